Context: an optimization exercise on an open-source flow, tuned for small area, a short achievable clock period and few clock cycles. The choices shown serve that exercise and are no tape-out recipe.
At most, simulation tests tie the RTL to the original design; equivalence was not proved.
Order is by start time. A run may have started before the one above it ended, and the first run may already hold edits.
Some runs may be left out. An edit can pass the tests and still lose a function that they never use.
No functional check of the RTL was part of runs 8 to 13, 17, 27, 30 and 35.

==> flow/run.sh <==
#!/bin/bash
# synth_recipe.tcl (not shown) runs the flow's synth.tcl, then flattens the netlist and writes it again
# the make line also repeats each setting of config.mk as NAME=value (left out here)
make -C /OpenROAD-flow-scripts/flow DESIGN_CONFIG=/design/flow/config.mk WORK_HOME=/design/flow/orfs CLKGATE_MAP_FILE= SYNTH_SCRIPT=/design/flow/synth_recipe.tcl finish
==> flow/config.mk <==
export PLATFORM = sky130hd
export DESIGN_NAME = sdr_frame_tx
export DESIGN_NICKNAME = sdr_frame_tx
export VERILOG_FILES = /design/flow/design.v
export SDC_FILE = /design/flow/constraint.sdc
export NUM_CORES = 4
export LEC_CHECK = 0
export CAP_MARGIN = 20
export CORE_MARGIN = 2
export CORE_UTILIZATION = 40
export SETUP_SLACK_MARGIN = 0.5
export SLEW_MARGIN = 20
==> flow/constraint.sdc <==
create_clock -name core_clock -period 15.0 [get_ports {clk}]
set_input_delay 3.0000 -clock core_clock [delete_from_list [all_inputs] [get_ports {clk}]]
set_output_delay 3.0000 -clock core_clock [all_outputs]
set_load 0.01 [all_outputs]
==> flow/design.v <==
module sdr_frame_tx (
    input  wire       clk,
    input  wire       rst,
    input  wire       in_valid,
    output wire       in_ready,
    input  wire [7:0] in_data,
    output wire       out_valid,
    input  wire       out_ready,
    output reg  [7:0] out_data,
    output wire       done
);
    localparam integer L       = 10;            
    localparam integer G       = 4;             
    localparam integer P       = 16;            
    localparam integer R       = 3 + 2*L + 4;   
    localparam integer F       = 48;            
    localparam integer N_TRAIN = 4;
    localparam integer N_START = 3;
    localparam integer N_END   = 3;
    localparam [31:0]  SYNC    = 32'h1ACFFC1D;
    localparam [8*L-1:0] EOS_PATTERN = 80'h454F5300FF454F5300FF;
    localparam [7:0]   TYPE_TRAINING = 8'h01, TYPE_START = 8'h02, TYPE_DATA = 8'h03,
                       TYPE_PARITY = 8'h04, TYPE_END = 8'h05;
    localparam [8*R-1:0] KEYSTREAM = {
        8'hFE, 8'h3B, 8'h14, 8'hBE, 8'hA8, 8'h5B, 8'hCE, 8'h56, 8'h60,
        8'hDA, 8'hE8, 8'hC8, 8'h81, 8'h26, 8'h9E, 8'hE1, 8'hFC, 8'h76,
        8'h29, 8'h7D, 8'h50, 8'hB7, 8'h9C, 8'hAC, 8'hC1, 8'hB5, 8'hD1};
    localparam [2:0] S_TRAIN  = 3'd0,    
                     S_START  = 3'd1,    
                     S_FILL   = 3'd2,    
                     S_DATA   = 3'd3,    
                     S_PARITY = 3'd4,    
                     S_END    = 3'd5,    
                     S_DONE   = 3'd6;
    function automatic [6:0] ham_enc(input [3:0] d);
        ham_enc = {d, d[3] ^ d[2] ^ d[0], d[3] ^ d[1] ^ d[0], d[2] ^ d[1] ^ d[0]};
    endfunction
    function automatic [31:0] crc32_payload(input [8*L-1:0] data);
        integer i, j;
        reg [31:0] r;
        begin
            r = 32'hFFFFFFFF;
            for (i = 0; i < L; i = i + 1) begin
                r = r ^ {24'd0, data[8*(L-1-i) +: 8]};
                for (j = 0; j < 8; j = j + 1)
                    r = r[0] ? ((r >> 1) ^ 32'hEDB88320) : (r >> 1);
            end
            crc32_payload = r ^ 32'hFFFFFFFF;
        end
    endfunction
    reg  [2:0]     state_q;
    reg  [5:0]     fidx_q;         
    reg  [1:0]     rep_q;          
    reg  [3:0]     fill_q;         
    reg  [8*L-1:0] stage_q;        
    reg  [8*L-1:0] acc_q;          
    reg  [2:0]     slot_q;         
    reg  [7:0]     gid_q;
    reg            eos_q;          
    reg [7:0]     f_type, f_gid, f_sid;
    reg [8*L-1:0] f_payload;
    always @* begin
        f_gid     = 8'd0;
        f_sid     = 8'd0;
        f_payload = {8*L{1'b0}};
        case (state_q)
            S_TRAIN: f_type = TYPE_TRAINING;
            S_START: f_type = TYPE_START;
            S_DATA: begin
                f_type    = TYPE_DATA;
                f_gid     = gid_q;
                f_sid     = {5'd0, slot_q};
                f_payload = stage_q;
            end
            S_PARITY: begin
                f_type    = TYPE_PARITY;
                f_gid     = gid_q;
                f_sid     = G[7:0];
                f_payload = acc_q;
            end
            default: f_type = TYPE_END;
        endcase
    end
    wire [31:0]    f_crc = crc32_payload(f_payload);
    wire [8*R-1:0] region;         
    genvar gi;
    generate
        for (gi = 0; gi < L; gi = gi + 1) begin : g_fec
            assign region[8*(R-4-2*gi) +: 8] = {1'b0, ham_enc(f_payload[8*(L-1-gi)+4 +: 4])};
            assign region[8*(R-5-2*gi) +: 8] = {1'b0, ham_enc(f_payload[8*(L-1-gi) +: 4])};
        end
    endgenerate
    assign region[8*R-1 -: 24] = {f_type, f_gid, f_sid};
    assign region[31:0]        = f_crc;
    wire [8*R-1:0] sregion = region ^ KEYSTREAM;
    integer ri;
    always @* begin
        out_data = 8'h00;
        if (fidx_q < P)
            out_data = 8'hAA;
        else if (fidx_q < P + 4)
            out_data = SYNC[8*(P+3-fidx_q) +: 8];
        else if (fidx_q < P + 4 + R) begin
            for (ri = 0; ri < R; ri = ri + 1)
                if (fidx_q == P + 4 + ri) out_data = sregion[8*(R-1-ri) +: 8];
        end
    end
    wire sending = (state_q == S_TRAIN) || (state_q == S_START) || (state_q == S_DATA) ||
                   (state_q == S_PARITY) || (state_q == S_END);
    assign out_valid = sending;
    assign in_ready  = (state_q == S_FILL) || (state_q == S_DONE);
    assign done      = (state_q == S_DONE);
    wire sent_byte  = sending && out_ready;
    wire frame_end  = sent_byte && (fidx_q == F - 1);
    wire take       = in_valid && in_ready && (state_q == S_FILL);
    wire [8*L-1:0] chunk = {stage_q[8*L-9:0], in_data};
    always @(posedge clk) begin
        if (rst) begin
            state_q <= (N_TRAIN > 0) ? S_TRAIN : S_START;
            fidx_q  <= 6'd0;
            rep_q   <= 2'd0;
            fill_q  <= 4'd0;
            acc_q   <= {8*L{1'b0}};
            slot_q  <= 3'd0;
            gid_q   <= 8'd1;
            eos_q   <= 1'b0;
        end else begin
            if (sent_byte)
                fidx_q <= frame_end ? 6'd0 : fidx_q + 6'd1;
            if (take) begin
                stage_q <= chunk;
                fill_q  <= (fill_q == L - 1) ? 4'd0 : fill_q + 4'd1;
            end
            case (state_q)
                S_TRAIN, S_START, S_END: if (frame_end) begin
                    if ((state_q == S_TRAIN && rep_q == N_TRAIN - 1) ||
                        (state_q == S_START && rep_q == N_START - 1) ||
                        (state_q == S_END   && rep_q == N_END - 1)) begin
                        rep_q   <= 2'd0;
                        state_q <= (state_q == S_TRAIN) ? S_START :
                                   (state_q == S_START) ? S_FILL : S_DONE;
                    end else
                        rep_q <= rep_q + 2'd1;
                end
                S_FILL: if (take && fill_q == L - 1) begin
                    if (chunk == EOS_PATTERN) begin
                        eos_q   <= 1'b1;
                        state_q <= (slot_q != 3'd0) ? S_PARITY : S_END;
                    end else
                        state_q <= S_DATA;
                end
                S_DATA: if (frame_end) begin
                    acc_q   <= acc_q ^ stage_q;
                    slot_q  <= slot_q + 3'd1;
                    state_q <= (slot_q == G - 1) ? S_PARITY : S_FILL;
                end
                S_PARITY: if (frame_end) begin
                    acc_q   <= {8*L{1'b0}};
                    slot_q  <= 3'd0;
                    gid_q   <= (gid_q == 8'd255) ? 8'd1 : gid_q + 8'd1;
                    state_q <= eos_q ? S_END : S_FILL;
                end
                default: ;
            endcase
        end
    end
endmodule
==> results.tsv, run 1 <==
metric	value	unit
gp_congestion	0.9437	
postSynthAreaPerCell	10.74	um2
dpl.cell_count	2404	
wl_met2	26890	um
drt-vias-per-instance	5.615	
io_buffer_count	22	
cts_max_level	4	
synth-async-reset-ratio	0	%
report.final.setup_viol	0	
fin_crit	13.53	ns
synth_top_area_cell	xnor3_1	
yosysSeqAreaShare	23.19	%
holdBufCountCts	0	
required	12.00	ns
syn-instance-count	1825	
wirelength	57070	um
worst_pin_slew	1.120	ns
dp_hpwl	44120	um
clk_path_buf_depth	2	
drv_slew	0	
setup-tns-final	0	ns
critPathLaunchType	flop	
antenna_left	0	
drt_pass1_iterations	5	
grt_antenna_before_repair	1	
yosys-top-cells-area	xnor3_1 (18%), xnor2_1 (16%), edfxtp_1 (12%), dfxtp_1 (11%), xor2_1 (9.4%)	
crit_fanout	46	
synth_most_common_cell	xnor2_1	
hold_end	stage_q[37]	
diodes	0	
ios	23	
worst_ep_arrival_time	10.53	ns
critPathKind	reg2out	
syn_area	0.01960	mm2
die_w	225.3	um
regToRegSetupSlack	10.77	ns
hold_depth	0	
die_area	0.05077	mm2
min_path_type	reg2reg	
hold_slack	0.5082	ns
netlist.area_leader.share	17.70	%
grt_pass1_wl	86920	um
cts_tree	done	
yosysWarnings	1	
cts.sinks	187	
yosys-top-cells-count	xnor2_1 (353), xor2_1 (210), xnor3_1 (154)	
clk_latency	0.45	ns
layout-drive-gt1-share	8.269	%
finClkSkew	0.01515	ns
die_h	225.3	um
first_iter_violations	1339	
start_util	40.28	%
syn_to_final_growth	7.017	%
cts-root-buf	clkbuf_16	
syn-num-nets	1852	
synth-seq-cells	187	
synth_edf_count	80	
grt_max_degree	82	
cts_resized	0	
drc	0	
cap_violations	0	
dp_worst_setup_slack	2.011	ns
fmax	73.90	MHz
status	finished clean	
r2r_start	fidx_q[5]	
top_layer	met4	
layout.nets	1828	
hold_violations	0	
synth_flop_cell	dfxtp_1	
fin_crit_sh	90.21	%
path_clk_slew	0.07	ns
m1WireLength	26390	um
layout.cells.non_filler	2436	
via_count	13680	
globalRouteTotalUtil	22.67	%
wire_per_inst	23.43	um
r2r_cells	6	
num_rows	81	
core-area	0.04865	mm2
dr_wl_met3	2901	um
grt_pass1_vias	13580	
hold_start	stage_q[29]	
post-cts-setup-buffers	0	
rsz0062_at_grt	false	
fin_ws	1.468	ns
worstSetupEndpointType	primary output	
slew_headroom	24.26	%
synth.distinct_cells	73	
fillerInstances	4599	
overflow	0	
cts_buffers	17	
r2r-end	acc_q[1]	
## layer usage
metal,vias up,track usage (%)
met5,-,0
li1,6349,-
met2,443,37.23
met4,0,4.379
met3,59,2.542
met1,6827,32.36
## cells in the final DEF (no fill, tap or decap), types with 6 or more instances in the layout
master,n
xnor2_1,353
xor2_1,210
xnor3_1,154
nor2_1,129
nand2_1,116
dfxtp_1,107
edfxtp_1,80
a21oi_1,76
o21ai_0,72
a22oi_1,66
nand3_1,38
and3_1,30
xnor2_2,24
xnor3_2,24
clkdlybuf4s50_1,22
o211ai_1,19
buf_4,18
clkbuf_16,17
a211oi_1,16
nor3_1,15
ha_1,15
inv_1,14
xor3_1,14
xnor2_4,13
a22oi_2,12
xor2_2,10
o221ai_1,9
o22ai_1,9
nor4_1,8
nand4_1,8
a31oi_1,7
nand2b_1,7
nand4b_1,6
a221oi_1,6
## cell families (layout without fill, tap and decap cells)
group | after synthesis | in the layout | synth area share, %
AO/OA/AOI/OAI | 330 | 330 | 11.35
XOR/XNOR | 810 | 810 | 53.21
adder cells (fa/ha/maj) | 15 | 15 | 0.9578
buffers and inverters | 97 | 86 | 2.088
flip-flops | 187 | 187 | 23.19
multiplexers | 1 | 1 | 0.05108
AND/OR/NAND/NOR | 385 | 385 | 9.150
## sequential cells by signal, indices dropped and copies added (netlist names)
register / flops
acc_q: 80
stage_q: 80
gid_q: 8
fidx_q: 6
fill_q: 4
slot_q: 3
state_q: 3
rep_q: 2
eos_q: 1
## stage by stage
stage / cell area [um2] / utilization (%)
final: 20970 / 43.11
after floorplan: 19600 / -
after global placement: 20400 / 41.93
after CTS: 20970 / 43.11
after detailed placement: 20400 / 41.93
after global routing: 20970 / 43.11
## final cells by class
class | count | area, um2 | share of cell area (%)
Tap cell | 622 | 778.2 | 3.711
Multi-Input combinational cell | 1541 | 14670 | 69.94
Clock inverter | 13 | 140.1 | 0.6683
Clock buffer | 19 | 432.9 | 2.064
Inverter | 14 | 52.55 | 0.2506
Timing Repair Buffer | 40 | 355.3 | 1.695
Sequential cell | 187 | 4544 | 21.67
## worst max-delay path by stage
stage	endpoint	slack, ns	from
CTS	out_data[1]	1.46	state_q[0]
floorplan	out_data[1]	4.13	state_q[2]
finish	out_data[1]	1.47	state_q[0]
detailed placement	out_data[1]	2.01	state_q[0]
global route	out_data[1]	0.76	state_q[0]
global placement	out_data[1]	2.06	state_q[0]
## critical path: stages, from the launching register on
cell	delay, ns
dfxtp_1	0.67
and3b_4	0.80
a22oi_2	0.09
buf_4	0.26
xnor2_1	0.45
xnor2_1	0.30
xnor3_1	0.58
xor2_1	0.65
xor2_1	0.21
xnor2_2	0.54
xnor3_2	0.66
xnor2_4	0.33
xnor3_1	0.64
xnor3_1	0.36
xor2_2	0.44
xor2_1	0.36
xnor3_1	0.49
xor2_1	0.52
xor3_1	0.51
a211oi_1	0.24
a211oi_1	0.08
o31ai_1	0.23
clkdlybuf4s50_1	0.58
Testbench counts, summed over its fixed seeds: cycles 37,520.
Power of run 1 is not shown: the default activity estimate is doubtful for this run.
==> run 2: changes to the inputs <==
==> flow/design.v (replaced) <==
module sdr_frame_tx (
    input  wire       clk,
    input  wire       rst,
    input  wire       in_valid,
    output wire       in_ready,
    input  wire [7:0] in_data,
    output wire       out_valid,
    input  wire       out_ready,
    output wire [7:0] out_data,
    output wire       done
);
    localparam [79:0] EOS_PATTERN = 80'h454F5300FF454F5300FF;
    localparam [2:0]  T_NONE = 3'd0,    
                      T_TRAIN = 3'd1, T_START = 3'd2, T_DATA = 3'd3,
                      T_PARITY = 3'd4, T_END = 3'd5, T_DONE = 3'd6;
    function automatic [7:0] frame_const(input [5:0] c);
        case (c)
            6'd16: frame_const = 8'h1A; 6'd17: frame_const = 8'hCF;
            6'd18: frame_const = 8'hFC; 6'd19: frame_const = 8'h1D;
            6'd20: frame_const = 8'hFE; 6'd21: frame_const = 8'h3B;
            6'd22: frame_const = 8'h14; 6'd23: frame_const = 8'hBE;
            6'd24: frame_const = 8'hA8; 6'd25: frame_const = 8'h5B;
            6'd26: frame_const = 8'hCE; 6'd27: frame_const = 8'h56;
            6'd28: frame_const = 8'h60; 6'd29: frame_const = 8'hDA;
            6'd30: frame_const = 8'hE8; 6'd31: frame_const = 8'hC8;
            6'd32: frame_const = 8'h81; 6'd33: frame_const = 8'h26;
            6'd34: frame_const = 8'h9E; 6'd35: frame_const = 8'hE1;
            6'd36: frame_const = 8'hFC; 6'd37: frame_const = 8'h76;
            6'd38: frame_const = 8'h29; 6'd39: frame_const = 8'h7D;
            6'd40: frame_const = 8'h50; 6'd41: frame_const = 8'hB7;
            6'd42: frame_const = 8'h9C; 6'd43: frame_const = 8'hAC;
            6'd44: frame_const = 8'hC1; 6'd45: frame_const = 8'hB5;
            6'd46: frame_const = 8'hD1; 6'd47: frame_const = 8'h00;
            default: frame_const = 8'hAA;
        endcase
    endfunction
    function automatic [6:0] ham_enc(input [3:0] d);
        ham_enc = {d, d[3] ^ d[2] ^ d[0], d[3] ^ d[1] ^ d[0], d[2] ^ d[1] ^ d[0]};
    endfunction
    function automatic [31:0] crc_nib(input [31:0] r0, input [3:0] d);
        integer j;
        reg [31:0] r;
        begin
            r = r0 ^ {28'd0, d};
            for (j = 0; j < 4; j = j + 1)
                r = r[0] ? ((r >> 1) ^ 32'hEDB88320) : (r >> 1);
            crc_nib = r;
        end
    endfunction
    reg  [79:0] buf_q;     
    reg  [79:0] acc_q;     
    reg  [31:0] crc_q;
    reg  [5:0]  cur_q;     
    reg  [7:0]  od_q;
    reg         ov_q;
    reg  [2:0]  ft_q;      
    reg  [1:0]  rep_q;
    reg  [2:0]  slot_q;
    reg  [7:0]  gid_q;
    reg         eos_q;
    reg  [3:0]  fill_q;
    reg         full_q;
    reg         done_q;
    assign out_valid = ov_q;
    assign out_data  = od_q;
    assign in_ready  = ~full_q;
    assign done      = done_q;
    wire is_d = (ft_q == T_DATA);
    wire is_p = (ft_q == T_PARITY);
    wire pay  = (cur_q >= 6'd23) && (cur_q <= 6'd42);
    wire hi   = cur_q[0];
    wire ld   = (ft_q != T_DONE) && !(ft_q == T_NONE && cur_q == 6'd20) && (!ov_q || out_ready);
    wire take = in_valid && !full_q;
    wire [7:0] pb  = (is_d ? buf_q[79:72] : 8'h00) | (is_p ? acc_q[79:72] : 8'h00);
    wire [3:0] onib = hi ? pb[7:4] : pb[3:0];
    wire [3:0] cnib = hi ? pb[3:0] : pb[7:4];
    wire [31:0] crc_f = ~crc_q;
    reg [7:0] vb;
    always @* begin
        vb = 8'h00;
        if (pay)
            vb = {1'b0, ham_enc(onib)};
        else case (cur_q)
            6'd20: vb = {5'd0, ft_q};
            6'd21: vb = (is_d || is_p) ? gid_q : 8'h00;
            6'd22: vb = {5'd0, is_p, 1'b0, 1'b0} | (is_d ? {5'd0, slot_q} : 8'h00);
            6'd43: vb = crc_f[31:24];
            6'd44: vb = crc_f[23:16];
            6'd45: vb = crc_f[15:8];
            6'd46: vb = crc_f[7:0];
            default: vb = 8'h00;
        endcase
    end
    wire shift_out = ld && pay && !hi;    
    wire frame_end = ld && (cur_q == 6'd47);
    always @(posedge clk) begin
        if (take || (shift_out && is_d))
            buf_q <= {buf_q[71:0], in_data};
        if (shift_out)
            acc_q <= {acc_q[71:0], (slot_q != 3'd0 ? acc_q[79:72] : 8'h00) ^ buf_q[79:72]};
        if (ld && !(cur_q >= 6'd43 && cur_q <= 6'd46))
            crc_q <= pay ? crc_nib(crc_q, cnib) : 32'hFFFFFFFF;
        if (rst)
            od_q <= 8'hAA;
        else if (ld)
            od_q <= frame_const(cur_q) ^ vb;
    end
    always @(posedge clk) begin
        if (rst) begin
            cur_q  <= 6'd1;
            ov_q   <= 1'b1;
            ft_q   <= T_TRAIN;
            rep_q  <= 2'd0;
            slot_q <= 3'd0;
            gid_q  <= 8'd1;
            eos_q  <= 1'b0;
            fill_q <= 4'd0;
            full_q <= 1'b0;
            done_q <= 1'b0;
        end else begin
            done_q <= (ft_q == T_DONE) && !ov_q;
            if (ld)
                ov_q <= 1'b1;
            else if (out_ready)
                ov_q <= 1'b0;
            if (ld)
                cur_q <= (cur_q == 6'd47) ? 6'd0 : cur_q + 6'd1;
            if (take) begin
                fill_q <= (fill_q == 4'd9) ? 4'd0 : fill_q + 4'd1;
                if (fill_q == 4'd9)
                    full_q <= 1'b1;
            end
            if (shift_out && is_d && cur_q == 6'd42)
                full_q <= 1'b0;
            if (ft_q == T_NONE && full_q) begin
                if (buf_q == EOS_PATTERN) begin
                    eos_q <= 1'b1;
                    ft_q  <= (slot_q != 3'd0) ? T_PARITY : T_END;
                end else
                    ft_q  <= T_DATA;
            end
            if (frame_end) begin
                case (ft_q)
                    T_TRAIN: begin
                        rep_q <= rep_q + 2'd1;
                        if (rep_q == 2'd3) ft_q <= T_START;
                    end
                    T_START: begin
                        rep_q <= (rep_q == 2'd2) ? 2'd0 : rep_q + 2'd1;
                        if (rep_q == 2'd2) ft_q <= T_NONE;
                    end
                    T_DATA: begin
                        slot_q <= slot_q + 3'd1;
                        ft_q   <= (slot_q == 3'd3) ? T_PARITY : T_NONE;
                    end
                    T_PARITY: begin
                        slot_q <= 3'd0;
                        gid_q  <= (gid_q == 8'd255) ? 8'd1 : gid_q + 8'd1;
                        ft_q   <= eos_q ? T_END : T_NONE;
                    end
                    default: begin
                        rep_q <= rep_q + 2'd1;
                        if (rep_q == 2'd2) ft_q <= T_DONE;
                    end
                endcase
            end
        end
    end
endmodule
==> run 2 against run 1 <==
Net effect:
- wire length fell by 65%
- fmax up 130%
- highest routed layer unchanged
- critical path type is now in2reg
- non-clock buffer count is 12 lower
- setup slack improved by 7.6 ns
- die area down 47%
- clock skew shrank 0.0090 ns
- synthesized cell count shrank 57%
==> results.tsv, run 2 <==
metric	value	unit	change
cts_resized	0		unchanged
drt-vias-per-instance	5.422		-3.4%
crit_fanout	82		+78%
start_util	40.85	%	+0.57 points
num_rows	58		-28%
hold_start	acc_q[39]		
yosys-top-cells-count	edfxtp_1 (192), nand2_1 (70), dfxtp_1 (46)		
syn-num-nets	803		-57%
r2r_cells	7		+1
first_iter_violations	553		-59%
critPathLaunchType	input pin		
syn-instance-count	776		-57%
drt_pass1_iterations	5		unchanged
cts_tree	done		
hold_depth	0		unchanged
grt_pass1_wl	32690	um	-62%
required	15.15	ns	+3.15 ns
die_h	164.4	um	-27%
yosys-top-cells-area	edfxtp_1 (56%), dfxtp_1 (9.0%), xnor2_1 (2.7%), nand2_1 (2.6%), ha_1 (1.8%)		
cts-root-buf	clkbuf_16		
syn_to_final_growth	13.78	%	
core-area	0.02518	mm2	-48%
ios	23		unchanged
synth.distinct_cells	84		+15%
final_cell_mix	edfxtp_1 (192), nand2_1 (70), dfxtp_1 (46)		
setup-tns-final	0	ns	unchanged
via_count	6224		-54%
die_w	164.4	um	-27%
post-cts-setup-buffers	0		unchanged
critPathKind	in2reg		
rsz0062_at_grt	false		
finClkSkew	0.006191	ns	-0.008961 ns
cts.sinks	238		+27%
hold_violations	0		unchanged
fmax	167.4	MHz	+130%
antenna_left	0		unchanged
yosysSeqAreaShare	65.00	%	+42 points
die_area	0.02701	mm2	-47%
netlist.area_leader.share	56.05	%	+38 points
final_common_cell	edfxtp_1		
r2r_start	cur_q[0]		
reg_top3	acc_q x80, buf_q x80, crc_q x32		
syn_area	0.01029	mm2	-48%
gp_congestion	0.8669		-8.1%
synth_most_common_cell	edfxtp_1		
post-route-util	46.48	%	+3.4 points
cts_max_level	1		-3
synth_flop_cell	edfxtp_1		
fin_crit_sh	39.83	%	-50 points
yosysWarnings	1		unchanged
synth-async-reset-ratio	0	%	unchanged
postSynthAreaPerCell	13.26	um2	+23%
status	finished clean		
synth-seq-cells	238		+27%
hold_slack	0.4170	ns	-0.09118 ns
drc	0		unchanged
hold_end	acc_q[47]		
diodes	0		unchanged
synth_edf_count	192		+140%
cap_violations	0		unchanged
min_path_type	reg2reg		
path_clk_slew	0.06	ns	about the same
slew_headroom	32.78	%	+8.5 points
cts_buffers	26		+9
regToRegSetupSlack	10.36	ns	-0.41 ns
r2r-end	buf_q[72]		
synth_top_area_cell	edfxtp_1		
wire_per_inst	17.48	um	-25%
worst_ep_arrival_time	6.12	ns	-4.41 ns
worst_pin_slew	1.008	ns	-0.1119 ns
layout-drive-gt1-share	9.658	%	+1.4 points
clk_path_buf_depth	3		+1
io_buffer_count	22		unchanged
grt_max_degree	83		+1.2%
dp_hpwl	13230	um	-70%
globalRouteTotalUtil	15.29	%	-7.4 points
layout.nets	825		-55%
clk_latency	0.52	ns	+0.07 ns
drv_slew	0		unchanged
fin_crit	5.974	ns	-7.558 ns
wirelength	20070	um	-65%
grt_pass1_vias	6011		-56%
overflow	0		unchanged
holdBufCountCts	0		unchanged
grt_antenna_before_repair	0		-1
report.final.setup_viol	0		unchanged
worstSetupEndpointType	flop		
## run 2: kinds of logic (layout without fill, tap and decap cells)
logic type | Yosys count | after routing | synth area share [%]
AO/OA/AOI/OAI | 157 | 157 | 10.69
XOR/XNOR | 64 | 64 | 6.630
adder cells (fa/ha/maj) | 15 | 15 | 1.825
buffers and inverters | 54 | 96 | 2.238
flip-flops | 238 | 238 | 65.00
multiplexers | 14 | 14 | 1.435
AND/OR/NAND/NOR | 234 | 234 | 12.18
## run 2: how the worst max path moves through the flow
stage,slack [ns],cells after the start,startpoint,endpoint
detailed placement,8.40,6,out_ready,buf_q[8]
floorplan,3.08,7,out_ready,buf_q[0]
global route,8.71,6,out_ready,buf_q[51]
finish,9.03,6,out_ready,buf_q[72]
global placement,8.40,6,out_ready,buf_q[0]
CTS,8.96,6,out_ready,buf_q[1]
## run 2: critical path, cell delays in order
cell and delay (ns):
clkdlybuf4s50_1 0.45, nor2b_1 0.13, a211o_1 0.60, nor3_2 0.26
buf_4 0.75, a21o_4 0.84
## run 2: through the flow
step | cells | area, um2 | worst slack (ns)
floorplan | 776 | 10290 | 3.079
global placement | 1100 | 10850 | 8.405
detailed placement | 1100 | 10850 | 8.398
CTS | 1148 | 11700 | 8.957
global route | 1148 | 11700 | 8.712
finish | 1148 | 11700 | 9.026
## run 2: routing by layer
metal  share of wire (%)  track usage (%)  up-vias  wire, um
met5                   0                0        -         0
met4                 2.2            4.067        0       447
met3                 5.2            2.601       36      1052
met2                  45            23.07      160      9085
met1                  47            22.85     3022      9484
li1                    -                -     3006         -
## run 2: layout make-up
cell class | count | area, um2
clock inverters | 19 | 168.9
repair buffers | 28 | 265.3
well taps | 330 | 412.9
fillers | 2248 | 13480
inverters | 20 | 75.07
clock buffers | 29 | 683.2
flip-flops and latches | 238 | 6686
multi-input cells | 484 | 3412
Testbench counts for the RTL of run 2, summed over its fixed seeds: cycles 32,640.
Power of run 2 is not shown: the default activity estimate is doubtful for this run.
==> run 3: changes to the inputs <==
--- a/flow/design.v
+++ b/flow/design.v
@@ -51,26 +51,33 @@
     reg  [79:0] acc_q;     
     reg  [31:0] crc_q;
     reg  [5:0]  cur_q;     
-    reg  [7:0]  od_q;
+    reg  [7:0]  od_q;      
     reg         ov_q;
+    reg  [7:0]  sk_q;      
+    reg         skv_q;
+    reg  [7:0]  id_q;      
+    reg         iv_q;
     reg  [2:0]  ft_q;      
     reg  [1:0]  rep_q;
     reg  [2:0]  slot_q;
     reg  [7:0]  gid_q;
     reg         eos_q;
     reg  [3:0]  fill_q;
-    reg         full_q;
+    reg         full_q;    
+    reg         rdy_q;     
+    reg         chunk_q;   
     reg         done_q;
     assign out_valid = ov_q;
     assign out_data  = od_q;
-    assign in_ready  = ~full_q;
+    assign in_ready  = rdy_q;
     assign done      = done_q;
     wire is_d = (ft_q == T_DATA);
     wire is_p = (ft_q == T_PARITY);
     wire pay  = (cur_q >= 6'd23) && (cur_q <= 6'd42);
     wire hi   = cur_q[0];
-    wire ld   = (ft_q != T_DONE) && !(ft_q == T_NONE && cur_q == 6'd20) && (!ov_q || out_ready);
-    wire take = in_valid && !full_q;
+    wire ld   = (ft_q != T_DONE) && !(ft_q == T_NONE && cur_q == 6'd20) && !skv_q;
+    wire take = in_valid && rdy_q;
+    wire main_free = !ov_q || out_ready;
     wire [7:0] pb  = (is_d ? buf_q[79:72] : 8'h00) | (is_p ? acc_q[79:72] : 8'h00);
     wire [3:0] onib = hi ? pb[7:4] : pb[3:0];
     wire [3:0] cnib = hi ? pb[3:0] : pb[7:4];
@@ -94,16 +101,19 @@
     wire shift_out = ld && pay && !hi;    
     wire frame_end = ld && (cur_q == 6'd47);
     always @(posedge clk) begin
-        if (take || (shift_out && is_d))
-            buf_q <= {buf_q[71:0], in_data};
+        id_q <= in_data;
+        if (iv_q || (shift_out && is_d))
+            buf_q <= {buf_q[71:0], id_q};
         if (shift_out)
             acc_q <= {acc_q[71:0], (slot_q != 3'd0 ? acc_q[79:72] : 8'h00) ^ buf_q[79:72]};
         if (ld && !(cur_q >= 6'd43 && cur_q <= 6'd46))
             crc_q <= pay ? crc_nib(crc_q, cnib) : 32'hFFFFFFFF;
         if (rst)
             od_q <= 8'hAA;
-        else if (ld)
-            od_q <= frame_const(cur_q) ^ vb;
+        else if (main_free)
+            od_q <= skv_q ? sk_q : frame_const(cur_q) ^ vb;
+        if (ld && !main_free)
+            sk_q <= frame_const(cur_q) ^ vb;
     end
     always @(posedge clk) begin
         if (rst) begin
@@ -116,23 +126,35 @@
             eos_q  <= 1'b0;
             fill_q <= 4'd0;
             full_q <= 1'b0;
+            rdy_q  <= 1'b1;
+            chunk_q <= 1'b0;
+            skv_q  <= 1'b0;
+            iv_q   <= 1'b0;
             done_q <= 1'b0;
         end else begin
-            done_q <= (ft_q == T_DONE) && !ov_q;
-            if (ld)
-                ov_q <= 1'b1;
-            else if (out_ready)
-                ov_q <= 1'b0;
+            done_q <= (ft_q == T_DONE) && !ov_q && !skv_q;
+            iv_q <= take;
+            if (main_free)
+                ov_q <= skv_q || ld;
+            if (skv_q)
+                skv_q <= !main_free;
+            else
+                skv_q <= ld && !main_free;
             if (ld)
                 cur_q <= (cur_q == 6'd47) ? 6'd0 : cur_q + 6'd1;
             if (take) begin
                 fill_q <= (fill_q == 4'd9) ? 4'd0 : fill_q + 4'd1;
-                if (fill_q == 4'd9)
+                if (fill_q == 4'd9) begin
                     full_q <= 1'b1;
+                    rdy_q  <= 1'b0;
+                end
             end
-            if (shift_out && is_d && cur_q == 6'd42)
+            chunk_q <= full_q;
+            if (shift_out && is_d && cur_q == 6'd42) begin
                 full_q <= 1'b0;
-            if (ft_q == T_NONE && full_q) begin
+                rdy_q  <= 1'b1;
+            end
+            if (ft_q == T_NONE && chunk_q) begin
                 if (buf_q == EOS_PATTERN) begin
                     eos_q <= 1'b1;
                     ft_q  <= (slot_q != 3'd0) ? T_PARITY : T_END;
==> run 3 against run 2 <==
Net effect:
- clock skew rose by 0.020 ns
- synthesized cell count rose by 3.4%
- fmax rose by 22%
- setup slack improved by 1.1 ns
- first-iteration DRC count rose by 6.7%
- core utilization fell by 0.40 points
- hold slack got worse by 0.013 ns
- final cell count rose by 3.3%
- final area rose by 5.8%
- via count rose by 3.5%
- die area rose by 5.8%
- critical path type unchanged
==> results.tsv, run 3 <==
metric	value	unit	change
status	finished clean		
io_buffer_count	22		unchanged
drt-vias-per-instance	5.431		+0.17%
post-cts-setup-buffers	0		unchanged
rsz0062_at_grt	false		
grt_pass1_wl	33600	um	+2.8%
globalRouteTotalUtil	14.73	%	-0.56 points
diodes	0		unchanged
cap_violations	0		unchanged
core-area	0.02688	mm2	+6.7%
synth-async-reset-ratio	0	%	unchanged
clk_latency	0.55	ns	+0.03 ns
via_count	6441		+3.5%
cts-root-buf	clkbuf_16		
path_clk_slew	0.06	ns	about the same
synth-seq-cells	258		+8.4%
drc	0		unchanged
place_area	0.01139	mm2	+5.0%
ios	23		unchanged
overflow	0		unchanged
final_common_cell	edfxtp_1		
dp_hpwl	13680	um	+3.4%
post-route-util	46.08	%	-0.40 points
grt_pass1_vias	6177		+2.8%
drt_pass1_iterations	5		unchanged
cts_max_level	1		unchanged
slew_headroom	28.53	%	-4.2 points
cts_resized	0		unchanged
cts_tree	done		
worst_pin_slew	1.072	ns	+0.06372 ns
netlist.area_leader.share	55.12	%	-0.93 points
first_iter_violations	590		+6.7%
drv_slew	0		unchanged
layout.nets	846		+2.5%
syn_to_final_growth	13.65	%	
required	15.42	ns	+0.27 ns
finClkSkew	0.02596	ns	+0.01977 ns
hold_violations	0		unchanged
syn-instance-count	802		+3.4%
cts_buffers	28		+7.7%
min_path_type	reg2reg		
synth_most_common_cell	edfxtp_1		
clk_path_buf_depth	3		unchanged
fmax	204.5	MHz	+22%
crit_fanout	51		-38%
synth_top_area_cell	edfxtp_1		
syn-num-nets	825		+2.7%
wire_per_inst	17.78	um	+1.7%
start_util	40.54	%	-0.31 points
die_w	169.0	um	+2.8%
yosysSeqAreaShare	65.78	%	+0.77 points
reg_top3	acc_q x80, buf_q x80, crc_q x32		
layout-drive-gt1-share	10.30	%	+0.64 points
gp_congestion	0.8701		+0.37%
yosys-top-cells-area	edfxtp_1 (55%), dfxtp_1 (11%), nand2_1 (2.3%), xnor2_1 (2.3%), xor2_1 (2.1%)		
synth.distinct_cells	90		+7.1%
num_rows	60		+3.4%
holdBufCountCts	0		unchanged
setup-tns-final	0	ns	unchanged
report.final.setup_viol	0		unchanged
cts.sinks	258		+8.4%
critPathLaunchType	input pin		
synth_edf_count	200		+4.2%
wirelength	21090	um	+5.1%
yosys-top-cells-count	edfxtp_1 (200), nand2_1 (66), dfxtp_1 (58)		
syn_area	0.01090	mm2	+5.9%
synth_flop_cell	edfxtp_1		
fin_crit	4.891	ns	-1.083 ns
yosysWarnings	1		unchanged
die_h	169.0	um	+2.8%
stdcell_area	0.01238	mm2	+5.8%
worst_ep_arrival_time	5.31	ns	-0.81 ns
postSynthAreaPerCell	13.59	um2	+2.5%
dpl.cell_count	1134		+3.1%
final_cell_mix	edfxtp_1 (200), nand2_1 (66), dfxtp_1 (58)		
layout.cells.non_filler	1186		+3.3%
die_area	0.02857	mm2	+5.8%
grt_max_degree	82		-1.2%
fin_crit_sh	32.61	%	-7.2 points
critPathKind	in2reg		
worstSetupEndpointType	flop		
antenna_left	0		unchanged
grt_antenna_before_repair	0		unchanged
## run 3: cell types whose count changed after synthesis, moves of 7 or more
cell      change
edfxtp_1      +8
mux2i_1       +7
nand3_1      -12
dfxtp_1      +12
## run 3: layout make-up
type | count | area, um2
fill | 2437 | 14490
sequential | 258 | 7167
multi-input combinational | 489 | 3475
clock buffer | 36 | 812.0
tap | 341 | 426.7
timing repair buffer | 26 | 245.2
clock inverter | 16 | 180.2
inverter | 20 | 77.57
## run 3: per-stage QoR
| step | setup slack, ns | hold slack (ns) |
|---|---|---|
| global route | 9.941 | 0.4167 |
| floorplan | 6.148 | 0.3855 |
| finish | 10.11 | 0.4042 |
| detailed placement | 9.597 | 0.3905 |
| global placement | 9.605 | 0.3871 |
| CTS | 10.16 | 0.4050 |
## run 3: worst max-delay path: stages
cell,delay (ns)
buf_2,0.73
nor2b_1,0.18
a21oi_4,0.46
inv_2,0.27
or3_1,0.40
a21oi_1,0.15
o32ai_1,0.10
## run 3: layer usage
metal  track usage [%]  vias to the layer above  wire length, um
li1                  -                     3076                -
met3             2.315                       41              919
met2             22.63                      156             9601
met1             21.77                     3168            10060
met5                 0                        -                0
met4             4.162                        0              513
## run 3: final timing paths
check | startpoint | endpoint | slack, ns | cells after the start
max | rst | flop | 10.11 | 7
min | id_q[0] | buf_q[0] | 0.40 | 0
max reg2reg | cur_q[1] | buf_q[76] | 10.85 | 8
min reg2reg | id_q[0] | buf_q[0] | 0.40 | 0
## run 3: logic make-up (layout without fill, tap and decap cells)
kind of cell,Yosys count,after routing,synth area share [%]
AOI/OAI and AO/OA,153,153,9.945
xor gates and xnor gates,66,66,6.706
adders and majority gates,11,11,1.263
buffers and inverters,55,98,2.446
DFF,258,258,65.78
muxes,21,21,2.136
and+or+nand+nor,238,238,11.72
Testbench counts for the RTL of run 3, summed over its fixed seeds: cycles 32,640.
Power of run 3 is not shown: the default activity estimate is doubtful for this run.
==> run 4: changes to the inputs <==
==> flow/flow/run.sh (new file) <==
#!/bin/bash
# Standard layout, with timing repair aimed well below the 15 ns clock period
# (the constraints are unchanged; only repair_timing's setup margin grows).
set -euo pipefail
cd "$(dirname "$0")/.."
export SETUP_SLACK_MARGIN=11
bash standard.sh > standard_make.log 2>&1
==> flow/standard.sh (new file) <==
#!/bin/bash
# synth_recipe.tcl (not shown) runs the flow's synth.tcl, then flattens the netlist and writes it again
# the make line also repeats each setting of config.mk as NAME=value (left out here)
make -C /OpenROAD-flow-scripts/flow DESIGN_CONFIG=/design/flow/config.mk WORK_HOME=/design/flow/orfs CLKGATE_MAP_FILE= SYNTH_SCRIPT=/design/flow/synth_recipe.tcl "${@:-finish}"
--- a/flow/config.mk
+++ b/flow/config.mk
@@ -8,5 +8,4 @@
 export CAP_MARGIN = 20
 export CORE_MARGIN = 2
 export CORE_UTILIZATION = 40
-export SETUP_SLACK_MARGIN = 0.5
 export SLEW_MARGIN = 20
removed: flow/run.sh
==> run 4 against run 3 <==
Net effect:
- die area unchanged
- highest routed layer unchanged
- largest cell class unchanged
- sequential share of layout area decreased by 0.27 points
- wire length decreased by 0.68%
- still clean
==> results.tsv, run 4 <==
metric	value	unit	change
finClkSkew	0.02808	ns	+0.002124 ns
synth-async-reset-ratio	0	%	unchanged
wire_per_inst	17.59	um	-1.1%
die_w	169.0	um	unchanged
report.final.setup_viol	0		unchanged
regToRegSetupSlack	11.16	ns	+0.31 ns
final_cell_mix	edfxtp_1 (200), nand2_1 (66), dfxtp_1 (46)		
post-route-util	46.39	%	+0.31 points
cap_violations	0		unchanged
wirelength	20950	um	-0.68%
worstSetupEndpointType	primary output		
postSynthAreaPerCell	13.59	um2	unchanged
die_h	169.0	um	unchanged
grt_pass1_vias	6278		+1.6%
drt-vias-per-instance	5.431		about the same
cts-root-buf	clkbuf_16		
layout.nets	852		+0.71%
hold_violations	0		unchanged
cts_buffers	28		unchanged
critPathSlowestCell	dfxtp_2		
syn-num-nets	825		unchanged
antenna_left	0		unchanged
critPathKind	reg2out		
grt_antenna_before_repair	0		unchanged
max_stage_delay	0.33	ns	-0.40 ns
dp_hpwl	13300	um	-2.8%
clk_latency	0.56	ns	about the same
cp_cell_sequence	buf_6		
reg_top3	acc_q x80, buf_q x80, crc_q x32		
fillerInstances	2405		-1.3%
drv_slew	0		unchanged
grt_pass1_wl	33670	um	+0.23%
cts.sinks	258		unchanged
core-area	0.02688	mm2	unchanged
cts_max_level	1		unchanged
min_path_type	reg2reg		
fin_crit	3.994	ns	-0.8971 ns
ios	23		unchanged
globalRouteTotalUtil	14.72	%	about the same
layout-drive-gt1-share	13.88	%	+3.6 points
grt_max_degree	82		unchanged
synth_most_common_cell	edfxtp_1		
synth_flop_cell	edfxtp_1		
yosysWarnings	1		unchanged
crit_fanout	2		-96%
status	finished clean		
syn-instance-count	802		unchanged
critPathTopFamily	flip-flops		
synth_top_area_cell	edfxtp_1		
yosys-top-cells-area	edfxtp_1 (55%), dfxtp_1 (11%), nand2_1 (2.3%), xnor2_1 (2.3%), xor2_1 (2.1%)		
critPathLaunchType	flop		
slew_headroom	34.30	%	+5.8 points
synth-seq-cells	258		unchanged
num_rows	60		unchanged
netlist.area_leader.share	55.12	%	unchanged
yosys-top-cells-count	edfxtp_1 (200), nand2_1 (66), dfxtp_1 (58)		
final_common_cell	edfxtp_1		
syn_area	0.01090	mm2	unchanged
gp_congestion	0.8432		-3.1%
synth_edf_count	200		unchanged
fmax	250.4	MHz	+22%
start_util	40.54	%	unchanged
required	12.00	ns	-3.42 ns
syn_to_final_growth	14.42	%	
rsz0062_at_grt	true		
drc	0		unchanged
yosysSeqAreaShare	65.78	%	unchanged
io_buffer_count	22		unchanged
fin_crit_sh	26.63	%	-6.0 points
setup-tns-final	0	ns	unchanged
worst_ep_arrival_time	0.99	ns	-4.32 ns
path_clk_slew	0.06	ns	about the same
drt_pass1_iterations	5		unchanged
path_buf_inv	1		-1
synth.distinct_cells	90		unchanged
diodes	0		unchanged
via_count	6468		+0.42%
worst_pin_slew	0.9813	ns	-0.09083 ns
overflow	0		unchanged
clk_path_buf_depth	3		unchanged
die_area	0.02857	mm2	unchanged
first_iter_violations	621		+5.3%
holdBufCountCts	0		unchanged
cts_tree	done		
==> run 4: cell types whose count changed in the layout (fill, tap and decap cells not counted), moves of 3 or more <==
cell,before,now
clkdlybuf4s50_1,21,10
dfxtp_2,0,12
clkbuf_1,1,10
ha_1,11,7
buf_4,4,8
clkbuf_8,6,3
ha_4,0,3
buf_6,0,11
dfxtp_1,58,46
inv_4,1,4
==> run 4: stage by stage <==
| stage | instance area, um2 | setup WS [ns] | std cells | hold slack [ns] |
|---|---|---|---|---|
| 2_1_floorplan | 11010 | 10.62 | 802 | 0.3855 |
| 3_3_place_gp | 11470 | 9.574 | 1133 | 0.3869 |
| 3_5_place_dp | 11470 | 9.557 | 1133 | 0.3904 |
| 4_1_cts | 12420 | 10.98 | 1188 | 0.4042 |
| 5_1_grt | 12470 | 10.97 | 1191 | 0.4068 |
| 6_report | 12470 | 11.01 | 1191 | 0.4021 |
==> run 4: path summary, 6_finish.rpt <==
check	from	end	cells after the start
max	od_q[4]	out_data[4]	1
min	id_q[2]	buf_q[2]	0
max reg2reg	ft_q[2]	od_q[1]	7
min reg2reg	id_q[2]	buf_q[2]	0
==> run 4: kinds of logic after synthesis <==
kind of cell | after synthesis | synth area share [%]
XOR/XNOR | 66 | 6.706
multiplexers | 21 | 2.136
buffers and inverters | 55 | 2.446
AND/OR/NAND/NOR | 238 | 11.72
adder cells (fa/ha/maj) | 11 | 1.263
flip-flops | 258 | 65.78
AO/OA/AOI/OAI | 153 | 9.945
==> run 4: area by class of cell <==
cell class | count | area (um2) | area share [%]
flip-flops and latches | 258 | 7182 | 57.61
multi-input cells | 490 | 3578 | 28.70
clock buffers | 42 | 804.5 | 6.453
well taps | 341 | 426.7 | 3.422
repair buffers | 31 | 309.0 | 2.479
inverters | 20 | 85.08 | 0.6825
clock inverters | 9 | 81.33 | 0.6523
==> run 4: repair_timing <==
action | in CTS | in global routing
cloned | 1 | 0
setup buffers | 3 | 3
setup endpoints to repair | 113 | 63
resized for setup | 70 | 6
pin swaps | 2 | 0
==> run 4: layer usage <==
layer	vias to the layer above	track usage, %	wire [um]
met1	3182	21.53	9885
met2	168	22.75	9686
met4	0	4.496	517
li1	3083	-	-
met3	35	2.268	859
met5	-	0	0
Power of run 4 is not shown: the default activity estimate is doubtful for this run.
==> run 5: changes to the inputs <==
==> flow/flow/run.sh (replaced) <==
#!/bin/bash
# Standard layout, with timing repair aimed well below the 15 ns clock period
# (the constraints are unchanged; only repair_timing's setup margin grows).
set -euo pipefail
cd "$(dirname "$0")/.."
export SETUP_SLACK_MARGIN=10.5
bash standard.sh > standard_make.log 2>&1
==> run 5 against run 4 <==
Net effect:
- hold slack got worse by 0.00067 ns
- critical endpoint is now out_data[5]
- register-to-register slack got worse by 0.31 ns
- first-iteration DRC count fell by 17%
- final area fell by 0.66%
- die area did not move
- largest cell class unchanged
- wire length rose by 0.21%
- synthesized cell count did not move
- final cell count fell by 0.42%
- sequential cell count did not move
==> results.tsv, run 5 <==
metric	value	unit	change
status	finished clean		
critPathTopFamily	buffers and inverters		
synth-async-reset-ratio	0	%	unchanged
crit_fanout	2		unchanged
synth_most_common_cell	edfxtp_1		
synthXorXnorAreaFrac	6.706	%	unchanged
fin_ws	10.54	ns	-0.4622 ns
reg_top3	acc_q x80, buf_q x80, crc_q x32		
holdBufCountCts	0		unchanged
first_iter_violations	517		-17%
rsz0062_at_grt	false		
worst_pin_slew	0.9222	ns	-0.05907 ns
dp_worst_setup_slack	9.821	ns	+0.2644 ns
gp_congestion	0.8665		+2.8%
critPathLaunchType	flop		
num_rows	60		unchanged
synth-simple-area-share	11.72	%	unchanged
grt_pass1_wl	33780	um	+0.31%
dp_hpwl	13510	um	+1.6%
yosys-top-cells-count	edfxtp_1 (200), nand2_1 (66), dfxtp_1 (58)		
die_area	0.02857	mm2	unchanged
yosysSeqAreaShare	65.78	%	unchanged
hold_violations	0		unchanged
syn_area	0.01090	mm2	unchanged
ios	23		unchanged
yosysWarnings	1		unchanged
multi_input_area	0.003502	mm2	-2.1%
clk_path_buf_depth	3		unchanged
wire_per_inst	17.70	um	+0.63%
drt-vias-per-instance	5.384		-0.85%
overflow	0		unchanged
syn-num-nets	825		unchanged
core-area	0.02688	mm2	unchanged
cp-startpoint	od_q[5]		
netlist.area_leader.share	55.12	%	unchanged
drv_slew	0		unchanged
critPathSlowestCell	clkdlybuf4s50_1		
grt_antenna_before_repair	0		unchanged
r2r-end	buf_q[24]		
r2r_cells	8		+1
cts_tree	done		
fin_crit_sh	29.71	%	+3.1 points
max_stage_delay	0.56	ns	+0.23 ns
synth_flop_cell	edfxtp_1		
min_path_type	reg2reg		
via_count	6386		-1.3%
muxShareOfSynthArea	2.136	%	unchanged
worstSetupEndpointType	primary output		
io_buffer_count	22		unchanged
fillerInstances	2440		+1.5%
synth_edf_count	200		unchanged
final_cell_mix	edfxtp_1 (200), nand2_1 (66), dfxtp_1 (57)		
cts.sinks	258		unchanged
r2r_start	cur_q[0]		
finClkSkew	0.01618	ns	-0.01190 ns
synth_comb_area_leader	simple AND/OR/NAND/NOR gates		
fin_crit	4.456	ns	+0.4622 ns
grt_max_degree	82		unchanged
die_w	169.0	um	unchanged
report.final.setup_viol	0		unchanged
layout-drive-gt1-share	10.53	%	-3.3 points
syn-instance-count	802		unchanged
postSynthAreaPerCell	13.59	um2	unchanged
hold_end	buf_q[0]		
cap_violations	0		unchanged
cts_buffers	27		-3.6%
layout.nets	848		-0.47%
fmax	224.4	MHz	-10%
path_clk_slew	0.06	ns	about the same
setup-tns-final	0	ns	unchanged
stdcell_area	0.01238	mm2	-0.66%
yosys-top-cells-area	edfxtp_1 (55%), dfxtp_1 (11%), nand2_1 (2.3%), xnor2_1 (2.3%), xor2_1 (2.1%)		
required	12.00	ns	about the same
start_util	40.54	%	unchanged
wirelength	20990	um	+0.21%
critPathKind	reg2out		
syn_to_final_growth	13.67	%	
globalRouteTotalUtil	14.80	%	+0.078 points
hold_start	id_q[0]		
die_h	169.0	um	unchanged
cp_cell_sequence	clkdlybuf4s50_1		
cts_max_level	1		unchanged
drt_pass1_iterations	5		unchanged
drc	0		unchanged
antenna_left	0		unchanged
worst_ep_arrival_time	1.46	ns	+0.47 ns
synth-seq-cells	258		unchanged
synth_top_area_cell	edfxtp_1		
regToRegSetupSlack	10.85	ns	-0.31 ns
diodes	0		unchanged
place_area	0.01141	mm2	-0.48%
path_buf_inv	1		unchanged
synth.distinct_cells	90		unchanged
grt_pass1_vias	6268		-0.16%
cts-root-buf	clkbuf_16		
slew_headroom	38.52	%	+4.2 points
synth_compound_area_share	9.945	%	unchanged
clk_latency	0.56	ns	about the same
seq_area	0.007168	mm2	-0.19%
final_common_cell	edfxtp_1		
hold_depth	0		unchanged
synthAdderAreaFrac	1.263	%	unchanged
==> run 5: what timing repair did <==
action                                  in CTS  in global routing
setup buffers                                0                  2
endpoints found under the hold margin        0                  0
pin swaps                                    0                  2
cloned                                       0                  1
endpoints found under the setup margin       4                 83
resized for setup                            3                  2
==> run 5: cell families (layout without fill, tap and decap cells) <==
group,after synthesis,in the layout
flops,258,258
compound gates,153,153
mux,21,21
simple gates,238,239
xor+xnor,66,66
fa+ha+maj,11,11
buf+inv,55,97
==> run 5: cell type report <==
| class | instances | share of cell area [%] |
|---|---|---|
| sequential | 258 | 57.88 |
| multi-input combinational | 490 | 28.28 |
| inverter | 20 | 0.6264 |
| tap | 341 | 3.445 |
| clock buffer | 32 | 5.688 |
| clock inverter | 17 | 1.909 |
| timing repair buffer | 28 | 2.172 |
==> run 5: worst register-to-register path, cell delays in order (launching register included) <==
cell     delay, ns
dfxtp_1       0.80
ha_1          0.39
a21oi_1       0.10
nor3b_1       0.27
a21oi_1       0.25
nor3_4        0.23
buf_6         0.57
and2_1        0.39
or2_2         0.77
==> run 5: layer usage <==
metal | up-vias | part of all wire [%] | global-route usage [%]
met1 | 3133 | 48 | 21.36
met2 | 133 | 46 | 23.04
li1 | 3079 | - | -
met5 | - | 0 | 0
met4 | 0 | 2.4 | 4.719
met3 | 41 | 4.5 | 2.385
==> run 5: how the worst max path moves through the flow <==
stage | cells past startpoint | slack [ns] | to
after global routing | 1 | 10.50 | out_data[5]
after global placement | 8 | 9.88 | flop
after floorplan | 8 | 10.52 | buf_q[0]
after CTS | 1 | 10.52 | in_ready
final | 1 | 10.54 | out_data[5]
after detailed placement | 8 | 9.82 | flop
==> run 5: per-stage QoR <==
| step | std cells | utilization [%] | hold slack [ns] |
|---|---|---|---|
| global placement | 1134 | 42.46 | 0.3872 |
| detailed placement | 1134 | 42.46 | 0.3906 |
| global route | 1186 | 46.08 | 0.4087 |
| finish | 1186 | 46.08 | 0.4014 |
| floorplan | 802 | - | 0.3855 |
| CTS | 1183 | 45.98 | 0.4056 |
Power of run 5 is not shown: the default activity estimate is doubtful for this run.
==> run 6: changes to the inputs <==
==> flow/flow/run.sh (replaced) <==
#!/bin/bash
# Standard layout, with timing repair aimed well below the 15 ns clock period
# (the constraints are unchanged; only repair_timing's setup margin grows).
set -euo pipefail
cd "$(dirname "$0")/.."
export SETUP_SLACK_MARGIN=11.8
bash standard.sh > standard_make.log 2>&1
==> run 6 against run 5 <==
Net effect:
- hold slack better by 0.0011 ns
- still clean on timing, DRC and antenna
- non-clock buffer count up 69
- sequential cell count unchanged
- final cell count up 6.6%
- highest routed layer unchanged
- largest cell class unchanged
- critical path type unchanged
- area after synthesis unchanged
- critical endpoint is now in_ready
- final area up 11%
==> results.tsv, run 6 <==
metric	value	unit	change
cts_buffers	28		+3.7%
final_common_cell	edfxtp_1		
die_area	0.02857	mm2	unchanged
crit_fanout	2		unchanged
hold_violations	0		unchanged
synth_edf_count	200		unchanged
num_rows	60		unchanged
fin_crit_sh	26.66	%	-3.0 points
required	12.00	ns	about the same
drt_pass1_iterations	5		unchanged
synth_compound_area_share	9.945	%	unchanged
synth-seq-cells	258		unchanged
grt_pass1_vias	6535		+4.3%
worst_ep_arrival_time	1.00	ns	-0.46 ns
critPathLaunchType	flop		
die_w	169.0	um	unchanged
first_iter_violations	582		+13%
grt_pass1_wl	36000	um	+6.6%
clk_path_buf_depth	3		unchanged
syn-num-nets	825		unchanged
layout-drive-gt1-share	28.93	%	+18 points
cp-startpoint	rdy_q		
cp_cell_sequence	buf_6		
slew_headroom	40.75	%	+2.2 points
diodes	0		unchanged
wire_per_inst	18.54	um	+4.8%
final_cell_mix	edfxtp_1 (200), nand2_1 (65), dfxtp_1 (42)		
via_count	6862		+7.5%
synth_flop_cell	edfxtp_1		
dp_hpwl	13630	um	+0.86%
ios	23		unchanged
synthXorXnorAreaFrac	6.706	%	unchanged
drv_slew	0		unchanged
grt_max_degree	82		unchanged
synth_comb_area_leader	simple AND/OR/NAND/NOR gates		
synth_top_area_cell	edfxtp_1		
layout.nets	924		+9.0%
setup-tns-final	0	ns	unchanged
cts-root-buf	clkbuf_16		
report.final.setup_viol	0		unchanged
yosysWarnings	1		unchanged
synth-simple-area-share	11.72	%	unchanged
fmax	250.0	MHz	+11%
cts_tree	done		
drc	0		unchanged
muxShareOfSynthArea	2.136	%	unchanged
netlist.area_leader.share	55.12	%	unchanged
reg_top3	acc_q x80, buf_q x80, crc_q x32		
cts_max_level	1		unchanged
die_h	169.0	um	unchanged
antenna_left	0		unchanged
max_stage_delay	0.35	ns	-0.21 ns
io_buffer_count	22		unchanged
critPathKind	reg2out		
postSynthAreaPerCell	13.59	um2	unchanged
synth_most_common_cell	edfxtp_1		
fillerInstances	2314		-5.2%
cap_violations	0		unchanged
cts.sinks	258		unchanged
worst_pin_slew	0.8824	ns	-0.03980 ns
synth.distinct_cells	90		unchanged
synthAdderAreaFrac	1.263	%	unchanged
path_buf_inv	1		unchanged
critPathSlowestCell	dfxtp_4		
syn-instance-count	802		unchanged
rsz0062_at_grt	true		
yosys-top-cells-area	edfxtp_1 (55%), dfxtp_1 (11%), nand2_1 (2.3%), xnor2_1 (2.3%), xor2_1 (2.1%)		
status	finished clean		
fin_crit	3.999	ns	-0.4565 ns
syn_area	0.01090	mm2	unchanged
holdBufCountCts	0		unchanged
wirelength	23440	um	+12%
overflow	0		unchanged
critPathTopFamily	flip-flops		
start_util	40.54	%	unchanged
hold_start	id_q[6]		
core-area	0.02688	mm2	unchanged
syn_to_final_growth	26.48	%	
path_clk_slew	0.07	ns	about the same
yosysSeqAreaShare	65.78	%	unchanged
synth-async-reset-ratio	0	%	unchanged
min_path_type	reg2reg		
finClkSkew	0.01490	ns	-0.001278 ns
globalRouteTotalUtil	15.88	%	+1.1 points
yosys-top-cells-count	edfxtp_1 (200), nand2_1 (66), dfxtp_1 (58)		
gp_congestion	0.8664		about the same
drt-vias-per-instance	5.429		+0.82%
clk_latency	0.54	ns	-0.02 ns
r2r_start	cur_q[0]		
grt_antenna_before_repair	0		unchanged
worstSetupEndpointType	primary output		
-- run 6: changes by cell type in the layout (fill, tap and decap cells not counted), moves of 14 or more --
cell,delta
buf_4,+33
dfxtp_1,-15
nor2_1,-14
a21oi_1,-19
a21oi_2,+18
buf_6,+32
-- run 6: final timing paths --
path	endpoint	slack, ns	depth (start not counted)
worst max-delay path	in_ready	11.00	1
worst min-delay path	buf_q[6]	0.40	0
worst max register to register	flop	11.74	10
worst min register to register	buf_q[6]	0.40	0
-- run 6: logic make-up after synthesis --
| family | count (synthesis) |
|---|---|
| AOI/OAI and AO/OA | 153 |
| xor gates and xnor gates | 66 |
| adders and majority gates | 11 |
| buffers and inverters | 55 |
| DFF | 258 |
| muxes | 21 |
| and+or+nand+nor | 238 |
-- run 6: metrics by stage --
stage                     util (%)  hold WS, ns  setup WS, ns  instance area [um2]  cells
after floorplan                  -       0.3855         10.62                11210    802
after global placement       43.14       0.3865         9.703                11590   1134
after detailed placement     43.14       0.3887         9.705                11590   1134
after CTS                    49.63       0.4031         10.98                13340   1243
after global routing         51.28       0.4113         10.98                13780   1264
final                        51.28       0.4026         11.00                13780   1264
-- run 6: layout make-up --
type,count,area (um2),share of cell area [%]
Clock buffer,38,769.5,5.584
Inverter,20,95.09,0.6900
Clock inverter,14,122.6,0.8898
Timing Repair inverter,1,11.26,0.08171
Sequential cell,258,7192,52.19
Timing Repair Buffer,97,1094,7.935
Tap cell,341,426.7,3.096
Multi-Input combinational cell,495,4070,29.54
-- run 6: repair_timing --
item / in CTS / in global routing
resized for setup: 151 / 59
endpoints found under the setup margin: 170 / 160
gates cloned: 10 / 3
setup buffers: 47 / 18
pin swaps: 25 / 16
-- run 6: worst register-to-register path: stages, from the launching register on --
cell	delay, ns
dfxtp_4	0.42
inv_2	0.24
ha_4	0.23
or4b_4	0.50
o211a_2	0.33
mux2i_1	0.46
nand2b_4	0.21
buf_4	0.20
nor2_1	0.28
a22o_1	0.22
o31ai_2	0.06
-- run 6: layer usage --
layer | part of all wire (%) | global-route usage, % | up-vias
li1 | - | - | 3249
met1 | 46 | 22.29 | 3413
met2 | 46 | 25.55 | 158
met3 | 4.7 | 2.969 | 42
met4 | 2.5 | 4.125 | 0
met5 | 0 | 0 | -
Power of run 6 is not shown: the default activity estimate is doubtful for this run.
==> run 7: changes to the inputs <==
==> flow/flow/run.sh (replaced) <==
#!/bin/bash
# Standard layout, with timing repair aimed well below the 15 ns clock period
# (the constraints are unchanged; only repair_timing's setup margin grows).
set -euo pipefail
cd "$(dirname "$0")/.."
export SETUP_SLACK_MARGIN=11.4
bash standard.sh > standard_make.log 2>&1
==> run 7 against run 6 <==
Net effect:
- die area unchanged
- area after synthesis did not move
- first-iteration DRC count increased by 1.2%
- largest cell class unchanged
- highest routed layer unchanged
==> results.tsv, run 7 <==
metric	value	unit	change
fillerInstances	2343		+1.3%
worst_pin_slew	0.9447	ns	+0.06234 ns
netlist.area_leader.share	55.12	%	unchanged
cp_cell_sequence	buf_12 -> buf_12 -> nor4b_4 -> a21oi_4 -> buf_8 -> nor3_1 -> a211oi_2 -> o22ai_1		
syn-instance-count	802		unchanged
gp_congestion	0.8495		-2.0%
yosysWarnings	1		unchanged
syn-num-nets	825		unchanged
diodes	0		unchanged
clk_path_buf_depth	3		unchanged
via_count	6814		-0.70%
path_clk_slew	0.06	ns	about the same
cts-root-buf	clkbuf_16		
path_common_cell	buf_12		
synth_flop_cell	edfxtp_1		
globalRouteTotalUtil	15.76	%	-0.12 points
synth-async-reset-ratio	0	%	unchanged
stdcell_area	0.01339	mm2	-2.9%
synth-seq-cells	258		unchanged
core-area	0.02688	mm2	unchanged
final_cell_mix	edfxtp_1 (200), nand2_1 (66), dfxtp_1 (45)		
die_w	169.0	um	unchanged
fmax	249.4	MHz	-0.24%
cts_max_level	1		unchanged
min_path_type	reg2reg		
grt_pass1_vias	6611		+1.2%
first_iter_violations	589		+1.2%
required	15.48	ns	+3.48 ns
synth_edf_count	200		unchanged
report.final.setup_viol	0		unchanged
overflow	0		unchanged
final_common_cell	edfxtp_1		
path_buf_inv	3		+2
layout.nets	899		-2.7%
grt_pass1_wl	35790	um	-0.59%
yosysSeqAreaShare	65.78	%	unchanged
slew_headroom	36.56	%	-4.2 points
cts_buffers	28		unchanged
postSynthAreaPerCell	13.59	um2	unchanged
yosys-top-cells-area	edfxtp_1 (55%), dfxtp_1 (11%), nand2_1 (2.3%), xnor2_1 (2.3%), xor2_1 (2.1%)		
grt_max_degree	82		unchanged
worst_ep_arrival_time	4.49	ns	+3.49 ns
drc	0		unchanged
die_h	169.0	um	unchanged
dp_worst_setup_slack	9.785	ns	+0.07998 ns
fin_crit	4.009	ns	+0.009700 ns
cts.sinks	258		unchanged
synth_most_common_cell	edfxtp_1		
start_util	40.54	%	unchanged
critPathSlowestCell	nor3_1		
drv_slew	0		unchanged
wirelength	23130	um	-1.3%
die_area	0.02857	mm2	unchanged
critPathTopFamily	simple AND/OR/NAND/NOR gates		
drt-vias-per-instance	5.500		+1.3%
hold_violations	0		unchanged
dp_hpwl	13530	um	-0.68%
critPathLaunchType	input pin		
crit_fanout	8		+6
io_buffer_count	22		unchanged
syn_to_final_growth	22.86	%	
wire_per_inst	18.67	um	+0.66%
synth_top_area_cell	edfxtp_1		
yosys-top-cells-count	edfxtp_1 (200), nand2_1 (66), dfxtp_1 (58)		
grt_antenna_before_repair	0		unchanged
cap_violations	0		unchanged
status	finished clean		
max_stage_delay	0.36	ns	about the same
finClkSkew	0.02978	ns	+0.01488 ns
post-route-util	49.81	%	-1.5 points
cts_tree	done		
synth.distinct_cells	90		unchanged
worstSetupEndpointType	flop		
antenna_left	0		unchanged
setup-tns-final	0	ns	unchanged
num_rows	60		unchanged
rsz0062_at_grt	true		
ios	23		unchanged
reg_top3	acc_q x80, buf_q x80, crc_q x32		
layout-drive-gt1-share	23.94	%	-5.0 points
fin_ws	10.99	ns	-0.009700 ns
syn_area	0.01090	mm2	unchanged
fin_crit_sh	26.73	%	+0.065 points
clk_latency	0.56	ns	+0.02 ns
critPathKind	in2reg		
place_area	0.01152	mm2	-0.60%
drt_pass1_iterations	6		+1
run 7: cell types whose count changed in the layout (fill, tap and decap cells not counted), sizes merged:
cell / before / now
clkinv: 12 / 13
or2: 6 / 4
bufbuf: 0 / 1
inv: 20 / 21
bufinv: 2 / 4
clkinvlp: 1 / 2
clkbuf: 39 / 36
buf: 88 / 61
dlymetal6s2s: 0 / 1
run 7: kinds of logic after synthesis:
kind of cell / share of synthesized area, %
multiplexers: 2.136
AO/OA/AOI/OAI: 9.945
flip-flops: 65.78
adder cells (fa/ha/maj): 1.263
XOR/XNOR: 6.706
AND/OR/NAND/NOR: 11.72
buffers and inverters: 2.446
run 7: worst register-to-register path: stages, from the launching register on:
cell and delay [ns]:
dfxtp_2 0.59, ha_1 0.34, a21oi_1 0.09, nor3b_1 0.36, a21oi_2 0.18, nor3_4 0.19
buf_12 0.37, and2_1 0.40, or2_2 0.51
run 7: final timing paths:
check	startpoint	end	slack, ns	depth (start not counted)
max	rst	flop	10.99	8
min	id_q[2]	buf_q[2]	0.40	0
max reg2reg	cur_q[0]	buf_q[7]	11.61	8
min reg2reg	id_q[2]	buf_q[2]	0.40	0
run 7: what timing repair did:
action	4_1_cts	5_1_grt
setup buffers	31	12
pin swaps	19	25
resized for setup	120	38
hold endpoints to repair	0	0
hold buffers	0	0
setup endpoints to repair	127	113
gates cloned	8	2
run 7: cell type report:
class / count / area (um2) / share of cell area (%)
Inverter: 20 / 97.59 / 0.7290
Tap cell: 341 / 426.7 / 3.187
Clock buffer: 35 / 777.0 / 5.804
Sequential cell: 258 / 7183 / 53.66
Clock inverter: 17 / 214.0 / 1.598
Timing Repair inverter: 3 / 30.03 / 0.2243
Timing Repair Buffer: 72 / 810.8 / 6.057
Multi-Input combinational cell: 493 / 3847 / 28.74
run 7: metal layers:
layer | part of all wire (%) | track usage, %
met4 | 3.4 | 5.203
met5 | 0 | 0
met3 | 4.4 | 2.432
met1 | 45 | 22.06
met2 | 47 | 25.30
run 7: stage by stage:
| stage | hold slack, ns | cells |
|---|---|---|
| 2_1_floorplan | 0.3855 | 802 |
| 3_3_place_gp | 0.3876 | 1134 |
| 3_5_place_dp | 0.3887 | 1134 |
| 4_1_cts | 0.4007 | 1225 |
| 5_1_grt | 0.4016 | 1239 |
| 6_report | 0.3966 | 1239 |
Power of run 7 is not shown: the default activity estimate is doubtful for this run.
==> run 8: changes to the inputs <==
--- a/flow/design.v
+++ b/flow/design.v
@@ -51,21 +51,15 @@
     reg  [79:0] acc_q;     
     reg  [31:0] crc_q;
     reg  [5:0]  cur_q;     
-    reg  [7:0]  od_q;      
+    reg  [7:0]  od_q;
     reg         ov_q;
-    reg  [7:0]  sk_q;      
-    reg         skv_q;
-    reg  [7:0]  id_q;      
-    reg         iv_q;
     reg  [2:0]  ft_q;      
     reg  [1:0]  rep_q;
     reg  [2:0]  slot_q;
     reg  [7:0]  gid_q;
     reg         eos_q;
     reg  [3:0]  fill_q;
-    reg         full_q;    
     reg         rdy_q;     
-    reg         chunk_q;   
     reg         done_q;
     assign out_valid = ov_q;
     assign out_data  = od_q;
@@ -75,9 +69,8 @@
     wire is_p = (ft_q == T_PARITY);
     wire pay  = (cur_q >= 6'd23) && (cur_q <= 6'd42);
     wire hi   = cur_q[0];
-    wire ld   = (ft_q != T_DONE) && !(ft_q == T_NONE && cur_q == 6'd20) && !skv_q;
+    wire ld   = (ft_q != T_DONE) && !(ft_q == T_NONE && cur_q == 6'd20) && (!ov_q || out_ready);
     wire take = in_valid && rdy_q;
-    wire main_free = !ov_q || out_ready;
     wire [7:0] pb  = (is_d ? buf_q[79:72] : 8'h00) | (is_p ? acc_q[79:72] : 8'h00);
     wire [3:0] onib = hi ? pb[7:4] : pb[3:0];
     wire [3:0] cnib = hi ? pb[3:0] : pb[7:4];
@@ -101,19 +94,16 @@
     wire shift_out = ld && pay && !hi;    
     wire frame_end = ld && (cur_q == 6'd47);
     always @(posedge clk) begin
-        id_q <= in_data;
-        if (iv_q || (shift_out && is_d))
-            buf_q <= {buf_q[71:0], id_q};
+        if (take || (shift_out && is_d))
+            buf_q <= {buf_q[71:0], in_data};
         if (shift_out)
             acc_q <= {acc_q[71:0], (slot_q != 3'd0 ? acc_q[79:72] : 8'h00) ^ buf_q[79:72]};
         if (ld && !(cur_q >= 6'd43 && cur_q <= 6'd46))
             crc_q <= pay ? crc_nib(crc_q, cnib) : 32'hFFFFFFFF;
         if (rst)
             od_q <= 8'hAA;
-        else if (main_free)
-            od_q <= skv_q ? sk_q : frame_const(cur_q) ^ vb;
-        if (ld && !main_free)
-            sk_q <= frame_const(cur_q) ^ vb;
+        else if (ld)
+            od_q <= frame_const(cur_q) ^ vb;
     end
     always @(posedge clk) begin
         if (rst) begin
@@ -125,36 +115,24 @@
             gid_q  <= 8'd1;
             eos_q  <= 1'b0;
             fill_q <= 4'd0;
-            full_q <= 1'b0;
             rdy_q  <= 1'b1;
-            chunk_q <= 1'b0;
-            skv_q  <= 1'b0;
-            iv_q   <= 1'b0;
             done_q <= 1'b0;
         end else begin
-            done_q <= (ft_q == T_DONE) && !ov_q && !skv_q;
-            iv_q <= take;
-            if (main_free)
-                ov_q <= skv_q || ld;
-            if (skv_q)
-                skv_q <= !main_free;
-            else
-                skv_q <= ld && !main_free;
+            done_q <= (ft_q == T_DONE) && !ov_q;
+            if (ld)
+                ov_q <= 1'b1;
+            else if (out_ready)
+                ov_q <= 1'b0;
             if (ld)
                 cur_q <= (cur_q == 6'd47) ? 6'd0 : cur_q + 6'd1;
             if (take) begin
                 fill_q <= (fill_q == 4'd9) ? 4'd0 : fill_q + 4'd1;
-                if (fill_q == 4'd9) begin
-                    full_q <= 1'b1;
-                    rdy_q  <= 1'b0;
-                end
+                if (fill_q == 4'd9)
+                    rdy_q <= 1'b0;
             end
-            chunk_q <= full_q;
-            if (shift_out && is_d && cur_q == 6'd42) begin
-                full_q <= 1'b0;
-                rdy_q  <= 1'b1;
-            end
-            if (ft_q == T_NONE && chunk_q) begin
+            if (shift_out && is_d && cur_q == 6'd42)
+                rdy_q <= 1'b1;
+            if (ft_q == T_NONE && !rdy_q) begin
                 if (buf_q == EOS_PATTERN) begin
                     eos_q <= 1'b1;
                     ft_q  <= (slot_q != 3'd0) ? T_PARITY : T_END;
==> flow/flow/run.sh (replaced) <==
#!/bin/bash
# Standard layout, with timing repair aimed well below the 15 ns clock period
# (the constraints are unchanged; only repair_timing's setup margin grows).
set -euo pipefail
cd "$(dirname "$0")/.."
export SETUP_SLACK_MARGIN=11
bash standard.sh > standard_make.log 2>&1
==> run 8 against run 7 <==
Net effect:
- setup slack lost 0.33 ns
- wire length grew 2.5%
- core utilization grew 2.5 points
- sequential share of layout area shrank 2.9 points
- count of clock-buffer cells in the layout shrank 6
- global-route usage grew 1.3 points
- critical path depth grew 4
- register-to-register slack lost 0.50 ns
- non-clock buffer count grew 8
- area after synthesis shrank 5.0%
- synthesized cell count shrank 2.1%
- critical path type unchanged
- highest routed layer unchanged
==> results.tsv, run 8 <==
metric	value	unit	change
status	finished clean		
worstSetupEndpointType	flop		
first_iter_violations	561		-4.8%
path_buf_inv	4		+1
hold_slack	0.4139	ns	+0.01729 ns
dpl.cell_count	1105		-2.6%
syn_area	0.01035	mm2	-5.0%
layout.cells.non_filler	1226		-1.0%
path_common_cell	buf_6		
synth_top_area_cell	edfxtp_1		
die_area	0.02717	mm2	-4.9%
clk_path_buf_depth	3		unchanged
die_h	164.8	um	-2.5%
grt_pass1_wl	36020	um	+0.64%
drt-vias-per-instance	5.591		+1.7%
synth_edf_count	192		-4.0%
syn-instance-count	785		-2.1%
diodes	0		unchanged
num_rows	58		-3.3%
core-area	0.02525	mm2	-6.0%
critPathSlowestCell	a211o_4		
postSynthAreaPerCell	13.18	um2	-3.0%
syn-num-nets	812		-1.6%
globalRouteTotalUtil	17.03	%	+1.3 points
yosysSeqAreaShare	64.63	%	-1.2 points
cp_cell_sequence	buf_6 -> nand2b_4 -> o311ai_4 -> buf_12 -> nor3_4 -> a211o_4 -> buf_6 -> inv_6 -> ha_4 -> a21o_1 -> o22ai_1 -> a32o_2		
final_common_cell	edfxtp_1		
die_w	164.8	um	-2.5%
dp_hpwl	13120	um	-3.1%
synth_flop_cell	edfxtp_1		
synth-async-reset-ratio	0	%	unchanged
clk_latency	0.54	ns	-0.02 ns
crit_fanout	5		-3
grt_max_degree	41		-50%
wire_per_inst	19.34	um	+3.6%
layout.nets	903		+0.44%
antenna_left	0		unchanged
netlist.area_leader.share	55.73	%	+0.60 points
cts_tree	done		
worst_ep_arrival_time	4.77	ns	+0.28 ns
grt_antenna_before_repair	0		unchanged
synth-seq-cells	238		-7.8%
critPathLaunchType	input pin		
critPathTopFamily	compound AO/OA/AOI/OAI gates		
cts_max_level	1		unchanged
min_path_type	reg2reg		
fmax	230.7	MHz	-7.5%
cts.sinks	238		-7.8%
cts-root-buf	clkbuf_16		
layout-drive-gt1-share	24.89	%	+0.95 points
yosys-top-cells-count	edfxtp_1 (192), nand2_1 (76), dfxtp_1 (46)		
slew_headroom	37.12	%	+0.55 points
synth.distinct_cells	88		-2.2%
setup-tns-final	0	ns	unchanged
start_util	40.97	%	+0.43 points
critPathKind	in2reg		
synth_most_common_cell	edfxtp_1		
yosys-top-cells-area	edfxtp_1 (56%), dfxtp_1 (8.9%), nand2_1 (2.8%), xnor2_1 (2.7%), ha_1 (1.8%)		
required	15.44	ns	-0.04 ns
reg_top3	acc_q x80, buf_q x80, crc_q x32		
drc	0		unchanged
via_count	6855		+0.60%
drt_pass1_iterations	6		unchanged
overflow	0		unchanged
fin_crit	4.335	ns	+0.3261 ns
report.final.setup_viol	0		unchanged
post-route-util	52.28	%	+2.5 points
io_buffer_count	22		unchanged
worst_pin_slew	0.9306	ns	-0.01418 ns
wirelength	23720	um	+2.5%
grt_pass1_vias	6563		-0.73%
holdBufCountCts	0		unchanged
cap_violations	0		unchanged
gp_congestion	0.8448		-0.55%
ios	23		unchanged
yosysWarnings	1		unchanged
final_cell_mix	edfxtp_1 (192), nand2_1 (72), nor2_1 (38)		
rsz0062_at_grt	true		
max_stage_delay	0.32	ns	-0.04 ns
finClkSkew	0.01038	ns	-0.01940 ns
drv_slew	0		unchanged
hold_violations	0		unchanged
path_clk_slew	0.06	ns	about the same
syn_to_final_growth	27.61	%	
fin_crit_sh	28.90	%	+2.2 points
cts_buffers	26		-7.1%
run 8: cell type report:
cell class                 count  area [um2]
fill                        2141       12050
tap                          330       412.9
timing repair inverter         2       11.26
multi-input combinational    509        4153
timing repair buffer          80       935.9
clock buffer                  29       661.9
clock inverter                19       220.2
sequential                   238        6705
inverter                      19       102.6
run 8: kinds of logic after synthesis:
kind of cell | after synthesis | share of synthesized area [%]
and+or+nand+nor | 239 | 11.94
buffers and inverters | 56 | 2.564
DFF | 238 | 64.63
adders and majority gates | 15 | 1.814
muxes | 18 | 1.862
AOI/OAI and AO/OA | 158 | 10.81
xor gates and xnor gates | 61 | 6.385
run 8: metrics by stage:
| step | setup slack (ns) | instance area (um2) |
|---|---|---|
| finish | 10.66 | 13200 |
| CTS | 10.76 | 12780 |
| global route | 10.63 | 13200 |
| detailed placement | 8.913 | 10930 |
| global placement | 8.968 | 10930 |
| floorplan | 8.043 | 10470 |
run 8: what timing repair did:
action / 4_1_cts / 5_1_grt
endpoints found under the setup margin: 236 / 206
pin swaps: 35 / 23
setup buffers: 37 / 8
gates resized for setup: 156 / 34
cloned: 15 / 13
run 8: worst reg2reg max path: cells and delay by family (launching register included):
| family | cells | cell delay (ns) |
|---|---|---|
| xor+xnor | 3 | 1.26 |
| simple gates | 2 | 1.04 |
| flops | 1 | 0.81 |
| mux | 1 | 0.26 |
| compound gates | 1 | 0.26 |
run 8: path summary, 6_finish.rpt:
path	from	endpoint	slack, ns	cells past startpoint
worst min register to register	acc_q[14]	acc_q[22]	0.41	0
worst max register to register	ft_q[2]	crc_q[19]	11.11	7
worst max-delay path	out_ready	flop	10.66	12
worst min-delay path	acc_q[14]	acc_q[22]	0.41	0
run 8: layer usage:
layer  GRT usage, %  vias up  part of all wire, %
li1               -     3213                    -
met1          23.63     3402                   45
met2          27.62      198                   47
met3          3.014       42                  5.3
met4          4.822        0                  2.3
met5              0        -                    0
Power of run 8 is not shown: the default activity estimate is doubtful for this run.
==> run 9: changes to the inputs <==
--- a/flow/design.v
+++ b/flow/design.v
@@ -13,26 +13,15 @@
     localparam [2:0]  T_NONE = 3'd0,    
                       T_TRAIN = 3'd1, T_START = 3'd2, T_DATA = 3'd3,
                       T_PARITY = 3'd4, T_END = 3'd5, T_DONE = 3'd6;
-    function automatic [7:0] frame_const(input [5:0] c);
-        case (c)
-            6'd16: frame_const = 8'h1A; 6'd17: frame_const = 8'hCF;
-            6'd18: frame_const = 8'hFC; 6'd19: frame_const = 8'h1D;
-            6'd20: frame_const = 8'hFE; 6'd21: frame_const = 8'h3B;
-            6'd22: frame_const = 8'h14; 6'd23: frame_const = 8'hBE;
-            6'd24: frame_const = 8'hA8; 6'd25: frame_const = 8'h5B;
-            6'd26: frame_const = 8'hCE; 6'd27: frame_const = 8'h56;
-            6'd28: frame_const = 8'h60; 6'd29: frame_const = 8'hDA;
-            6'd30: frame_const = 8'hE8; 6'd31: frame_const = 8'hC8;
-            6'd32: frame_const = 8'h81; 6'd33: frame_const = 8'h26;
-            6'd34: frame_const = 8'h9E; 6'd35: frame_const = 8'hE1;
-            6'd36: frame_const = 8'hFC; 6'd37: frame_const = 8'h76;
-            6'd38: frame_const = 8'h29; 6'd39: frame_const = 8'h7D;
-            6'd40: frame_const = 8'h50; 6'd41: frame_const = 8'hB7;
-            6'd42: frame_const = 8'h9C; 6'd43: frame_const = 8'hAC;
-            6'd44: frame_const = 8'hC1; 6'd45: frame_const = 8'hB5;
-            6'd46: frame_const = 8'hD1; 6'd47: frame_const = 8'h00;
-            default: frame_const = 8'hAA;
-        endcase
+    function automatic [6:0] lfsr8(input [6:0] st);
+        integer j;
+        reg [6:0] r;
+        begin
+            r = st;
+            for (j = 0; j < 8; j = j + 1)
+                r = {r[0] ^ r[4], r[6:1]};
+            lfsr8 = r;
+        end
     endfunction
     function automatic [6:0] ham_enc(input [3:0] d);
         ham_enc = {d, d[3] ^ d[2] ^ d[0], d[3] ^ d[1] ^ d[0], d[2] ^ d[1] ^ d[0]};
@@ -50,16 +39,23 @@
     reg  [79:0] buf_q;     
     reg  [79:0] acc_q;     
     reg  [31:0] crc_q;
+    reg  [6:0]  ks_q;      
     reg  [5:0]  cur_q;     
-    reg  [7:0]  od_q;
+    reg  [7:0]  od_q;      
     reg         ov_q;
+    reg  [7:0]  sk_q;      
+    reg         skv_q;
+    reg  [7:0]  id_q;      
+    reg         iv_q;
     reg  [2:0]  ft_q;      
     reg  [1:0]  rep_q;
     reg  [2:0]  slot_q;
     reg  [7:0]  gid_q;
     reg         eos_q;
     reg  [3:0]  fill_q;
+    reg         full_q;    
     reg         rdy_q;     
+    reg         chunk_q;   
     reg         done_q;
     assign out_valid = ov_q;
     assign out_data  = od_q;
@@ -69,12 +65,28 @@
     wire is_p = (ft_q == T_PARITY);
     wire pay  = (cur_q >= 6'd23) && (cur_q <= 6'd42);
     wire hi   = cur_q[0];
-    wire ld   = (ft_q != T_DONE) && !(ft_q == T_NONE && cur_q == 6'd20) && (!ov_q || out_ready);
+    wire ld   = (ft_q != T_DONE) && !(ft_q == T_NONE && cur_q == 6'd20) && !skv_q;
     wire take = in_valid && rdy_q;
+    wire main_free = !ov_q || out_ready;
     wire [7:0] pb  = (is_d ? buf_q[79:72] : 8'h00) | (is_p ? acc_q[79:72] : 8'h00);
     wire [3:0] onib = hi ? pb[7:4] : pb[3:0];
     wire [3:0] cnib = hi ? pb[3:0] : pb[7:4];
     wire [31:0] crc_f = ~crc_q;
+    wire [7:0]  key   = {ks_q[0], ks_q[1], ks_q[2], ks_q[3], ks_q[4], ks_q[5], ks_q[6],
+                         ks_q[0] ^ ks_q[4]};
+    wire        scr   = (cur_q >= 6'd20) && (cur_q <= 6'd46);
+    reg [7:0] fb;
+    always @* begin
+        if (scr)
+            fb = key ^ vb;
+        else if (cur_q == 6'd47)
+            fb = 8'h00;
+        else if (cur_q[5:2] == 4'd4)
+            fb = (cur_q[1:0] == 2'd0) ? 8'h1A : (cur_q[1:0] == 2'd1) ? 8'hCF :
+                 (cur_q[1:0] == 2'd2) ? 8'hFC : 8'h1D;
+        else
+            fb = 8'hAA;
+    end
     reg [7:0] vb;
     always @* begin
         vb = 8'h00;
@@ -94,16 +106,21 @@
     wire shift_out = ld && pay && !hi;    
     wire frame_end = ld && (cur_q == 6'd47);
     always @(posedge clk) begin
-        if (take || (shift_out && is_d))
-            buf_q <= {buf_q[71:0], in_data};
+        id_q <= in_data;
+        if (iv_q || (shift_out && is_d))
+            buf_q <= {buf_q[71:0], id_q};
         if (shift_out)
             acc_q <= {acc_q[71:0], (slot_q != 3'd0 ? acc_q[79:72] : 8'h00) ^ buf_q[79:72]};
         if (ld && !(cur_q >= 6'd43 && cur_q <= 6'd46))
             crc_q <= pay ? crc_nib(crc_q, cnib) : 32'hFFFFFFFF;
+        if (ld)
+            ks_q <= scr ? lfsr8(ks_q) : 7'h7F;
         if (rst)
             od_q <= 8'hAA;
-        else if (ld)
-            od_q <= frame_const(cur_q) ^ vb;
+        else if (main_free)
+            od_q <= skv_q ? sk_q : fb;
+        if (ld && !main_free)
+            sk_q <= fb;
     end
     always @(posedge clk) begin
         if (rst) begin
@@ -115,24 +132,36 @@
             gid_q  <= 8'd1;
             eos_q  <= 1'b0;
             fill_q <= 4'd0;
+            full_q <= 1'b0;
             rdy_q  <= 1'b1;
+            chunk_q <= 1'b0;
+            skv_q  <= 1'b0;
+            iv_q   <= 1'b0;
             done_q <= 1'b0;
         end else begin
-            done_q <= (ft_q == T_DONE) && !ov_q;
-            if (ld)
-                ov_q <= 1'b1;
-            else if (out_ready)
-                ov_q <= 1'b0;
+            done_q <= (ft_q == T_DONE) && !ov_q && !skv_q;
+            iv_q <= take;
+            if (main_free)
+                ov_q <= skv_q || ld;
+            if (skv_q)
+                skv_q <= !main_free;
+            else
+                skv_q <= ld && !main_free;
             if (ld)
                 cur_q <= (cur_q == 6'd47) ? 6'd0 : cur_q + 6'd1;
             if (take) begin
                 fill_q <= (fill_q == 4'd9) ? 4'd0 : fill_q + 4'd1;
-                if (fill_q == 4'd9)
-                    rdy_q <= 1'b0;
+                if (fill_q == 4'd9) begin
+                    full_q <= 1'b1;
+                    rdy_q  <= 1'b0;
+                end
             end
-            if (shift_out && is_d && cur_q == 6'd42)
-                rdy_q <= 1'b1;
-            if (ft_q == T_NONE && !rdy_q) begin
+            chunk_q <= full_q;
+            if (shift_out && is_d && cur_q == 6'd42) begin
+                full_q <= 1'b0;
+                rdy_q  <= 1'b1;
+            end
+            if (ft_q == T_NONE && chunk_q) begin
                 if (buf_q == EOS_PATTERN) begin
                     eos_q <= 1'b1;
                     ft_q  <= (slot_q != 3'd0) ? T_PARITY : T_END;
==> run 9 against run 8 <==
Net effect:
- first-iteration DRC count down 12%
- hold slack worse by 0.012 ns
- sequential share of layout area up 8.3 points
- fmax up 7.9%
- critical path depth down 11
==> results.tsv, run 9 <==
metric	value	unit	change
clk_latency	0.56	ns	+0.02 ns
hold_violations	0		unchanged
synth-simple-area-share	13.37	%	+1.4 points
fmax	248.9	MHz	+7.9%
syn_to_final_growth	14.81	%	
drt_pass1_iterations	5		-1
synth_flop_cell	edfxtp_1		
cp_cell_sequence	buf_6		
num_rows	59		+1.7%
postSynthAreaPerCell	13.73	um2	+4.2%
drt-vias-per-instance	5.303		-5.2%
via_count	6204		-9.5%
overflow	0		unchanged
layout-drive-gt1-share	13.77	%	-11 points
rsz0062_at_grt	true		
die_h	167.3	um	+1.5%
finClkSkew	0.03658	ns	+0.02620 ns
slew_headroom	35.36	%	-1.8 points
muxShareOfSynthArea	1.208	%	-0.65 points
yosys-top-cells-area	edfxtp_1 (58%), dfxtp_1 (9.4%), xnor2_1 (2.6%), nand2_1 (2.5%), xor2_1 (2.5%)		
io_buffer_count	22		unchanged
worst_ep_arrival_time	1.02	ns	-3.75 ns
synth-async-reset-ratio	0	%	unchanged
worst_pin_slew	0.9682	ns	+0.03769 ns
first_iter_violations	493		-12%
dp_hpwl	13060	um	-0.43%
fin_crit	4.018	ns	-0.3175 ns
netlist.area_leader.share	58.28	%	+2.5 points
path_buf_inv	1		-3
synth_edf_count	207		+7.8%
cts_tree	done		
syn-num-nets	798		-1.7%
layout.nets	837		-7.3%
grt_max_degree	81		+98%
max_stage_delay	0.35	ns	+0.03 ns
antenna_left	0		unchanged
clk_path_buf_depth	3		unchanged
report.final.setup_viol	0		unchanged
status	finished clean		
synthAdderAreaFrac	1.056	%	-0.76 points
cts_buffers	28		+7.7%
synth.distinct_cells	77		-13%
hold_depth	0		unchanged
critPathKind	reg2out		
path_depth	1		-11
final_common_cell	edfxtp_1		
critPathLaunchType	flop		
wirelength	20310	um	-14%
die_w	167.3	um	+1.5%
worstSetupEndpointType	primary output		
grt_pass1_wl	33090	um	-8.1%
cts_max_level	1		unchanged
critPathSlowestCell	dfxtp_2		
min_path_type	reg2reg		
syn-instance-count	777		-1.0%
fillerInstances	2363		+10%
wire_per_inst	17.36	um	-10%
drv_slew	0		unchanged
grt_pass1_vias	6134		-6.5%
reg_top3	acc_q x80, buf_q x80, crc_q x32		
setup-tns-final	0	ns	unchanged
diodes	0		unchanged
r2r_cells	9		+2
yosys-top-cells-count	edfxtp_1 (207), nand2_1 (72), dfxtp_1 (50)		
synth_top_area_cell	edfxtp_1		
cts.sinks	257		+8.0%
fin_crit_sh	26.79	%	-2.1 points
synthXorXnorAreaFrac	7.050	%	+0.66 points
synth-seq-cells	257		+8.0%
place_area	0.01125	mm2	+2.9%
stdcell_area	0.01225	mm2	-7.2%
drc	0		unchanged
path_clk_slew	0.06	ns	about the same
crit_fanout	2		-3
final_cell_mix	edfxtp_1 (207), nand2_1 (72), nor2_1 (39)		
synth_comb_area_leader	simple AND/OR/NAND/NOR gates		
yosysWarnings	1		unchanged
grt_antenna_before_repair	0		unchanged
globalRouteTotalUtil	14.77	%	-2.3 points
core-area	0.02613	mm2	+3.5%
gp_congestion	0.8494		+0.54%
critPathTopFamily	flip-flops		
synth_most_common_cell	edfxtp_1		
synth_compound_area_share	7.930	%	-2.9 points
start_util	40.82	%	-0.15 points
syn_area	0.01067	mm2	+3.1%
ios	23		unchanged
holdBufCountCts	0		unchanged
die_area	0.02799	mm2	+3.0%
cts-root-buf	clkbuf_16		
required	12.00	ns	-3.44 ns
yosysSeqAreaShare	67.66	%	+3.0 points
cap_violations	0		unchanged
run 9: cell count changes after synthesis, moves of 7 or more:
cell      change
edfxtp_1     +15
nand2b_1     +14
xor2_1       +10
a22oi_1       -9
nand3_1       -8
a211oi_1      -7
nor3_1        +7
o22ai_1       +7
run 9: worst paths after layout:
| kind | startpoint | end | slack [ns] |
|---|---|---|---|
| worst max-delay path | od_q[2] | out_data[2] | 10.98 |
| worst min-delay path | id_q[1] | buf_q[1] | 0.40 |
| worst max register to register | cur_q[0] | sk_q[1] | 11.48 |
| worst min register to register | id_q[1] | buf_q[1] | 0.40 |
run 9: cells by family after synthesis:
family | count (synthesis)
DFF | 257
buffers and inverters | 42
muxes | 11
AOI/OAI and AO/OA | 127
and+or+nand+nor | 260
xor gates and xnor gates | 71
adders and majority gates | 9
run 9: area by class of cell:
type,instances,area (um2),share of cell area (%)
clock inverters,15,135.1,1.103
repair buffers,40,399.1,3.259
multi-input cells,478,3293,26.89
clock buffers,34,723.2,5.905
well taps,335,419.2,3.423
flip-flops and latches,257,7232,59.05
inverters,11,45.04,0.3678
run 9: metrics by stage:
stage / hold WS [ns] / setup WS [ns] / utilization [%] / cells
after floorplan: 0.3855 / 11.05 / - / 777
after global placement: 0.3855 / 10.34 / 43.04 / 1111
after detailed placement: 0.3897 / 10.27 / 43.04 / 1111
after CTS: 0.4043 / 10.96 / 46.52 / 1164
after global routing: 0.4108 / 10.94 / 46.86 / 1170
final: 0.4021 / 10.98 / 46.86 / 1170
run 9: layer usage:
layer / vias up / GRT usage (%) / routed length (um)
met3: 38 / 2.387 / 863
li1: 3004 / - / -
met5: - / 0 / 0
met4: 0 / 4.764 / 624
met1: 3025 / 21.95 / 10040
met2: 137 / 22.26 / 8780
run 9: what timing repair did:
| item | CTS | global route |
|---|---|---|
| gates cloned | 0 | 0 |
| setup endpoints to repair | 13 | 18 |
| gates resized for setup | 65 | 7 |
| setup buffers | 4 | 5 |
Power of run 9 is not shown: the default activity estimate is doubtful for this run.
==> run 10: changes to the inputs <==
--- a/flow/design.v
+++ b/flow/design.v
@@ -9,7 +9,6 @@
     output wire [7:0] out_data,
     output wire       done
 );
-    localparam [79:0] EOS_PATTERN = 80'h454F5300FF454F5300FF;
     localparam [2:0]  T_NONE = 3'd0,    
                       T_TRAIN = 3'd1, T_START = 3'd2, T_DATA = 3'd3,
                       T_PARITY = 3'd4, T_END = 3'd5, T_DONE = 3'd6;
@@ -36,8 +35,18 @@
             crc_nib = r;
         end
     endfunction
-    reg  [79:0] buf_q;     
-    reg  [79:0] acc_q;     
+    function automatic [7:0] eos_byte(input [3:0] j);
+        case (j)
+            4'd0, 4'd5: eos_byte = 8'h45;
+            4'd1, 4'd6: eos_byte = 8'h4F;
+            4'd2, 4'd7: eos_byte = 8'h53;
+            4'd3, 4'd8: eos_byte = 8'h00;
+            default:    eos_byte = 8'hFF;
+        endcase
+    endfunction
+    reg  [95:0] br_q;      
+    reg  [95:0] ar_q;      
+    reg  [4:0]  ph_q;      
     reg  [31:0] crc_q;
     reg  [6:0]  ks_q;      
     reg  [5:0]  cur_q;     
@@ -45,17 +54,15 @@
     reg         ov_q;
     reg  [7:0]  sk_q;      
     reg         skv_q;
-    reg  [7:0]  id_q;      
-    reg         iv_q;
     reg  [2:0]  ft_q;      
     reg  [1:0]  rep_q;
     reg  [2:0]  slot_q;
     reg  [7:0]  gid_q;
-    reg         eos_q;
-    reg  [3:0]  fill_q;
+    reg         eos_q;     
+    reg         eosm_q;    
+    reg  [3:0]  fill_q;    
     reg         full_q;    
     reg         rdy_q;     
-    reg         chunk_q;   
     reg         done_q;
     assign out_valid = ov_q;
     assign out_data  = od_q;
@@ -64,29 +71,19 @@
     wire is_d = (ft_q == T_DATA);
     wire is_p = (ft_q == T_PARITY);
     wire pay  = (cur_q >= 6'd23) && (cur_q <= 6'd42);
-    wire hi   = cur_q[0];
-    wire ld   = (ft_q != T_DONE) && !(ft_q == T_NONE && cur_q == 6'd20) && !skv_q;
+    wire [5:0] pidx = cur_q - 6'd23;
+    wire aligned = (ph_q == pidx[4:0]);
+    wire ld   = (ft_q != T_DONE) && !(ft_q == T_NONE && cur_q == 6'd20) && !skv_q &&
+                (!pay || aligned);
     wire take = in_valid && rdy_q;
     wire main_free = !ov_q || out_ready;
-    wire [7:0] pb  = (is_d ? buf_q[79:72] : 8'h00) | (is_p ? acc_q[79:72] : 8'h00);
-    wire [3:0] onib = hi ? pb[7:4] : pb[3:0];
-    wire [3:0] cnib = hi ? pb[3:0] : pb[7:4];
+    wire [3:0] onib = (is_d ? br_q[95:92] : 4'd0) | (is_p ? ar_q[95:92] : 4'd0);
+    wire [3:0] cnib = ph_q[0] ? ((is_d ? br_q[3:0] : 4'd0) | (is_p ? ar_q[3:0] : 4'd0))
+                              : ((is_d ? br_q[91:88] : 4'd0) | (is_p ? ar_q[91:88] : 4'd0));
     wire [31:0] crc_f = ~crc_q;
     wire [7:0]  key   = {ks_q[0], ks_q[1], ks_q[2], ks_q[3], ks_q[4], ks_q[5], ks_q[6],
                          ks_q[0] ^ ks_q[4]};
     wire        scr   = (cur_q >= 6'd20) && (cur_q <= 6'd46);
-    reg [7:0] fb;
-    always @* begin
-        if (scr)
-            fb = key ^ vb;
-        else if (cur_q == 6'd47)
-            fb = 8'h00;
-        else if (cur_q[5:2] == 4'd4)
-            fb = (cur_q[1:0] == 2'd0) ? 8'h1A : (cur_q[1:0] == 2'd1) ? 8'hCF :
-                 (cur_q[1:0] == 2'd2) ? 8'hFC : 8'h1D;
-        else
-            fb = 8'hAA;
-    end
     reg [7:0] vb;
     always @* begin
         vb = 8'h00;
@@ -103,14 +100,25 @@
             default: vb = 8'h00;
         endcase
     end
-    wire shift_out = ld && pay && !hi;    
+    reg [7:0] fb;
+    always @* begin
+        if (scr)
+            fb = key ^ vb;
+        else if (cur_q == 6'd47)
+            fb = 8'h00;
+        else if (cur_q[5:2] == 4'd4)
+            fb = (cur_q[1:0] == 2'd0) ? 8'h1A : (cur_q[1:0] == 2'd1) ? 8'hCF :
+                 (cur_q[1:0] == 2'd2) ? 8'hFC : 8'h1D;
+        else
+            fb = 8'hAA;
+    end
+    wire upd       = ld && pay && is_d;             
     wire frame_end = ld && (cur_q == 6'd47);
+    wire [3:0] ahead = (slot_q != 3'd0) ? ar_q[95:92] : 4'd0;
     always @(posedge clk) begin
-        id_q <= in_data;
-        if (iv_q || (shift_out && is_d))
-            buf_q <= {buf_q[71:0], id_q};
-        if (shift_out)
-            acc_q <= {acc_q[71:0], (slot_q != 3'd0 ? acc_q[79:72] : 8'h00) ^ buf_q[79:72]};
+        br_q <= {take ? in_data[3:0] : br_q[91:88], br_q[87:0],
+                 take ? in_data[7:4] : br_q[95:92]};
+        ar_q <= {ar_q[91:0], upd ? ahead ^ br_q[95:92] : ar_q[95:92]};
         if (ld && !(cur_q >= 6'd43 && cur_q <= 6'd46))
             crc_q <= pay ? crc_nib(crc_q, cnib) : 32'hFFFFFFFF;
         if (ld)
@@ -122,8 +130,12 @@
         if (ld && !main_free)
             sk_q <= fb;
     end
+    wire [4:0] ph_n   = (ph_q == 5'd23) ? 5'd0 : ph_q + 5'd1;
+    wire [3:0] fill_n = take ? ((fill_q == 4'd9) ? 4'd0 : fill_q + 4'd1) : fill_q;
+    wire       full_n = take ? (fill_q == 4'd9) : (full_q && !(upd && cur_q == 6'd42));
     always @(posedge clk) begin
         if (rst) begin
+            ph_q   <= 5'd2;      
             cur_q  <= 6'd1;
             ov_q   <= 1'b1;
             ft_q   <= T_TRAIN;
@@ -133,14 +145,15 @@
             eos_q  <= 1'b0;
             fill_q <= 4'd0;
             full_q <= 1'b0;
-            rdy_q  <= 1'b1;
-            chunk_q <= 1'b0;
+            rdy_q  <= 1'b0;
             skv_q  <= 1'b0;
-            iv_q   <= 1'b0;
             done_q <= 1'b0;
         end else begin
+            ph_q   <= ph_n;
+            fill_q <= fill_n;
+            full_q <= full_n;
+            rdy_q  <= !full_n && (ph_n == {fill_n, 1'b0});
             done_q <= (ft_q == T_DONE) && !ov_q && !skv_q;
-            iv_q <= take;
             if (main_free)
                 ov_q <= skv_q || ld;
             if (skv_q)
@@ -149,20 +162,8 @@
                 skv_q <= ld && !main_free;
             if (ld)
                 cur_q <= (cur_q == 6'd47) ? 6'd0 : cur_q + 6'd1;
-            if (take) begin
-                fill_q <= (fill_q == 4'd9) ? 4'd0 : fill_q + 4'd1;
-                if (fill_q == 4'd9) begin
-                    full_q <= 1'b1;
-                    rdy_q  <= 1'b0;
-                end
-            end
-            chunk_q <= full_q;
-            if (shift_out && is_d && cur_q == 6'd42) begin
-                full_q <= 1'b0;
-                rdy_q  <= 1'b1;
-            end
-            if (ft_q == T_NONE && chunk_q) begin
-                if (buf_q == EOS_PATTERN) begin
+            if (ft_q == T_NONE && full_q) begin
+                if (eosm_q) begin
                     eos_q <= 1'b1;
                     ft_q  <= (slot_q != 3'd0) ? T_PARITY : T_END;
                 end else
@@ -195,4 +196,7 @@
             end
         end
     end
+    always @(posedge clk)
+        if (take)
+            eosm_q <= (fill_q == 4'd0 || eosm_q) && (in_data == eos_byte(fill_q));
 endmodule
==> run 10 against run 9 <==
Net effect:
- still clean on timing, DRC and antenna
- global-route usage is 1.1 points higher
- die area decreased by 3.6%
- non-clock buffer count fell by 4
- clock skew is 0.028 ns lower
- setup slack better by 0.0079 ns
- wire length is 4.4% higher
- area after synthesis shrank 3.7%
- final area is 2.1% lower
- sequential share of layout area fell by 6.3 points
- register-to-register slack worse by 0.21 ns
- first-iteration DRC count grew 30%
- critical path depth unchanged
- largest cell class unchanged
- highest routed layer unchanged
==> results.tsv, run 10 <==
metric	value	unit	change
synth_flop_cell	dfxtp_1		
cp-startpoint	rdy_q		
grt_max_degree	39		-52%
cts_max_level	1		unchanged
synthXorXnorAreaFrac	7.089	%	+0.039 points
core-area	0.02518	mm2	-3.6%
seq_area	0.006321	mm2	-13%
path_depth	1		unchanged
slew_headroom	28.85	%	-6.5 points
path_clk_slew	0.07	ns	about the same
r2r_start	ft_q[2]		
num_rows	58		-1.7%
clk_path_buf_depth	3		unchanged
final_cell_mix	dfxtp_1 (233), nand2_1 (70), edfxtp_1 (48)		
yosysSeqAreaShare	61.39	%	-6.3 points
synth_most_common_cell	dfxtp_1		
crit_end	in_ready		
yosys-top-cells-area	dfxtp_1 (47%), edfxtp_1 (14%), xor2_1 (3.1%), nand2_1 (2.6%), o21ai_0 (2.2%)		
critPathSlowestCell	dfxtp_4		
grt_antenna_before_repair	0		unchanged
synth-seq-cells	291		+13%
die_h	164.3	um	-1.8%
die_area	0.02698	mm2	-3.6%
reg_top3	ar_q x96, br_q x96, crc_q x32		
required	12.00	ns	about the same
io_buffer_count	22		unchanged
status	finished clean		
drc	0		unchanged
cts_buffers	29		+3.6%
max_stage_delay	0.36	ns	about the same
setup-tns-final	0	ns	unchanged
synth_comb_area_leader	simple AND/OR/NAND/NOR gates		
post-route-util	47.59	%	+0.73 points
postSynthAreaPerCell	11.48	um2	-16%
min_path_type	reg2reg		
multi_input_area	0.003839	mm2	+17%
hold_violations	0		unchanged
netlist.area_leader.share	47.36	%	-11 points
gp_congestion	0.8494		unchanged
first_iter_violations	643		+30%
drt_pass1_iterations	5		unchanged
yosys-top-cells-count	dfxtp_1 (243), nand2_1 (71), nor2_1 (52)		
hold_depth	0		unchanged
antenna_left	0		unchanged
overflow	0		unchanged
worstSetupEndpointType	primary output		
drv_slew	0		unchanged
path_buf_inv	1		unchanged
grt_pass1_vias	6048		-1.4%
synth-simple-area-share	12.87	%	-0.50 points
r2r_cells	7		-2
yosysWarnings	1		unchanged
critPathLaunchType	flop		
layout-drive-gt1-share	14.79	%	+1.0 points
final_common_cell	dfxtp_1		
start_util	40.79	%	about the same
synthAdderAreaFrac	1.827	%	+0.77 points
cts-root-buf	clkbuf_16		
synth_edf_count	48		-77%
fillerInstances	2240		-5.2%
ios	23		unchanged
dp_hpwl	13980	um	+7.1%
globalRouteTotalUtil	15.89	%	+1.1 points
synth_compound_area_share	12.38	%	+4.4 points
fin_crit_sh	26.73	%	-0.053 points
syn-instance-count	895		+15%
die_w	164.3	um	-1.8%
drt-vias-per-instance	5.108		-3.7%
synth_top_area_cell	dfxtp_1		
finClkSkew	0.009064	ns	-0.02751 ns
worst_ep_arrival_time	1.01	ns	about the same
fin_crit	4.010	ns	-0.007900 ns
cp_cell_sequence	buf_6		
report.final.setup_viol	0		unchanged
layout.nets	944		+13%
dp_worst_setup_slack	9.755	ns	-0.5108 ns
critPathKind	reg2out		
synth.distinct_cells	75		-2.6%
grt_pass1_wl	33590	um	+1.5%
cts.sinks	291		+13%
fmax	249.4	MHz	+0.20%
syn_to_final_growth	16.66	%	
critPathTopFamily	flip-flops		
cts_tree	done		
worst_pin_slew	1.063	ns	+0.09431 ns
rsz0062_at_grt	true		
cap_violations	0		unchanged
syn-num-nets	922		+16%
r2r-end	crc_q[21]		
synth-async-reset-ratio	0	%	unchanged
muxShareOfSynthArea	1.790	%	+0.58 points
clk_latency	0.54	ns	-0.02 ns
wirelength	21200	um	+4.4%
crit_fanout	2		unchanged
fin_ws	10.99	ns	+0.007900 ns
regToRegSetupSlack	11.27	ns	-0.21 ns
syn_area	0.01027	mm2	-3.7%
wire_per_inst	16.68	um	-3.9%
via_count	6492		+4.6%
hold_slack	0.3229	ns	-0.07916 ns
-- run 10: worst min-delay path by stage --
| stage | startpoint | to |
|---|---|---|
| after CTS | ar_q[83] | ar_q[87] |
| after global routing | ar_q[38] | ar_q[42] |
| final | ar_q[19] | ar_q[23] |
| after floorplan | ar_q[6] | ar_q[10] |
| after global placement | ar_q[9] | ar_q[13] |
| after detailed placement | ar_q[9] | ar_q[13] |
-- run 10: per-stage QoR --
stage                     cells  area (um2)
final                      1271       11980
after global routing       1270       11980
after CTS                  1267       11920
after detailed placement   1205       10800
after global placement     1205       10800
after floorplan             895       10340
-- run 10: repair_timing --
item                                    in CTS  in global routing
endpoints found under the setup margin      28                 23
setup buffers                                7                  3
resized for setup                           79                  8
cloned                                       1                  0
hold buffers                                 0                  0
pin swaps                                    1                  3
-- run 10: cell families (layout without fill, tap and decap cells) --
kind of cell             count (synthesis)  in the layout
AO/OA/AOI/OAI                          184            184
XOR/XNOR                                69             69
adder cells (fa/ha/maj)                 15             15
buffers and inverters                   63            108
flip-flops                             291            291
multiplexers                            17             17
other                                    0              1
AND/OR/NAND/NOR                        256            256
-- run 10: per-layer routing --
| metal | global-route usage [%] | wire length [um] | share of wire (%) | vias to the layer above |
|---|---|---|---|---|
| met5 | 0 | 0 | 0 | - |
| met3 | 2.399 | 948 | 4.5 | 33 |
| li1 | - | - | - | 3203 |
| met1 | 23.18 | 10560 | 50 | 3096 |
| met4 | 4.864 | 536 | 2.5 | 0 |
| met2 | 24.29 | 9151 | 43 | 160 |
-- run 10: layout make-up --
cell class	instances	share of cell area (%)
Antenna cell	1	0.02088
Clock buffer	35	6.411
Clock inverter	19	1.691
Inverter	18	0.5951
Multi-Input combinational cell	541	32.03
Sequential cell	291	52.75
Tap cell	330	3.445
Timing Repair Buffer	36	3.059
Power of run 10 is not shown: the default activity estimate is doubtful for this run.
==> run 11: changes to the inputs <==
--- a/flow/design.v
+++ b/flow/design.v
@@ -52,8 +52,6 @@
     reg  [5:0]  cur_q;     
     reg  [7:0]  od_q;      
     reg         ov_q;
-    reg  [7:0]  sk_q;      
-    reg         skv_q;
     reg  [2:0]  ft_q;      
     reg  [1:0]  rep_q;
     reg  [2:0]  slot_q;
@@ -73,10 +71,10 @@
     wire pay  = (cur_q >= 6'd23) && (cur_q <= 6'd42);
     wire [5:0] pidx = cur_q - 6'd23;
     wire aligned = (ph_q == pidx[4:0]);
-    wire ld   = (ft_q != T_DONE) && !(ft_q == T_NONE && cur_q == 6'd20) && !skv_q &&
+    wire main_free = !ov_q || out_ready;
+    wire ld   = (ft_q != T_DONE) && !(ft_q == T_NONE && cur_q == 6'd20) && main_free &&
                 (!pay || aligned);
     wire take = in_valid && rdy_q;
-    wire main_free = !ov_q || out_ready;
     wire [3:0] onib = (is_d ? br_q[95:92] : 4'd0) | (is_p ? ar_q[95:92] : 4'd0);
     wire [3:0] cnib = ph_q[0] ? ((is_d ? br_q[3:0] : 4'd0) | (is_p ? ar_q[3:0] : 4'd0))
                               : ((is_d ? br_q[91:88] : 4'd0) | (is_p ? ar_q[91:88] : 4'd0));
@@ -125,10 +123,8 @@
             ks_q <= scr ? lfsr8(ks_q) : 7'h7F;
         if (rst)
             od_q <= 8'hAA;
-        else if (main_free)
-            od_q <= skv_q ? sk_q : fb;
-        if (ld && !main_free)
-            sk_q <= fb;
+        else if (ld)
+            od_q <= fb;
     end
     wire [4:0] ph_n   = (ph_q == 5'd23) ? 5'd0 : ph_q + 5'd1;
     wire [3:0] fill_n = take ? ((fill_q == 4'd9) ? 4'd0 : fill_q + 4'd1) : fill_q;
@@ -146,20 +142,15 @@
             fill_q <= 4'd0;
             full_q <= 1'b0;
             rdy_q  <= 1'b0;
-            skv_q  <= 1'b0;
             done_q <= 1'b0;
         end else begin
             ph_q   <= ph_n;
             fill_q <= fill_n;
             full_q <= full_n;
             rdy_q  <= !full_n && (ph_n == {fill_n, 1'b0});
-            done_q <= (ft_q == T_DONE) && !ov_q && !skv_q;
+            done_q <= (ft_q == T_DONE) && !ov_q;
             if (main_free)
-                ov_q <= skv_q || ld;
-            if (skv_q)
-                skv_q <= !main_free;
-            else
-                skv_q <= ld && !main_free;
+                ov_q <= ld;
             if (ld)
                 cur_q <= (cur_q == 6'd47) ? 6'd0 : cur_q + 6'd1;
             if (ft_q == T_NONE && full_q) begin
==> run 11 against run 10 <==
Net effect:
- sequential share of layout area fell by 2.4 points
- clock skew grew 0.0012 ns
- fmax down 1.9%
- count of clock-buffer cells in the layout increased by 4
- critical path type is now in2reg
- critical endpoint is now ov_q
- highest routed layer unchanged
==> results.tsv, run 11 <==
metric	value	unit	change
drv_slew	0		unchanged
regToRegSetupSlack	11.29	ns	+0.02 ns
clk_path_buf_depth	3		unchanged
final_cell_mix	dfxtp_1 (232), nand2_1 (60), nor2_1 (48)		
required	15.42	ns	+3.42 ns
synth-async-reset-ratio	0	%	unchanged
rsz0062_at_grt	true		
hold_end	br_q[65]		
grt_max_degree	57		+46%
postSynthAreaPerCell	11.42	um2	-0.54%
critPathKind	in2reg		
grt_antenna_before_repair	0		unchanged
yosysWarnings	1		unchanged
fin_crit_sh	27.24	%	+0.51 points
synth_top_area_cell	dfxtp_1		
critPathSlowestCell	nor2_4		
overflow	0		unchanged
antenna_left	0		unchanged
hold_violations	0		unchanged
drt-vias-per-instance	5.083		-0.48%
netlist.area_leader.share	49.46	%	+2.1 points
layout.nets	946		+0.21%
die_w	160.5	um	-2.3%
yosys-top-cells-area	dfxtp_1 (49%), edfxtp_1 (12%), xnor2_1 (3.0%), xor2_1 (2.8%), nand2_1 (2.5%)		
yosys-top-cells-count	dfxtp_1 (242), nand2_1 (65), nor2_1 (57)		
synth_edf_count	40		-17%
via_count	6420		-1.1%
die_h	160.5	um	-2.3%
layout-drive-gt1-share	21.41	%	+6.6 points
worst_pin_slew	0.8527	ns	-0.2099 ns
report.final.setup_viol	0		unchanged
path_clk_slew	0.06	ns	about the same
wirelength	21050	um	-0.69%
dp_hpwl	13100	um	-6.3%
max_stage_delay	0.34	ns	-0.02 ns
start_util	40.51	%	-0.28 points
globalRouteTotalUtil	15.92	%	+0.028 points
syn_area	0.009794	mm2	-4.7%
r2r_start	ft_q[0]		
worstSetupEndpointType	flop		
cts_buffers	28		-3.4%
hold_depth	0		unchanged
status	finished clean		
finClkSkew	0.01023	ns	+0.001162 ns
cp_cell_sequence	buf_6 -> nor2b_4 -> a311o_4 -> a2111oi_4 -> buf_4 -> nor2_4 -> buf_12 -> clkinv_8 -> or3_1		
setup-tns-final	0	ns	unchanged
fmax	244.7	MHz	-1.9%
crit_fanout	6		+4
core-area	0.02418	mm2	-4.0%
synth-seq-cells	282		-3.1%
grt_pass1_wl	32950	um	-1.9%
wire_per_inst	16.67	um	about the same
gp_congestion	0.8063		-5.1%
grt_pass1_vias	6212		+2.7%
critPathLaunchType	input pin		
cts_tree	done		
clk_latency	0.54	ns	about the same
slew_headroom	43.08	%	+14 points
drc	0		unchanged
syn-num-nets	885		-4.0%
syn_to_final_growth	22.98	%	
io_buffer_count	22		unchanged
cts.sinks	282		-3.1%
fin_crit	4.086	ns	+0.07610 ns
synth_most_common_cell	dfxtp_1		
cts_max_level	1		unchanged
worst_ep_arrival_time	4.50	ns	+3.49 ns
yosysSeqAreaShare	61.73	%	+0.34 points
final_common_cell	dfxtp_1		
min_path_type	reg2reg		
cts-root-buf	clkbuf_16		
drt_pass1_iterations	5		unchanged
num_rows	57		-1.7%
synth_flop_cell	dfxtp_1		
reg_top3	ar_q x96, br_q x96, crc_q x32		
diodes	0		-1
r2r-end	crc_q[21]		
hold_start	br_q[61]		
syn-instance-count	858		-4.1%
die_area	0.02575	mm2	-4.5%
cap_violations	0		unchanged
r2r_cells	7		unchanged
ios	23		unchanged
first_iter_violations	360		-44%
synth.distinct_cells	80		+6.7%
run 11: cell count changes after synthesis, moves of 6 or more:
cell | previous run | this run
nand2_1 | 71 | 65
o21ai_0 | 46 | 36
a21oi_1 | 34 | 44
buf_2 | 8 | 2
xnor2_1 | 25 | 33
edfxtp_1 | 48 | 40
nor3_1 | 15 | 21
a211oi_1 | 10 | 3
nand2b_1 | 23 | 16
run 11: worst max path at each step:
| stage | startpoint | endpoint | slack, ns | cells past startpoint |
|---|---|---|---|---|
| after detailed placement | out_ready | crc_q[23] | 9.12 | 6 |
| after global placement | out_ready | crc_q[23] | 9.17 | 6 |
| final | out_ready | ov_q | 10.91 | 9 |
| after CTS | out_ready | od_q[1] | 10.82 | 9 |
| after global routing | out_ready | ov_q | 10.86 | 9 |
| after floorplan | out_ready | crc_q[0] | 10.05 | 5 |
run 11: critical path: cells and delay by family:
family	cells	cell delay, ns
buffers and inverters	4	0.52
AND/OR/NAND/NOR	3	0.77
AO/OA/AOI/OAI	2	0.20
run 11: metrics by stage:
| stage | instance area, um2 | setup WS, ns | hold slack (ns) | instances | utilization, % |
|---|---|---|---|---|---|
| finish | 12050 | 10.91 | 0.3223 | 1263 | 49.82 |
| global route | 12050 | 10.86 | 0.3288 | 1263 | 49.82 |
| CTS | 11800 | 10.82 | 0.3099 | 1254 | 48.79 |
| detailed placement | 10430 | 9.122 | 0.3121 | 1173 | 43.13 |
| global placement | 10430 | 9.167 | 0.3102 | 1173 | 43.13 |
| floorplan | 9955 | 10.05 | 0.3096 | 858 | - |
run 11: kinds of logic after synthesis:
logic type,share of synthesized area (%)
buf+inv,2.223
flops,61.73
mux,1.137
fa+ha+maj,1.916
xor+xnor,6.988
compound gates,11.82
simple gates,14.19
run 11: cell type report:
type | count | area (um2)
well taps | 324 | 405.4
multi-input cells | 526 | 3924
repair buffers | 63 | 650.6
repair inverters | 2 | 32.53
fillers | 2150 | 12130
inverters | 16 | 77.57
clock buffers | 39 | 792.0
flip-flops and latches | 282 | 6061
clock inverters | 11 | 102.6
run 11: routing by layer:
| layer | vias to the layer above | wire [um] | GRT usage (%) |
|---|---|---|---|
| met4 | 0 | 603 | 5.364 |
| met3 | 41 | 838 | 2.712 |
| met5 | - | 0 | 0 |
| met1 | 3107 | 10070 | 22.51 |
| li1 | 3154 | - | - |
| met2 | 118 | 9538 | 24.84 |
run 11: repair_timing:
| item | CTS | global route |
|---|---|---|
| resized for setup | 117 | 34 |
| setup endpoints to repair | 95 | 84 |
| hold buffers | 0 | 0 |
| pin swaps | 26 | 15 |
| gates cloned | 3 | 2 |
| setup buffers | 28 | 7 |
Power of run 11 is not shown: the default activity estimate is doubtful for this run.
==> run 12: changes to the inputs <==
--- a/flow/design.v
+++ b/flow/design.v
@@ -52,11 +52,11 @@
     reg  [5:0]  cur_q;     
     reg  [7:0]  od_q;      
     reg         ov_q;
+    reg  [7:0]  sk_q;      
+    reg         skv_q;
     reg  [2:0]  ft_q;      
-    reg  [1:0]  rep_q;
-    reg  [2:0]  slot_q;
+    reg  [2:0]  slot_q;    
     reg  [7:0]  gid_q;
-    reg         eos_q;     
     reg         eosm_q;    
     reg  [3:0]  fill_q;    
     reg         full_q;    
@@ -71,10 +71,10 @@
     wire pay  = (cur_q >= 6'd23) && (cur_q <= 6'd42);
     wire [5:0] pidx = cur_q - 6'd23;
     wire aligned = (ph_q == pidx[4:0]);
-    wire main_free = !ov_q || out_ready;
-    wire ld   = (ft_q != T_DONE) && !(ft_q == T_NONE && cur_q == 6'd20) && main_free &&
+    wire ld   = (ft_q != T_DONE) && !(ft_q == T_NONE && cur_q == 6'd20) && !skv_q &&
                 (!pay || aligned);
     wire take = in_valid && rdy_q;
+    wire main_free = !ov_q || out_ready;
     wire [3:0] onib = (is_d ? br_q[95:92] : 4'd0) | (is_p ? ar_q[95:92] : 4'd0);
     wire [3:0] cnib = ph_q[0] ? ((is_d ? br_q[3:0] : 4'd0) | (is_p ? ar_q[3:0] : 4'd0))
                               : ((is_d ? br_q[91:88] : 4'd0) | (is_p ? ar_q[91:88] : 4'd0));
@@ -121,54 +121,56 @@
             crc_q <= pay ? crc_nib(crc_q, cnib) : 32'hFFFFFFFF;
         if (ld)
             ks_q <= scr ? lfsr8(ks_q) : 7'h7F;
-        if (rst)
-            od_q <= 8'hAA;
-        else if (ld)
-            od_q <= fb;
+        if (main_free)
+            od_q <= skv_q ? sk_q : fb;
+        if (ld && !main_free)
+            sk_q <= fb;
     end
     wire [4:0] ph_n   = (ph_q == 5'd23) ? 5'd0 : ph_q + 5'd1;
     wire [3:0] fill_n = take ? ((fill_q == 4'd9) ? 4'd0 : fill_q + 4'd1) : fill_q;
     wire       full_n = take ? (fill_q == 4'd9) : (full_q && !(upd && cur_q == 6'd42));
     always @(posedge clk) begin
         if (rst) begin
-            ph_q   <= 5'd2;      
-            cur_q  <= 6'd1;
-            ov_q   <= 1'b1;
+            ph_q   <= 5'd1;      
+            cur_q  <= 6'd0;
+            ov_q   <= 1'b0;
             ft_q   <= T_TRAIN;
-            rep_q  <= 2'd0;
             slot_q <= 3'd0;
             gid_q  <= 8'd1;
-            eos_q  <= 1'b0;
             fill_q <= 4'd0;
             full_q <= 1'b0;
             rdy_q  <= 1'b0;
+            skv_q  <= 1'b0;
             done_q <= 1'b0;
         end else begin
             ph_q   <= ph_n;
             fill_q <= fill_n;
             full_q <= full_n;
             rdy_q  <= !full_n && (ph_n == {fill_n, 1'b0});
-            done_q <= (ft_q == T_DONE) && !ov_q;
+            done_q <= (ft_q == T_DONE) && !ov_q && !skv_q;
             if (main_free)
-                ov_q <= ld;
+                ov_q <= skv_q || ld;
+            if (skv_q)
+                skv_q <= !main_free;
+            else
+                skv_q <= ld && !main_free;
             if (ld)
                 cur_q <= (cur_q == 6'd47) ? 6'd0 : cur_q + 6'd1;
             if (ft_q == T_NONE && full_q) begin
-                if (eosm_q) begin
-                    eos_q <= 1'b1;
+                if (eosm_q)
                     ft_q  <= (slot_q != 3'd0) ? T_PARITY : T_END;
-                end else
+                else
                     ft_q  <= T_DATA;
             end
             if (frame_end) begin
                 case (ft_q)
                     T_TRAIN: begin
-                        rep_q <= rep_q + 2'd1;
-                        if (rep_q == 2'd3) ft_q <= T_START;
+                        slot_q <= (slot_q == 3'd3) ? 3'd0 : slot_q + 3'd1;
+                        if (slot_q == 3'd3) ft_q <= T_START;
                     end
                     T_START: begin
-                        rep_q <= (rep_q == 2'd2) ? 2'd0 : rep_q + 2'd1;
-                        if (rep_q == 2'd2) ft_q <= T_NONE;
+                        slot_q <= (slot_q == 3'd2) ? 3'd0 : slot_q + 3'd1;
+                        if (slot_q == 3'd2) ft_q <= T_NONE;
                     end
                     T_DATA: begin
                         slot_q <= slot_q + 3'd1;
@@ -177,11 +179,11 @@
                     T_PARITY: begin
                         slot_q <= 3'd0;
                         gid_q  <= (gid_q == 8'd255) ? 8'd1 : gid_q + 8'd1;
-                        ft_q   <= eos_q ? T_END : T_NONE;
+                        ft_q   <= T_NONE;    
                     end
                     default: begin
-                        rep_q <= rep_q + 2'd1;
-                        if (rep_q == 2'd2) ft_q <= T_DONE;
+                        slot_q <= slot_q + 3'd1;
+                        if (slot_q == 3'd2) ft_q <= T_DONE;
                     end
                 endcase
             end
==> run 12 against run 11 <==
Net effect:
- still clean
- wire length shrank 6.0%
- critical path depth is 8 lower
- setup slack improved by 0.041 ns
- non-clock buffer count shrank 28
- area after synthesis increased by 3.6%
- clock skew increased by 0.0036 ns
- critical path type is now reg2out
==> results.tsv, run 12 <==
metric	value	unit	change
status	finished clean		
clk_latency	0.55	ns	about the same
report.final.setup_viol	0		unchanged
slew_headroom	42.78	%	-0.30 points
yosysWarnings	1		unchanged
die_w	163.3	um	+1.7%
critPathLaunchType	flop		
cts_max_level	1		unchanged
setup-tns-final	0	ns	unchanged
final_common_cell	dfxtp_1		
fin_crit_sh	26.97	%	-0.27 points
worstSetupEndpointType	primary output		
overflow	0		unchanged
synth_most_common_cell	dfxtp_1		
path_buf_inv	1		-3
start_util	40.53	%	about the same
syn_to_final_growth	16.80	%	
layout.nets	914		-3.4%
wire_per_inst	15.99	um	-4.0%
synth_edf_count	56		+40%
rsz0062_at_grt	true		
die_h	163.3	um	+1.7%
synth.distinct_cells	72		-10%
drc	0		unchanged
yosys-top-cells-count	dfxtp_1 (232), edfxtp_1 (56), nand2_1 (56)		
via_count	6106		-4.9%
wirelength	19780	um	-6.0%
cp_cell_sequence	buf_2		
fmax	247.2	MHz	+1.0%
syn-instance-count	855		-0.35%
grt_antenna_before_repair	1		+1
globalRouteTotalUtil	15.24	%	-0.68 points
crit_fanout	1		-5
postSynthAreaPerCell	11.87	um2	+4.0%
syn_area	0.01015	mm2	+3.6%
grt_pass1_vias	5910		-4.9%
place_area	0.01077	mm2	+3.3%
cts_tree	done		
fillerInstances	2228		+3.6%
top_layer	met4		
cts_buffers	28		unchanged
cts-root-buf	clkbuf_16		
reg_top3	ar_q x96, br_q x96, crc_q x32		
synth-async-reset-ratio	0	%	unchanged
final_cell_mix	dfxtp_1 (230), edfxtp_1 (56), nand2_1 (54)		
hold_violations	0		unchanged
stdcell_area	0.01185	mm2	-1.6%
dp_hpwl	12770	um	-2.5%
syn-num-nets	884		-0.11%
drt-vias-per-instance	4.936		-2.9%
required	12.00	ns	-3.42 ns
worst_ep_arrival_time	1.05	ns	-3.45 ns
worst_pin_slew	0.8584	ns	+0.005696 ns
critPathTopFamily	flip-flops		
netlist.area_leader.share	45.77	%	-3.7 points
critPathKind	reg2out		
antenna_left	0		unchanged
multi_input_area	0.003736	mm2	-4.8%
grt_max_degree	35		-39%
finClkSkew	0.01384	ns	+0.003618 ns
wl_met2	8771	um	-8.0%
ios	23		unchanged
cap_violations	0		unchanged
grt_pass1_wl	32020	um	-2.8%
die_area	0.02666	mm2	+3.5%
drv_slew	0		unchanged
m1WireLength	9738	um	-3.3%
seq_area	0.006331	mm2	+4.5%
synth_flop_cell	dfxtp_1		
first_iter_violations	460		+28%
num_rows	58		+1.8%
yosys-top-cells-area	dfxtp_1 (46%), edfxtp_1 (17%), xor2_1 (3.0%), xnor2_1 (2.4%), ha_1 (2.1%)		
gp_congestion	0.8522		+5.7%
max_stage_delay	0.36	ns	+0.02 ns
dr_wl_met3	753	um	-10%
drt_pass1_iterations	5		unchanged
core-area	0.02504	mm2	+3.6%
path_clk_slew	0.06	ns	about the same
min_path_type	reg2reg		
cts.sinks	288		+2.1%
layout-drive-gt1-share	14.35	%	-7.1 points
critPathSlowestCell	edfxtp_1		
io_buffer_count	22		unchanged
clk_path_buf_depth	3		unchanged
yosysSeqAreaShare	62.34	%	+0.61 points
fin_crit	4.045	ns	-0.04090 ns
synth_top_area_cell	dfxtp_1		
synth-seq-cells	288		+2.1%
[run 12: cell count changes after synthesis, moves of 7 or more]
| cell | before | now |
|---|---|---|
| nor3_1 | 21 | 12 |
| nor2_1 | 57 | 50 |
| a21oi_1 | 44 | 28 |
| edfxtp_1 | 40 | 56 |
| nand2b_1 | 16 | 28 |
| inv_1 | 13 | 20 |
| nand2_1 | 65 | 56 |
| mux2i_1 | 1 | 10 |
| dfxtp_1 | 242 | 232 |
[run 12: what timing repair did]
action | CTS | global route
hold buffers | 0 | 0
setup endpoints to repair | 28 | 17
endpoints found under the hold margin | 0 | 0
cloned | 1 | 0
pin swaps | 2 | 3
setup buffers | 2 | 3
resized for setup | 62 | 5
[run 12: cell families after synthesis]
kind of cell	share of synthesized area (%)
buffers and inverters	2.293
adders and majority gates	2.096
DFF	62.34
xor gates and xnor gates	7.693
muxes	2.540
and+or+nand+nor	12.54
AOI/OAI and AO/OA	10.50
[run 12: cell type report]
cell class,instances,share of cell area [%]
sequential,288,53.41
multi-input combinational,511,31.52
clock buffer,41,7.368
tap,330,3.483
timing repair buffer,35,2.586
clock inverter,10,0.9500
inverter,21,0.6650
antenna,1,0.02111
[run 12: routing by layer]
| layer | GRT usage [%] | up-vias |
|---|---|---|
| met2 | 24.01 | 124 |
| met4 | 4.827 | 0 |
| li1 | - | 3049 |
| met3 | 2.514 | 39 |
| met1 | 21.46 | 2894 |
| met5 | 0 | - |
[run 12: worst paths after layout]
path              startpoint     endpoint  slack, ns  cells past startpoint
hold / removal      ar_q[38]     ar_q[42]       0.32                      0
setup / recovery     od_q[1]  out_data[1]      10.95                      1
hold reg to reg     ar_q[38]     ar_q[42]       0.32                      0
setup reg to reg    cur_q[0]    crc_q[16]      11.31                      9
[run 12: per-stage QoR]
stage	hold slack [ns]	std cells	setup slack, ns	utilization, %
after floorplan	0.3096	855	10.78	-
after global placement	0.3100	1179	9.985	43.00
after detailed placement	0.3121	1179	9.955	43.00
after CTS	0.3241	1233	10.93	47.09
after global routing	0.3292	1236	10.90	47.34
final	0.3199	1237	10.95	47.35
Power of run 12 is not shown: the default activity estimate is doubtful for this run.
==> run 13: changes to the inputs <==
--- a/flow/config.mk
+++ b/flow/config.mk
@@ -8,4 +8,6 @@
 export CAP_MARGIN = 20
 export CORE_MARGIN = 2
 export CORE_UTILIZATION = 40
+export CTS_CLUSTER_DIAMETER = 60
+export CTS_CLUSTER_SIZE = 20
 export SLEW_MARGIN = 20
==> run 13 against run 12 <==
Net effect:
- still clean on timing, DRC and antenna
- hold slack lost 0.010 ns
- wire length is 1.0% lower
- sequential cell count did not move
==> results.tsv, run 13 <==
metric	value	unit	change
status	finished clean		
reg_top3	ar_q x96, br_q x96, crc_q x32		
netlist.area_leader.share	45.77	%	unchanged
cts_buffers	24		-14%
rsz0062_at_grt	true		
worstSetupEndpointType	primary output		
final_common_cell	dfxtp_1		
die_area	0.02666	mm2	unchanged
grt_antenna_before_repair	1		unchanged
multi_input_area	0.003736	mm2	unchanged
path_clk_slew	0.08	ns	+0.02 ns
finClkSkew	0.02942	ns	+0.01558 ns
synth_compound_area_share	10.50	%	unchanged
seq_area	0.006331	mm2	unchanged
hold_depth	0		unchanged
synth-seq-cells	288		unchanged
die_w	163.3	um	unchanged
report.final.setup_viol	0		unchanged
start_util	40.53	%	unchanged
postSynthAreaPerCell	11.87	um2	unchanged
gp_congestion	0.8522		unchanged
io_buffer_count	22		unchanged
fin_crit	4.034	ns	-0.01140 ns
synth_top_area_cell	dfxtp_1		
core-area	0.02504	mm2	unchanged
wirelength	19580	um	-1.0%
critPathKind	reg2out		
synthAdderAreaFrac	2.096	%	unchanged
max_stage_delay	0.36	ns	about the same
required	12.00	ns	about the same
min_path_type	reg2reg		
hold_violations	0		unchanged
drt-vias-per-instance	4.984		+0.96%
crit_fanout	1		unchanged
yosysSeqAreaShare	62.34	%	unchanged
stdcell_area	0.01168	mm2	-1.4%
overflow	0		unchanged
slew_headroom	45.11	%	+2.3 points
synth_most_common_cell	dfxtp_1		
path_buf_inv	1		unchanged
post-route-util	46.66	%	-0.68 points
layout-drive-gt1-share	13.42	%	-0.93 points
setup-tns-final	0	ns	unchanged
yosys-top-cells-area	dfxtp_1 (46%), edfxtp_1 (17%), xor2_1 (3.0%), xnor2_1 (2.4%), ha_1 (2.1%)		
critPathLaunchType	flop		
r2r_start	cur_q[0]		
globalRouteTotalUtil	15.02	%	-0.22 points
path_depth	1		unchanged
cts_tree	done		
grt_pass1_vias	5811		-1.7%
cts_max_level	1		unchanged
fmax	247.9	MHz	+0.28%
drt_pass1_iterations	7		+2
worst_pin_slew	0.8233	ns	-0.03502 ns
grt_max_degree	35		unchanged
clk_path_buf_depth	3		unchanged
cp-startpoint	od_q[5]		
place_area	0.01077	mm2	unchanged
num_rows	58		unchanged
cts.sinks	288		unchanged
synth_flop_cell	dfxtp_1		
final_cell_mix	dfxtp_1 (230), edfxtp_1 (56), nand2_1 (54)		
syn_area	0.01015	mm2	unchanged
cp_cell_sequence	buf_2		
clk_latency	0.53	ns	-0.02 ns
drv_slew	0		unchanged
yosys-top-cells-count	dfxtp_1 (232), edfxtp_1 (56), nand2_1 (56)		
synth-simple-area-share	12.54	%	unchanged
antenna_left	0		unchanged
cts-root-buf	clkbuf_16		
muxShareOfSynthArea	2.540	%	unchanged
via_count	6105		-0.016%
worst_ep_arrival_time	1.03	ns	-0.02 ns
grt_pass1_wl	31620	um	-1.2%
yosysWarnings	1		unchanged
first_iter_violations	359		-22%
synth_comb_area_leader	simple AND/OR/NAND/NOR gates		
synth.distinct_cells	72		unchanged
cap_violations	0		unchanged
drc	0		unchanged
syn_to_final_growth	15.12	%	
synth_edf_count	56		unchanged
r2r_cells	9		unchanged
dp_hpwl	12770	um	unchanged
holdBufCountCts	0		unchanged
synthXorXnorAreaFrac	7.693	%	unchanged
ios	23		unchanged
synth-async-reset-ratio	0	%	unchanged
regToRegSetupSlack	11.31	ns	about the same
critPathTopFamily	flip-flops		
r2r-end	crc_q[17]		
fin_crit_sh	26.89	%	-0.076 points
die_h	163.3	um	unchanged
syn-instance-count	855		unchanged
syn-num-nets	884		unchanged
critPathSlowestCell	edfxtp_1		
wire_per_inst	15.98	um	about the same
crit_end	out_data[5]		
fillerInstances	2250		+0.99%
layout.nets	912		-0.22%
-- run 13: changes by cell type in the layout (fill, tap and decap cells not counted), moves of 3 or more --
| cell | delta |
|---|---|
| clkbuf_16 | -4 |
| inv_12 | +6 |
| clkbuf_8 | -8 |
| inv_6 | +3 |
| clkinv_2 | -3 |
-- run 13: how the worst min path moves through the flow --
stage	from	endpoint	slack, ns
after floorplan	ar_q[6]	ar_q[10]	0.31
after global placement	ar_q[83]	ar_q[87]	0.31
after detailed placement	br_q[7]	br_q[11]	0.31
after CTS	br_q[68]	br_q[72]	0.32
after global routing	br_q[68]	br_q[72]	0.32
final	br_q[68]	br_q[72]	0.31
-- run 13: kinds of logic (layout without fill, tap and decap cells) --
family / after synthesis / count (layout)
compound gates: 158 / 158
xor+xnor: 72 / 72
fa+ha+maj: 17 / 17
buf+inv: 56 / 95
flops: 288 / 288
mux: 24 / 24
other cells: 0 / 1
simple gates: 240 / 240
-- run 13: repair_timing --
item / in CTS / in global routing
setup endpoints to repair: 28 / 16
setup buffers: 2 / 5
gates cloned: 1 / 0
pin swaps: 2 / 5
resized for setup: 60 / 8
endpoints found under the hold margin: 0 / 0
-- run 13: cell type report --
type / instances / area share (%)
inverters: 21 / 0.6747
clock buffers: 26 / 5.569
repair buffers: 37 / 2.774
well taps: 330 / 3.534
multi-input cells: 511 / 31.98
flip-flops and latches: 288 / 54.19
clock inverters: 11 / 1.253
diodes: 1 / 0.02142
-- run 13: layer usage --
metal / vias to the layer above / share of wire (%) / GRT usage [%]
li1: 3052 / - / -
met1: 2880 / 48 / 21.32
met2: 136 / 45 / 23.67
met3: 37 / 3.9 / 2.311
met4: 0 / 3.0 / 4.586
met5: - / 0 / 0
-- run 13: through the flow --
step                std cells  hold slack [ns]  setup WS, ns
floorplan                 855           0.3096         10.78
global placement         1179           0.3100         9.985
detailed placement       1179           0.3121         9.955
CTS                      1219           0.3161         10.91
global route             1224           0.3220         10.91
finish                   1225           0.3098         10.97
-- run 13: worst register-to-register path: stages (launching register included) --
cell	delay, ns
dfxtp_1	0.66
ha_1	0.47
xor2_1	0.14
o21a_1	0.18
o21ai_0	0.13
nand2_1	0.13
o41a_1	0.54
inv_1	0.45
o31a_1	0.22
buf_4	0.38
Power of run 13 is not shown: the default activity estimate is doubtful for this run.
==> run 14: changes to the inputs <==
--- a/flow/design.v
+++ b/flow/design.v
@@ -69,10 +69,11 @@
     wire is_d = (ft_q == T_DATA);
     wire is_p = (ft_q == T_PARITY);
     wire pay  = (cur_q >= 6'd23) && (cur_q <= 6'd42);
+    wire ring = (cur_q >= 6'd23) && (cur_q <= 6'd46);    
     wire [5:0] pidx = cur_q - 6'd23;
     wire aligned = (ph_q == pidx[4:0]);
     wire ld   = (ft_q != T_DONE) && !(ft_q == T_NONE && cur_q == 6'd20) && !skv_q &&
-                (!pay || aligned);
+                (!ring || aligned);
     wire take = in_valid && rdy_q;
     wire main_free = !ov_q || out_ready;
     wire [3:0] onib = (is_d ? br_q[95:92] : 4'd0) | (is_p ? ar_q[95:92] : 4'd0);
@@ -91,10 +92,7 @@
             6'd20: vb = {5'd0, ft_q};
             6'd21: vb = (is_d || is_p) ? gid_q : 8'h00;
             6'd22: vb = {5'd0, is_p, 1'b0, 1'b0} | (is_d ? {5'd0, slot_q} : 8'h00);
-            6'd43: vb = crc_f[31:24];
-            6'd44: vb = crc_f[23:16];
-            6'd45: vb = crc_f[15:8];
-            6'd46: vb = crc_f[7:0];
+            6'd43, 6'd44, 6'd45, 6'd46: vb = crc_f[31:24];
             default: vb = 8'h00;
         endcase
     end
@@ -117,8 +115,7 @@
         br_q <= {take ? in_data[3:0] : br_q[91:88], br_q[87:0],
                  take ? in_data[7:4] : br_q[95:92]};
         ar_q <= {ar_q[91:0], upd ? ahead ^ br_q[95:92] : ar_q[95:92]};
-        if (ld && !(cur_q >= 6'd43 && cur_q <= 6'd46))
-            crc_q <= pay ? crc_nib(crc_q, cnib) : 32'hFFFFFFFF;
+        crc_q <= (ph_q < 5'd20) ? crc_nib(crc_q, cnib) : {crc_q[23:0], 8'hFF};
         if (ld)
             ks_q <= scr ? lfsr8(ks_q) : 7'h7F;
         if (main_free)
@@ -128,7 +125,7 @@
     end
     wire [4:0] ph_n   = (ph_q == 5'd23) ? 5'd0 : ph_q + 5'd1;
     wire [3:0] fill_n = take ? ((fill_q == 4'd9) ? 4'd0 : fill_q + 4'd1) : fill_q;
-    wire       full_n = take ? (fill_q == 4'd9) : (full_q && !(upd && cur_q == 6'd42));
+    wire       full_n = take ? (fill_q == 4'd9) : (full_q && !(ld && is_d && cur_q == 6'd46));
     always @(posedge clk) begin
         if (rst) begin
             ph_q   <= 5'd1;      
==> run 14 against run 13 <==
Net effect:
- count of clock-buffer cells in the layout decreased by 3
- fmax rose by 0.34%
- largest cell class unchanged
- area after synthesis decreased by 5.7%
- clock skew is 0.011 ns lower
- highest routed layer unchanged
- die area down 5.6%
- critical path type unchanged
- setup slack improved by 0.014 ns
- wire length fell by 14%
- critical path depth stayed put
==> results.tsv, run 14 <==
metric	value	unit	change
syn-num-nets	846		-4.3%
die_area	0.02518	mm2	-5.6%
worst_pin_slew	0.9639	ns	+0.1405 ns
cap_violations	0		unchanged
diodes	0		-1
yosysSeqAreaShare	62.75	%	+0.42 points
min_path_type	reg2reg		
yosys-top-cells-count	dfxtp_1 (264), nand2_1 (52), xnor2_1 (49)		
required	12.00	ns	about the same
synthAdderAreaFrac	2.353	%	+0.26 points
synth_compound_area_share	9.792	%	-0.71 points
final_cell_mix	dfxtp_1 (262), nand2_1 (50), xnor2_1 (49)		
drc	0		unchanged
globalRouteTotalUtil	13.77	%	-1.2 points
drt_pass1_iterations	5		-2
wire_per_inst	14.31	um	-10%
antenna_left	0		unchanged
core-area	0.02347	mm2	-6.2%
critPathSlowestCell	edfxtp_1		
rsz0062_at_grt	true		
path_buf_inv	1		unchanged
ios	23		unchanged
dp_hpwl	10970	um	-14%
reg_top3	ar_q x96, br_q x96, crc_q x32		
synth_most_common_cell	dfxtp_1		
worstSetupEndpointType	primary output		
num_rows	56		-3.4%
drt-vias-per-instance	4.795		-3.8%
critPathTopFamily	flip-flops		
finClkSkew	0.01808	ns	-0.01135 ns
synthXorXnorAreaFrac	9.178	%	+1.5 points
yosysWarnings	1		unchanged
synth.distinct_cells	69		-4.2%
synth-async-reset-ratio	0	%	unchanged
clk_path_buf_depth	3		unchanged
cts-root-buf	clkbuf_16		
path_clk_slew	0.08	ns	about the same
via_count	5615		-8.0%
cts_buffers	21		-13%
die_h	158.7	um	-2.8%
synth-simple-area-share	10.52	%	-2.0 points
netlist.area_leader.share	55.22	%	+9.5 points
cts_tree	done		
syn_area	0.009570	mm2	-5.7%
holdBufCountCts	0		unchanged
slew_headroom	35.21	%	-9.9 points
postSynthAreaPerCell	11.73	um2	-1.2%
status	finished clean		
fin_crit	4.020	ns	-0.01360 ns
grt_antenna_before_repair	0		-1
gp_congestion	0.7756		-9.0%
cts.sinks	288		unchanged
worst_ep_arrival_time	1.02	ns	about the same
critPathLaunchType	flop		
setup-tns-final	0	ns	unchanged
critPathKind	reg2out		
synth_comb_area_leader	simple AND/OR/NAND/NOR gates		
max_stage_delay	0.37	ns	about the same
grt_max_degree	54		+54%
first_iter_violations	292		-19%
cp_cell_sequence	buf_2		
start_util	40.77	%	+0.24 points
drv_slew	0		unchanged
fin_crit_sh	26.80	%	-0.091 points
clk_latency	0.52	ns	about the same
cts_max_level	1		unchanged
fillerInstances	2152		-4.4%
io_buffer_count	22		unchanged
hold_violations	0		unchanged
grt_pass1_wl	27810	um	-12%
synth-seq-cells	288		unchanged
overflow	0		unchanged
die_w	158.7	um	-2.8%
layout-drive-gt1-share	13.73	%	+0.31 points
muxShareOfSynthArea	3.138	%	+0.60 points
report.final.setup_viol	0		unchanged
final_common_cell	dfxtp_1		
syn-instance-count	816		-4.6%
fmax	248.8	MHz	+0.34%
grt_pass1_vias	5342		-8.1%
crit_fanout	1		unchanged
synth_flop_cell	dfxtp_1		
synth_top_area_cell	dfxtp_1		
synth_edf_count	24		-57%
yosys-top-cells-area	dfxtp_1 (55%), edfxtp_1 (7.5%), xnor2_1 (4.5%), xor2_1 (2.6%), a21oi_1 (2.5%)		
syn_to_final_growth	14.45	%	
layout.nets	872		-4.4%
wirelength	16760	um	-14%
[run 14: per-stage QoR]
stage	setup WS, ns	utilization [%]	cell area (um2)	cells	hold WS, ns
after global placement	9.928	43.30	10160	1131	0.3108
final	10.98	46.66	10950	1171	0.3175
after floorplan	10.84	-	9635	816	0.3096
after CTS	10.95	46.35	10880	1168	0.3160
after global routing	10.93	46.66	10950	1171	0.3176
after detailed placement	9.858	43.30	10160	1131	0.3121
[run 14: logic make-up after synthesis]
logic type / after synthesis
DFF: 288
xor gates and xnor gates: 86
muxes: 28
buffers and inverters: 53
adders and majority gates: 18
and+or+nand+nor: 200
AOI/OAI and AO/OA: 143
[run 14: final timing paths]
path	startpoint	endpoint	slack (ns)	cells past startpoint
min	ar_q[50]	ar_q[54]	0.32	0
max	od_q[6]	out_data[6]	10.98	1
min reg2reg	ar_q[50]	ar_q[54]	0.32	0
max reg2reg	cur_q[0]	ar_q[0]	11.62	10
[run 14: per-layer routing]
metal,global-route usage [%],up-vias,wire (um)
li1,-,2859,-
met1,21.42,2637,8778
met2,19.85,99,6963
met3,2.559,20,795
met4,2.703,0,218
met5,0,-,0
[run 14: layout make-up]
class	instances	area [um2]	share of cell area [%]
Inverter	21	81.33	0.7425
Timing Repair Buffer	35	302.8	2.764
Sequential cell	288	6013	54.90
Clock buffer	23	564.3	5.152
Clock inverter	10	122.6	1.119
Multi-Input combinational cell	475	3470	31.68
Tap cell	319	399.1	3.644
[run 14: timing repair]
action | CTS | global route
setup endpoints to repair | 26 | 16
gates resized for setup | 60 | 7
setup buffers | 4 | 2
cloned | 0 | 1
pin swaps | 3 | 1
Testbench counts for the RTL of run 14, summed over its fixed seeds: cycles 32,648.
Power of run 14 is not shown: the default activity estimate is doubtful for this run.
==> run 15: changes to the inputs <==
--- a/flow/config.mk
+++ b/flow/config.mk
@@ -8,6 +8,6 @@
 export CAP_MARGIN = 20
 export CORE_MARGIN = 2
 export CORE_UTILIZATION = 40
-export CTS_CLUSTER_DIAMETER = 60
-export CTS_CLUSTER_SIZE = 20
+export CTS_CLUSTER_DIAMETER = 70
+export CTS_CLUSTER_SIZE = 28
 export SLEW_MARGIN = 20
==> run 15 against run 14 <==
Net effect:
- still clean on timing, DRC and antenna
- final cell count down 0.60%
- synthesized cell count unchanged
- sequential cell count unchanged
- non-clock buffer count unchanged
- count of clock-buffer cells in the layout down 5
- critical path depth unchanged
- final area down 1.3%
- global-route usage up 0.22 points
- fmax up 0.43%
- critical path type unchanged
==> results.tsv, run 15 <==
metric	value	unit	change
worst_ep_arrival_time	1.00	ns	-0.02 ns
wl_met2	6995	um	+0.46%
required	12.00	ns	about the same
postSynthAreaPerCell	11.73	um2	unchanged
cap_violations	0		unchanged
post-route-util	46.07	%	-0.59 points
reg_top3	ar_q x96, br_q x96, crc_q x32		
netlist.area_leader.share	55.22	%	unchanged
dp_hpwl	10970	um	unchanged
die_w	158.7	um	unchanged
overflow	0		unchanged
slew_headroom	35.52	%	+0.31 points
syn-num-nets	846		unchanged
report.final.setup_viol	0		unchanged
via_count	5577		-0.68%
setup-tns-final	0	ns	unchanged
layout-drive-gt1-share	13.02	%	-0.71 points
m1WireLength	8743	um	-0.40%
path_buf_inv	1		unchanged
cts.sinks	288		unchanged
synth.distinct_cells	69		unchanged
drv_slew	0		unchanged
grt_max_degree	54		unchanged
synth-simple-area-share	10.52	%	unchanged
drt-vias-per-instance	4.791		about the same
stdcell_area	0.01081	mm2	-1.3%
yosysSeqAreaShare	62.75	%	unchanged
min_path_type	reg2reg		
fin_crit_sh	26.69	%	-0.11 points
syn-instance-count	816		unchanged
synthXorXnorAreaFrac	9.178	%	unchanged
ios	23		unchanged
cts-root-buf	clkbuf_16		
antenna_left	0		unchanged
wire_per_inst	14.44	um	+0.93%
top_layer	met4		
crit_fanout	1		unchanged
die_h	158.7	um	unchanged
synth_comb_area_leader	simple AND/OR/NAND/NOR gates		
holdBufCountCts	0		unchanged
diodes	0		unchanged
fillerInstances	2162		+0.46%
final_cell_mix	dfxtp_1 (262), nand2_1 (50), xnor2_1 (49)		
wirelength	16810	um	+0.33%
synth_edf_count	24		unchanged
gp_congestion	0.7756		unchanged
muxShareOfSynthArea	3.138	%	unchanged
synth_compound_area_share	9.792	%	unchanged
max_stage_delay	0.37	ns	about the same
synth_most_common_cell	dfxtp_1		
num_rows	56		unchanged
fmax	249.8	MHz	+0.43%
synth-async-reset-ratio	0	%	unchanged
synthAdderAreaFrac	2.353	%	unchanged
synth_top_area_cell	dfxtp_1		
rsz0062_at_grt	true		
layout.nets	868		-0.46%
fin_crit	4.003	ns	-0.01710 ns
grt_pass1_wl	28020	um	+0.77%
grt_antenna_before_repair	0		unchanged
drt_pass1_iterations	4		-1
critPathLaunchType	flop		
status	finished clean		
yosysWarnings	1		unchanged
start_util	40.77	%	unchanged
yosys-top-cells-area	dfxtp_1 (55%), edfxtp_1 (7.5%), xnor2_1 (4.5%), xor2_1 (2.6%), a21oi_1 (2.5%)		
critPathSlowestCell	edfxtp_1		
worstSetupEndpointType	primary output		
synth_flop_cell	dfxtp_1		
finClkSkew	0.02111	ns	+0.003035 ns
final_common_cell	dfxtp_1		
clk_path_buf_depth	3		unchanged
syn_area	0.009570	mm2	unchanged
critPathKind	reg2out		
cts_max_level	1		unchanged
first_iter_violations	284		-2.7%
layout.cells.non_filler	1164		-0.60%
die_area	0.02518	mm2	unchanged
drc	0		unchanged
io_buffer_count	22		unchanged
worst_pin_slew	0.9592	ns	-0.004653 ns
dr_wl_met3	815	um	+2.5%
path_clk_slew	0.09	ns	about the same
yosys-top-cells-count	dfxtp_1 (264), nand2_1 (52), xnor2_1 (49)		
cts_tree	done		
cp_cell_sequence	buf_2		
globalRouteTotalUtil	13.99	%	+0.22 points
clk_latency	0.51	ns	about the same
cts_buffers	17		-19%
syn_to_final_growth	12.99	%	
hold_violations	0		unchanged
critPathTopFamily	flip-flops		
synth-seq-cells	288		unchanged
core-area	0.02347	mm2	unchanged
dpl.cell_count	1131		unchanged
grt_pass1_vias	5357		+0.28%
place_area	0.01016	mm2	unchanged
run 15: final cells by class:
type                    count  area, um2  area share, %
multi-input cells         475       3458          31.98
inverters                  21      81.33         0.7521
flip-flops and latches    288       6013          55.61
clock inverters             8      116.4          1.076
clock buffers              18      439.2          4.061
well taps                 319      399.1          3.691
repair buffers             35      306.5          2.835
run 15: per-stage QoR:
stage | setup slack [ns] | hold slack (ns)
3_3_place_gp | 9.928 | 0.3108
6_report | 11.00 | 0.3230
5_1_grt | 10.95 | 0.3248
4_1_cts | 10.97 | 0.3270
3_5_place_dp | 9.858 | 0.3121
2_1_floorplan | 10.84 | 0.3096
run 15: cells by family after synthesis:
group,after synthesis
flip-flops,288
buffers and inverters,53
AO/OA/AOI/OAI,143
adder cells (fa/ha/maj),18
multiplexers,28
AND/OR/NAND/NOR,200
XOR/XNOR,86
run 15: path summary, 6_finish.rpt:
| path | start | slack, ns | to | cells after the start |
|---|---|---|---|---|
| min reg2reg | br_q[61] | 0.32 | br_q[65] | 0 |
| max reg2reg | cur_q[0] | 11.63 | ar_q[0] | 10 |
| min | br_q[61] | 0.32 | br_q[65] | 0 |
| max | od_q[6] | 11.00 | out_data[6] | 1 |
run 15: per-layer routing:
layer / track usage (%) / vias to the layer above
li1: - / 2846
met1: 21.48 / 2612
met2: 20.43 / 96
met3: 2.368 / 23
met4: 3.260 / 0
met5: 0 / -
run 15: what timing repair did:
| item | CTS | global route |
|---|---|---|
| gates cloned | 1 | 0 |
| endpoints found under the hold margin | 0 | 0 |
| setup endpoints to repair | 26 | 16 |
| pin swaps | 3 | 1 |
| setup buffers | 4 | 2 |
| resized for setup | 60 | 7 |
Power of run 15 is not shown: the default activity estimate is doubtful for this run.
==> run 16: changes to the inputs <==
--- a/flow/config.mk
+++ b/flow/config.mk
@@ -9,5 +9,5 @@
 export CORE_MARGIN = 2
 export CORE_UTILIZATION = 40
 export CTS_CLUSTER_DIAMETER = 70
-export CTS_CLUSTER_SIZE = 28
+export CTS_CLUSTER_SIZE = 32
 export SLEW_MARGIN = 20
==> run 16 against run 15 <==
Net effect:
- area after synthesis is the same
- fmax shrank 0.11%
- synthesized cell count is the same
- first-iteration DRC count shrank 2.1%
- count of clock-buffer cells in the layout is the same
- die area is the same
- sequential share of layout area shrank 0.19 points
- global-route usage shrank 0.18 points
- core utilization grew 0.15 points
- critical endpoint unchanged
==> results.tsv, run 16 <==
metric	value	unit	change
path_buf_inv	1		unchanged
reg_top3	ar_q x96, br_q x96, crc_q x32		
fin_crit	4.007	ns	+0.004200 ns
fmax	249.6	MHz	-0.11%
crit_fanout	1		unchanged
synth_edf_count	24		unchanged
syn_to_final_growth	13.37	%	
critPathLaunchType	flop		
syn_area	0.009570	mm2	unchanged
clk_path_buf_depth	3		unchanged
via_count	5552		-0.45%
dpl.cell_count	1131		unchanged
slew_headroom	37.06	%	+1.5 points
place_area	0.01016	mm2	unchanged
cts.sinks	288		unchanged
yosys-top-cells-area	dfxtp_1 (55%), edfxtp_1 (7.5%), xnor2_1 (4.5%), xor2_1 (2.6%), a21oi_1 (2.5%)		
worstSetupEndpointType	primary output		
min_path_type	reg2reg		
synth-seq-cells	288		unchanged
finClkSkew	0.01657	ns	-0.004539 ns
cts_tree	done		
num_rows	56		unchanged
clk_latency	0.50	ns	about the same
stdcell_area	0.01085	mm2	+0.34%
antenna_left	0		unchanged
netlist.area_leader.share	55.22	%	unchanged
dp_hpwl	10970	um	unchanged
critPathKind	reg2out		
synth.distinct_cells	69		unchanged
postSynthAreaPerCell	11.73	um2	unchanged
hold_violations	0		unchanged
die_area	0.02518	mm2	unchanged
drv_slew	0		unchanged
max_stage_delay	0.37	ns	about the same
holdBufCountCts	0		unchanged
yosysWarnings	1		unchanged
cts_buffers	16		-1
layout.cells.non_filler	1164		unchanged
grt_max_degree	54		unchanged
status	finished clean		
fin_crit_sh	26.71	%	+0.028 points
syn-instance-count	816		unchanged
layout-drive-gt1-share	13.02	%	unchanged
die_h	158.7	um	unchanged
io_buffer_count	22		unchanged
wirelength	16700	um	-0.66%
overflow	0		unchanged
setup-tns-final	0	ns	unchanged
worst_ep_arrival_time	1.01	ns	about the same
cap_violations	0		unchanged
drc	0		unchanged
rsz0062_at_grt	true		
diodes	0		unchanged
syn-num-nets	846		unchanged
cp_cell_sequence	buf_2		
final_common_cell	dfxtp_1		
path_clk_slew	0.10	ns	about the same
grt_pass1_vias	5296		-1.1%
die_w	158.7	um	unchanged
start_util	40.77	%	unchanged
first_iter_violations	278		-2.1%
yosysSeqAreaShare	62.75	%	unchanged
cts_max_level	1		unchanged
grt_pass1_wl	27830	um	-0.69%
worst_pin_slew	0.9363	ns	-0.02297 ns
critPathSlowestCell	edfxtp_1		
wire_per_inst	14.35	um	-0.66%
layout.nets	867		-0.12%
synth-async-reset-ratio	0	%	unchanged
required	12.00	ns	about the same
yosys-top-cells-count	dfxtp_1 (264), nand2_1 (52), xnor2_1 (49)		
synth_most_common_cell	dfxtp_1		
synth_top_area_cell	dfxtp_1		
synth_flop_cell	dfxtp_1		
drt_pass1_iterations	4		unchanged
final_cell_mix	dfxtp_1 (262), nand2_1 (50), xnor2_1 (49)		
gp_congestion	0.7756		unchanged
cts-root-buf	clkbuf_16		
drt-vias-per-instance	4.770		-0.45%
core-area	0.02347	mm2	unchanged
critPathTopFamily	flip-flops		
grt_antenna_before_repair	0		unchanged
ios	23		unchanged
globalRouteTotalUtil	13.81	%	-0.18 points
report.final.setup_viol	0		unchanged
==> run 16: layout make-up <==
cell class,instances,area (um2)
Clock buffer,18,439.2
Clock inverter,8,156.4
Fill cell,2149,12620
Inverter,21,81.33
Multi-Input combinational cell,475,3458
Sequential cell,288,6013
Tap cell,319,399.1
Timing Repair Buffer,35,302.8
==> run 16: routing by layer <==
| layer | global-route usage (%) | vias to the layer above | routed length [um] |
|---|---|---|---|
| met5 | 0 | - | 0 |
| met4 | 2.874 | 0 | 266 |
| met3 | 2.259 | 14 | 811 |
| met2 | 20.20 | 91 | 7028 |
| met1 | 21.37 | 2608 | 8592 |
| li1 | - | 2839 | - |
==> run 16: repair_timing <==
| item | CTS | global route |
|---|---|---|
| setup buffers | 4 | 2 |
| setup endpoints to repair | 26 | 16 |
| pin swaps | 3 | 1 |
| gates resized for setup | 59 | 8 |
| gates cloned | 0 | 1 |
==> run 16: per-stage QoR <==
step | setup WS, ns | hold slack [ns] | util, %
after detailed placement | 9.858 | 0.3121 | 43.30
after floorplan | 10.84 | 0.3096 | -
after global routing | 10.95 | 0.3351 | 46.23
after CTS | 10.95 | 0.3294 | 45.93
after global placement | 9.928 | 0.3108 | 43.30
final | 10.99 | 0.3298 | 46.23
==> run 16: worst paths after layout <==
kind / start / end / slack, ns / cells past startpoint
setup reg to reg: cur_q[0] / ar_q[0] / 11.64 / 10
hold / removal: ar_q[50] / ar_q[54] / 0.33 / 0
setup / recovery: od_q[6] / out_data[6] / 10.99 / 1
hold reg to reg: ar_q[50] / ar_q[54] / 0.33 / 0
==> run 16: kinds of logic (layout without fill, tap and decap cells) <==
logic type      count (synthesis)  after routing  synth area share (%)
flops                         288            288                 62.75
simple gates                  200            200                 10.52
compound gates                143            143                 9.792
xor+xnor                       86             86                 9.178
buf+inv                        53             82                 2.262
mux                            28             28                 3.138
fa+ha+maj                      18             18                 2.353
Power of run 16 is not shown: the default activity estimate is doubtful for this run.
==> run 17: changes to the inputs <==
--- a/flow/design.v
+++ b/flow/design.v
@@ -52,8 +52,6 @@
     reg  [5:0]  cur_q;     
     reg  [7:0]  od_q;      
     reg         ov_q;
-    reg  [7:0]  sk_q;      
-    reg         skv_q;
     reg  [2:0]  ft_q;      
     reg  [2:0]  slot_q;    
     reg  [7:0]  gid_q;
@@ -72,10 +70,11 @@
     wire ring = (cur_q >= 6'd23) && (cur_q <= 6'd46);    
     wire [5:0] pidx = cur_q - 6'd23;
     wire aligned = (ph_q == pidx[4:0]);
-    wire ld   = (ft_q != T_DONE) && !(ft_q == T_NONE && cur_q == 6'd20) && !skv_q &&
+    wire can  = (ft_q != T_DONE) && !(ft_q == T_NONE && cur_q == 6'd20) &&
                 (!ring || aligned);
+    wire main_free = !ov_q || out_ready;
+    wire ld   = can && main_free;
     wire take = in_valid && rdy_q;
-    wire main_free = !ov_q || out_ready;
     wire [3:0] onib = (is_d ? br_q[95:92] : 4'd0) | (is_p ? ar_q[95:92] : 4'd0);
     wire [3:0] cnib = ph_q[0] ? ((is_d ? br_q[3:0] : 4'd0) | (is_p ? ar_q[3:0] : 4'd0))
                               : ((is_d ? br_q[91:88] : 4'd0) | (is_p ? ar_q[91:88] : 4'd0));
@@ -118,10 +117,8 @@
         crc_q <= (ph_q < 5'd20) ? crc_nib(crc_q, cnib) : {crc_q[23:0], 8'hFF};
         if (ld)
             ks_q <= scr ? lfsr8(ks_q) : 7'h7F;
-        if (main_free)
-            od_q <= skv_q ? sk_q : fb;
-        if (ld && !main_free)
-            sk_q <= fb;
+        if (ld)
+            od_q <= fb;
     end
     wire [4:0] ph_n   = (ph_q == 5'd23) ? 5'd0 : ph_q + 5'd1;
     wire [3:0] fill_n = take ? ((fill_q == 4'd9) ? 4'd0 : fill_q + 4'd1) : fill_q;
@@ -137,20 +134,15 @@
             fill_q <= 4'd0;
             full_q <= 1'b0;
             rdy_q  <= 1'b0;
-            skv_q  <= 1'b0;
             done_q <= 1'b0;
         end else begin
             ph_q   <= ph_n;
             fill_q <= fill_n;
             full_q <= full_n;
             rdy_q  <= !full_n && (ph_n == {fill_n, 1'b0});
-            done_q <= (ft_q == T_DONE) && !ov_q && !skv_q;
+            done_q <= (ft_q == T_DONE) && !ov_q;
             if (main_free)
-                ov_q <= skv_q || ld;
-            if (skv_q)
-                skv_q <= !main_free;
-            else
-                skv_q <= ld && !main_free;
+                ov_q <= ld;
             if (ld)
                 cur_q <= (cur_q == 6'd47) ? 6'd0 : cur_q + 6'd1;
             if (ft_q == T_NONE && full_q) begin
--- a/flow/config.mk
+++ b/flow/config.mk
@@ -9,5 +9,5 @@
 export CORE_MARGIN = 2
 export CORE_UTILIZATION = 40
 export CTS_CLUSTER_DIAMETER = 70
-export CTS_CLUSTER_SIZE = 32
+export CTS_CLUSTER_SIZE = 28
 export SLEW_MARGIN = 20
==> run 17 against run 16 <==
Net effect:
- area after synthesis fell by 1.9%
- sequential cell count fell by 9
- non-clock buffer count rose by 5
- critical path depth rose by 12
- die area fell by 1.8%
- setup slack got worse by 0.043 ns
- fmax fell by 1.1%
==> results.tsv, run 17 <==
metric	value	unit	change
synth.distinct_cells	74		+7.2%
holdBufCountCts	0		unchanged
layout.nets	867		unchanged
clk_latency	0.50	ns	about the same
finClkSkew	0.01889	ns	+0.002317 ns
die_area	0.02472	mm2	-1.8%
yosys-top-cells-area	dfxtp_1 (56%), edfxtp_1 (5.1%), xnor2_1 (3.5%), a21oi_1 (3.3%), xor2_1 (2.4%)		
syn_area	0.009390	mm2	-1.9%
synth_flop_cell	dfxtp_1		
yosys-top-cells-count	dfxtp_1 (263), a21oi_1 (62), nor2_1 (56)		
hold_violations	0		unchanged
synth-async-reset-ratio	0	%	unchanged
io_buffer_count	22		unchanged
synth_most_common_cell	dfxtp_1		
multi_input_area	0.003607	mm2	+4.3%
drv_slew	0		unchanged
yosysWarnings	1		unchanged
layout-drive-gt1-share	14.45	%	+1.4 points
synth_edf_count	16		-33%
final_common_cell	dfxtp_1		
reg_top3	ar_q x96, br_q x96, crc_q x32		
required	15.40	ns	+3.40 ns
seq_area	0.005751	mm2	-4.4%
gp_congestion	0.7745		-0.14%
grt_pass1_vias	5208		-1.7%
grt_pass1_wl	27590	um	-0.84%
fin_ws	10.95	ns	-0.04270 ns
cts-root-buf	clkbuf_16		
fillerInstances	2157		+0.37%
drt-vias-per-instance	4.767		about the same
antenna_left	0		unchanged
post-route-util	45.73	%	-0.49 points
overflow	0		unchanged
postSynthAreaPerCell	11.54	um2	-1.6%
final_cell_mix	dfxtp_1 (261), a21oi_1 (61), nor2_1 (53)		
grt_max_degree	53		-1.9%
cts_buffers	15		-1
cts_tree	done		
syn-num-nets	843		-0.35%
min_path_type	reg2reg		
num_rows	56		unchanged
clk_path_buf_depth	3		unchanged
drc	0		unchanged
status	finished clean		
cap_violations	0		unchanged
worstSetupEndpointType	flop		
worst_ep_arrival_time	4.45	ns	+3.44 ns
drt_pass1_iterations	5		+1
path_clk_slew	0.11	ns	about the same
first_iter_violations	320		+15%
core-area	0.02326	mm2	-0.90%
fin_crit	4.050	ns	+0.04270 ns
critPathKind	in2reg		
ios	23		unchanged
crit_fanout	3		+2
wire_per_inst	14.46	um	+0.79%
dp_hpwl	11000	um	+0.31%
die_w	157.2	um	-0.92%
wirelength	16820	um	+0.70%
synth_top_area_cell	dfxtp_1		
cts.sinks	279		-3.1%
fin_crit_sh	27.00	%	+0.28 points
grt_antenna_before_repair	1		+1
diodes	0		unchanged
yosysSeqAreaShare	61.19	%	-1.6 points
critPathLaunchType	input pin		
worst_pin_slew	0.7698	ns	-0.1665 ns
cts_max_level	1		unchanged
rsz0062_at_grt	true		
dp_worst_setup_slack	9.765	ns	-0.09319 ns
die_h	157.2	um	-0.92%
start_util	40.37	%	-0.41 points
setup-tns-final	0	ns	unchanged
syn_to_final_growth	13.30	%	about the same
report.final.setup_viol	0		unchanged
globalRouteTotalUtil	13.89	%	+0.073 points
synth-seq-cells	279		-3.1%
slew_headroom	48.61	%	+12 points
fmax	246.9	MHz	-1.1%
via_count	5544		-0.14%
netlist.area_leader.share	56.07	%	+0.85 points
syn-instance-count	814		-0.25%
-- run 17: critical path, stage by stage --
cell	delay [ns]
buf_4	0.14
nand3_4	0.08
nor3_2	0.06
a21oi_4	0.18
nor2_4	0.06
inv_2	0.08
ha_4	0.14
nand3_2	0.07
o21ai_2	0.08
a21oi_1	0.05
a211oi_1	0.23
a31oi_1	0.06
or2_4	0.22
-- run 17: final cells by class --
type	count	area share [%]
Sequential cell	279	54.05
Multi-Input combinational cell	485	33.91
Tap cell	319	3.752
Clock buffer	17	3.599
Timing Repair Buffer	40	3.175
Clock inverter	6	0.9173
Inverter	17	0.5998
-- run 17: repair_timing --
| action | CTS | global route |
|---|---|---|
| endpoints found under the hold margin | 0 | 0 |
| pin swaps | 9 | 2 |
| setup buffers | 10 | 2 |
| gates resized for setup | 70 | 6 |
| setup endpoints to repair | 56 | 15 |
| cloned | 2 | 0 |
-- run 17: stage by stage --
| stage | instance area [um2] | std cells | hold slack [ns] |
|---|---|---|---|
| 2_1_floorplan | 9529 | 814 | 0.3096 |
| 3_3_place_gp | 10000 | 1126 | 0.3099 |
| 3_5_place_dp | 10000 | 1126 | 0.3121 |
| 4_1_cts | 10610 | 1161 | 0.3274 |
| 5_1_grt | 10640 | 1163 | 0.3295 |
| 6_report | 10640 | 1163 | 0.3265 |
-- run 17: worst paths after layout --
path | slack [ns] | from | end | cells after the start
worst max-delay path | 10.95 | in_valid | flop | 13
worst min-delay path | 0.33 | br_q[60] | br_q[64] | 0
worst max register to register | 11.63 | ft_q[0] | crc_q[21] | 7
worst min register to register | 0.33 | br_q[60] | br_q[64] | 0
-- run 17: logic make-up after synthesis --
kind of cell | after synthesis | share of synthesized area [%]
compound gates | 169 | 11.91
flops | 279 | 61.19
buf+inv | 51 | 2.425
fa+ha+maj | 17 | 2.265
mux | 23 | 2.652
xor+xnor | 74 | 8.514
simple gates | 201 | 11.05
-- run 17: per-layer routing --
metal / vias to the layer above / part of all wire, % / GRT usage, %
li1: 2848 / - / -
met1: 2565 / 49 / 19.60
met2: 103 / 45 / 22.00
met3: 26 / 4.0 / 2.643
met4: 2 / 1.9 / 3.420
met5: - / 0.054 / 0
Power of run 17 is not shown: the default activity estimate is doubtful for this run.
==> run 18: changes to the inputs <==
--- a/flow/design.v
+++ b/flow/design.v
@@ -36,13 +36,10 @@
         end
     endfunction
     function automatic [7:0] eos_byte(input [3:0] j);
-        case (j)
-            4'd0, 4'd5: eos_byte = 8'h45;
-            4'd1, 4'd6: eos_byte = 8'h4F;
-            4'd2, 4'd7: eos_byte = 8'h53;
-            4'd3, 4'd8: eos_byte = 8'h00;
-            default:    eos_byte = 8'hFF;
-        endcase
+        eos_byte = (j == 4'd0 || j == 4'd5) ? 8'h45 :
+                   (j == 4'd1 || j == 4'd6) ? 8'h4F :
+                   (j == 4'd2 || j == 4'd7) ? 8'h53 :
+                   (j == 4'd3 || j == 4'd8) ? 8'h00 : 8'hFF;
     endfunction
     reg  [95:0] br_q;      
     reg  [95:0] ar_q;      
@@ -54,7 +51,7 @@
     reg         ov_q;
     reg  [2:0]  ft_q;      
     reg  [2:0]  slot_q;    
-    reg  [7:0]  gid_q;
+    reg         gini_q;    
     reg         eosm_q;    
     reg  [3:0]  fill_q;    
     reg         full_q;    
@@ -68,10 +65,11 @@
     wire is_p = (ft_q == T_PARITY);
     wire pay  = (cur_q >= 6'd23) && (cur_q <= 6'd42);
     wire ring = (cur_q >= 6'd23) && (cur_q <= 6'd46);    
-    wire [5:0] pidx = cur_q - 6'd23;
+    wire [5:0] pidx = (cur_q >= 6'd23) ? cur_q - 6'd23 : cur_q + 6'd1;
     wire aligned = (ph_q == pidx[4:0]);
+    wire [7:0] gid = br_q[95:88];     
     wire can  = (ft_q != T_DONE) && !(ft_q == T_NONE && cur_q == 6'd20) &&
-                (!ring || aligned);
+                (cur_q < 6'd21 || cur_q > 6'd46 || aligned);
     wire main_free = !ov_q || out_ready;
     wire ld   = can && main_free;
     wire take = in_valid && rdy_q;
@@ -81,7 +79,6 @@
     wire [31:0] crc_f = ~crc_q;
     wire [7:0]  key   = {ks_q[0], ks_q[1], ks_q[2], ks_q[3], ks_q[4], ks_q[5], ks_q[6],
                          ks_q[0] ^ ks_q[4]};
-    wire        scr   = (cur_q >= 6'd20) && (cur_q <= 6'd46);
     reg [7:0] vb;
     always @* begin
         vb = 8'h00;
@@ -89,7 +86,7 @@
             vb = {1'b0, ham_enc(onib)};
         else case (cur_q)
             6'd20: vb = {5'd0, ft_q};
-            6'd21: vb = (is_d || is_p) ? gid_q : 8'h00;
+            6'd21: vb = (is_d || is_p) ? gid : 8'h00;
             6'd22: vb = {5'd0, is_p, 1'b0, 1'b0} | (is_d ? {5'd0, slot_q} : 8'h00);
             6'd43, 6'd44, 6'd45, 6'd46: vb = crc_f[31:24];
             default: vb = 8'h00;
@@ -97,8 +94,14 @@
     end
     reg [7:0] fb;
     always @* begin
-        if (scr)
+        if (ring)
             fb = key ^ vb;
+        else if (cur_q == 6'd20)
+            fb = 8'hFE ^ vb;
+        else if (cur_q == 6'd21)
+            fb = 8'h3B ^ vb;
+        else if (cur_q == 6'd22)
+            fb = 8'h14 ^ vb;
         else if (cur_q == 6'd47)
             fb = 8'h00;
         else if (cur_q[5:2] == 4'd4)
@@ -109,14 +112,15 @@
     end
     wire upd       = ld && pay && is_d;             
     wire frame_end = ld && (cur_q == 6'd47);
+    wire       gw    = (ph_q == 5'd22) && (gini_q || (ld && is_p && cur_q == 6'd21));
+    wire [7:0] gid_w = (gini_q || gid == 8'd255) ? 8'd1 : gid + 8'd1;
     wire [3:0] ahead = (slot_q != 3'd0) ? ar_q[95:92] : 4'd0;
     always @(posedge clk) begin
-        br_q <= {take ? in_data[3:0] : br_q[91:88], br_q[87:0],
-                 take ? in_data[7:4] : br_q[95:92]};
+        br_q <= {take ? in_data[3:0] : gw ? gid_w[3:0] : br_q[91:88], br_q[87:0],
+                 take ? in_data[7:4] : gw ? gid_w[7:4] : br_q[95:92]};
         ar_q <= {ar_q[91:0], upd ? ahead ^ br_q[95:92] : ar_q[95:92]};
         crc_q <= (ph_q < 5'd20) ? crc_nib(crc_q, cnib) : {crc_q[23:0], 8'hFF};
-        if (ld)
-            ks_q <= scr ? lfsr8(ks_q) : 7'h7F;
+        ks_q <= (ph_q == 5'd23) ? 7'h7D : lfsr8(ks_q);
         if (ld)
             od_q <= fb;
     end
@@ -130,13 +134,15 @@
             ov_q   <= 1'b0;
             ft_q   <= T_TRAIN;
             slot_q <= 3'd0;
-            gid_q  <= 8'd1;
+            gini_q <= 1'b1;
             fill_q <= 4'd0;
             full_q <= 1'b0;
             rdy_q  <= 1'b0;
             done_q <= 1'b0;
         end else begin
             ph_q   <= ph_n;
+            if (ph_q == 5'd22)
+                gini_q <= 1'b0;
             fill_q <= fill_n;
             full_q <= full_n;
             rdy_q  <= !full_n && (ph_n == {fill_n, 1'b0});
@@ -167,7 +173,6 @@
                     end
                     T_PARITY: begin
                         slot_q <= 3'd0;
-                        gid_q  <= (gid_q == 8'd255) ? 8'd1 : gid_q + 8'd1;
                         ft_q   <= T_NONE;    
                     end
                     default: begin
==> flow/flow/run.sh (replaced) <==
#!/bin/bash
# Standard layout (standard.sh's make command), with two changes that keep the
# constraints as they are:
#  - synthesis maps the logic with an area-oriented ABC script (area.abc);
#  - timing repair aims well below the 15 ns clock period (setup margin 11 ns).
set -euo pipefail
cd "$(dirname "$0")/.."
W=$(pwd)
export SETUP_SLACK_MARGIN=11
export AREA_ABC_SCRIPT=$W/flow/area.abc
export FLOW_SYNTH_TCL=$W/synth_recipe.tcl
sed "s#SYNTH_SCRIPT=[^ ]*synth_recipe.tcl#SYNTH_SCRIPT=$W/flow/area_synth.tcl#" standard.sh > area_standard.sh
grep -q "SYNTH_SCRIPT=$W/flow/area_synth.tcl" area_standard.sh
bash area_standard.sh > standard_make.log 2>&1
==> flow/flow/area.abc (new file) <==
&get -n
&st
&dch
&nf -R 1000 -p
&put
==> flow/flow/area_synth.tcl (new file) <==
# The standard flow's synthesis (synth_recipe.tcl, sourced unchanged), with only the ABC
# mapping script replaced by an area-oriented one (flow/area.abc). The
# registers, their names and cell types come out as in the standard
# synthesis; only the combinational mapping differs.
proc abc {args} {
  set i [lsearch $args -script]
  if {$i >= 0} {
    set args [lreplace $args [expr {$i + 1}] [expr {$i + 1}] $::env(AREA_ABC_SCRIPT)]
  }
  yosys abc {*}$args
}
source $::env(FLOW_SYNTH_TCL)
--- a/flow/config.mk
+++ b/flow/config.mk
@@ -7,7 +7,7 @@
 export LEC_CHECK = 0
 export CAP_MARGIN = 20
 export CORE_MARGIN = 2
-export CORE_UTILIZATION = 40
+export CORE_UTILIZATION = 65
 export CTS_CLUSTER_DIAMETER = 70
 export CTS_CLUSTER_SIZE = 28
 export SLEW_MARGIN = 20
==> run 18 against run 17 <==
Net effect:
- still clean on timing, DRC and antenna
- register-to-register slack lost 0.25 ns
- count of clock-buffer cells in the layout shrank 2
- critical path type is now reg2out
- via count grew 1.5%
==> results.tsv, run 18 <==
metric	value	unit	change
final_common_cell	dfxtp_1		
cp_cell_sequence	buf_2		
status	finished clean		
via_count	5627		+1.5%
diodes	0		unchanged
grt_pass1_wl	30130	um	+9.2%
clk_path_buf_depth	3		unchanged
synth.distinct_cells	45		-39%
r2r_start	ft_q[2]		
die_area	0.01382	mm2	-44%
grt_antenna_before_repair	0		-1
crit_fanout	1		-2
start_util	66.42	%	+26 points
syn_to_final_growth	12.93	%	
r2r-end	crc_q[19]		
overflow	0		unchanged
drc	0		unchanged
syn_area	0.008382	mm2	-11%
core-area	0.01262	mm2	-46%
globalRouteTotalUtil	27.01	%	+13 points
antenna_left	0		unchanged
fin_crit_sh	26.70	%	-0.30 points
drt_pass1_iterations	5		unchanged
grt_pass1_vias	5594		+7.4%
path_clk_slew	0.11	ns	about the same
postSynthAreaPerCell	11.09	um2	-3.9%
critPathTopFamily	flip-flops		
first_iter_violations	610		+91%
hold_violations	0		unchanged
io_buffer_count	22		unchanged
max_stage_delay	0.38	ns	+0.15 ns
seq_area	0.005420	mm2	-5.7%
syn-num-nets	782		-7.2%
worst_ep_arrival_time	1.00	ns	-3.45 ns
syn-instance-count	756		-7.1%
path_buf_inv	1		-1
clk_latency	0.50	ns	about the same
stdcell_area	0.009465	mm2	-11%
place_area	0.008959	mm2	-10%
critPathLaunchType	flop		
wirelength	18250	um	+8.5%
dp_hpwl	11500	um	+4.6%
synth_edf_count	9		-7
synth_most_common_cell	dfxtp_1		
multi_input_area	0.003048	mm2	-16%
min_path_type	reg2reg		
yosys-top-cells-area	dfxtp_1 (61%), xnor2_1 (5.2%), a21oi_1 (3.8%), xor2_1 (3.6%), nor2_1 (3.3%)		
fmax	249.7	MHz	+1.1%
synth_top_area_cell	dfxtp_1		
final_cell_mix	dfxtp_1 (255), nor2_1 (73), a21oi_1 (63)		
cp-startpoint	od_q[4]		
report.final.setup_viol	0		unchanged
path_depth	1		-12
reg_top3	ar_q x96, br_q x96, crc_q x32		
critPathKind	reg2out		
cap_violations	0		unchanged
cts_buffers	14		-1
crit_end	out_data[4]		
regToRegSetupSlack	11.38	ns	-0.25 ns
netlist.area_leader.share	61.38	%	+5.3 points
yosysWarnings	1		unchanged
setup-tns-final	0	ns	unchanged
ios	23		unchanged
cts_tree	done		
critPathSlowestCell	edfxtp_1		
yosys-top-cells-count	dfxtp_1 (257), nor2_1 (73), a21oi_1 (63)		
num_rows	41		-27%
grt_max_degree	53		unchanged
post-route-util	75.01	%	+29 points
die_w	117.6	um	-25%
wire_per_inst	18.45	um	+28%
fillerInstances	857		-60%
finClkSkew	0.02889	ns	+0.009996 ns
worst_pin_slew	1.046	ns	+0.2763 ns
dp_worst_setup_slack	10.09	ns	+0.3225 ns
cts-root-buf	clkbuf_16		
fin_crit	4.005	ns	-0.04530 ns
rsz0062_at_grt	true		
layout-drive-gt1-share	8.446	%	-6.0 points
r2r_cells	9		+2
cts_max_level	1		unchanged
slew_headroom	30.03	%	-19 points
yosysSeqAreaShare	64.61	%	+3.4 points
die_h	117.6	um	-25%
gp_congestion	0.9057		+17%
layout.nets	840		-3.1%
drt-vias-per-instance	5.690		+19%
required	12.00	ns	-3.40 ns
synth-async-reset-ratio	0	%	unchanged
drv_slew	0		unchanged
fin_ws	11.00	ns	+0.04530 ns
worstSetupEndpointType	primary output		
synth-seq-cells	266		-4.7%
cts.sinks	266		-4.7%
synth_flop_cell	dfxtp_1		
[run 18: logic make-up after synthesis]
| logic type | after synthesis | share of synthesized area [%] |
|---|---|---|
| AO/OA/AOI/OAI | 167 | 11.97 |
| XOR/XNOR | 84 | 8.777 |
| adder cells (fa/ha/maj) | 14 | 2.090 |
| buffers and inverters | 15 | 0.6717 |
| flip-flops | 266 | 64.61 |
| multiplexers | 6 | 0.7762 |
| AND/OR/NAND/NOR | 204 | 11.11 |
[run 18: metal layers]
| layer | track usage, % | part of all wire, % |
|---|---|---|
| met5 | 0 | 0 |
| met3 | 3.295 | 4.2 |
| met4 | 7.003 | 2.4 |
| met2 | 45.39 | 49 |
| met1 | 37.44 | 45 |
[run 18: layout make-up]
cell class	instances	area share (%)
Tap cell	172	2.274
Inverter	15	0.7403
Sequential cell	266	57.26
Clock inverter	4	0.6874
Timing Repair Buffer	40	3.093
Multi-Input combinational cell	477	32.20
Clock buffer	15	3.741
[run 18: how the worst min path moves through the flow]
stage                     startpoint        to  depth (start not counted)
final                       br_q[61]  br_q[65]                          0
after detailed placement    ar_q[12]  ar_q[16]                          0
after global routing        br_q[12]  br_q[16]                          0
after floorplan              ar_q[6]  ar_q[10]                          0
after global placement      ar_q[85]  ar_q[89]                          0
after CTS                   br_q[37]  br_q[41]                          0
[run 18: what timing repair did]
action | in CTS | in global routing
endpoints found under the setup margin | 36 | 18
setup buffers | 10 | 2
pin swaps | 7 | 3
resized for setup | 48 | 10
gates cloned | 2 | 0
hold buffers | 0 | 0
[run 18: metrics by stage]
step	instances	hold WS [ns]
finish	989	0.3211
CTS	987	0.3282
global placement	956	0.3105
detailed placement	956	0.3121
global route	989	0.3291
floorplan	756	0.3096
Testbench counts for the RTL of run 18, summed over its fixed seeds: cycles 32,648.
Power of run 18 is not shown: the default activity estimate is doubtful for this run.
==> run 19: changes to the inputs <==
--- a/flow/design.v
+++ b/flow/design.v
@@ -121,7 +121,9 @@
         ar_q <= {ar_q[91:0], upd ? ahead ^ br_q[95:92] : ar_q[95:92]};
         crc_q <= (ph_q < 5'd20) ? crc_nib(crc_q, cnib) : {crc_q[23:0], 8'hFF};
         ks_q <= (ph_q == 5'd23) ? 7'h7D : lfsr8(ks_q);
-        if (ld)
+        if (rst)
+            od_q <= 8'h00;
+        else if (ld)
             od_q <= fb;
     end
     wire [4:0] ph_n   = (ph_q == 5'd23) ? 5'd0 : ph_q + 5'd1;
==> run 19 against run 18 <==
Net effect:
- synthesized cell count grew 1.7%
- register-to-register slack better by 0.14 ns
- count of clock-buffer cells in the layout unchanged
- via count increased by 1.5%
- fmax up 1.4%
==> results.tsv, run 19 <==
metric	value	unit	change
grt_max_degree	53		unchanged
synth_flop_cell	dfxtp_1		
drc	0		unchanged
syn-num-nets	795		+1.7%
grt_pass1_wl	29680	um	-1.5%
min_path_type	reg2reg		
clk_latency	0.49	ns	about the same
regToRegSetupSlack	11.52	ns	+0.14 ns
report.final.setup_viol	0		unchanged
layout-drive-gt1-share	9.288	%	+0.84 points
num_rows	41		unchanged
wire_per_inst	17.82	um	-3.4%
r2r_cells	10		+1
clk_path_buf_depth	3		unchanged
first_iter_violations	522		-14%
yosys-top-cells-area	dfxtp_1 (63%), xnor2_1 (5.6%), a21oi_1 (3.3%), nor2_1 (3.3%), xor2_1 (3.1%)		
hold_end	br_q[59]		
wirelength	17850	um	-2.1%
dp_hpwl	10790	um	-6.2%
crit_fanout	2		+1
die_w	117.7	um	+0.15%
worstSetupEndpointType	primary output		
drv_slew	0		unchanged
max_stage_delay	0.34	ns	-0.04 ns
io_buffer_count	22		unchanged
synth-seq-cells	266		unchanged
fin_crit	3.949	ns	-0.05600 ns
fmax	253.3	MHz	+1.4%
fin_crit_sh	26.32	%	-0.37 points
die_area	0.01386	mm2	+0.31%
core-area	0.01262	mm2	unchanged
final_cell_mix	dfxtp_1 (254), nor2_1 (72), nand2_1 (60)		
layout.nets	851		+1.3%
slew_headroom	48.14	%	+18 points
finClkSkew	0.01930	ns	-0.009586 ns
ios	23		unchanged
worst_ep_arrival_time	0.95	ns	-0.05 ns
status	finished clean		
cts_tree	done		
yosysSeqAreaShare	63.45	%	-1.2 points
cts.sinks	266		unchanged
path_clk_slew	0.10	ns	about the same
r2r-end	od_q[2]		
synth_most_common_cell	dfxtp_1		
antenna_left	0		unchanged
critPathKind	reg2out		
hold_start	br_q[55]		
path_buf_inv	1		unchanged
holdBufCountCts	0		unchanged
synth.distinct_cells	45		unchanged
gp_congestion	0.9167		+1.2%
setup-tns-final	0	ns	unchanged
critPathTopFamily	flip-flops		
final_common_cell	dfxtp_1		
synth-async-reset-ratio	0	%	unchanged
rsz0062_at_grt	false		
yosys-top-cells-count	dfxtp_1 (265), nor2_1 (73), nand2_1 (62)		
hold_depth	0		unchanged
start_util	66.63	%	+0.21 points
globalRouteTotalUtil	26.44	%	-0.56 points
critPathLaunchType	flop		
cap_violations	0		unchanged
worst_pin_slew	0.7724	ns	-0.2736 ns
drt-vias-per-instance	5.701		+0.19%
die_h	117.7	um	+0.15%
reg_top3	ar_q x96, br_q x96, crc_q x32		
netlist.area_leader.share	63.10	%	+1.7 points
overflow	0		unchanged
r2r_start	cur_q[2]		
yosysWarnings	1		unchanged
postSynthAreaPerCell	10.93	um2	-1.4%
syn_to_final_growth	12.77	%	
syn_area	0.008408	mm2	+0.31%
syn-instance-count	769		+1.7%
cts_max_level	1		unchanged
cp_cell_sequence	buf_2		
via_count	5712		+1.5%
cts-root-buf	clkbuf_16		
cts_buffers	14		unchanged
drt_pass1_iterations	5		unchanged
synth_edf_count	1		-8
hold_violations	0		unchanged
synth_top_area_cell	dfxtp_1		
grt_antenna_before_repair	0		unchanged
critPathSlowestCell	dfxtp_2		
required	12.00	ns	about the same
grt_pass1_vias	5710		+2.1%
## run 19: cell types whose count changed in the layout (fill, tap and decap cells not counted), moves of 3 or more
cell,previous run,this run
a21oi_1,63,56
a22oi_1,8,11
buf_4,18,14
clkbuf_2,3,0
clkinv_1,13,10
clkinv_8,3,0
dfxtp_2,1,11
edfxtp_1,9,1
nor2b_1,11,14
nor3_1,12,15
o211ai_1,5,9
o21ai_0,32,42
xnor2_1,50,53
xor2_1,33,29
## run 19: layout make-up
cell class	instances	area [um2]
fill	844	3138
clock inverter	5	52.55
antenna	1	2.502
clock buffer	15	375.4
multi-input combinational	494	3151
sequential	266	5349
inverter	11	46.29
tap	172	215.2
timing repair buffer	38	290.3
## run 19: cells by family after synthesis
family	after synthesis	synth area share [%]
buffers and inverters	11	0.4911
AOI/OAI and AO/OA	174	12.57
DFF	266	63.45
adders and majority gates	14	2.083
and+or+nand+nor	212	11.62
muxes	8	1.027
xor gates and xnor gates	84	8.750
## run 19: repair_timing
item,in CTS,in global routing
setup buffers,9,0
pin swaps,5,1
gates cloned,2,0
gates resized for setup,63,3
setup endpoints to repair,35,3
## run 19: through the flow
| step | hold slack, ns | worst slack [ns] | util [%] | instance area (um2) | cells |
|---|---|---|---|---|---|
| 5_1_grt | 0.3247 | 11.02 | 75.11 | 9479 | 1001 |
| 6_report | 0.3204 | 11.05 | 75.13 | 9482 | 1002 |
| 3_5_place_dp | 0.3121 | 10.11 | 71.09 | 8971 | 970 |
| 2_1_floorplan | 0.3096 | 10.80 | - | 8464 | 769 |
| 3_3_place_gp | 0.3096 | 10.19 | 71.03 | 8964 | 970 |
| 4_1_cts | 0.3206 | 11.03 | 74.96 | 9459 | 1001 |
## run 19: worst max path at each step
stage               startpoint        to  slack, ns  cells past startpoint
floorplan            out_ready   br_q[0]      10.80                      7
global placement     out_ready   br_q[2]      10.19                      8
detailed placement   out_ready   br_q[0]      10.11                      8
CTS                   in_valid     rdy_q      11.03                      8
global route         out_ready   br_q[0]      11.02                      8
finish                   rdy_q  in_ready      11.05                      1
## run 19: metal layers
layer  part of all wire (%)  track usage [%]  vias to the layer above
met3                    4.9            4.215                       31
met2                     51            46.66                      184
li1                       -                -                     2762
met1                     42            33.90                     2735
met5                      0                0                        -
met4                    2.2            6.928                        0
Testbench counts for the RTL of run 19, summed over its fixed seeds: cycles 32,648.
Power of run 19 is not shown: the default activity estimate is doubtful for this run.
==> run 20: changes to the inputs <==
--- a/flow/config.mk
+++ b/flow/config.mk
@@ -7,7 +7,7 @@
 export LEC_CHECK = 0
 export CAP_MARGIN = 20
 export CORE_MARGIN = 2
-export CORE_UTILIZATION = 65
+export CORE_UTILIZATION = 75
 export CTS_CLUSTER_DIAMETER = 70
 export CTS_CLUSTER_SIZE = 28
 export SLEW_MARGIN = 20
==> run 20 against run 19 <==
Net effect:
- still clean
- hold slack better by 0.0021 ns
- final area up 1.0%
- core utilization rose by 13 points
- register-to-register slack worse by 0.23 ns
- sequential cell count unchanged
- via count grew 11%
- die area shrank 13%
- count of clock-buffer cells in the layout down 1
- final cell count is 2.9% lower
- wire length is 24% higher
- synthesized cell count is the same
- critical path type unchanged
- largest cell class unchanged
==> results.tsv, run 20 <==
metric	value	unit	change
drv_slew	0		unchanged
synth_flop_cell	dfxtp_1		
netlist.area_leader.share	63.10	%	unchanged
regToRegSetupSlack	11.29	ns	-0.23 ns
yosys-top-cells-area	dfxtp_1 (63%), xnor2_1 (5.6%), a21oi_1 (3.3%), nor2_1 (3.3%), xor2_1 (3.1%)		
synth_compound_area_share	12.57	%	unchanged
worstSetupEndpointType	primary output		
die_w	109.9	um	-6.7%
reg_top3	ar_q x96, br_q x96, crc_q x32		
clk_latency	0.55	ns	+0.06 ns
gp_congestion	0.9567		+4.4%
layout.nets	855		+0.47%
min_path_type	reg2reg		
drc	0		unchanged
via_count	6361		+11%
cp-startpoint	od_q[1]		
yosysSeqAreaShare	63.45	%	unchanged
critPathTopFamily	flip-flops		
multi_input_area	0.003219	mm2	+2.2%
synth-seq-cells	266		unchanged
seq_area	0.005349	mm2	unchanged
crit_end	out_data[1]		
rsz0062_at_grt	true		
ios	23		unchanged
worst_ep_arrival_time	1.01	ns	+0.06 ns
grt_antenna_before_repair	1		+1
postSynthAreaPerCell	10.93	um2	unchanged
cts_buffers	14		unchanged
cts.sinks	266		unchanged
setup-tns-final	0	ns	unchanged
synth_most_common_cell	dfxtp_1		
yosysWarnings	1		unchanged
cp_cell_sequence	buf_6		
drt-vias-per-instance	6.538		+15%
required	12.00	ns	about the same
status	finished clean		
r2r_start	cur_q[1]		
dp_hpwl	12000	um	+11%
crit_fanout	2		unchanged
die_h	109.9	um	-6.7%
fin_crit	4.009	ns	+0.06010 ns
synth_comb_area_leader	compound AO/OA/AOI/OAI gates		
yosys-top-cells-count	dfxtp_1 (265), nor2_1 (73), nand2_1 (62)		
syn-num-nets	795		unchanged
hold_violations	0		unchanged
grt_pass1_wl	33460	um	+13%
start_util	77.22	%	+11 points
critPathLaunchType	flop		
final_common_cell	dfxtp_1		
cap_violations	0		unchanged
r2r_cells	17		+7
grt_max_degree	53		unchanged
syn_to_final_growth	13.93	%	
dr_wl_met3	2038	um	+130%
holdBufCountCts	0		unchanged
path_clk_slew	0.11	ns	about the same
cts_max_level	1		unchanged
clk_path_buf_depth	3		unchanged
r2r-end	br_q[0]		
synth_top_area_cell	dfxtp_1		
wirelength	22190	um	+24%
io_buffer_count	22		unchanged
top_layer	met4		
post-route-util	87.98	%	+13 points
synth.distinct_cells	45		unchanged
overflow	0		unchanged
report.final.setup_viol	0		unchanged
drt_pass1_iterations	9		+4
critPathSlowestCell	dfxtp_2		
num_rows	38		-7.3%
max_stage_delay	0.34	ns	about the same
layout-drive-gt1-share	11.06	%	+1.8 points
grt_pass1_vias	5942		+4.1%
slew_headroom	43.03	%	-5.1 points
muxShareOfSynthArea	1.027	%	unchanged
fillerInstances	402		-52%
path_buf_inv	1		unchanged
first_iter_violations	1083		+110%
synth-simple-area-share	11.62	%	unchanged
synth-async-reset-ratio	0	%	unchanged
syn-instance-count	769		unchanged
worst_pin_slew	0.8504	ns	+0.07800 ns
wl_met2	10350	um	+15%
die_area	0.01207	mm2	-13%
cts_tree	done		
final_cell_mix	dfxtp_1 (254), nor2_1 (72), nand2_1 (60)		
cts-root-buf	clkbuf_8		
antenna_left	0		unchanged
synthAdderAreaFrac	2.083	%	unchanged
synthXorXnorAreaFrac	8.750	%	unchanged
syn_area	0.008408	mm2	unchanged
wire_per_inst	22.81	um	+28%
core-area	0.01089	mm2	-14%
path_depth	1		unchanged
finClkSkew	0.01919	ns	-0.0001101 ns
critPathKind	reg2out		
globalRouteTotalUtil	37.17	%	+11 points
fmax	249.5	MHz	-1.5%
fin_crit_sh	26.72	%	+0.40 points
m1WireLength	8372	um	+11%
synth_edf_count	1		unchanged
-- run 20: cell counts after synthesis --
Identical to the previous run, type by type.
-- run 20: layout make-up --
cell class	count	share of cell area [%]
Antenna cell	1	0.02612
Clock buffer	14	3.305
Clock inverter	5	0.7053
Inverter	11	0.4833
Multi-Input combinational cell	493	33.61
Sequential cell	266	55.84
Tap cell	140	1.829
Timing Repair Buffer	43	4.206
-- run 20: worst min path at each step --
stage,startpoint,end,slack [ns],depth (start not counted)
after global routing,ar_q[57],ar_q[61],0.34,0
after detailed placement,ar_q[7],ar_q[11],0.31,0
after floorplan,ar_q[6],ar_q[10],0.31,0
after CTS,ar_q[39],ar_q[43],0.33,0
after global placement,br_q[6],br_q[10],0.31,0
final,ar_q[56],ar_q[60],0.32,0
-- run 20: kinds of logic (layout without fill, tap and decap cells) --
| family | Yosys count | in the layout |
|---|---|---|
| XOR/XNOR | 84 | 84 |
| multiplexers | 8 | 8 |
| other | 0 | 1 |
| flip-flops | 266 | 266 |
| adder cells (fa/ha/maj) | 14 | 14 |
| buffers and inverters | 11 | 73 |
| AO/OA/AOI/OAI | 174 | 174 |
| AND/OR/NAND/NOR | 212 | 213 |
-- run 20: through the flow --
stage	instance area [um2]	instances	hold WS (ns)	setup WS (ns)
finish	9579	973	0.3225	10.99
detailed placement	8909	937	0.3121	10.07
floorplan	8464	769	0.3096	10.80
CTS	9474	969	0.3272	10.91
global placement	8909	937	0.3099	10.19
global route	9577	972	0.3366	10.98
-- run 20: timing repair --
| action | 4_1_cts | 5_1_grt |
|---|---|---|
| resized for setup | 76 | 19 |
| setup buffers | 12 | 3 |
| endpoints found under the setup margin | 33 | 19 |
| pin swaps | 8 | 3 |
| hold endpoints to repair | 0 | 0 |
| cloned | 1 | 0 |
-- run 20: routing by layer --
metal  up-vias  track usage [%]
li1       2773                -
met1      2941            46.68
met2       497            61.00
met3       150            7.410
met4         0            18.90
met5         -                0
Power of run 20 is not shown: the default activity estimate is doubtful for this run.
==> run 21: changes to the inputs <==
--- a/flow/flow/run.sh
+++ b/flow/flow/run.sh
@@ -7,6 +7,7 @@
 cd "$(dirname "$0")/.."
 W=$(pwd)
 export SETUP_SLACK_MARGIN=11
+export BUFFER_PORTS_ARGS="-buffer_cell sky130_fd_sc_hd__buf_1"
 export AREA_ABC_SCRIPT=$W/flow/area.abc
 export FLOW_SYNTH_TCL=$W/synth_recipe.tcl
 sed "s#SYNTH_SCRIPT=[^ ]*synth_recipe.tcl#SYNTH_SCRIPT=$W/flow/area_synth.tcl#" standard.sh > area_standard.sh
--- a/flow/config.mk
+++ b/flow/config.mk
@@ -7,7 +7,7 @@
 export LEC_CHECK = 0
 export CAP_MARGIN = 20
 export CORE_MARGIN = 2
-export CORE_UTILIZATION = 75
+export CORE_UTILIZATION = 65
 export CTS_CLUSTER_DIAMETER = 70
 export CTS_CLUSTER_SIZE = 28
 export SLEW_MARGIN = 20
==> run 21 against run 20 <==
Net effect:
- hold slack improved by 0.0036 ns
- area after synthesis unchanged
- synthesized cell count unchanged
- count of clock-buffer cells in the layout unchanged
- final cell count increased by 2.3%
- core utilization decreased by 14 points
- via count decreased by 12%
- register-to-register slack improved by 0.03 ns
- critical path type unchanged
- highest routed layer unchanged
==> results.tsv, run 21 <==
metric	value	unit	change
worst_ep_arrival_time	0.98	ns	-0.03 ns
yosysWarnings	1		unchanged
fmax	251.5	MHz	+0.81%
synth.distinct_cells	45		unchanged
cts_max_level	1		unchanged
synth-seq-cells	266		unchanged
reg_top3	ar_q x96, br_q x96, crc_q x32		
clk_path_buf_depth	3		unchanged
synth_top_area_cell	dfxtp_1		
wire_per_inst	16.73	um	-27%
die_area	0.01386	mm2	+15%
synth_comb_area_leader	compound AO/OA/AOI/OAI gates		
fin_ws	11.02	ns	+0.03210 ns
required	12.00	ns	about the same
drc	0		unchanged
cap_violations	0		unchanged
regToRegSetupSlack	11.32	ns	+0.03 ns
report.final.setup_viol	0		unchanged
path_buf_inv	1		unchanged
holdBufCountCts	0		unchanged
drv_slew	0		unchanged
cts_tree	done		
cts.sinks	266		unchanged
layout.cells.non_filler	995		+2.3%
max_stage_delay	0.38	ns	+0.04 ns
met2_usage	42.04	%	-19 points
met3_usage	3.537	%	-3.9 points
setup-tns-final	0	ns	unchanged
dpl.cell_count	971		+3.6%
wirelength	16650	um	-25%
die_w	117.7	um	+7.1%
critPathLaunchType	flop		
stdcell_area	0.009309	mm2	-2.8%
yosysSeqAreaShare	63.45	%	unchanged
ios	23		unchanged
hold_violations	0		unchanged
synth_compound_area_share	12.57	%	unchanged
place_area	0.008833	mm2	-0.84%
num_rows	41		+7.9%
fillerInstances	872		+120%
via_count	5597		-12%
path_clk_slew	0.10	ns	about the same
finClkSkew	0.02084	ns	+0.001646 ns
min_path_type	reg2reg		
final_cell_mix	dfxtp_1 (263), nor2_1 (72), nand2_1 (60)		
worstSetupEndpointType	primary output		
antenna_left	0		unchanged
diodes	0		-1
yosys-top-cells-count	dfxtp_1 (265), nor2_1 (73), nand2_1 (62)		
final_common_cell	dfxtp_1		
syn-num-nets	795		unchanged
cts_buffers	14		unchanged
synth_edf_count	1		unchanged
syn_area	0.008408	mm2	unchanged
globalRouteTotalUtil	24.41	%	-13 points
synth_flop_cell	dfxtp_1		
overflow	0		unchanged
synthAdderAreaFrac	2.083	%	unchanged
grt_antenna_before_repair	0		-1
cts-root-buf	clkbuf_16		
clk_latency	0.49	ns	-0.06 ns
worst_pin_slew	0.9277	ns	+0.07728 ns
drt_pass1_iterations	6		-3
yosys-top-cells-area	dfxtp_1 (63%), xnor2_1 (5.6%), a21oi_1 (3.3%), nor2_1 (3.3%), xor2_1 (3.1%)		
core-area	0.01262	mm2	+16%
start_util	66.63	%	-11 points
drt-vias-per-instance	5.625		-14%
grt_pass1_wl	27700	um	-17%
layout-drive-gt1-share	6.318	%	-4.7 points
synth_most_common_cell	dfxtp_1		
use_met1	32.63	%	-14 points
fin_crit	3.977	ns	-0.03210 ns
gp_congestion	0.8868		-7.3%
critPathKind	reg2out		
top_usage_layer	met2		
dp_worst_setup_slack	10.50	ns	+0.4280 ns
synthXorXnorAreaFrac	8.750	%	unchanged
die_h	117.7	um	+7.1%
dp_hpwl	10850	um	-9.6%
first_iter_violations	540		-50%
status	finished clean		
muxShareOfSynthArea	1.027	%	unchanged
crit_fanout	3		+1
grt_pass1_vias	5486		-7.7%
cp_cell_sequence	buf_6		
critPathTopFamily	flip-flops		
syn-instance-count	769		unchanged
grt_max_degree	53		unchanged
io_buffer_count	22		unchanged
postSynthAreaPerCell	10.93	um2	unchanged
synth-simple-area-share	11.62	%	unchanged
synth-async-reset-ratio	0	%	unchanged
layout.nets	845		-1.2%
fin_crit_sh	26.51	%	-0.21 points
netlist.area_leader.share	63.10	%	unchanged
rsz0062_at_grt	true		
syn_to_final_growth	10.71	%	
slew_headroom	37.94	%	-5.1 points
critPathSlowestCell	dfxtp_2		
-- run 21: cell count changes in the layout (fill, tap and decap cells not counted), moves of 3 or more --
| cell | before | now |
|---|---|---|
| buf_6 | 10 | 2 |
| buf_4 | 19 | 11 |
| clkbuf_2 | 1 | 5 |
| nor4_1 | 3 | 6 |
| dfxtp_1 | 254 | 263 |
| clkbuf_16 | 11 | 14 |
| clkdlybuf4s50_1 | 9 | 0 |
| a21oi_2 | 7 | 0 |
| dfxtp_2 | 11 | 2 |
| clkbuf_8 | 3 | 0 |
| a21oi_1 | 48 | 56 |
| buf_1 | 0 | 15 |
-- run 21: logic make-up after synthesis --
family          count (synthesis)
compound gates                174
xor+xnor                       84
fa+ha+maj                      14
buf+inv                        11
flops                         266
mux                             8
simple gates                  212
-- run 21: final cells by class --
cell class | instances | area (um2) | area share, %
clock buffers | 14 | 350.3 | 3.763
clock inverters | 6 | 71.32 | 0.7661
inverters | 11 | 46.29 | 0.4973
multi-input cells | 493 | 3102 | 33.32
flip-flops and latches | 266 | 5338 | 57.34
well taps | 172 | 215.2 | 2.312
repair buffers | 33 | 186.4 | 2.003
-- run 21: timing repair --
| action | in CTS | in global routing |
|---|---|---|
| gates cloned | 1 | 0 |
| endpoints found under the setup margin | 4 | 8 |
| gates resized for setup | 3 | 9 |
| setup buffers | 0 | 3 |
-- run 21: layer usage --
layer	routed length, um	vias to the layer above
li1	-	2755
met1	7492	2657
met2	8179	155
met3	705	30
met4	274	0
met5	0	-
-- run 21: metrics by stage --
step | hold slack, ns | utilization (%)
finish | 0.3260 | 73.77
global placement | 0.3096 | 70.00
floorplan | 0.3096 | -
global route | 0.3302 | 73.77
detailed placement | 0.3121 | 70.00
CTS | 0.3237 | 73.43
-- run 21: worst paths after layout --
check / startpoint / to / cells after the start
worst max-delay path: ov_q / out_valid / 1
worst max register to register: cur_q[0] / br_q[2] / 15
worst min register to register: ar_q[72] / ar_q[76] / 0
worst min-delay path: ar_q[72] / ar_q[76] / 0
Power of run 21 is not shown: the default activity estimate is doubtful for this run.
==> run 22: changes to the inputs <==
--- a/flow/flow/run.sh
+++ b/flow/flow/run.sh
@@ -7,7 +7,6 @@
 cd "$(dirname "$0")/.."
 W=$(pwd)
 export SETUP_SLACK_MARGIN=11
-export BUFFER_PORTS_ARGS="-buffer_cell sky130_fd_sc_hd__buf_1"
 export AREA_ABC_SCRIPT=$W/flow/area.abc
 export FLOW_SYNTH_TCL=$W/synth_recipe.tcl
 sed "s#SYNTH_SCRIPT=[^ ]*synth_recipe.tcl#SYNTH_SCRIPT=$W/flow/area_synth.tcl#" standard.sh > area_standard.sh
==> flow/flow/area.abc (replaced) <==
&get -n
&st
&dch
&nf -R 1000 -p -E 100
&put
==> run 22 against run 21 <==
Net effect:
- still clean on timing, DRC and antenna
- sequential share of layout area decreased by 1.2 points
- final cell count up 0.20%
- sequential cell count is the same
- critical endpoint is now ft_q[1]
- largest cell class unchanged
==> results.tsv, run 22 <==
metric	value	unit	change
status	finished clean		
gp_congestion	0.9091		+2.5%
cts.sinks	266		unchanged
layout-drive-gt1-share	9.697	%	+3.4 points
die_area	0.01384	mm2	-0.14%
num_rows	41		unchanged
antenna_left	0		unchanged
setup-tns-final	0	ns	unchanged
synth_top_area_cell	dfxtp_1		
via_count	5713		+2.1%
clk_path_buf_depth	3		unchanged
syn-num-nets	791		-0.50%
overflow	0		unchanged
min_path_type	reg2reg		
regToRegSetupSlack	11.39	ns	+0.07 ns
clk_latency	0.48	ns	about the same
worst_ep_arrival_time	4.30	ns	+3.32 ns
worstSetupEndpointType	flop		
holdBufCountCts	0		unchanged
postSynthAreaPerCell	10.97	um2	+0.37%
grt_pass1_wl	28870	um	+4.2%
first_iter_violations	594		+10%
grt_pass1_vias	5625		+2.5%
critPathTopFamily	compound AO/OA/AOI/OAI gates		
dpl.cell_count	963		-0.82%
report.final.setup_viol	0		unchanged
drt_pass1_iterations	7		+1
core-area	0.01262	mm2	unchanged
r2r_start	cur_q[0]		
fin_crit_sh	26.46	%	-0.053 points
cts_max_level	1		unchanged
dp_hpwl	10770	um	-0.78%
reg_top3	ar_q x96, br_q x96, crc_q x32		
path_buf_inv	1		unchanged
fin_ws	11.03	ns	+0.007900 ns
syn_to_final_growth	13.43	%	
yosys-top-cells-count	dfxtp_1 (265), nor2_1 (73), nand2_1 (65)		
yosysWarnings	1		unchanged
slew_headroom	32.08	%	-5.9 points
critPathKind	in2reg		
grt_antenna_before_repair	1		+1
fin_crit	3.969	ns	-0.007900 ns
r2r_cells	13		-2
synth_edf_count	1		unchanged
wirelength	17490	um	+5.0%
grt_max_degree	53		unchanged
path_clk_slew	0.10	ns	about the same
cp_cell_sequence	dlygate4sd2_1 -> nand2b_4 -> and3_4 -> nand2_1 -> a2111oi_1 -> a211oi_1		
diodes	0		unchanged
syn_area	0.008396	mm2	-0.15%
synth_flop_cell	dfxtp_1		
drc	0		unchanged
yosysSeqAreaShare	63.55	%	+0.095 points
die_w	117.7	um	about the same
cp-startpoint	out_ready		
fmax	252.0	MHz	+0.20%
final_cell_mix	dfxtp_1 (255), nor2_1 (72), nand2_1 (64)		
hold_violations	0		unchanged
critPathLaunchType	input pin		
globalRouteTotalUtil	25.49	%	+1.1 points
crit_fanout	8		+5
r2r-end	od_q[0]		
critPathSlowestCell	a2111oi_1		
cap_violations	0		unchanged
worst_pin_slew	1.012	ns	+0.08380 ns
cts_tree	done		
layout.cells.non_filler	997		+0.20%
cts_buffers	15		+1
final_common_cell	dfxtp_1		
ios	23		unchanged
synth-seq-cells	266		unchanged
start_util	66.53	%	-0.099 points
max_stage_delay	0.47	ns	+0.09 ns
io_buffer_count	22		unchanged
required	15.33	ns	+3.33 ns
crit_end	ft_q[1]		
finClkSkew	0.01317	ns	-0.007667 ns
path_depth	6		+5
die_h	117.7	um	about the same
rsz0062_at_grt	true		
drt-vias-per-instance	5.730		+1.9%
syn-instance-count	765		-0.52%
synth-async-reset-ratio	0	%	unchanged
wire_per_inst	17.54	um	+4.8%
netlist.area_leader.share	63.19	%	+0.094 points
drv_slew	0		unchanged
yosys-top-cells-area	dfxtp_1 (63%), xnor2_1 (4.8%), xor2_1 (3.7%), a21oi_1 (3.5%), nor2_1 (3.3%)		
dp_worst_setup_slack	10.03	ns	-0.4638 ns
layout.nets	846		+0.12%
synth.distinct_cells	45		unchanged
synth_most_common_cell	dfxtp_1		
cts-root-buf	clkbuf_16		
-- run 22: cell types whose count changed after synthesis, moves of 5 or more --
cell      previous run  this run
xnor2_1             54        46
xor2_1              30        35
o21ai_0             50        35
a311oi_1             1         6
a221oi_1             5        10
-- run 22: worst min path at each step --
stage / start / end / slack, ns / cells past startpoint
2_1_floorplan: ar_q[6] / ar_q[10] / 0.31 / 0
3_3_place_gp: br_q[24] / br_q[28] / 0.31 / 0
3_5_place_dp: ar_q[12] / ar_q[16] / 0.31 / 0
4_1_cts: br_q[31] / br_q[35] / 0.32 / 0
5_1_grt: br_q[79] / br_q[83] / 0.34 / 0
6_report: br_q[30] / br_q[34] / 0.33 / 0
-- run 22: worst register-to-register path, delay by kind of cell, from the launching register on --
family / cells / cell delay, ns
adder cells (fa/ha/maj): 1 / 0.33
buffers and inverters: 1 / 0.21
AO/OA/AOI/OAI: 10 / 2.28
flip-flops: 1 / 0.57
AND/OR/NAND/NOR: 1 / 0.07
-- run 22: logic make-up (layout without fill, tap and decap cells) --
| kind of cell | after synthesis | in the layout | share of synthesized area (%) |
|---|---|---|---|
| AO/OA/AOI/OAI | 170 | 170 | 12.77 |
| XOR/XNOR | 81 | 81 | 8.450 |
| AND/OR/NAND/NOR | 213 | 214 | 11.61 |
| adder cells (fa/ha/maj) | 14 | 14 | 2.086 |
| buffers and inverters | 14 | 73 | 0.6259 |
| multiplexers | 7 | 7 | 0.9091 |
| flip-flops | 266 | 266 | 63.55 |
-- run 22: per-stage QoR --
stage               cell area (um2)  hold slack, ns  utilization [%]
floorplan                      8438          0.3096                -
CTS                            9502          0.3206            75.29
global route                   9523          0.3366            75.46
global placement               8912          0.3099            70.62
finish                         9523          0.3251            75.46
detailed placement             8907          0.3121            70.58
-- run 22: final cells by class --
cell class,instances,area [um2]
clock buffer,16,400.4
clock inverter,6,85.08
fill,881,3097
inverter,14,66.31
multi-input combinational,486,3127
sequential,266,5348
tap,172,215.2
timing repair buffer,37,281.5
-- run 22: timing repair --
item                       CTS  global route
setup endpoints to repair   34             3
gates resized for setup     72             3
gates cloned                 1             0
setup buffers               11             0
pin swaps                   12             0
-- run 22: layer usage --
metal | up-vias | share of wire, % | track usage (%)
li1 | 2769 | - | -
met1 | 2697 | 44 | 34.91
met2 | 206 | 48 | 42.11
met3 | 41 | 5.9 | 4.312
met4 | 0 | 2.4 | 6.852
met5 | - | 0 | 0
Power of run 22 is not shown: the default activity estimate is doubtful for this run.
==> run 23: changes to the inputs <==
--- a/flow/design.v
+++ b/flow/design.v
@@ -79,37 +79,19 @@
     wire [31:0] crc_f = ~crc_q;
     wire [7:0]  key   = {ks_q[0], ks_q[1], ks_q[2], ks_q[3], ks_q[4], ks_q[5], ks_q[6],
                          ks_q[0] ^ ks_q[4]};
-    reg [7:0] vb;
-    always @* begin
-        vb = 8'h00;
-        if (pay)
-            vb = {1'b0, ham_enc(onib)};
-        else case (cur_q)
-            6'd20: vb = {5'd0, ft_q};
-            6'd21: vb = (is_d || is_p) ? gid : 8'h00;
-            6'd22: vb = {5'd0, is_p, 1'b0, 1'b0} | (is_d ? {5'd0, slot_q} : 8'h00);
-            6'd43, 6'd44, 6'd45, 6'd46: vb = crc_f[31:24];
-            default: vb = 8'h00;
-        endcase
-    end
-    reg [7:0] fb;
-    always @* begin
-        if (ring)
-            fb = key ^ vb;
-        else if (cur_q == 6'd20)
-            fb = 8'hFE ^ vb;
-        else if (cur_q == 6'd21)
-            fb = 8'h3B ^ vb;
-        else if (cur_q == 6'd22)
-            fb = 8'h14 ^ vb;
-        else if (cur_q == 6'd47)
-            fb = 8'h00;
-        else if (cur_q[5:2] == 4'd4)
-            fb = (cur_q[1:0] == 2'd0) ? 8'h1A : (cur_q[1:0] == 2'd1) ? 8'hCF :
-                 (cur_q[1:0] == 2'd2) ? 8'hFC : 8'h1D;
-        else
-            fb = 8'hAA;
-    end
+    wire c20  = (cur_q == 6'd20);
+    wire c21  = (cur_q == 6'd21);
+    wire c22  = (cur_q == 6'd22);
+    wire crcz = (cur_q >= 6'd43) && (cur_q <= 6'd46);
+    wire [7:0] vb = ({8{pay}} & {1'b0, ham_enc(onib)}) |
+                    ({8{c20}} & {5'd0, ft_q}) |
+                    ({8{c21 && (is_d || is_p)}} & gid) |
+                    ({8{c22}} & {5'd0, is_p, is_d & slot_q[1], is_d & slot_q[0]}) |
+                    ({8{crcz}} & crc_f[31:24]);
+    wire [7:0] kc = c20 ? 8'hFE : c21 ? 8'h3B : c22 ? 8'h14 : (cur_q == 6'd47) ? 8'h00 :
+                    (cur_q == 6'd16) ? 8'h1A : (cur_q == 6'd17) ? 8'hCF :
+                    (cur_q == 6'd18) ? 8'hFC : (cur_q == 6'd19) ? 8'h1D : 8'hAA;
+    wire [7:0] fb = (ring ? key : kc) ^ vb;
     wire upd       = ld && pay && is_d;             
     wire frame_end = ld && (cur_q == 6'd47);
     wire       gw    = (ph_q == 5'd22) && (gini_q || (ld && is_p && cur_q == 6'd21));
--- a/flow/flow/run.sh
+++ b/flow/flow/run.sh
@@ -7,6 +7,7 @@
 cd "$(dirname "$0")/.."
 W=$(pwd)
 export SETUP_SLACK_MARGIN=11
+export BUFFER_PORTS_ARGS="-buffer_cell sky130_fd_sc_hd__buf_1"
 export AREA_ABC_SCRIPT=$W/flow/area.abc
 export FLOW_SYNTH_TCL=$W/synth_recipe.tcl
 sed "s#SYNTH_SCRIPT=[^ ]*synth_recipe.tcl#SYNTH_SCRIPT=$W/flow/area_synth.tcl#" standard.sh > area_standard.sh
==> flow/flow/area.abc (replaced) <==
&get -n
&st
&dch
&nf -R 1000 -p
&put
==> run 23 against run 22 <==
Net effect:
- still clean
- count of clock-buffer cells in the layout decreased by 1
- synthesized cell count is 2.6% lower
- sequential cell count unchanged
- final area down 3.9%
- fmax down 0.11%
- sequential share of layout area grew 2.3 points
- global-route usage decreased by 1.9 points
- register-to-register slack about the same
- clock skew increased by 0.0044 ns
- wire length is 11% lower
- largest cell class unchanged
- highest routed layer unchanged
==> results.tsv, run 23 <==
metric	value	unit	change
status	finished clean		
cts-root-buf	clkbuf_16		
grt_pass1_wl	25430	um	-12%
yosysSeqAreaShare	64.74	%	+1.2 points
critPathSlowestCell	dfxtp_4		
cp_cell_sequence	buf_2		
max_stage_delay	0.36	ns	-0.11 ns
fin_crit	3.973	ns	+0.004300 ns
dp_hpwl	10280	um	-4.5%
worst_ep_arrival_time	0.97	ns	-3.33 ns
seq_area	0.005346	mm2	about the same
top_usage_layer	met2		
worst_pin_slew	1.029	ns	+0.01712 ns
die_h	116.6	um	-0.90%
holdBufCountCts	0		unchanged
yosysWarnings	1		unchanged
crit_fanout	3		-5
fmax	251.7	MHz	-0.11%
setup-tns-final	0	ns	unchanged
drt-vias-per-instance	5.583		-2.6%
num_rows	41		unchanged
final_common_cell	dfxtp_1		
path_buf_inv	1		unchanged
path_clk_slew	0.09	ns	about the same
via_count	5393		-5.6%
syn-num-nets	770		-2.7%
cts_buffers	14		-1
required	12.00	ns	-3.33 ns
cts_max_level	1		unchanged
drc	0		unchanged
synth_top_area_cell	dfxtp_1		
use_met1	32.69	%	-2.2 points
io_buffer_count	22		unchanged
fillerInstances	924		+4.9%
synth_most_common_cell	dfxtp_1		
synth_flop_cell	dfxtp_1		
layout-drive-gt1-share	7.053	%	-2.6 points
worstSetupEndpointType	primary output		
clk_latency	0.49	ns	about the same
grt_antenna_before_repair	0		-1
drt_pass1_iterations	5		-2
antenna_left	0		unchanged
ios	23		unchanged
overflow	0		unchanged
diodes	0		unchanged
synth-seq-cells	266		unchanged
critPathLaunchType	flop		
synth_edf_count	1		unchanged
rsz0062_at_grt	true		
critPathKind	reg2out		
grt_max_degree	54		+1.9%
syn_area	0.008240	mm2	-1.8%
hold_violations	0		unchanged
cts_tree	done		
drv_slew	0		unchanged
synth.distinct_cells	42		-6.7%
fin_crit_sh	26.49	%	+0.029 points
layout.nets	815		-3.7%
wire_per_inst	16.13	um	-8.0%
yosys-top-cells-area	dfxtp_1 (64%), xnor2_1 (5.5%), nor2_1 (3.2%), xor2_1 (3.2%), nand2_1 (3.0%)		
start_util	65.83	%	-0.69 points
gp_congestion	0.8841		-2.7%
die_area	0.01359	mm2	-1.8%
finClkSkew	0.01759	ns	+0.004421 ns
wirelength	15580	um	-11%
first_iter_violations	360		-39%
syn-instance-count	745		-2.6%
reg_top3	ar_q x96, br_q x96, crc_q x32		
clk_path_buf_depth	3		unchanged
syn_to_final_growth	11.02	%	
min_path_type	reg2reg		
netlist.area_leader.share	64.38	%	+1.2 points
multi_input_area	0.002934	mm2	-6.2%
final_cell_mix	dfxtp_1 (258), nor2_1 (69), nand2_1 (64)		
globalRouteTotalUtil	23.55	%	-1.9 points
met3_usage	2.906	%	-1.4 points
core-area	0.01252	mm2	-0.81%
cts.sinks	266		unchanged
critPathTopFamily	flip-flops		
synth-async-reset-ratio	0	%	unchanged
slew_headroom	30.93	%	-1.1 points
report.final.setup_viol	0		unchanged
cap_violations	0		unchanged
met2_usage	39.34	%	-2.8 points
yosys-top-cells-count	dfxtp_1 (265), nor2_1 (71), nand2_1 (66)		
die_w	116.6	um	-0.90%
postSynthAreaPerCell	11.06	um2	+0.79%
grt_pass1_vias	5037		-10%
-- run 23: cell types whose count changed in the layout (fill, tap and decap cells not counted), moves of 8 or more --
cell             before  now
a21oi_1              55   47
buf_1                 0   14
buf_2                12    2
clkdlybuf4s50_1       8    0
nand3_1               6   15
o21ai_0              27   37
o22ai_1               4   13
-- run 23: what timing repair did --
| action | in CTS | in global routing |
|---|---|---|
| resized for setup | 6 | 26 |
| setup buffers | 1 | 1 |
| setup endpoints to repair | 17 | 37 |
| gates cloned | 1 | 0 |
| pin swaps | 1 | 2 |
-- run 23: cells by family after synthesis --
kind of cell	synth area share (%)
adders and majority gates	1.974
AOI/OAI and AO/OA	12.85
xor gates and xnor gates	8.715
buffers and inverters	0.5922
and+or+nand+nor	10.48
DFF	64.74
muxes	0.6529
-- run 23: stage by stage --
stage | instances | util (%) | hold WS (ns) | area (um2) | setup WS (ns)
2_1_floorplan | 745 | - | 0.3096 | 8255 | 10.59
3_3_place_gp | 943 | 68.66 | 0.3096 | 8594 | 10.39
3_5_place_dp | 943 | 68.66 | 0.3121 | 8594 | 10.26
4_1_cts | 965 | 72.50 | 0.3274 | 9075 | 11.00
5_1_grt | 966 | 73.09 | 0.3380 | 9149 | 10.96
6_report | 966 | 73.09 | 0.3237 | 9149 | 11.03
-- run 23: path summary, 6_finish.rpt --
| kind | start | to | slack [ns] | cells after the start |
|---|---|---|---|---|
| worst max-delay path | ov_q | out_valid | 11.03 | 1 |
| worst min-delay path | br_q[69] | br_q[73] | 0.32 | 0 |
| worst max register to register | cur_q[0] | full_q | 11.38 | 13 |
| worst min register to register | br_q[69] | br_q[73] | 0.32 | 0 |
-- run 23: routing by layer --
metal	wire [um]	part of all wire [%]	vias to the layer above
met5	0	0	-
met3	638	4.1	34
met2	7472	48	130
met1	7106	46	2571
li1	-	-	2658
met4	365	2.3	0
-- run 23: worst reg2reg max path: stages, from the launching register on --
cell,delay [ns]
dfxtp_1,0.58
ha_1,0.36
nand3_1,0.14
xnor2_1,0.18
o21ai_0,0.38
o2111ai_1,0.17
a21oi_1,0.15
nand2_1,0.08
a31oi_1,0.32
and2_4,0.25
nand2_2,0.06
or4_4,0.48
a31o_1,0.25
nor2b_1,0.13
-- run 23: area by class of cell --
type | count | area share (%)
multi-input cells | 467 | 32.07
clock buffers | 15 | 3.980
well taps | 172 | 2.352
flip-flops and latches | 266 | 58.44
repair buffers | 28 | 1.573
inverters | 13 | 0.5881
clock inverters | 5 | 0.9984
Testbench counts for the RTL of run 23, summed over its fixed seeds: cycles 32,648.
Power of run 23 is not shown: the default activity estimate is doubtful for this run.
==> run 24: changes to the inputs <==
--- a/flow/flow/run.sh
+++ b/flow/flow/run.sh
@@ -7,6 +7,7 @@
 cd "$(dirname "$0")/.."
 W=$(pwd)
 export SETUP_SLACK_MARGIN=11
+export CTS_ARGS="-sink_clustering_enable -repair_clock_nets -sink_clustering_size 28 -sink_clustering_max_diameter 70 -balance_levels"
 export BUFFER_PORTS_ARGS="-buffer_cell sky130_fd_sc_hd__buf_1"
 export AREA_ABC_SCRIPT=$W/flow/area.abc
 export FLOW_SYNTH_TCL=$W/synth_recipe.tcl
==> run 24 against run 23 <==
Net effect:
- wire length stayed put
- non-clock buffer count unchanged
- clock skew is the same
- fmax is the same
- setup slack unchanged
- core utilization is the same
- global-route usage stayed put
- largest cell class unchanged
- first-iteration DRC count unchanged
- hold slack unchanged
- critical path depth is the same
==> results.tsv, run 24 <==
metric	value	unit	change
worst_pin_slew	1.029	ns	unchanged
yosys-top-cells-area	dfxtp_1 (64%), xnor2_1 (5.5%), nor2_1 (3.2%), xor2_1 (3.2%), nand2_1 (3.0%)		
max_stage_delay	0.36	ns	about the same
final_common_cell	dfxtp_1		
fmax	251.7	MHz	unchanged
antenna_left	0		unchanged
cts-root-buf	clkbuf_16		
clk_latency	0.49	ns	about the same
dp_hpwl	10280	um	unchanged
fin_crit_sh	26.49	%	unchanged
cts_buffers	14		unchanged
via_count	5393		unchanged
netlist.area_leader.share	64.38	%	unchanged
diodes	0		unchanged
grt_max_degree	54		unchanged
finClkSkew	0.01759	ns	unchanged
drt-vias-per-instance	5.583		unchanged
synth_edf_count	1		unchanged
hold_violations	0		unchanged
cts_tree	done		
io_buffer_count	22		unchanged
cp_cell_sequence	buf_2		
status	finished clean		
cts_max_level	1		unchanged
min_path_type	reg2reg		
die_w	116.6	um	unchanged
cts.sinks	266		unchanged
die_h	116.6	um	unchanged
synth-async-reset-ratio	0	%	unchanged
worstSetupEndpointType	primary output		
start_util	65.83	%	unchanged
synth_most_common_cell	dfxtp_1		
path_clk_slew	0.09	ns	about the same
required	12.00	ns	about the same
r2r_cells	13		unchanged
holdBufCountCts	0		unchanged
first_iter_violations	360		unchanged
worst_ep_arrival_time	0.97	ns	about the same
reg_top3	ar_q x96, br_q x96, crc_q x32		
syn-num-nets	770		unchanged
synth-seq-cells	266		unchanged
setup-tns-final	0	ns	unchanged
critPathLaunchType	flop		
drc	0		unchanged
grt_antenna_before_repair	0		unchanged
wirelength	15580	um	unchanged
synth_top_area_cell	dfxtp_1		
syn_area	0.008240	mm2	unchanged
crit_fanout	3		unchanged
drt_pass1_iterations	5		unchanged
critPathKind	reg2out		
postSynthAreaPerCell	11.06	um2	unchanged
synth.distinct_cells	42		unchanged
fillerInstances	924		unchanged
syn-instance-count	745		unchanged
clk_path_buf_depth	3		unchanged
report.final.setup_viol	0		unchanged
final_cell_mix	dfxtp_1 (258), nor2_1 (69), nand2_1 (64)		
rsz0062_at_grt	true		
critPathSlowestCell	dfxtp_4		
gp_congestion	0.8841		unchanged
slew_headroom	30.93	%	unchanged
yosysSeqAreaShare	64.74	%	unchanged
num_rows	41		unchanged
globalRouteTotalUtil	23.55	%	unchanged
yosys-top-cells-count	dfxtp_1 (265), nor2_1 (71), nand2_1 (66)		
syn_to_final_growth	11.02	%	unchanged
ios	23		unchanged
drv_slew	0		unchanged
layout.nets	815		unchanged
path_buf_inv	1		unchanged
wire_per_inst	16.13	um	unchanged
overflow	0		unchanged
layout-drive-gt1-share	7.053	%	unchanged
cap_violations	0		unchanged
synth_flop_cell	dfxtp_1		
path_depth	1		unchanged
yosysWarnings	1		unchanged
hold_depth	0		unchanged
critPathTopFamily	flip-flops		
core-area	0.01252	mm2	unchanged
fin_crit	3.973	ns	unchanged
grt_pass1_vias	5037		unchanged
die_area	0.01359	mm2	unchanged
grt_pass1_wl	25430	um	unchanged
[run 24: cell counts in the layout (fill, tap and decap cells not counted)]
No cell type changed its count.
[run 24: final cells by class]
class / instances / area, um2 / share of cell area [%]
Clock inverter: 5 / 91.34 / 0.9984
Inverter: 13 / 53.80 / 0.5881
Tap cell: 172 / 215.2 / 2.352
Clock buffer: 15 / 364.1 / 3.980
Multi-Input combinational cell: 467 / 2934 / 32.07
Timing Repair Buffer: 28 / 143.9 / 1.573
Sequential cell: 266 / 5346 / 58.44
[run 24: logic make-up after synthesis]
kind of cell             count (synthesis)  synth area share [%]
AND/OR/NAND/NOR                        195                 10.48
buffers and inverters                   13                0.5922
flip-flops                             266                 64.74
adder cells (fa/ha/maj)                 13                 1.974
AO/OA/AOI/OAI                          171                 12.85
XOR/XNOR                                82                 8.715
multiplexers                             5                0.6529
[run 24: timing repair]
action	in CTS	in global routing
gates resized for setup	6	26
gates cloned	1	0
setup buffers	1	1
pin swaps	1	2
setup endpoints to repair	17	37
[run 24: metal layers]
| metal | vias to the layer above | wire [um] | global-route usage (%) |
|---|---|---|---|
| li1 | 2658 | - | - |
| met1 | 2571 | 7106 | 32.69 |
| met2 | 130 | 7472 | 39.34 |
| met3 | 34 | 638 | 2.906 |
| met4 | 0 | 365 | 6.510 |
| met5 | - | 0 | 0 |
[run 24: through the flow]
stage / instance area [um2] / worst slack, ns / std cells / utilization [%] / hold WS (ns)
global route: 9149 / 10.96 / 966 / 73.09 / 0.3380
detailed placement: 8594 / 10.26 / 943 / 68.66 / 0.3121
floorplan: 8255 / 10.59 / 745 / - / 0.3096
CTS: 9075 / 11.00 / 965 / 72.50 / 0.3274
global placement: 8594 / 10.39 / 943 / 68.66 / 0.3096
finish: 9149 / 11.03 / 966 / 73.09 / 0.3237
[run 24: path summary, 6_finish.rpt]
| check | start | end | slack, ns |
|---|---|---|---|
| worst max-delay path | ov_q | out_valid | 11.03 |
| worst min-delay path | br_q[69] | br_q[73] | 0.32 |
| worst max register to register | cur_q[0] | full_q | 11.38 |
| worst min register to register | br_q[69] | br_q[73] | 0.32 |
Power of run 24 is not shown: the default activity estimate is doubtful for this run.
==> run 25: changes to the inputs <==
--- a/flow/flow/run.sh
+++ b/flow/flow/run.sh
@@ -7,7 +7,7 @@
 cd "$(dirname "$0")/.."
 W=$(pwd)
 export SETUP_SLACK_MARGIN=11
-export CTS_ARGS="-sink_clustering_enable -repair_clock_nets -sink_clustering_size 28 -sink_clustering_max_diameter 70 -balance_levels"
+export CTS_ARGS="-sink_clustering_enable -repair_clock_nets -sink_clustering_size 28 -sink_clustering_max_diameter 70 -sink_clustering_levels 1"
 export BUFFER_PORTS_ARGS="-buffer_cell sky130_fd_sc_hd__buf_1"
 export AREA_ABC_SCRIPT=$W/flow/area.abc
 export FLOW_SYNTH_TCL=$W/synth_recipe.tcl
==> run 25 against run 24 <==
Net effect:
- sequential share of layout area unchanged
- sequential cell count unchanged
- register-to-register slack hardly changed
- final area unchanged
- highest routed layer unchanged
- clock skew is the same
- still clean
- core utilization did not move
- fmax unchanged
==> results.tsv, run 25 <==
metric	value	unit	change
status	finished clean		
max_stage_delay	0.36	ns	about the same
grt_pass1_wl	25430	um	unchanged
r2r_cells	13		unchanged
cts.sinks	266		unchanged
via_count	5393		unchanged
path_buf_inv	1		unchanged
syn-instance-count	745		unchanged
worstSetupEndpointType	primary output		
critPathTopFamily	flip-flops		
layout.nets	815		unchanged
cts_tree	done		
netlist.area_leader.share	64.38	%	unchanged
r2r_start	cur_q[0]		
yosys-top-cells-count	dfxtp_1 (265), nor2_1 (71), nand2_1 (66)		
core-area	0.01252	mm2	unchanged
cp-startpoint	ov_q		
fin_crit	3.973	ns	unchanged
die_h	116.6	um	unchanged
wirelength	15580	um	unchanged
syn_to_final_growth	11.02	%	unchanged
grt_max_degree	54		unchanged
synth-seq-cells	266		unchanged
antenna_left	0		unchanged
muxShareOfSynthArea	0.6529	%	unchanged
fillerInstances	924		unchanged
die_w	116.6	um	unchanged
hold_violations	0		unchanged
synth_most_common_cell	dfxtp_1		
crit_fanout	3		unchanged
final_cell_mix	dfxtp_1 (258), nor2_1 (69), nand2_1 (64)		
hold_end	br_q[73]		
r2r-end	full_q		
cts-root-buf	clkbuf_16		
cts_max_level	1		unchanged
synthXorXnorAreaFrac	8.715	%	unchanged
syn-num-nets	770		unchanged
postSynthAreaPerCell	11.06	um2	unchanged
holdBufCountCts	0		unchanged
critPathSlowestCell	dfxtp_4		
critPathKind	reg2out		
synth-simple-area-share	10.48	%	unchanged
ios	23		unchanged
synth_comb_area_leader	compound AO/OA/AOI/OAI gates		
slew_headroom	30.93	%	unchanged
hold_start	br_q[69]		
synth-async-reset-ratio	0	%	unchanged
final_common_cell	dfxtp_1		
reg_top3	ar_q x96, br_q x96, crc_q x32		
yosysSeqAreaShare	64.74	%	unchanged
drt-vias-per-instance	5.583		unchanged
required	12.00	ns	about the same
cts_buffers	14		unchanged
synthAdderAreaFrac	1.974	%	unchanged
grt_pass1_vias	5037		unchanged
cap_violations	0		unchanged
rsz0062_at_grt	true		
clk_path_buf_depth	3		unchanged
syn_area	0.008240	mm2	unchanged
min_path_type	reg2reg		
synth_flop_cell	dfxtp_1		
yosysWarnings	1		unchanged
cp_cell_sequence	buf_2		
path_clk_slew	0.09	ns	about the same
diodes	0		unchanged
regToRegSetupSlack	11.38	ns	about the same
path_depth	1		unchanged
worst_pin_slew	1.029	ns	unchanged
io_buffer_count	22		unchanged
start_util	65.83	%	unchanged
fin_crit_sh	26.49	%	unchanged
grt_antenna_before_repair	0		unchanged
dp_hpwl	10280	um	unchanged
yosys-top-cells-area	dfxtp_1 (64%), xnor2_1 (5.5%), nor2_1 (3.2%), xor2_1 (3.2%), nand2_1 (3.0%)		
report.final.setup_viol	0		unchanged
overflow	0		unchanged
num_rows	41		unchanged
drc	0		unchanged
synth_edf_count	1		unchanged
synth_top_area_cell	dfxtp_1		
first_iter_violations	360		unchanged
setup-tns-final	0	ns	unchanged
synth_compound_area_share	12.85	%	unchanged
worst_ep_arrival_time	0.97	ns	about the same
wire_per_inst	16.13	um	unchanged
synth.distinct_cells	42		unchanged
hold_depth	0		unchanged
critPathLaunchType	flop		
finClkSkew	0.01759	ns	unchanged
globalRouteTotalUtil	23.55	%	unchanged
gp_congestion	0.8841		unchanged
die_area	0.01359	mm2	unchanged
drv_slew	0		unchanged
drt_pass1_iterations	5		unchanged
fmax	251.7	MHz	unchanged
clk_latency	0.49	ns	about the same
layout-drive-gt1-share	7.053	%	unchanged
[run 25: cell counts after synthesis]
No cell type changed its count.
[run 25: repair_timing]
item / in CTS / in global routing
gates cloned: 1 / 0
setup endpoints to repair: 17 / 37
endpoints found under the hold margin: 0 / 0
pin swaps: 1 / 2
gates resized for setup: 6 / 26
setup buffers: 1 / 1
[run 25: stage by stage]
stage | util, % | setup WS [ns] | cells | cell area (um2) | hold slack (ns)
2_1_floorplan | - | 10.59 | 745 | 8255 | 0.3096
3_3_place_gp | 68.66 | 10.39 | 943 | 8594 | 0.3096
3_5_place_dp | 68.66 | 10.26 | 943 | 8594 | 0.3121
4_1_cts | 72.50 | 11.00 | 965 | 9075 | 0.3274
5_1_grt | 73.09 | 10.96 | 966 | 9149 | 0.3380
6_report | 73.09 | 11.03 | 966 | 9149 | 0.3237
[run 25: metal layers]
layer | vias up | GRT usage [%] | share of wire (%)
li1 | 2658 | - | -
met1 | 2571 | 32.69 | 46
met2 | 130 | 39.34 | 48
met3 | 34 | 2.906 | 4.1
met4 | 0 | 6.510 | 2.3
met5 | - | 0 | 0
[run 25: cell families after synthesis]
family | after synthesis
buffers and inverters | 13
adders and majority gates | 13
and+or+nand+nor | 195
xor gates and xnor gates | 82
muxes | 5
AOI/OAI and AO/OA | 171
DFF | 266
[run 25: final cells by class]
class / instances / area, um2 / area share [%]
flip-flops and latches: 266 / 5346 / 58.44
multi-input cells: 467 / 2934 / 32.07
repair buffers: 28 / 143.9 / 1.573
clock buffers: 15 / 364.1 / 3.980
inverters: 13 / 53.80 / 0.5881
clock inverters: 5 / 91.34 / 0.9984
well taps: 172 / 215.2 / 2.352
[run 25: how the worst max path moves through the flow]
stage and end:
2_1_floorplan rdy_q, 3_3_place_gp rdy_q, 3_5_place_dp rdy_q, 4_1_cts out_data[2], 5_1_grt br_q[1], 6_report out_valid
Power of run 25 is not shown: the default activity estimate is doubtful for this run.
==> run 26: changes to the inputs <==
--- a/flow/flow/run.sh
+++ b/flow/flow/run.sh
@@ -7,7 +7,6 @@
 cd "$(dirname "$0")/.."
 W=$(pwd)
 export SETUP_SLACK_MARGIN=11
-export CTS_ARGS="-sink_clustering_enable -repair_clock_nets -sink_clustering_size 28 -sink_clustering_max_diameter 70 -sink_clustering_levels 1"
 export BUFFER_PORTS_ARGS="-buffer_cell sky130_fd_sc_hd__buf_1"
 export AREA_ABC_SCRIPT=$W/flow/area.abc
 export FLOW_SYNTH_TCL=$W/synth_recipe.tcl
--- a/flow/config.mk
+++ b/flow/config.mk
@@ -8,6 +8,7 @@
 export CAP_MARGIN = 20
 export CORE_MARGIN = 2
 export CORE_UTILIZATION = 65
-export CTS_CLUSTER_DIAMETER = 70
-export CTS_CLUSTER_SIZE = 28
+export CTS_BUF_LIST = sky130_fd_sc_hd__clkbuf_8
+export CTS_CLUSTER_DIAMETER = 50
+export CTS_CLUSTER_SIZE = 16
 export SLEW_MARGIN = 20
==> run 26 against run 25 <==
Net effect:
- still clean
- wire length barely moved
- critical path depth did not move
- first-iteration DRC count rose by 13%
- final area fell by 0.14%
- area after synthesis did not move
- synthesized cell count did not move
- sequential share of layout area rose by 0.094 points
- largest cell class unchanged
==> results.tsv, run 26 <==
metric	value	unit	change
worstSetupEndpointType	primary output		
wirelength	15600	um	about the same
min_path_type	reg2reg		
slew_headroom	33.29	%	+2.4 points
regToRegSetupSlack	11.34	ns	-0.04 ns
synth-async-reset-ratio	0	%	unchanged
die_h	116.6	um	unchanged
required	12.00	ns	about the same
path_clk_slew	0.10	ns	about the same
hold_start	ar_q[81]		
report.final.setup_viol	0		unchanged
drv_slew	0		unchanged
yosys-top-cells-count	dfxtp_1 (265), nor2_1 (71), nand2_1 (66)		
reg_top3	ar_q x96, br_q x96, crc_q x32		
final_common_cell	dfxtp_1		
via_count	5438		+0.83%
final_cell_mix	dfxtp_1 (255), nor2_1 (70), nand2_1 (64)		
critPathKind	reg2out		
cp_cell_sequence	buf_6		
num_rows	41		unchanged
yosys-top-cells-area	dfxtp_1 (64%), xnor2_1 (5.5%), nor2_1 (3.2%), xor2_1 (3.2%), nand2_1 (3.0%)		
worst_ep_arrival_time	1.00	ns	+0.03 ns
layout-drive-gt1-share	8.685	%	+1.6 points
synth_most_common_cell	dfxtp_1		
grt_max_degree	54		unchanged
synth-seq-cells	266		unchanged
cap_violations	0		unchanged
cts_buffers	22		+8
hold_end	ar_q[85]		
cts-root-buf	clkbuf_8		
grt_pass1_vias	5055		+0.36%
clk_path_buf_depth	3		unchanged
layout.nets	823		+0.98%
yosysSeqAreaShare	64.74	%	unchanged
grt_antenna_before_repair	0		unchanged
hold_violations	0		unchanged
cts_tree	done		
cts_max_level	1		unchanged
max_stage_delay	0.34	ns	-0.02 ns
diodes	0		unchanged
die_w	116.6	um	unchanged
setup-tns-final	0	ns	unchanged
r2r_start	cur_q[0]		
start_util	65.83	%	unchanged
fmax	250.0	MHz	-0.68%
synth_edf_count	1		unchanged
syn_area	0.008240	mm2	unchanged
grt_pass1_wl	25180	um	-1.0%
core-area	0.01252	mm2	unchanged
gp_congestion	0.8841		unchanged
first_iter_violations	406		+13%
crit_fanout	2		-1
drt_pass1_iterations	5		unchanged
cts.sinks	266		unchanged
clk_latency	0.55	ns	+0.06 ns
worst_pin_slew	0.9934	ns	-0.03519 ns
syn_to_final_growth	10.87	%	
critPathSlowestCell	dfxtp_2		
globalRouteTotalUtil	23.43	%	-0.13 points
synth_top_area_cell	dfxtp_1		
holdBufCountCts	0		unchanged
overflow	0		unchanged
wire_per_inst	15.95	um	-1.1%
path_buf_inv	1		unchanged
drt-vias-per-instance	5.560		-0.40%
postSynthAreaPerCell	11.06	um2	unchanged
synth.distinct_cells	42		unchanged
fin_crit_sh	26.67	%	+0.18 points
io_buffer_count	22		unchanged
syn-num-nets	770		unchanged
dp_hpwl	10280	um	unchanged
antenna_left	0		unchanged
critPathLaunchType	flop		
netlist.area_leader.share	64.38	%	unchanged
syn-instance-count	745		unchanged
r2r_cells	13		unchanged
synth_flop_cell	dfxtp_1		
critPathTopFamily	flip-flops		
hold_depth	0		unchanged
die_area	0.01359	mm2	unchanged
rsz0062_at_grt	true		
drc	0		unchanged
status	finished clean		
fin_crit	4.000	ns	+0.02730 ns
yosysWarnings	1		unchanged
ios	23		unchanged
finClkSkew	0.03306	ns	+0.01547 ns
r2r-end	rdy_q		
==> run 26: cell counts after synthesis <==
Identical to the previous run, type by type.
==> run 26: through the flow <==
stage / worst slack (ns) / cells / area, um2 / util (%) / hold WS [ns]
detailed placement: 10.26 / 943 / 8594 / 68.66 / 0.3121
global placement: 10.39 / 943 / 8594 / 68.66 / 0.3096
CTS: 10.99 / 978 / 9064 / 72.41 / 0.3217
finish: 11.00 / 978 / 9136 / 72.99 / 0.3204
global route: 10.96 / 978 / 9136 / 72.99 / 0.3316
floorplan: 10.59 / 745 / 8255 / - / 0.3096
==> run 26: worst max-delay path by stage <==
stage                     cells past startpoint      start       end
after floorplan                               6  out_ready     rdy_q
after global placement                        7  out_ready     rdy_q
after detailed placement                      8   in_valid     rdy_q
after CTS                                     1      rdy_q  in_ready
after global routing                         14   cur_q[4]     rdy_q
final                                         1      rdy_q  in_ready
==> run 26: repair_timing <==
item                                    4_1_cts  5_1_grt
resized for setup                            22       21
gates cloned                                  1        0
endpoints found under the setup margin       12       44
setup buffers                                 2        0
==> run 26: routing by layer <==
| layer | track usage, % | vias up | routed length [um] |
|---|---|---|---|
| li1 | - | 2682 | - |
| met1 | 32.11 | 2584 | 7086 |
| met4 | 7.216 | 0 | 376 |
| met5 | 0 | - | 0 |
| met2 | 38.57 | 135 | 7408 |
| met3 | 3.788 | 37 | 724 |
==> run 26: kinds of logic (layout without fill, tap and decap cells) <==
logic type,after synthesis,after routing,share of synthesized area [%]
xor gates and xnor gates,82,82,8.715
and+or+nand+nor,195,196,10.48
DFF,266,266,64.74
adders and majority gates,13,13,1.974
buffers and inverters,13,73,0.5922
AOI/OAI and AO/OA,171,171,12.85
muxes,5,5,0.6529
==> run 26: final cells by class <==
cell class	count	area, um2
flip-flops and latches	266	5348
fillers	964	3381
multi-input cells	467	2925
clock inverters	9	82.58
repair buffers	28	197.7
inverters	13	51.30
clock buffers	23	316.6
well taps	172	215.2
==> run 26: worst reg2reg max path, delay by kind of cell, from the launching register on <==
kind	cells	cell delay, ns
fa+ha+maj	1	0.36
flops	1	0.57
simple gates	6	1.27
xor+xnor	1	0.18
compound gates	5	1.23
Power of run 26 is not shown: the default activity estimate is doubtful for this run.
==> run 27: changes to the inputs <==
--- a/flow/design.v
+++ b/flow/design.v
@@ -51,7 +51,6 @@
     reg         ov_q;
     reg  [2:0]  ft_q;      
     reg  [2:0]  slot_q;    
-    reg         gini_q;    
     reg         eosm_q;    
     reg  [3:0]  fill_q;    
     reg         full_q;    
@@ -94,8 +93,9 @@
     wire [7:0] fb = (ring ? key : kc) ^ vb;
     wire upd       = ld && pay && is_d;             
     wire frame_end = ld && (cur_q == 6'd47);
-    wire       gw    = (ph_q == 5'd22) && (gini_q || (ld && is_p && cur_q == 6'd21));
-    wire [7:0] gid_w = (gini_q || gid == 8'd255) ? 8'd1 : gid + 8'd1;
+    wire       gst   = (ft_q == T_START);
+    wire       gw    = (ph_q == 5'd22) && (gst || (ld && is_p && cur_q == 6'd21));
+    wire [7:0] gid_w = (gst || gid == 8'd255) ? 8'd1 : gid + 8'd1;
     wire [3:0] ahead = (slot_q != 3'd0) ? ar_q[95:92] : 4'd0;
     always @(posedge clk) begin
         br_q <= {take ? in_data[3:0] : gw ? gid_w[3:0] : br_q[91:88], br_q[87:0],
@@ -118,15 +118,12 @@
             ov_q   <= 1'b0;
             ft_q   <= T_TRAIN;
             slot_q <= 3'd0;
-            gini_q <= 1'b1;
             fill_q <= 4'd0;
             full_q <= 1'b0;
             rdy_q  <= 1'b0;
             done_q <= 1'b0;
         end else begin
             ph_q   <= ph_n;
-            if (ph_q == 5'd22)
-                gini_q <= 1'b0;
             fill_q <= fill_n;
             full_q <= full_n;
             rdy_q  <= !full_n && (ph_n == {fill_n, 1'b0});
--- a/flow/config.mk
+++ b/flow/config.mk
@@ -8,7 +8,6 @@
 export CAP_MARGIN = 20
 export CORE_MARGIN = 2
 export CORE_UTILIZATION = 65
-export CTS_BUF_LIST = sky130_fd_sc_hd__clkbuf_8
-export CTS_CLUSTER_DIAMETER = 50
-export CTS_CLUSTER_SIZE = 16
+export CTS_CLUSTER_DIAMETER = 70
+export CTS_CLUSTER_SIZE = 28
 export SLEW_MARGIN = 20
==> run 27 against run 26 <==
Net effect:
- core utilization about the same
- final area about the same
- sequential share of layout area decreased by 0.23 points
- count of clock-buffer cells in the layout decreased by 8
- global-route usage increased by 0.80 points
- first-iteration DRC count decreased by 4.2%
- synthesized cell count decreased by 0.81%
- still clean on timing, DRC and antenna
==> results.tsv, run 27 <==
metric	value	unit	change
top_usage_layer	met2		
netlist.area_leader.share	64.17	%	-0.21 points
overflow	0		unchanged
first_iter_violations	389		-4.2%
setup-tns-final	0	ns	unchanged
min_path_type	reg2reg		
rsz0062_at_grt	false		
r2r_cells	13		unchanged
synth-seq-cells	265		-0.38%
layout-drive-gt1-share	6.944	%	-1.7 points
place_area	0.008611	mm2	+0.19%
core-area	0.01252	mm2	unchanged
status	finished clean		
synth.distinct_cells	46		+9.5%
postSynthAreaPerCell	11.15	um2	+0.77%
synth_edf_count	1		unchanged
cap_violations	0		unchanged
syn-num-nets	764		-0.78%
synth_top_area_cell	dfxtp_1		
reg_top3	ar_q x96, br_q x96, crc_q x32		
die_w	116.6	um	about the same
met2_usage	41.32	%	+2.8 points
clk_latency	0.49	ns	-0.06 ns
path_depth	1		unchanged
yosysWarnings	1		unchanged
diodes	0		unchanged
drv_slew	0		unchanged
syn-instance-count	739		-0.81%
required	12.00	ns	about the same
grt_pass1_wl	25860	um	+2.7%
antenna_left	0		unchanged
globalRouteTotalUtil	24.23	%	+0.80 points
fmax	251.8	MHz	+0.74%
fin_crit	3.971	ns	-0.02930 ns
clk_path_buf_depth	3		unchanged
holdBufCountCts	0		unchanged
io_buffer_count	22		unchanged
synth_flop_cell	dfxtp_1		
grt_antenna_before_repair	0		unchanged
grt_max_degree	53		-1.9%
hold_violations	0		unchanged
drt-vias-per-instance	5.587		+0.48%
fillerInstances	906		-6.0%
cts_tree	done		
yosys-top-cells-area	dfxtp_1 (64%), xnor2_1 (5.2%), xor2_1 (3.9%), nor2_1 (3.1%), nand2_1 (3.0%)		
synth_most_common_cell	dfxtp_1		
critPathSlowestCell	dfxtp_4		
cts_buffers	14		-36%
num_rows	41		unchanged
worst_pin_slew	0.9092	ns	-0.08429 ns
layout.nets	813		-1.2%
gp_congestion	0.9291		+5.1%
synth-async-reset-ratio	0	%	unchanged
cp_cell_sequence	buf_6		
yosys-top-cells-count	dfxtp_1 (264), nor2_1 (69), nand2_1 (65)		
final_common_cell	dfxtp_1		
use_met1	32.64	%	+0.53 points
worst_ep_arrival_time	0.97	ns	-0.03 ns
syn_to_final_growth	10.89	%	about the same
yosysSeqAreaShare	64.53	%	-0.21 points
critPathTopFamily	flip-flops		
layout.cells.non_filler	964		-1.4%
start_util	65.80	%	about the same
dpl.cell_count	938		-0.53%
ios	23		unchanged
cts-root-buf	clkbuf_16		
fin_crit_sh	26.47	%	-0.20 points
met3_usage	3.217	%	-0.57 points
max_stage_delay	0.37	ns	+0.03 ns
crit_fanout	3		+1
critPathKind	reg2out		
die_h	116.6	um	about the same
report.final.setup_viol	0		unchanged
wirelength	16080	um	+3.1%
hold_depth	0		unchanged
worstSetupEndpointType	primary output		
wire_per_inst	16.68	um	+4.6%
via_count	5386		-0.96%
critPathLaunchType	flop		
syn_area	0.008237	mm2	about the same
die_area	0.01359	mm2	about the same
finClkSkew	0.02215	ns	-0.01091 ns
stdcell_area	0.009134	mm2	about the same
slew_headroom	39.18	%	+5.9 points
final_cell_mix	dfxtp_1 (258), nor2_1 (68), nand2_1 (63)		
path_buf_inv	1		unchanged
drt_pass1_iterations	5		unchanged
cts.sinks	265		-0.38%
dp_hpwl	10290	um	about the same
drc	0		unchanged
grt_pass1_vias	5098		+0.85%
path_clk_slew	0.10	ns	about the same
cts_max_level	1		unchanged
==> run 27: changes by cell type in the layout (fill, tap and decap cells not counted), sizes merged, moves of 4 or more <==
cell / delta
a21oi: -5
o2111ai: -5
o21ai: -6
inv: -4
xor2: +7
==> run 27: final cells by class <==
class	instances	area, um2	share of cell area, %
sequential	265	5325	58.30
multi-input combinational	463	2927	32.04
clock buffer	15	354.1	3.877
tap	172	215.2	2.356
timing repair buffer	31	167.7	1.836
clock inverter	5	90.09	0.9863
inverter	12	50.05	0.5479
timing repair inverter	1	5.005	0.05479
==> run 27: timing repair <==
| item | 4_1_cts | 5_1_grt |
|---|---|---|
| gates cloned | 1 | 1 |
| setup endpoints to repair | 6 | 34 |
| setup buffers | 0 | 4 |
| resized for setup | 6 | 16 |
| pin swaps | 0 | 0 |
==> run 27: stage by stage <==
step | setup WS, ns | hold slack, ns | utilization (%)
after floorplan | 10.77 | 0.3096 | -
after global placement | 10.56 | 0.3104 | 68.73
after detailed placement | 10.49 | 0.3121 | 68.79
after CTS | 10.98 | 0.3275 | 72.48
after global routing | 10.97 | 0.3336 | 72.97
final | 11.03 | 0.3245 | 72.97
==> run 27: worst paths after layout <==
kind / start / end / slack (ns)
max: ov_q / out_valid / 11.03
min: br_q[45] / br_q[49] / 0.32
max reg2reg: cur_q[4] / rdy_q / 11.42
min reg2reg: br_q[45] / br_q[49] / 0.32
==> run 27: metal layers <==
metal,share of wire (%),vias to the layer above,wire length (um)
met3,4.5,36,717
met4,2.6,0,415
met5,0,-,0
met2,48,148,7730
met1,45,2556,7220
li1,-,2646,-
==> run 27: logic make-up after synthesis <==
| kind of cell | share of synthesized area, % |
|---|---|
| compound gates | 12.09 |
| fa+ha+maj | 1.975 |
| flops | 64.53 |
| mux | 0.6684 |
| buf+inv | 0.5468 |
| xor+xnor | 9.145 |
| simple gates | 11.04 |
Power of run 27 is not shown: the default activity estimate is doubtful for this run.
==> run 28: changes to the inputs <==
--- a/flow/design.v
+++ b/flow/design.v
@@ -51,6 +51,7 @@
     reg         ov_q;
     reg  [2:0]  ft_q;      
     reg  [2:0]  slot_q;    
+    reg         gini_q;    
     reg         eosm_q;    
     reg  [3:0]  fill_q;    
     reg         full_q;    
@@ -93,9 +94,8 @@
     wire [7:0] fb = (ring ? key : kc) ^ vb;
     wire upd       = ld && pay && is_d;             
     wire frame_end = ld && (cur_q == 6'd47);
-    wire       gst   = (ft_q == T_START);
-    wire       gw    = (ph_q == 5'd22) && (gst || (ld && is_p && cur_q == 6'd21));
-    wire [7:0] gid_w = (gst || gid == 8'd255) ? 8'd1 : gid + 8'd1;
+    wire       gw    = (ph_q == 5'd22) && (gini_q || (ld && is_p && cur_q == 6'd21));
+    wire [7:0] gid_w = (gini_q || gid == 8'd255) ? 8'd1 : gid + 8'd1;
     wire [3:0] ahead = (slot_q != 3'd0) ? ar_q[95:92] : 4'd0;
     always @(posedge clk) begin
         br_q <= {take ? in_data[3:0] : gw ? gid_w[3:0] : br_q[91:88], br_q[87:0],
@@ -118,12 +118,15 @@
             ov_q   <= 1'b0;
             ft_q   <= T_TRAIN;
             slot_q <= 3'd0;
+            gini_q <= 1'b1;
             fill_q <= 4'd0;
             full_q <= 1'b0;
             rdy_q  <= 1'b0;
             done_q <= 1'b0;
         end else begin
             ph_q   <= ph_n;
+            if (ph_q == 5'd22)
+                gini_q <= 1'b0;
             fill_q <= fill_n;
             full_q <= full_n;
             rdy_q  <= !full_n && (ph_n == {fill_n, 1'b0});
--- a/flow/config.mk
+++ b/flow/config.mk
@@ -7,7 +7,7 @@
 export LEC_CHECK = 0
 export CAP_MARGIN = 20
 export CORE_MARGIN = 2
-export CORE_UTILIZATION = 65
+export CORE_UTILIZATION = 72
 export CTS_CLUSTER_DIAMETER = 70
 export CTS_CLUSTER_SIZE = 28
 export SLEW_MARGIN = 20
==> run 28 against run 27 <==
Net effect:
- still clean
- setup slack worse by 0.011 ns
- area after synthesis barely moved
- fmax decreased by 0.27%
- hold slack got worse by 0.0057 ns
- synthesized cell count grew 0.81%
- via count up 5.2%
- count of clock-buffer cells in the layout is the same
- sequential cell count rose by 1
==> results.tsv, run 28 <==
metric	value	unit	change
report.final.setup_viol	0		unchanged
grt_pass1_vias	5575		+9.4%
netlist.area_leader.share	64.38	%	+0.21 points
cap_violations	0		unchanged
hold_violations	0		unchanged
syn-instance-count	745		+0.81%
grt_antenna_before_repair	0		unchanged
die_w	111.0	um	-4.8%
cts-root-buf	clkbuf_16		
overflow	0		unchanged
num_rows	39		-4.9%
critPathKind	reg2out		
final_cell_mix	dfxtp_1 (260), nor2_1 (70), nand2_1 (63)		
diodes	0		unchanged
r2r_cells	9		-4
r2r_start	ft_q[1]		
synth_flop_cell	dfxtp_1		
crit_end	out_data[0]		
slew_headroom	35.20	%	-4.0 points
critPathTopFamily	flip-flops		
die_area	0.01232	mm2	-9.4%
cts_tree	done		
first_iter_violations	629		+62%
worst_ep_arrival_time	0.98	ns	about the same
synth_edf_count	1		unchanged
grt_pass1_wl	28950	um	+12%
layout-drive-gt1-share	6.667	%	-0.28 points
path_depth	1		unchanged
core-area	0.01127	mm2	-9.9%
dr_wl_met3	1223	um	+71%
dp_hpwl	10930	um	+6.3%
antenna_left	0		unchanged
finClkSkew	0.01929	ns	-0.002860 ns
worstSetupEndpointType	primary output		
hold_start	br_q[57]		
min_path_type	reg2reg		
top_layer	met4		
hold_depth	0		unchanged
fin_crit	3.982	ns	+0.01060 ns
syn-num-nets	770		+0.79%
gp_congestion	0.9259		-0.34%
yosysSeqAreaShare	64.74	%	+0.21 points
worst_pin_slew	0.9715	ns	+0.06234 ns
critPathSlowestCell	dfxtp_1		
fillerInstances	624		-31%
path_buf_inv	1		unchanged
synth-seq-cells	266		+0.38%
drc	0		unchanged
status	finished clean		
layout.nets	816		+0.37%
start_util	73.10	%	+7.3 points
cts_buffers	14		unchanged
via_count	5664		+5.2%
rsz0062_at_grt	false		
final_common_cell	dfxtp_1		
clk_path_buf_depth	3		unchanged
drt-vias-per-instance	6.038		+8.1%
synth-async-reset-ratio	0	%	unchanged
m1WireLength	7210	um	-0.14%
postSynthAreaPerCell	11.06	um2	-0.76%
required	12.00	ns	about the same
cp-startpoint	od_q[0]		
drt_pass1_iterations	8		+3
regToRegSetupSlack	11.23	ns	-0.19 ns
r2r-end	crc_q[18]		
syn_to_final_growth	10.16	%	
synth_top_area_cell	dfxtp_1		
yosys-top-cells-count	dfxtp_1 (265), nor2_1 (71), nand2_1 (66)		
synth_most_common_cell	dfxtp_1		
fmax	251.2	MHz	-0.27%
wire_per_inst	18.82	um	+13%
cp_cell_sequence	buf_1		
setup-tns-final	0	ns	unchanged
yosysWarnings	1		unchanged
drv_slew	0		unchanged
fin_crit_sh	26.54	%	+0.071 points
io_buffer_count	22		unchanged
synth.distinct_cells	42		-8.7%
holdBufCountCts	0		unchanged
reg_top3	ar_q x96, br_q x96, crc_q x32		
wl_met2	8704	um	+13%
max_stage_delay	0.35	ns	-0.02 ns
cts_max_level	1		unchanged
crit_fanout	2		-1
yosys-top-cells-area	dfxtp_1 (64%), xnor2_1 (5.5%), nor2_1 (3.2%), xor2_1 (3.2%), nand2_1 (3.0%)		
cts.sinks	266		+0.38%
die_h	111.0	um	-4.8%
syn_area	0.008240	mm2	about the same
wirelength	17650	um	+9.7%
clk_latency	0.50	ns	about the same
grt_max_degree	54		+1.9%
path_clk_slew	0.10	ns	about the same
ios	23		unchanged
globalRouteTotalUtil	29.14	%	+4.9 points
critPathLaunchType	flop		
==> run 28: cell type report <==
cell class	instances	area [um2]	share of cell area, %
multi-input cells	467	2934	32.32
clock inverters	5	68.82	0.7581
inverters	13	53.80	0.5927
repair buffers	28	138.9	1.530
clock buffers	15	354.1	3.901
well taps	143	178.9	1.971
repair inverters	1	5.005	0.05513
flip-flops and latches	266	5344	58.87
==> run 28: metrics by stage <==
stage / instances / worst slack [ns] / hold slack (ns) / area [um2] / utilization (%)
4_1_cts: 936 / 10.98 / 0.3110 / 9011 / 79.94
6_report: 938 / 11.02 / 0.3187 / 9077 / 80.53
2_1_floorplan: 745 / 10.59 / 0.3096 / 8255 / -
3_3_place_gp: 914 / 10.39 / 0.3096 / 8558 / 75.92
3_5_place_dp: 914 / 10.27 / 0.3121 / 8558 / 75.92
5_1_grt: 938 / 11.00 / 0.3212 / 9077 / 80.53
==> run 28: repair_timing <==
action                                  in CTS  in global routing
pin swaps                                    0                  2
gates cloned                                 1                  1
setup buffers                                1                  1
endpoints found under the setup margin      13                 31
gates resized for setup                      8                 18
==> run 28: cells by family (layout without fill, tap and decap cells) <==
group	Yosys count	count (layout)	share of synthesized area [%]
compound gates	171	171	12.85
buf+inv	13	62	0.5922
mux	5	5	0.6529
simple gates	195	196	10.48
xor+xnor	82	82	8.715
flops	266	266	64.74
fa+ha+maj	13	13	1.974
==> run 28: worst min-delay path by stage <==
| stage | to |
|---|---|
| after floorplan | ar_q[10] |
| after global placement | br_q[18] |
| after detailed placement | br_q[23] |
| after CTS | ar_q[83] |
| after global routing | ar_q[83] |
| final | br_q[61] |
==> run 28: routing by layer <==
| metal | GRT usage, % | up-vias |
|---|---|---|
| li1 | - | 2669 |
| met1 | 39.40 | 2681 |
| met2 | 49.12 | 263 |
| met3 | 3.663 | 51 |
| met4 | 9.667 | 0 |
| met5 | 0 | - |
Testbench counts for the RTL of run 28, summed over its fixed seeds: cycles 32,648.
Power of run 28 is not shown: the default activity estimate is doubtful for this run.
==> run 29: changes to the inputs <==
--- a/flow/config.mk
+++ b/flow/config.mk
@@ -7,7 +7,7 @@
 export LEC_CHECK = 0
 export CAP_MARGIN = 20
 export CORE_MARGIN = 2
-export CORE_UTILIZATION = 72
+export CORE_UTILIZATION = 58
 export CTS_CLUSTER_DIAMETER = 70
 export CTS_CLUSTER_SIZE = 28
 export SLEW_MARGIN = 20
==> run 29 against run 28 <==
Net effect:
- wire length fell by 13%
- die area rose by 23%
- global-route usage fell by 8.5 points
- via count fell by 4.9%
- critical path depth did not move
- final cell count rose by 4.1%
- area after synthesis did not move
- highest routed layer unchanged
- setup slack got worse by 0.0010 ns
==> results.tsv, run 29 <==
metric	value	unit	change
status	finished clean		
drt-vias-per-instance	5.522		-8.6%
drc	0		unchanged
fin_crit	3.983	ns	+0.001000 ns
required	12.00	ns	about the same
report.final.setup_viol	0		unchanged
worst_ep_arrival_time	0.98	ns	about the same
place_area	0.008605	mm2	+0.54%
stdcell_area	0.009148	mm2	+0.77%
die_h	123.2	um	+11%
antenna_left	0		unchanged
synth_flop_cell	dfxtp_1		
rsz0062_at_grt	true		
io_buffer_count	22		unchanged
fmax	251.1	MHz	about the same
die_area	0.01518	mm2	+23%
synth_most_common_cell	dfxtp_1		
cts_tree	done		
cap_violations	0		unchanged
netlist.area_leader.share	64.38	%	unchanged
synth-async-reset-ratio	0	%	unchanged
final_cell_mix	dfxtp_1 (257), nor2_1 (70), nand2_1 (63)		
clk_path_buf_depth	3		unchanged
ios	23		unchanged
hold_violations	0		unchanged
fillerInstances	1096		+76%
die_w	123.2	um	+11%
overflow	0		unchanged
yosysWarnings	1		unchanged
layout.nets	817		+0.12%
cp_cell_sequence	clkbuf_2		
cts-root-buf	clkbuf_16		
path_buf_inv	1		unchanged
max_stage_delay	0.37	ns	+0.02 ns
critPathTopFamily	flip-flops		
hold_start	br_q[79]		
reg_top3	ar_q x96, br_q x96, crc_q x32		
cts_buffers	14		unchanged
critPathKind	reg2out		
critPathSlowestCell	dfxtp_1		
grt_max_degree	54		unchanged
synth.distinct_cells	42		unchanged
num_rows	43		+10%
setup-tns-final	0	ns	unchanged
fin_crit_sh	26.55	%	about the same
layout.cells.non_filler	976		+4.1%
synth_top_area_cell	dfxtp_1		
min_path_type	reg2reg		
worstSetupEndpointType	primary output		
start_util	59.37	%	-14 points
syn-num-nets	770		unchanged
critPathLaunchType	flop		
via_count	5389		-4.9%
layout-drive-gt1-share	7.538	%	+0.87 points
worst_pin_slew	0.9190	ns	-0.05252 ns
path_clk_slew	0.09	ns	about the same
grt_pass1_vias	5123		-8.1%
drv_slew	0		unchanged
first_iter_violations	272		-57%
yosys-top-cells-area	dfxtp_1 (64%), xnor2_1 (5.5%), nor2_1 (3.2%), xor2_1 (3.2%), nand2_1 (3.0%)		
syn-instance-count	745		unchanged
gp_congestion	0.9041		-2.4%
cts.sinks	266		unchanged
drt_pass1_iterations	5		-3
wire_per_inst	15.78	um	-16%
dp_hpwl	10300	um	-5.8%
dpl.cell_count	951		+4.0%
synth_edf_count	1		unchanged
wirelength	15400	um	-13%
grt_antenna_before_repair	0		unchanged
diodes	0		unchanged
synth-seq-cells	266		unchanged
syn_area	0.008240	mm2	unchanged
grt_pass1_wl	24770	um	-14%
r2r_start	ft_q[0]		
finClkSkew	0.02199	ns	+0.002708 ns
clk_latency	0.49	ns	about the same
cp-startpoint	rdy_q		
globalRouteTotalUtil	20.63	%	-8.5 points
crit_fanout	2		unchanged
yosysSeqAreaShare	64.74	%	unchanged
syn_to_final_growth	11.01	%	
slew_headroom	38.70	%	+3.5 points
core-area	0.01388	mm2	+23%
final_common_cell	dfxtp_1		
postSynthAreaPerCell	11.06	um2	unchanged
cts_max_level	1		unchanged
yosys-top-cells-count	dfxtp_1 (265), nor2_1 (71), nand2_1 (66)		
## run 29: cell count changes in the layout (fill, tap and decap cells not counted), sizes merged
cell | before | now
buf | 23 | 25
clkbuf | 20 | 19
## run 29: final timing paths
kind                            slack [ns]         to  cells past startpoint
worst max-delay path                 11.02   in_ready                      1
worst min-delay path                  0.33   br_q[83]                      0
worst max register to register       11.34  crc_q[18]                      9
worst min register to register        0.33   br_q[83]                      0
## run 29: per-layer routing
layer | GRT usage, % | vias to the layer above | wire [um] | part of all wire [%]
met4 | 6.392 | 0 | 361 | 2.3
met3 | 3.090 | 28 | 553 | 3.6
met1 | 28.52 | 2579 | 7380 | 48
met2 | 33.55 | 114 | 7105 | 46
met5 | 0 | - | 0 | 0
li1 | - | 2668 | - | -
## run 29: final cells by class
| cell class | count | area [um2] | share of cell area (%) |
|---|---|---|---|
| flip-flops and latches | 266 | 5348 | 58.46 |
| repair buffers | 29 | 153.9 | 1.682 |
| repair inverters | 1 | 5.005 | 0.05471 |
| inverters | 13 | 53.80 | 0.5882 |
| well taps | 180 | 225.2 | 2.462 |
| clock inverters | 5 | 66.31 | 0.7249 |
| clock buffers | 15 | 364.1 | 3.980 |
| multi-input cells | 467 | 2932 | 32.05 |
## run 29: kinds of logic (layout without fill, tap and decap cells)
| family | Yosys count | after routing | synth area share, % |
|---|---|---|---|
| flip-flops | 266 | 266 | 64.74 |
| AND/OR/NAND/NOR | 195 | 196 | 10.48 |
| AO/OA/AOI/OAI | 171 | 171 | 12.85 |
| XOR/XNOR | 82 | 82 | 8.715 |
| adder cells (fa/ha/maj) | 13 | 13 | 1.974 |
| buffers and inverters | 13 | 63 | 0.5922 |
| multiplexers | 5 | 5 | 0.6529 |
## run 29: metrics by stage
stage,setup slack [ns],hold WS [ns],util (%)
5_1_grt,10.98,0.3341,65.90
6_report,11.02,0.3303,65.90
3_3_place_gp,10.38,0.3098,61.99
4_1_cts,10.99,0.3323,65.37
2_1_floorplan,10.59,0.3096,-
3_5_place_dp,10.24,0.3121,61.99
## run 29: what timing repair did
item,in CTS,in global routing
pin swaps,0,1
gates cloned,1,1
hold buffers,0,0
endpoints found under the setup margin,17,38
gates resized for setup,9,23
setup buffers,2,1
Power of run 29 is not shown: the default activity estimate is doubtful for this run.
==> run 30: changes to the inputs <==
--- a/flow/design.v
+++ b/flow/design.v
@@ -104,7 +104,7 @@
         crc_q <= (ph_q < 5'd20) ? crc_nib(crc_q, cnib) : {crc_q[23:0], 8'hFF};
         ks_q <= (ph_q == 5'd23) ? 7'h7D : lfsr8(ks_q);
         if (rst)
-            od_q <= 8'h00;
+            od_q <= 8'hAA;       
         else if (ld)
             od_q <= fb;
     end
@@ -113,9 +113,9 @@
     wire       full_n = take ? (fill_q == 4'd9) : (full_q && !(ld && is_d && cur_q == 6'd46));
     always @(posedge clk) begin
         if (rst) begin
-            ph_q   <= 5'd1;      
-            cur_q  <= 6'd0;
-            ov_q   <= 1'b0;
+            ph_q   <= 5'd2;      
+            cur_q  <= 6'd1;
+            ov_q   <= 1'b1;
             ft_q   <= T_TRAIN;
             slot_q <= 3'd0;
             gini_q <= 1'b1;
--- a/flow/config.mk
+++ b/flow/config.mk
@@ -7,7 +7,7 @@
 export LEC_CHECK = 0
 export CAP_MARGIN = 20
 export CORE_MARGIN = 2
-export CORE_UTILIZATION = 58
+export CORE_UTILIZATION = 65
 export CTS_CLUSTER_DIAMETER = 70
 export CTS_CLUSTER_SIZE = 28
 export SLEW_MARGIN = 20
==> run 30 against run 29 <==
Net effect:
- still clean on timing, DRC and antenna
- setup slack improved by 0.0066 ns
- fmax rose by 0.16%
- register-to-register slack got worse by 0.06 ns
- final cell count fell by 1.3%
- critical path type unchanged
==> results.tsv, run 30 <==
metric	value	unit	change
path_clk_slew	0.10	ns	about the same
globalRouteTotalUtil	23.53	%	+2.9 points
die_h	116.6	um	-5.4%
rsz0062_at_grt	true		
layout.nets	812		-0.61%
syn_to_final_growth	11.30	%	
overflow	0		unchanged
min_path_type	reg2reg		
drc	0		unchanged
synth-async-reset-ratio	0	%	unchanged
yosys-top-cells-area	dfxtp_1 (64%), xnor2_1 (5.4%), xor2_1 (3.3%), nor2_1 (3.2%), a21oi_1 (3.0%)		
path_buf_inv	1		unchanged
synth_flop_cell	dfxtp_1		
syn-num-nets	771		+0.13%
critPathTopFamily	flip-flops		
num_rows	41		-4.7%
diodes	0		unchanged
syn_area	0.008239	mm2	about the same
grt_antenna_before_repair	0		unchanged
drt_pass1_iterations	5		unchanged
layout-drive-gt1-share	6.700	%	-0.84 points
yosysSeqAreaShare	64.75	%	about the same
post-route-util	73.26	%	+7.4 points
synth_top_area_cell	dfxtp_1		
start_util	65.82	%	+6.5 points
via_count	5397		+0.15%
fin_crit	3.976	ns	-0.006600 ns
dp_hpwl	10450	um	+1.4%
cts_tree	done		
hold_violations	0		unchanged
drt-vias-per-instance	5.604		+1.5%
cts_max_level	1		unchanged
wire_per_inst	16.17	um	+2.5%
grt_pass1_vias	5270		+2.9%
worstSetupEndpointType	primary output		
synth.distinct_cells	46		+9.5%
fillerInstances	874		-20%
max_stage_delay	0.37	ns	about the same
synth_edf_count	1		unchanged
crit_end	in_ready		
hold_slack	0.3238	ns	-0.006481 ns
gp_congestion	0.8568		-5.2%
drv_slew	0		unchanged
syn-instance-count	746		+0.13%
cts_buffers	14		unchanged
place_area	0.008661	mm2	+0.65%
die_area	0.01359	mm2	-10%
r2r-end	crc_q[19]		
yosys-top-cells-count	dfxtp_1 (265), nor2_1 (70), nand2_1 (64)		
reg_top3	ar_q x96, br_q x96, crc_q x32		
cts.sinks	266		unchanged
critPathSlowestCell	dfxtp_4		
grt_pass1_wl	25250	um	+1.9%
ios	23		unchanged
critPathLaunchType	flop		
crit_fanout	2		unchanged
yosysWarnings	1		unchanged
clk_latency	0.49	ns	about the same
wirelength	15570	um	+1.1%
path_depth	1		unchanged
worst_ep_arrival_time	0.98	ns	about the same
clk_path_buf_depth	3		unchanged
required	12.00	ns	about the same
r2r_start	ft_q[0]		
fin_crit_sh	26.51	%	-0.044 points
die_w	116.6	um	-5.4%
setup-tns-final	0	ns	unchanged
holdBufCountCts	0		unchanged
synth-seq-cells	266		unchanged
worst_pin_slew	1.072	ns	+0.1532 ns
synth_most_common_cell	dfxtp_1		
cp-startpoint	rdy_q		
postSynthAreaPerCell	11.04	um2	-0.15%
io_buffer_count	22		unchanged
stdcell_area	0.009170	mm2	+0.25%
r2r_cells	9		unchanged
final_common_cell	dfxtp_1		
cts-root-buf	clkbuf_16		
regToRegSetupSlack	11.28	ns	-0.06 ns
final_cell_mix	dfxtp_1 (262), nor2_1 (67), nand2_1 (63)		
fmax	251.5	MHz	+0.16%
critPathKind	reg2out		
grt_max_degree	54		unchanged
report.final.setup_viol	0		unchanged
slew_headroom	28.01	%	-11 points
cap_violations	0		unchanged
core-area	0.01252	mm2	-9.8%
finClkSkew	0.02490	ns	+0.002906 ns
first_iter_violations	459		+69%
netlist.area_leader.share	64.39	%	about the same
cp_cell_sequence	buf_4		
status	finished clean		
antenna_left	0		unchanged
[run 30: cell types whose count changed in the layout (fill, tap and decap cells not counted), sizes merged, moves of 2 or more]
cell,delta
o31ai,-2
nand2,-2
buf,-5
clkinv,-4
nand3,+5
nor3,+2
and2,-3
nand3b,+2
a21oi,+3
or3,-2
o21a,+2
a211oi,-6
or2,+3
[run 30: how the worst min path moves through the flow]
| stage | end | cells after the start | slack, ns | from |
|---|---|---|---|---|
| after global placement | br_q[57] | 0 | 0.31 | br_q[53] |
| after global routing | ar_q[69] | 0 | 0.34 | ar_q[65] |
| after detailed placement | br_q[29] | 0 | 0.31 | br_q[25] |
| after floorplan | ar_q[10] | 0 | 0.31 | ar_q[6] |
| after CTS | br_q[46] | 0 | 0.33 | br_q[42] |
| final | br_q[46] | 0 | 0.32 | br_q[42] |
[run 30: per-layer routing]
metal,GRT usage (%),part of all wire [%],up-vias
met4,7.686,2.9,0
met2,40.00,48,118
li1,-,-,2674
met5,0,0,-
met3,3.062,3.5,39
met1,31.42,45,2566
[run 30: worst reg2reg max path: cells and delay by family (launching register included)]
kind	cells	cell delay, ns
compound gates	2	0.25
xor+xnor	4	1.82
flops	1	0.53
simple gates	3	1.03
[run 30: logic make-up (layout without fill, tap and decap cells)]
| group | count (synthesis) | in the layout | share of synthesized area [%] |
|---|---|---|---|
| AOI/OAI and AO/OA | 169 | 169 | 12.54 |
| xor gates and xnor gates | 82 | 82 | 8.717 |
| adders and majority gates | 13 | 13 | 1.974 |
| buffers and inverters | 11 | 56 | 0.5011 |
| DFF | 266 | 266 | 64.75 |
| muxes | 4 | 4 | 0.5315 |
| and+or+nand+nor | 201 | 201 | 10.98 |
[run 30: final cells by class]
class	instances	area, um2	share of cell area (%)
Clock inverter	5	87.58	0.9551
Timing Repair Buffer	25	121.4	1.324
Multi-Input combinational cell	469	2987	32.57
Inverter	11	53.80	0.5867
Clock buffer	15	364.1	3.971
Sequential cell	266	5341	58.25
Tap cell	172	215.2	2.347
[run 30: what timing repair did]
item                       in CTS  in global routing
resized for setup              10                 13
setup endpoints to repair      13                 30
pin swaps                       0                  1
setup buffers                   0                  1
[run 30: through the flow]
| step | setup slack, ns | cells |
|---|---|---|
| finish | 11.02 | 963 |
| global route | 10.96 | 963 |
| CTS | 11.00 | 962 |
| detailed placement | 10.56 | 942 |
| global placement | 10.66 | 942 |
| floorplan | 10.99 | 746 |
Power of run 30 is not shown: the default activity estimate is doubtful for this run.
==> run 31: changes to the inputs <==
--- a/flow/design.v
+++ b/flow/design.v
@@ -129,7 +129,7 @@
                 gini_q <= 1'b0;
             fill_q <= fill_n;
             full_q <= full_n;
-            rdy_q  <= !full_n && (ph_n == {fill_n, 1'b0});
+            rdy_q  <= !take && !full_n && (ph_n == {fill_q, 1'b0});
             done_q <= (ft_q == T_DONE) && !ov_q;
             if (main_free)
                 ov_q <= ld;
==> run 31 against run 30 <==
Net effect:
- wire length is 1.8% higher
- fmax is 0.35% higher
- first-iteration DRC count down 16%
- non-clock buffer count down 1
- sequential share of layout area is 0.42 points higher
- critical path type unchanged
- largest cell class unchanged
- highest routed layer unchanged
==> results.tsv, run 31 <==
metric	value	unit	change
status	finished clean		
clk_latency	0.48	ns	about the same
critPathKind	reg2out		
stdcell_area	0.009102	mm2	-0.74%
ios	23		unchanged
cap_violations	0		unchanged
fin_crit	3.962	ns	-0.01380 ns
required	12.00	ns	about the same
critPathLaunchType	flop		
gp_congestion	0.8823		+3.0%
yosysSeqAreaShare	64.40	%	-0.35 points
antenna_left	0		unchanged
globalRouteTotalUtil	23.57	%	+0.036 points
final_cell_mix	dfxtp_1 (261), nor2_1 (63), nand2_1 (58)		
core-area	0.01252	mm2	unchanged
syn-num-nets	772		+0.13%
holdBufCountCts	0		unchanged
num_rows	41		unchanged
clk_path_buf_depth	3		unchanged
die_w	116.9	um	+0.27%
syn_area	0.008284	mm2	+0.55%
worstSetupEndpointType	primary output		
critPathSlowestCell	dfxtp_1		
worst_ep_arrival_time	0.96	ns	-0.02 ns
cts-root-buf	clkbuf_16		
drt_pass1_iterations	5		unchanged
die_area	0.01366	mm2	+0.53%
synth-async-reset-ratio	0	%	unchanged
post-cts-setup-buffers	0		unchanged
report.final.setup_viol	0		unchanged
layout.nets	813		+0.12%
grt_max_degree	52		-3.7%
min_path_type	reg2reg		
io_buffer_count	22		unchanged
cts.sinks	266		unchanged
cts_tree	done		
setup-tns-final	0	ns	unchanged
syn_to_final_growth	9.878	%	
reg_top3	ar_q x96, br_q x96, crc_q x32		
top_usage_layer	met2		
critPathTopFamily	flip-flops		
final_common_cell	dfxtp_1		
synth_edf_count	1		unchanged
drc	0		unchanged
grt_pass1_vias	5114		-3.0%
hold_violations	0		unchanged
syn-instance-count	747		+0.13%
cts_buffers	14		unchanged
dp_hpwl	10370	um	-0.80%
hold_slack	0.3247	ns	+0.0009300 ns
slew_headroom	35.31	%	+7.3 points
wirelength	15850	um	+1.8%
cp_cell_sequence	buf_1		
grt_antenna_before_repair	0		unchanged
use_met1	30.75	%	-0.68 points
max_stage_delay	0.33	ns	-0.04 ns
drv_slew	0		unchanged
synth_most_common_cell	dfxtp_1		
path_clk_slew	0.10	ns	about the same
wire_per_inst	16.46	um	+1.8%
diodes	0		unchanged
drt-vias-per-instance	5.569		-0.63%
fmax	252.4	MHz	+0.35%
synth-seq-cells	266		unchanged
postSynthAreaPerCell	11.09	um2	+0.41%
rsz0062_at_grt	true		
multi_input_area	0.002965	mm2	-0.71%
die_h	116.9	um	+0.27%
grt_pass1_wl	25410	um	+0.65%
overflow	0		unchanged
synth.distinct_cells	42		-8.7%
first_iter_violations	385		-16%
crit_fanout	2		unchanged
cts_max_level	1		unchanged
met3_usage	3.296	%	+0.23 points
met2_usage	40.58	%	+0.58 points
synth_top_area_cell	dfxtp_1		
layout-drive-gt1-share	5.689	%	-1.0 points
yosys-top-cells-count	dfxtp_1 (265), nor2_1 (64), nand2_1 (58)		
seq_area	0.005340	mm2	about the same
synth_flop_cell	dfxtp_1		
place_area	0.008627	mm2	-0.39%
via_count	5363		-0.63%
fin_crit_sh	26.41	%	-0.092 points
fillerInstances	910		+4.1%
finClkSkew	0.01619	ns	-0.008706 ns
netlist.area_leader.share	64.04	%	-0.35 points
path_buf_inv	1		unchanged
post-route-util	72.72	%	-0.54 points
worst_pin_slew	0.9671	ns	-0.1050 ns
yosysWarnings	1		unchanged
start_util	66.18	%	+0.36 points
yosys-top-cells-area	dfxtp_1 (64%), xnor2_1 (5.1%), xor2_1 (3.9%), a21oi_1 (3.1%), nor2_1 (2.9%)		
[run 31: metal layers]
| metal | vias to the layer above | wire, um |
|---|---|---|
| met5 | - | 0 |
| met4 | 0 | 494 |
| met3 | 41 | 641 |
| met2 | 135 | 7585 |
| met1 | 2532 | 7125 |
| li1 | 2655 | - |
[run 31: final timing paths]
kind,end,start,slack [ns],depth (start not counted)
worst max-delay path,out_data[4],od_q[4],11.04,1
worst min-delay path,ar_q[73],ar_q[69],0.32,0
worst max register to register,crc_q[19],ft_q[0],11.29,9
worst min register to register,ar_q[73],ar_q[69],0.32,0
[run 31: what timing repair did]
action	4_1_cts	5_1_grt
hold endpoints to repair	0	0
setup endpoints to repair	10	25
pin swaps	0	1
cloned	0	1
gates resized for setup	5	15
[run 31: stage by stage]
step | worst slack, ns | cells
global route | 10.99 | 963
detailed placement | 10.46 | 943
floorplan | 10.87 | 747
CTS | 11.00 | 962
global placement | 10.61 | 943
finish | 11.04 | 963
[run 31: final cells by class]
class	instances	share of cell area (%)
Sequential cell	266	58.67
Multi-Input combinational cell	468	32.58
Clock buffer	14	3.849
Tap cell	172	2.364
Timing Repair Buffer	24	1.196
Clock inverter	5	0.7698
Inverter	14	0.5773
[run 31: logic make-up (layout without fill, tap and decap cells)]
logic type	after synthesis	after routing	synth area share [%]
AO/OA/AOI/OAI	168	168	12.34
XOR/XNOR	85	85	8.987
adder cells (fa/ha/maj)	13	13	1.963
buffers and inverters	14	57	0.6343
flip-flops	266	266	64.40
multiplexers	7	7	0.9213
AND/OR/NAND/NOR	194	195	10.75
Testbench counts for the RTL of run 31, summed over its fixed seeds: cycles 32,640.
Power of run 31 is not shown: the default activity estimate is doubtful for this run.
==> run 32: changes to the inputs <==
--- a/flow/flow/run.sh
+++ b/flow/flow/run.sh
@@ -6,7 +6,7 @@
 set -euo pipefail
 cd "$(dirname "$0")/.."
 W=$(pwd)
-export SETUP_SLACK_MARGIN=11
+export SETUP_SLACK_MARGIN=11.1
 export BUFFER_PORTS_ARGS="-buffer_cell sky130_fd_sc_hd__buf_1"
 export AREA_ABC_SCRIPT=$W/flow/area.abc
 export FLOW_SYNTH_TCL=$W/synth_recipe.tcl
==> run 32 against run 31 <==
Net effect:
- still clean
- final area increased by 1.5%
- wire length rose by 1.2%
- synthesized cell count stayed put
- fmax shrank 0.20%
- area after synthesis stayed put
- die area unchanged
- setup slack lost 0.0078 ns
- sequential share of layout area down 0.79 points
- critical endpoint is now out_data[0]
- largest cell class unchanged
==> results.tsv, run 32 <==
metric	value	unit	change
ios	23		unchanged
antenna_left	0		unchanged
start_util	66.18	%	unchanged
postSynthAreaPerCell	11.09	um2	unchanged
fmax	251.9	MHz	-0.20%
syn-instance-count	747		unchanged
critPathTopFamily	flip-flops		
drc	0		unchanged
final_common_cell	dfxtp_1		
die_h	116.9	um	unchanged
dp_hpwl	10340	um	-0.28%
path_buf_inv	1		unchanged
required	12.00	ns	about the same
critPathLaunchType	flop		
first_iter_violations	401		+4.2%
core-area	0.01252	mm2	unchanged
critPathSlowestCell	dfxtp_2		
gp_congestion	0.8783		-0.45%
post-route-util	73.83	%	+1.1 points
grt_max_degree	52		unchanged
syn-num-nets	772		unchanged
num_rows	41		unchanged
report.final.setup_viol	0		unchanged
final_cell_mix	dfxtp_1 (254), nor2_1 (64), nand2_1 (58)		
fin_crit	3.970	ns	+0.007800 ns
path_clk_slew	0.11	ns	about the same
r2r_start	cur_q[4]		
die_area	0.01366	mm2	unchanged
synth_edf_count	1		unchanged
die_w	116.9	um	unchanged
grt_pass1_vias	5104		-0.20%
reg_top3	ar_q x96, br_q x96, crc_q x32		
synth-seq-cells	266		unchanged
drt_pass1_iterations	5		unchanged
drv_slew	0		unchanged
cts-root-buf	clkbuf_16		
wirelength	16030	um	+1.2%
clk_path_buf_depth	3		unchanged
cp-startpoint	od_q[0]		
yosys-top-cells-area	dfxtp_1 (64%), xnor2_1 (5.1%), xor2_1 (3.9%), a21oi_1 (3.1%), nor2_1 (2.9%)		
finClkSkew	0.02054	ns	+0.004343 ns
grt_pass1_wl	25590	um	+0.71%
layout.cells.non_filler	970		+0.73%
diodes	0		unchanged
cts_max_level	1		unchanged
fin_crit_sh	26.47	%	+0.052 points
hold_start	br_q[61]		
syn_to_final_growth	11.55	%	
min_path_type	reg2reg		
syn_area	0.008284	mm2	unchanged
synth-async-reset-ratio	0	%	unchanged
synth_top_area_cell	dfxtp_1		
synth_flop_cell	dfxtp_1		
rsz0062_at_grt	true		
cts_buffers	14		unchanged
cp_cell_sequence	buf_6		
cts_tree	done		
cts.sinks	266		unchanged
worst_pin_slew	0.9114	ns	-0.05574 ns
status	finished clean		
clk_latency	0.49	ns	about the same
slew_headroom	39.04	%	+3.7 points
netlist.area_leader.share	64.04	%	unchanged
via_count	5446		+1.5%
yosysSeqAreaShare	64.40	%	unchanged
synth_most_common_cell	dfxtp_1		
overflow	0		unchanged
globalRouteTotalUtil	23.95	%	+0.38 points
dpl.cell_count	944		+0.11%
hold_violations	0		unchanged
layout.nets	819		+0.74%
io_buffer_count	22		unchanged
layout-drive-gt1-share	7.519	%	+1.8 points
cap_violations	0		unchanged
max_stage_delay	0.37	ns	+0.04 ns
critPathKind	reg2out		
worstSetupEndpointType	primary output		
grt_antenna_before_repair	0		unchanged
wire_per_inst	16.53	um	+0.42%
setup-tns-final	0	ns	unchanged
synth.distinct_cells	42		unchanged
yosys-top-cells-count	dfxtp_1 (265), nor2_1 (64), nand2_1 (58)		
drt-vias-per-instance	5.614		+0.81%
yosysWarnings	1		unchanged
worst_ep_arrival_time	0.97	ns	about the same
crit_fanout	2		unchanged
-- run 32: timing repair --
| action | CTS | global route |
|---|---|---|
| resized for setup | 33 | 8 |
| setup buffers | 2 | 2 |
| hold endpoints to repair | 0 | 0 |
| pin swaps | 2 | 2 |
| cloned | 1 | 1 |
| hold buffers | 0 | 0 |
| setup endpoints to repair | 22 | 43 |
-- run 32: path summary, 6_finish.rpt --
path | to | slack, ns | cells after the start
worst min-delay path | br_q[65] | 0.31 | 0
worst max register to register | br_q[95] | 11.42 | 14
worst min register to register | br_q[65] | 0.31 | 0
worst max-delay path | out_data[0] | 11.03 | 1
-- run 32: kinds of logic after synthesis --
kind of cell,after synthesis,share of synthesized area (%)
mux,7,0.9213
buf+inv,14,0.6343
xor+xnor,85,8.987
compound gates,168,12.34
fa+ha+maj,13,1.963
simple gates,194,10.75
flops,266,64.40
-- run 32: cell type report --
| cell class | instances | area (um2) |
|---|---|---|
| well taps | 172 | 215.2 |
| repair buffers | 29 | 219.0 |
| inverters | 14 | 52.55 |
| multi-input cells | 469 | 2973 |
| clock buffers | 16 | 379.1 |
| fillers | 860 | 3276 |
| clock inverters | 4 | 53.80 |
| flip-flops and latches | 266 | 5349 |
-- run 32: through the flow --
stage	instance area, um2	setup slack [ns]	hold slack, ns
after global placement	8635	10.61	0.3101
after CTS	9193	11.04	0.3136
final	9241	11.03	0.3135
after floorplan	8310	10.87	0.3096
after detailed placement	8635	10.42	0.3121
after global routing	9241	11.01	0.3133
-- run 32: per-layer routing --
layer	vias up	part of all wire (%)	routed length, um	GRT usage (%)
li1	2675	-	-	-
met1	2548	45	7185	31.78
met2	171	47	7585	40.50
met3	52	4.4	709	3.141
met4	0	3.4	549	8.706
met5	-	0	0	0
Power of run 32 is not shown: the default activity estimate is doubtful for this run.
==> run 33: changes to the inputs <==
--- a/flow/flow/run.sh
+++ b/flow/flow/run.sh
@@ -6,7 +6,7 @@
 set -euo pipefail
 cd "$(dirname "$0")/.."
 W=$(pwd)
-export SETUP_SLACK_MARGIN=11.1
+export SETUP_SLACK_MARGIN=11
 export BUFFER_PORTS_ARGS="-buffer_cell sky130_fd_sc_hd__buf_1"
 export AREA_ABC_SCRIPT=$W/flow/area.abc
 export FLOW_SYNTH_TCL=$W/synth_recipe.tcl
--- a/flow/config.mk
+++ b/flow/config.mk
@@ -8,6 +8,7 @@
 export CAP_MARGIN = 20
 export CORE_MARGIN = 2
 export CORE_UTILIZATION = 65
-export CTS_CLUSTER_DIAMETER = 70
-export CTS_CLUSTER_SIZE = 28
+export CTS_BUF_LIST = sky130_fd_sc_hd__clkbuf_4
+export CTS_CLUSTER_DIAMETER = 45
+export CTS_CLUSTER_SIZE = 12
 export SLEW_MARGIN = 20
==> run 33 against run 32 <==
Net effect:
- fmax fell by 4.4%
- global-route usage fell by 0.40 points
- critical path type unchanged
- first-iteration DRC count fell by 4.0%
- die area did not move
- clock skew rose by 0.011 ns
- hold slack got worse by 0.0099 ns
==> results.tsv, run 33 <==
metric	value	unit	change
synth_top_area_cell	dfxtp_1		
synth_most_common_cell	dfxtp_1		
cap_violations	0		unchanged
status	finished clean		
wl_met2	7186	um	-5.3%
drt-vias-per-instance	5.453		-2.9%
cts.sinks	266		unchanged
layout-drive-gt1-share	9.136	%	+1.6 points
min_path_type	reg2reg		
dr_wl_met3	550	um	-22%
m1WireLength	7104	um	-1.1%
syn_to_final_growth	9.394	%	
clk_path_buf_depth	3		unchanged
critPathKind	reg2out		
core-area	0.01252	mm2	unchanged
slew_headroom	37.96	%	-1.1 points
fmax	240.9	MHz	-4.4%
worst_pin_slew	0.9274	ns	+0.01605 ns
grt_pass1_vias	5196		+1.8%
syn-instance-count	747		unchanged
drt_pass1_iterations	5		unchanged
critPathSlowestCell	dfxtp_2		
crit_fanout	2		unchanged
first_iter_violations	385		-4.0%
rsz0062_at_grt	true		
gp_congestion	0.8823		+0.46%
setup-tns-final	0	ns	unchanged
fin_crit_sh	27.67	%	+1.2 points
drc	0		unchanged
netlist.area_leader.share	64.04	%	unchanged
ios	23		unchanged
drv_slew	0		unchanged
path_buf_inv	1		unchanged
final_cell_mix	dfxtp_1 (254), nor2_1 (63), nand2_1 (58)		
layout.nets	827		+0.98%
dp_hpwl	10370	um	+0.28%
cp_cell_sequence	buf_6		
cts_tree	done		
final_common_cell	dfxtp_1		
worst_ep_arrival_time	1.15	ns	+0.18 ns
max_stage_delay	0.37	ns	about the same
finClkSkew	0.03138	ns	+0.01084 ns
cts-root-buf	clkbuf_4		
worstSetupEndpointType	primary output		
yosys-top-cells-count	dfxtp_1 (265), nor2_1 (64), nand2_1 (58)		
required	12.00	ns	about the same
overflow	0		unchanged
cts_buffers	28		+14
critPathTopFamily	flip-flops		
holdBufCountCts	0		unchanged
die_w	116.9	um	unchanged
num_rows	41		unchanged
fin_crit	4.151	ns	+0.1808 ns
critPathLaunchType	flop		
yosysSeqAreaShare	64.40	%	unchanged
synth_edf_count	1		unchanged
yosysWarnings	1		unchanged
syn-num-nets	772		unchanged
globalRouteTotalUtil	23.55	%	-0.40 points
antenna_left	0		unchanged
hold_violations	0		unchanged
die_area	0.01366	mm2	unchanged
grt_pass1_wl	25410	um	-0.70%
wire_per_inst	15.66	um	-5.2%
clk_latency	0.68	ns	+0.19 ns
postSynthAreaPerCell	11.09	um2	unchanged
grt_max_degree	52		unchanged
yosys-top-cells-area	dfxtp_1 (64%), xnor2_1 (5.1%), xor2_1 (3.9%), a21oi_1 (3.1%), nor2_1 (2.9%)		
path_clk_slew	0.12	ns	about the same
top_layer	met4		
synth.distinct_cells	42		unchanged
grt_antenna_before_repair	0		unchanged
synth-async-reset-ratio	0	%	unchanged
via_count	5355		-1.7%
synth-seq-cells	266		unchanged
syn_area	0.008284	mm2	unchanged
die_h	116.9	um	unchanged
synth_flop_cell	dfxtp_1		
cts_max_level	1		unchanged
reg_top3	ar_q x96, br_q x96, crc_q x32		
wirelength	15380	um	-4.1%
io_buffer_count	22		unchanged
diodes	0		unchanged
start_util	66.18	%	unchanged
report.final.setup_viol	0		unchanged
run 33: cell types whose count changed in the layout (fill, tap and decap cells not counted), moves of 2 or more:
| cell | change |
|---|---|
| buf_4 | -4 |
| clkbuf_16 | -15 |
| clkbuf_4 | +30 |
| clkinv_8 | -2 |
| clkinvlp_4 | +5 |
run 33: kinds of logic (layout without fill, tap and decap cells):
| family | count (synthesis) | after routing | share of synthesized area, % |
|---|---|---|---|
| fa+ha+maj | 13 | 13 | 1.963 |
| buf+inv | 14 | 77 | 0.6343 |
| compound gates | 168 | 168 | 12.34 |
| xor+xnor | 85 | 85 | 8.987 |
| mux | 7 | 7 | 0.9213 |
| flops | 266 | 266 | 64.40 |
| simple gates | 194 | 194 | 10.75 |
run 33: metrics by stage:
step / setup WS, ns / hold WS (ns) / cells / cell area (um2) / util [%]
global placement: 10.61 / 0.3100 / 943 / 8627 / 68.92
finish: 10.85 / 0.3035 / 982 / 9062 / 72.40
floorplan: 10.87 / 0.3096 / 747 / 8310 / -
CTS: 10.82 / 0.3285 / 982 / 9032 / 72.16
detailed placement: 10.46 / 0.3121 / 943 / 8627 / 68.92
global route: 10.79 / 0.3395 / 982 / 9062 / 72.40
run 33: repair_timing:
action                                  4_1_cts  5_1_grt
gates resized for setup                      33        6
endpoints found under the hold margin         0        0
endpoints found under the setup margin       15       23
setup buffers                                 1        0
run 33: worst paths after layout:
kind | from | cells past startpoint | endpoint | slack (ns)
max reg2reg | ft_q[2] | 8 | crc_q[18] | 11.27
min | ar_q[84] | 0 | ar_q[88] | 0.30
min reg2reg | ar_q[84] | 0 | ar_q[88] | 0.30
max | od_q[7] | 1 | out_data[7] | 10.85
run 33: final cells by class:
type	instances	area, um2
tap	172	215.2
multi-input combinational	467	2952
inverter	14	52.55
fill	921	3455
sequential	266	5349
clock inverter	8	81.33
clock buffer	30	225.2
timing repair buffer	25	187.7
run 33: metal layers:
metal	track usage, %	vias to the layer above
met3	3.965	47
li1	-	2703
met4	10.12	0
met5	0	-
met2	38.65	115
met1	31.02	2490
Power of run 33 is not shown: the default activity estimate is doubtful for this run.
==> run 34: changes to the inputs <==
--- a/flow/config.mk
+++ b/flow/config.mk
@@ -8,7 +8,7 @@
 export CAP_MARGIN = 20
 export CORE_MARGIN = 2
 export CORE_UTILIZATION = 65
-export CTS_BUF_LIST = sky130_fd_sc_hd__clkbuf_4
-export CTS_CLUSTER_DIAMETER = 45
-export CTS_CLUSTER_SIZE = 12
+export CTS_BUF_LIST = sky130_fd_sc_hd__clkbuf_8
+export CTS_CLUSTER_DIAMETER = 55
+export CTS_CLUSTER_SIZE = 20
 export SLEW_MARGIN = 20
==> run 34 against run 33 <==
Net effect:
- still clean on timing, DRC and antenna
- final area increased by 0.80%
- wire length up 1.9%
- fmax up 4.1%
- clock skew shrank 0.014 ns
- setup slack improved by 0.16 ns
- via count down 0.22%
- critical path type unchanged
- critical endpoint is now out_data[2]
- highest routed layer unchanged
==> results.tsv, run 34 <==
metric	value	unit	change
cts_buffers	19		-32%
syn_to_final_growth	10.27	%	
multi_input_area	0.002962	mm2	+0.34%
drt-vias-per-instance	5.497		+0.80%
critPathTopFamily	flip-flops		
cts_max_level	1		unchanged
cp_cell_sequence	buf_6		
diodes	0		unchanged
r2r_cells	9		+1
slew_headroom	36.75	%	-1.2 points
worst_ep_arrival_time	0.99	ns	-0.16 ns
dp_hpwl	10370	um	unchanged
worstSetupEndpointType	primary output		
antenna_left	0		unchanged
drt_pass1_iterations	7		+2
synth_most_common_cell	dfxtp_1		
die_area	0.01366	mm2	unchanged
syn-num-nets	772		unchanged
yosysWarnings	1		unchanged
die_h	116.9	um	unchanged
grt_max_degree	52		unchanged
syn-instance-count	747		unchanged
grt_antenna_before_repair	0		unchanged
fillerInstances	901		-2.2%
num_rows	41		unchanged
final_common_cell	dfxtp_1		
yosys-top-cells-area	dfxtp_1 (64%), xnor2_1 (5.1%), xor2_1 (3.9%), a21oi_1 (3.1%), nor2_1 (2.9%)		
hold_start	br_q[81]		
layout.nets	819		-0.97%
ios	23		unchanged
grt_pass1_vias	5099		-1.9%
synth-seq-cells	266		unchanged
max_stage_delay	0.34	ns	-0.03 ns
start_util	66.18	%	unchanged
layout.cells.non_filler	972		-1.0%
r2r-end	crc_q[18]		
synth-async-reset-ratio	0	%	unchanged
r2r_start	ft_q[0]		
cts.sinks	266		unchanged
fin_crit_sh	26.58	%	-1.1 points
cts_tree	done		
critPathLaunchType	flop		
synth_edf_count	1		unchanged
min_path_type	reg2reg		
syn_area	0.008284	mm2	unchanged
hold_depth	0		unchanged
report.final.setup_viol	0		unchanged
drv_slew	0		unchanged
postSynthAreaPerCell	11.09	um2	unchanged
layout-drive-gt1-share	7.875	%	-1.3 points
overflow	0		unchanged
io_buffer_count	22		unchanged
core-area	0.01252	mm2	unchanged
cts-root-buf	clkbuf_8		
cap_violations	0		unchanged
path_clk_slew	0.12	ns	about the same
setup-tns-final	0	ns	unchanged
synth_top_area_cell	dfxtp_1		
wire_per_inst	16.12	um	+3.0%
regToRegSetupSlack	11.30	ns	+0.03 ns
final_cell_mix	dfxtp_1 (254), nor2_1 (63), nand2_1 (58)		
hold_violations	0		unchanged
fmax	250.8	MHz	+4.1%
rsz0062_at_grt	true		
reg_top3	ar_q x96, br_q x96, crc_q x32		
required	12.00	ns	about the same
yosysSeqAreaShare	64.40	%	unchanged
grt_pass1_wl	25430	um	about the same
worst_pin_slew	0.9455	ns	+0.01809 ns
path_buf_inv	1		unchanged
dpl.cell_count	943		unchanged
seq_area	0.005349	mm2	unchanged
first_iter_violations	406		+5.5%
gp_congestion	0.8823		unchanged
die_w	116.9	um	unchanged
wirelength	15670	um	+1.9%
critPathKind	reg2out		
drc	0		unchanged
fin_crit	3.987	ns	-0.1639 ns
globalRouteTotalUtil	23.65	%	+0.10 points
yosys-top-cells-count	dfxtp_1 (265), nor2_1 (64), nand2_1 (58)		
clk_path_buf_depth	3		unchanged
hold_end	br_q[85]		
synth_flop_cell	dfxtp_1		
clk_latency	0.53	ns	-0.15 ns
synth.distinct_cells	42		unchanged
finClkSkew	0.01724	ns	-0.01414 ns
netlist.area_leader.share	64.04	%	unchanged
via_count	5343		-0.22%
crit_fanout	2		unchanged
status	finished clean		
critPathSlowestCell	dfxtp_2		
run 34: worst register-to-register path, cell delays in order (launching register included):
cell and delay, ns:
dfxtp_1 0.51, nand2_1 0.18, nor2_2 0.60, a221oi_1 0.21
nor2_1 0.21, xor2_1 0.67, xor2_1 0.72, xnor2_1 0.24
xor2_1 0.16, a21oi_1 0.08
run 34: repair_timing:
item | CTS | global route
endpoints found under the setup margin | 12 | 27
resized for setup | 28 | 13
pin swaps | 0 | 2
setup buffers | 1 | 1
hold buffers | 0 | 0
run 34: metrics by stage:
stage	hold slack, ns	instance area, um2	utilization, %	worst slack (ns)
3_5_place_dp	0.3121	8627	68.92	10.46
4_1_cts	0.3232	9076	72.51	11.00
5_1_grt	0.3265	9135	72.98	10.97
3_3_place_gp	0.3100	8627	68.92	10.61
6_report	0.3219	9135	72.98	11.01
2_1_floorplan	0.3096	8310	-	10.87
run 34: worst max-delay path by stage:
stage               startpoint     endpoint  slack [ns]  cells past startpoint
CTS                    od_q[5]  out_data[5]       11.00                      1
global route             rdy_q     in_ready       10.97                      1
detailed placement   out_ready      ar_q[2]       10.46                      7
finish                 od_q[2]  out_data[2]       11.01                      1
floorplan            out_ready     br_q[92]       10.87                      7
global placement     out_ready      br_q[3]       10.61                      8
run 34: metal layers:
metal,share of wire (%),vias up,track usage (%)
li1,-,2668,-
met1,46,2508,31.76
met2,46,134,38.46
met3,4.7,33,4.531
met4,2.8,0,8.627
met5,0,-,0
run 34: layout make-up:
class / instances / area share [%]
Sequential cell: 266 / 58.55
Inverter: 14 / 0.5753
Tap cell: 172 / 2.356
Timing Repair Buffer: 26 / 2.068
Multi-Input combinational cell: 467 / 32.42
Clock inverter: 8 / 1.164
Clock buffer: 19 / 2.863
run 34: cell families after synthesis:
kind of cell    after synthesis  share of synthesized area (%)
fa+ha+maj                    13                          1.963
compound gates              168                          12.34
simple gates                194                          10.75
buf+inv                      14                         0.6343
flops                       266                          64.40
xor+xnor                     85                          8.987
mux                           7                         0.9213
Power of run 34 is not shown: the default activity estimate is doubtful for this run.
==> run 35: changes to the inputs <==
--- a/flow/design.v
+++ b/flow/design.v
@@ -142,27 +142,13 @@
                     ft_q  <= T_DATA;
             end
             if (frame_end) begin
+                slot_q <= (is_p || (ft_q == T_START && slot_q == 3'd6)) ? 3'd0 : slot_q + 3'd1;
                 case (ft_q)
-                    T_TRAIN: begin
-                        slot_q <= (slot_q == 3'd3) ? 3'd0 : slot_q + 3'd1;
-                        if (slot_q == 3'd3) ft_q <= T_START;
-                    end
-                    T_START: begin
-                        slot_q <= (slot_q == 3'd2) ? 3'd0 : slot_q + 3'd1;
-                        if (slot_q == 3'd2) ft_q <= T_NONE;
-                    end
-                    T_DATA: begin
-                        slot_q <= slot_q + 3'd1;
-                        ft_q   <= (slot_q == 3'd3) ? T_PARITY : T_NONE;
-                    end
-                    T_PARITY: begin
-                        slot_q <= 3'd0;
-                        ft_q   <= T_NONE;    
-                    end
-                    default: begin
-                        slot_q <= slot_q + 3'd1;
-                        if (slot_q == 3'd2) ft_q <= T_DONE;
-                    end
+                    T_TRAIN:  if (slot_q == 3'd3) ft_q <= T_START;
+                    T_START:  if (slot_q == 3'd6) ft_q <= T_NONE;
+                    T_DATA:   ft_q <= (slot_q == 3'd3) ? T_PARITY : T_NONE;
+                    T_PARITY: ft_q <= T_NONE;    
+                    default:  if (slot_q == 3'd2) ft_q <= T_DONE;
                 endcase
             end
         end
--- a/flow/config.mk
+++ b/flow/config.mk
@@ -8,7 +8,6 @@
 export CAP_MARGIN = 20
 export CORE_MARGIN = 2
 export CORE_UTILIZATION = 65
-export CTS_BUF_LIST = sky130_fd_sc_hd__clkbuf_8
-export CTS_CLUSTER_DIAMETER = 55
-export CTS_CLUSTER_SIZE = 20
+export CTS_CLUSTER_DIAMETER = 70
+export CTS_CLUSTER_SIZE = 28
 export SLEW_MARGIN = 20
==> run 35 against run 34 <==
Net effect:
- non-clock buffer count is the same
- global-route usage rose by 1.3 points
- largest cell class unchanged
- wire length increased by 4.1%
- sequential share of layout area up 0.17 points
- first-iteration DRC count up 6.9%
- die area is 0.57% lower
- still clean on timing, DRC and antenna
- hold slack lost 0.0052 ns
- via count hardly changed
- fmax rose by 0.35%
- core utilization decreased by 0.36 points
- register-to-register slack improved by 0.08 ns
- final cell count fell by 1.1%
==> results.tsv, run 35 <==
metric	value	unit	change
status	finished clean		
overflow	0		unchanged
synth.distinct_cells	44		+4.8%
drt-vias-per-instance	5.557		+1.1%
critPathLaunchType	flop		
cts_tree	done		
yosys-top-cells-area	dfxtp_1 (64%), xnor2_1 (4.9%), xor2_1 (3.8%), a21oi_1 (3.3%), nor2_1 (3.0%)		
cp_cell_sequence	clkbuf_2		
critPathKind	reg2out		
first_iter_violations	434		+6.9%
worst_pin_slew	0.9957	ns	+0.05022 ns
via_count	5340		-0.056%
worstSetupEndpointType	primary output		
synth-async-reset-ratio	0	%	unchanged
fmax	251.7	MHz	+0.35%
fillerInstances	864		-4.1%
seq_area	0.005338	mm2	-0.21%
netlist.area_leader.share	64.42	%	+0.38 points
clk_latency	0.50	ns	-0.03 ns
start_util	65.79	%	-0.39 points
hold_violations	0		unchanged
syn_area	0.008235	mm2	-0.59%
place_area	0.008616	mm2	-0.13%
diodes	0		unchanged
clk_path_buf_depth	3		unchanged
synth_edf_count	1		unchanged
drt_pass1_iterations	7		unchanged
dp_hpwl	10570	um	+2.0%
rsz0062_at_grt	false		
report.final.setup_viol	0		unchanged
setup-tns-final	0	ns	unchanged
yosysSeqAreaShare	64.78	%	+0.38 points
reg_top3	ar_q x96, br_q x96, crc_q x32		
wirelength	16320	um	+4.1%
path_clk_slew	0.10	ns	-0.02 ns
die_area	0.01359	mm2	-0.57%
grt_pass1_wl	26580	um	+4.5%
yosys-top-cells-count	dfxtp_1 (265), nor2_1 (65), nand2_1 (57)		
die_h	116.6	um	-0.29%
multi_input_area	0.002920	mm2	-1.4%
gp_congestion	0.9247		+4.8%
critPathSlowestCell	dfxtp_1		
path_buf_inv	1		unchanged
synth_top_area_cell	dfxtp_1		
finClkSkew	0.04231	ns	+0.02507 ns
required	12.00	ns	about the same
min_path_type	reg2reg		
num_rows	41		unchanged
yosysWarnings	1		unchanged
dpl.cell_count	939		-0.42%
layout.nets	808		-1.3%
critPathTopFamily	flip-flops		
cts_buffers	14		-5
holdBufCountCts	0		unchanged
io_buffer_count	22		unchanged
wire_per_inst	16.98	um	+5.3%
die_w	116.6	um	-0.29%
layout.cells.non_filler	961		-1.1%
syn_to_final_growth	10.38	%	about the same
synth_flop_cell	dfxtp_1		
antenna_left	0		unchanged
stdcell_area	0.009090	mm2	-0.49%
max_stage_delay	0.36	ns	+0.02 ns
postSynthAreaPerCell	11.10	um2	about the same
fin_crit_sh	26.49	%	-0.093 points
cts-root-buf	clkbuf_16		
grt_max_degree	54		+3.8%
globalRouteTotalUtil	24.92	%	+1.3 points
drv_slew	0		unchanged
ios	23		unchanged
synth_most_common_cell	dfxtp_1		
synth-seq-cells	266		unchanged
cts.sinks	266		unchanged
syn-num-nets	766		-0.78%
worst_ep_arrival_time	0.97	ns	-0.02 ns
drc	0		unchanged
cts_max_level	1		unchanged
syn-instance-count	742		-0.67%
final_cell_mix	dfxtp_1 (263), nor2_1 (62), nand2_1 (57)		
slew_headroom	33.14	%	-3.6 points
core-area	0.01252	mm2	unchanged
grt_antenna_before_repair	0		unchanged
grt_pass1_vias	5170		+1.4%
final_common_cell	dfxtp_1		
crit_fanout	2		unchanged
cap_violations	0		unchanged
layout-drive-gt1-share	5.703	%	-2.2 points
fin_crit	3.973	ns	-0.01390 ns
run 35: path summary, 6_finish.rpt:
| kind | slack (ns) | startpoint | cells after the start | end |
|---|---|---|---|---|
| hold / removal | 0.32 | br_q[48] | 0 | br_q[52] |
| hold reg to reg | 0.32 | br_q[48] | 0 | br_q[52] |
| setup reg to reg | 11.38 | ft_q[0] | 9 | crc_q[19] |
| setup / recovery | 11.03 | od_q[5] | 1 | out_data[5] |
run 35: cell type report:
cell class              instances  share of cell area (%)
flip-flops and latches        266                   58.72
multi-input cells             463                   32.13
clock buffers                  17                   4.088
well taps                     172                   2.368
repair buffers                 26                   1.432
clock inverters                 4                  0.7158
inverters                      13                  0.5506
run 35: repair_timing:
item	CTS	global route
endpoints found under the setup margin	2	23
pin swaps	1	0
hold endpoints to repair	0	0
setup buffers	1	0
resized for setup	2	11
run 35: stage by stage:
step / setup WS, ns / hold slack [ns] / utilization [%]
global placement: 10.63 / 0.3100 / 68.83
finish: 11.03 / 0.3168 / 72.62
detailed placement: 10.53 / 0.3121 / 68.83
global route: 11.00 / 0.3209 / 72.62
floorplan: 10.96 / 0.3096 / -
CTS: 11.01 / 0.3083 / 72.40
run 35: cell families (layout without fill, tap and decap cells):
family / Yosys count / in the layout / share of synthesized area [%]
AO/OA/AOI/OAI: 172 / 172 / 12.90
buffers and inverters: 13 / 60 / 0.5926
AND/OR/NAND/NOR: 194 / 194 / 10.77
XOR/XNOR: 82 / 82 / 8.721
multiplexers: 3 / 3 / 0.4102
adder cells (fa/ha/maj): 12 / 12 / 1.823
flip-flops: 266 / 266 / 64.78
run 35: per-layer routing:
layer  routed length (um)  vias to the layer above  global-route usage [%]  share of wire (%)
met5                    0                        -                       0                  0
met4                  408                        0                   7.765                2.5
met3                  743                       33                   3.373                4.6
met2                 7833                      140                   42.13                 48
met1                 7335                     2503                   33.57                 45
li1                     -                     2664                       -                  -
Power of run 35 is not shown: the default activity estimate is doubtful for this run.
==> run 36: changes to the inputs <==
--- a/flow/design.v
+++ b/flow/design.v
@@ -46,7 +46,8 @@
     reg  [4:0]  ph_q;      
     reg  [31:0] crc_q;
     reg  [6:0]  ks_q;      
-    reg  [5:0]  cur_q;     
+    reg         ch_q;      
+    reg  [4:0]  cq_q;      
     reg  [7:0]  od_q;      
     reg         ov_q;
     reg  [2:0]  ft_q;      
@@ -63,13 +64,19 @@
     assign done      = done_q;
     wire is_d = (ft_q == T_DATA);
     wire is_p = (ft_q == T_PARITY);
-    wire pay  = (cur_q >= 6'd23) && (cur_q <= 6'd42);
-    wire ring = (cur_q >= 6'd23) && (cur_q <= 6'd46);    
-    wire [5:0] pidx = (cur_q >= 6'd23) ? cur_q - 6'd23 : cur_q + 6'd1;
-    wire aligned = (ph_q == pidx[4:0]);
+    wire c23  = !ch_q && (cq_q == 5'd23);
+    wire pay  = c23 || (ch_q && cq_q <= 5'd18);        
+    wire ring = c23 || (ch_q && cq_q <= 5'd22);        
+    wire c46  = ch_q && (cq_q == 5'd22);
+    wire c47  = ch_q && (cq_q == 5'd23);
+    wire [4:0] cq_i = cq_q + 5'd1;
+    wire aligned = (cq_q == 5'd23) ? (ph_q == 5'd0) : (ph_q == cq_i);
     wire [7:0] gid = br_q[95:88];     
-    wire can  = (ft_q != T_DONE) && !(ft_q == T_NONE && cur_q == 6'd20) &&
-                (cur_q < 6'd21 || cur_q > 6'd46 || aligned);
+    wire c20  = !ch_q && (cq_q == 5'd20);
+    wire c21  = !ch_q && (cq_q == 5'd21);
+    wire c22  = !ch_q && (cq_q == 5'd22);
+    wire can  = (ft_q != T_DONE) && !(ft_q == T_NONE && c20) &&
+                (!(c21 || c22 || ring) || aligned);
     wire main_free = !ov_q || out_ready;
     wire ld   = can && main_free;
     wire take = in_valid && rdy_q;
@@ -79,22 +86,19 @@
     wire [31:0] crc_f = ~crc_q;
     wire [7:0]  key   = {ks_q[0], ks_q[1], ks_q[2], ks_q[3], ks_q[4], ks_q[5], ks_q[6],
                          ks_q[0] ^ ks_q[4]};
-    wire c20  = (cur_q == 6'd20);
-    wire c21  = (cur_q == 6'd21);
-    wire c22  = (cur_q == 6'd22);
-    wire crcz = (cur_q >= 6'd43) && (cur_q <= 6'd46);
+    wire crcz = ch_q && (cq_q >= 5'd19) && (cq_q <= 5'd22);    
     wire [7:0] vb = ({8{pay}} & {1'b0, ham_enc(onib)}) |
                     ({8{c20}} & {5'd0, ft_q}) |
                     ({8{c21 && (is_d || is_p)}} & gid) |
                     ({8{c22}} & {5'd0, is_p, is_d & slot_q[1], is_d & slot_q[0]}) |
                     ({8{crcz}} & crc_f[31:24]);
-    wire [7:0] kc = c20 ? 8'hFE : c21 ? 8'h3B : c22 ? 8'h14 : (cur_q == 6'd47) ? 8'h00 :
-                    (cur_q == 6'd16) ? 8'h1A : (cur_q == 6'd17) ? 8'hCF :
-                    (cur_q == 6'd18) ? 8'hFC : (cur_q == 6'd19) ? 8'h1D : 8'hAA;
+    wire [7:0] kc = c20 ? 8'hFE : c21 ? 8'h3B : c22 ? 8'h14 : ch_q ? 8'h00 :
+                    (cq_q == 5'd16) ? 8'h1A : (cq_q == 5'd17) ? 8'hCF :
+                    (cq_q == 5'd18) ? 8'hFC : (cq_q == 5'd19) ? 8'h1D : 8'hAA;
     wire [7:0] fb = (ring ? key : kc) ^ vb;
     wire upd       = ld && pay && is_d;             
-    wire frame_end = ld && (cur_q == 6'd47);
-    wire       gw    = (ph_q == 5'd22) && (gini_q || (ld && is_p && cur_q == 6'd21));
+    wire frame_end = ld && c47;
+    wire       gw    = (ph_q == 5'd22) && (gini_q || (ld && is_p && c21));
     wire [7:0] gid_w = (gini_q || gid == 8'd255) ? 8'd1 : gid + 8'd1;
     wire [3:0] ahead = (slot_q != 3'd0) ? ar_q[95:92] : 4'd0;
     always @(posedge clk) begin
@@ -110,11 +114,12 @@
     end
     wire [4:0] ph_n   = (ph_q == 5'd23) ? 5'd0 : ph_q + 5'd1;
     wire [3:0] fill_n = take ? ((fill_q == 4'd9) ? 4'd0 : fill_q + 4'd1) : fill_q;
-    wire       full_n = take ? (fill_q == 4'd9) : (full_q && !(ld && is_d && cur_q == 6'd46));
+    wire       full_n = take ? (fill_q == 4'd9) : (full_q && !(ld && is_d && c46));
     always @(posedge clk) begin
         if (rst) begin
             ph_q   <= 5'd2;      
-            cur_q  <= 6'd1;
+            ch_q   <= 1'b0;
+            cq_q   <= 5'd1;
             ov_q   <= 1'b1;
             ft_q   <= T_TRAIN;
             slot_q <= 3'd0;
@@ -133,8 +138,11 @@
             done_q <= (ft_q == T_DONE) && !ov_q;
             if (main_free)
                 ov_q <= ld;
-            if (ld)
-                cur_q <= (cur_q == 6'd47) ? 6'd0 : cur_q + 6'd1;
+            if (ld) begin
+                cq_q <= (cq_q == 5'd23) ? 5'd0 : cq_i;
+                if (cq_q == 5'd23)
+                    ch_q <= !ch_q;
+            end
             if (ft_q == T_NONE && full_q) begin
                 if (eosm_q)
                     ft_q  <= (slot_q != 3'd0) ? T_PARITY : T_END;
==> run 36 against run 35 <==
Net effect:
- first-iteration DRC count stayed put
- final cell count is 1.1% lower
- synthesized cell count is 0.94% lower
- wire length is 6.3% lower
- via count is 1.8% lower
- final area is 0.70% lower
- critical path depth stayed put
- non-clock buffer count is 1 higher
- die area is 0.60% lower
- count of clock-buffer cells in the layout is 1 lower
- sequential share of layout area is 0.43 points higher
- register-to-register slack better by 0.07 ns
==> results.tsv, run 36 <==
metric	value	unit	change
path_clk_slew	0.10	ns	about the same
critPathLaunchType	flop		
critPathTopFamily	flip-flops		
yosys-top-cells-count	dfxtp_1 (265), nor2_1 (69), xnor2_1 (60)		
critPathSlowestCell	dfxtp_1		
antenna_left	0		unchanged
reg_top3	ar_q x96, br_q x96, crc_q x32		
num_rows	40		-2.4%
via_count	5246		-1.8%
m1WireLength	7520	um	+2.5%
overflow	0		unchanged
worst_pin_slew	0.9910	ns	-0.004749 ns
globalRouteTotalUtil	23.27	%	-1.6 points
wire_per_inst	16.10	um	-5.2%
syn-num-nets	759		-0.91%
grt_pass1_wl	24960	um	-6.1%
drv_slew	0		unchanged
crit_fanout	2		unchanged
stdcell_area	0.009026	mm2	-0.70%
syn_area	0.008184	mm2	-0.62%
finClkSkew	0.01669	ns	-0.02562 ns
cts-root-buf	clkbuf_16		
layout.nets	802		-0.74%
slew_headroom	33.46	%	+0.32 points
clk_latency	0.47	ns	-0.03 ns
drt_pass1_iterations	5		-2
final_common_cell	dfxtp_1		
first_iter_violations	434		unchanged
ios	23		unchanged
status	finished clean		
cts_tree	done		
yosysSeqAreaShare	65.19	%	+0.41 points
layout-drive-gt1-share	6.010	%	+0.31 points
fin_crit	3.964	ns	-0.008700 ns
rsz0062_at_grt	false		
hold_violations	0		unchanged
cts_max_level	1		unchanged
fin_crit_sh	26.43	%	-0.058 points
core-area	0.01216	mm2	-2.8%
fin_ws	11.04	ns	+0.008700 ns
worstSetupEndpointType	primary output		
diodes	0		unchanged
dp_hpwl	10380	um	-1.8%
synth-async-reset-ratio	0	%	unchanged
layout.cells.non_filler	950		-1.1%
setup-tns-final	0	ns	unchanged
wl_met2	6715	um	-14%
fmax	252.3	MHz	+0.22%
yosysWarnings	1		unchanged
synth-seq-cells	266		unchanged
final_cell_mix	dfxtp_1 (262), nor2_1 (65), xnor2_1 (60)		
path_buf_inv	1		unchanged
grt_antenna_before_repair	0		unchanged
regToRegSetupSlack	11.45	ns	+0.07 ns
io_buffer_count	22		unchanged
synth_edf_count	1		unchanged
syn-instance-count	735		-0.94%
required	12.00	ns	about the same
dp_worst_setup_slack	10.65	ns	+0.1155 ns
min_path_type	reg2reg		
cap_violations	0		unchanged
place_area	0.008572	mm2	-0.51%
worst_ep_arrival_time	0.96	ns	about the same
die_w	116.2	um	-0.30%
yosys-top-cells-area	dfxtp_1 (65%), xnor2_1 (6.4%), a21oi_1 (3.4%), nor2_1 (3.2%), xor2_1 (2.9%)		
grt_max_degree	54		unchanged
dpl.cell_count	929		-1.1%
netlist.area_leader.share	64.82	%	+0.40 points
cts_buffers	14		unchanged
synth.distinct_cells	41		-6.8%
start_util	67.29	%	+1.5 points
drc	0		unchanged
dr_wl_met3	687	um	-7.5%
synth_top_area_cell	dfxtp_1		
cts.sinks	266		unchanged
report.final.setup_viol	0		unchanged
synth_flop_cell	dfxtp_1		
die_h	116.2	um	-0.30%
grt_pass1_vias	5114		-1.1%
clk_path_buf_depth	3		unchanged
drt-vias-per-instance	5.522		-0.62%
syn_to_final_growth	10.29	%	about the same
gp_congestion	0.8470		-8.4%
synth_most_common_cell	dfxtp_1		
postSynthAreaPerCell	11.13	um2	+0.32%
top_layer	met4		
cp_cell_sequence	clkbuf_2		
max_stage_delay	0.35	ns	about the same
die_area	0.01350	mm2	-0.60%
critPathKind	reg2out		
wirelength	15290	um	-6.3%
-- run 36: changes by cell type in the layout (fill, tap and decap cells not counted), sizes merged, moves of 4 or more --
cell and change:
xnor2 +14, xor2 -9, nand3 -6, and3 +5, clkinv -5, nand4 +4
nor2 +4
-- run 36: cells by family (layout without fill, tap and decap cells) --
kind of cell,Yosys count,in the layout,synth area share [%]
flip-flops,266,266,65.19
AND/OR/NAND/NOR,189,189,10.41
AO/OA/AOI/OAI,167,167,12.34
XOR/XNOR,87,87,9.310
adder cells (fa/ha/maj),12,12,1.835
buffers and inverters,11,58,0.5045
multiplexers,3,3,0.4128
-- run 36: final cells by class --
| cell class | instances | area (um2) |
|---|---|---|
| clock inverters | 4 | 46.29 |
| well taps | 168 | 210.2 |
| flip-flops and latches | 266 | 5339 |
| fillers | 861 | 3136 |
| clock buffers | 16 | 379.1 |
| repair buffers | 27 | 130.1 |
| inverters | 11 | 42.54 |
| multi-input cells | 458 | 2879 |
-- run 36: layer usage --
metal | global-route usage (%) | up-vias
met5 | 0 | -
met4 | 6.111 | 0
met3 | 3.269 | 25
met2 | 37.86 | 133
met1 | 33.06 | 2466
li1 | - | 2622
-- run 36: metrics by stage --
stage	hold slack [ns]	util (%)
final	0.3274	74.22
after global placement	0.3122	70.48
after floorplan	0.3096	-
after CTS	0.3267	74.06
after detailed placement	0.3121	70.48
after global routing	0.3318	74.22
-- run 36: worst paths after layout --
path,startpoint,endpoint,depth (start not counted)
worst max-delay path,od_q[3],out_data[3],1
worst min register to register,br_q[32],br_q[36],0
worst min-delay path,br_q[32],br_q[36],0
worst max register to register,ft_q[0],crc_q[19],9
-- run 36: repair_timing --
| action | in CTS | in global routing |
|---|---|---|
| gates resized for setup | 3 | 10 |
| setup buffers | 0 | 1 |
| endpoints found under the setup margin | 3 | 10 |
| hold buffers | 0 | 0 |
| pin swaps | 0 | 1 |
Testbench counts for the RTL of run 36, summed over its fixed seeds: cycles 32,640.
Power of run 36 is not shown: the default activity estimate is doubtful for this run.
==> run 37: changes to the inputs <==
--- a/flow/config.mk
+++ b/flow/config.mk
@@ -10,4 +10,6 @@
 export CORE_UTILIZATION = 65
 export CTS_CLUSTER_DIAMETER = 70
 export CTS_CLUSTER_SIZE = 28
+export GPL_ROUTABILITY_DRIVEN = 0
+export GPL_TIMING_DRIVEN = 0
 export SLEW_MARGIN = 20
==> run 37 against run 36 <==
Net effect:
- first-iteration DRC count fell by 10%
- die area is the same
- fmax is 0.27% lower
- setup slack got worse by 0.011 ns
==> results.tsv, run 37 <==
metric	value	unit	change
status	finished clean		
wirelength	14770	um	-3.4%
synth_top_area_cell	dfxtp_1		
worstSetupEndpointType	primary output		
via_count	5311		+1.2%
cts_max_level	1		unchanged
synth_most_common_cell	dfxtp_1		
syn_area	0.008184	mm2	unchanged
cts-root-buf	clkbuf_16		
fillerInstances	845		-1.9%
antenna_left	0		unchanged
hold_depth	0		unchanged
ios	23		unchanged
drc	0		unchanged
yosys-top-cells-count	dfxtp_1 (265), nor2_1 (69), xnor2_1 (60)		
hold_violations	0		unchanged
setup-tns-final	0	ns	unchanged
path_clk_slew	0.10	ns	about the same
critPathSlowestCell	dfxtp_1		
final_common_cell	dfxtp_1		
synth-seq-cells	266		unchanged
grt_antenna_before_repair	0		unchanged
netlist.area_leader.share	64.82	%	unchanged
drv_slew	0		unchanged
cts_tree	done		
reg_top3	ar_q x96, br_q x96, crc_q x32		
synth.distinct_cells	41		unchanged
final_cell_mix	dfxtp_1 (262), nor2_1 (64), xnor2_1 (59)		
drt-vias-per-instance	5.602		+1.5%
clk_latency	0.48	ns	about the same
overflow	0		unchanged
synth-async-reset-ratio	0	%	unchanged
rsz0062_at_grt	false		
syn_to_final_growth	10.56	%	
syn-num-nets	759		unchanged
max_stage_delay	0.36	ns	about the same
die_h	116.2	um	unchanged
fmax	251.6	MHz	-0.27%
cts.sinks	266		unchanged
cap_violations	0		unchanged
globalRouteTotalUtil	22.30	%	-0.98 points
critPathKind	reg2out		
diodes	0		unchanged
min_path_type	reg2reg		
seq_area	0.005339	mm2	unchanged
path_buf_inv	1		unchanged
worst_ep_arrival_time	0.98	ns	+0.02 ns
grt_max_degree	36		-33%
synth_edf_count	1		unchanged
finClkSkew	0.01744	ns	+0.0007479 ns
yosys-top-cells-area	dfxtp_1 (65%), xnor2_1 (6.4%), a21oi_1 (3.4%), nor2_1 (3.2%), xor2_1 (2.9%)		
drt_pass1_iterations	5		unchanged
clk_path_buf_depth	3		unchanged
report.final.setup_viol	0		unchanged
grt_pass1_vias	4861		-4.9%
synth_flop_cell	dfxtp_1		
grt_pass1_wl	24090	um	-3.5%
fin_crit	3.975	ns	+0.01090 ns
fin_crit_sh	26.50	%	+0.073 points
critPathTopFamily	flip-flops		
yosysSeqAreaShare	65.19	%	unchanged
regToRegSetupSlack	11.30	ns	-0.15 ns
cts_buffers	14		unchanged
post-route-util	74.40	%	+0.19 points
critPathLaunchType	flop		
postSynthAreaPerCell	11.13	um2	unchanged
wire_per_inst	15.58	um	-3.2%
layout.nets	800		-0.25%
num_rows	40		unchanged
core-area	0.01216	mm2	unchanged
start_util	67.29	%	unchanged
syn-instance-count	735		unchanged
slew_headroom	33.21	%	-0.25 points
layout-drive-gt1-share	6.154	%	+0.14 points
dp_hpwl	9906	um	-4.6%
cp_cell_sequence	buf_2		
io_buffer_count	22		unchanged
yosysWarnings	1		unchanged
r2r_cells	9		unchanged
die_w	116.2	um	unchanged
worst_pin_slew	0.9946	ns	+0.003662 ns
required	12.00	ns	about the same
die_area	0.01350	mm2	unchanged
multi_input_area	0.002889	mm2	+0.35%
first_iter_violations	389		-10%
path_depth	1		unchanged
crit_fanout	2		unchanged
run 37: cell counts after synthesis:
No cell type changed its count.
run 37: cell type report:
| cell class | instances | share of cell area (%) |
|---|---|---|
| inverters | 11 | 0.4701 |
| repair buffers | 25 | 1.507 |
| multi-input cells | 458 | 31.93 |
| flip-flops and latches | 266 | 59.00 |
| clock inverters | 4 | 0.5808 |
| clock buffers | 16 | 4.190 |
| well taps | 168 | 2.323 |
run 37: per-layer routing:
metal	wire (um)	vias to the layer above	share of wire, %	track usage, %
met5	0	-	0	0
met4	327	0	2.2	5.952
met3	992	28	6.7	3.529
met2	6459	165	44	34.66
met1	6992	2492	47	32.75
li1	-	2626	-	-
run 37: logic make-up after synthesis:
| group | share of synthesized area [%] |
|---|---|
| XOR/XNOR | 9.310 |
| adder cells (fa/ha/maj) | 1.835 |
| flip-flops | 65.19 |
| AO/OA/AOI/OAI | 12.34 |
| buffers and inverters | 0.5045 |
| AND/OR/NAND/NOR | 10.41 |
| multiplexers | 0.4128 |
run 37: timing repair:
item                                    4_1_cts  5_1_grt
pin swaps                                     0        1
gates resized for setup                       5       10
hold buffers                                  0        0
endpoints found under the setup margin        5       18
setup buffers                                 0        2
run 37: worst paths after layout:
kind	startpoint	to
max	od_q[3]	out_data[3]
min	ar_q[23]	ar_q[27]
max reg2reg	ft_q[1]	crc_q[18]
min reg2reg	ar_q[23]	ar_q[27]
run 37: worst reg2reg max path: stages, from the launching register on:
cell and delay [ns]:
dfxtp_1 0.40, nor2_1 0.16, and2_0 0.73, a221oi_1 0.22
nor2_1 0.35, xor2_2 0.53, xor2_1 0.69, xnor2_1 0.21
xor2_1 0.18, a21oi_1 0.16
run 37: stage by stage:
step                hold slack [ns]  cell area (um2)  cells  setup WS [ns]
floorplan                    0.3096             8238    735          11.00
global placement             0.3117             8531    925          10.24
detailed placement           0.3121             8571    926          10.57
CTS                          0.3265             9010    946          11.01
global route                 0.3291             9049    948          11.00
finish                       0.3246             9049    948          11.02
Power of run 37 is not shown: the default activity estimate is doubtful for this run.
==> run 38: changes to the inputs <==
--- a/flow/flow/run.sh
+++ b/flow/flow/run.sh
@@ -6,7 +6,7 @@
 set -euo pipefail
 cd "$(dirname "$0")/.."
 W=$(pwd)
-export SETUP_SLACK_MARGIN=11
+export SETUP_SLACK_MARGIN=11.05
 export BUFFER_PORTS_ARGS="-buffer_cell sky130_fd_sc_hd__buf_1"
 export AREA_ABC_SCRIPT=$W/flow/area.abc
 export FLOW_SYNTH_TCL=$W/synth_recipe.tcl
--- a/flow/config.mk
+++ b/flow/config.mk
@@ -10,6 +10,4 @@
 export CORE_UTILIZATION = 65
 export CTS_CLUSTER_DIAMETER = 70
 export CTS_CLUSTER_SIZE = 28
-export GPL_ROUTABILITY_DRIVEN = 0
-export GPL_TIMING_DRIVEN = 0
 export SLEW_MARGIN = 20
==> run 38 against run 37 <==
Net effect:
- critical path depth is the same
- die area did not move
- core utilization is 0.46 points higher
- largest cell class unchanged
- final area is 0.62% higher
- global-route usage up 1.5 points
- first-iteration DRC count is 28% higher
- sequential share of layout area shrank 0.27 points
- area after synthesis unchanged
==> results.tsv, run 38 <==
metric	value	unit	change
required	12.00	ns	about the same
drt-vias-per-instance	5.649		+0.84%
cts.sinks	266		unchanged
crit_fanout	2		unchanged
hold_violations	0		unchanged
place_area	0.008577	mm2	about the same
path_buf_inv	1		unchanged
critPathKind	reg2out		
postSynthAreaPerCell	11.13	um2	unchanged
drv_slew	0		unchanged
via_count	5367		+1.1%
critPathSlowestCell	dfxtp_2		
rsz0062_at_grt	true		
dp_worst_setup_slack	10.59	ns	+0.02030 ns
r2r_cells	9		unchanged
worstSetupEndpointType	primary output		
dpl.cell_count	929		+0.32%
grt_max_degree	54		+50%
r2r_start	ft_q[0]		
drc	0		unchanged
syn_area	0.008184	mm2	unchanged
synth.distinct_cells	41		unchanged
critPathTopFamily	flip-flops		
synth_flop_cell	dfxtp_1		
antenna_left	0		unchanged
critPathLaunchType	flop		
die_area	0.01350	mm2	unchanged
fin_ws	11.06	ns	+0.03990 ns
cp_cell_sequence	buf_6		
max_stage_delay	0.34	ns	-0.02 ns
final_common_cell	dfxtp_1		
diodes	0		unchanged
layout.cells.non_filler	950		+0.21%
r2r-end	crc_q[19]		
num_rows	40		unchanged
wirelength	15860	um	+7.3%
drt_pass1_iterations	5		unchanged
fmax	254.1	MHz	+1.0%
start_util	67.29	%	unchanged
cts-root-buf	clkbuf_16		
report.final.setup_viol	0		unchanged
synth-async-reset-ratio	0	%	unchanged
grt_antenna_before_repair	0		unchanged
first_iter_violations	498		+28%
regToRegSetupSlack	11.36	ns	+0.06 ns
die_h	116.2	um	unchanged
cap_violations	0		unchanged
syn_to_final_growth	11.25	%	
hold_end	ar_q[74]		
yosysWarnings	1		unchanged
slew_headroom	31.15	%	-2.1 points
fin_crit	3.935	ns	-0.03990 ns
synth_top_area_cell	dfxtp_1		
cts_max_level	1		unchanged
dp_hpwl	10590	um	+6.9%
layout-drive-gt1-share	7.289	%	+1.1 points
hold_start	ar_q[70]		
core-area	0.01216	mm2	unchanged
clk_latency	0.48	ns	about the same
synth_edf_count	1		unchanged
worst_pin_slew	1.025	ns	+0.03070 ns
reg_top3	ar_q x96, br_q x96, crc_q x32		
path_clk_slew	0.10	ns	about the same
gp_congestion	0.8462		
ios	23		unchanged
cts_tree	done		
fin_crit_sh	26.24	%	-0.27 points
finClkSkew	0.01758	ns	+0.0001448 ns
status	finished clean		
min_path_type	reg2reg		
die_w	116.2	um	unchanged
layout.nets	802		+0.25%
grt_pass1_wl	25270	um	+4.9%
stdcell_area	0.009105	mm2	+0.62%
clk_path_buf_depth	3		unchanged
yosys-top-cells-area	dfxtp_1 (65%), xnor2_1 (6.4%), a21oi_1 (3.4%), nor2_1 (3.2%), xor2_1 (2.9%)		
yosys-top-cells-count	dfxtp_1 (265), nor2_1 (69), xnor2_1 (60)		
setup-tns-final	0	ns	unchanged
hold_depth	0		unchanged
netlist.area_leader.share	64.82	%	unchanged
yosysSeqAreaShare	65.19	%	unchanged
syn-num-nets	759		unchanged
final_cell_mix	dfxtp_1 (255), nor2_1 (65), xnor2_1 (59)		
globalRouteTotalUtil	23.82	%	+1.5 points
grt_pass1_vias	5063		+4.2%
synth-seq-cells	266		unchanged
worst_ep_arrival_time	0.94	ns	-0.04 ns
cts_buffers	14		unchanged
overflow	0		unchanged
syn-instance-count	735		unchanged
wire_per_inst	16.69	um	+7.1%
io_buffer_count	22		unchanged
synth_most_common_cell	dfxtp_1		
[run 38: through the flow]
stage	hold WS, ns	util, %
final	0.3289	74.87
after global routing	0.3382	74.87
after CTS	0.3337	74.35
after detailed placement	0.3121	70.52
after global placement	0.3124	70.52
after floorplan	0.3096	-
[run 38: kinds of logic (layout without fill, tap and decap cells)]
kind of cell | Yosys count | in the layout | share of synthesized area [%]
adder cells (fa/ha/maj) | 12 | 12 | 1.835
XOR/XNOR | 87 | 87 | 9.310
flip-flops | 266 | 266 | 65.19
multiplexers | 3 | 3 | 0.4128
buffers and inverters | 11 | 58 | 0.5045
AO/OA/AOI/OAI | 167 | 167 | 12.34
AND/OR/NAND/NOR | 189 | 189 | 10.41
[run 38: worst max path at each step]
| stage | from | endpoint | depth (start not counted) |
|---|---|---|---|
| after CTS | rdy_q | in_ready | 1 |
| after global routing | ft_q[0] | crc_q[18] | 9 |
| final | od_q[7] | out_data[7] | 1 |
| after detailed placement | out_ready | br_q[1] | 8 |
| after floorplan | out_ready | br_q[0] | 7 |
| after global placement | out_ready | br_q[2] | 8 |
[run 38: routing by layer]
| layer | wire [um] | share of wire (%) | up-vias | GRT usage, % |
|---|---|---|---|---|
| li1 | - | - | 2623 | - |
| met1 | 7270 | 46 | 2550 | 33.69 |
| met2 | 7320 | 46 | 164 | 38.44 |
| met3 | 902 | 5.7 | 30 | 3.269 |
| met4 | 362 | 2.3 | 0 | 7.222 |
| met5 | 0 | 0 | - | 0.3704 |
[run 38: area by class of cell]
type	count	area [um2]
Clock buffer	17	382.9
Timing Repair Buffer	27	177.7
Tap cell	168	210.2
Clock inverter	3	52.55
Inverter	11	42.54
Multi-Input combinational cell	458	2892
Sequential cell	266	5348
Fill cell	828	3057
[run 38: repair_timing]
action                     4_1_cts  5_1_grt
gates cloned                     0        0
setup endpoints to repair       10       27
hold endpoints to repair         0        0
hold buffers                     0        0
setup buffers                    0        1
pin swaps                        0        1
gates resized for setup         20       10
Power of run 38 is not shown: the default activity estimate is doubtful for this run.
==> run 39: changes to the inputs <==
--- a/flow/flow/run.sh
+++ b/flow/flow/run.sh
@@ -6,7 +6,7 @@
 set -euo pipefail
 cd "$(dirname "$0")/.."
 W=$(pwd)
-export SETUP_SLACK_MARGIN=11.05
+export SETUP_SLACK_MARGIN=11
 export BUFFER_PORTS_ARGS="-buffer_cell sky130_fd_sc_hd__buf_1"
 export AREA_ABC_SCRIPT=$W/flow/area.abc
 export FLOW_SYNTH_TCL=$W/synth_recipe.tcl
--- a/flow/config.mk
+++ b/flow/config.mk
@@ -8,6 +8,6 @@
 export CAP_MARGIN = 20
 export CORE_MARGIN = 2
 export CORE_UTILIZATION = 65
-export CTS_CLUSTER_DIAMETER = 70
-export CTS_CLUSTER_SIZE = 28
+export CTS_CLUSTER_DIAMETER = 80
+export CTS_CLUSTER_SIZE = 34
 export SLEW_MARGIN = 20
==> run 39 against run 38 <==
Net effect:
- count of clock-buffer cells in the layout down 3
- core utilization down 0.98 points
- non-clock buffer count unchanged
- register-to-register slack worse by 0.13 ns
- sequential cell count unchanged
- hold slack worse by 0.0023 ns
- via count down 2.1%
- global-route usage down 0.95 points
- highest routed layer unchanged
==> results.tsv, run 39 <==
metric	value	unit	change
status	finished clean		
min_path_type	reg2reg		
synth-async-reset-ratio	0	%	unchanged
slew_headroom	39.08	%	+7.9 points
num_rows	40		unchanged
cap_violations	0		unchanged
cts-root-buf	clkbuf_16		
layout.nets	800		-0.25%
yosysSeqAreaShare	65.19	%	unchanged
fin_crit_sh	26.44	%	+0.21 points
grt_pass1_vias	5053		-0.20%
core-area	0.01216	mm2	unchanged
worst_pin_slew	0.9133	ns	-0.1120 ns
die_h	116.2	um	unchanged
hold_violations	0		unchanged
grt_max_degree	54		unchanged
antenna_left	0		unchanged
wire_per_inst	16.07	um	-3.7%
drt_pass1_iterations	5		unchanged
cts_buffers	12		-2
start_util	67.29	%	unchanged
cp_cell_sequence	clkbuf_2		
postSynthAreaPerCell	11.13	um2	unchanged
final_cell_mix	dfxtp_1 (261), nor2_1 (65), xnor2_1 (59)		
hold_slack	0.3267	ns	-0.002264 ns
grt_pass1_wl	24630	um	-2.5%
drt-vias-per-instance	5.550		-1.8%
reg_top3	ar_q x96, br_q x96, crc_q x32		
synth_top_area_cell	dfxtp_1		
globalRouteTotalUtil	22.87	%	-0.95 points
ios	23		unchanged
synth_flop_cell	dfxtp_1		
first_iter_violations	416		-16%
syn_area	0.008184	mm2	unchanged
critPathKind	reg2out		
fin_crit	3.966	ns	+0.03090 ns
path_buf_inv	1		unchanged
required	12.00	ns	about the same
finClkSkew	0.02198	ns	+0.004394 ns
dp_hpwl	10380	um	-2.0%
cts.sinks	266		unchanged
max_stage_delay	0.36	ns	+0.02 ns
diodes	0		unchanged
critPathLaunchType	flop		
fmax	252.1	MHz	-0.78%
crit_fanout	2		unchanged
cts_max_level	1		unchanged
fillerInstances	858		+3.6%
synth_edf_count	1		unchanged
wirelength	15220	um	-4.0%
synth-seq-cells	266		unchanged
path_clk_slew	0.11	ns	about the same
yosys-top-cells-count	dfxtp_1 (265), nor2_1 (69), xnor2_1 (60)		
cts_tree	done		
clk_latency	0.48	ns	about the same
netlist.area_leader.share	64.82	%	unchanged
via_count	5256		-2.1%
synth.distinct_cells	41		unchanged
setup-tns-final	0	ns	unchanged
syn-num-nets	759		unchanged
layout-drive-gt1-share	6.162	%	-1.1 points
die_w	116.2	um	unchanged
drv_slew	0		unchanged
layout.cells.non_filler	947		-0.32%
yosysWarnings	1		unchanged
syn_to_final_growth	9.800	%	
yosys-top-cells-area	dfxtp_1 (65%), xnor2_1 (6.4%), a21oi_1 (3.4%), nor2_1 (3.2%), xor2_1 (2.9%)		
io_buffer_count	22		unchanged
critPathTopFamily	flip-flops		
worst_ep_arrival_time	0.97	ns	+0.03 ns
grt_antenna_before_repair	0		unchanged
synth_most_common_cell	dfxtp_1		
die_area	0.01350	mm2	unchanged
dpl.cell_count	929		unchanged
report.final.setup_viol	0		unchanged
syn-instance-count	735		unchanged
gp_congestion	0.8470		about the same
final_common_cell	dfxtp_1		
worstSetupEndpointType	primary output		
critPathSlowestCell	dfxtp_1		
drc	0		unchanged
post-route-util	73.89	%	-0.98 points
overflow	0		unchanged
clk_path_buf_depth	3		unchanged
rsz0062_at_grt	true		
==> run 39: cell types whose count changed in the layout (fill, tap and decap cells not counted), moves of 2 or more <==
| cell | before | now |
|---|---|---|
| buf_6 | 7 | 0 |
| clkbuf_16 | 15 | 13 |
| clkbuf_2 | 1 | 8 |
| dfxtp_1 | 255 | 261 |
| dfxtp_2 | 10 | 4 |
| o21ai_0 | 30 | 34 |
| o21ai_1 | 11 | 7 |
==> run 39: layout make-up <==
class / count / area, um2 / area share (%)
Inverter: 11 / 42.54 / 0.4734
Tap cell: 168 / 210.2 / 2.339
Multi-Input combinational cell: 458 / 2887 / 32.12
Sequential cell: 266 / 5340 / 59.43
Clock inverter: 3 / 45.04 / 0.5013
Clock buffer: 14 / 329.1 / 3.662
Timing Repair Buffer: 27 / 132.6 / 1.476
==> run 39: timing repair <==
item / in CTS / in global routing
resized for setup: 2 / 14
cloned: 0 / 0
endpoints found under the setup margin: 2 / 17
pin swaps: 0 / 1
hold buffers: 0 / 0
setup buffers: 0 / 1
==> run 39: metrics by stage <==
step | worst slack, ns | area (um2)
finish | 11.03 | 8986
global route | 10.95 | 8986
CTS | 11.01 | 8949
detailed placement | 10.65 | 8572
global placement | 10.71 | 8572
floorplan | 11.00 | 8238
==> run 39: layer usage <==
metal / vias to the layer above / track usage, % / wire [um]
li1: 2615 / - / -
met1: 2472 / 32.93 / 7544
met2: 143 / 37.47 / 6722
met3: 26 / 2.647 / 625
met4: 0 / 5.317 / 324
met5: - / 0 / 0
==> run 39: cell families after synthesis <==
kind of cell | Yosys count | share of synthesized area [%]
flip-flops | 266 | 65.19
AND/OR/NAND/NOR | 189 | 10.41
AO/OA/AOI/OAI | 167 | 12.34
XOR/XNOR | 87 | 9.310
adder cells (fa/ha/maj) | 12 | 1.835
buffers and inverters | 11 | 0.5045
multiplexers | 3 | 0.4128
==> run 39: final timing paths <==
path	depth (start not counted)	slack, ns	start	end
worst max-delay path	1	11.03	od_q[6]	out_data[6]
worst min-delay path	0	0.33	ar_q[27]	ar_q[31]
worst max register to register	9	11.23	ft_q[1]	crc_q[18]
worst min register to register	0	0.33	ar_q[27]	ar_q[31]
Power of run 39 is not shown: the default activity estimate is doubtful for this run.
==> run 40: changes to the inputs <==
--- a/flow/config.mk
+++ b/flow/config.mk
@@ -8,6 +8,6 @@
 export CAP_MARGIN = 20
 export CORE_MARGIN = 2
 export CORE_UTILIZATION = 65
-export CTS_CLUSTER_DIAMETER = 80
-export CTS_CLUSTER_SIZE = 34
+export CTS_CLUSTER_DIAMETER = 90
+export CTS_CLUSTER_SIZE = 24
 export SLEW_MARGIN = 20
==> run 40 against run 39 <==
Net effect:
- count of clock-buffer cells in the layout rose by 2
- sequential share of layout area decreased by 0.23 points
- sequential cell count stayed put
- via count is 0.82% higher
- setup slack got worse by 0.00070 ns
- final area increased by 0.42%
- die area stayed put
- critical path type unchanged
- first-iteration DRC count is 7.5% lower
- final cell count grew 0.11%
- global-route usage rose by 1.1 points
==> results.tsv, run 40 <==
metric	value	unit	change
reg_top3	ar_q x96, br_q x96, crc_q x32		
first_iter_violations	385		-7.5%
fin_crit	3.967	ns	+0.0007000 ns
synth-async-reset-ratio	0	%	unchanged
dp_hpwl	10380	um	unchanged
drv_slew	0		unchanged
layout.cells.non_filler	948		+0.11%
diodes	0		unchanged
gp_congestion	0.8470		unchanged
worst_pin_slew	0.9885	ns	+0.07516 ns
overflow	0		unchanged
yosysWarnings	1		unchanged
final_common_cell	dfxtp_1		
grt_pass1_wl	25600	um	+3.9%
drc	0		unchanged
worstSetupEndpointType	primary output		
rsz0062_at_grt	false		
antenna_left	0		unchanged
yosys-top-cells-count	dfxtp_1 (265), nor2_1 (69), xnor2_1 (60)		
layout-drive-gt1-share	6.282	%	+0.12 points
cts_tree	done		
slew_headroom	33.63	%	-5.4 points
synth_edf_count	1		unchanged
setup-tns-final	0	ns	unchanged
ios	23		unchanged
core-area	0.01216	mm2	unchanged
critPathLaunchType	flop		
synth_top_area_cell	dfxtp_1		
status	finished clean		
path_buf_inv	1		unchanged
synth.distinct_cells	41		unchanged
min_path_type	reg2reg		
die_w	116.2	um	unchanged
cp_cell_sequence	clkbuf_2		
max_stage_delay	0.35	ns	about the same
cts.sinks	266		unchanged
cts-root-buf	clkbuf_16		
start_util	67.29	%	unchanged
drt-vias-per-instance	5.590		+0.71%
netlist.area_leader.share	64.82	%	unchanged
grt_antenna_before_repair	0		unchanged
die_area	0.01350	mm2	unchanged
yosys-top-cells-area	dfxtp_1 (65%), xnor2_1 (6.4%), a21oi_1 (3.4%), nor2_1 (3.2%), xor2_1 (2.9%)		
fin_crit_sh	26.45	%	about the same
synth-seq-cells	266		unchanged
cts_max_level	1		unchanged
critPathSlowestCell	dfxtp_1		
synth_flop_cell	dfxtp_1		
grt_max_degree	54		unchanged
finClkSkew	0.03037	ns	+0.008393 ns
hold_slack	0.3211	ns	-0.005622 ns
drt_pass1_iterations	7		+2
dpl.cell_count	929		unchanged
globalRouteTotalUtil	23.96	%	+1.1 points
num_rows	40		unchanged
postSynthAreaPerCell	11.13	um2	unchanged
clk_path_buf_depth	3		unchanged
yosysSeqAreaShare	65.19	%	unchanged
clk_latency	0.49	ns	about the same
critPathKind	reg2out		
syn-num-nets	759		unchanged
wire_per_inst	16.48	um	+2.5%
path_clk_slew	0.09	ns	-0.02 ns
final_cell_mix	dfxtp_1 (260), nor2_1 (65), xnor2_1 (60)		
via_count	5299		+0.82%
cts_buffers	15		+3
worst_ep_arrival_time	0.97	ns	about the same
report.final.setup_viol	0		unchanged
layout.nets	803		+0.38%
fmax	252.1	MHz	about the same
holdBufCountCts	0		unchanged
synth_most_common_cell	dfxtp_1		
syn-instance-count	735		unchanged
die_h	116.2	um	unchanged
syn_area	0.008184	mm2	unchanged
grt_pass1_vias	5191		+2.7%
required	12.00	ns	about the same
io_buffer_count	22		unchanged
syn_to_final_growth	10.26	%	
hold_violations	0		unchanged
post-route-util	74.20	%	+0.31 points
critPathTopFamily	flip-flops		
cap_violations	0		unchanged
crit_fanout	2		unchanged
wirelength	15620	um	+2.7%
==> run 40: cell count changes in the layout (fill, tap and decap cells not counted), sizes merged <==
cell	before	now
buf	19	20
clkbuf	22	23
inv	2	1
==> run 40: repair_timing <==
action,in CTS,in global routing
endpoints found under the setup margin,4,14
pin swaps,0,1
setup buffers,0,1
gates resized for setup,4,13
==> run 40: worst paths after layout <==
| path | slack, ns | end | from | cells past startpoint |
|---|---|---|---|---|
| setup / recovery | 11.03 | out_data[6] | od_q[6] | 1 |
| hold / removal | 0.32 | ar_q[90] | ar_q[86] | 0 |
| setup reg to reg | 11.40 | crc_q[18] | ft_q[0] | 9 |
| hold reg to reg | 0.32 | ar_q[90] | ar_q[86] | 0 |
==> run 40: kinds of logic (layout without fill, tap and decap cells) <==
group / Yosys count / after routing / share of synthesized area [%]
xor gates and xnor gates: 87 / 87 / 9.310
buffers and inverters: 11 / 56 / 0.5045
DFF: 266 / 266 / 65.19
and+or+nand+nor: 189 / 189 / 10.41
AOI/OAI and AO/OA: 167 / 167 / 12.34
adders and majority gates: 12 / 12 / 1.835
muxes: 3 / 3 / 0.4128
==> run 40: layout make-up <==
class | instances | area, um2
Tap cell | 168 | 210.2
Timing Repair Buffer | 27 | 132.6
Clock buffer | 16 | 379.1
Clock inverter | 2 | 38.79
Inverter | 11 | 42.54
Multi-Input combinational cell | 458 | 2879
Sequential cell | 266 | 5341
Fill cell | 859 | 3138
==> run 40: metrics by stage <==
step	setup WS (ns)	instance area [um2]
6_report	11.03	9024
5_1_grt	11.00	9024
4_1_cts	11.00	9001
3_5_place_dp	10.65	8572
3_3_place_gp	10.71	8572
2_1_floorplan	11.00	8238
==> run 40: routing by layer <==
layer	vias to the layer above	wire, um	part of all wire (%)	GRT usage [%]
met5	-	0	0	0
li1	2619	-	-	-
met2	139	6952	45	39.22
met4	0	334	2.1	5.952
met3	26	757	4.8	3.217
met1	2515	7576	49	34.08
==> run 40: worst reg2reg max path, stage by stage, from the launching register on <==
cell	delay [ns]
dfxtp_1	0.54
nor2_1	0.10
and2_1	0.38
a221oi_1	0.42
nor2_1	0.11
xnor2_1	0.71
xor2_1	0.72
xnor2_1	0.24
xor2_1	0.17
a21oi_1	0.08
Power of run 40 is not shown: the default activity estimate is doubtful for this run.
==> run 41: changes to the inputs <==
--- a/flow/flow/run.sh
+++ b/flow/flow/run.sh
@@ -6,7 +6,7 @@
 set -euo pipefail
 cd "$(dirname "$0")/.."
 W=$(pwd)
-export SETUP_SLACK_MARGIN=11
+export SETUP_SLACK_MARGIN=11.12
 export BUFFER_PORTS_ARGS="-buffer_cell sky130_fd_sc_hd__buf_1"
 export AREA_ABC_SCRIPT=$W/flow/area.abc
 export FLOW_SYNTH_TCL=$W/synth_recipe.tcl
--- a/flow/config.mk
+++ b/flow/config.mk
@@ -8,6 +8,6 @@
 export CAP_MARGIN = 20
 export CORE_MARGIN = 2
 export CORE_UTILIZATION = 65
-export CTS_CLUSTER_DIAMETER = 90
-export CTS_CLUSTER_SIZE = 24
+export CTS_CLUSTER_DIAMETER = 70
+export CTS_CLUSTER_SIZE = 28
 export SLEW_MARGIN = 20
==> run 41 against run 40 <==
Net effect:
- still clean on timing, DRC and antenna
- global-route usage fell by 0.55 points
- final area rose by 1.5%
- synthesized cell count did not move
- sequential cell count did not move
- critical endpoint is now out_data[7]
==> results.tsv, run 41 <==
metric	value	unit	change
cap_violations	0		unchanged
cts-root-buf	clkbuf_16		
finClkSkew	0.01333	ns	-0.01704 ns
worst_ep_arrival_time	0.93	ns	-0.04 ns
first_iter_violations	413		+7.3%
synth.distinct_cells	41		unchanged
cp-startpoint	od_q[7]		
die_w	116.2	um	unchanged
critPathLaunchType	flop		
hold_slack	0.3295	ns	+0.008415 ns
ios	23		unchanged
core-area	0.01216	mm2	unchanged
synth-seq-cells	266		unchanged
status	finished clean		
globalRouteTotalUtil	23.41	%	-0.55 points
hold_depth	0		unchanged
cts_tree	done		
final_common_cell	dfxtp_1		
slew_headroom	42.73	%	+9.1 points
overflow	0		unchanged
gp_congestion	0.8491		+0.25%
grt_pass1_vias	5092		-1.9%
critPathSlowestCell	dfxtp_2		
fin_crit	3.933	ns	-0.03380 ns
drt-vias-per-instance	5.565		-0.43%
path_clk_slew	0.10	ns	about the same
wire_per_inst	16.42	um	-0.33%
required	12.00	ns	about the same
syn-instance-count	735		unchanged
synth_most_common_cell	dfxtp_1		
hold_start	ar_q[47]		
drt_pass1_iterations	5		-2
netlist.area_leader.share	64.82	%	unchanged
cts_max_level	1		unchanged
worstSetupEndpointType	primary output		
clk_latency	0.48	ns	about the same
fillerInstances	796		-7.3%
report.final.setup_viol	0		unchanged
syn_area	0.008184	mm2	unchanged
path_buf_inv	1		unchanged
wirelength	15680	um	+0.40%
dp_hpwl	10210	um	-1.7%
fin_crit_sh	26.22	%	-0.23 points
clk_path_buf_depth	3		unchanged
num_rows	40		unchanged
r2r_start	ft_q[1]		
crit_fanout	2		unchanged
layout-drive-gt1-share	8.005	%	+1.7 points
synth_edf_count	1		unchanged
die_area	0.01350	mm2	unchanged
diodes	0		unchanged
min_path_type	reg2reg		
drc	0		unchanged
syn-num-nets	759		unchanged
io_buffer_count	22		unchanged
yosys-top-cells-area	dfxtp_1 (65%), xnor2_1 (6.4%), a21oi_1 (3.4%), nor2_1 (3.2%), xor2_1 (2.9%)		
synth_flop_cell	dfxtp_1		
cts.sinks	266		unchanged
critPathTopFamily	flip-flops		
holdBufCountCts	0		unchanged
fmax	254.3	MHz	+0.86%
final_cell_mix	dfxtp_1 (255), nor2_1 (65), xnor2_1 (59)		
antenna_left	0		unchanged
layout.nets	807		+0.50%
cts_buffers	14		-1
yosys-top-cells-count	dfxtp_1 (265), nor2_1 (69), xnor2_1 (60)		
grt_max_degree	54		unchanged
drv_slew	0		unchanged
rsz0062_at_grt	true		
cp_cell_sequence	buf_6		
syn_to_final_growth	11.88	%	
yosysSeqAreaShare	65.19	%	unchanged
max_stage_delay	0.34	ns	about the same
synth-async-reset-ratio	0	%	unchanged
synth_top_area_cell	dfxtp_1		
grt_pass1_wl	24970	um	-2.5%
hold_violations	0		unchanged
start_util	67.29	%	unchanged
via_count	5315		+0.30%
reg_top3	ar_q x96, br_q x96, crc_q x32		
setup-tns-final	0	ns	unchanged
yosysWarnings	1		unchanged
postSynthAreaPerCell	11.13	um2	unchanged
critPathKind	reg2out		
grt_antenna_before_repair	0		unchanged
die_h	116.2	um	unchanged
path_depth	1		unchanged
worst_pin_slew	0.8590	ns	-0.1295 ns
r2r_cells	9		unchanged
-- run 41: worst paths after layout --
kind | to | slack [ns]
worst max register to register | crc_q[18] | 11.47
worst max-delay path | out_data[7] | 11.07
worst min register to register | ar_q[51] | 0.33
worst min-delay path | ar_q[51] | 0.33
-- run 41: per-stage QoR --
step / area, um2 / worst slack [ns] / util [%] / std cells
final: 9156 / 11.07 / 75.29 / 955
after global routing: 9156 / 11.03 / 75.29 / 955
after CTS: 9114 / 11.02 / 74.94 / 951
after detailed placement: 8589 / 10.61 / 70.63 / 930
after global placement: 8589 / 10.68 / 70.63 / 930
after floorplan: 8248 / 11.01 / - / 735
-- run 41: cell families after synthesis --
| kind of cell | Yosys count | share of synthesized area [%] |
|---|---|---|
| xor gates and xnor gates | 87 | 9.310 |
| muxes | 3 | 0.4128 |
| and+or+nand+nor | 189 | 10.41 |
| buffers and inverters | 11 | 0.5045 |
| AOI/OAI and AO/OA | 167 | 12.34 |
| DFF | 266 | 65.19 |
| adders and majority gates | 12 | 1.835 |
-- run 41: cell type report --
type,count,area [um2],share of cell area (%)
clock inverters,4,48.80,0.5329
multi-input cells,458,2897,31.63
inverters,11,42.54,0.4646
clock buffers,16,379.1,4.140
repair buffers,32,231.5,2.528
well taps,168,210.2,2.296
flip-flops and latches,266,5348,58.40
-- run 41: metal layers --
layer / vias to the layer above / track usage, % / routed length (um)
li1: 2628 / - / -
met1: 2477 / 32.46 / 7389
met2: 178 / 38.44 / 7012
met3: 32 / 3.788 / 910
met4: 0 / 6.508 / 371
met5: - / 0 / 0
-- run 41: repair_timing --
action | CTS | global route
setup buffers | 1 | 4
setup endpoints to repair | 15 | 14
pin swaps | 1 | 1
resized for setup | 30 | 4
Power of run 41 is not shown: the default activity estimate is doubtful for this run.

==> afterwards: timing with drivers on the ports <==
The results above use ideal ports. As a check the final layouts listed here were re-extracted and re-timed, cells and wires unchanged.
Step 1, drivers: a clkbuf_16 drives clk and a buf_2 each remaining input, both assumed.
Step 2 moves the port delays by t, midway between the first and last clock arrival at a register: inputs arrive t later, outputs are due t later. That takes back most of the time a late clock gives input paths.
Slacks: ideal / step 1 / step 2; pairs: ideal / step 1.
run | shift t [ns] | slack for setup (ns) | worst slew at a driven data input, ns
run 1 | 0.494 | 1.468 / 1.419 / 1.913 | 0.05
run 2 | 0.567 | 9.026 / 9.050 / 8.483 | 0.03
run 3 | 0.584 | 10.109 / 10.134 / 9.550 | 0.03
run 4 | 0.587 | 11.006 / 10.960 / 10.524 | 0.06
run 5 | 0.598 | 10.544 / 10.494 / 10.113 | 0.03
run 6 | 0.579 | 11.000 / 10.955 / 10.563 | 0.05
run 7 | 0.598 | 10.991 / 10.946 / 10.397 | 0.06
run 8 | 0.585 | 10.665 / 10.677 / 10.092 | 0.04
run 9 | 0.597 | 10.982 / 10.931 / 10.476 | 0.03
run 10 | 0.578 | 10.990 / 10.946 / 10.462 | 0.03
run 11 | 0.584 | 10.914 / 10.929 / 10.345 | 0.04
run 12 | 0.589 | 10.955 / 10.906 / 10.489 | 0.04
run 13 | 0.562 | 10.966 / 10.918 / 10.507 | 0.04
run 14 | 0.550 | 10.980 / 10.936 / 10.529 | 0.04
run 15 | 0.544 | 10.997 / 10.951 / 10.546 | 0.04
run 16 | 0.542 | 10.993 / 10.946 / 10.549 | 0.04
run 17 | 0.534 | 10.950 / 10.950 / 10.437 | 0.08
run 18 | 0.534 | 10.995 / 10.951 / 10.613 | 0.04
run 19 | 0.521 | 11.051 / 11.007 / 10.597 | 0.03
run 20 | 0.581 | 10.991 / 10.956 / 10.517 | 0.05
run 21 | 0.522 | 11.023 / 10.981 / 10.610 | 0.03
run 22 | 0.524 | 11.031 / 11.015 / 10.523 | 0.04
run 23 | 0.524 | 11.027 / 10.983 / 10.539 | 0.03
run 24 | 0.524 | 11.027 / 10.983 / 10.539 | 0.03
run 25 | 0.524 | 11.027 / 10.983 / 10.539 | 0.03
run 26 | 0.569 | 11.000 / 10.961 / 10.488 | 0.03
run 27 | 0.523 | 11.029 / 10.987 / 10.546 | 0.03
run 28 | 0.532 | 11.018 / 10.973 / 10.534 | 0.04
run 29 | 0.524 | 11.017 / 10.972 / 10.575 | 0.03
run 30 | 0.516 | 11.024 / 10.982 / 10.600 | 0.03
run 31 | 0.522 | 11.038 / 10.992 / 10.613 | 0.03
run 32 | 0.513 | 11.030 / 10.989 / 10.668 | 0.03
run 33 | 0.697 | 10.849 / 10.816 / 10.493 | 0.03
run 34 | 0.564 | 11.013 / 10.974 / 10.547 | 0.03
run 35 | 0.525 | 11.027 / 10.984 / 10.578 | 0.03
run 36 | 0.508 | 11.036 / 10.994 / 10.759 | 0.04
run 37 | 0.514 | 11.025 / 10.982 / 10.660 | 0.04
run 38 | 0.518 | 11.065 / 11.021 / 10.704 | 0.04
run 39 | 0.507 | 11.034 / 10.992 / 10.761 | 0.04
run 40 | 0.512 | 11.033 / 10.992 / 10.737 | 0.04
run 41 | 0.510 | 11.067 / 11.027 / 10.666 | 0.04
After both steps setup and hold are still met in every run listed. The setup slack of run 7, which loses most, moves by -0.045 ns with the drivers and by -0.594 ns with both steps.
